Source: an optimization exercise on an open RTL-to-GDS flow (aim: small area, a short achievable clock period and few clock cycles per item). Production flows keep margins and buffers that such runs may drop.
Where RTL was checked, it was by simulation tests only, not by an equivalence proof against the original.
Runs are listed by start time; runs that overlapped did not see each other's results, and the first one shown may already differ from the original design.
Not every run is shown, and edits may drop behaviour that the tests do not exercise.
No functional check of the RTL was part of runs 2 to 6, 11, 12, 16 to 20, 23 to 27, 38 and 39.

===== flow/config.mk =====
export PLATFORM = sky130hd
export DESIGN_NAME = fx25_kiss_enc
export DESIGN_NICKNAME = fx25_kiss_enc
export VERILOG_FILES = /design/flow/design.v
export SDC_FILE = /design/flow/constraint.sdc
export NUM_CORES = 4
export LEC_CHECK = 0
export CAP_MARGIN = 20
export CORE_MARGIN = 2
export CORE_UTILIZATION = 40
export SLEW_MARGIN = 20

===== flow/constraint.sdc =====
create_clock -name core_clock -period 5.0 [get_ports {clk}]
set_input_delay 1.0000 -clock core_clock [delete_from_list [all_inputs] [get_ports {clk}]]
set_output_delay 1.0000 -clock core_clock [all_outputs]
set_load 0.01 [all_outputs]

===== flow/design.v =====
module crc16_ccitt (
    input  wire        clk,
    input  wire        init,    
    input  wire        en,      
    input  wire [7:0]  data_in,
    output reg  [15:0] crc
);
    function [15:0] crc_byte;
        input [15:0] c;
        input [7:0]  b;
        integer k;
        reg [15:0] r;
        begin
            r = c ^ {b, 8'h00};
            for (k = 0; k < 8; k = k + 1)
                r = r[15] ? ((r << 1) ^ 16'h1021) : (r << 1);
            crc_byte = r;
        end
    endfunction
    always @(posedge clk) begin
        if (init)
            crc <= 16'hFFFF;
        else if (en)
            crc <= crc_byte(crc, data_in);
    end
endmodule
module rs_enc_255_223 (
    input  wire       clk,
    input  wire       clear,
    input  wire       en,
    input  wire       shift,
    input  wire [7:0] data_in,
    output wire [7:0] par_out
);
    function [7:0] gen_coef;
        input integer k;
        begin
            case (k)
                0:  gen_coef = 8'h01;  1:  gen_coef = 8'h5B;  2:  gen_coef = 8'h7F;
                3:  gen_coef = 8'h56;  4:  gen_coef = 8'h10;  5:  gen_coef = 8'h1E;
                6:  gen_coef = 8'h0D;  7:  gen_coef = 8'hEB;  8:  gen_coef = 8'h61;
                9:  gen_coef = 8'hA5;  10: gen_coef = 8'h08;  11: gen_coef = 8'h2A;
                12: gen_coef = 8'h36;  13: gen_coef = 8'h56;  14: gen_coef = 8'hAB;
                15: gen_coef = 8'h20;  16: gen_coef = 8'h71;  17: gen_coef = 8'h20;
                18: gen_coef = 8'hAB;  19: gen_coef = 8'h56;  20: gen_coef = 8'h36;
                21: gen_coef = 8'h2A;  22: gen_coef = 8'h08;  23: gen_coef = 8'hA5;
                24: gen_coef = 8'h61;  25: gen_coef = 8'hEB;  26: gen_coef = 8'h0D;
                27: gen_coef = 8'h1E;  28: gen_coef = 8'h10;  29: gen_coef = 8'h56;
                30: gen_coef = 8'h7F;  31: gen_coef = 8'h5B;
                default: gen_coef = 8'h01;
            endcase
        end
    endfunction
    function [7:0] gf_mul;
        input [7:0] a;
        input [7:0] b;
        integer k;
        reg [7:0] r;
        begin
            r = 8'h00;
            for (k = 7; k >= 0; k = k - 1) begin
                r = r[7] ? ((r << 1) ^ 8'h87) : (r << 1);
                if (b[k])
                    r = r ^ a;
            end
            gf_mul = r;
        end
    endfunction
    reg  [7:0] par [0:31];    
    wire [7:0] fb = data_in ^ par[0];
    assign par_out = par[0];
    integer j;
    always @(posedge clk) begin
        if (clear) begin
            for (j = 0; j < 32; j = j + 1)
                par[j] <= 8'h00;
        end else if (en) begin
            if (shift) begin
                for (j = 0; j < 31; j = j + 1)
                    par[j] <= par[j+1];
                par[31] <= 8'h00;
            end else begin
                for (j = 0; j < 31; j = j + 1)
                    par[j] <= par[j+1] ^ gf_mul(fb, gen_coef(31 - j));
                par[31] <= gf_mul(fb, gen_coef(0));
            end
        end
    end
endmodule
module fx25_kiss_enc (
    input  wire        clk,
    input  wire        rst,
    input  wire        chunk_valid,
    output wire        chunk_ready,
    input  wire [7:0]  chunk_len,
    input  wire [47:0] dst_call,      
    input  wire [3:0]  dst_ssid,
    input  wire [47:0] src_call,      
    input  wire [3:0]  src_ssid,
    input  wire        in_valid,
    output wire        in_ready,
    input  wire [7:0]  in_data,
    output reg         out_valid,
    input  wire        out_ready,
    output reg  [7:0]  out_data,
    output reg         out_last,
    output reg  [15:0] skip_count
);
    localparam [3:0] P_IDLE  = 4'd0,
                     P_FEND0 = 4'd1,
                     P_CMD   = 4'd2,
                     P_TAG   = 4'd3,
                     P_HDR   = 4'd4,
                     P_CTL   = 4'd5,
                     P_PID   = 4'd6,
                     P_PAY   = 4'd7,
                     P_FCS0  = 4'd8,
                     P_FCS1  = 4'd9,
                     P_PAD   = 4'd10,
                     P_PAR   = 4'd11,
                     P_FEND1 = 4'd12;
    localparam [7:0] FEND = 8'hC0, FESC = 8'hDB, TFEND = 8'hDC, TFESC = 8'hDD;
    localparam [7:0] MAX_PAYLOAD = 8'd150;
    reg [3:0]  phase;
    reg [7:0]  idx;         
    reg [7:0]  dcount;      
    reg [7:0]  len_r;
    reg [47:0] dst_call_r, src_call_r;
    reg [3:0]  dst_ssid_r, src_ssid_r;
    reg        esc_pend;
    reg [7:0]  esc_byte;
    wire [15:0] crc;
    wire [7:0]  par_out;
    function [7:0] tag_byte;
        input [2:0] i;
        begin
            case (i)
                3'd0: tag_byte = 8'hCC;  3'd1: tag_byte = 8'h8F;
                3'd2: tag_byte = 8'h8A;  3'd3: tag_byte = 8'hE4;
                3'd4: tag_byte = 8'h85;  3'd5: tag_byte = 8'hE2;
                3'd6: tag_byte = 8'h98;  default: tag_byte = 8'h01;
            endcase
        end
    endfunction
    reg [7:0] hdr_byte;
    always @(*) begin
        case (idx[3:0])
            4'd0:  hdr_byte = {dst_call_r[46:40], 1'b0};
            4'd1:  hdr_byte = {dst_call_r[38:32], 1'b0};
            4'd2:  hdr_byte = {dst_call_r[30:24], 1'b0};
            4'd3:  hdr_byte = {dst_call_r[22:16], 1'b0};
            4'd4:  hdr_byte = {dst_call_r[14:8],  1'b0};
            4'd5:  hdr_byte = {dst_call_r[6:0],   1'b0};
            4'd6:  hdr_byte = {3'b011, dst_ssid_r, 1'b0};
            4'd7:  hdr_byte = {src_call_r[46:40], 1'b0};
            4'd8:  hdr_byte = {src_call_r[38:32], 1'b0};
            4'd9:  hdr_byte = {src_call_r[30:24], 1'b0};
            4'd10: hdr_byte = {src_call_r[22:16], 1'b0};
            4'd11: hdr_byte = {src_call_r[14:8],  1'b0};
            4'd12: hdr_byte = {src_call_r[6:0],   1'b0};
            default: hdr_byte = {3'b011, src_ssid_r, 1'b1};
        endcase
    end
    reg [7:0] cur;
    always @(*) begin
        case (phase)
            P_FEND0: cur = FEND;
            P_CMD:   cur = 8'h00;
            P_TAG:   cur = tag_byte(idx[2:0]);
            P_HDR:   cur = hdr_byte;
            P_CTL:   cur = 8'h03;
            P_PID:   cur = 8'hF0;
            P_PAY:   cur = in_data;
            P_FCS0:  cur = ~crc[7:0];
            P_FCS1:  cur = ~crc[15:8];
            P_PAD:   cur = 8'h00;
            P_PAR:   cur = par_out;
            P_FEND1: cur = FEND;
            default: cur = 8'h00;
        endcase
    end
    wire advance   = !out_valid || out_ready;           
    wire in_frame  = (phase != P_IDLE);
    wire cur_avail = (phase != P_PAY) || in_valid;
    wire step      = advance && !esc_pend && in_frame && cur_avail;
    wire in_cw     = (phase >= P_TAG) && (phase <= P_PAR);    
    wire to_crc    = (phase >= P_HDR) && (phase <= P_PAY);
    wire to_rs     = (phase >= P_HDR) && (phase <= P_PAR);
    wire needs_esc = in_cw && ((cur == FEND) || (cur == FESC));
    assign chunk_ready = (phase == P_IDLE);
    assign in_ready    = (phase == P_PAY) && advance && !esc_pend;
    wire accept = chunk_valid && chunk_ready;
    wire start  = accept && (chunk_len <= MAX_PAYLOAD);
    crc16_ccitt u_crc (
        .clk     (clk),
        .init    (start),
        .en      (step && to_crc),
        .data_in (cur),
        .crc     (crc)
    );
    rs_enc_255_223 u_rs (
        .clk     (clk),
        .clear   (start),
        .en      (step && to_rs),
        .shift   (phase == P_PAR),
        .data_in (cur),
        .par_out (par_out)
    );
    always @(posedge clk) begin
        if (rst) begin
            phase      <= P_IDLE;
            idx        <= 8'd0;
            dcount     <= 8'd0;
            esc_pend   <= 1'b0;
            out_valid  <= 1'b0;
            skip_count <= 16'd0;
        end else begin
            if (accept) begin
                if (start) begin
                    len_r      <= chunk_len;
                    dst_call_r <= dst_call;
                    dst_ssid_r <= dst_ssid;
                    src_call_r <= src_call;
                    src_ssid_r <= src_ssid;
                    phase      <= P_FEND0;
                    idx        <= 8'd0;
                    dcount     <= 8'd0;
                end else if (skip_count != 16'hFFFF) begin
                    skip_count <= skip_count + 16'd1;
                end
            end
            if (advance) begin
                if (esc_pend) begin
                    out_valid <= 1'b1;
                    out_data  <= esc_byte;
                    out_last  <= 1'b0;
                    esc_pend  <= 1'b0;
                end else if (step) begin
                    out_valid <= 1'b1;
                    out_data  <= needs_esc ? FESC : cur;
                    out_last  <= (phase == P_FEND1);
                    esc_pend  <= needs_esc;
                    esc_byte  <= (cur == FEND) ? TFEND : TFESC;
                end else begin
                    out_valid <= 1'b0;
                end
            end
            if (step) begin
                if (to_rs)
                    dcount <= dcount + 8'd1;
                idx <= idx + 8'd1;
                case (phase)
                    P_FEND0: phase <= P_CMD;
                    P_CMD:   begin phase <= P_TAG; idx <= 8'd0; end
                    P_TAG:   if (idx == 8'd7)  begin phase <= P_HDR; idx <= 8'd0; end
                    P_HDR:   if (idx == 8'd13) phase <= P_CTL;
                    P_CTL:   phase <= P_PID;
                    P_PID:   begin
                                 idx <= 8'd0;
                                 phase <= (len_r == 8'd0) ? P_FCS0 : P_PAY;
                             end
                    P_PAY:   if (idx == len_r - 8'd1) phase <= P_FCS0;
                    P_FCS0:  phase <= P_FCS1;
                    P_FCS1:  phase <= P_PAD;
                    P_PAD:   if (dcount == 8'd222) begin phase <= P_PAR; idx <= 8'd0; end
                    P_PAR:   if (idx == 8'd31) phase <= P_FEND1;
                    P_FEND1: phase <= P_IDLE;
                    default: phase <= P_IDLE;
                endcase
            end
        end
    end
endmodule

===== flow/run.sh =====
#!/bin/bash
# synth_recipe.tcl (not shown) runs the flow's synth.tcl, then flattens the netlist and writes it again
# the make line also repeats each setting of config.mk as NAME=value (left out here)
make -C /OpenROAD-flow-scripts/flow DESIGN_CONFIG=/design/flow/config.mk WORK_HOME=/design/flow/orfs CLKGATE_MAP_FILE= SYNTH_SCRIPT=/design/flow/synth_recipe.tcl finish

==> flow_results.xml, run 1 <==
<?xml version="1.0" encoding="UTF-8"?>
<metrics>
  <group name="cells_and_area">
    <metric name="finish.instance_area" unit="mm2">0.02451</metric>
    <metric name="area_growth" unit="%">18.53</metric>
    <metric name="antenna_cells_inserted" unit="">0</metric>
    <metric name="finish.net_count" unit="">2324</metric>
    <metric name="drive_gt1_share" unit="%">9.419</metric>
  </group>
  <group name="clock_network">
    <metric name="tritoncts.num_buffers" unit="">47</metric>
    <metric name="cts_num_sinks" unit="">420</metric>
    <metric name="h-tree-depth" unit="">2</metric>
    <metric name="clk-insertion-delay-late" unit="ps">590</metric>
    <metric name="cts_resized" unit="">0</metric>
    <metric name="cts.path.max_buffers" unit="">3</metric>
    <metric name="cts.clk_slew.worst_paths" unit="ps">60</metric>
    <metric name="cts-root-buf" unit="">sky130_fd_sc_hd__clkbuf_16</metric>
    <metric name="cts_post_setup_buffers_inserted" unit="">0</metric>
    <metric name="tritoncts" unit="">built</metric>
    <metric name="cts_hold_buffers" unit="">0</metric>
  </group>
  <group name="routing">
    <metric name="initialDrtViolationCount" unit="">1067</metric>
    <metric name="routedWlPerCell" unit="um">17.62</metric>
    <metric name="drc" unit="">0</metric>
    <metric name="dr.pass1.iters" unit="">5</metric>
    <metric name="post_drt_via_cell_ratio" unit="">5.275</metric>
    <metric name="ant_nets" unit="">0</metric>
    <metric name="vias" unit="">15290</metric>
    <metric name="drt-total-wl" unit="um">51070</metric>
  </group>
  <group name="job">
    <metric name="drv.max_cap_violation_count" unit="">0</metric>
  </group>
  <group name="timing">
    <metric name="final_period_minus_worst_setup_slack" unit="ps">4591</metric>
    <metric name="max_slew_margin" unit="%">36.21</metric>
    <metric name="final.period_utilization" unit="%">91.82</metric>
    <metric name="worst_slew_pin_slew" unit="ps">953.8</metric>
    <metric name="timing.final.hold_violations" unit="">0</metric>
    <metric name="setup_repair_after_global_routing_missed_its_margin" unit="">false</metric>
    <metric name="setup_tns" unit="ps">0</metric>
    <metric name="timing.clock.skew" unit="ps">35.51</metric>
    <metric name="drv_slew" unit="">0</metric>
    <metric name="achievable-frequency" unit="MHz">217.8</metric>
    <metric name="final-setup-viol-count" unit="">0</metric>
  </group>
  <group name="floorplanning">
    <metric name="start_util" unit="%">40.38</metric>
    <metric name="floorplan.die.width" unit="um">231.4</metric>
    <metric name="core_region_area" unit="mm2">0.05120</metric>
    <metric name="die_area" unit="mm2">0.05353</metric>
    <metric name="num_rows" unit="">83</metric>
    <metric name="pin_count" unit="">153</metric>
    <metric name="die_h" unit="um">231.4</metric>
  </group>
  <group name="logic_synthesis">
    <metric name="netlist_instances" unit="">2086</metric>
    <metric name="ys_ff_latch" unit="">420</metric>
    <metric name="asyncSetResetFlopFracSynth" unit="%">0</metric>
    <metric name="synth_warnings" unit="">4</metric>
    <metric name="syn_area" unit="mm2">0.02068</metric>
    <metric name="synth_seq_area_share" unit="%">45.99</metric>
    <metric name="yosys_most_used_dff" unit="">sky130_fd_sc_hd__dfxtp_1</metric>
    <metric name="synth_enable_flop_cells" unit="">110</metric>
    <metric name="yosys.cell_types.count" unit="">85</metric>
    <metric name="synth_nets" unit="">2225</metric>
    <metric name="syn-mean-instance-area" unit="um2">9.912</metric>
  </group>
  <group name="setup_path">
    <metric name="max_stage_delay" unit="ps">640</metric>
    <metric name="criticalPathCategory" unit="">flip-flop to flip-flop</metric>
    <metric name="crit_path_cell_trace" unit="">inv_1 -&gt; ha_1 -&gt; or4_1 -&gt; o211a_1 -&gt; o211ai_1 -&gt; o21ai_0 -&gt; a211oi_4 -&gt; buf_4 -&gt; xnor3_1 -&gt; xnor3_1 -&gt; and2_2 -&gt; xnor2_1 -&gt; a21oi_1</metric>
    <metric name="cp-start-kind" unit="">flip-flop</metric>
    <metric name="crit_slowest_cell" unit="">sky130_fd_sc_hd__or4_1</metric>
    <metric name="cp_data_required_time" unit="ps">5430</metric>
    <metric name="top_cell_by_count_worst_path" unit="">sky130_fd_sc_hd__xnor3_1</metric>
    <metric name="cp-end-kind" unit="">flip-flop</metric>
    <metric name="crit_fanout" unit="">14</metric>
    <metric name="data_arrival_critical_path" unit="ps">5020</metric>
    <metric name="worst-r2r-setup-slack" unit="ps">410</metric>
  </group>
  <group name="global_route">
    <metric name="grt_antenna_before_repair" unit="">1</metric>
    <metric name="grt.total_usage" unit="%">19.19</metric>
    <metric name="global_route.overflow_total" unit="">0</metric>
    <metric name="grt_start_max_net_pins" unit="">122</metric>
    <metric name="grt_pass1_wl" unit="um">82280</metric>
    <metric name="via_count_of_the_first_global_routing_pass" unit="">14910</metric>
  </group>
  <group name="place">
    <metric name="placedInstanceArea" unit="mm2">0.02301</metric>
    <metric name="numPortBuffers" unit="">140</metric>
    <metric name="dp_hpwl" unit="um">35110</metric>
    <metric name="globalplace.congestion" unit="">0.8742</metric>
  </group>
  <group name="status">
    <metric name="run_status" unit="">finished clean</metric>
  </group>
  <group name="hold_path">
    <metric name="min_path_type" unit="">flip-flop to flip-flop</metric>
  </group>
</metrics>
==> critical path, delay by kind of cell, from the launching register on <==
kind | cells | cell delay, ps
AND/OR/NAND/NOR | 2 | 860
AO/OA/AOI/OAI | 5 | 950
adder cells (fa/ha/maj) | 1 | 470
flip-flops | 1 | 560
buffers and inverters | 2 | 490
XOR/XNOR | 3 | 1080
==> cell usage in the layout, fill, tap and decap left out, types with 9 or more instances in the layout <==
master	instances
sky130_fd_sc_hd__a22oi_1	19
sky130_fd_sc_hd__nor2b_1	10
sky130_fd_sc_hd__xnor2_2	9
sky130_fd_sc_hd__buf_12	17
sky130_fd_sc_hd__ha_1	14
sky130_fd_sc_hd__nor3_1	20
sky130_fd_sc_hd__or3_1	10
sky130_fd_sc_hd__and3_1	12
sky130_fd_sc_hd__dfxtp_1	310
sky130_fd_sc_hd__a211oi_1	158
sky130_fd_sc_hd__o21ai_0	126
sky130_fd_sc_hd__xnor2_1	251
sky130_fd_sc_hd__buf_4	49
sky130_fd_sc_hd__a21oi_1	133
sky130_fd_sc_hd__mux2i_1	13
sky130_fd_sc_hd__edfxtp_1	110
sky130_fd_sc_hd__mux2_2	9
sky130_fd_sc_hd__or2_2	10
sky130_fd_sc_hd__nand2b_1	11
sky130_fd_sc_hd__clkbuf_1	15
sky130_fd_sc_hd__xnor3_1	24
sky130_fd_sc_hd__clkbuf_16	47
sky130_fd_sc_hd__xor2_1	105
sky130_fd_sc_hd__inv_1	15
sky130_fd_sc_hd__nand4_1	10
sky130_fd_sc_hd__clkdlybuf4s50_1	140
sky130_fd_sc_hd__nor2_1	269
sky130_fd_sc_hd__nand3_1	26
sky130_fd_sc_hd__o211ai_1	18
sky130_fd_sc_hd__nand2_1	93
==> kinds of logic after synthesis <==
logic type | Yosys count | synth area share (%)
AOI/OAI and AO/OA | 531 | 16.84
buffers and inverters | 172 | 3.467
adders and majority gates | 14 | 0.8472
muxes | 23 | 1.228
DFF | 420 | 45.99
xor gates and xnor gates | 405 | 20.21
and+or+nand+nor | 521 | 11.42
==> flip-flops by register name (all words and copies together), names as in the netlist <==
signal      count
u_rs.par      256
dst_call_r     42
src_call_r     42
skip_count     16
u_crc.crc      16
dcount          8
idx             8
len_r           8
out_data        8
dst_ssid_r      4
phase           4
src_ssid_r      4
esc_byte        1
esc_pend        1
out_last        1
out_valid       1
==> through the flow <==
step,hold slack (ps),cells,setup WS (ps),utilization (%)
after floorplan,443.3,2086,988.1,-
after global placement,455.4,2816,404.1,44.95
after detailed placement,460.5,2816,368.7,44.95
after CTS,468.3,2899,456.8,47.86
after global routing,489.9,2899,168.9,47.87
final,469.2,2899,409.1,47.87
==> path summary, 6_finish.rpt <==
| kind | from | end | depth (start not counted) |
|---|---|---|---|
| worst max-delay path | idx[0]$_SDFFE_PP0P_ | u_rs.par[1][6]$_SDFFE_PP0P_ | 13 |
| worst min-delay path | u_rs.par[31][3]$_SDFFE_PP0P_ | u_rs.par[31][3]$_SDFFE_PP0P_ | 2 |
| worst max register to register | idx[0]$_SDFFE_PP0P_ | u_rs.par[1][6]$_SDFFE_PP0P_ | 13 |
| worst min register to register | u_rs.par[31][3]$_SDFFE_PP0P_ | u_rs.par[31][3]$_SDFFE_PP0P_ | 2 |
==> layer usage <==
metal	part of all wire, %	vias to the layer above	track usage (%)
li1	-	7576	-
met1	47	7318	26.62
met2	46	310	30.60
met3	4.5	86	3.137
met4	2.6	2	5.887
met5	0.025	-	0
==> area by class of cell <==
type | count | area [um2]
clock buffers | 65 | 1274
flip-flops and latches | 420 | 9509
clock inverters | 18 | 215.2
well taps | 680 | 850.8
inverters | 16 | 60.06
multi-input cells | 1494 | 10490
repair buffers | 206 | 2110
fillers | 4732 | 26690
==> cells in the mapped netlist (21+ instances only) <==
master,number,area (um2)
sky130_fd_sc_hd__o21ai_0,126,630.6
sky130_fd_sc_hd__a21oi_1,133,665.6
sky130_fd_sc_hd__edfxtp_1,110,3303
sky130_fd_sc_hd__xnor2_1,251,2198
sky130_fd_sc_hd__buf_2,21,105.1
sky130_fd_sc_hd__nor2_1,270,1013
sky130_fd_sc_hd__xnor3_1,24,540.5
sky130_fd_sc_hd__nand2_1,93,349.1
sky130_fd_sc_hd__xor2_1,105,919.6
sky130_fd_sc_hd__a211oi_1,158,1186
sky130_fd_sc_hd__nand3_1,27,135.1
sky130_fd_sc_hd__clkbuf_1,114,427.9
sky130_fd_sc_hd__nor3_1,21,105.1
sky130_fd_sc_hd__dfxtp_1,310,6206
Testbench counts, summed over its fixed seeds: cycles 34,308, frames 128.
Power of run 1 is not shown: the default activity estimate is doubtful for this run.
==> run 2: changes to the inputs <==
==> flow/design.v (replaced) <==
module crc16_ccitt (
    input  wire        clk,
    input  wire        init,    
    input  wire        en,      
    input  wire [7:0]  data_in,
    output reg  [15:0] crc,
    output reg  [15:0] crc_next
);
    function [15:0] crc_byte;
        input [15:0] c;
        input [7:0]  b;
        integer k;
        reg [15:0] r;
        begin
            r = c ^ {b, 8'h00};
            for (k = 0; k < 8; k = k + 1)
                r = r[15] ? ((r << 1) ^ 16'h1021) : (r << 1);
            crc_byte = r;
        end
    endfunction
    always @(*) begin
        if (init)
            crc_next = 16'hFFFF;
        else if (en)
            crc_next = crc_byte(crc, data_in);
        else
            crc_next = crc;
    end
    always @(posedge clk)
        crc <= crc_next;
endmodule
module rs_enc_255_223 (
    input  wire       clk,
    input  wire       en,
    input  wire       dat,
    input  wire [7:0] data_in,
    output wire [7:0] par_out
);
    function [7:0] gen_coef;
        input integer k;
        begin
            case (k)
                0:  gen_coef = 8'h01;  1:  gen_coef = 8'h5B;  2:  gen_coef = 8'h7F;
                3:  gen_coef = 8'h56;  4:  gen_coef = 8'h10;  5:  gen_coef = 8'h1E;
                6:  gen_coef = 8'h0D;  7:  gen_coef = 8'hEB;  8:  gen_coef = 8'h61;
                9:  gen_coef = 8'hA5;  10: gen_coef = 8'h08;  11: gen_coef = 8'h2A;
                12: gen_coef = 8'h36;  13: gen_coef = 8'h56;  14: gen_coef = 8'hAB;
                15: gen_coef = 8'h20;  16: gen_coef = 8'h71;  17: gen_coef = 8'h20;
                18: gen_coef = 8'hAB;  19: gen_coef = 8'h56;  20: gen_coef = 8'h36;
                21: gen_coef = 8'h2A;  22: gen_coef = 8'h08;  23: gen_coef = 8'hA5;
                24: gen_coef = 8'h61;  25: gen_coef = 8'hEB;  26: gen_coef = 8'h0D;
                27: gen_coef = 8'h1E;  28: gen_coef = 8'h10;  29: gen_coef = 8'h56;
                30: gen_coef = 8'h7F;  31: gen_coef = 8'h5B;
                default: gen_coef = 8'h01;
            endcase
        end
    endfunction
    function [7:0] gf_mul;
        input [7:0] a;
        input [7:0] b;
        integer k;
        reg [7:0] r;
        begin
            r = 8'h00;
            for (k = 7; k >= 0; k = k - 1) begin
                r = r[7] ? ((r << 1) ^ 8'h87) : (r << 1);
                if (b[k])
                    r = r ^ a;
            end
            gf_mul = r;
        end
    endfunction
    reg  [7:0] par [0:31];    
    wire [7:0] fb = (data_in ^ par[0]) & {8{dat}};
    assign par_out = par[0];
    integer j;
    always @(posedge clk) begin
        if (en) begin
            for (j = 0; j < 31; j = j + 1)
                par[j] <= par[j+1] ^ gf_mul(fb, gen_coef(31 - j));
            par[31] <= fb;
        end
    end
endmodule
module fx25_kiss_enc (
    input  wire        clk,
    input  wire        rst,
    input  wire        chunk_valid,
    output reg         chunk_ready,
    input  wire [7:0]  chunk_len,
    input  wire [47:0] dst_call,      
    input  wire [3:0]  dst_ssid,
    input  wire [47:0] src_call,      
    input  wire [3:0]  src_ssid,
    input  wire        in_valid,
    output reg         in_ready,
    input  wire [7:0]  in_data,
    output reg         out_valid,
    input  wire        out_ready,
    output reg  [7:0]  out_data,
    output reg         out_last,
    output reg  [15:0] skip_count
);
    localparam [3:0] S_IDLE  = 4'd0,
                     S_CMD   = 4'd1,
                     S_TAG   = 4'd2,
                     S_HDR   = 4'd3,
                     S_CTL   = 4'd4,
                     S_PID   = 4'd5,
                     S_PAY   = 4'd6,
                     S_FCS0  = 4'd7,
                     S_FCS1  = 4'd8,
                     S_PAD   = 4'd9,
                     S_PAR   = 4'd10,
                     S_FEND1 = 4'd11;
    localparam [7:0] FEND = 8'hC0, FESC = 8'hDB, TFEND = 8'hDC, TFESC = 8'hDD;
    localparam [7:0] MAX_PAYLOAD = 8'd150;
    reg [47:0] dst_call_r, src_call_r;
    reg [3:0]  dst_ssid_r, src_ssid_r;
    reg [7:0]  owed;         
    wire       have_desc = !chunk_ready;
    reg [1:0]  pb_n;
    reg [7:0]  pb0, pb1;
    reg [3:0]  phase;
    reg [7:0]  cnt;
    reg        cb_valid;
    reg [7:0]  cb;
    reg        cb_rs, cb_crc, cb_par, cb_cw, cb_last;
    reg        esc_pend, esc_fend;
    reg        fl_on;
    reg [4:0]  fl_cnt;
    reg        skip_evt;
    wire [15:0] crc, crc_next;
    wire [7:0]  par_out;
    function [7:0] tag_byte;
        input [2:0] i;
        begin
            case (i)
                3'd0: tag_byte = 8'hCC;  3'd1: tag_byte = 8'h8F;
                3'd2: tag_byte = 8'h8A;  3'd3: tag_byte = 8'hE4;
                3'd4: tag_byte = 8'h85;  3'd5: tag_byte = 8'hE2;
                3'd6: tag_byte = 8'h98;  default: tag_byte = 8'h01;
            endcase
        end
    endfunction
    reg [7:0] hdr_byte;
    always @(*) begin
        case (cnt[3:0])
            4'd0:  hdr_byte = {dst_call_r[46:40], 1'b0};
            4'd1:  hdr_byte = {dst_call_r[38:32], 1'b0};
            4'd2:  hdr_byte = {dst_call_r[30:24], 1'b0};
            4'd3:  hdr_byte = {dst_call_r[22:16], 1'b0};
            4'd4:  hdr_byte = {dst_call_r[14:8],  1'b0};
            4'd5:  hdr_byte = {dst_call_r[6:0],   1'b0};
            4'd6:  hdr_byte = {3'b011, dst_ssid_r, 1'b0};
            4'd7:  hdr_byte = {src_call_r[46:40], 1'b0};
            4'd8:  hdr_byte = {src_call_r[38:32], 1'b0};
            4'd9:  hdr_byte = {src_call_r[30:24], 1'b0};
            4'd10: hdr_byte = {src_call_r[22:16], 1'b0};
            4'd11: hdr_byte = {src_call_r[14:8],  1'b0};
            4'd12: hdr_byte = {src_call_r[6:0],   1'b0};
            default: hdr_byte = {3'b011, src_ssid_r, 1'b1};
        endcase
    end
    wire       advance = !out_valid || out_ready;
    wire       take    = cb_valid && advance && !esc_pend;
    wire [7:0] ob      = cb_par ? par_out : cb;
    wire       ob_fend = (ob == FEND);
    wire       ob_esc  = cb_cw && (ob_fend || (ob == FESC));
    wire pay_last = (owed == 8'd0) && (pb_n == 2'd1);
    wire pay_none = (owed == 8'd0) && (pb_n == 2'd0);
    reg  s_has;
    always @(*) begin
        case (phase)
            S_IDLE:  s_has = have_desc;
            S_HDR:   s_has = !fl_on;
            S_PAY:   s_has = (pb_n != 2'd0);
            default: s_has = 1'b1;
        endcase
    end
    wire s_ld      = (!cb_valid || take) && s_has;
    wire pop       = s_ld && (phase == S_PAY);
    wire push      = in_valid && in_ready;
    wire leave_pay = s_ld && (((phase == S_PID) && pay_none) ||
                              ((phase == S_PAY) && (owed == 8'd0) && (pb_n == 2'd1)));
    crc16_ccitt u_crc (
        .clk      (clk),
        .init     (s_ld && (phase == S_IDLE)),
        .en       (take && cb_crc),
        .data_in  (cb),
        .crc      (crc),
        .crc_next (crc_next)
    );
    rs_enc_255_223 u_rs (
        .clk     (clk),
        .en      ((take && (cb_rs || cb_par)) || fl_on),
        .dat     (cb_rs),
        .data_in (cb),
        .par_out (par_out)
    );
    reg [7:0] nb;
    reg       nb_rs, nb_crc, nb_par, nb_cw, nb_last;
    always @(*) begin
        nb = 8'h00; nb_rs = 1'b0; nb_crc = 1'b0; nb_par = 1'b0; nb_cw = 1'b1; nb_last = 1'b0;
        case (phase)
            S_IDLE:  begin nb = FEND; nb_cw = 1'b0; end
            S_CMD:   begin nb = 8'h00; nb_cw = 1'b0; end
            S_TAG:   nb = tag_byte(cnt[2:0]);
            S_HDR:   begin nb = hdr_byte; nb_rs = 1'b1; nb_crc = 1'b1; end
            S_CTL:   begin nb = 8'h03; nb_rs = 1'b1; nb_crc = 1'b1; end
            S_PID:   begin nb = 8'hF0; nb_rs = 1'b1; nb_crc = 1'b1; end
            S_PAY:   begin nb = pb0; nb_rs = 1'b1; nb_crc = 1'b1; end
            S_FCS0:  begin nb = ~crc_next[7:0]; nb_rs = 1'b1; end
            S_FCS1:  begin nb = ~crc[15:8]; nb_rs = 1'b1; end
            S_PAD:   begin nb = 8'h00; nb_rs = 1'b1; end
            S_PAR:   nb_par = 1'b1;
            default: begin nb = FEND; nb_cw = 1'b0; nb_last = 1'b1; end
        endcase
    end
    wire       accept_ok   = chunk_valid && chunk_ready && (chunk_len <= MAX_PAYLOAD);
    wire       cr_next     = accept_ok ? 1'b0 : (leave_pay ? 1'b1 : chunk_ready);
    wire [7:0] owed_next   = chunk_ready ? chunk_len : (owed - {7'd0, push});
    reg  [1:0] pb_n_next;
    always @(*) begin
        pb_n_next = pb_n;
        if (push && !pop)
            pb_n_next = pb_n + 2'd1;
        else if (pop && !push)
            pb_n_next = pb_n - 2'd1;
    end
    always @(posedge clk) begin
        if (chunk_ready) begin
            dst_call_r <= dst_call;
            dst_ssid_r <= dst_ssid;
            src_call_r <= src_call;
            src_ssid_r <= src_ssid;
        end
        owed <= owed_next;
        case (pb_n)
            2'd0: if (push) pb0 <= in_data;
            2'd1: begin
                      if (push && pop)  pb0 <= in_data;
                      if (push && !pop) pb1 <= in_data;
                  end
            default: if (pop) pb0 <= pb1;
        endcase
        if (s_ld) begin
            cb <= nb;
            cb_rs <= nb_rs; cb_crc <= nb_crc; cb_par <= nb_par; cb_cw <= nb_cw; cb_last <= nb_last;
        end
        if (take) begin
            out_data <= ob_esc ? FESC : ob;
            out_last <= cb_last;
            esc_fend <= ob_fend;
        end else if (advance && esc_pend) begin
            out_data <= esc_fend ? TFEND : TFESC;
            out_last <= 1'b0;
        end
        if (skip_evt && (skip_count != 16'hFFFF))
            skip_count <= skip_count + 16'd1;
        if (fl_on)
            fl_cnt <= fl_cnt + 5'd1;
        if (rst) begin
            chunk_ready <= 1'b1;
            in_ready    <= 1'b0;
            pb_n        <= 2'd0;
            phase       <= S_IDLE;
            cb_valid    <= 1'b0;
            cb_rs       <= 1'b0;
            cb_par      <= 1'b0;
            esc_pend    <= 1'b0;
            out_valid   <= 1'b0;
            skip_evt    <= 1'b0;
            skip_count  <= 16'd0;
            fl_on       <= 1'b1;
            fl_cnt      <= 5'd0;
        end else begin
            chunk_ready <= cr_next;
            in_ready    <= !cr_next && (owed_next != 8'd0) && (pb_n_next != 2'd2);
            pb_n        <= pb_n_next;
            skip_evt    <= chunk_valid && chunk_ready && (chunk_len > MAX_PAYLOAD);
            if (fl_on && (fl_cnt == 5'd31))
                fl_on <= 1'b0;
            if (s_ld)
                cb_valid <= 1'b1;
            else if (take)
                cb_valid <= 1'b0;
            if (advance) begin
                out_valid <= cb_valid || esc_pend;
                if (esc_pend)
                    esc_pend <= 1'b0;
                else if (cb_valid)
                    esc_pend <= ob_esc;
            end
            if (s_ld) begin
                cnt <= cnt + 8'd1;
                case (phase)
                    S_IDLE:  phase <= S_CMD;
                    S_CMD:   begin phase <= S_TAG; cnt <= 8'd0; end
                    S_TAG:   if (cnt[2:0] == 3'd7) begin phase <= S_HDR; cnt <= 8'd0; end
                    S_HDR:   if (cnt[3:0] == 4'd13) phase <= S_CTL;
                    S_CTL:   phase <= S_PID;
                    S_PID:   phase <= pay_none ? S_FCS0 : S_PAY;
                    S_PAY:   if (pay_last) phase <= S_FCS0;
                    S_FCS0:  phase <= S_FCS1;
                    S_FCS1:  phase <= S_PAD;
                    S_PAD:   if (cnt == 8'd222) begin phase <= S_PAR; cnt <= 8'd0; end
                    S_PAR:   if (cnt[4:0] == 5'd31) phase <= S_FEND1;
                    default: phase <= S_IDLE;
                endcase
            end
        end
    end
endmodule
==> run 2 against run 1 <==
Against the previous run:
- critical path depth fell by 7
- sequential cell count rose by 33
- register-to-register slack improved by 1400 ps
- wire length fell by 14%
- setup slack improved by 1400 ps
- utilization rose by 0.45 points
- die area fell by 1.2%
- synthesized cell count fell by 31%
- global-route usage fell by 2.5 points
- clock skew rose by 2.6 ps
- worst hold slack improved by 38 ps
- via count fell by 24%
- critical path type unchanged
- highest routed layer unchanged
==> flow_results.xml, run 2 <==
<?xml version="1.0" encoding="UTF-8"?>
<metrics>
  <group name="clock_network">
    <metric name="cts_post_setup_buffers_inserted" unit="">0</metric>
    <metric name="clk-insertion-delay-late" unit="ps">600</metric>
    <metric name="h-tree-depth" unit="">2</metric>
    <metric name="tritoncts" unit="">built</metric>
    <metric name="tritoncts.num_buffers" unit="">51</metric>
    <metric name="cts_hold_buffers" unit="">0</metric>
    <metric name="cts_resized" unit="">0</metric>
    <metric name="cts.clk_slew.worst_paths" unit="ps">60</metric>
    <metric name="cts_num_sinks" unit="">453</metric>
    <metric name="cts.path.max_buffers" unit="">3</metric>
    <metric name="cts-root-buf" unit="">sky130_fd_sc_hd__clkbuf_16</metric>
  </group>
  <group name="global_route">
    <metric name="global_route.overflow_total" unit="">0</metric>
    <metric name="grt_antenna_before_repair" unit="">3</metric>
    <metric name="gr-usage-met2" unit="%">25.06</metric>
    <metric name="met1_resource_use_gr" unit="%">24.48</metric>
    <metric name="grt_pass1_wl" unit="um">68440</metric>
    <metric name="via_count_of_the_first_global_routing_pass" unit="">11740</metric>
    <metric name="grt.busiest_layer" unit="">met2</metric>
    <metric name="grt.total_usage" unit="%">16.73</metric>
    <metric name="grt_start_max_net_pins" unit="">86</metric>
    <metric name="grt_use_met3" unit="%">3.646</metric>
  </group>
  <group name="setup_path">
    <metric name="crit_fanout" unit="">12</metric>
    <metric name="r2r-end" unit="">u_rs.par[0][4]$_DFFE_PP_</metric>
    <metric name="data_arrival_critical_path" unit="ps">3520</metric>
    <metric name="cp-start-kind" unit="">flip-flop</metric>
    <metric name="r2r_start" unit="">cb[7]$_DFFE_PN_</metric>
    <metric name="r2r_cells" unit="">6</metric>
    <metric name="cp-end-kind" unit="">flip-flop</metric>
    <metric name="worst-r2r-setup-slack" unit="ps">1790</metric>
    <metric name="cp_data_required_time" unit="ps">5320</metric>
    <metric name="criticalPathCategory" unit="">flip-flop to flip-flop</metric>
  </group>
  <group name="hold_path">
    <metric name="min_path_type" unit="">flip-flop to flip-flop</metric>
    <metric name="hold_path.startpoint" unit="">fl_cnt[4]$_SDFFE_PP0P_</metric>
    <metric name="worstHoldPathCells" unit="">2</metric>
    <metric name="hold_path_end" unit="">fl_cnt[4]$_SDFFE_PP0P_</metric>
  </group>
  <group name="timing">
    <metric name="achievable-frequency" unit="MHz">311.9</metric>
    <metric name="drv_slew" unit="">0</metric>
    <metric name="max_slew_margin" unit="%">29.61</metric>
    <metric name="final-setup-viol-count" unit="">0</metric>
    <metric name="timing.clock.skew" unit="ps">38.08</metric>
    <metric name="worst_slew_pin_slew" unit="ps">1048</metric>
    <metric name="final_period_minus_worst_setup_slack" unit="ps">3206</metric>
    <metric name="final.period_utilization" unit="%">64.11</metric>
    <metric name="setup_repair_after_global_routing_missed_its_margin" unit="">false</metric>
    <metric name="final.hold.worst_slack" unit="ps">507.4</metric>
    <metric name="timing.final.hold_violations" unit="">0</metric>
  </group>
  <group name="logic_synthesis">
    <metric name="synth_enable_flop_cells" unit="">393</metric>
    <metric name="synth_top_area_share" unit="%">57.77</metric>
    <metric name="synth_largest_area_cell" unit="">sky130_fd_sc_hd__edfxtp_1</metric>
    <metric name="synth_nets" unit="">1580</metric>
    <metric name="syn_area" unit="mm2">0.02043</metric>
    <metric name="post-synth-top-count-cell" unit="">sky130_fd_sc_hd__edfxtp_1</metric>
    <metric name="yosys-top-cells-area" unit="">sky130_fd_sc_hd__edfxtp_1 58%, sky130_fd_sc_hd__xnor2_1 9.2%, sky130_fd_sc_hd__xor2_1 7.1%</metric>
    <metric name="ys_ff_latch" unit="">453</metric>
    <metric name="netlist_instances" unit="">1442</metric>
    <metric name="synth_seq_area_share" unit="%">63.65</metric>
    <metric name="synth.cells.most_frequent" unit="">393 x sky130_fd_sc_hd__edfxtp_1, 214 x sky130_fd_sc_hd__xnor2_1, 166 x sky130_fd_sc_hd__xor2_1</metric>
    <metric name="asyncSetResetFlopFracSynth" unit="%">0</metric>
    <metric name="syn-mean-instance-area" unit="um2">14.17</metric>
    <metric name="yosys.cell_types.count" unit="">74</metric>
    <metric name="yosys_most_used_dff" unit="">sky130_fd_sc_hd__edfxtp_1</metric>
    <metric name="synth_warnings" unit="">4</metric>
  </group>
  <group name="place">
    <metric name="numPortBuffers" unit="">140</metric>
    <metric name="dp_hpwl" unit="um">30560</metric>
    <metric name="globalplace.congestion" unit="">0.8248</metric>
  </group>
  <group name="cells_and_area">
    <metric name="reg_top3" unit="">u_rs.par: 256 flops, dst_call_r: 42 flops, src_call_r: 42 flops</metric>
    <metric name="area_growth" unit="%">18.90</metric>
    <metric name="finish.net_count" unit="">1748</metric>
    <metric name="layout_commonest_cell" unit="">sky130_fd_sc_hd__edfxtp_1</metric>
    <metric name="drive_gt1_share" unit="%">9.322</metric>
    <metric name="largest-register" unit="">u_rs.par</metric>
    <metric name="largest_reg_flops" unit="">256</metric>
    <metric name="layout_common_cells" unit="">393 x sky130_fd_sc_hd__edfxtp_1, 214 x sky130_fd_sc_hd__xnor2_1, 166 x sky130_fd_sc_hd__xor2_1, 140 x sky130_fd_sc_hd__clkdlybuf4s50_1, 83 x sky130_fd_sc_hd__nand2_1</metric>
  </group>
  <group name="routing">
    <metric name="post_drt_via_cell_ratio" unit="">5.027</metric>
    <metric name="routedWlPerCell" unit="um">18.93</metric>
    <metric name="drt-total-wl" unit="um">44030</metric>
    <metric name="drc" unit="">0</metric>
    <metric name="ant_nets" unit="">0</metric>
    <metric name="vias" unit="">11690</metric>
    <metric name="initialDrtViolationCount" unit="">980</metric>
    <metric name="dr.pass1.iters" unit="">7</metric>
  </group>
  <group name="floorplanning">
    <metric name="start_util" unit="%">40.64</metric>
    <metric name="num_rows" unit="">82</metric>
    <metric name="die_area" unit="mm2">0.05290</metric>
    <metric name="floorplan.die.width" unit="um">230.0</metric>
    <metric name="die_h" unit="um">230.0</metric>
    <metric name="core_region_area" unit="mm2">0.05027</metric>
    <metric name="pin_count" unit="">153</metric>
  </group>
  <group name="status">
    <metric name="run_status" unit="">finished clean</metric>
  </group>
  <group name="job">
    <metric name="drv.max_cap_violation_count" unit="">0</metric>
  </group>
</metrics>
## run 2: cell types whose count changed after synthesis, sizes merged, moves of 34 or more
| cell | delta |
|---|---|
| dfxtp | -250 |
| a21oi | -97 |
| xnor2 | -34 |
| a211oi | -148 |
| edfxtp | +283 |
| nor2 | -212 |
| o21ai | -99 |
| clkbuf | -82 |
| xor2 | +66 |
## run 2: cell families (layout without fill, tap and decap cells)
group / after synthesis / count (layout) / share of synthesized area [%]
compound gates: 170 / 170 / 5.690
simple gates: 293 / 293 / 7.135
flops: 453 / 453 / 63.65
mux: 25 / 25 / 1.311
other cells: 0 / 2 / 0
fa+ha+maj: 13 / 13 / 0.7962
xor+xnor: 415 / 415 / 19.95
buf+inv: 73 / 283 / 1.470
## run 2: cell type report
class | count | area (um2)
Antenna cell | 2 | 5.005
Clock buffer | 65 | 1359
Clock inverter | 30 | 198.9
Fill cell | 4409 | 25980
Inverter | 26 | 97.59
Multi-Input combinational cell | 916 | 7153
Sequential cell | 453 | 13010
Tap cell | 672 | 840.8
Timing Repair Buffer | 162 | 1629
## run 2: how the worst max path moves through the flow
| stage | start | end | slack [ps] | cells after the start |
|---|---|---|---|---|
| 6_report | cb[7]$_DFFE_PN_ | u_rs.par[0][4]$_DFFE_PP_ | 1790 | 6 |
| 5_1_grt | cb[7]$_DFFE_PN_ | u_rs.par[0][4]$_DFFE_PP_ | 1600 | 6 |
| 4_1_cts | cb[7]$_DFFE_PN_ | u_rs.par[0][4]$_DFFE_PP_ | 1730 | 6 |
| 3_5_place_dp | out_ready | pb0[6]$_DFFE_PP_ | 1340 | 6 |
| 3_3_place_gp | out_ready | pb0[6]$_DFFE_PP_ | 1400 | 6 |
| 2_1_floorplan | out_ready | u_rs.par[0][0]$_DFFE_PP_ | -780 | 3 |
## run 2: critical path: stages, from the launching register on
cell,delay (ps)
sky130_fd_sc_hd__edfxtp_1,560
sky130_fd_sc_hd__xnor2_4,470
sky130_fd_sc_hd__xor2_4,390
sky130_fd_sc_hd__nand2_1,610
sky130_fd_sc_hd__xnor2_1,480
sky130_fd_sc_hd__xnor2_2,180
sky130_fd_sc_hd__xor2_1,220
## run 2: stage by stage
stage	setup TNS, ps	utilization [%]	cell area [um2]	cells	setup WS, ps
after global routing	0	48.31	24290	2324	1602
after CTS	0	48.31	24290	2324	1734
after detailed placement	0	45.21	22730	2229	1344
after floorplan	-198560	-	20470	1442	-775.6
after global placement	0	45.21	22730	2229	1399
final	0	48.32	24290	2326	1794
## run 2: per-layer routing
metal,part of all wire (%),wire length [um],vias to the layer above
li1,-,-,5550
met2,44,19450,299
met4,1.9,824,2
met5,0.030,13,-
met3,6.0,2621,61
met1,48,21120,5781
Power of run 2 is not shown: the default activity estimate is doubtful for this run.
==> run 3: changes to the inputs <==
--- a/flow/design.v
+++ b/flow/design.v
@@ -115,10 +115,8 @@
                      S_FEND1 = 4'd11;
     localparam [7:0] FEND = 8'hC0, FESC = 8'hDB, TFEND = 8'hDC, TFESC = 8'hDD;
     localparam [7:0] MAX_PAYLOAD = 8'd150;
-    reg [47:0] dst_call_r, src_call_r;
-    reg [3:0]  dst_ssid_r, src_ssid_r;
     reg [7:0]  owed;         
-    wire       have_desc = !chunk_ready;
+    wire       len_ok = (chunk_len <= MAX_PAYLOAD);
     reg [1:0]  pb_n;
     reg [7:0]  pb0, pb1;
     reg [3:0]  phase;
@@ -146,20 +144,20 @@
     reg [7:0] hdr_byte;
     always @(*) begin
         case (cnt[3:0])
-            4'd0:  hdr_byte = {dst_call_r[46:40], 1'b0};
-            4'd1:  hdr_byte = {dst_call_r[38:32], 1'b0};
-            4'd2:  hdr_byte = {dst_call_r[30:24], 1'b0};
-            4'd3:  hdr_byte = {dst_call_r[22:16], 1'b0};
-            4'd4:  hdr_byte = {dst_call_r[14:8],  1'b0};
-            4'd5:  hdr_byte = {dst_call_r[6:0],   1'b0};
-            4'd6:  hdr_byte = {3'b011, dst_ssid_r, 1'b0};
-            4'd7:  hdr_byte = {src_call_r[46:40], 1'b0};
-            4'd8:  hdr_byte = {src_call_r[38:32], 1'b0};
-            4'd9:  hdr_byte = {src_call_r[30:24], 1'b0};
-            4'd10: hdr_byte = {src_call_r[22:16], 1'b0};
-            4'd11: hdr_byte = {src_call_r[14:8],  1'b0};
-            4'd12: hdr_byte = {src_call_r[6:0],   1'b0};
-            default: hdr_byte = {3'b011, src_ssid_r, 1'b1};
+            4'd0:  hdr_byte = {dst_call[46:40], 1'b0};
+            4'd1:  hdr_byte = {dst_call[38:32], 1'b0};
+            4'd2:  hdr_byte = {dst_call[30:24], 1'b0};
+            4'd3:  hdr_byte = {dst_call[22:16], 1'b0};
+            4'd4:  hdr_byte = {dst_call[14:8],  1'b0};
+            4'd5:  hdr_byte = {dst_call[6:0],   1'b0};
+            4'd6:  hdr_byte = {3'b011, dst_ssid, 1'b0};
+            4'd7:  hdr_byte = {src_call[46:40], 1'b0};
+            4'd8:  hdr_byte = {src_call[38:32], 1'b0};
+            4'd9:  hdr_byte = {src_call[30:24], 1'b0};
+            4'd10: hdr_byte = {src_call[22:16], 1'b0};
+            4'd11: hdr_byte = {src_call[14:8],  1'b0};
+            4'd12: hdr_byte = {src_call[6:0],   1'b0};
+            default: hdr_byte = {3'b011, src_ssid, 1'b1};
         endcase
     end
     wire       advance = !out_valid || out_ready;
@@ -172,7 +170,7 @@
     reg  s_has;
     always @(*) begin
         case (phase)
-            S_IDLE:  s_has = have_desc;
+            S_IDLE:  s_has = chunk_valid && len_ok && !chunk_ready;
             S_HDR:   s_has = !fl_on;
             S_PAY:   s_has = (pb_n != 2'd0);
             default: s_has = 1'b1;
@@ -181,8 +179,6 @@
     wire s_ld      = (!cb_valid || take) && s_has;
     wire pop       = s_ld && (phase == S_PAY);
     wire push      = in_valid && in_ready;
-    wire leave_pay = s_ld && (((phase == S_PID) && pay_none) ||
-                              ((phase == S_PAY) && (owed == 8'd0) && (pb_n == 2'd1)));
     crc16_ccitt u_crc (
         .clk      (clk),
         .init     (s_ld && (phase == S_IDLE)),
@@ -217,9 +213,11 @@
             default: begin nb = FEND; nb_cw = 1'b0; nb_last = 1'b1; end
         endcase
     end
-    wire       accept_ok   = chunk_valid && chunk_ready && (chunk_len <= MAX_PAYLOAD);
-    wire       cr_next     = accept_ok ? 1'b0 : (leave_pay ? 1'b1 : chunk_ready);
-    wire [7:0] owed_next   = chunk_ready ? chunk_len : (owed - {7'd0, push});
+    wire       own         = (phase == S_CMD) || (phase == S_TAG) || (phase == S_HDR);
+    wire       hdr_done    = s_ld && (phase == S_HDR) && (cnt[3:0] == 4'd13);
+    wire       cr_next     = !chunk_ready &&
+                             (hdr_done || (!own && chunk_valid && !len_ok));
+    wire [7:0] owed_next   = (chunk_ready && len_ok) ? chunk_len : (owed - {7'd0, push});
     reg  [1:0] pb_n_next;
     always @(*) begin
         pb_n_next = pb_n;
@@ -229,13 +227,6 @@
             pb_n_next = pb_n - 2'd1;
     end
     always @(posedge clk) begin
-        if (chunk_ready) begin
-            dst_call_r <= dst_call;
-            dst_ssid_r <= dst_ssid;
-            src_call_r <= src_call;
-            src_ssid_r <= src_ssid;
-        end
-        owed <= owed_next;
         case (pb_n)
             2'd0: if (push) pb0 <= in_data;
             2'd1: begin
@@ -261,8 +252,9 @@
         if (fl_on)
             fl_cnt <= fl_cnt + 5'd1;
         if (rst) begin
-            chunk_ready <= 1'b1;
+            chunk_ready <= 1'b0;
             in_ready    <= 1'b0;
+            owed        <= 8'd0;
             pb_n        <= 2'd0;
             phase       <= S_IDLE;
             cb_valid    <= 1'b0;
@@ -276,7 +268,8 @@
             fl_cnt      <= 5'd0;
         end else begin
             chunk_ready <= cr_next;
-            in_ready    <= !cr_next && (owed_next != 8'd0) && (pb_n_next != 2'd2);
+            owed        <= owed_next;
+            in_ready    <= (owed_next != 8'd0) && (pb_n_next != 2'd2);
             pb_n        <= pb_n_next;
             skip_evt    <= chunk_valid && chunk_ready && (chunk_len > MAX_PAYLOAD);
             if (fl_on && (fl_cnt == 5'd31))
--- a/flow/config.mk
+++ b/flow/config.mk
@@ -8,4 +8,5 @@
 export CAP_MARGIN = 20
 export CORE_MARGIN = 2
 export CORE_UTILIZATION = 40
+export SETUP_SLACK_MARGIN = 2.5
 export SLEW_MARGIN = 20
==> run 3 against run 2 <==
Against the previous run:
- worst hold slack lost 6.1 ps
- cell area fell by 3.9%
- maximum frequency rose by 25%
- synthesized area down 13%
- non-clock buffer count rose by 119
- sequential share of layout area decreased by 9.6 points
- utilization is 4.6 points higher
- sequential cell count fell by 92
- clock-buffer cell count decreased by 7
- final cell count fell by 3.2%
- wire length hardly changed
==> flow_results.xml, run 3 <==
<?xml version="1.0" encoding="UTF-8"?>
<metrics>
  <group name="clock_network">
    <metric name="cts_hold_buffers" unit="">0</metric>
    <metric name="h-tree-depth" unit="">2</metric>
    <metric name="tritoncts.num_buffers" unit="">40</metric>
    <metric name="tritoncts" unit="">built</metric>
    <metric name="clk-insertion-delay-late" unit="ps">540</metric>
    <metric name="cts-root-buf" unit="">sky130_fd_sc_hd__clkbuf_16</metric>
    <metric name="cts_num_sinks" unit="">361</metric>
    <metric name="cts.path.max_buffers" unit="">3</metric>
    <metric name="cts.clk_slew.worst_paths" unit="ps">60</metric>
  </group>
  <group name="routing">
    <metric name="dr.pass1.iters" unit="">5</metric>
    <metric name="ant_nets" unit="">0</metric>
    <metric name="drt-total-wl" unit="um">44050</metric>
    <metric name="vias" unit="">11400</metric>
    <metric name="drc" unit="">0</metric>
    <metric name="post_drt_via_cell_ratio" unit="">5.062</metric>
    <metric name="initialDrtViolationCount" unit="">998</metric>
    <metric name="routedWlPerCell" unit="um">19.56</metric>
  </group>
  <group name="timing">
    <metric name="setup_repair_after_global_routing_missed_its_margin" unit="">true</metric>
    <metric name="setup_tns" unit="ps">0</metric>
    <metric name="timing.final.hold_violations" unit="">0</metric>
    <metric name="final_period_minus_worst_setup_slack" unit="ps">2555</metric>
    <metric name="max_slew_margin" unit="%">39.79</metric>
    <metric name="final.period_utilization" unit="%">51.10</metric>
    <metric name="worst_slew_pin_slew" unit="ps">903.1</metric>
    <metric name="achievable-frequency" unit="MHz">391.4</metric>
    <metric name="final-setup-viol-count" unit="">0</metric>
    <metric name="timing.clock.skew" unit="ps">17.96</metric>
    <metric name="drv_slew" unit="">0</metric>
  </group>
  <group name="setup_path">
    <metric name="critPathLaunch" unit="">cb[3]$_DFFE_PN_</metric>
    <metric name="crit_family" unit="">XOR/XNOR gates</metric>
    <metric name="crit_fanout" unit="">7</metric>
    <metric name="worst-path-buf-inv" unit="">1</metric>
    <metric name="worst-r2r-setup-slack" unit="ps">2450</metric>
    <metric name="setup.worst_path.end" unit="">u_rs.par[4][3]$_DFFE_PP_</metric>
    <metric name="criticalPathCategory" unit="">flip-flop to flip-flop</metric>
    <metric name="cp-end-kind" unit="">flip-flop</metric>
    <metric name="critical_path_depth" unit="">7</metric>
    <metric name="crit_slowest_cell" unit="">sky130_fd_sc_hd__xnor3_4</metric>
    <metric name="r2r_start" unit="">cb[3]$_DFFE_PN_</metric>
    <metric name="cp-start-kind" unit="">flip-flop</metric>
    <metric name="max_stage_delay" unit="ps">650</metric>
    <metric name="crit_path_cell_trace" unit="">xor2_4 -&gt; buf_6 -&gt; xor2_2 -&gt; nand2_4 -&gt; xnor3_4 -&gt; xor2_4 -&gt; xor2_1</metric>
    <metric name="data_arrival_critical_path" unit="ps">2830</metric>
    <metric name="r2r_cells" unit="">7</metric>
    <metric name="r2r-end" unit="">u_rs.par[4][3]$_DFFE_PP_</metric>
    <metric name="cp_data_required_time" unit="ps">5280</metric>
    <metric name="top_cell_by_count_worst_path" unit="">sky130_fd_sc_hd__xor2_4</metric>
  </group>
  <group name="hold_path">
    <metric name="min_path_type" unit="">flip-flop to flip-flop</metric>
    <metric name="worstHoldPathCells" unit="">2</metric>
  </group>
  <group name="logic_synthesis">
    <metric name="syn-mean-instance-area" unit="um2">13.14</metric>
    <metric name="netlist_instances" unit="">1357</metric>
    <metric name="synth_nets" unit="">1496</metric>
    <metric name="synth_enable_flop_cells" unit="">301</metric>
    <metric name="synth_top_area_share" unit="%">50.68</metric>
    <metric name="syn_area" unit="mm2">0.01783</metric>
    <metric name="synth_warnings" unit="">4</metric>
    <metric name="synth_seq_area_share" unit="%">57.42</metric>
    <metric name="synth_largest_area_cell" unit="">sky130_fd_sc_hd__edfxtp_1</metric>
    <metric name="post-synth-top-count-cell" unit="">sky130_fd_sc_hd__edfxtp_1</metric>
    <metric name="asyncSetResetFlopFracSynth" unit="%">0</metric>
    <metric name="ys_ff_latch" unit="">361</metric>
    <metric name="yosys.cell_types.count" unit="">74</metric>
    <metric name="synth.cells.most_frequent" unit="">301 x sky130_fd_sc_hd__edfxtp_1, 200 x sky130_fd_sc_hd__xor2_1, 192 x sky130_fd_sc_hd__xnor2_1</metric>
    <metric name="yosys-top-cells-area" unit="">sky130_fd_sc_hd__edfxtp_1 51%, sky130_fd_sc_hd__xor2_1 9.8%, sky130_fd_sc_hd__xnor2_1 9.4%</metric>
    <metric name="yosys_most_used_dff" unit="">sky130_fd_sc_hd__edfxtp_1</metric>
  </group>
  <group name="cells_and_area">
    <metric name="largest-register" unit="">u_rs.par</metric>
    <metric name="layout_common_cells" unit="">301 x sky130_fd_sc_hd__edfxtp_1, 186 x sky130_fd_sc_hd__xor2_1, 172 x sky130_fd_sc_hd__xnor2_1, 108 x sky130_fd_sc_hd__buf_4, 106 x sky130_fd_sc_hd__clkdlybuf4s50_1</metric>
    <metric name="reg_top3" unit="">u_rs.par: 256 flops, skip_count: 16 flops, u_crc.crc: 16 flops</metric>
    <metric name="antenna_cells_inserted" unit="">0</metric>
    <metric name="largest_reg_flops" unit="">256</metric>
    <metric name="layout_commonest_cell" unit="">sky130_fd_sc_hd__edfxtp_1</metric>
    <metric name="area_growth" unit="%">30.95</metric>
    <metric name="drive_gt1_share" unit="%">22.11</metric>
    <metric name="finish.net_count" unit="">1767</metric>
  </group>
  <group name="floorplanning">
    <metric name="start_util" unit="%">40.42</metric>
    <metric name="die_area" unit="mm2">0.04629</metric>
    <metric name="core_region_area" unit="mm2">0.04412</metric>
    <metric name="die_h" unit="um">215.1</metric>
    <metric name="floorplan.die.width" unit="um">215.1</metric>
    <metric name="pin_count" unit="">153</metric>
    <metric name="num_rows" unit="">77</metric>
  </group>
  <group name="global_route">
    <metric name="grt.total_usage" unit="%">18.52</metric>
    <metric name="grt_pass1_wl" unit="um">66510</metric>
    <metric name="grt_antenna_before_repair" unit="">0</metric>
    <metric name="grt_start_max_net_pins" unit="">57</metric>
    <metric name="global_route.overflow_total" unit="">0</metric>
    <metric name="via_count_of_the_first_global_routing_pass" unit="">11300</metric>
  </group>
  <group name="place">
    <metric name="globalplace.congestion" unit="">0.8340</metric>
    <metric name="dp_hpwl" unit="um">27600</metric>
    <metric name="numPortBuffers" unit="">140</metric>
  </group>
  <group name="status">
    <metric name="run_status" unit="">finished clean</metric>
  </group>
  <group name="job">
    <metric name="drv.max_cap_violation_count" unit="">0</metric>
  </group>
</metrics>
[run 3: cell count changes after synthesis, moves of 6 or more]
cell                       previous run  this run
sky130_fd_sc_hd__clkbuf_1            31        42
sky130_fd_sc_hd__nor2_1              68        87
sky130_fd_sc_hd__edfxtp_1           393       301
sky130_fd_sc_hd__xnor2_1            214       192
sky130_fd_sc_hd__a22oi_1             26        17
sky130_fd_sc_hd__mux2i_1             14        21
sky130_fd_sc_hd__nand3_1             23        13
sky130_fd_sc_hd__a21oi_1             38        32
sky130_fd_sc_hd__nand2_1             84        64
sky130_fd_sc_hd__xor2_1             166       200
[run 3: worst register-to-register path, delay by kind of cell, from the launching register on]
family / cells / cell delay (ps)
simple gates: 1 / 180
xor+xnor: 5 / 1460
flops: 1 / 510
buf+inv: 1 / 150
[run 3: logic make-up after synthesis]
| family | count (synthesis) | synth area share (%) |
|---|---|---|
| AO/OA/AOI/OAI | 167 | 6.665 |
| XOR/XNOR | 429 | 23.71 |
| adder cells (fa/ha/maj) | 14 | 0.9823 |
| buffers and inverters | 81 | 1.845 |
| flip-flops | 361 | 57.42 |
| multiplexers | 30 | 1.747 |
| AND/OR/NAND/NOR | 275 | 7.626 |
[run 3: worst min path at each step]
| stage | endpoint | slack (ps) | start |
|---|---|---|---|
| 2_1_floorplan | out_valid$_SDFFE_PP0N_ | 460 | cb_valid$_SDFFE_PP0P_ |
| 3_3_place_gp | out_valid$_SDFFE_PP0N_ | 480 | cb_valid$_SDFFE_PP0P_ |
| 3_5_place_dp | out_valid$_SDFFE_PP0N_ | 480 | cb_valid$_SDFFE_PP0P_ |
| 4_1_cts | out_valid$_SDFFE_PP0N_ | 490 | cb_valid$_SDFFE_PP0P_ |
| 5_1_grt | out_valid$_SDFFE_PP0N_ | 530 | cb_valid$_SDFFE_PP0P_ |
| 6_report | pb_n[1]$_SDFF_PP0_ | 500 | pb_n[1]$_SDFF_PP0_ |
[run 3: layer usage]
layer	track usage, %	vias up	part of all wire (%)
met5	0	-	0
met4	4.943	0	2.5
met3	3.015	69	4.2
met2	29.42	268	47
met1	26.37	5674	46
li1	-	5388	-
[run 3: area by class of cell]
type                    instances  area [um2]
fillers                      3795       20770
well taps                     592       740.7
repair buffers                281        2770
clock buffers                  58        1116
clock inverters                16       115.1
inverters                      26       116.4
multi-input cells             918        8237
flip-flops and latches        361       10260
[run 3: timing repair]
| item | CTS | global route |
|---|---|---|
| cloned | 2 | 3 |
| endpoints found under the setup margin | 489 | 292 |
| resized for setup | 110 | 87 |
| setup buffers | 80 | 45 |
| endpoints found under the hold margin | 0 | 0 |
| pin swaps | 40 | 46 |
[run 3: per-stage QoR]
stage | cell area, um2 | setup slack, ps | util (%) | hold WS, ps | cells
after floorplan | 17970 | 1382 | - | 459.7 | 1357
after global placement | 19970 | 1366 | 45.26 | 480.6 | 2048
after detailed placement | 19970 | 1316 | 45.26 | 475.7 | 2048
after CTS | 22390 | 2481 | 50.75 | 491.6 | 2204
after global routing | 23350 | 2362 | 52.92 | 529.4 | 2252
final | 23350 | 2445 | 52.92 | 501.3 | 2252
Power of run 3 is not shown: the default activity estimate is doubtful for this run.
==> run 4: changes to the inputs <==
--- a/flow/config.mk
+++ b/flow/config.mk
@@ -8,5 +8,5 @@
 export CAP_MARGIN = 20
 export CORE_MARGIN = 2
 export CORE_UTILIZATION = 40
-export SETUP_SLACK_MARGIN = 2.5
+export SETUP_SLACK_MARGIN = 3.0
 export SLEW_MARGIN = 20
==> run 4 against run 3 <==
Against the previous run:
- still clean on timing, DRC and antenna
- clock skew grew 2.5 ps
- setup slack got worse by 37 ps
- cell area rose by 14%
- sequential share of layout area shrank 5.4 points
- worst hold slack gained 1.7 ps
- register-to-register slack got worse by 40 ps
==> flow_results.xml, run 4 <==
<?xml version="1.0" encoding="UTF-8"?>
<metrics>
  <group name="clock_network">
    <metric name="cts-root-buf" unit="">sky130_fd_sc_hd__clkbuf_16</metric>
    <metric name="h-tree-depth" unit="">2</metric>
    <metric name="clk-insertion-delay-late" unit="ps">560</metric>
    <metric name="cts_hold_buffers" unit="">0</metric>
    <metric name="cts_num_sinks" unit="">361</metric>
    <metric name="cts.clk_slew.worst_paths" unit="ps">60</metric>
    <metric name="tritoncts" unit="">built</metric>
    <metric name="tritoncts.num_buffers" unit="">40</metric>
    <metric name="cts.path.max_buffers" unit="">3</metric>
  </group>
  <group name="global_route">
    <metric name="via_count_of_the_first_global_routing_pass" unit="">11780</metric>
    <metric name="global_route.overflow_total" unit="">0</metric>
    <metric name="grt_pass1_wl" unit="um">69120</metric>
    <metric name="grt.total_usage" unit="%">19.35</metric>
    <metric name="grt_start_max_net_pins" unit="">46</metric>
    <metric name="grt_antenna_before_repair" unit="">0</metric>
  </group>
  <group name="routing">
    <metric name="routedWlPerCell" unit="um">20.85</metric>
    <metric name="vias" unit="">12180</metric>
    <metric name="initialDrtViolationCount" unit="">994</metric>
    <metric name="dr.pass1.iters" unit="">5</metric>
    <metric name="drt-total-wl" unit="um">50160</metric>
    <metric name="ant_nets" unit="">0</metric>
    <metric name="drc" unit="">0</metric>
    <metric name="post_drt_via_cell_ratio" unit="">5.062</metric>
  </group>
  <group name="floorplanning">
    <metric name="floorplan.die.width" unit="um">215.1</metric>
    <metric name="die_area" unit="mm2">0.04629</metric>
    <metric name="core_region_area" unit="mm2">0.04412</metric>
    <metric name="die_h" unit="um">215.1</metric>
    <metric name="num_rows" unit="">77</metric>
    <metric name="start_util" unit="%">40.42</metric>
    <metric name="pin_count" unit="">153</metric>
  </group>
  <group name="logic_synthesis">
    <metric name="synth_top_area_share" unit="%">50.68</metric>
    <metric name="yosys.cell_types.count" unit="">74</metric>
    <metric name="yosys_most_used_dff" unit="">sky130_fd_sc_hd__edfxtp_1</metric>
    <metric name="post-synth-top-count-cell" unit="">sky130_fd_sc_hd__edfxtp_1</metric>
    <metric name="synth_enable_flop_cells" unit="">301</metric>
    <metric name="synth_warnings" unit="">4</metric>
    <metric name="synth_largest_area_cell" unit="">sky130_fd_sc_hd__edfxtp_1</metric>
    <metric name="yosys-top-cells-area" unit="">sky130_fd_sc_hd__edfxtp_1 51%, sky130_fd_sc_hd__xor2_1 9.8%, sky130_fd_sc_hd__xnor2_1 9.4%</metric>
    <metric name="syn-mean-instance-area" unit="um2">13.14</metric>
    <metric name="netlist_instances" unit="">1357</metric>
    <metric name="ys_ff_latch" unit="">361</metric>
    <metric name="syn_area" unit="mm2">0.01783</metric>
    <metric name="synth_seq_area_share" unit="%">57.42</metric>
    <metric name="synth.cells.most_frequent" unit="">301 x sky130_fd_sc_hd__edfxtp_1, 200 x sky130_fd_sc_hd__xor2_1, 192 x sky130_fd_sc_hd__xnor2_1</metric>
    <metric name="synth_nets" unit="">1496</metric>
    <metric name="asyncSetResetFlopFracSynth" unit="%">0</metric>
  </group>
  <group name="place">
    <metric name="globalplace.congestion" unit="">0.8086</metric>
    <metric name="numPortBuffers" unit="">140</metric>
    <metric name="dp_hpwl" unit="um">27460</metric>
  </group>
  <group name="hold_path">
    <metric name="min_path_type" unit="">flip-flop to flip-flop</metric>
    <metric name="hold_path.startpoint" unit="">cb_valid$_SDFFE_PP0P_</metric>
  </group>
  <group name="timing">
    <metric name="timing.clock.skew" unit="ps">20.45</metric>
    <metric name="max_slew_margin" unit="%">36.43</metric>
    <metric name="final-setup-viol-count" unit="">0</metric>
    <metric name="achievable-frequency" unit="MHz">385.9</metric>
    <metric name="worst_slew_pin_slew" unit="ps">950.0</metric>
    <metric name="final.period_utilization" unit="%">51.83</metric>
    <metric name="drv_slew" unit="">0</metric>
    <metric name="final_period_minus_worst_setup_slack" unit="ps">2592</metric>
    <metric name="timing.final.hold_violations" unit="">0</metric>
    <metric name="setup_tns" unit="ps">0</metric>
    <metric name="setup_repair_after_global_routing_missed_its_margin" unit="">true</metric>
  </group>
  <group name="setup_path">
    <metric name="cp-end-kind" unit="">flip-flop</metric>
    <metric name="cp_data_required_time" unit="ps">5300</metric>
    <metric name="data_arrival_critical_path" unit="ps">2890</metric>
    <metric name="crit_fanout" unit="">7</metric>
    <metric name="critPathLaunch" unit="">cb[3]$_DFFE_PN_</metric>
    <metric name="cp-start-kind" unit="">flip-flop</metric>
    <metric name="criticalPathCategory" unit="">flip-flop to flip-flop</metric>
    <metric name="r2r_start" unit="">cb[3]$_DFFE_PN_</metric>
  </group>
  <group name="cells_and_area">
    <metric name="reg_top3" unit="">u_rs.par: 256 flops, skip_count: 16 flops, u_crc.crc: 16 flops</metric>
    <metric name="drive_gt1_share" unit="%">37.27</metric>
    <metric name="area_growth" unit="%">49.90</metric>
    <metric name="fill_cells" unit="">3340</metric>
    <metric name="antenna_cells_inserted" unit="">0</metric>
    <metric name="layout_commonest_cell" unit="">sky130_fd_sc_hd__edfxtp_1</metric>
    <metric name="register_area" unit="mm2">0.01031</metric>
    <metric name="largest-register" unit="">u_rs.par</metric>
    <metric name="multiInputGateArea" unit="mm2">0.009667</metric>
    <metric name="largest_reg_flops" unit="">256</metric>
    <metric name="finish.net_count" unit="">1922</metric>
    <metric name="layout_common_cells" unit="">301 x sky130_fd_sc_hd__edfxtp_1, 166 x sky130_fd_sc_hd__xor2_1, 137 x sky130_fd_sc_hd__buf_4, 132 x sky130_fd_sc_hd__buf_6, 120 x sky130_fd_sc_hd__xnor2_1</metric>
  </group>
  <group name="status">
    <metric name="run_status" unit="">finished clean</metric>
  </group>
  <group name="job">
    <metric name="drv.max_cap_violation_count" unit="">0</metric>
  </group>
</metrics>
## run 4: cell counts after synthesis
Identical to the previous run, type by type.
## run 4: layout make-up
| cell class | instances | area share [%] |
|---|---|---|
| clock buffer | 51 | 3.978 |
| clock inverter | 22 | 0.5476 |
| inverter | 26 | 0.4681 |
| multi-input combinational | 918 | 36.16 |
| sequential | 361 | 38.56 |
| tap | 592 | 2.771 |
| timing repair buffer | 436 | 17.51 |
## run 4: worst paths after layout
path	endpoint	slack, ps	cells after the start
min	out_valid$_SDFFE_PP0N_	500	2
min reg2reg	out_valid$_SDFFE_PP0N_	500	2
max reg2reg	u_rs.par[4][3]$_DFFE_PP_	2410	8
max	u_rs.par[4][3]$_DFFE_PP_	2410	8
## run 4: cell families after synthesis
logic type                 after synthesis  synth area share (%)
adders and majority gates               14                0.9823
DFF                                    361                 57.42
buffers and inverters                   81                 1.845
muxes                                   30                 1.747
AOI/OAI and AO/OA                      167                 6.665
xor gates and xnor gates               429                 23.71
and+or+nand+nor                        275                 7.626
## run 4: per-stage QoR
step	std cells	area [um2]	setup slack [ps]	util, %	hold WS (ps)
2_1_floorplan	1357	18740	1382	-	459.7
3_3_place_gp	2041	20580	1446	46.63	479.3
3_5_place_dp	2041	20580	1399	46.63	475.4
4_1_cts	2296	24650	2543	55.87	493.0
5_1_grt	2406	26730	2351	60.58	529.3
6_report	2406	26730	2409	60.58	503.0
## run 4: critical path, stage by stage, from the launching register on
cell and delay (ps):
sky130_fd_sc_hd__edfxtp_1 510, sky130_fd_sc_hd__xor2_4 280, sky130_fd_sc_hd__buf_6 160, sky130_fd_sc_hd__xor2_4 190, sky130_fd_sc_hd__nand2_4 120, sky130_fd_sc_hd__buf_12 150
sky130_fd_sc_hd__xnor3_4 570, sky130_fd_sc_hd__xor2_2 210, sky130_fd_sc_hd__xor2_1 150
## run 4: repair_timing
| item | 4_1_cts | 5_1_grt |
|---|---|---|
| cloned | 9 | 1 |
| resized for setup | 381 | 213 |
| pin swaps | 91 | 133 |
| setup buffers | 173 | 109 |
| setup endpoints to repair | 578 | 316 |
## run 4: layer usage
layer	track usage [%]	routed length [um]	vias up
met5	0	0	-
met4	6.069	1692	0
met3	3.128	1857	94
met2	31.41	25050	295
met1	26.65	21560	6106
li1	-	-	5683
Power of run 4 is not shown: the default activity estimate is doubtful for this run.
==> run 5: changes to the inputs <==
--- a/flow/design.v
+++ b/flow/design.v
@@ -32,8 +32,8 @@
 module rs_enc_255_223 (
     input  wire       clk,
     input  wire       en,
-    input  wire       dat,
-    input  wire [7:0] data_in,
+    input  wire       dat_nx,
+    input  wire [7:0] data_nx,
     output wire [7:0] par_out
 );
     function [7:0] gen_coef;
@@ -71,10 +71,12 @@
         end
     endfunction
     reg  [7:0] par [0:31];    
-    wire [7:0] fb = (data_in ^ par[0]) & {8{dat}};
+    reg  [7:0] fb;            
     assign par_out = par[0];
+    wire [7:0] par0_nx = en ? (par[1] ^ gf_mul(fb, gen_coef(31))) : par[0];
     integer j;
     always @(posedge clk) begin
+        fb <= (data_nx ^ par0_nx) & {8{dat_nx}};
         if (en) begin
             for (j = 0; j < 31; j = j + 1)
                 par[j] <= par[j+1] ^ gf_mul(fb, gen_coef(31 - j));
@@ -124,6 +126,8 @@
     reg        cb_valid;
     reg [7:0]  cb;
     reg        cb_rs, cb_crc, cb_par, cb_cw, cb_last;
+    wire [7:0] cb_nx;        
+    wire       cb_rs_nx;
     reg        esc_pend, esc_fend;
     reg        fl_on;
     reg [4:0]  fl_cnt;
@@ -190,8 +194,8 @@
     rs_enc_255_223 u_rs (
         .clk     (clk),
         .en      ((take && (cb_rs || cb_par)) || fl_on),
-        .dat     (cb_rs),
-        .data_in (cb),
+        .dat_nx  (cb_rs_nx),
+        .data_nx (cb_nx),
         .par_out (par_out)
     );
     reg [7:0] nb;
@@ -213,6 +217,8 @@
             default: begin nb = FEND; nb_cw = 1'b0; nb_last = 1'b1; end
         endcase
     end
+    assign cb_nx    = s_ld ? nb : cb;
+    assign cb_rs_nx = !rst && (s_ld ? nb_rs : cb_rs);
     wire       own         = (phase == S_CMD) || (phase == S_TAG) || (phase == S_HDR);
     wire       hdr_done    = s_ld && (phase == S_HDR) && (cnt[3:0] == 4'd13);
     wire       cr_next     = !chunk_ready &&
@@ -235,9 +241,10 @@
                   end
             default: if (pop) pb0 <= pb1;
         endcase
+        cb    <= cb_nx;
+        cb_rs <= cb_rs_nx;
         if (s_ld) begin
-            cb <= nb;
-            cb_rs <= nb_rs; cb_crc <= nb_crc; cb_par <= nb_par; cb_cw <= nb_cw; cb_last <= nb_last;
+            cb_crc <= nb_crc; cb_par <= nb_par; cb_cw <= nb_cw; cb_last <= nb_last;
         end
         if (take) begin
             out_data <= ob_esc ? FESC : ob;
@@ -258,7 +265,6 @@
             pb_n        <= 2'd0;
             phase       <= S_IDLE;
             cb_valid    <= 1'b0;
-            cb_rs       <= 1'b0;
             cb_par      <= 1'b0;
             esc_pend    <= 1'b0;
             out_valid   <= 1'b0;
--- a/flow/config.mk
+++ b/flow/config.mk
@@ -8,5 +8,5 @@
 export CAP_MARGIN = 20
 export CORE_MARGIN = 2
 export CORE_UTILIZATION = 40
-export SETUP_SLACK_MARGIN = 3.0
+export SETUP_SLACK_MARGIN = 2.9
 export SLEW_MARGIN = 20
==> run 5 against run 4 <==
Against the previous run:
- first-iteration DRC count fell by 5.6%
- largest cell class unchanged
- clock-buffer cell count rose by 8
- die area fell by 0.67%
- final cell count fell by 5.4%
- cell area fell by 12%
- sequential cell count rose by 8
- highest routed layer is now met5
- critical path depth rose by 2
- via count fell by 3.9%
- synthesized cell count rose by 0.74%
- synthesized area fell by 0.69%
- setup slack improved by 76 ps
- utilization fell by 6.8 points
==> flow_results.xml, run 5 <==
<?xml version="1.0" encoding="UTF-8"?>
<metrics>
  <group name="setup_path">
    <metric name="crit_fanout" unit="">8</metric>
    <metric name="cp-end-kind" unit="">flip-flop</metric>
    <metric name="criticalPathCategory" unit="">flip-flop to flip-flop</metric>
    <metric name="data_arrival_critical_path" unit="ps">2980</metric>
    <metric name="cp_data_required_time" unit="ps">5460</metric>
    <metric name="cp-start-kind" unit="">flip-flop</metric>
  </group>
  <group name="routing">
    <metric name="initialDrtViolationCount" unit="">938</metric>
    <metric name="dr.pass1.iters" unit="">6</metric>
    <metric name="drc" unit="">0</metric>
    <metric name="ant_nets" unit="">0</metric>
    <metric name="drt-total-wl" unit="um">44190</metric>
    <metric name="post_drt_via_cell_ratio" unit="">5.143</metric>
    <metric name="routedWlPerCell" unit="um">19.42</metric>
    <metric name="vias" unit="">11710</metric>
  </group>
  <group name="floorplanning">
    <metric name="num_rows" unit="">77</metric>
    <metric name="start_util" unit="%">40.31</metric>
    <metric name="pin_count" unit="">153</metric>
    <metric name="core_region_area" unit="mm2">0.04393</metric>
    <metric name="die_h" unit="um">214.4</metric>
    <metric name="die_area" unit="mm2">0.04598</metric>
    <metric name="floorplan.die.width" unit="um">214.4</metric>
  </group>
  <group name="clock_network">
    <metric name="h-tree-depth" unit="">2</metric>
    <metric name="cts_num_sinks" unit="">369</metric>
    <metric name="tritoncts" unit="">built</metric>
    <metric name="cts.clk_slew.worst_paths" unit="ps">60</metric>
    <metric name="cts.path.max_buffers" unit="">3</metric>
    <metric name="cts-root-buf" unit="">sky130_fd_sc_hd__clkbuf_16</metric>
    <metric name="tritoncts.num_buffers" unit="">41</metric>
    <metric name="clk-insertion-delay-late" unit="ps">570</metric>
  </group>
  <group name="timing">
    <metric name="final.hold.worst_slack" unit="ps">499.8</metric>
    <metric name="timing.clock.skew" unit="ps">12.08</metric>
    <metric name="worst_slew_pin_slew" unit="ps">963.8</metric>
    <metric name="setup_tns" unit="ps">0</metric>
    <metric name="final-setup-viol-count" unit="">0</metric>
    <metric name="setup_repair_after_global_routing_missed_its_margin" unit="">true</metric>
    <metric name="finalWorstSetupSlack" unit="ps">2484</metric>
    <metric name="max_slew_margin" unit="%">35.51</metric>
    <metric name="achievable-frequency" unit="MHz">397.5</metric>
    <metric name="drv_slew" unit="">0</metric>
    <metric name="final.period_utilization" unit="%">50.32</metric>
    <metric name="timing.final.hold_violations" unit="">0</metric>
    <metric name="final_period_minus_worst_setup_slack" unit="ps">2516</metric>
  </group>
  <group name="job">
    <metric name="drv.max_cap_violation_count" unit="">0</metric>
  </group>
  <group name="logic_synthesis">
    <metric name="synth.cells.most_frequent" unit="">309 x sky130_fd_sc_hd__xnor2_1, 293 x sky130_fd_sc_hd__edfxtp_1, 91 x sky130_fd_sc_hd__xor2_1</metric>
    <metric name="synth_top_area_share" unit="%">49.68</metric>
    <metric name="synth_warnings" unit="">4</metric>
    <metric name="yosys_most_used_dff" unit="">sky130_fd_sc_hd__edfxtp_1</metric>
    <metric name="synthAdderAreaFrac" unit="%">0.9890</metric>
    <metric name="ys_ff_latch" unit="">369</metric>
    <metric name="asyncSetResetFlopFracSynth" unit="%">0</metric>
    <metric name="synth_xor_xnor_area_share" unit="%">21.54</metric>
    <metric name="post-synth-top-count-cell" unit="">sky130_fd_sc_hd__xnor2_1</metric>
    <metric name="synth_simple_gate_area_share" unit="%">7.729</metric>
    <metric name="netlist_instances" unit="">1367</metric>
    <metric name="synth_enable_flop_cells" unit="">293</metric>
    <metric name="yosys-top-cells-area" unit="">sky130_fd_sc_hd__edfxtp_1 50%, sky130_fd_sc_hd__xnor2_1 15%, sky130_fd_sc_hd__dfxtp_1 8.6%</metric>
    <metric name="synth_compound_area_share" unit="%">7.107</metric>
    <metric name="synth_largest_area_cell" unit="">sky130_fd_sc_hd__edfxtp_1</metric>
    <metric name="synth_seq_area_share" unit="%">58.27</metric>
    <metric name="synth_comb_area_leader" unit="">XOR/XNOR gates</metric>
    <metric name="yosys-mux-area-fraction" unit="%">2.282</metric>
    <metric name="synth_nets" unit="">1506</metric>
    <metric name="syn-mean-instance-area" unit="um2">12.96</metric>
    <metric name="yosys.cell_types.count" unit="">69</metric>
    <metric name="syn_area" unit="mm2">0.01771</metric>
  </group>
  <group name="place">
    <metric name="dp_hpwl" unit="um">27640</metric>
    <metric name="placedInstanceArea" unit="mm2">0.02000</metric>
    <metric name="globalplace.congestion" unit="">0.8627</metric>
    <metric name="dp_worst_setup_slack" unit="ps">1445</metric>
    <metric name="numPortBuffers" unit="">140</metric>
  </group>
  <group name="cells_and_area">
    <metric name="layout_common_cells" unit="">293 x sky130_fd_sc_hd__edfxtp_1, 284 x sky130_fd_sc_hd__xnor2_1, 111 x sky130_fd_sc_hd__buf_4, 100 x sky130_fd_sc_hd__clkdlybuf4s50_1, 76 x sky130_fd_sc_hd__xor2_1</metric>
    <metric name="antenna_cells_inserted" unit="">0</metric>
    <metric name="finish.instance_area" unit="mm2">0.02362</metric>
    <metric name="area_growth" unit="%">33.35</metric>
    <metric name="finish.net_count" unit="">1790</metric>
    <metric name="fill_cells" unit="">3740</metric>
    <metric name="largest-register" unit="">u_rs.par</metric>
    <metric name="multiInputGateArea" unit="mm2">0.008119</metric>
    <metric name="largest_reg_flops" unit="">256</metric>
    <metric name="reg_top3" unit="">u_rs.par: 256 flops, skip_count: 16 flops, u_crc.crc: 16 flops</metric>
    <metric name="drive_gt1_share" unit="%">27.08</metric>
    <metric name="layout_commonest_cell" unit="">sky130_fd_sc_hd__edfxtp_1</metric>
    <metric name="register_area" unit="mm2">0.01040</metric>
  </group>
  <group name="global_route">
    <metric name="grt_antenna_before_repair" unit="">2</metric>
    <metric name="global_route.overflow_total" unit="">0</metric>
    <metric name="via_count_of_the_first_global_routing_pass" unit="">11810</metric>
    <metric name="grt_start_max_net_pins" unit="">68</metric>
    <metric name="grt_pass1_wl" unit="um">68150</metric>
    <metric name="grt.total_usage" unit="%">19.01</metric>
  </group>
  <group name="hold_path">
    <metric name="min_path_type" unit="">flip-flop to flip-flop</metric>
  </group>
  <group name="status">
    <metric name="run_status" unit="">finished clean</metric>
  </group>
</metrics>
==> run 5: final timing paths <==
kind,start,depth (start not counted),to,slack [ps]
worst min register to register,skip_count[10]$_SDFFE_PP0P_,2,skip_count[10]$_SDFFE_PP0P_,500
worst max-delay path,cnt[1]$_DFFE_PP_,10,u_rs.fb[0]$_DFF_P_,2480
worst min-delay path,skip_count[10]$_SDFFE_PP0P_,2,skip_count[10]$_SDFFE_PP0P_,500
worst max register to register,cnt[1]$_DFFE_PP_,10,u_rs.fb[0]$_DFF_P_,2480
==> run 5: kinds of logic (layout without fill, tap and decap cells) <==
kind of cell	Yosys count	after routing
xor+xnor	415	415
buf+inv	83	399
fa+ha+maj	14	14
simple gates	268	269
mux	39	39
compound gates	179	179
flops	369	369
==> run 5: layout make-up <==
| type | instances | share of cell area (%) |
|---|---|---|
| Multi-Input combinational cell | 916 | 34.38 |
| Clock inverter | 17 | 0.8636 |
| Timing Repair Buffer | 298 | 12.11 |
| Tap cell | 592 | 3.136 |
| Clock buffer | 59 | 4.927 |
| Sequential cell | 369 | 44.05 |
| Inverter | 24 | 0.4874 |
| Timing Repair inverter | 1 | 0.04768 |
==> run 5: timing repair <==
action	4_1_cts	5_1_grt
setup buffers	99	31
hold endpoints to repair	0	0
setup endpoints to repair	524	258
gates cloned	5	2
gates resized for setup	333	67
pin swaps	58	51
hold buffers	0	0
==> run 5: critical path: stages (launching register included) <==
cell	delay, ps
sky130_fd_sc_hd__edfxtp_1	510
sky130_fd_sc_hd__buf_6	180
sky130_fd_sc_hd__ha_4	190
sky130_fd_sc_hd__or3_4	360
sky130_fd_sc_hd__a2111oi_4	350
sky130_fd_sc_hd__buf_4	220
sky130_fd_sc_hd__a31oi_4	50
sky130_fd_sc_hd__nand4_1	160
sky130_fd_sc_hd__a22o_1	170
sky130_fd_sc_hd__xor2_1	140
sky130_fd_sc_hd__nor2_1	50
==> run 5: routing by layer <==
layer	global-route usage (%)	wire (um)	share of wire, %
met1	25.89	19600	44
met2	31.02	21200	48
met3	3.291	2240	5.1
met4	5.995	1128	2.6
met5	0	13	0.029
==> run 5: metrics by stage <==
step                      std cells  util [%]
after floorplan                1367         -
after global placement         2063     45.52
after detailed placement       2063     45.52
after CTS                      2243     52.30
after global routing           2276     53.76
final                          2276     53.76
Power of run 5 is not shown: the default activity estimate is doubtful for this run.
==> run 6: changes to the inputs <==
--- a/flow/config.mk
+++ b/flow/config.mk
@@ -8,5 +8,5 @@
 export CAP_MARGIN = 20
 export CORE_MARGIN = 2
 export CORE_UTILIZATION = 40
-export SETUP_SLACK_MARGIN = 2.9
+export SETUP_SLACK_MARGIN = 2.6
 export SLEW_MARGIN = 20
==> run 6 against run 5 <==
Against the previous run:
- utilization fell by 3.0 points
- register-to-register slack barely moved
- cell area fell by 5.6%
- clock-buffer cell count fell by 12
- wire length fell by 4.9%
- final cell count fell by 3.7%
- critical endpoint is now u_rs.fb[3]$_DFF_P_
- setup slack got worse by 2.7 ps
- via count fell by 4.9%
- critical path type unchanged
- first-iteration DRC count fell by 18%
- critical path depth fell by 1
==> flow_results.xml, run 6 <==
<?xml version="1.0" encoding="UTF-8"?>
<metrics>
  <group name="status">
    <metric name="run_status" unit="">finished clean</metric>
  </group>
  <group name="timing">
    <metric name="setup_repair_after_global_routing_missed_its_margin" unit="">true</metric>
    <metric name="worst_slew_pin_slew" unit="ps">919.5</metric>
    <metric name="finalWorstSetupSlack" unit="ps">2481</metric>
    <metric name="max_slew_margin" unit="%">38.70</metric>
    <metric name="final-setup-viol-count" unit="">0</metric>
    <metric name="final.period_utilization" unit="%">50.37</metric>
    <metric name="drv_slew" unit="">0</metric>
    <metric name="timing.final.hold_violations" unit="">0</metric>
    <metric name="achievable-frequency" unit="MHz">397.0</metric>
    <metric name="timing.clock.skew" unit="ps">22.42</metric>
    <metric name="final_period_minus_worst_setup_slack" unit="ps">2519</metric>
    <metric name="final.hold.worst_slack" unit="ps">494.4</metric>
  </group>
  <group name="routing">
    <metric name="routedWlPerCell" unit="um">19.18</metric>
    <metric name="post_drt_via_cell_ratio" unit="">5.080</metric>
    <metric name="ant_nets" unit="">0</metric>
    <metric name="drc" unit="">0</metric>
    <metric name="drt-total-wl" unit="um">42030</metric>
    <metric name="initialDrtViolationCount" unit="">771</metric>
    <metric name="dr.pass1.iters" unit="">5</metric>
    <metric name="vias" unit="">11140</metric>
  </group>
  <group name="place">
    <metric name="dp_hpwl" unit="um">27090</metric>
    <metric name="dp_worst_setup_slack" unit="ps">1339</metric>
    <metric name="numPortBuffers" unit="">140</metric>
    <metric name="placedInstanceArea" unit="mm2">0.01994</metric>
    <metric name="globalplace.congestion" unit="">0.8408</metric>
  </group>
  <group name="logic_synthesis">
    <metric name="synth_enable_flop_cells" unit="">293</metric>
    <metric name="synth_largest_area_cell" unit="">sky130_fd_sc_hd__edfxtp_1</metric>
    <metric name="netlist_instances" unit="">1367</metric>
    <metric name="synth.cells.most_frequent" unit="">309 x sky130_fd_sc_hd__xnor2_1, 293 x sky130_fd_sc_hd__edfxtp_1, 91 x sky130_fd_sc_hd__xor2_1</metric>
    <metric name="ys_ff_latch" unit="">369</metric>
    <metric name="syn_area" unit="mm2">0.01771</metric>
    <metric name="synth_nets" unit="">1506</metric>
    <metric name="yosys-top-cells-area" unit="">sky130_fd_sc_hd__edfxtp_1 50%, sky130_fd_sc_hd__xnor2_1 15%, sky130_fd_sc_hd__dfxtp_1 8.6%</metric>
    <metric name="syn-mean-instance-area" unit="um2">12.96</metric>
    <metric name="yosys_most_used_dff" unit="">sky130_fd_sc_hd__edfxtp_1</metric>
    <metric name="synth_seq_area_share" unit="%">58.27</metric>
    <metric name="yosys.cell_types.count" unit="">69</metric>
    <metric name="synth_warnings" unit="">4</metric>
    <metric name="post-synth-top-count-cell" unit="">sky130_fd_sc_hd__xnor2_1</metric>
    <metric name="synth_top_area_share" unit="%">49.68</metric>
    <metric name="asyncSetResetFlopFracSynth" unit="%">0</metric>
  </group>
  <group name="cells_and_area">
    <metric name="largest_reg_flops" unit="">256</metric>
    <metric name="antenna_cells_inserted" unit="">0</metric>
    <metric name="largest-register" unit="">u_rs.par</metric>
    <metric name="finish.net_count" unit="">1707</metric>
    <metric name="reg_top3" unit="">u_rs.par: 256 flops, skip_count: 16 flops, u_crc.crc: 16 flops</metric>
    <metric name="finish.instance_area" unit="mm2">0.02229</metric>
    <metric name="drive_gt1_share" unit="%">17.44</metric>
    <metric name="layout_commonest_cell" unit="">sky130_fd_sc_hd__xnor2_1</metric>
    <metric name="layout_common_cells" unit="">298 x sky130_fd_sc_hd__xnor2_1, 293 x sky130_fd_sc_hd__edfxtp_1, 100 x sky130_fd_sc_hd__clkdlybuf4s50_1, 86 x sky130_fd_sc_hd__xor2_1, 69 x sky130_fd_sc_hd__nor2_1</metric>
    <metric name="area_growth" unit="%">25.88</metric>
    <metric name="fill_cells" unit="">3882</metric>
  </group>
  <group name="global_route">
    <metric name="grt_start_max_net_pins" unit="">110</metric>
    <metric name="via_count_of_the_first_global_routing_pass" unit="">11390</metric>
    <metric name="global_route.overflow_total" unit="">0</metric>
    <metric name="grt_antenna_before_repair" unit="">2</metric>
    <metric name="grt_pass1_wl" unit="um">65720</metric>
    <metric name="grt.total_usage" unit="%">18.31</metric>
  </group>
  <group name="clock_network">
    <metric name="h-tree-depth" unit="">2</metric>
    <metric name="cts_num_sinks" unit="">369</metric>
    <metric name="cts.path.max_buffers" unit="">3</metric>
    <metric name="cts-root-buf" unit="">sky130_fd_sc_hd__clkbuf_16</metric>
    <metric name="tritoncts.num_buffers" unit="">40</metric>
    <metric name="tritoncts" unit="">built</metric>
    <metric name="cts.clk_slew.worst_paths" unit="ps">60</metric>
    <metric name="cts_hold_buffers" unit="">0</metric>
    <metric name="clk-insertion-delay-late" unit="ps">550</metric>
  </group>
  <group name="setup_path">
    <metric name="crit_fanout" unit="">5</metric>
    <metric name="cp-start-kind" unit="">flip-flop</metric>
    <metric name="criticalPathCategory" unit="">flip-flop to flip-flop</metric>
    <metric name="cp-end-kind" unit="">flip-flop</metric>
    <metric name="cp_data_required_time" unit="ps">5440</metric>
    <metric name="data_arrival_critical_path" unit="ps">2950</metric>
  </group>
  <group name="floorplanning">
    <metric name="die_area" unit="mm2">0.04598</metric>
    <metric name="floorplan.die.width" unit="um">214.4</metric>
    <metric name="start_util" unit="%">40.31</metric>
    <metric name="pin_count" unit="">153</metric>
    <metric name="num_rows" unit="">77</metric>
    <metric name="die_h" unit="um">214.4</metric>
    <metric name="core_region_area" unit="mm2">0.04393</metric>
  </group>
  <group name="hold_path">
    <metric name="min_path_type" unit="">flip-flop to flip-flop</metric>
  </group>
  <group name="job">
    <metric name="drv.max_cap_violation_count" unit="">0</metric>
  </group>
</metrics>
[run 6: cell counts after synthesis]
No cell type changed its count.
[run 6: final timing paths]
kind                      startpoint             endpoint  slack (ps)  depth (start not counted)
setup / recovery    cnt[0]$_DFFE_PP_   u_rs.fb[3]$_DFF_P_        2480                          9
hold / removal    pb_n[0]$_SDFF_PP0_  in_ready$_SDFF_PP0_         490                          1
setup reg to reg    cnt[0]$_DFFE_PP_   u_rs.fb[3]$_DFF_P_        2480                          9
hold reg to reg   pb_n[0]$_SDFF_PP0_  in_ready$_SDFF_PP0_         490                          1
[run 6: final cells by class]
type	count	area (um2)	area share, %
well taps	592	740.7	3.322
inverters	24	118.9	0.5332
multi-input cells	915	7639	34.26
flip-flops and latches	369	10350	46.45
clock inverters	27	275.3	1.235
clock buffers	47	1069	4.793
repair buffers	218	2097	9.406
[run 6: kinds of logic after synthesis]
kind of cell | share of synthesized area (%)
XOR/XNOR | 21.54
flip-flops | 58.27
AND/OR/NAND/NOR | 7.729
AO/OA/AOI/OAI | 7.107
buffers and inverters | 2.084
multiplexers | 2.282
adder cells (fa/ha/maj) | 0.9891
[run 6: critical path, cell delays in order (launching register included)]
cell,delay [ps]
sky130_fd_sc_hd__edfxtp_1,460
sky130_fd_sc_hd__buf_6,160
sky130_fd_sc_hd__ha_4,180
sky130_fd_sc_hd__or3_4,410
sky130_fd_sc_hd__a2111oi_4,390
sky130_fd_sc_hd__a222oi_1,240
sky130_fd_sc_hd__a21oi_1,230
sky130_fd_sc_hd__a211o_1,160
sky130_fd_sc_hd__xor2_1,140
sky130_fd_sc_hd__nor2_1,50
[run 6: stage by stage]
| step | utilization [%] | std cells | setup TNS [ps] |
|---|---|---|---|
| after floorplan | - | 1367 | -240700 |
| after global placement | 45.38 | 2065 | 0 |
| after detailed placement | 45.38 | 2065 | 0 |
| after CTS | 50.23 | 2184 | 0 |
| after global routing | 50.75 | 2192 | 0 |
| final | 50.75 | 2192 | 0 |
[run 6: routing by layer]
metal | global-route usage (%) | wire [um] | vias to the layer above
met1 | 25.58 | 19420 | 5496
met2 | 29.56 | 19740 | 264
met3 | 3.177 | 1965 | 68
met4 | 4.884 | 893 | 2
li1 | - | - | 5305
met5 | 0 | 12 | -
[run 6: timing repair]
action	in CTS	in global routing
setup endpoints to repair	428	175
cloned	2	1
pin swaps	41	16
resized for setup	160	30
setup buffers	43	7
Power of run 6 is not shown: the default activity estimate is doubtful for this run.
==> run 7: changes to the inputs <==
--- a/flow/design.v
+++ b/flow/design.v
@@ -117,17 +117,17 @@
                      S_FEND1 = 4'd11;
     localparam [7:0] FEND = 8'hC0, FESC = 8'hDB, TFEND = 8'hDC, TFESC = 8'hDD;
     localparam [7:0] MAX_PAYLOAD = 8'd150;
-    reg [7:0]  owed;         
     wire       len_ok = (chunk_len <= MAX_PAYLOAD);
+    reg        dv;           
+    reg [7:0]  owed;         
     reg [1:0]  pb_n;
     reg [7:0]  pb0, pb1;
     reg [3:0]  phase;
     reg [7:0]  cnt;
-    reg        cb_valid;
-    reg [7:0]  cb;
-    reg        cb_rs, cb_crc, cb_par, cb_cw, cb_last;
-    wire [7:0] cb_nx;        
-    wire       cb_rs_nx;
+    reg        a_valid, a_rs, a_crc, a_par, a_cw, a_last;
+    reg [7:0]  a;
+    reg        b_valid, b_rs, b_par, b_cw, b_last;
+    reg [7:0]  b;
     reg        esc_pend, esc_fend;
     reg        fl_on;
     reg [4:0]  fl_cnt;
@@ -165,37 +165,40 @@
         endcase
     end
     wire       advance = !out_valid || out_ready;
-    wire       take    = cb_valid && advance && !esc_pend;
-    wire [7:0] ob      = cb_par ? par_out : cb;
+    wire       take    = b_valid && advance && !esc_pend;    
+    wire       mv      = a_valid && (!b_valid || take);      
+    wire [7:0] ob      = b_par ? par_out : b;
     wire       ob_fend = (ob == FEND);
-    wire       ob_esc  = cb_cw && (ob_fend || (ob == FESC));
+    wire       ob_esc  = b_cw && (ob_fend || (ob == FESC));
     wire pay_last = (owed == 8'd0) && (pb_n == 2'd1);
     wire pay_none = (owed == 8'd0) && (pb_n == 2'd0);
     reg  s_has;
     always @(*) begin
         case (phase)
-            S_IDLE:  s_has = chunk_valid && len_ok && !chunk_ready;
+            S_IDLE:  s_has = dv;
             S_HDR:   s_has = !fl_on;
             S_PAY:   s_has = (pb_n != 2'd0);
             default: s_has = 1'b1;
         endcase
     end
-    wire s_ld      = (!cb_valid || take) && s_has;
-    wire pop       = s_ld && (phase == S_PAY);
-    wire push      = in_valid && in_ready;
+    wire s_ld = s_has && (!a_valid || mv);                   
+    wire pop  = s_ld && (phase == S_PAY);
+    wire push = in_valid && in_ready;
     crc16_ccitt u_crc (
         .clk      (clk),
         .init     (s_ld && (phase == S_IDLE)),
-        .en       (take && cb_crc),
-        .data_in  (cb),
+        .en       (mv && a_crc),
+        .data_in  (a),
         .crc      (crc),
         .crc_next (crc_next)
     );
+    wire [7:0] b_nx    = mv ? a : b;
+    wire       b_rs_nx = !rst && (mv ? a_rs : b_rs);
     rs_enc_255_223 u_rs (
         .clk     (clk),
-        .en      ((take && (cb_rs || cb_par)) || fl_on),
-        .dat_nx  (cb_rs_nx),
-        .data_nx (cb_nx),
+        .en      ((take && (b_rs || b_par)) || fl_on),
+        .dat_nx  (b_rs_nx),
+        .data_nx (b_nx),
         .par_out (par_out)
     );
     reg [7:0] nb;
@@ -217,13 +220,11 @@
             default: begin nb = FEND; nb_cw = 1'b0; nb_last = 1'b1; end
         endcase
     end
-    assign cb_nx    = s_ld ? nb : cb;
-    assign cb_rs_nx = !rst && (s_ld ? nb_rs : cb_rs);
-    wire       own         = (phase == S_CMD) || (phase == S_TAG) || (phase == S_HDR);
-    wire       hdr_done    = s_ld && (phase == S_HDR) && (cnt[3:0] == 4'd13);
-    wire       cr_next     = !chunk_ready &&
-                             (hdr_done || (!own && chunk_valid && !len_ok));
-    wire [7:0] owed_next   = (chunk_ready && len_ok) ? chunk_len : (owed - {7'd0, push});
+    wire       own       = (phase == S_CMD) || (phase == S_TAG) || (phase == S_HDR);
+    wire       hdr_done  = s_ld && (phase == S_HDR) && (cnt[3:0] == 4'd13);
+    wire       cr_next   = !chunk_ready &&
+                           (hdr_done || (!own && chunk_valid && !len_ok));
+    wire [7:0] owed_next = (chunk_ready && len_ok) ? chunk_len : (owed - {7'd0, push});
     reg  [1:0] pb_n_next;
     always @(*) begin
         pb_n_next = pb_n;
@@ -241,14 +242,18 @@
                   end
             default: if (pop) pb0 <= pb1;
         endcase
-        cb    <= cb_nx;
-        cb_rs <= cb_rs_nx;
         if (s_ld) begin
-            cb_crc <= nb_crc; cb_par <= nb_par; cb_cw <= nb_cw; cb_last <= nb_last;
+            a <= nb;
+            a_rs <= nb_rs; a_crc <= nb_crc; a_par <= nb_par; a_cw <= nb_cw; a_last <= nb_last;
+        end
+        b    <= b_nx;
+        b_rs <= b_rs_nx;
+        if (mv) begin
+            b_par <= a_par; b_cw <= a_cw; b_last <= a_last;
         end
         if (take) begin
             out_data <= ob_esc ? FESC : ob;
-            out_last <= cb_last;
+            out_last <= b_last;
             esc_fend <= ob_fend;
         end else if (advance && esc_pend) begin
             out_data <= esc_fend ? TFEND : TFESC;
@@ -259,13 +264,14 @@
         if (fl_on)
             fl_cnt <= fl_cnt + 5'd1;
         if (rst) begin
+            dv          <= 1'b0;
             chunk_ready <= 1'b0;
             in_ready    <= 1'b0;
             owed        <= 8'd0;
             pb_n        <= 2'd0;
             phase       <= S_IDLE;
-            cb_valid    <= 1'b0;
-            cb_par      <= 1'b0;
+            a_valid     <= 1'b0;
+            b_valid     <= 1'b0;
             esc_pend    <= 1'b0;
             out_valid   <= 1'b0;
             skip_evt    <= 1'b0;
@@ -273,22 +279,27 @@
             fl_on       <= 1'b1;
             fl_cnt      <= 5'd0;
         end else begin
+            dv          <= chunk_valid && len_ok && !chunk_ready;
             chunk_ready <= cr_next;
             owed        <= owed_next;
             in_ready    <= (owed_next != 8'd0) && (pb_n_next != 2'd2);
             pb_n        <= pb_n_next;
-            skip_evt    <= chunk_valid && chunk_ready && (chunk_len > MAX_PAYLOAD);
+            skip_evt    <= chunk_valid && chunk_ready && !len_ok;
             if (fl_on && (fl_cnt == 5'd31))
                 fl_on <= 1'b0;
             if (s_ld)
-                cb_valid <= 1'b1;
+                a_valid <= 1'b1;
+            else if (mv)
+                a_valid <= 1'b0;
+            if (mv)
+                b_valid <= 1'b1;
             else if (take)
-                cb_valid <= 1'b0;
+                b_valid <= 1'b0;
             if (advance) begin
-                out_valid <= cb_valid || esc_pend;
+                out_valid <= b_valid || esc_pend;
                 if (esc_pend)
                     esc_pend <= 1'b0;
-                else if (cb_valid)
+                else if (b_valid)
                     esc_pend <= ob_esc;
             end
             if (s_ld) begin
==> run 7 against run 6 <==
Against the previous run:
- still clean
- utilization shrank 0.12 points
- sequential share of layout area is 0.50 points higher
- die area grew 3.4%
- register-to-register slack improved by 180 ps
- synthesized area rose by 3.4%
==> flow_results.xml, run 7 <==
<?xml version="1.0" encoding="UTF-8"?>
<metrics>
  <group name="routing">
    <metric name="initialDrtViolationCount" unit="">778</metric>
    <metric name="drt-total-wl" unit="um">41880</metric>
    <metric name="routedWlPerCell" unit="um">18.77</metric>
    <metric name="drc" unit="">0</metric>
    <metric name="dr.pass1.iters" unit="">6</metric>
    <metric name="post_drt_via_cell_ratio" unit="">5.050</metric>
    <metric name="ant_nets" unit="">0</metric>
    <metric name="vias" unit="">11270</metric>
  </group>
  <group name="setup_path">
    <metric name="r2r_start" unit="">u_rs.fb[0]$_DFF_P_</metric>
    <metric name="data_arrival_critical_path" unit="ps">2620</metric>
    <metric name="r2r-end" unit="">u_rs.par[1][3]$_DFFE_PN_</metric>
    <metric name="cp-end-kind" unit="">flip-flop</metric>
    <metric name="crit_path_cell_trace" unit="">xor2_1 -&gt; xnor2_2 -&gt; xnor2_2 -&gt; xnor2_1 -&gt; xnor2_2</metric>
    <metric name="top_cell_by_count_worst_path" unit="">sky130_fd_sc_hd__xnor2_2</metric>
    <metric name="r2r_cells" unit="">5</metric>
    <metric name="criticalPathCategory" unit="">flip-flop to flip-flop</metric>
    <metric name="cp_data_required_time" unit="ps">5290</metric>
    <metric name="max_stage_delay" unit="ps">590</metric>
    <metric name="worst-path-buf-inv" unit="">0</metric>
    <metric name="crit_slowest_cell" unit="">sky130_fd_sc_hd__dfxtp_2</metric>
    <metric name="worst-r2r-setup-slack" unit="ps">2670</metric>
    <metric name="critical_path_depth" unit="">5</metric>
    <metric name="crit_family" unit="">XOR/XNOR gates</metric>
    <metric name="cp-start-kind" unit="">flip-flop</metric>
    <metric name="crit_fanout" unit="">8</metric>
  </group>
  <group name="logic_synthesis">
    <metric name="synth.cells.most_frequent" unit="">317 x sky130_fd_sc_hd__xnor2_1, 306 x sky130_fd_sc_hd__edfxtp_1, 83 x sky130_fd_sc_hd__nor2_1</metric>
    <metric name="synth_nets" unit="">1532</metric>
    <metric name="yosys-top-cells-area" unit="">sky130_fd_sc_hd__edfxtp_1 50%, sky130_fd_sc_hd__xnor2_1 15%, sky130_fd_sc_hd__dfxtp_1 8.4%</metric>
    <metric name="syn_area" unit="mm2">0.01832</metric>
    <metric name="post-synth-top-count-cell" unit="">sky130_fd_sc_hd__xnor2_1</metric>
    <metric name="asyncSetResetFlopFracSynth" unit="%">0</metric>
    <metric name="syn-mean-instance-area" unit="um2">13.14</metric>
    <metric name="synth_seq_area_share" unit="%">58.57</metric>
    <metric name="yosys.cell_types.count" unit="">75</metric>
    <metric name="synth_enable_flop_cells" unit="">306</metric>
    <metric name="synth_top_area_share" unit="%">50.16</metric>
    <metric name="synth_largest_area_cell" unit="">sky130_fd_sc_hd__edfxtp_1</metric>
    <metric name="synth_warnings" unit="">4</metric>
    <metric name="netlist_instances" unit="">1394</metric>
    <metric name="yosys_most_used_dff" unit="">sky130_fd_sc_hd__edfxtp_1</metric>
    <metric name="ys_ff_latch" unit="">383</metric>
  </group>
  <group name="timing">
    <metric name="drv_slew" unit="">0</metric>
    <metric name="final_period_minus_worst_setup_slack" unit="ps">2334</metric>
    <metric name="timing.clock.skew" unit="ps">21.26</metric>
    <metric name="final.period_utilization" unit="%">46.68</metric>
    <metric name="timing.final.hold_violations" unit="">0</metric>
    <metric name="final.hold.worst_slack" unit="ps">421.2</metric>
    <metric name="worst_slew_pin_slew" unit="ps">894.0</metric>
    <metric name="final-setup-viol-count" unit="">0</metric>
    <metric name="max_slew_margin" unit="%">39.97</metric>
    <metric name="achievable-frequency" unit="MHz">428.5</metric>
    <metric name="setup_repair_after_global_routing_missed_its_margin" unit="">true</metric>
    <metric name="setup_tns" unit="ps">0</metric>
  </group>
  <group name="floorplanning">
    <metric name="pin_count" unit="">153</metric>
    <metric name="num_rows" unit="">78</metric>
    <metric name="start_util" unit="%">40.46</metric>
    <metric name="core_region_area" unit="mm2">0.04528</metric>
    <metric name="floorplan.die.width" unit="um">218.0</metric>
    <metric name="die_area" unit="mm2">0.04753</metric>
    <metric name="die_h" unit="um">218.0</metric>
  </group>
  <group name="global_route">
    <metric name="grt_antenna_before_repair" unit="">0</metric>
    <metric name="grt_pass1_wl" unit="um">65000</metric>
    <metric name="global_route.overflow_total" unit="">0</metric>
    <metric name="via_count_of_the_first_global_routing_pass" unit="">11310</metric>
    <metric name="grt_start_max_net_pins" unit="">76</metric>
    <metric name="grt.total_usage" unit="%">17.71</metric>
  </group>
  <group name="cells_and_area">
    <metric name="layout_commonest_cell" unit="">sky130_fd_sc_hd__xnor2_1</metric>
    <metric name="antenna_cells_inserted" unit="">0</metric>
    <metric name="finish.net_count" unit="">1734</metric>
    <metric name="largest_reg_flops" unit="">256</metric>
    <metric name="largest-register" unit="">u_rs.par</metric>
    <metric name="drive_gt1_share" unit="%">16.37</metric>
    <metric name="fill_cells" unit="">3973</metric>
    <metric name="reg_top3" unit="">u_rs.par: 256 flops, skip_count: 16 flops, u_crc.crc: 16 flops</metric>
    <metric name="layout_common_cells" unit="">307 x sky130_fd_sc_hd__xnor2_1, 306 x sky130_fd_sc_hd__edfxtp_1, 109 x sky130_fd_sc_hd__clkdlybuf4s50_1, 82 x sky130_fd_sc_hd__nor2_1, 72 x sky130_fd_sc_hd__xor2_1</metric>
    <metric name="finish.instance_area" unit="mm2">0.02292</metric>
    <metric name="area_growth" unit="%">25.13</metric>
  </group>
  <group name="clock_network">
    <metric name="h-tree-depth" unit="">2</metric>
    <metric name="cts_num_sinks" unit="">383</metric>
    <metric name="cts_hold_buffers" unit="">0</metric>
    <metric name="tritoncts.num_buffers" unit="">44</metric>
    <metric name="cts-root-buf" unit="">sky130_fd_sc_hd__clkbuf_16</metric>
    <metric name="clk-insertion-delay-late" unit="ps">570</metric>
    <metric name="cts.path.max_buffers" unit="">3</metric>
    <metric name="tritoncts" unit="">built</metric>
    <metric name="cts.clk_slew.worst_paths" unit="ps">60</metric>
  </group>
  <group name="place">
    <metric name="placedInstanceArea" unit="mm2">0.02037</metric>
    <metric name="numPortBuffers" unit="">140</metric>
    <metric name="globalplace.congestion" unit="">0.8444</metric>
    <metric name="dp_hpwl" unit="um">26960</metric>
  </group>
  <group name="hold_path">
    <metric name="worstHoldPathCells" unit="">0</metric>
    <metric name="hold_path_end" unit="">b_cw$_DFFE_PN_</metric>
    <metric name="min_path_type" unit="">flip-flop to flip-flop</metric>
    <metric name="hold_path.startpoint" unit="">a_cw$_DFFE_PN_</metric>
  </group>
  <group name="job">
    <metric name="drv.max_cap_violation_count" unit="">0</metric>
  </group>
  <group name="status">
    <metric name="run_status" unit="">finished clean</metric>
  </group>
</metrics>
-- run 7: cell count changes after synthesis, sizes merged, moves of 9 or more --
cell,change
xnor2,+18
xor2,-18
a21oi,+15
edfxtp,+13
mux2,+12
nor2,+10
o211ai,-10
nand2,+9
-- run 7: metal layers --
| layer | vias to the layer above | GRT usage, % | share of wire (%) |
|---|---|---|---|
| met2 | 255 | 27.25 | 46 |
| met1 | 5535 | 25.38 | 48 |
| met5 | - | 0 | 0 |
| li1 | 5419 | - | - |
| met3 | 57 | 3.668 | 4.7 |
| met4 | 0 | 4.694 | 1.8 |
-- run 7: layout make-up --
cell class / instances / area (um2) / area share (%)
inverters: 21 / 86.33 / 0.3766
repair buffers: 221 / 2150 / 9.377
multi-input cells: 925 / 7601 / 33.16
clock buffers: 56 / 1207 / 5.267
well taps: 600 / 750.7 / 3.275
flip-flops and latches: 383 / 10760 / 46.95
clock inverters: 25 / 365.4 / 1.594
-- run 7: cell families (layout without fill, tap and decap cells) --
kind of cell | after synthesis | after routing | synth area share, %
flip-flops | 383 | 383 | 58.57
buffers and inverters | 86 | 323 | 2.165
AND/OR/NAND/NOR | 269 | 269 | 7.192
multiplexers | 48 | 48 | 2.780
XOR/XNOR | 417 | 417 | 21.62
AO/OA/AOI/OAI | 178 | 178 | 6.789
adder cells (fa/ha/maj) | 13 | 13 | 0.8879
-- run 7: how the worst max path moves through the flow --
stage | endpoint | slack (ps) | from
CTS | a[4]$_DFFE_PN_ | 2580 | cnt[0]$_DFFE_PP_
detailed placement | a[4]$_DFFE_PN_ | 1410 | out_ready
finish | u_rs.par[1][3]$_DFFE_PN_ | 2670 | u_rs.fb[0]$_DFF_P_
global route | phase[0]$_SDFFE_PP0P_ | 2520 | cnt[1]$_DFFE_PP_
global placement | a[4]$_DFFE_PN_ | 1450 | out_ready
floorplan | u_rs.par[0][0]$_DFFE_PN_ | -970 | out_ready
-- run 7: per-stage QoR --
stage,cells,util (%),setup slack (ps)
after floorplan,1394,-,-972.1
after global placement,2086,44.99,1450
after detailed placement,2086,44.99,1415
after CTS,2201,49.77,2576
after global routing,2231,50.62,2518
final,2231,50.62,2666
-- run 7: timing repair --
action,4_1_cts,5_1_grt
setup endpoints to repair,464,319
pin swaps,17,10
gates resized for setup,97,32
cloned,2,1
setup buffers,32,29
-- run 7: worst register-to-register path, stage by stage, from the launching register on --
cell and delay, ps:
sky130_fd_sc_hd__dfxtp_2 590, sky130_fd_sc_hd__xor2_1 220, sky130_fd_sc_hd__xnor2_2 500, sky130_fd_sc_hd__xnor2_2 230, sky130_fd_sc_hd__xnor2_1 370, sky130_fd_sc_hd__xnor2_2 160
Testbench counts for the RTL of run 7, summed over its fixed seeds: cycles 34,364, frames 128.
Power of run 7 is not shown: the default activity estimate is doubtful for this run.
==> run 8: changes to the inputs <==
--- a/flow/config.mk
+++ b/flow/config.mk
@@ -8,5 +8,5 @@
 export CAP_MARGIN = 20
 export CORE_MARGIN = 2
 export CORE_UTILIZATION = 40
-export SETUP_SLACK_MARGIN = 2.6
+export SETUP_SLACK_MARGIN = 2.8
 export SLEW_MARGIN = 20
==> run 8 against run 7 <==
Against the previous run:
- still clean
- global-route usage grew 0.36 points
- via count increased by 2.8%
- final cell count grew 2.0%
- utilization is 1.3 points higher
- critical endpoint is now a[4]$_DFFE_PN_
- highest routed layer unchanged
==> flow_results.xml, run 8 <==
<?xml version="1.0" encoding="UTF-8"?>
<metrics>
  <group name="place">
    <metric name="dp_hpwl" unit="um">26960</metric>
    <metric name="numPortBuffers" unit="">140</metric>
    <metric name="globalplace.congestion" unit="">0.8285</metric>
    <metric name="dp_worst_setup_slack" unit="ps">1419</metric>
    <metric name="placedInstanceArea" unit="mm2">0.02044</metric>
  </group>
  <group name="logic_synthesis">
    <metric name="synth_enable_flop_cells" unit="">306</metric>
    <metric name="synth_largest_area_cell" unit="">sky130_fd_sc_hd__edfxtp_1</metric>
    <metric name="synth_top_area_share" unit="%">50.16</metric>
    <metric name="yosys_most_used_dff" unit="">sky130_fd_sc_hd__edfxtp_1</metric>
    <metric name="asyncSetResetFlopFracSynth" unit="%">0</metric>
    <metric name="synth_xor_xnor_area_share" unit="%">21.62</metric>
    <metric name="syn-mean-instance-area" unit="um2">13.14</metric>
    <metric name="synth_nets" unit="">1532</metric>
    <metric name="ys_ff_latch" unit="">383</metric>
    <metric name="synthAdderAreaFrac" unit="%">0.8879</metric>
    <metric name="synth_compound_area_share" unit="%">6.789</metric>
    <metric name="syn_area" unit="mm2">0.01832</metric>
    <metric name="netlist_instances" unit="">1394</metric>
    <metric name="yosys-mux-area-fraction" unit="%">2.780</metric>
    <metric name="yosys-top-cells-area" unit="">sky130_fd_sc_hd__edfxtp_1 50%, sky130_fd_sc_hd__xnor2_1 15%, sky130_fd_sc_hd__dfxtp_1 8.4%</metric>
    <metric name="synth_comb_area_leader" unit="">XOR/XNOR gates</metric>
    <metric name="synth_warnings" unit="">4</metric>
    <metric name="yosys.cell_types.count" unit="">75</metric>
    <metric name="synth_simple_gate_area_share" unit="%">7.192</metric>
    <metric name="post-synth-top-count-cell" unit="">sky130_fd_sc_hd__xnor2_1</metric>
    <metric name="synth.cells.most_frequent" unit="">317 x sky130_fd_sc_hd__xnor2_1, 306 x sky130_fd_sc_hd__edfxtp_1, 83 x sky130_fd_sc_hd__nor2_1</metric>
    <metric name="synth_seq_area_share" unit="%">58.57</metric>
  </group>
  <group name="routing">
    <metric name="post_drt_via_cell_ratio" unit="">5.089</metric>
    <metric name="drt-total-wl" unit="um">43130</metric>
    <metric name="initialDrtViolationCount" unit="">874</metric>
    <metric name="ant_nets" unit="">0</metric>
    <metric name="drc" unit="">0</metric>
    <metric name="dr.pass1.iters" unit="">5</metric>
    <metric name="vias" unit="">11580</metric>
    <metric name="routedWlPerCell" unit="um">18.96</metric>
  </group>
  <group name="timing">
    <metric name="max_slew_margin" unit="%">35.19</metric>
    <metric name="final_period_minus_worst_setup_slack" unit="ps">2279</metric>
    <metric name="worst_slew_pin_slew" unit="ps">972.1</metric>
    <metric name="timing.clock.skew" unit="ps">16.01</metric>
    <metric name="setup_repair_after_global_routing_missed_its_margin" unit="">true</metric>
    <metric name="final.period_utilization" unit="%">45.59</metric>
    <metric name="final-setup-viol-count" unit="">0</metric>
    <metric name="finalWorstSetupSlack" unit="ps">2721</metric>
    <metric name="timing.final.hold_violations" unit="">0</metric>
    <metric name="drv_slew" unit="">0</metric>
    <metric name="achievable-frequency" unit="MHz">438.7</metric>
  </group>
  <group name="cells_and_area">
    <metric name="largest-register" unit="">u_rs.par</metric>
    <metric name="reg_top3" unit="">u_rs.par: 256 flops, skip_count: 16 flops, u_crc.crc: 16 flops</metric>
    <metric name="finish.net_count" unit="">1779</metric>
    <metric name="area_growth" unit="%">28.34</metric>
    <metric name="layout_commonest_cell" unit="">sky130_fd_sc_hd__edfxtp_1</metric>
    <metric name="antenna_cells_inserted" unit="">0</metric>
    <metric name="finish.instance_area" unit="mm2">0.02351</metric>
    <metric name="layout_common_cells" unit="">306 x sky130_fd_sc_hd__edfxtp_1, 302 x sky130_fd_sc_hd__xnor2_1, 108 x sky130_fd_sc_hd__buf_4, 103 x sky130_fd_sc_hd__clkdlybuf4s50_1, 82 x sky130_fd_sc_hd__nor2_1</metric>
    <metric name="fill_cells" unit="">3934</metric>
    <metric name="largest_reg_flops" unit="">256</metric>
    <metric name="finish.utilization" unit="%">51.92</metric>
    <metric name="drive_gt1_share" unit="%">22.87</metric>
  </group>
  <group name="job">
    <metric name="drv.max_cap_violation_count" unit="">0</metric>
  </group>
  <group name="setup_path">
    <metric name="cp-start-kind" unit="">input port</metric>
    <metric name="crit_fanout" unit="">1</metric>
    <metric name="data_arrival_critical_path" unit="ps">2570</metric>
    <metric name="criticalPathCategory" unit="">input port to flip-flop</metric>
    <metric name="cp_data_required_time" unit="ps">5290</metric>
    <metric name="cp-end-kind" unit="">flip-flop</metric>
  </group>
  <group name="global_route">
    <metric name="global_route.overflow_total" unit="">0</metric>
    <metric name="grt_antenna_before_repair" unit="">0</metric>
    <metric name="grt_start_max_net_pins" unit="">51</metric>
    <metric name="grt_pass1_wl" unit="um">66020</metric>
    <metric name="grt.total_usage" unit="%">18.07</metric>
    <metric name="via_count_of_the_first_global_routing_pass" unit="">11510</metric>
  </group>
  <group name="floorplanning">
    <metric name="start_util" unit="%">40.46</metric>
    <metric name="core_region_area" unit="mm2">0.04528</metric>
    <metric name="die_area" unit="mm2">0.04753</metric>
    <metric name="pin_count" unit="">153</metric>
    <metric name="floorplan.die.width" unit="um">218.0</metric>
    <metric name="num_rows" unit="">78</metric>
    <metric name="die_h" unit="um">218.0</metric>
  </group>
  <group name="clock_network">
    <metric name="cts_hold_buffers" unit="">0</metric>
    <metric name="cts-root-buf" unit="">sky130_fd_sc_hd__clkbuf_16</metric>
    <metric name="cts.path.max_buffers" unit="">3</metric>
    <metric name="clk-insertion-delay-late" unit="ps">560</metric>
    <metric name="cts.clk_slew.worst_paths" unit="ps">60</metric>
    <metric name="h-tree-depth" unit="">2</metric>
    <metric name="tritoncts" unit="">built</metric>
    <metric name="tritoncts.num_buffers" unit="">42</metric>
    <metric name="cts_num_sinks" unit="">383</metric>
  </group>
  <group name="hold_path">
    <metric name="min_path_type" unit="">flip-flop to flip-flop</metric>
  </group>
  <group name="status">
    <metric name="run_status" unit="">finished clean</metric>
  </group>
</metrics>
[run 8: cell families (layout without fill, tap and decap cells)]
family / after synthesis / after routing
AO/OA/AOI/OAI: 178 / 178
XOR/XNOR: 417 / 417
adder cells (fa/ha/maj): 13 / 13
buffers and inverters: 86 / 366
flip-flops: 383 / 383
multiplexers: 48 / 48
AND/OR/NAND/NOR: 269 / 270
[run 8: final timing paths]
kind                                  startpoint                     to  slack (ps)  cells after the start
worst min-delay path              a_cw$_DFFE_PN_         b_cw$_DFFE_PN_         430                      0
worst max register to register  cnt[1]$_DFFE_PP_  phase[1]$_SDFFE_PP0P_        2750                     10
worst min register to register    a_cw$_DFFE_PN_         b_cw$_DFFE_PN_         430                      0
worst max-delay path                 dst_call[3]         a[4]$_DFFE_PN_        2720                      7
[run 8: layout make-up]
| type | count | area [um2] | area share, % |
|---|---|---|---|
| clock buffer | 55 | 1204 | 5.119 |
| multi-input combinational | 926 | 7856 | 33.41 |
| clock inverter | 23 | 289.0 | 1.229 |
| sequential | 383 | 10820 | 46.03 |
| inverter | 21 | 96.34 | 0.4098 |
| timing repair buffer | 267 | 2492 | 10.60 |
| tap | 600 | 750.7 | 3.193 |
[run 8: what timing repair did]
action,in CTS,in global routing
pin swaps,26,23
gates resized for setup,206,73
hold endpoints to repair,0,0
cloned,4,0
setup buffers,71,35
endpoints found under the setup margin,541,201
[run 8: through the flow]
step	TNS (ps)	hold WS, ps	cells
2_1_floorplan	-248820	400.3	1394
3_3_place_gp	0	410.5	2087
3_5_place_dp	0	413.2	2087
4_1_cts	0	428.3	2240
5_1_grt	0	435.5	2275
6_report	0	426.4	2275
[run 8: layer usage]
metal / GRT usage, % / vias to the layer above / wire [um]
met1: 25.32 / 5755 / 20020
met5: 0 / - / 0
met2: 28.38 / 273 / 20190
met3: 3.989 / 54 / 2165
met4: 4.649 / 0 / 761
li1: - / 5496 / -
[run 8: worst max-delay path, cell delays in order]
cell and delay, ps:
sky130_fd_sc_hd__clkdlybuf4s50_1 400, sky130_fd_sc_hd__a222oi_1 390, sky130_fd_sc_hd__a21oi_1 140, sky130_fd_sc_hd__a311oi_1 230, sky130_fd_sc_hd__a21oi_1 80, sky130_fd_sc_hd__o21ai_2 200, sky130_fd_sc_hd__o311ai_1 120
Power of run 8 is not shown: the default activity estimate is doubtful for this run.
==> run 9: changes to the inputs <==
--- a/flow/config.mk
+++ b/flow/config.mk
@@ -7,6 +7,7 @@
 export LEC_CHECK = 0
 export CAP_MARGIN = 20
 export CORE_MARGIN = 2
-export CORE_UTILIZATION = 40
+export CORE_UTILIZATION = 60
+export CTS_BUF_LIST = sky130_fd_sc_hd__clkbuf_4
 export SETUP_SLACK_MARGIN = 2.8
 export SLEW_MARGIN = 20
==> run 9 against run 8 <==
Against the previous run:
- sequential share of layout area up 0.93 points
- register-to-register slack hardly changed
- setup slack better by 16 ps
- synthesized cell count is the same
==> flow_results.xml, run 9 <==
<?xml version="1.0" encoding="UTF-8"?>
<metrics>
  <group name="timing">
    <metric name="final.period_utilization" unit="%">45.26</metric>
    <metric name="achievable-frequency" unit="MHz">441.9</metric>
    <metric name="worst_slew_pin_slew" unit="ps">927.3</metric>
    <metric name="final-setup-viol-count" unit="">0</metric>
    <metric name="max_slew_margin" unit="%">38.18</metric>
    <metric name="timing.clock.skew" unit="ps">53.61</metric>
    <metric name="setup_repair_after_global_routing_missed_its_margin" unit="">true</metric>
    <metric name="final_period_minus_worst_setup_slack" unit="ps">2263</metric>
    <metric name="finalWorstSetupSlack" unit="ps">2737</metric>
    <metric name="timing.final.hold_violations" unit="">0</metric>
    <metric name="drv_slew" unit="">0</metric>
  </group>
  <group name="clock_network">
    <metric name="h-tree-depth" unit="">3</metric>
    <metric name="tritoncts.num_buffers" unit="">99</metric>
    <metric name="cts_num_sinks" unit="">383</metric>
    <metric name="tritoncts" unit="">built</metric>
    <metric name="clk-insertion-delay-late" unit="ps">760</metric>
    <metric name="cts.path.max_buffers" unit="">3</metric>
    <metric name="cts-root-buf" unit="">sky130_fd_sc_hd__clkbuf_4</metric>
    <metric name="cts_hold_buffers" unit="">0</metric>
    <metric name="cts.clk_slew.worst_paths" unit="ps">60</metric>
  </group>
  <group name="place">
    <metric name="dp_worst_setup_slack" unit="ps">1172</metric>
    <metric name="dp_hpwl" unit="um">26130</metric>
    <metric name="dpl.cell_count" unit="">1878</metric>
    <metric name="globalplace.congestion" unit="">0.8356</metric>
    <metric name="numPortBuffers" unit="">140</metric>
  </group>
  <group name="setup_path">
    <metric name="worst-path-buf-inv" unit="">2</metric>
    <metric name="r2r_cells" unit="">9</metric>
    <metric name="data_arrival_critical_path" unit="ps">2710</metric>
    <metric name="criticalPathCategory" unit="">flip-flop to flip-flop</metric>
    <metric name="crit_slowest_cell" unit="">sky130_fd_sc_hd__edfxtp_1</metric>
    <metric name="r2r_start" unit="">cnt[1]$_DFFE_PP_</metric>
    <metric name="worst-r2r-setup-slack" unit="ps">2740</metric>
    <metric name="cp_data_required_time" unit="ps">5450</metric>
    <metric name="crit_fanout" unit="">12</metric>
    <metric name="cp-end-kind" unit="">flip-flop</metric>
    <metric name="crit_path_cell_trace" unit="">buf_4 -&gt; ha_4 -&gt; buf_12 -&gt; a222oi_1 -&gt; a211oi_1 -&gt; a21oi_1 -&gt; a21oi_2 -&gt; a41oi_2 -&gt; o211ai_1</metric>
    <metric name="r2r-end" unit="">a[1]$_DFFE_PN_</metric>
    <metric name="cp-start-kind" unit="">flip-flop</metric>
    <metric name="max_stage_delay" unit="ps">440</metric>
    <metric name="crit_family" unit="">compound AO/OA/AOI/OAI gates</metric>
  </group>
  <group name="logic_synthesis">
    <metric name="post-synth-top-count-cell" unit="">sky130_fd_sc_hd__xnor2_1</metric>
    <metric name="yosys.cell_types.count" unit="">75</metric>
    <metric name="synth_warnings" unit="">4</metric>
    <metric name="yosys-top-cells-area" unit="">sky130_fd_sc_hd__edfxtp_1 50%, sky130_fd_sc_hd__xnor2_1 15%, sky130_fd_sc_hd__dfxtp_1 8.4%</metric>
    <metric name="yosys-mux-area-fraction" unit="%">2.780</metric>
    <metric name="netlist_instances" unit="">1394</metric>
    <metric name="syn-mean-instance-area" unit="um2">13.14</metric>
    <metric name="synth_xor_xnor_area_share" unit="%">21.62</metric>
    <metric name="synth_compound_area_share" unit="%">6.789</metric>
    <metric name="synth_nets" unit="">1532</metric>
    <metric name="synthAdderAreaFrac" unit="%">0.8879</metric>
    <metric name="synth_top_area_share" unit="%">50.16</metric>
    <metric name="yosys_most_used_dff" unit="">sky130_fd_sc_hd__edfxtp_1</metric>
    <metric name="synth_enable_flop_cells" unit="">306</metric>
    <metric name="asyncSetResetFlopFracSynth" unit="%">0</metric>
    <metric name="synth_largest_area_cell" unit="">sky130_fd_sc_hd__edfxtp_1</metric>
    <metric name="ys_ff_latch" unit="">383</metric>
    <metric name="synth_comb_area_leader" unit="">XOR/XNOR gates</metric>
    <metric name="synth_seq_area_share" unit="%">58.57</metric>
    <metric name="synth.cells.most_frequent" unit="">317 x sky130_fd_sc_hd__xnor2_1, 306 x sky130_fd_sc_hd__edfxtp_1, 83 x sky130_fd_sc_hd__nor2_1</metric>
    <metric name="syn_area" unit="mm2">0.01832</metric>
    <metric name="synth_simple_gate_area_share" unit="%">7.192</metric>
  </group>
  <group name="cells_and_area">
    <metric name="area_growth" unit="%">25.64</metric>
    <metric name="largest-register" unit="">u_rs.par</metric>
    <metric name="largest_reg_flops" unit="">256</metric>
    <metric name="finish.net_count" unit="">1838</metric>
    <metric name="fill_cells" unit="">1931</metric>
    <metric name="drive_gt1_share" unit="%">27.08</metric>
    <metric name="finish.utilization" unit="%">77.04</metric>
    <metric name="final-instance-count-excl-fill" unit="">2167</metric>
    <metric name="layout_commonest_cell" unit="">sky130_fd_sc_hd__edfxtp_1</metric>
    <metric name="reg_top3" unit="">u_rs.par: 256 flops, skip_count: 16 flops, u_crc.crc: 16 flops</metric>
    <metric name="layout_common_cells" unit="">306 x sky130_fd_sc_hd__edfxtp_1, 304 x sky130_fd_sc_hd__xnor2_1, 141 x sky130_fd_sc_hd__clkbuf_4, 110 x sky130_fd_sc_hd__buf_4, 108 x sky130_fd_sc_hd__clkdlybuf4s50_1</metric>
  </group>
  <group name="routing">
    <metric name="drc" unit="">0</metric>
    <metric name="routedWlPerCell" unit="um">19.60</metric>
    <metric name="vias" unit="">12100</metric>
    <metric name="post_drt_via_cell_ratio" unit="">5.582</metric>
    <metric name="initialDrtViolationCount" unit="">1047</metric>
    <metric name="drt-total-wl" unit="um">42470</metric>
    <metric name="ant_nets" unit="">0</metric>
    <metric name="dr.pass1.iters" unit="">7</metric>
  </group>
  <group name="floorplanning">
    <metric name="num_rows" unit="">63</metric>
    <metric name="floorplan.die.width" unit="um">178.7</metric>
    <metric name="die_area" unit="mm2">0.03195</metric>
    <metric name="core_region_area" unit="mm2">0.02987</metric>
    <metric name="pin_count" unit="">153</metric>
    <metric name="die_h" unit="um">178.7</metric>
    <metric name="start_util" unit="%">61.32</metric>
  </group>
  <group name="global_route">
    <metric name="grt.total_usage" unit="%">26.55</metric>
    <metric name="grt_pass1_wl" unit="um">64760</metric>
    <metric name="grt_start_max_net_pins" unit="">98</metric>
    <metric name="grt_antenna_before_repair" unit="">1</metric>
    <metric name="global_route.overflow_total" unit="">0</metric>
    <metric name="via_count_of_the_first_global_routing_pass" unit="">12180</metric>
  </group>
  <group name="status">
    <metric name="run_status" unit="">finished clean</metric>
  </group>
  <group name="hold_path">
    <metric name="hold_path.startpoint" unit="">a_cw$_DFFE_PN_</metric>
    <metric name="hold_path_end" unit="">b_cw$_DFFE_PN_</metric>
    <metric name="min_path_type" unit="">flip-flop to flip-flop</metric>
    <metric name="worstHoldPathCells" unit="">0</metric>
  </group>
  <group name="job">
    <metric name="drv.max_cap_violation_count" unit="">0</metric>
  </group>
</metrics>
[run 9: cell types whose count changed in the layout (fill, tap and decap cells not counted), moves of 6 or more]
cell	change
sky130_fd_sc_hd__buf_6	+22
sky130_fd_sc_hd__clkbuf_1	-6
sky130_fd_sc_hd__clkbuf_16	-43
sky130_fd_sc_hd__clkbuf_4	+140
sky130_fd_sc_hd__clkdlybuf4s15_2	-12
sky130_fd_sc_hd__clkinv_1	+18
sky130_fd_sc_hd__dfxtp_2	+8
sky130_fd_sc_hd__dfxtp_4	-6
sky130_fd_sc_hd__inv_2	+6
[run 9: cells by family (layout without fill, tap and decap cells)]
logic type | count (synthesis) | in the layout
other | 0 | 1
xor gates and xnor gates | 417 | 417
adders and majority gates | 13 | 13
AOI/OAI and AO/OA | 178 | 178
muxes | 48 | 48
buffers and inverters | 86 | 468
DFF | 383 | 383
and+or+nand+nor | 269 | 269
[run 9: worst reg2reg max path: stages, from the launching register on]
cell and delay (ps):
sky130_fd_sc_hd__edfxtp_1 440, sky130_fd_sc_hd__buf_4 170, sky130_fd_sc_hd__ha_4 170, sky130_fd_sc_hd__buf_12 150, sky130_fd_sc_hd__a222oi_1 340, sky130_fd_sc_hd__a211oi_1 130
sky130_fd_sc_hd__a21oi_1 170, sky130_fd_sc_hd__a21oi_2 100, sky130_fd_sc_hd__a41oi_2 160, sky130_fd_sc_hd__o211ai_1 110
[run 9: how the worst max path moves through the flow]
stage	startpoint	to	slack, ps	depth (start not counted)
final	cnt[1]$_DFFE_PP_	a[1]$_DFFE_PN_	2740	9
after CTS	u_rs.fb[3]$_DFF_P_	u_rs.fb[6]$_DFF_P_	2620	6
after detailed placement	out_ready	u_rs.par[14][7]$_DFFE_PN_	1170	9
after global routing	out_data[3]$_SDFFCE_PP1P_	out_data[3]	2660	1
after floorplan	out_ready	u_rs.par[0][0]$_DFFE_PN_	-970	7
after global placement	out_ready	u_rs.par[14][5]$_DFFE_PN_	1180	9
[run 9: what timing repair did]
item	in CTS	in global routing
setup endpoints to repair	510	136
cloned	1	2
pin swaps	16	32
setup buffers	60	48
resized for setup	236	74
hold endpoints to repair	0	0
[run 9: per-layer routing]
layer / global-route usage, % / routed length, um
met1: 33.65 / 17710
met2: 45.46 / 21610
met4: 10.37 / 1237
met5: 0 / 0
met3: 4.665 / 1915
[run 9: cell type report]
| class | count | area, um2 | area share, % |
|---|---|---|---|
| Clock buffer | 141 | 1059 | 4.599 |
| Timing Repair Buffer | 270 | 2532 | 11.00 |
| Multi-Input combinational cell | 925 | 7812 | 33.94 |
| Antenna cell | 1 | 2.502 | 0.01087 |
| Clock inverter | 36 | 224.0 | 0.9730 |
| Sequential cell | 383 | 10810 | 46.97 |
| Tap cell | 390 | 488.0 | 2.120 |
| Inverter | 21 | 88.84 | 0.3860 |
[run 9: per-stage QoR]
step / hold WS (ps) / instance area, um2 / setup TNS [ps]
after floorplan: 400.3 / 18450 / -248820
after global placement: 405.4 / 20160 / 0
after detailed placement: 411.1 / 20160 / 0
after CTS: 421.1 / 22290 / 0
after global routing: 450.0 / 23020 / 0
final: 424.6 / 23020 / 0
Power of run 9 is not shown: the default activity estimate is doubtful for this run.
==> run 10: changes to the inputs <==
--- a/flow/config.mk
+++ b/flow/config.mk
@@ -8,6 +8,6 @@
 export CAP_MARGIN = 20
 export CORE_MARGIN = 2
 export CORE_UTILIZATION = 60
-export CTS_BUF_LIST = sky130_fd_sc_hd__clkbuf_4
+export CTS_BUF_LIST = sky130_fd_sc_hd__clkbuf_8
 export SETUP_SLACK_MARGIN = 2.8
 export SLEW_MARGIN = 20
==> run 10 against run 9 <==
Against the previous run:
- critical path type unchanged
- synthesized area unchanged
- largest cell class unchanged
- still clean
- sequential share of layout area down 0.099 points
- via count down 2.4%
- clock-buffer cell count down 71
- sequential cell count unchanged
- synthesized cell count unchanged
- worst hold slack worse by 0.75 ps
==> flow_results.xml, run 10 <==
<?xml version="1.0" encoding="UTF-8"?>
<metrics>
  <group name="cells_and_area">
    <metric name="drive_gt1_share" unit="%">23.65</metric>
    <metric name="largest-register" unit="">u_rs.par</metric>
    <metric name="antenna_cells_inserted" unit="">0</metric>
    <metric name="layout_commonest_cell" unit="">sky130_fd_sc_hd__edfxtp_1</metric>
    <metric name="layout_common_cells" unit="">306 x sky130_fd_sc_hd__edfxtp_1, 304 x sky130_fd_sc_hd__xnor2_1, 105 x sky130_fd_sc_hd__clkdlybuf4s50_1, 87 x sky130_fd_sc_hd__buf_4, 78 x sky130_fd_sc_hd__nor2_1</metric>
    <metric name="finish.instance_area" unit="mm2">0.02307</metric>
    <metric name="largest_reg_flops" unit="">256</metric>
    <metric name="finish.net_count" unit="">1793</metric>
    <metric name="area_growth" unit="%">25.91</metric>
    <metric name="fill_cells" unit="">1867</metric>
    <metric name="reg_top3" unit="">u_rs.par: 256 flops, skip_count: 16 flops, u_crc.crc: 16 flops</metric>
    <metric name="finish.utilization" unit="%">77.21</metric>
  </group>
  <group name="routing">
    <metric name="ant_nets" unit="">0</metric>
    <metric name="drt-total-wl" unit="um">42460</metric>
    <metric name="initialDrtViolationCount" unit="">992</metric>
    <metric name="routedWlPerCell" unit="um">20.28</metric>
    <metric name="post_drt_via_cell_ratio" unit="">5.640</metric>
    <metric name="vias" unit="">11810</metric>
    <metric name="drc" unit="">0</metric>
    <metric name="dr.pass1.iters" unit="">5</metric>
  </group>
  <group name="place">
    <metric name="dp_hpwl" unit="um">26130</metric>
    <metric name="placedInstanceArea" unit="mm2">0.02016</metric>
    <metric name="numPortBuffers" unit="">140</metric>
    <metric name="globalplace.congestion" unit="">0.8356</metric>
  </group>
  <group name="timing">
    <metric name="setup_repair_after_global_routing_missed_its_margin" unit="">true</metric>
    <metric name="final.period_utilization" unit="%">45.04</metric>
    <metric name="timing.final.hold_violations" unit="">0</metric>
    <metric name="worst_slew_pin_slew" unit="ps">976.9</metric>
    <metric name="final-setup-viol-count" unit="">0</metric>
    <metric name="final_period_minus_worst_setup_slack" unit="ps">2252</metric>
    <metric name="achievable-frequency" unit="MHz">444.0</metric>
    <metric name="timing.clock.skew" unit="ps">44.11</metric>
    <metric name="setup_tns" unit="ps">0</metric>
    <metric name="drv_slew" unit="">0</metric>
    <metric name="max_slew_margin" unit="%">34.40</metric>
  </group>
  <group name="clock_network">
    <metric name="cts-root-buf" unit="">sky130_fd_sc_hd__clkbuf_8</metric>
    <metric name="cts.clk_slew.worst_paths" unit="ps">60</metric>
    <metric name="h-tree-depth" unit="">3</metric>
    <metric name="tritoncts.num_buffers" unit="">66</metric>
    <metric name="tritoncts" unit="">built</metric>
    <metric name="cts_hold_buffers" unit="">0</metric>
    <metric name="cts_num_sinks" unit="">383</metric>
    <metric name="clk-insertion-delay-late" unit="ps">590</metric>
    <metric name="cts.path.max_buffers" unit="">3</metric>
  </group>
  <group name="hold_path">
    <metric name="min_path_type" unit="">flip-flop to flip-flop</metric>
    <metric name="worstHoldPathCells" unit="">0</metric>
  </group>
  <group name="status">
    <metric name="run_status" unit="">finished clean</metric>
  </group>
  <group name="setup_path">
    <metric name="crit_slowest_cell" unit="">sky130_fd_sc_hd__edfxtp_1</metric>
    <metric name="crit_fanout" unit="">9</metric>
    <metric name="criticalPathCategory" unit="">flip-flop to flip-flop</metric>
    <metric name="worst-r2r-setup-slack" unit="ps">2750</metric>
    <metric name="r2r_cells" unit="">10</metric>
    <metric name="cp-start-kind" unit="">flip-flop</metric>
    <metric name="cp-end-kind" unit="">flip-flop</metric>
    <metric name="data_arrival_critical_path" unit="ps">2570</metric>
    <metric name="cp_data_required_time" unit="ps">5320</metric>
    <metric name="max_stage_delay" unit="ps">440</metric>
    <metric name="crit_path_cell_trace" unit="">buf_6 -&gt; ha_4 -&gt; buf_6 -&gt; buf_12 -&gt; a222oi_1 -&gt; nand2_1 -&gt; a21oi_2 -&gt; a21oi_2 -&gt; o21ai_1 -&gt; o311ai_1</metric>
  </group>
  <group name="global_route">
    <metric name="grt_antenna_before_repair" unit="">0</metric>
    <metric name="grt_pass1_wl" unit="um">64850</metric>
    <metric name="global_route.overflow_total" unit="">0</metric>
    <metric name="grt.total_usage" unit="%">26.71</metric>
    <metric name="grt_start_max_net_pins" unit="">50</metric>
    <metric name="via_count_of_the_first_global_routing_pass" unit="">11920</metric>
  </group>
  <group name="logic_synthesis">
    <metric name="synth_largest_area_cell" unit="">sky130_fd_sc_hd__edfxtp_1</metric>
    <metric name="synth.cells.most_frequent" unit="">317 x sky130_fd_sc_hd__xnor2_1, 306 x sky130_fd_sc_hd__edfxtp_1, 83 x sky130_fd_sc_hd__nor2_1</metric>
    <metric name="yosys_most_used_dff" unit="">sky130_fd_sc_hd__edfxtp_1</metric>
    <metric name="yosys-top-cells-area" unit="">sky130_fd_sc_hd__edfxtp_1 50%, sky130_fd_sc_hd__xnor2_1 15%, sky130_fd_sc_hd__dfxtp_1 8.4%</metric>
    <metric name="asyncSetResetFlopFracSynth" unit="%">0</metric>
    <metric name="syn-mean-instance-area" unit="um2">13.14</metric>
    <metric name="syn_area" unit="mm2">0.01832</metric>
    <metric name="netlist_instances" unit="">1394</metric>
    <metric name="synth_top_area_share" unit="%">50.16</metric>
    <metric name="yosys.cell_types.count" unit="">75</metric>
    <metric name="post-synth-top-count-cell" unit="">sky130_fd_sc_hd__xnor2_1</metric>
    <metric name="synth_enable_flop_cells" unit="">306</metric>
    <metric name="ys_ff_latch" unit="">383</metric>
    <metric name="synth_nets" unit="">1532</metric>
    <metric name="synth_warnings" unit="">4</metric>
    <metric name="synth_seq_area_share" unit="%">58.57</metric>
  </group>
  <group name="floorplanning">
    <metric name="start_util" unit="%">61.32</metric>
    <metric name="floorplan.die.width" unit="um">178.7</metric>
    <metric name="num_rows" unit="">63</metric>
    <metric name="die_h" unit="um">178.7</metric>
    <metric name="core_region_area" unit="mm2">0.02987</metric>
    <metric name="die_area" unit="mm2">0.03195</metric>
    <metric name="pin_count" unit="">153</metric>
  </group>
  <group name="job">
    <metric name="drv.max_cap_violation_count" unit="">0</metric>
  </group>
</metrics>
==> run 10: cells by family (layout without fill, tap and decap cells) <==
group | count (synthesis) | count (layout) | share of synthesized area (%)
xor gates and xnor gates | 417 | 417 | 21.62
DFF | 383 | 383 | 58.57
and+or+nand+nor | 269 | 269 | 7.192
buffers and inverters | 86 | 396 | 2.165
muxes | 48 | 48 | 2.780
adders and majority gates | 13 | 13 | 0.8879
AOI/OAI and AO/OA | 178 | 178 | 6.789
==> run 10: path summary, 6_finish.rpt <==
| kind | from | to |
|---|---|---|
| setup / recovery | cnt[0]$_DFFE_PP_ | a[3]$_DFFE_PN_ |
| hold / removal | a_cw$_DFFE_PN_ | b_cw$_DFFE_PN_ |
| setup reg to reg | cnt[0]$_DFFE_PP_ | a[3]$_DFFE_PN_ |
| hold reg to reg | a_cw$_DFFE_PN_ | b_cw$_DFFE_PN_ |
==> run 10: timing repair <==
| item | 4_1_cts | 5_1_grt |
|---|---|---|
| setup buffers | 60 | 33 |
| setup endpoints to repair | 527 | 207 |
| gates resized for setup | 219 | 86 |
| gates cloned | 3 | 3 |
| pin swaps | 19 | 31 |
==> run 10: worst max-delay path, delay by kind of cell (launching register included) <==
family | cells | cell delay, ps
buf+inv | 3 | 410
fa+ha+maj | 1 | 180
flops | 1 | 440
simple gates | 1 | 130
compound gates | 5 | 810
==> run 10: area by class of cell <==
class | count | area, um2 | share of cell area, %
sequential | 383 | 10810 | 46.87
multi-input combinational | 925 | 7894 | 34.22
timing repair buffer | 258 | 2529 | 10.96
clock buffer | 70 | 963.4 | 4.177
tap | 390 | 488.0 | 2.116
clock inverter | 47 | 285.3 | 1.237
inverter | 21 | 96.34 | 0.4177
==> run 10: routing by layer <==
layer	wire (um)	track usage (%)	share of wire [%]
met3	1925	4.707	4.5
met4	1340	11.14	3.2
met1	17770	33.94	42
met5	0	0	0
met2	21430	45.30	50
==> run 10: through the flow <==
stage	hold slack, ps	cells	worst slack, ps
5_1_grt	443.3	2094	2635
3_3_place_gp	405.4	1878	1177
4_1_cts	424.8	2058	2645
3_5_place_dp	411.1	1878	1172
6_report	423.8	2094	2748
2_1_floorplan	400.3	1394	-972.0
Power of run 10 is not shown: the default activity estimate is doubtful for this run.
==> run 11: changes to the inputs <==
--- a/flow/design.v
+++ b/flow/design.v
@@ -103,18 +103,8 @@
     output reg         out_last,
     output reg  [15:0] skip_count
 );
-    localparam [3:0] S_IDLE  = 4'd0,
-                     S_CMD   = 4'd1,
-                     S_TAG   = 4'd2,
-                     S_HDR   = 4'd3,
-                     S_CTL   = 4'd4,
-                     S_PID   = 4'd5,
-                     S_PAY   = 4'd6,
-                     S_FCS0  = 4'd7,
-                     S_FCS1  = 4'd8,
-                     S_PAD   = 4'd9,
-                     S_PAR   = 4'd10,
-                     S_FEND1 = 4'd11;
+    localparam I_IDLE = 0, I_CMD = 1, I_TAG = 2, I_HDR = 3, I_CTL = 4, I_PID = 5,
+               I_PAY = 6, I_FCS0 = 7, I_FCS1 = 8, I_PAD = 9, I_PAR = 10, I_FEND1 = 11;
     localparam [7:0] FEND = 8'hC0, FESC = 8'hDB, TFEND = 8'hDC, TFESC = 8'hDD;
     localparam [7:0] MAX_PAYLOAD = 8'd150;
     wire       len_ok = (chunk_len <= MAX_PAYLOAD);
@@ -122,7 +112,7 @@
     reg [7:0]  owed;         
     reg [1:0]  pb_n;
     reg [7:0]  pb0, pb1;
-    reg [3:0]  phase;
+    reg [11:0] ph;
     reg [7:0]  cnt;
     reg        a_valid, a_rs, a_crc, a_par, a_cw, a_last;
     reg [7:0]  a;
@@ -170,23 +160,20 @@
     wire [7:0] ob      = b_par ? par_out : b;
     wire       ob_fend = (ob == FEND);
     wire       ob_esc  = b_cw && (ob_fend || (ob == FESC));
+    wire tag_end  = (cnt[2:0] == 3'd7);
+    wire hdr_end  = (cnt[3:0] == 4'd13);
+    wire pad_end  = (cnt == 8'd222);
+    wire par_end  = (cnt[4:0] == 5'd31);
     wire pay_last = (owed == 8'd0) && (pb_n == 2'd1);
     wire pay_none = (owed == 8'd0) && (pb_n == 2'd0);
-    reg  s_has;
-    always @(*) begin
-        case (phase)
-            S_IDLE:  s_has = dv;
-            S_HDR:   s_has = !fl_on;
-            S_PAY:   s_has = (pb_n != 2'd0);
-            default: s_has = 1'b1;
-        endcase
-    end
+    wire s_has = !((ph[I_IDLE] && !dv) || (ph[I_HDR] && fl_on) ||
+                   (ph[I_PAY] && (pb_n == 2'd0)));
     wire s_ld = s_has && (!a_valid || mv);                   
-    wire pop  = s_ld && (phase == S_PAY);
+    wire pop  = s_ld && ph[I_PAY];
     wire push = in_valid && in_ready;
     crc16_ccitt u_crc (
         .clk      (clk),
-        .init     (s_ld && (phase == S_IDLE)),
+        .init     (s_ld && ph[I_IDLE]),
         .en       (mv && a_crc),
         .data_in  (a),
         .crc      (crc),
@@ -201,30 +188,27 @@
         .data_nx (b_nx),
         .par_out (par_out)
     );
-    reg [7:0] nb;
-    reg       nb_rs, nb_crc, nb_par, nb_cw, nb_last;
-    always @(*) begin
-        nb = 8'h00; nb_rs = 1'b0; nb_crc = 1'b0; nb_par = 1'b0; nb_cw = 1'b1; nb_last = 1'b0;
-        case (phase)
-            S_IDLE:  begin nb = FEND; nb_cw = 1'b0; end
-            S_CMD:   begin nb = 8'h00; nb_cw = 1'b0; end
-            S_TAG:   nb = tag_byte(cnt[2:0]);
-            S_HDR:   begin nb = hdr_byte; nb_rs = 1'b1; nb_crc = 1'b1; end
-            S_CTL:   begin nb = 8'h03; nb_rs = 1'b1; nb_crc = 1'b1; end
-            S_PID:   begin nb = 8'hF0; nb_rs = 1'b1; nb_crc = 1'b1; end
-            S_PAY:   begin nb = pb0; nb_rs = 1'b1; nb_crc = 1'b1; end
-            S_FCS0:  begin nb = ~crc_next[7:0]; nb_rs = 1'b1; end
-            S_FCS1:  begin nb = ~crc[15:8]; nb_rs = 1'b1; end
-            S_PAD:   begin nb = 8'h00; nb_rs = 1'b1; end
-            S_PAR:   nb_par = 1'b1;
-            default: begin nb = FEND; nb_cw = 1'b0; nb_last = 1'b1; end
-        endcase
-    end
-    wire       own       = (phase == S_CMD) || (phase == S_TAG) || (phase == S_HDR);
-    wire       hdr_done  = s_ld && (phase == S_HDR) && (cnt[3:0] == 4'd13);
+    wire [7:0] nb = ({8{ph[I_IDLE] | ph[I_FEND1]}} & FEND) |
+                    ({8{ph[I_TAG]}}  & tag_byte(cnt[2:0])) |
+                    ({8{ph[I_HDR]}}  & hdr_byte) |
+                    ({8{ph[I_CTL]}}  & 8'h03) |
+                    ({8{ph[I_PID]}}  & 8'hF0) |
+                    ({8{ph[I_PAY]}}  & pb0) |
+                    ({8{ph[I_FCS0]}} & ~crc_next[7:0]) |
+                    ({8{ph[I_FCS1]}} & ~crc[15:8]);
+    wire nb_rs   = ph[I_HDR] | ph[I_CTL] | ph[I_PID] | ph[I_PAY] | ph[I_FCS0] | ph[I_FCS1] | ph[I_PAD];
+    wire nb_crc  = ph[I_HDR] | ph[I_CTL] | ph[I_PID] | ph[I_PAY];
+    wire nb_par  = ph[I_PAR];
+    wire nb_cw   = !(ph[I_IDLE] | ph[I_CMD] | ph[I_FEND1]);
+    wire nb_last = ph[I_FEND1];
+    wire       own       = ph[I_CMD] | ph[I_TAG] | ph[I_HDR];
+    wire       hdr_done  = s_ld && ph[I_HDR] && (cnt[3:0] == 4'd13);
     wire       cr_next   = !chunk_ready &&
                            (hdr_done || (!own && chunk_valid && !len_ok));
-    wire [7:0] owed_next = (chunk_ready && len_ok) ? chunk_len : (owed - {7'd0, push});
+    wire       owed_load = chunk_ready && len_ok;
+    wire [7:0] owed_next = owed_load ? chunk_len : (owed - {7'd0, push});
+    wire       owed_nz   = owed_load ? (chunk_len != 8'd0)
+                                     : ((owed != 8'd0) && !((owed == 8'd1) && push));
     reg  [1:0] pb_n_next;
     always @(*) begin
         pb_n_next = pb_n;
@@ -269,7 +253,7 @@
             in_ready    <= 1'b0;
             owed        <= 8'd0;
             pb_n        <= 2'd0;
-            phase       <= S_IDLE;
+            ph          <= 12'd1 << I_IDLE;
             a_valid     <= 1'b0;
             b_valid     <= 1'b0;
             esc_pend    <= 1'b0;
@@ -282,7 +266,7 @@
             dv          <= chunk_valid && len_ok && !chunk_ready;
             chunk_ready <= cr_next;
             owed        <= owed_next;
-            in_ready    <= (owed_next != 8'd0) && (pb_n_next != 2'd2);
+            in_ready    <= owed_nz && (pb_n_next != 2'd2);
             pb_n        <= pb_n_next;
             skip_evt    <= chunk_valid && chunk_ready && !len_ok;
             if (fl_on && (fl_cnt == 5'd31))
@@ -303,21 +287,22 @@
                     esc_pend <= ob_esc;
             end
             if (s_ld) begin
-                cnt <= cnt + 8'd1;
-                case (phase)
-                    S_IDLE:  phase <= S_CMD;
-                    S_CMD:   begin phase <= S_TAG; cnt <= 8'd0; end
-                    S_TAG:   if (cnt[2:0] == 3'd7) begin phase <= S_HDR; cnt <= 8'd0; end
-                    S_HDR:   if (cnt[3:0] == 4'd13) phase <= S_CTL;
-                    S_CTL:   phase <= S_PID;
-                    S_PID:   phase <= pay_none ? S_FCS0 : S_PAY;
-                    S_PAY:   if (pay_last) phase <= S_FCS0;
-                    S_FCS0:  phase <= S_FCS1;
-                    S_FCS1:  phase <= S_PAD;
-                    S_PAD:   if (cnt == 8'd222) begin phase <= S_PAR; cnt <= 8'd0; end
-                    S_PAR:   if (cnt[4:0] == 5'd31) phase <= S_FEND1;
-                    default: phase <= S_IDLE;
-                endcase
+                if (ph[I_CMD] || (ph[I_TAG] && tag_end) || (ph[I_PAD] && pad_end))
+                    cnt <= 8'd0;
+                else
+                    cnt <= cnt + 8'd1;
+                ph[I_IDLE]  <= ph[I_FEND1];
+                ph[I_CMD]   <= ph[I_IDLE];
+                ph[I_TAG]   <= ph[I_CMD] | (ph[I_TAG] & !tag_end);
+                ph[I_HDR]   <= (ph[I_TAG] & tag_end) | (ph[I_HDR] & !hdr_end);
+                ph[I_CTL]   <= ph[I_HDR] & hdr_end;
+                ph[I_PID]   <= ph[I_CTL];
+                ph[I_PAY]   <= (ph[I_PID] & !pay_none) | (ph[I_PAY] & !pay_last);
+                ph[I_FCS0]  <= (ph[I_PID] & pay_none) | (ph[I_PAY] & pay_last);
+                ph[I_FCS1]  <= ph[I_FCS0];
+                ph[I_PAD]   <= ph[I_FCS1] | (ph[I_PAD] & !pad_end);
+                ph[I_PAR]   <= (ph[I_PAD] & pad_end) | (ph[I_PAR] & !par_end);
+                ph[I_FEND1] <= ph[I_PAR] & par_end;
             end
         end
     end
==> run 11 against run 10 <==
Against the previous run:
- final cell count down 3.2%
- critical path depth is 1 lower
- critical path type unchanged
- synthesized area down 0.69%
- largest cell class unchanged
- setup slack worse by 17 ps
- non-clock buffer count fell by 29
==> flow_results.xml, run 11 <==
<?xml version="1.0" encoding="UTF-8"?>
<metrics>
  <group name="logic_synthesis">
    <metric name="yosys_most_used_dff" unit="">sky130_fd_sc_hd__edfxtp_1</metric>
    <metric name="ys_ff_latch" unit="">391</metric>
    <metric name="syn_area" unit="mm2">0.01819</metric>
    <metric name="synth_seq_area_share" unit="%">59.86</metric>
    <metric name="synth_enable_flop_cells" unit="">306</metric>
    <metric name="synth_largest_area_cell" unit="">sky130_fd_sc_hd__edfxtp_1</metric>
    <metric name="synth_warnings" unit="">4</metric>
    <metric name="netlist_instances" unit="">1350</metric>
    <metric name="synth.cells.most_frequent" unit="">311 x sky130_fd_sc_hd__xnor2_1, 306 x sky130_fd_sc_hd__edfxtp_1, 85 x sky130_fd_sc_hd__dfxtp_1</metric>
    <metric name="asyncSetResetFlopFracSynth" unit="%">0</metric>
    <metric name="synth_top_area_share" unit="%">50.51</metric>
    <metric name="synth_nets" unit="">1488</metric>
    <metric name="post-synth-top-count-cell" unit="">sky130_fd_sc_hd__xnor2_1</metric>
    <metric name="yosys-top-cells-area" unit="">sky130_fd_sc_hd__edfxtp_1 51%, sky130_fd_sc_hd__xnor2_1 15%, sky130_fd_sc_hd__dfxtp_1 9.4%</metric>
    <metric name="yosys.cell_types.count" unit="">70</metric>
    <metric name="syn-mean-instance-area" unit="um2">13.48</metric>
  </group>
  <group name="cells_and_area">
    <metric name="largest-register" unit="">u_rs.par</metric>
    <metric name="largest_reg_flops" unit="">256</metric>
    <metric name="finish.net_count" unit="">1724</metric>
    <metric name="layout_common_cells" unit="">306 x sky130_fd_sc_hd__edfxtp_1, 293 x sky130_fd_sc_hd__xnor2_1, 110 x sky130_fd_sc_hd__clkdlybuf4s50_1, 70 x sky130_fd_sc_hd__nand2_1, 67 x sky130_fd_sc_hd__xor2_1</metric>
    <metric name="reg_top3" unit="">u_rs.par: 256 flops, skip_count: 16 flops, u_crc.crc: 16 flops</metric>
    <metric name="layout_commonest_cell" unit="">sky130_fd_sc_hd__edfxtp_1</metric>
    <metric name="fill_cells" unit="">1849</metric>
    <metric name="drive_gt1_share" unit="%">20.89</metric>
    <metric name="area_growth" unit="%">23.74</metric>
    <metric name="register_area" unit="mm2">0.01096</metric>
    <metric name="multiInputGateArea" unit="mm2">0.007604</metric>
    <metric name="antenna_cells_inserted" unit="">0</metric>
  </group>
  <group name="clock_network">
    <metric name="cts.clk_slew.worst_paths" unit="ps">70</metric>
    <metric name="tritoncts" unit="">built</metric>
    <metric name="clk-insertion-delay-late" unit="ps">620</metric>
    <metric name="cts-root-buf" unit="">sky130_fd_sc_hd__clkbuf_8</metric>
    <metric name="cts_num_sinks" unit="">391</metric>
    <metric name="cts.path.max_buffers" unit="">3</metric>
    <metric name="h-tree-depth" unit="">2</metric>
    <metric name="tritoncts.num_buffers" unit="">61</metric>
  </group>
  <group name="setup_path">
    <metric name="cp-start-kind" unit="">flip-flop</metric>
    <metric name="cp_data_required_time" unit="ps">5350</metric>
    <metric name="r2r_start" unit="">cnt[0]$_SDFFCE_PP0P_</metric>
    <metric name="data_arrival_critical_path" unit="ps">2620</metric>
    <metric name="criticalPathCategory" unit="">flip-flop to flip-flop</metric>
    <metric name="cp-end-kind" unit="">flip-flop</metric>
    <metric name="crit_fanout" unit="">7</metric>
    <metric name="worst-r2r-setup-slack" unit="ps">2730</metric>
    <metric name="r2r-end" unit="">a[5]$_DFFE_PN_</metric>
    <metric name="r2r_cells" unit="">9</metric>
  </group>
  <group name="floorplanning">
    <metric name="die_area" unit="mm2">0.03173</metric>
    <metric name="die_h" unit="um">178.1</metric>
    <metric name="floorplan.die.width" unit="um">178.1</metric>
    <metric name="num_rows" unit="">63</metric>
    <metric name="pin_count" unit="">153</metric>
    <metric name="core_region_area" unit="mm2">0.02972</metric>
    <metric name="start_util" unit="%">61.22</metric>
  </group>
  <group name="global_route">
    <metric name="grt_start_max_net_pins" unit="">114</metric>
    <metric name="global_route.overflow_total" unit="">0</metric>
    <metric name="grt_antenna_before_repair" unit="">0</metric>
    <metric name="grt.total_usage" unit="%">25.96</metric>
    <metric name="grt_pass1_wl" unit="um">62620</metric>
    <metric name="via_count_of_the_first_global_routing_pass" unit="">11320</metric>
  </group>
  <group name="routing">
    <metric name="drc" unit="">0</metric>
    <metric name="post_drt_via_cell_ratio" unit="">5.575</metric>
    <metric name="drt-total-wl" unit="um">40720</metric>
    <metric name="dr.pass1.iters" unit="">5</metric>
    <metric name="routedWlPerCell" unit="um">20.09</metric>
    <metric name="vias" unit="">11300</metric>
    <metric name="initialDrtViolationCount" unit="">930</metric>
    <metric name="ant_nets" unit="">0</metric>
  </group>
  <group name="timing">
    <metric name="final_period_minus_worst_setup_slack" unit="ps">2269</metric>
    <metric name="achievable-frequency" unit="MHz">440.7</metric>
    <metric name="final.period_utilization" unit="%">45.39</metric>
    <metric name="final.hold.worst_slack" unit="ps">422.6</metric>
    <metric name="setup_repair_after_global_routing_missed_its_margin" unit="">true</metric>
    <metric name="timing.final.hold_violations" unit="">0</metric>
    <metric name="drv_slew" unit="">0</metric>
    <metric name="worst_slew_pin_slew" unit="ps">948.5</metric>
    <metric name="setup_tns" unit="ps">0</metric>
    <metric name="max_slew_margin" unit="%">36.77</metric>
    <metric name="timing.clock.skew" unit="ps">17.15</metric>
    <metric name="final-setup-viol-count" unit="">0</metric>
  </group>
  <group name="hold_path">
    <metric name="hold_path_end" unit="">b_par$_DFFE_PN_</metric>
    <metric name="worstHoldPathCells" unit="">0</metric>
    <metric name="hold_path.startpoint" unit="">a_par$_DFFE_PN_</metric>
    <metric name="min_path_type" unit="">flip-flop to flip-flop</metric>
  </group>
  <group name="status">
    <metric name="run_status" unit="">finished clean</metric>
  </group>
  <group name="job">
    <metric name="drv.max_cap_violation_count" unit="">0</metric>
  </group>
  <group name="place">
    <metric name="numPortBuffers" unit="">140</metric>
    <metric name="dp_hpwl" unit="um">25750</metric>
    <metric name="globalplace.congestion" unit="">0.8328</metric>
  </group>
</metrics>
-- run 11: cell count changes in the layout (fill, tap and decap cells not counted), moves of 8 or more --
| cell | change |
|---|---|
| sky130_fd_sc_hd__nor2_1 | -12 |
| sky130_fd_sc_hd__buf_4 | -23 |
| sky130_fd_sc_hd__nand2_1 | +8 |
| sky130_fd_sc_hd__dfxtp_1 | +14 |
| sky130_fd_sc_hd__nor3_1 | -9 |
| sky130_fd_sc_hd__a21oi_1 | -11 |
| sky130_fd_sc_hd__o211ai_1 | +8 |
| sky130_fd_sc_hd__buf_2 | +9 |
| sky130_fd_sc_hd__inv_1 | +19 |
| sky130_fd_sc_hd__clkdlybuf4s15_2 | -11 |
| sky130_fd_sc_hd__xnor2_1 | -11 |
-- run 11: worst max-delay path, cell delays in order (launching register included) --
cell                        delay (ps)
sky130_fd_sc_hd__edfxtp_1          430
sky130_fd_sc_hd__buf_6             150
sky130_fd_sc_hd__ha_4              190
sky130_fd_sc_hd__buf_6             140
sky130_fd_sc_hd__buf_6             120
sky130_fd_sc_hd__a222oi_1          360
sky130_fd_sc_hd__mux2i_1           120
sky130_fd_sc_hd__o22ai_1           170
sky130_fd_sc_hd__a31o_2            210
sky130_fd_sc_hd__o2111ai_2         120
-- run 11: how the worst max path moves through the flow --
stage | from | end | slack (ps) | cells after the start
after detailed placement | out_ready | a[5]$_DFFE_PN_ | 1530 | 7
after floorplan | out_ready | u_rs.fb[2]$_DFF_P_ | 2170 | 6
final | cnt[0]$_SDFFCE_PP0P_ | a[5]$_DFFE_PN_ | 2730 | 9
after CTS | cnt[0]$_SDFFCE_PP0P_ | a[5]$_DFFE_PN_ | 2690 | 9
after global placement | out_ready | ph[9]$_SDFFE_PP0N_ | 1580 | 8
after global routing | cnt[0]$_SDFFCE_PP0P_ | a[5]$_DFFE_PN_ | 2610 | 9
-- run 11: routing by layer --
| layer | wire, um | global-route usage [%] | vias to the layer above | share of wire [%] |
|---|---|---|---|---|
| met5 | 0 | 0 | - | 0 |
| met1 | 17290 | 33.99 | 5569 | 42 |
| met4 | 889 | 7.377 | 0 | 2.2 |
| met3 | 1838 | 4.156 | 69 | 4.5 |
| li1 | - | - | 5323 | - |
| met2 | 20700 | 44.88 | 339 | 51 |
-- run 11: timing repair --
action | 4_1_cts | 5_1_grt
resized for setup | 233 | 54
pin swaps | 17 | 16
hold buffers | 0 | 0
setup endpoints to repair | 504 | 133
gates cloned | 3 | 1
setup buffers | 48 | 14
-- run 11: area by class of cell --
cell class	count	area share, %
clock inverters	50	1.195
flip-flops and latches	391	48.67
inverters	33	0.5669
repair inverters	1	0.03335
repair buffers	229	9.676
well taps	390	2.168
clock buffers	64	3.913
multi-input cells	869	33.77
-- run 11: metrics by stage --
step	util [%]	instances	setup slack, ps	cell area, um2
final	75.76	2027	2731	22510
after global routing	75.76	2027	2610	22510
after CTS	74.50	2012	2690	22140
after detailed placement	67.61	1847	1531	20090
after global placement	67.61	1847	1583	20090
after floorplan	-	1350	2169	18340
-- run 11: cells by family after synthesis --
kind of cell / count (synthesis) / synth area share [%]
AOI/OAI and AO/OA: 166 / 6.609
xor gates and xnor gates: 413 / 21.46
adders and majority gates: 13 / 0.8940
buffers and inverters: 90 / 2.153
DFF: 391 / 59.86
muxes: 51 / 3.157
and+or+nand+nor: 226 / 5.866
Power of run 11 is not shown: the default activity estimate is doubtful for this run.
==> run 12: changes to the inputs <==
==> flow/flow/run.sh (new file) <==
#!/bin/bash
set -euo pipefail
export BUFFER_PORTS_ARGS="-buffer_cell sky130_fd_sc_hd__buf_2"
export CTS_ARGS="-sink_clustering_enable -repair_clock_nets -dont_use_dummy_load -buf_list sky130_fd_sc_hd__clkbuf_16 -sink_clustering_size 30 -sink_clustering_max_diameter 100"
bash standard.sh > standard_flow.log 2>&1
==> flow/standard.sh (new file) <==
#!/bin/bash
# synth_recipe.tcl (not shown) runs the flow's synth.tcl, then flattens the netlist and writes it again
# the make line also repeats each setting of config.mk as NAME=value (left out here)
make -C /OpenROAD-flow-scripts/flow DESIGN_CONFIG=/design/flow/config.mk WORK_HOME=/design/flow/orfs CLKGATE_MAP_FILE= SYNTH_SCRIPT=/design/flow/synth_recipe.tcl "${@:-finish}"
--- a/flow/config.mk
+++ b/flow/config.mk
@@ -8,6 +8,5 @@
 export CAP_MARGIN = 20
 export CORE_MARGIN = 2
 export CORE_UTILIZATION = 60
-export CTS_BUF_LIST = sky130_fd_sc_hd__clkbuf_8
 export SETUP_SLACK_MARGIN = 2.8
 export SLEW_MARGIN = 20
removed: flow/run.sh
==> run 12 against run 11 <==
Against the previous run:
- worst hold slack better by 9.7 ps
- still clean on timing, DRC and antenna
- utilization down 5.1 points
- sequential cell count unchanged
- first-iteration DRC count up 1.5%
==> flow_results.xml, run 12 <==
<?xml version="1.0" encoding="UTF-8"?>
<metrics>
  <group name="status">
    <metric name="run_status" unit="">finished clean</metric>
  </group>
  <group name="logic_synthesis">
    <metric name="synth_simple_gate_area_share" unit="%">5.866</metric>
    <metric name="yosys-mux-area-fraction" unit="%">3.157</metric>
    <metric name="synth_largest_area_cell" unit="">sky130_fd_sc_hd__edfxtp_1</metric>
    <metric name="ys_ff_latch" unit="">391</metric>
    <metric name="synth_enable_flop_cells" unit="">306</metric>
    <metric name="synth_top_area_share" unit="%">50.51</metric>
    <metric name="synth.cells.most_frequent" unit="">311 x sky130_fd_sc_hd__xnor2_1, 306 x sky130_fd_sc_hd__edfxtp_1, 85 x sky130_fd_sc_hd__dfxtp_1</metric>
    <metric name="synth_comb_area_leader" unit="">XOR/XNOR gates</metric>
    <metric name="yosys.cell_types.count" unit="">70</metric>
    <metric name="syn-mean-instance-area" unit="um2">13.48</metric>
    <metric name="asyncSetResetFlopFracSynth" unit="%">0</metric>
    <metric name="synth_compound_area_share" unit="%">6.609</metric>
    <metric name="post-synth-top-count-cell" unit="">sky130_fd_sc_hd__xnor2_1</metric>
    <metric name="synth_warnings" unit="">4</metric>
    <metric name="synthAdderAreaFrac" unit="%">0.8940</metric>
    <metric name="synth_nets" unit="">1488</metric>
    <metric name="netlist_instances" unit="">1350</metric>
    <metric name="yosys-top-cells-area" unit="">sky130_fd_sc_hd__edfxtp_1 51%, sky130_fd_sc_hd__xnor2_1 15%, sky130_fd_sc_hd__dfxtp_1 9.4%</metric>
    <metric name="synth_xor_xnor_area_share" unit="%">21.46</metric>
    <metric name="syn_area" unit="mm2">0.01819</metric>
    <metric name="yosys_most_used_dff" unit="">sky130_fd_sc_hd__edfxtp_1</metric>
    <metric name="synth_seq_area_share" unit="%">59.86</metric>
  </group>
  <group name="cells_and_area">
    <metric name="layout_commonest_cell" unit="">sky130_fd_sc_hd__edfxtp_1</metric>
    <metric name="finish.net_count" unit="">1681</metric>
    <metric name="reg_top3" unit="">u_rs.par: 256 flops, skip_count: 16 flops, u_crc.crc: 16 flops</metric>
    <metric name="antenna_cells_inserted" unit="">0</metric>
    <metric name="drive_gt1_share" unit="%">23.56</metric>
    <metric name="largest-register" unit="">u_rs.par</metric>
    <metric name="layout_common_cells" unit="">306 x sky130_fd_sc_hd__edfxtp_1, 295 x sky130_fd_sc_hd__xnor2_1, 141 x sky130_fd_sc_hd__buf_2, 73 x sky130_fd_sc_hd__dfxtp_1</metric>
    <metric name="largest_reg_flops" unit="">256</metric>
    <metric name="fill_cells" unit="">2042</metric>
    <metric name="finish.utilization" unit="%">70.70</metric>
    <metric name="area_growth" unit="%">15.47</metric>
  </group>
  <group name="place">
    <metric name="dp_hpwl" unit="um">25420</metric>
    <metric name="globalplace.congestion" unit="">0.8416</metric>
    <metric name="numPortBuffers" unit="">140</metric>
  </group>
  <group name="timing">
    <metric name="final_period_minus_worst_setup_slack" unit="ps">2243</metric>
    <metric name="final.hold.worst_slack" unit="ps">432.3</metric>
    <metric name="final.period_utilization" unit="%">44.86</metric>
    <metric name="timing.clock.skew" unit="ps">54.27</metric>
    <metric name="max_slew_margin" unit="%">35.51</metric>
    <metric name="setup_tns" unit="ps">0</metric>
    <metric name="timing.final.hold_violations" unit="">0</metric>
    <metric name="achievable-frequency" unit="MHz">445.9</metric>
    <metric name="setup_repair_after_global_routing_missed_its_margin" unit="">true</metric>
    <metric name="final-setup-viol-count" unit="">0</metric>
    <metric name="worst_slew_pin_slew" unit="ps">967.4</metric>
    <metric name="drv_slew" unit="">0</metric>
  </group>
  <group name="setup_path">
    <metric name="data_arrival_critical_path" unit="ps">2520</metric>
    <metric name="crit_fanout" unit="">7</metric>
    <metric name="critPathLaunch" unit="">cnt[0]$_SDFFCE_PP0P_</metric>
    <metric name="cp-start-kind" unit="">flip-flop</metric>
    <metric name="cp_data_required_time" unit="ps">5280</metric>
    <metric name="criticalPathCategory" unit="">flip-flop to flip-flop</metric>
    <metric name="cp-end-kind" unit="">flip-flop</metric>
    <metric name="r2r_start" unit="">cnt[0]$_SDFFCE_PP0P_</metric>
  </group>
  <group name="floorplanning">
    <metric name="num_rows" unit="">63</metric>
    <metric name="die_h" unit="um">178.1</metric>
    <metric name="pin_count" unit="">153</metric>
    <metric name="die_area" unit="mm2">0.03173</metric>
    <metric name="core_region_area" unit="mm2">0.02972</metric>
    <metric name="start_util" unit="%">61.22</metric>
    <metric name="floorplan.die.width" unit="um">178.1</metric>
  </group>
  <group name="job">
    <metric name="drv.max_cap_violation_count" unit="">0</metric>
  </group>
  <group name="global_route">
    <metric name="global_route.overflow_total" unit="">0</metric>
    <metric name="grt_antenna_before_repair" unit="">0</metric>
    <metric name="grt_start_max_net_pins" unit="">92</metric>
    <metric name="via_count_of_the_first_global_routing_pass" unit="">10880</metric>
    <metric name="grt.total_usage" unit="%">24.52</metric>
    <metric name="grt_pass1_wl" unit="um">59840</metric>
  </group>
  <group name="clock_network">
    <metric name="cts.path.max_buffers" unit="">3</metric>
    <metric name="tritoncts" unit="">built</metric>
    <metric name="clk-insertion-delay-late" unit="ps">530</metric>
    <metric name="cts-root-buf" unit="">sky130_fd_sc_hd__clkbuf_16</metric>
    <metric name="cts.clk_slew.worst_paths" unit="ps">120</metric>
    <metric name="tritoncts.num_buffers" unit="">17</metric>
    <metric name="h-tree-depth" unit="">1</metric>
    <metric name="cts_num_sinks" unit="">391</metric>
  </group>
  <group name="routing">
    <metric name="post_drt_via_cell_ratio" unit="">5.615</metric>
    <metric name="drt-total-wl" unit="um">39150</metric>
    <metric name="ant_nets" unit="">0</metric>
    <metric name="vias" unit="">10840</metric>
    <metric name="initialDrtViolationCount" unit="">944</metric>
    <metric name="dr.pass1.iters" unit="">6</metric>
    <metric name="drc" unit="">0</metric>
    <metric name="routedWlPerCell" unit="um">20.27</metric>
  </group>
  <group name="hold_path">
    <metric name="hold_path.startpoint" unit="">a_last$_DFFE_PN_</metric>
    <metric name="min_path_type" unit="">flip-flop to flip-flop</metric>
  </group>
</metrics>
## run 12: cell counts after synthesis
No cell type changed its count.
## run 12: critical path, cell delays in order (launching register included)
cell and delay (ps):
sky130_fd_sc_hd__edfxtp_1 420, sky130_fd_sc_hd__buf_6 160, sky130_fd_sc_hd__ha_4 190, sky130_fd_sc_hd__buf_4 140
sky130_fd_sc_hd__a222oi_1 400, sky130_fd_sc_hd__nand3_1 160, sky130_fd_sc_hd__a32oi_2 250, sky130_fd_sc_hd__a21oi_2 90
sky130_fd_sc_hd__a211o_1 230
## run 12: layout make-up
cell class / count / area, um2 / share of cell area [%]
Clock buffer: 17 / 425.4 / 2.025
Inverter: 33 / 127.6 / 0.6075
Timing Repair Buffer: 230 / 1628 / 7.748
Tap cell: 390 / 488.0 / 2.323
Timing Repair inverter: 1 / 7.507 / 0.03573
Sequential cell: 391 / 10920 / 51.98
Multi-Input combinational cell: 869 / 7412 / 35.28
## run 12: through the flow
step | setup WS (ps) | std cells | area (um2)
after floorplan | 2169 | 1350 | 18340
after global placement | 1725 | 1843 | 19370
after detailed placement | 1648 | 1843 | 19370
after CTS | 2803 | 1913 | 20620
after global routing | 2643 | 1931 | 21010
final | 2757 | 1931 | 21010
## run 12: worst paths after layout
path,endpoint,slack (ps),depth (start not counted)
worst max-delay path,a[3]$_DFFE_PN_,2760,8
worst min-delay path,b_last$_DFFE_PN_,430,0
worst max register to register,a[3]$_DFFE_PN_,2760,8
worst min register to register,b_last$_DFFE_PN_,430,0
## run 12: logic make-up after synthesis
| logic type | after synthesis |
|---|---|
| adders and majority gates | 13 |
| muxes | 51 |
| DFF | 391 |
| and+or+nand+nor | 226 |
| AOI/OAI and AO/OA | 166 |
| xor gates and xnor gates | 413 |
| buffers and inverters | 90 |
## run 12: what timing repair did
action	4_1_cts	5_1_grt
setup endpoints to repair	475	75
setup buffers	50	15
pin swaps	16	21
hold buffers	0	0
resized for setup	63	42
cloned	3	3
## run 12: layer usage
layer | global-route usage [%] | vias to the layer above | part of all wire (%)
met3 | 2.835 | 60 | 3.6
li1 | - | 5176 | -
met4 | 5.464 | 0 | 2.4
met1 | 33.10 | 5382 | 44
met2 | 42.81 | 224 | 50
met5 | 0 | - | 0
Power of run 12 is not shown: the default activity estimate is doubtful for this run.
==> run 13: changes to the inputs <==
--- a/flow/design.v
+++ b/flow/design.v
@@ -120,7 +120,6 @@
     reg [7:0]  b;
     reg        esc_pend, esc_fend;
     reg        fl_on;
-    reg [4:0]  fl_cnt;
     reg        skip_evt;
     wire [15:0] crc, crc_next;
     wire [7:0]  par_out;
@@ -166,7 +165,7 @@
     wire par_end  = (cnt[4:0] == 5'd31);
     wire pay_last = (owed == 8'd0) && (pb_n == 2'd1);
     wire pay_none = (owed == 8'd0) && (pb_n == 2'd0);
-    wire s_has = !((ph[I_IDLE] && !dv) || (ph[I_HDR] && fl_on) ||
+    wire s_has = !((ph[I_IDLE] && (!dv || fl_on)) ||
                    (ph[I_PAY] && (pb_n == 2'd0)));
     wire s_ld = s_has && (!a_valid || mv);                   
     wire pop  = s_ld && ph[I_PAY];
@@ -245,8 +244,6 @@
         end
         if (skip_evt && (skip_count != 16'hFFFF))
             skip_count <= skip_count + 16'd1;
-        if (fl_on)
-            fl_cnt <= fl_cnt + 5'd1;
         if (rst) begin
             dv          <= 1'b0;
             chunk_ready <= 1'b0;
@@ -261,7 +258,7 @@
             skip_evt    <= 1'b0;
             skip_count  <= 16'd0;
             fl_on       <= 1'b1;
-            fl_cnt      <= 5'd0;
+            cnt         <= 8'd0;
         end else begin
             dv          <= chunk_valid && len_ok && !chunk_ready;
             chunk_ready <= cr_next;
@@ -269,8 +266,11 @@
             in_ready    <= owed_nz && (pb_n_next != 2'd2);
             pb_n        <= pb_n_next;
             skip_evt    <= chunk_valid && chunk_ready && !len_ok;
-            if (fl_on && (fl_cnt == 5'd31))
-                fl_on <= 1'b0;
+            if (fl_on) begin
+                cnt <= cnt + 8'd1;
+                if (cnt[4:0] == 5'd31)
+                    fl_on <= 1'b0;
+            end
             if (s_ld)
                 a_valid <= 1'b1;
             else if (mv)
==> flow/run.sh (new file) <==
#!/bin/bash
# synth_recipe.tcl (not shown) runs the flow's synth.tcl, then flattens the netlist and writes it again
# the make line also repeats each setting of config.mk as NAME=value (left out here)
make -C /OpenROAD-flow-scripts/flow DESIGN_CONFIG=/design/flow/config.mk WORK_HOME=/design/flow/orfs CLKGATE_MAP_FILE= SYNTH_SCRIPT=/design/flow/synth_recipe.tcl finish
--- a/flow/config.mk
+++ b/flow/config.mk
@@ -8,5 +8,8 @@
 export CAP_MARGIN = 20
 export CORE_MARGIN = 2
 export CORE_UTILIZATION = 60
+export CTS_BUF_LIST = sky130_fd_sc_hd__clkbuf_16
+export CTS_CLUSTER_DIAMETER = 100
+export CTS_CLUSTER_SIZE = 30
 export SETUP_SLACK_MARGIN = 2.8
 export SLEW_MARGIN = 20
removed: flow/flow/run.sh
removed: flow/standard.sh
==> run 13 against run 12 <==
Against the previous run:
- still clean on timing, DRC and antenna
- first-iteration DRC count shrank 20%
- global-route usage grew 0.89 points
- synthesized cell count grew 0.44%
- clock skew shrank 34 ps
- register-to-register slack lost 80 ps
- die area shrank 0.81%
- largest cell class unchanged
- highest routed layer unchanged
==> flow_results.xml, run 13 <==
<?xml version="1.0" encoding="UTF-8"?>
<metrics>
  <group name="timing">
    <metric name="drv_slew" unit="">0</metric>
    <metric name="timing.final.hold_violations" unit="">0</metric>
    <metric name="achievable-frequency" unit="MHz">430.2</metric>
    <metric name="setup_repair_after_global_routing_missed_its_margin" unit="">true</metric>
    <metric name="timing.clock.skew" unit="ps">19.87</metric>
    <metric name="final-setup-viol-count" unit="">0</metric>
    <metric name="max_slew_margin" unit="%">34.75</metric>
    <metric name="worst_slew_pin_slew" unit="ps">978.7</metric>
    <metric name="final.period_utilization" unit="%">46.49</metric>
    <metric name="final_period_minus_worst_setup_slack" unit="ps">2325</metric>
    <metric name="setup_tns" unit="ps">0</metric>
  </group>
  <group name="global_route">
    <metric name="grt_pass1_wl" unit="um">61290</metric>
    <metric name="global_route.overflow_total" unit="">0</metric>
    <metric name="grt_antenna_before_repair" unit="">0</metric>
    <metric name="grt.total_usage" unit="%">25.41</metric>
    <metric name="via_count_of_the_first_global_routing_pass" unit="">10810</metric>
    <metric name="grt_start_max_net_pins" unit="">74</metric>
  </group>
  <group name="cells_and_area">
    <metric name="antenna_cells_inserted" unit="">0</metric>
    <metric name="layout_commonest_cell" unit="">sky130_fd_sc_hd__edfxtp_1</metric>
    <metric name="register_area" unit="mm2">0.01078</metric>
    <metric name="area_growth" unit="%">19.57</metric>
    <metric name="multiInputGateArea" unit="mm2">0.007572</metric>
    <metric name="final-instance-count-excl-fill" unit="">1924</metric>
    <metric name="largest-register" unit="">u_rs.par</metric>
    <metric name="drive_gt1_share" unit="%">15.12</metric>
    <metric name="fill_cells" unit="">2009</metric>
    <metric name="finish.instance_area" unit="mm2">0.02157</metric>
    <metric name="largest_reg_flops" unit="">256</metric>
    <metric name="layout_common_cells" unit="">298 x sky130_fd_sc_hd__edfxtp_1, 289 x sky130_fd_sc_hd__xnor2_1, 101 x sky130_fd_sc_hd__clkdlybuf4s50_1, 74 x sky130_fd_sc_hd__xor2_1, 71 x sky130_fd_sc_hd__nand2_1</metric>
    <metric name="finish.net_count" unit="">1660</metric>
    <metric name="reg_top3" unit="">u_rs.par: 256 flops, skip_count: 16 flops, u_crc.crc: 16 flops</metric>
  </group>
  <group name="setup_path">
    <metric name="max_stage_delay" unit="ps">450</metric>
    <metric name="cp_data_required_time" unit="ps">5450</metric>
    <metric name="crit_slowest_cell" unit="">sky130_fd_sc_hd__dfxtp_1</metric>
    <metric name="crit_path_cell_trace" unit="">buf_12 -&gt; xnor2_2 -&gt; buf_4 -&gt; xnor3_2 -&gt; xor2_2 -&gt; inv_1 -&gt; a221o_1 -&gt; a21oi_1</metric>
    <metric name="worst-path-buf-inv" unit="">3</metric>
    <metric name="data_arrival_critical_path" unit="ps">2770</metric>
    <metric name="cp-start-kind" unit="">flip-flop</metric>
    <metric name="cp-end-kind" unit="">flip-flop</metric>
    <metric name="crit_family" unit="">XOR/XNOR gates</metric>
    <metric name="crit_fanout" unit="">11</metric>
    <metric name="criticalPathCategory" unit="">flip-flop to flip-flop</metric>
  </group>
  <group name="clock_network">
    <metric name="cts.clk_slew.worst_paths" unit="ps">120</metric>
    <metric name="cts_hold_buffers" unit="">0</metric>
    <metric name="tritoncts.num_buffers" unit="">16</metric>
    <metric name="cts-root-buf" unit="">sky130_fd_sc_hd__clkbuf_16</metric>
    <metric name="tritoncts" unit="">built</metric>
    <metric name="clk-insertion-delay-late" unit="ps">530</metric>
    <metric name="cts_num_sinks" unit="">386</metric>
    <metric name="h-tree-depth" unit="">1</metric>
    <metric name="cts.path.max_buffers" unit="">3</metric>
  </group>
  <group name="routing">
    <metric name="drc" unit="">0</metric>
    <metric name="drt-total-wl" unit="um">40150</metric>
    <metric name="routedWlPerCell" unit="um">20.87</metric>
    <metric name="ant_nets" unit="">0</metric>
    <metric name="dr.pass1.iters" unit="">8</metric>
    <metric name="initialDrtViolationCount" unit="">759</metric>
    <metric name="post_drt_via_cell_ratio" unit="">5.700</metric>
    <metric name="vias" unit="">10970</metric>
  </group>
  <group name="logic_synthesis">
    <metric name="synth_compound_area_share" unit="%">7.357</metric>
    <metric name="synth_top_area_share" unit="%">49.59</metric>
    <metric name="post-synth-top-count-cell" unit="">sky130_fd_sc_hd__xnor2_1</metric>
    <metric name="synth_seq_area_share" unit="%">59.36</metric>
    <metric name="syn-mean-instance-area" unit="um2">13.31</metric>
    <metric name="asyncSetResetFlopFracSynth" unit="%">0</metric>
    <metric name="yosys-top-cells-area" unit="">sky130_fd_sc_hd__edfxtp_1 50%, sky130_fd_sc_hd__xnor2_1 15%, sky130_fd_sc_hd__dfxtp_1 9.8%</metric>
    <metric name="netlist_instances" unit="">1356</metric>
    <metric name="ys_ff_latch" unit="">386</metric>
    <metric name="synthAdderAreaFrac" unit="%">0.7628</metric>
    <metric name="yosys.cell_types.count" unit="">75</metric>
    <metric name="synth_enable_flop_cells" unit="">298</metric>
    <metric name="yosys-mux-area-fraction" unit="%">2.739</metric>
    <metric name="yosys_most_used_dff" unit="">sky130_fd_sc_hd__edfxtp_1</metric>
    <metric name="synth_warnings" unit="">4</metric>
    <metric name="synth_largest_area_cell" unit="">sky130_fd_sc_hd__edfxtp_1</metric>
    <metric name="synth_comb_area_leader" unit="">XOR/XNOR gates</metric>
    <metric name="syn_area" unit="mm2">0.01804</metric>
    <metric name="synth_simple_gate_area_share" unit="%">6.061</metric>
    <metric name="synth.cells.most_frequent" unit="">306 x sky130_fd_sc_hd__xnor2_1, 298 x sky130_fd_sc_hd__edfxtp_1, 88 x sky130_fd_sc_hd__dfxtp_1</metric>
    <metric name="synth_nets" unit="">1492</metric>
    <metric name="synth_xor_xnor_area_share" unit="%">21.57</metric>
  </group>
  <group name="floorplanning">
    <metric name="pin_count" unit="">153</metric>
    <metric name="num_rows" unit="">63</metric>
    <metric name="floorplan.die.width" unit="um">177.4</metric>
    <metric name="die_area" unit="mm2">0.03148</metric>
    <metric name="start_util" unit="%">60.88</metric>
    <metric name="die_h" unit="um">177.4</metric>
    <metric name="core_region_area" unit="mm2">0.02964</metric>
  </group>
  <group name="place">
    <metric name="numPortBuffers" unit="">140</metric>
    <metric name="dp_hpwl" unit="um">26230</metric>
    <metric name="globalplace.congestion" unit="">0.8434</metric>
    <metric name="placedInstanceArea" unit="mm2">0.02000</metric>
    <metric name="dpl.cell_count" unit="">1849</metric>
  </group>
  <group name="job">
    <metric name="drv.max_cap_violation_count" unit="">0</metric>
  </group>
  <group name="status">
    <metric name="run_status" unit="">finished clean</metric>
  </group>
  <group name="hold_path">
    <metric name="min_path_type" unit="">flip-flop to flip-flop</metric>
  </group>
</metrics>
==> run 13: logic make-up (layout without fill, tap and decap cells) <==
kind of cell               after synthesis  count (layout)
xor gates and xnor gates               411             411
adders and majority gates               11              11
DFF                                    386             386
and+or+nand+nor                        224             224
buffers and inverters                   89             267
muxes                                   46              46
AOI/OAI and AO/OA                      189             189
==> run 13: cell type report <==
cell class	count	share of cell area, %
multi-input combinational	881	35.10
tap	390	2.262
timing repair buffer	206	9.790
clock buffer	18	2.088
timing repair inverter	1	0.02900
sequential	386	49.94
clock inverter	10	0.1740
inverter	32	0.6147
==> run 13: final timing paths <==
| check | startpoint | endpoint | slack (ps) | cells after the start |
|---|---|---|---|---|
| worst max-delay path | u_rs.fb[5]$_DFF_P_ | u_rs.fb[1]$_DFF_P_ | 2680 | 8 |
| worst min-delay path | a_cw$_DFFE_PN_ | b_cw$_DFFE_PN_ | 430 | 0 |
| worst max register to register | u_rs.fb[5]$_DFF_P_ | u_rs.fb[1]$_DFF_P_ | 2680 | 8 |
| worst min register to register | a_cw$_DFFE_PN_ | b_cw$_DFFE_PN_ | 430 | 0 |
==> run 13: through the flow <==
| stage | setup WS (ps) | utilization [%] | hold slack [ps] |
|---|---|---|---|
| 2_1_floorplan | 2168 | - | 400.3 |
| 3_3_place_gp | 1521 | 67.46 | 402.2 |
| 3_5_place_dp | 1473 | 67.46 | 410.7 |
| 4_1_cts | 2557 | 71.88 | 436.6 |
| 5_1_grt | 2605 | 72.79 | 442.7 |
| 6_report | 2675 | 72.79 | 430.3 |
==> run 13: worst reg2reg max path: stages (launching register included) <==
cell and delay (ps):
sky130_fd_sc_hd__dfxtp_1 450, sky130_fd_sc_hd__buf_12 240, sky130_fd_sc_hd__xnor2_2 130, sky130_fd_sc_hd__buf_4 230, sky130_fd_sc_hd__xnor3_2 420, sky130_fd_sc_hd__xor2_2 220
sky130_fd_sc_hd__inv_1 90, sky130_fd_sc_hd__a221o_1 320, sky130_fd_sc_hd__a21oi_1 160
==> run 13: timing repair <==
action / CTS / global route
resized for setup: 149 / 55
setup buffers: 27 / 14
pin swaps: 12 / 12
cloned: 6 / 0
endpoints found under the setup margin: 498 / 161
==> run 13: per-layer routing <==
layer / track usage [%] / wire [um]
met5: 0 / 0
met3: 2.656 / 1429
met4: 6.216 / 894
met2: 43.18 / 20120
met1: 35.28 / 17700
Testbench counts for the RTL of run 13, summed over its fixed seeds: cycles 34,444, frames 128.
Power of run 13 is not shown: the default activity estimate is doubtful for this run.
==> run 14: changes to the inputs <==
==> flow/flow/run.sh (new file) <==
#!/bin/bash
set -euo pipefail
export BUFFER_PORTS_ARGS="-buffer_cell sky130_fd_sc_hd__buf_1"
export CTS_ARGS="-sink_clustering_enable -repair_clock_nets -dont_use_dummy_load -buf_list sky130_fd_sc_hd__clkbuf_16 -sink_clustering_size 20 -sink_clustering_max_diameter 100"
bash standard.sh > standard_flow.log 2>&1
==> flow/standard.sh (new file) <==
#!/bin/bash
# synth_recipe.tcl (not shown) runs the flow's synth.tcl, then flattens the netlist and writes it again
# the make line also repeats each setting of config.mk as NAME=value (left out here)
make -C /OpenROAD-flow-scripts/flow DESIGN_CONFIG=/design/flow/config.mk WORK_HOME=/design/flow/orfs CLKGATE_MAP_FILE= SYNTH_SCRIPT=/design/flow/synth_recipe.tcl "${@:-finish}"
--- a/flow/config.mk
+++ b/flow/config.mk
@@ -8,8 +8,5 @@
 export CAP_MARGIN = 20
 export CORE_MARGIN = 2
 export CORE_UTILIZATION = 60
-export CTS_BUF_LIST = sky130_fd_sc_hd__clkbuf_16
-export CTS_CLUSTER_DIAMETER = 100
-export CTS_CLUSTER_SIZE = 30
 export SETUP_SLACK_MARGIN = 2.8
 export SLEW_MARGIN = 20
removed: flow/run.sh
==> run 14 against run 13 <==
Against the previous run:
- clock skew up 7.8 ps
- synthesized area unchanged
- final cell count rose by 0.26%
- clock-buffer cell count rose by 5
- non-clock buffer count rose by 10
- utilization decreased by 2.9 points
- wire length shrank 3.3%
- synthesized cell count unchanged
- via count shrank 0.77%
- worst hold slack gained 2.3 ps
- die area stayed put
- largest cell class unchanged
==> flow_results.xml, run 14 <==
<?xml version="1.0" encoding="UTF-8"?>
<metrics>
  <group name="status">
    <metric name="run_status" unit="">finished clean</metric>
  </group>
  <group name="clock_network">
    <metric name="h-tree-depth" unit="">1</metric>
    <metric name="cts.path.max_buffers" unit="">3</metric>
    <metric name="cts.clk_slew.worst_paths" unit="ps">90</metric>
    <metric name="tritoncts.num_buffers" unit="">23</metric>
    <metric name="tritoncts" unit="">built</metric>
    <metric name="cts_num_sinks" unit="">386</metric>
    <metric name="clk-insertion-delay-late" unit="ps">530</metric>
    <metric name="cts_hold_buffers" unit="">0</metric>
    <metric name="cts-root-buf" unit="">sky130_fd_sc_hd__clkbuf_16</metric>
  </group>
  <group name="routing">
    <metric name="post_drt_via_cell_ratio" unit="">5.641</metric>
    <metric name="vias" unit="">10880</metric>
    <metric name="drt-total-wl" unit="um">38810</metric>
    <metric name="routedWlPerCell" unit="um">20.12</metric>
    <metric name="ant_nets" unit="">0</metric>
    <metric name="initialDrtViolationCount" unit="">838</metric>
    <metric name="dr.pass1.iters" unit="">5</metric>
    <metric name="drc" unit="">0</metric>
  </group>
  <group name="setup_path">
    <metric name="r2r_cells" unit="">6</metric>
    <metric name="r2r_start" unit="">u_rs.fb[6]$_DFF_P_</metric>
    <metric name="critPathLaunch" unit="">u_rs.fb[6]$_DFF_P_</metric>
    <metric name="setup.worst_path.end" unit="">u_rs.par[12][6]$_DFFE_PN_</metric>
    <metric name="criticalPathCategory" unit="">flip-flop to flip-flop</metric>
    <metric name="r2r-end" unit="">u_rs.par[12][6]$_DFFE_PN_</metric>
    <metric name="crit_fanout" unit="">12</metric>
    <metric name="data_arrival_critical_path" unit="ps">2440</metric>
    <metric name="crit_path_cell_trace" unit="">buf_4 -&gt; xnor2_2 -&gt; buf_4 -&gt; xnor2_2 -&gt; xor2_2 -&gt; xnor2_1</metric>
    <metric name="cp-start-kind" unit="">flip-flop</metric>
    <metric name="cp-end-kind" unit="">flip-flop</metric>
    <metric name="crit_slowest_cell" unit="">sky130_fd_sc_hd__xnor2_2</metric>
    <metric name="max_stage_delay" unit="ps">470</metric>
    <metric name="cp_data_required_time" unit="ps">5270</metric>
    <metric name="worst-r2r-setup-slack" unit="ps">2830</metric>
  </group>
  <group name="cells_and_area">
    <metric name="layout_common_cells" unit="">298 x sky130_fd_sc_hd__edfxtp_1, 291 x sky130_fd_sc_hd__xnor2_1, 139 x sky130_fd_sc_hd__buf_1, 77 x sky130_fd_sc_hd__dfxtp_1, 72 x sky130_fd_sc_hd__nand2_1</metric>
    <metric name="largest_reg_flops" unit="">256</metric>
    <metric name="drive_gt1_share" unit="%">14.36</metric>
    <metric name="multiInputGateArea" unit="mm2">0.007517</metric>
    <metric name="register_area" unit="mm2">0.01074</metric>
    <metric name="reg_top3" unit="">u_rs.par: 256 flops, skip_count: 16 flops, u_crc.crc: 16 flops</metric>
    <metric name="finish.net_count" unit="">1677</metric>
    <metric name="fill_cells" unit="">2177</metric>
    <metric name="antenna_cells_inserted" unit="">0</metric>
    <metric name="finish.utilization" unit="%">69.91</metric>
    <metric name="layout_commonest_cell" unit="">sky130_fd_sc_hd__edfxtp_1</metric>
    <metric name="largest-register" unit="">u_rs.par</metric>
    <metric name="area_growth" unit="%">14.84</metric>
  </group>
  <group name="timing">
    <metric name="final_period_minus_worst_setup_slack" unit="ps">2169</metric>
    <metric name="setup_tns" unit="ps">0</metric>
    <metric name="timing.final.hold_violations" unit="">0</metric>
    <metric name="worst_slew_pin_slew" unit="ps">951.4</metric>
    <metric name="max_slew_margin" unit="%">36.57</metric>
    <metric name="achievable-frequency" unit="MHz">461.0</metric>
    <metric name="drv_slew" unit="">0</metric>
    <metric name="timing.clock.skew" unit="ps">27.67</metric>
    <metric name="finalWorstSetupSlack" unit="ps">2831</metric>
    <metric name="setup_repair_after_global_routing_missed_its_margin" unit="">true</metric>
    <metric name="final-setup-viol-count" unit="">0</metric>
    <metric name="final.period_utilization" unit="%">43.39</metric>
  </group>
  <group name="global_route">
    <metric name="grt_pass1_wl" unit="um">59450</metric>
    <metric name="global_route.overflow_total" unit="">0</metric>
    <metric name="grt.total_usage" unit="%">24.70</metric>
    <metric name="grt_antenna_before_repair" unit="">0</metric>
    <metric name="grt_start_max_net_pins" unit="">83</metric>
    <metric name="via_count_of_the_first_global_routing_pass" unit="">10580</metric>
  </group>
  <group name="logic_synthesis">
    <metric name="syn_area" unit="mm2">0.01804</metric>
    <metric name="synth_top_area_share" unit="%">49.59</metric>
    <metric name="synth.cells.most_frequent" unit="">306 x sky130_fd_sc_hd__xnor2_1, 298 x sky130_fd_sc_hd__edfxtp_1, 88 x sky130_fd_sc_hd__dfxtp_1</metric>
    <metric name="synth_nets" unit="">1492</metric>
    <metric name="asyncSetResetFlopFracSynth" unit="%">0</metric>
    <metric name="synth_seq_area_share" unit="%">59.36</metric>
    <metric name="netlist_instances" unit="">1356</metric>
    <metric name="synth_largest_area_cell" unit="">sky130_fd_sc_hd__edfxtp_1</metric>
    <metric name="synth_warnings" unit="">4</metric>
    <metric name="ys_ff_latch" unit="">386</metric>
    <metric name="yosys_most_used_dff" unit="">sky130_fd_sc_hd__edfxtp_1</metric>
    <metric name="syn-mean-instance-area" unit="um2">13.31</metric>
    <metric name="post-synth-top-count-cell" unit="">sky130_fd_sc_hd__xnor2_1</metric>
    <metric name="synth_enable_flop_cells" unit="">298</metric>
    <metric name="yosys.cell_types.count" unit="">75</metric>
    <metric name="yosys-top-cells-area" unit="">sky130_fd_sc_hd__edfxtp_1 50%, sky130_fd_sc_hd__xnor2_1 15%, sky130_fd_sc_hd__dfxtp_1 9.8%</metric>
  </group>
  <group name="job">
    <metric name="drv.max_cap_violation_count" unit="">0</metric>
  </group>
  <group name="floorplanning">
    <metric name="num_rows" unit="">63</metric>
    <metric name="die_area" unit="mm2">0.03148</metric>
    <metric name="die_h" unit="um">177.4</metric>
    <metric name="floorplan.die.width" unit="um">177.4</metric>
    <metric name="core_region_area" unit="mm2">0.02964</metric>
    <metric name="pin_count" unit="">153</metric>
    <metric name="start_util" unit="%">60.88</metric>
  </group>
  <group name="place">
    <metric name="globalplace.congestion" unit="">0.8554</metric>
    <metric name="numPortBuffers" unit="">140</metric>
    <metric name="dp_worst_setup_slack" unit="ps">1865</metric>
    <metric name="dp_hpwl" unit="um">25630</metric>
  </group>
  <group name="hold_path">
    <metric name="worstHoldPathCells" unit="">0</metric>
    <metric name="min_path_type" unit="">flip-flop to flip-flop</metric>
  </group>
</metrics>
run 14: stage by stage:
step                instance area (um2)  hold WS [ps]  instances
CTS                               20320         434.7       1901
floorplan                         18270         400.3       1356
global placement                  19160         402.4       1852
global route                      20720         455.4       1929
detailed placement                19160         406.1       1852
finish                            20720         432.7       1929
run 14: layout make-up:
class	count	area share, %
multi-input combinational	881	36.28
inverter	32	0.6461
sequential	386	51.85
timing repair buffer	216	6.062
timing repair inverter	1	0.03019
clock buffer	23	2.778
tap	390	2.355
run 14: per-layer routing:
metal  vias up  share of wire (%)  track usage (%)
met2       267                 49            41.80
met3        58                4.1            2.871
met1      5351                 44            34.30
met5         -                  0                0
met4         0                2.6            6.045
li1       5206                  -                -
run 14: cell families (layout without fill, tap and decap cells):
logic type / count (synthesis) / in the layout / synth area share, %
muxes: 46 / 46 / 2.739
AOI/OAI and AO/OA: 189 / 189 / 7.357
buffers and inverters: 89 / 272 / 2.157
xor gates and xnor gates: 411 / 411 / 21.57
and+or+nand+nor: 224 / 224 / 6.061
adders and majority gates: 11 / 11 / 0.7628
DFF: 386 / 386 / 59.36
run 14: worst min-delay path by stage:
stage	from	end	slack, ps
floorplan	a_cw$_DFFE_PN_	b_cw$_DFFE_PN_	400
global placement	a_last$_DFFE_PN_	b_last$_DFFE_PN_	400
detailed placement	a_cw$_DFFE_PN_	b_cw$_DFFE_PN_	410
CTS	a_cw$_DFFE_PN_	b_cw$_DFFE_PN_	430
global route	a_par$_DFFE_PN_	b_par$_DFFE_PN_	460
finish	a_cw$_DFFE_PN_	b_cw$_DFFE_PN_	430
run 14: critical path, delay by kind of cell, from the launching register on:
kind | cells | cell delay (ps)
xor gates and xnor gates | 4 | 1050
DFF | 1 | 310
buffers and inverters | 2 | 530
run 14: what timing repair did:
action / in CTS / in global routing
setup endpoints to repair: 456 / 55
setup buffers: 25 / 26
gates cloned: 1 / 2
resized for setup: 66 / 27
pin swaps: 10 / 8
hold endpoints to repair: 0 / 0
Power of run 14 is not shown: the default activity estimate is doubtful for this run.
==> run 15: changes to the inputs <==
--- a/flow/config.mk
+++ b/flow/config.mk
@@ -8,5 +8,5 @@
 export CAP_MARGIN = 20
 export CORE_MARGIN = 2
 export CORE_UTILIZATION = 60
-export SETUP_SLACK_MARGIN = 2.8
+export SETUP_SLACK_MARGIN = 3.05
 export SLEW_MARGIN = 20
==> run 15 against run 14 <==
Against the previous run:
- maximum frequency is 3.8% higher
- synthesized area stayed put
- largest cell class unchanged
- final cell count is 6.7% higher
- worst hold slack worse by 6.6 ps
==> flow_results.xml, run 15 <==
<?xml version="1.0" encoding="UTF-8"?>
<metrics>
  <group name="status">
    <metric name="run_status" unit="">finished clean</metric>
  </group>
  <group name="place">
    <metric name="dpl.cell_count" unit="">1846</metric>
    <metric name="dp_worst_setup_slack" unit="ps">1993</metric>
    <metric name="globalplace.congestion" unit="">0.8677</metric>
    <metric name="dp_hpwl" unit="um">25110</metric>
    <metric name="numPortBuffers" unit="">140</metric>
    <metric name="placedInstanceArea" unit="mm2">0.01922</metric>
  </group>
  <group name="clock_network">
    <metric name="cts_num_sinks" unit="">386</metric>
    <metric name="cts.clk_slew.worst_paths" unit="ps">80</metric>
    <metric name="cts_hold_buffers" unit="">0</metric>
    <metric name="tritoncts.num_buffers" unit="">23</metric>
    <metric name="cts.path.max_buffers" unit="">3</metric>
    <metric name="clk-insertion-delay-late" unit="ps">530</metric>
    <metric name="h-tree-depth" unit="">1</metric>
    <metric name="tritoncts" unit="">built</metric>
    <metric name="cts-root-buf" unit="">sky130_fd_sc_hd__clkbuf_16</metric>
  </group>
  <group name="setup_path">
    <metric name="worst-path-buf-inv" unit="">2</metric>
    <metric name="r2r_cells" unit="">8</metric>
    <metric name="crit_fanout" unit="">6</metric>
    <metric name="data_arrival_critical_path" unit="ps">2350</metric>
    <metric name="cp-start-kind" unit="">flip-flop</metric>
    <metric name="cp-end-kind" unit="">flip-flop</metric>
    <metric name="cp_data_required_time" unit="ps">5260</metric>
    <metric name="critical_path_depth" unit="">8</metric>
    <metric name="criticalPathCategory" unit="">flip-flop to flip-flop</metric>
    <metric name="crit_path_cell_trace" unit="">inv_4 -&gt; ha_4 -&gt; buf_6 -&gt; a221oi_1 -&gt; a21oi_1 -&gt; o21ai_1 -&gt; a31oi_1 -&gt; a2111o_1</metric>
    <metric name="crit_slowest_cell" unit="">sky130_fd_sc_hd__dfxtp_4</metric>
    <metric name="max_stage_delay" unit="ps">410</metric>
    <metric name="crit_family" unit="">compound AO/OA/AOI/OAI gates</metric>
  </group>
  <group name="routing">
    <metric name="routedWlPerCell" unit="um">21.56</metric>
    <metric name="drt-total-wl" unit="um">44400</metric>
    <metric name="drc" unit="">0</metric>
    <metric name="ant_nets" unit="">0</metric>
    <metric name="initialDrtViolationCount" unit="">1010</metric>
    <metric name="vias" unit="">11810</metric>
    <metric name="dr.pass1.iters" unit="">7</metric>
    <metric name="post_drt_via_cell_ratio" unit="">5.735</metric>
  </group>
  <group name="timing">
    <metric name="timing.final.hold_violations" unit="">0</metric>
    <metric name="finalWorstSetupSlack" unit="ps">2911</metric>
    <metric name="worst_slew_pin_slew" unit="ps">940.7</metric>
    <metric name="achievable-frequency" unit="MHz">478.7</metric>
    <metric name="timing.clock.skew" unit="ps">26.27</metric>
    <metric name="final-setup-viol-count" unit="">0</metric>
    <metric name="max_slew_margin" unit="%">37.29</metric>
    <metric name="final.period_utilization" unit="%">41.78</metric>
    <metric name="setup_tns" unit="ps">0</metric>
    <metric name="drv_slew" unit="">0</metric>
    <metric name="setup_repair_after_global_routing_missed_its_margin" unit="">true</metric>
    <metric name="final_period_minus_worst_setup_slack" unit="ps">2089</metric>
  </group>
  <group name="cells_and_area">
    <metric name="final-instance-count-excl-fill" unit="">2059</metric>
    <metric name="antenna_cells_inserted" unit="">0</metric>
    <metric name="drive_gt1_share" unit="%">29.24</metric>
    <metric name="finish.net_count" unit="">1807</metric>
    <metric name="largest-register" unit="">u_rs.par</metric>
    <metric name="area_growth" unit="%">28.22</metric>
    <metric name="finish.instance_area" unit="mm2">0.02313</metric>
    <metric name="layout_common_cells" unit="">298 x sky130_fd_sc_hd__edfxtp_1, 273 x sky130_fd_sc_hd__xnor2_1, 151 x sky130_fd_sc_hd__buf_4, 107 x sky130_fd_sc_hd__buf_1, 72 x sky130_fd_sc_hd__nand2_1</metric>
    <metric name="fill_cells" unit="">1764</metric>
    <metric name="layout_commonest_cell" unit="">sky130_fd_sc_hd__edfxtp_1</metric>
    <metric name="largest_reg_flops" unit="">256</metric>
    <metric name="reg_top3" unit="">u_rs.par: 256 flops, skip_count: 16 flops, u_crc.crc: 16 flops</metric>
  </group>
  <group name="job">
    <metric name="drv.max_cap_violation_count" unit="">0</metric>
  </group>
  <group name="hold_path">
    <metric name="worstHoldPathCells" unit="">0</metric>
    <metric name="min_path_type" unit="">flip-flop to flip-flop</metric>
  </group>
  <group name="floorplanning">
    <metric name="die_h" unit="um">177.4</metric>
    <metric name="core_region_area" unit="mm2">0.02964</metric>
    <metric name="num_rows" unit="">63</metric>
    <metric name="start_util" unit="%">60.88</metric>
    <metric name="die_area" unit="mm2">0.03148</metric>
    <metric name="floorplan.die.width" unit="um">177.4</metric>
    <metric name="pin_count" unit="">153</metric>
  </group>
  <group name="logic_synthesis">
    <metric name="synth.cells.most_frequent" unit="">306 x sky130_fd_sc_hd__xnor2_1, 298 x sky130_fd_sc_hd__edfxtp_1, 88 x sky130_fd_sc_hd__dfxtp_1</metric>
    <metric name="post-synth-top-count-cell" unit="">sky130_fd_sc_hd__xnor2_1</metric>
    <metric name="syn-mean-instance-area" unit="um2">13.31</metric>
    <metric name="yosys.cell_types.count" unit="">75</metric>
    <metric name="asyncSetResetFlopFracSynth" unit="%">0</metric>
    <metric name="yosys_most_used_dff" unit="">sky130_fd_sc_hd__edfxtp_1</metric>
    <metric name="ys_ff_latch" unit="">386</metric>
    <metric name="synth_top_area_share" unit="%">49.59</metric>
    <metric name="synth_seq_area_share" unit="%">59.36</metric>
    <metric name="synth_nets" unit="">1492</metric>
    <metric name="synth_warnings" unit="">4</metric>
    <metric name="netlist_instances" unit="">1356</metric>
    <metric name="synth_largest_area_cell" unit="">sky130_fd_sc_hd__edfxtp_1</metric>
    <metric name="syn_area" unit="mm2">0.01804</metric>
    <metric name="synth_enable_flop_cells" unit="">298</metric>
    <metric name="yosys-top-cells-area" unit="">sky130_fd_sc_hd__edfxtp_1 50%, sky130_fd_sc_hd__xnor2_1 15%, sky130_fd_sc_hd__dfxtp_1 9.8%</metric>
  </group>
  <group name="global_route">
    <metric name="grt_antenna_before_repair" unit="">0</metric>
    <metric name="global_route.overflow_total" unit="">0</metric>
    <metric name="grt.total_usage" unit="%">26.97</metric>
    <metric name="grt_start_max_net_pins" unit="">66</metric>
    <metric name="grt_pass1_wl" unit="um">64890</metric>
    <metric name="via_count_of_the_first_global_routing_pass" unit="">11490</metric>
  </group>
</metrics>
## run 15: cell count changes in the layout (fill, tap and decap cells not counted), sizes merged
cell	previous run	this run
inv	31	30
bufbuf	0	3
buf	213	327
nand2	75	77
clkinvlp	0	1
clkbuf	26	37
## run 15: final timing paths
path                  startpoint               to  slack [ps]
max          cnt[1]$_SDFFE_PP0P_   a[1]$_DFFE_PN_        2910
min              a_par$_DFFE_PN_  b_par$_DFFE_PN_         430
max reg2reg  cnt[1]$_SDFFE_PP0P_   a[1]$_DFFE_PN_        2910
min reg2reg      a_par$_DFFE_PN_  b_par$_DFFE_PN_         430
## run 15: final cells by class
cell class	count	area [um2]	share of cell area [%]
inverter	32	148.9	0.6436
timing repair buffer	344	2763	11.94
tap	390	488.0	2.109
clock buffer	23	575.6	2.488
sequential	386	10800	46.70
timing repair inverter	1	6.256	0.02704
multi-input combinational	883	8351	36.10
## run 15: kinds of logic after synthesis
logic type / share of synthesized area (%)
DFF: 59.36
and+or+nand+nor: 6.061
buffers and inverters: 2.157
AOI/OAI and AO/OA: 7.357
adders and majority gates: 0.7628
xor gates and xnor gates: 21.57
muxes: 2.739
## run 15: metrics by stage
| step | util (%) | hold slack [ps] |
|---|---|---|
| final | 78.06 | 426.1 |
| after global routing | 78.06 | 434.2 |
| after CTS | 73.60 | 427.1 |
| after detailed placement | 64.84 | 406.3 |
| after global placement | 64.84 | 402.2 |
| after floorplan | - | 400.3 |
## run 15: routing by layer
layer | part of all wire (%) | routed length (um) | global-route usage, % | up-vias
met1 | 42 | 18520 | 35.73 | 5878
met3 | 4.7 | 2108 | 3.685 | 82
met5 | 0 | 0 | 0 | -
met4 | 2.9 | 1289 | 7.548 | 0
li1 | - | - | - | 5481
met2 | 51 | 22480 | 46.67 | 367
## run 15: what timing repair did
action / 4_1_cts / 5_1_grt
setup endpoints to repair: 575 / 283
gates resized for setup: 203 / 134
setup buffers: 108 / 70
pin swaps: 37 / 66
gates cloned: 7 / 5
Power of run 15 is not shown: the default activity estimate is doubtful for this run.
==> run 16: changes to the inputs <==
--- a/flow/design.v
+++ b/flow/design.v
@@ -110,8 +110,8 @@
     wire       len_ok = (chunk_len <= MAX_PAYLOAD);
     reg        dv;           
     reg [7:0]  owed;         
-    reg [1:0]  pb_n;
-    reg [7:0]  pb0, pb1;
+    reg        pb_v;
+    reg [7:0]  pb0;
     reg [11:0] ph;
     reg [7:0]  cnt;
     reg        a_valid, a_rs, a_crc, a_par, a_cw, a_last;
@@ -163,13 +163,14 @@
     wire hdr_end  = (cnt[3:0] == 4'd13);
     wire pad_end  = (cnt == 8'd222);
     wire par_end  = (cnt[4:0] == 5'd31);
-    wire pay_last = (owed == 8'd0) && (pb_n == 2'd1);
-    wire pay_none = (owed == 8'd0) && (pb_n == 2'd0);
+    wire push     = in_valid && in_ready;
+    wire pay_has  = pb_v || push;
+    wire pay_last = pb_v ? (owed == 8'd0) : (push && (owed == 8'd1));
+    wire pay_none = (owed == 8'd0) && !pb_v;
     wire s_has = !((ph[I_IDLE] && (!dv || fl_on)) ||
-                   (ph[I_PAY] && (pb_n == 2'd0)));
+                   (ph[I_PAY] && !pay_has));
     wire s_ld = s_has && (!a_valid || mv);                   
     wire pop  = s_ld && ph[I_PAY];
-    wire push = in_valid && in_ready;
     crc16_ccitt u_crc (
         .clk      (clk),
         .init     (s_ld && ph[I_IDLE]),
@@ -192,7 +193,7 @@
                     ({8{ph[I_HDR]}}  & hdr_byte) |
                     ({8{ph[I_CTL]}}  & 8'h03) |
                     ({8{ph[I_PID]}}  & 8'hF0) |
-                    ({8{ph[I_PAY]}}  & pb0) |
+                    ({8{ph[I_PAY]}}  & (pb_v ? pb0 : in_data)) |
                     ({8{ph[I_FCS0]}} & ~crc_next[7:0]) |
                     ({8{ph[I_FCS1]}} & ~crc[15:8]);
     wire nb_rs   = ph[I_HDR] | ph[I_CTL] | ph[I_PID] | ph[I_PAY] | ph[I_FCS0] | ph[I_FCS1] | ph[I_PAD];
@@ -208,23 +209,10 @@
     wire [7:0] owed_next = owed_load ? chunk_len : (owed - {7'd0, push});
     wire       owed_nz   = owed_load ? (chunk_len != 8'd0)
                                      : ((owed != 8'd0) && !((owed == 8'd1) && push));
-    reg  [1:0] pb_n_next;
-    always @(*) begin
-        pb_n_next = pb_n;
-        if (push && !pop)
-            pb_n_next = pb_n + 2'd1;
-        else if (pop && !push)
-            pb_n_next = pb_n - 2'd1;
-    end
+    wire       pb_v_next = pb_v ? !pop : (push && !pop);
     always @(posedge clk) begin
-        case (pb_n)
-            2'd0: if (push) pb0 <= in_data;
-            2'd1: begin
-                      if (push && pop)  pb0 <= in_data;
-                      if (push && !pop) pb1 <= in_data;
-                  end
-            default: if (pop) pb0 <= pb1;
-        endcase
+        if (!pb_v)
+            pb0 <= in_data;
         if (s_ld) begin
             a <= nb;
             a_rs <= nb_rs; a_crc <= nb_crc; a_par <= nb_par; a_cw <= nb_cw; a_last <= nb_last;
@@ -249,7 +237,7 @@
             chunk_ready <= 1'b0;
             in_ready    <= 1'b0;
             owed        <= 8'd0;
-            pb_n        <= 2'd0;
+            pb_v        <= 1'b0;
             ph          <= 12'd1 << I_IDLE;
             a_valid     <= 1'b0;
             b_valid     <= 1'b0;
@@ -263,8 +251,8 @@
             dv          <= chunk_valid && len_ok && !chunk_ready;
             chunk_ready <= cr_next;
             owed        <= owed_next;
-            in_ready    <= owed_nz && (pb_n_next != 2'd2);
-            pb_n        <= pb_n_next;
+            in_ready    <= owed_nz && !pb_v_next;
+            pb_v        <= pb_v_next;
             skip_evt    <= chunk_valid && chunk_ready && !len_ok;
             if (fl_on) begin
                 cnt <= cnt + 8'd1;
--- a/flow/config.mk
+++ b/flow/config.mk
@@ -8,5 +8,5 @@
 export CAP_MARGIN = 20
 export CORE_MARGIN = 2
 export CORE_UTILIZATION = 60
-export SETUP_SLACK_MARGIN = 3.05
+export SETUP_SLACK_MARGIN = 2.6
 export SLEW_MARGIN = 20
==> run 16 against run 15 <==
Against the previous run:
- highest routed layer unchanged
- maximum frequency is 11% lower
- clock-buffer cell count shrank 1
- register-to-register slack got worse by 240 ps
- final cell count is 9.2% lower
==> flow_results.xml, run 16 <==
<?xml version="1.0" encoding="UTF-8"?>
<metrics>
  <group name="routing">
    <metric name="routedWlPerCell" unit="um">19.90</metric>
    <metric name="vias" unit="">10670</metric>
    <metric name="ant_nets" unit="">0</metric>
    <metric name="dr.pass1.iters" unit="">5</metric>
    <metric name="drc" unit="">0</metric>
    <metric name="post_drt_via_cell_ratio" unit="">5.707</metric>
    <metric name="drt-total-wl" unit="um">37180</metric>
    <metric name="initialDrtViolationCount" unit="">726</metric>
  </group>
  <group name="place">
    <metric name="globalplace.congestion" unit="">0.8185</metric>
    <metric name="dp_hpwl" unit="um">24620</metric>
    <metric name="numPortBuffers" unit="">140</metric>
  </group>
  <group name="cells_and_area">
    <metric name="reg_top3" unit="">u_rs.par: 256 flops, skip_count: 16 flops, u_crc.crc: 16 flops</metric>
    <metric name="antenna_cells_inserted" unit="">0</metric>
    <metric name="layout_commonest_cell" unit="">sky130_fd_sc_hd__edfxtp_1</metric>
    <metric name="register_area" unit="mm2">0.01039</metric>
    <metric name="finish.net_count" unit="">1621</metric>
    <metric name="layout_common_cells" unit="">282 x sky130_fd_sc_hd__edfxtp_1, 279 x sky130_fd_sc_hd__xnor2_1, 139 x sky130_fd_sc_hd__buf_1, 88 x sky130_fd_sc_hd__dfxtp_1, 81 x sky130_fd_sc_hd__nand2_1</metric>
    <metric name="largest-register" unit="">u_rs.par</metric>
    <metric name="largest_reg_flops" unit="">256</metric>
    <metric name="fill_cells" unit="">2167</metric>
    <metric name="multiInputGateArea" unit="mm2">0.007262</metric>
    <metric name="drive_gt1_share" unit="%">8.956</metric>
    <metric name="area_growth" unit="%">10.89</metric>
  </group>
  <group name="global_route">
    <metric name="global_route.overflow_total" unit="">0</metric>
    <metric name="grt_antenna_before_repair" unit="">0</metric>
    <metric name="grt.total_usage" unit="%">24.24</metric>
    <metric name="grt_pass1_wl" unit="um">58350</metric>
    <metric name="grt_start_max_net_pins" unit="">76</metric>
    <metric name="via_count_of_the_first_global_routing_pass" unit="">10460</metric>
  </group>
  <group name="setup_path">
    <metric name="crit_family" unit="">buffers and inverters</metric>
    <metric name="worst-path-buf-inv" unit="">3</metric>
    <metric name="cp_data_required_time" unit="ps">5180</metric>
    <metric name="critPathLaunch" unit="">out_ready</metric>
    <metric name="crit_fanout" unit="">75</metric>
    <metric name="crit_slowest_cell" unit="">sky130_fd_sc_hd__bufbuf_16</metric>
    <metric name="cp-start-kind" unit="">input port</metric>
    <metric name="criticalPathCategory" unit="">input port to flip-flop</metric>
    <metric name="crit_path_cell_trace" unit="">buf_1 -&gt; nor2b_4 -&gt; o41ai_4 -&gt; buf_12 -&gt; bufbuf_16</metric>
    <metric name="max_stage_delay" unit="ps">540</metric>
    <metric name="cp-end-kind" unit="">flip-flop</metric>
    <metric name="data_arrival_critical_path" unit="ps">2540</metric>
    <metric name="r2r_start" unit="">u_rs.fb[2]$_DFF_P_</metric>
  </group>
  <group name="timing">
    <metric name="final-setup-viol-count" unit="">0</metric>
    <metric name="setup_tns" unit="ps">0</metric>
    <metric name="timing.clock.skew" unit="ps">36.88</metric>
    <metric name="max_slew_margin" unit="%">32.98</metric>
    <metric name="drv_slew" unit="">0</metric>
    <metric name="setup_repair_after_global_routing_missed_its_margin" unit="">true</metric>
    <metric name="worst_slew_pin_slew" unit="ps">1005</metric>
    <metric name="achievable-frequency" unit="MHz">424.9</metric>
    <metric name="timing.final.hold_violations" unit="">0</metric>
    <metric name="final_period_minus_worst_setup_slack" unit="ps">2354</metric>
    <metric name="final.period_utilization" unit="%">47.07</metric>
  </group>
  <group name="clock_network">
    <metric name="tritoncts" unit="">built</metric>
    <metric name="cts.clk_slew.worst_paths" unit="ps">80</metric>
    <metric name="cts-root-buf" unit="">sky130_fd_sc_hd__clkbuf_16</metric>
    <metric name="h-tree-depth" unit="">1</metric>
    <metric name="cts.path.max_buffers" unit="">3</metric>
    <metric name="clk-insertion-delay-late" unit="ps">540</metric>
    <metric name="cts_hold_buffers" unit="">0</metric>
    <metric name="cts_num_sinks" unit="">377</metric>
    <metric name="tritoncts.num_buffers" unit="">22</metric>
  </group>
  <group name="logic_synthesis">
    <metric name="asyncSetResetFlopFracSynth" unit="%">0</metric>
    <metric name="synth_enable_flop_cells" unit="">282</metric>
    <metric name="yosys_most_used_dff" unit="">sky130_fd_sc_hd__edfxtp_1</metric>
    <metric name="yosys.cell_types.count" unit="">68</metric>
    <metric name="post-synth-top-count-cell" unit="">sky130_fd_sc_hd__xnor2_1</metric>
    <metric name="ys_ff_latch" unit="">377</metric>
    <metric name="synth_largest_area_cell" unit="">sky130_fd_sc_hd__edfxtp_1</metric>
    <metric name="syn-mean-instance-area" unit="um2">13.15</metric>
    <metric name="synth_nets" unit="">1482</metric>
    <metric name="syn_area" unit="mm2">0.01773</metric>
    <metric name="yosys-top-cells-area" unit="">sky130_fd_sc_hd__edfxtp_1 48%, sky130_fd_sc_hd__xnor2_1 14%, sky130_fd_sc_hd__dfxtp_1 11%</metric>
    <metric name="synth_seq_area_share" unit="%">58.50</metric>
    <metric name="synth.cells.most_frequent" unit="">286 x sky130_fd_sc_hd__xnor2_1, 282 x sky130_fd_sc_hd__edfxtp_1, 95 x sky130_fd_sc_hd__dfxtp_1</metric>
    <metric name="synth_top_area_share" unit="%">47.77</metric>
    <metric name="synth_warnings" unit="">4</metric>
    <metric name="netlist_instances" unit="">1348</metric>
  </group>
  <group name="floorplanning">
    <metric name="num_rows" unit="">62</metric>
    <metric name="pin_count" unit="">153</metric>
    <metric name="die_area" unit="mm2">0.03094</metric>
    <metric name="core_region_area" unit="mm2">0.02894</metric>
    <metric name="die_h" unit="um">175.9</metric>
    <metric name="start_util" unit="%">61.26</metric>
    <metric name="floorplan.die.width" unit="um">175.9</metric>
  </group>
  <group name="hold_path">
    <metric name="hold_path.startpoint" unit="">a_par$_DFFE_PN_</metric>
    <metric name="min_path_type" unit="">flip-flop to flip-flop</metric>
  </group>
  <group name="job">
    <metric name="drv.max_cap_violation_count" unit="">0</metric>
  </group>
  <group name="status">
    <metric name="run_status" unit="">finished clean</metric>
  </group>
</metrics>
-- run 16: cell types whose count changed in the layout (fill, tap and decap cells not counted), sizes merged, moves of 9 or more --
cell,before,now
nand3,19,37
xnor2,318,300
inv,30,21
o21ai,25,35
edfxtp,298,282
buf,327,173
clkbuf,37,23
-- run 16: kinds of logic after synthesis --
family                   Yosys count  synth area share, %
adder cells (fa/ha/maj)            9               0.6352
flip-flops                       377                58.50
XOR/XNOR                         396                21.83
AND/OR/NAND/NOR                  245                6.719
multiplexers                      42                2.470
buffers and inverters             83                2.096
AO/OA/AOI/OAI                    196                7.750
-- run 16: what timing repair did --
item / 4_1_cts / 5_1_grt
pin swaps: 1 / 6
setup endpoints to repair: 314 / 55
gates resized for setup: 33 / 26
gates cloned: 2 / 0
setup buffers: 3 / 12
-- run 16: worst register-to-register path, stage by stage (launching register included) --
cell and delay (ps):
sky130_fd_sc_hd__dfxtp_4 400, sky130_fd_sc_hd__buf_4 170, sky130_fd_sc_hd__xnor2_4 540, sky130_fd_sc_hd__xor3_1 540
sky130_fd_sc_hd__mux2_2 310, sky130_fd_sc_hd__a21o_1 160, sky130_fd_sc_hd__a21oi_1 140
-- run 16: through the flow --
stage	setup slack, ps	instances	instance area, um2	utilization [%]	hold WS, ps
4_1_cts	2396	1857	19410	67.09	426.1
6_report	2646	1869	19660	67.94	423.7
5_1_grt	2581	1869	19660	67.94	438.7
2_1_floorplan	-5888	1348	17740	-	400.3
3_3_place_gp	1681	1830	18630	64.40	407.1
3_5_place_dp	1692	1830	18630	64.40	406.2
-- run 16: path summary, 6_finish.rpt --
kind / endpoint / slack [ps] / cells after the start
max: u_rs.par[1][4]$_DFFE_PN_ / 2650 / 5
min: b_par$_DFFE_PN_ / 420 / 0
max reg2reg: u_rs.fb[7]$_DFF_P_ / 2670 / 6
min reg2reg: b_par$_DFFE_PN_ / 420 / 0
-- run 16: cell type report --
class	instances	share of cell area, %
Sequential cell	377	52.85
Timing Repair inverter	1	0.03819
Tap cell	384	2.444
Multi-Input combinational cell	888	36.94
Clock buffer	22	2.801
Inverter	22	0.4392
Timing Repair Buffer	175	4.487
-- run 16: per-layer routing --
layer	routed length (um)	GRT usage [%]	vias up
met3	1267	2.727	39
met5	0	0	-
met1	16520	33.31	5348
li1	-	-	5085
met2	18760	42.32	194
met4	635	4.408	0
Power of run 16 is not shown: the default activity estimate is doubtful for this run.
==> run 17: changes to the inputs <==
--- a/flow/config.mk
+++ b/flow/config.mk
@@ -8,5 +8,5 @@
 export CAP_MARGIN = 20
 export CORE_MARGIN = 2
 export CORE_UTILIZATION = 60
-export SETUP_SLACK_MARGIN = 2.6
+export SETUP_SLACK_MARGIN = 2.8
 export SLEW_MARGIN = 20
==> run 17 against run 16 <==
Against the previous run:
- synthesized area is the same
- clock-buffer cell count unchanged
- sequential share of layout area shrank 1.8 points
- critical path depth grew 3
- highest routed layer unchanged
==> flow_results.xml, run 17 <==
<?xml version="1.0" encoding="UTF-8"?>
<metrics>
  <group name="status">
    <metric name="run_status" unit="">finished clean</metric>
  </group>
  <group name="floorplanning">
    <metric name="die_area" unit="mm2">0.03094</metric>
    <metric name="num_rows" unit="">62</metric>
    <metric name="die_h" unit="um">175.9</metric>
    <metric name="floorplan.die.width" unit="um">175.9</metric>
    <metric name="start_util" unit="%">61.26</metric>
    <metric name="pin_count" unit="">153</metric>
    <metric name="core_region_area" unit="mm2">0.02894</metric>
  </group>
  <group name="logic_synthesis">
    <metric name="syn_area" unit="mm2">0.01773</metric>
    <metric name="synth_top_area_share" unit="%">47.77</metric>
    <metric name="yosys-top-cells-area" unit="">sky130_fd_sc_hd__edfxtp_1 48%, sky130_fd_sc_hd__xnor2_1 14%, sky130_fd_sc_hd__dfxtp_1 11%</metric>
    <metric name="synth_enable_flop_cells" unit="">282</metric>
    <metric name="ys_ff_latch" unit="">377</metric>
    <metric name="synth_nets" unit="">1482</metric>
    <metric name="syn-mean-instance-area" unit="um2">13.15</metric>
    <metric name="synth_seq_area_share" unit="%">58.50</metric>
    <metric name="asyncSetResetFlopFracSynth" unit="%">0</metric>
    <metric name="yosys_most_used_dff" unit="">sky130_fd_sc_hd__edfxtp_1</metric>
    <metric name="synth_warnings" unit="">4</metric>
    <metric name="synth_largest_area_cell" unit="">sky130_fd_sc_hd__edfxtp_1</metric>
    <metric name="synth.cells.most_frequent" unit="">286 x sky130_fd_sc_hd__xnor2_1, 282 x sky130_fd_sc_hd__edfxtp_1, 95 x sky130_fd_sc_hd__dfxtp_1</metric>
    <metric name="post-synth-top-count-cell" unit="">sky130_fd_sc_hd__xnor2_1</metric>
    <metric name="netlist_instances" unit="">1348</metric>
    <metric name="yosys.cell_types.count" unit="">68</metric>
  </group>
  <group name="clock_network">
    <metric name="cts.path.max_buffers" unit="">3</metric>
    <metric name="cts_hold_buffers" unit="">0</metric>
    <metric name="h-tree-depth" unit="">1</metric>
    <metric name="tritoncts.num_buffers" unit="">22</metric>
    <metric name="clk-insertion-delay-late" unit="ps">550</metric>
    <metric name="cts_num_sinks" unit="">377</metric>
    <metric name="tritoncts" unit="">built</metric>
    <metric name="cts.clk_slew.worst_paths" unit="ps">90</metric>
    <metric name="cts-root-buf" unit="">sky130_fd_sc_hd__clkbuf_16</metric>
  </group>
  <group name="setup_path">
    <metric name="data_arrival_critical_path" unit="ps">2490</metric>
    <metric name="crit_fanout" unit="">29</metric>
    <metric name="max_stage_delay" unit="ps">420</metric>
    <metric name="cp-end-kind" unit="">flip-flop</metric>
    <metric name="crit_path_cell_trace" unit="">inv_1 -&gt; ha_1 -&gt; buf_12 -&gt; a221oi_2 -&gt; a21oi_1 -&gt; a2111oi_2 -&gt; a2111oi_2 -&gt; a211o_1</metric>
    <metric name="cp_data_required_time" unit="ps">5280</metric>
    <metric name="crit_family" unit="">compound AO/OA/AOI/OAI gates</metric>
    <metric name="cp-start-kind" unit="">flip-flop</metric>
    <metric name="top_cell_by_count_worst_path" unit="">sky130_fd_sc_hd__a2111oi_2</metric>
    <metric name="crit_slowest_cell" unit="">sky130_fd_sc_hd__a2111oi_2</metric>
    <metric name="criticalPathCategory" unit="">flip-flop to flip-flop</metric>
    <metric name="worst-path-buf-inv" unit="">2</metric>
  </group>
  <group name="global_route">
    <metric name="global_route.overflow_total" unit="">0</metric>
    <metric name="grt_antenna_before_repair" unit="">0</metric>
    <metric name="grt.total_usage" unit="%">24.64</metric>
    <metric name="grt_start_max_net_pins" unit="">59</metric>
    <metric name="via_count_of_the_first_global_routing_pass" unit="">10480</metric>
    <metric name="grt_pass1_wl" unit="um">59170</metric>
  </group>
  <group name="cells_and_area">
    <metric name="finish.utilization" unit="%">70.45</metric>
    <metric name="finish.instance_area" unit="mm2">0.02039</metric>
    <metric name="reg_top3" unit="">u_rs.par: 256 flops, skip_count: 16 flops, u_crc.crc: 16 flops</metric>
    <metric name="fill_cells" unit="">2024</metric>
    <metric name="finish.net_count" unit="">1677</metric>
    <metric name="drive_gt1_share" unit="%">13.30</metric>
    <metric name="area_growth" unit="%">15.00</metric>
    <metric name="largest-register" unit="">u_rs.par</metric>
    <metric name="multiInputGateArea" unit="mm2">0.007406</metric>
    <metric name="layout_commonest_cell" unit="">sky130_fd_sc_hd__edfxtp_1</metric>
    <metric name="register_area" unit="mm2">0.01040</metric>
    <metric name="antenna_cells_inserted" unit="">0</metric>
    <metric name="largest_reg_flops" unit="">256</metric>
    <metric name="layout_common_cells" unit="">282 x sky130_fd_sc_hd__edfxtp_1, 276 x sky130_fd_sc_hd__xnor2_1, 139 x sky130_fd_sc_hd__buf_1, 83 x sky130_fd_sc_hd__dfxtp_1, 81 x sky130_fd_sc_hd__nand2_1</metric>
  </group>
  <group name="routing">
    <metric name="drc" unit="">0</metric>
    <metric name="post_drt_via_cell_ratio" unit="">5.660</metric>
    <metric name="ant_nets" unit="">0</metric>
    <metric name="drt-total-wl" unit="um">38550</metric>
    <metric name="routedWlPerCell" unit="um">20.02</metric>
    <metric name="dr.pass1.iters" unit="">5</metric>
    <metric name="vias" unit="">10900</metric>
    <metric name="initialDrtViolationCount" unit="">872</metric>
  </group>
  <group name="job">
    <metric name="drv.max_cap_violation_count" unit="">0</metric>
  </group>
  <group name="hold_path">
    <metric name="min_path_type" unit="">flip-flop to flip-flop</metric>
  </group>
  <group name="place">
    <metric name="placedInstanceArea" unit="mm2">0.01863</metric>
    <metric name="dp_hpwl" unit="um">24900</metric>
    <metric name="numPortBuffers" unit="">140</metric>
    <metric name="globalplace.congestion" unit="">0.8266</metric>
    <metric name="dp_worst_setup_slack" unit="ps">1627</metric>
  </group>
  <group name="timing">
    <metric name="finalWorstSetupSlack" unit="ps">2784</metric>
    <metric name="timing.final.hold_violations" unit="">0</metric>
    <metric name="max_slew_margin" unit="%">31.40</metric>
    <metric name="final-setup-viol-count" unit="">0</metric>
    <metric name="setup_repair_after_global_routing_missed_its_margin" unit="">true</metric>
    <metric name="drv_slew" unit="">0</metric>
    <metric name="worst_slew_pin_slew" unit="ps">1022</metric>
    <metric name="achievable-frequency" unit="MHz">451.2</metric>
    <metric name="timing.clock.skew" unit="ps">41.55</metric>
    <metric name="final_period_minus_worst_setup_slack" unit="ps">2216</metric>
    <metric name="final.period_utilization" unit="%">44.32</metric>
  </group>
</metrics>
==> run 17: cell counts after synthesis <==
No cell type changed its count.
==> run 17: logic make-up after synthesis <==
kind of cell	synth area share, %
buffers and inverters	2.096
muxes	2.470
adders and majority gates	0.6352
AOI/OAI and AO/OA	7.750
and+or+nand+nor	6.719
DFF	58.50
xor gates and xnor gates	21.83
==> run 17: final cells by class <==
cell class	instances	area share [%]
clock buffer	22	2.701
inverter	22	0.4235
multi-input combinational	890	36.33
sequential	377	51.03
tap	384	2.357
timing repair buffer	229	7.126
timing repair inverter	1	0.03683
==> run 17: worst reg2reg max path, stage by stage, from the launching register on <==
cell and delay [ps]:
sky130_fd_sc_hd__dfxtp_4 390, sky130_fd_sc_hd__inv_1 90, sky130_fd_sc_hd__ha_1 230, sky130_fd_sc_hd__buf_12 170, sky130_fd_sc_hd__a221oi_2 240, sky130_fd_sc_hd__a21oi_1 80, sky130_fd_sc_hd__a2111oi_2 420, sky130_fd_sc_hd__a2111oi_2 100
sky130_fd_sc_hd__a211o_1 240
==> run 17: per-layer routing <==
metal | vias to the layer above | wire (um) | track usage [%] | share of wire [%]
met5 | - | 0 | 0 | 0
met4 | 0 | 615 | 4.545 | 1.6
met3 | 42 | 1719 | 2.857 | 4.5
met2 | 270 | 19150 | 41.90 | 50
met1 | 5381 | 17060 | 34.76 | 44
li1 | 5203 | - | - | -
==> run 17: metrics by stage <==
stage | hold slack, ps | cells | TNS (ps)
floorplan | 400.3 | 1348 | -1360800
global placement | 408.0 | 1831 | 0
detailed placement | 414.3 | 1831 | 0
CTS | 435.6 | 1877 | 0
global route | 447.2 | 1925 | 0
finish | 433.4 | 1925 | 0
==> run 17: final timing paths <==
kind	from	end	slack [ps]	depth (start not counted)
setup / recovery	cnt[0]$_SDFFE_PP0P_	a[7]$_DFFE_PN_	2780	8
hold / removal	a_par$_DFFE_PN_	b_par$_DFFE_PN_	430	0
setup reg to reg	cnt[0]$_SDFFE_PP0P_	a[7]$_DFFE_PN_	2780	8
hold reg to reg	a_par$_DFFE_PN_	b_par$_DFFE_PN_	430	0
==> run 17: repair_timing <==
item	4_1_cts	5_1_grt
setup buffers	21	47
resized for setup	69	32
cloned	3	1
hold endpoints to repair	0	0
setup endpoints to repair	406	229
pin swaps	9	15
Power of run 17 is not shown: the default activity estimate is doubtful for this run.
==> run 18: changes to the inputs <==
--- a/flow/config.mk
+++ b/flow/config.mk
@@ -7,6 +7,6 @@
 export LEC_CHECK = 0
 export CAP_MARGIN = 20
 export CORE_MARGIN = 2
-export CORE_UTILIZATION = 60
-export SETUP_SLACK_MARGIN = 2.8
+export CORE_UTILIZATION = 70
+export SETUP_SLACK_MARGIN = 2.75
 export SLEW_MARGIN = 20
==> run 18 against run 17 <==
Against the previous run:
- still clean
- setup slack got worse by 14 ps
- synthesized area is the same
- utilization increased by 9.8 points
- global-route usage increased by 3.7 points
- via count up 2.4%
- worst hold slack is essentially flat
- first-iteration DRC count increased by 21%
- largest cell class unchanged
- highest routed layer unchanged
==> flow_results.xml, run 18 <==
<?xml version="1.0" encoding="UTF-8"?>
<metrics>
  <group name="status">
    <metric name="run_status" unit="">finished clean</metric>
  </group>
  <group name="cells_and_area">
    <metric name="area_growth" unit="%">13.30</metric>
    <metric name="drive_gt1_share" unit="%">12.62</metric>
    <metric name="layout_commonest_cell" unit="">sky130_fd_sc_hd__edfxtp_1</metric>
    <metric name="finish.net_count" unit="">1665</metric>
    <metric name="antenna_cells_inserted" unit="">0</metric>
    <metric name="reg_top3" unit="">u_rs.par: 256 flops, skip_count: 16 flops, u_crc.crc: 16 flops</metric>
    <metric name="largest-register" unit="">u_rs.par</metric>
    <metric name="finish.instance_area" unit="mm2">0.02009</metric>
    <metric name="largest_reg_flops" unit="">256</metric>
    <metric name="layout_common_cells" unit="">282 x sky130_fd_sc_hd__edfxtp_1, 274 x sky130_fd_sc_hd__xnor2_1, 139 x sky130_fd_sc_hd__buf_1, 86 x sky130_fd_sc_hd__dfxtp_1, 81 x sky130_fd_sc_hd__nand2_1</metric>
  </group>
  <group name="global_route">
    <metric name="grt_antenna_before_repair" unit="">1</metric>
    <metric name="grt_pass1_wl" unit="um">57950</metric>
    <metric name="grt.total_usage" unit="%">28.32</metric>
    <metric name="global_route.overflow_total" unit="">0</metric>
    <metric name="grt_start_max_net_pins" unit="">124</metric>
    <metric name="via_count_of_the_first_global_routing_pass" unit="">10630</metric>
  </group>
  <group name="setup_path">
    <metric name="critical_path_depth" unit="">6</metric>
    <metric name="cp-end-kind" unit="">flip-flop</metric>
    <metric name="r2r_cells" unit="">6</metric>
    <metric name="data_arrival_critical_path" unit="ps">2620</metric>
    <metric name="crit_path_cell_trace" unit="">buf_6 -&gt; xnor3_2 -&gt; xor3_1 -&gt; mux2i_1 -&gt; nand3_1 -&gt; nor3b_1</metric>
    <metric name="cp-start-kind" unit="">flip-flop</metric>
    <metric name="worst-path-buf-inv" unit="">1</metric>
    <metric name="crit_family" unit="">XOR/XNOR gates</metric>
    <metric name="max_stage_delay" unit="ps">570</metric>
    <metric name="crit_fanout" unit="">13</metric>
    <metric name="crit_slowest_cell" unit="">sky130_fd_sc_hd__xnor3_2</metric>
    <metric name="criticalPathCategory" unit="">flip-flop to flip-flop</metric>
    <metric name="cp_data_required_time" unit="ps">5390</metric>
  </group>
  <group name="timing">
    <metric name="finalWorstSetupSlack" unit="ps">2770</metric>
    <metric name="max_slew_margin" unit="%">30.63</metric>
    <metric name="timing.clock.skew" unit="ps">35.72</metric>
    <metric name="worst_slew_pin_slew" unit="ps">1041</metric>
    <metric name="drv_slew" unit="">0</metric>
    <metric name="timing.final.hold_violations" unit="">0</metric>
    <metric name="achievable-frequency" unit="MHz">448.4</metric>
    <metric name="final_period_minus_worst_setup_slack" unit="ps">2230</metric>
    <metric name="final-setup-viol-count" unit="">0</metric>
    <metric name="final.period_utilization" unit="%">44.60</metric>
    <metric name="setup_repair_after_global_routing_missed_its_margin" unit="">true</metric>
  </group>
  <group name="clock_network">
    <metric name="cts.clk_slew.worst_paths" unit="ps">90</metric>
    <metric name="tritoncts.num_buffers" unit="">22</metric>
    <metric name="cts_num_sinks" unit="">377</metric>
    <metric name="cts_hold_buffers" unit="">0</metric>
    <metric name="clk-insertion-delay-late" unit="ps">540</metric>
    <metric name="cts.path.max_buffers" unit="">3</metric>
    <metric name="cts-root-buf" unit="">sky130_fd_sc_hd__clkbuf_16</metric>
    <metric name="h-tree-depth" unit="">1</metric>
    <metric name="tritoncts" unit="">built</metric>
  </group>
  <group name="routing">
    <metric name="ant_nets" unit="">0</metric>
    <metric name="routed.top_layer" unit="">met4</metric>
    <metric name="drt-total-wl" unit="um">38880</metric>
    <metric name="dr.pass1.iters" unit="">5</metric>
    <metric name="initialDrtViolationCount" unit="">1055</metric>
    <metric name="post_drt_via_cell_ratio" unit="">6.001</metric>
    <metric name="routedWlPerCell" unit="um">20.92</metric>
    <metric name="drc" unit="">0</metric>
    <metric name="met3_length" unit="um">1828</metric>
    <metric name="routed-wl-met2" unit="um">19740</metric>
    <metric name="drt-met1-wl" unit="um">16250</metric>
    <metric name="vias" unit="">11160</metric>
  </group>
  <group name="hold_path">
    <metric name="min_path_type" unit="">flip-flop to flip-flop</metric>
    <metric name="worstHoldPathCells" unit="">0</metric>
  </group>
  <group name="logic_synthesis">
    <metric name="synth_nets" unit="">1482</metric>
    <metric name="synth_top_area_share" unit="%">47.77</metric>
    <metric name="syn-mean-instance-area" unit="um2">13.15</metric>
    <metric name="synth.cells.most_frequent" unit="">286 x sky130_fd_sc_hd__xnor2_1, 282 x sky130_fd_sc_hd__edfxtp_1, 95 x sky130_fd_sc_hd__dfxtp_1</metric>
    <metric name="synth_warnings" unit="">4</metric>
    <metric name="yosys_most_used_dff" unit="">sky130_fd_sc_hd__edfxtp_1</metric>
    <metric name="ys_ff_latch" unit="">377</metric>
    <metric name="synth_seq_area_share" unit="%">58.50</metric>
    <metric name="asyncSetResetFlopFracSynth" unit="%">0</metric>
    <metric name="synth_largest_area_cell" unit="">sky130_fd_sc_hd__edfxtp_1</metric>
    <metric name="syn_area" unit="mm2">0.01773</metric>
    <metric name="netlist_instances" unit="">1348</metric>
    <metric name="yosys.cell_types.count" unit="">68</metric>
    <metric name="post-synth-top-count-cell" unit="">sky130_fd_sc_hd__xnor2_1</metric>
    <metric name="synth_enable_flop_cells" unit="">282</metric>
    <metric name="yosys-top-cells-area" unit="">sky130_fd_sc_hd__edfxtp_1 48%, sky130_fd_sc_hd__xnor2_1 14%, sky130_fd_sc_hd__dfxtp_1 11%</metric>
  </group>
  <group name="floorplanning">
    <metric name="floorplan.die.width" unit="um">163.1</metric>
    <metric name="core_region_area" unit="mm2">0.02504</metric>
    <metric name="die_h" unit="um">163.1</metric>
    <metric name="start_util" unit="%">70.80</metric>
    <metric name="pin_count" unit="">153</metric>
    <metric name="num_rows" unit="">58</metric>
    <metric name="die_area" unit="mm2">0.02661</metric>
  </group>
  <group name="place">
    <metric name="dp_worst_setup_slack" unit="ps">1635</metric>
    <metric name="globalplace.congestion" unit="">0.8338</metric>
    <metric name="numPortBuffers" unit="">140</metric>
    <metric name="placedInstanceArea" unit="mm2">0.01857</metric>
    <metric name="dp_hpwl" unit="um">24480</metric>
  </group>
  <group name="job">
    <metric name="drv.max_cap_violation_count" unit="">0</metric>
  </group>
</metrics>
-- run 18: cell counts after synthesis --
No cell type changed its count.
-- run 18: final timing paths --
kind | slack [ps] | startpoint | end
max | 2770 | u_rs.fb[0]$_DFF_P_ | u_rs.fb[0]$_DFF_P_
min reg2reg | 430 | a_par$_DFFE_PN_ | b_par$_DFFE_PN_
max reg2reg | 2770 | u_rs.fb[0]$_DFF_P_ | u_rs.fb[0]$_DFF_P_
min | 430 | a_par$_DFFE_PN_ | b_par$_DFFE_PN_
-- run 18: stage by stage --
stage                     instances  util, %  TNS (ps)  hold slack [ps]
after floorplan                1348        -  -1360800            400.3
after global placement         1775    74.12         0            405.3
after detailed placement       1775    74.17         0            415.9
after CTS                      1819    78.16         0            430.4
after global routing           1859    80.22         0            437.8
final                          1859    80.22         0            432.9
-- run 18: what timing repair did --
action / CTS / global route
endpoints found under the setup margin: 425 / 291
cloned: 2 / 0
pin swaps: 8 / 7
setup buffers: 20 / 40
resized for setup: 51 / 31
-- run 18: logic make-up (layout without fill, tap and decap cells) --
kind of cell	after synthesis	count (layout)	synth area share (%)
AND/OR/NAND/NOR	245	246	6.719
adder cells (fa/ha/maj)	9	9	0.6352
XOR/XNOR	396	396	21.83
buffers and inverters	83	263	2.096
multiplexers	42	42	2.470
AO/OA/AOI/OAI	196	196	7.750
flip-flops	377	377	58.50
-- run 18: final cells by class --
type                       instances  area (um2)
sequential                       377       10400
inverter                          22       86.33
clock buffer                      22       550.5
fill                            1501        4951
timing repair buffer             218        1220
tap                              330       412.9
multi-input combinational        889        7412
timing repair inverter             1       7.507
-- run 18: metal layers --
| metal | global-route usage, % | up-vias |
|---|---|---|
| li1 | - | 5170 |
| met1 | 39.22 | 5539 |
| met2 | 48.44 | 377 |
| met3 | 2.895 | 70 |
| met4 | 7.603 | 0 |
| met5 | 0 | - |
Power of run 18 is not shown: the default activity estimate is doubtful for this run.
==> run 19: changes to the inputs <==
--- a/flow/config.mk
+++ b/flow/config.mk
@@ -7,6 +7,7 @@
 export LEC_CHECK = 0
 export CAP_MARGIN = 20
 export CORE_MARGIN = 2
-export CORE_UTILIZATION = 70
-export SETUP_SLACK_MARGIN = 2.75
+export CORE_UTILIZATION = 60
+export SETUP_SLACK_MARGIN = 2.8
 export SLEW_MARGIN = 20
+export TNS_END_PERCENT = 10
==> run 19 against run 18 <==
Against the previous run:
- register-to-register slack worse by 70 ps
- largest cell class unchanged
- non-clock buffer count down 20
- utilization fell by 11 points
- synthesized cell count stayed put
- first-iteration DRC count decreased by 31%
- sequential share of layout area up 0.36 points
- die area increased by 16%
- critical endpoint is now u_rs.par[13][4]$_DFFE_PN_
- critical path depth shrank 1
- via count shrank 3.6%
==> flow_results.xml, run 19 <==
<?xml version="1.0" encoding="UTF-8"?>
<metrics>
  <group name="floorplanning">
    <metric name="floorplan.die.width" unit="um">175.9</metric>
    <metric name="die_h" unit="um">175.9</metric>
    <metric name="start_util" unit="%">61.26</metric>
    <metric name="num_rows" unit="">62</metric>
    <metric name="core_region_area" unit="mm2">0.02894</metric>
    <metric name="pin_count" unit="">153</metric>
    <metric name="die_area" unit="mm2">0.03094</metric>
  </group>
  <group name="logic_synthesis">
    <metric name="synth_xor_xnor_area_share" unit="%">21.83</metric>
    <metric name="synth_largest_area_cell" unit="">sky130_fd_sc_hd__edfxtp_1</metric>
    <metric name="asyncSetResetFlopFracSynth" unit="%">0</metric>
    <metric name="netlist_instances" unit="">1348</metric>
    <metric name="synth_compound_area_share" unit="%">7.750</metric>
    <metric name="synth_nets" unit="">1482</metric>
    <metric name="syn_area" unit="mm2">0.01773</metric>
    <metric name="synth_simple_gate_area_share" unit="%">6.719</metric>
    <metric name="synth_enable_flop_cells" unit="">282</metric>
    <metric name="yosys-mux-area-fraction" unit="%">2.470</metric>
    <metric name="yosys-top-cells-area" unit="">sky130_fd_sc_hd__edfxtp_1 48%, sky130_fd_sc_hd__xnor2_1 14%, sky130_fd_sc_hd__dfxtp_1 11%</metric>
    <metric name="synth_comb_area_leader" unit="">XOR/XNOR gates</metric>
    <metric name="synthAdderAreaFrac" unit="%">0.6352</metric>
    <metric name="synth.cells.most_frequent" unit="">286 x sky130_fd_sc_hd__xnor2_1, 282 x sky130_fd_sc_hd__edfxtp_1, 95 x sky130_fd_sc_hd__dfxtp_1</metric>
    <metric name="syn-mean-instance-area" unit="um2">13.15</metric>
    <metric name="yosys_most_used_dff" unit="">sky130_fd_sc_hd__edfxtp_1</metric>
    <metric name="post-synth-top-count-cell" unit="">sky130_fd_sc_hd__xnor2_1</metric>
    <metric name="synth_warnings" unit="">4</metric>
    <metric name="synth_top_area_share" unit="%">47.77</metric>
    <metric name="synth_seq_area_share" unit="%">58.50</metric>
    <metric name="ys_ff_latch" unit="">377</metric>
    <metric name="yosys.cell_types.count" unit="">68</metric>
  </group>
  <group name="setup_path">
    <metric name="r2r_start" unit="">u_rs.fb[6]$_DFF_P_</metric>
    <metric name="cp-start-kind" unit="">flip-flop</metric>
    <metric name="data_arrival_critical_path" unit="ps">2570</metric>
    <metric name="cp-end-kind" unit="">flip-flop</metric>
    <metric name="criticalPathCategory" unit="">flip-flop to flip-flop</metric>
    <metric name="cp_data_required_time" unit="ps">5270</metric>
    <metric name="worst-r2r-setup-slack" unit="ps">2700</metric>
    <metric name="r2r-end" unit="">u_rs.par[13][4]$_DFFE_PN_</metric>
    <metric name="crit_fanout" unit="">10</metric>
    <metric name="r2r_cells" unit="">5</metric>
  </group>
  <group name="clock_network">
    <metric name="tritoncts.num_buffers" unit="">22</metric>
    <metric name="cts_hold_buffers" unit="">0</metric>
    <metric name="cts.clk_slew.worst_paths" unit="ps">80</metric>
    <metric name="clk-insertion-delay-late" unit="ps">530</metric>
    <metric name="cts.path.max_buffers" unit="">3</metric>
    <metric name="cts_num_sinks" unit="">377</metric>
    <metric name="h-tree-depth" unit="">1</metric>
    <metric name="cts-root-buf" unit="">sky130_fd_sc_hd__clkbuf_16</metric>
    <metric name="tritoncts" unit="">built</metric>
  </group>
  <group name="cells_and_area">
    <metric name="largest_reg_flops" unit="">256</metric>
    <metric name="reg_top3" unit="">u_rs.par: 256 flops, skip_count: 16 flops, u_crc.crc: 16 flops</metric>
    <metric name="largest-register" unit="">u_rs.par</metric>
    <metric name="antenna_cells_inserted" unit="">0</metric>
    <metric name="layout_commonest_cell" unit="">sky130_fd_sc_hd__edfxtp_1</metric>
    <metric name="area_growth" unit="%">12.56</metric>
    <metric name="drive_gt1_share" unit="%">10.68</metric>
    <metric name="finish.net_count" unit="">1644</metric>
    <metric name="layout_common_cells" unit="">282 x sky130_fd_sc_hd__edfxtp_1, 279 x sky130_fd_sc_hd__xnor2_1, 139 x sky130_fd_sc_hd__buf_1, 84 x sky130_fd_sc_hd__dfxtp_1, 81 x sky130_fd_sc_hd__nand2_1</metric>
  </group>
  <group name="timing">
    <metric name="worst_slew_pin_slew" unit="ps">1016</metric>
    <metric name="setup_tns" unit="ps">0</metric>
    <metric name="final.period_utilization" unit="%">45.99</metric>
    <metric name="timing.clock.skew" unit="ps">26.80</metric>
    <metric name="finalWorstSetupSlack" unit="ps">2701</metric>
    <metric name="final_period_minus_worst_setup_slack" unit="ps">2299</metric>
    <metric name="max_slew_margin" unit="%">32.24</metric>
    <metric name="timing.final.hold_violations" unit="">0</metric>
    <metric name="achievable-frequency" unit="MHz">434.9</metric>
    <metric name="drv_slew" unit="">0</metric>
    <metric name="setup_repair_after_global_routing_missed_its_margin" unit="">true</metric>
    <metric name="final-setup-viol-count" unit="">0</metric>
  </group>
  <group name="global_route">
    <metric name="grt_pass1_wl" unit="um">58550</metric>
    <metric name="grt_start_max_net_pins" unit="">86</metric>
    <metric name="grt_antenna_before_repair" unit="">0</metric>
    <metric name="via_count_of_the_first_global_routing_pass" unit="">10550</metric>
    <metric name="grt.total_usage" unit="%">24.38</metric>
    <metric name="global_route.overflow_total" unit="">0</metric>
  </group>
  <group name="place">
    <metric name="numPortBuffers" unit="">140</metric>
    <metric name="dp_hpwl" unit="um">24660</metric>
    <metric name="globalplace.congestion" unit="">0.8321</metric>
    <metric name="dp_worst_setup_slack" unit="ps">1511</metric>
  </group>
  <group name="routing">
    <metric name="dr.pass1.iters" unit="">5</metric>
    <metric name="initialDrtViolationCount" unit="">725</metric>
    <metric name="drc" unit="">0</metric>
    <metric name="vias" unit="">10760</metric>
    <metric name="post_drt_via_cell_ratio" unit="">5.686</metric>
    <metric name="routedWlPerCell" unit="um">20.00</metric>
    <metric name="drt-total-wl" unit="um">37840</metric>
    <metric name="ant_nets" unit="">0</metric>
  </group>
  <group name="hold_path">
    <metric name="min_path_type" unit="">flip-flop to flip-flop</metric>
    <metric name="hold_path.startpoint" unit="">a_par$_DFFE_PN_</metric>
    <metric name="worstHoldPathCells" unit="">0</metric>
    <metric name="hold_path_end" unit="">b_par$_DFFE_PN_</metric>
  </group>
  <group name="status">
    <metric name="run_status" unit="">finished clean</metric>
  </group>
  <group name="job">
    <metric name="drv.max_cap_violation_count" unit="">0</metric>
  </group>
</metrics>
## run 19: cell counts after synthesis
No cell type changed its count.
## run 19: final cells by class
class	instances	area (um2)
Fill cell	2060	8982
Inverter	22	86.33
Timing Repair inverter	1	7.507
Sequential cell	377	10400
Timing Repair Buffer	198	1151
Multi-Input combinational cell	888	7278
Tap cell	384	480.5
Clock buffer	22	550.5
## run 19: worst max path at each step
stage | start | end | slack [ps] | cells after the start
2_1_floorplan | out_ready | u_rs.fb[1]$_DFF_P_ | -5890 | 6
3_3_place_gp | out_ready | a[3]$_DFFE_PN_ | 1560 | 8
3_5_place_dp | out_ready | a[3]$_DFFE_PN_ | 1510 | 8
4_1_cts | b_valid$_SDFFE_PP0P_ | u_rs.fb[7]$_DFF_P_ | 2580 | 7
5_1_grt | cnt[1]$_SDFFE_PP0P_ | a[7]$_DFFE_PN_ | 2580 | 8
6_report | u_rs.fb[6]$_DFF_P_ | u_rs.par[13][4]$_DFFE_PN_ | 2700 | 5
## run 19: timing repair
| item | 4_1_cts | 5_1_grt |
|---|---|---|
| endpoints found under the setup margin | 379 | 141 |
| gates resized for setup | 67 | 9 |
| pin swaps | 11 | 2 |
| setup buffers | 27 | 8 |
| gates cloned | 2 | 3 |
## run 19: logic make-up (layout without fill, tap and decap cells)
logic type,after synthesis,in the layout
xor+xnor,396,396
flops,377,377
simple gates,245,245
compound gates,196,196
buf+inv,83,243
mux,42,42
fa+ha+maj,9,9
## run 19: critical path, stage by stage, from the launching register on
cell and delay (ps):
sky130_fd_sc_hd__dfxtp_1 370, sky130_fd_sc_hd__buf_4 260, sky130_fd_sc_hd__xnor2_4 540, sky130_fd_sc_hd__xor2_2 440, sky130_fd_sc_hd__xor2_1 290, sky130_fd_sc_hd__xnor2_1 140
## run 19: per-stage QoR
step,utilization (%),cells,area [um2],hold slack [ps]
after floorplan,-,1348,17730,400.3
after global placement,64.38,1830,18630,407.9
after detailed placement,64.38,1830,18630,407.5
after CTS,68.25,1881,19750,427.2
after global routing,68.96,1892,19950,431.6
final,68.96,1892,19950,426.4
## run 19: metal layers
| metal | vias up | track usage, % | share of wire [%] |
|---|---|---|---|
| met3 | 57 | 2.857 | 3.9 |
| li1 | 5138 | - | - |
| met1 | 5328 | 33.50 | 44 |
| met5 | - | 0 | 0 |
| met4 | 0 | 6.164 | 2.5 |
| met2 | 234 | 41.65 | 49 |
Power of run 19 is not shown: the default activity estimate is doubtful for this run.
==> run 20: changes to the inputs <==
--- a/flow/design.v
+++ b/flow/design.v
@@ -114,53 +114,57 @@
     reg [7:0]  pb0;
     reg [11:0] ph;
     reg [7:0]  cnt;
+    reg [6:0]  jc;           
     reg        a_valid, a_rs, a_crc, a_par, a_cw, a_last;
     reg [7:0]  a;
     reg        b_valid, b_rs, b_par, b_cw, b_last;
     reg [7:0]  b;
     reg        esc_pend, esc_fend;
+    reg        sk_v, sk_last;    
+    reg [7:0]  sk_data;
     reg        fl_on;
     reg        skip_evt;
     wire [15:0] crc, crc_next;
     wire [7:0]  par_out;
-    function [7:0] tag_byte;
-        input [2:0] i;
-        begin
-            case (i)
-                3'd0: tag_byte = 8'hCC;  3'd1: tag_byte = 8'h8F;
-                3'd2: tag_byte = 8'h8A;  3'd3: tag_byte = 8'hE4;
-                3'd4: tag_byte = 8'h85;  3'd5: tag_byte = 8'hE2;
-                3'd6: tag_byte = 8'h98;  default: tag_byte = 8'h01;
-            endcase
+    wire [13:0] js;
+    assign js[0] = !jc[6] && !jc[0];
+    assign js[7] =  jc[6] &&  jc[0];
+    genvar gi;
+    generate
+        for (gi = 1; gi < 7; gi = gi + 1) begin : g_js
+            assign js[gi]     =  jc[gi-1] && !jc[gi];
+            assign js[gi + 7] = !jc[gi-1] &&  jc[gi];
         end
-    endfunction
-    reg [7:0] hdr_byte;
-    always @(*) begin
-        case (cnt[3:0])
-            4'd0:  hdr_byte = {dst_call[46:40], 1'b0};
-            4'd1:  hdr_byte = {dst_call[38:32], 1'b0};
-            4'd2:  hdr_byte = {dst_call[30:24], 1'b0};
-            4'd3:  hdr_byte = {dst_call[22:16], 1'b0};
-            4'd4:  hdr_byte = {dst_call[14:8],  1'b0};
-            4'd5:  hdr_byte = {dst_call[6:0],   1'b0};
-            4'd6:  hdr_byte = {3'b011, dst_ssid, 1'b0};
-            4'd7:  hdr_byte = {src_call[46:40], 1'b0};
-            4'd8:  hdr_byte = {src_call[38:32], 1'b0};
-            4'd9:  hdr_byte = {src_call[30:24], 1'b0};
-            4'd10: hdr_byte = {src_call[22:16], 1'b0};
-            4'd11: hdr_byte = {src_call[14:8],  1'b0};
-            4'd12: hdr_byte = {src_call[6:0],   1'b0};
-            default: hdr_byte = {3'b011, src_ssid, 1'b1};
-        endcase
-    end
+    endgenerate
+    wire [7:0] tag_byte = ({8{js[0]}} & 8'hCC) | ({8{js[1]}} & 8'h8F) |
+                          ({8{js[2]}} & 8'h8A) | ({8{js[3]}} & 8'hE4) |
+                          ({8{js[4]}} & 8'h85) | ({8{js[5]}} & 8'hE2) |
+                          ({8{js[6]}} & 8'h98) | ({8{js[7]}} & 8'h01);
+    wire [7:0] hdr_byte = ({8{js[0]}}  & {dst_call[46:40], 1'b0}) |
+                          ({8{js[1]}}  & {dst_call[38:32], 1'b0}) |
+                          ({8{js[2]}}  & {dst_call[30:24], 1'b0}) |
+                          ({8{js[3]}}  & {dst_call[22:16], 1'b0}) |
+                          ({8{js[4]}}  & {dst_call[14:8],  1'b0}) |
+                          ({8{js[5]}}  & {dst_call[6:0],   1'b0}) |
+                          ({8{js[6]}}  & {3'b011, dst_ssid, 1'b0}) |
+                          ({8{js[7]}}  & {src_call[46:40], 1'b0}) |
+                          ({8{js[8]}}  & {src_call[38:32], 1'b0}) |
+                          ({8{js[9]}}  & {src_call[30:24], 1'b0}) |
+                          ({8{js[10]}} & {src_call[22:16], 1'b0}) |
+                          ({8{js[11]}} & {src_call[14:8],  1'b0}) |
+                          ({8{js[12]}} & {src_call[6:0],   1'b0}) |
+                          ({8{js[13]}} & {3'b011, src_ssid, 1'b1});
     wire       advance = !out_valid || out_ready;
-    wire       take    = b_valid && advance && !esc_pend;    
+    wire       prod    = (b_valid || esc_pend) && !sk_v;
+    wire       take    = b_valid && !esc_pend && !sk_v;      
     wire       mv      = a_valid && (!b_valid || take);      
     wire [7:0] ob      = b_par ? par_out : b;
     wire       ob_fend = (ob == FEND);
     wire       ob_esc  = b_cw && (ob_fend || (ob == FESC));
-    wire tag_end  = (cnt[2:0] == 3'd7);
-    wire hdr_end  = (cnt[3:0] == 4'd13);
+    wire [7:0] pbyte   = esc_pend ? (esc_fend ? TFEND : TFESC) : (ob_esc ? FESC : ob);
+    wire       plast   = !esc_pend && b_last;
+    wire tag_end  = js[7];
+    wire hdr_end  = js[13];
     wire pad_end  = (cnt == 8'd222);
     wire par_end  = (cnt[4:0] == 5'd31);
     wire push     = in_valid && in_ready;
@@ -189,7 +193,7 @@
         .par_out (par_out)
     );
     wire [7:0] nb = ({8{ph[I_IDLE] | ph[I_FEND1]}} & FEND) |
-                    ({8{ph[I_TAG]}}  & tag_byte(cnt[2:0])) |
+                    ({8{ph[I_TAG]}}  & tag_byte) |
                     ({8{ph[I_HDR]}}  & hdr_byte) |
                     ({8{ph[I_CTL]}}  & 8'h03) |
                     ({8{ph[I_PID]}}  & 8'hF0) |
@@ -202,7 +206,7 @@
     wire nb_cw   = !(ph[I_IDLE] | ph[I_CMD] | ph[I_FEND1]);
     wire nb_last = ph[I_FEND1];
     wire       own       = ph[I_CMD] | ph[I_TAG] | ph[I_HDR];
-    wire       hdr_done  = s_ld && ph[I_HDR] && (cnt[3:0] == 4'd13);
+    wire       hdr_done  = s_ld && ph[I_HDR] && hdr_end;
     wire       cr_next   = !chunk_ready &&
                            (hdr_done || (!own && chunk_valid && !len_ok));
     wire       owed_load = chunk_ready && len_ok;
@@ -222,13 +226,19 @@
         if (mv) begin
             b_par <= a_par; b_cw <= a_cw; b_last <= a_last;
         end
-        if (take) begin
-            out_data <= ob_esc ? FESC : ob;
-            out_last <= b_last;
+        if (take)
             esc_fend <= ob_fend;
-        end else if (advance && esc_pend) begin
-            out_data <= esc_fend ? TFEND : TFESC;
-            out_last <= 1'b0;
+        if (advance) begin
+            if (sk_v) begin
+                out_data <= sk_data;
+                out_last <= sk_last;
+            end else if (prod) begin
+                out_data <= pbyte;
+                out_last <= plast;
+            end
+        end else if (prod) begin
+            sk_data <= pbyte;
+            sk_last <= plast;
         end
         if (skip_evt && (skip_count != 16'hFFFF))
             skip_count <= skip_count + 16'd1;
@@ -242,6 +252,7 @@
             a_valid     <= 1'b0;
             b_valid     <= 1'b0;
             esc_pend    <= 1'b0;
+            sk_v        <= 1'b0;
             out_valid   <= 1'b0;
             skip_evt    <= 1'b0;
             skip_count  <= 16'd0;
@@ -267,18 +278,23 @@
                 b_valid <= 1'b1;
             else if (take)
                 b_valid <= 1'b0;
+            if (prod)
+                esc_pend <= !esc_pend && ob_esc;
             if (advance) begin
-                out_valid <= b_valid || esc_pend;
-                if (esc_pend)
-                    esc_pend <= 1'b0;
-                else if (b_valid)
-                    esc_pend <= ob_esc;
+                out_valid <= sk_v || prod;
+                sk_v      <= 1'b0;
+            end else if (prod) begin
+                sk_v      <= 1'b1;
             end
             if (s_ld) begin
                 if (ph[I_CMD] || (ph[I_TAG] && tag_end) || (ph[I_PAD] && pad_end))
                     cnt <= 8'd0;
                 else
                     cnt <= cnt + 8'd1;
+                if (ph[I_CMD] || (ph[I_TAG] && tag_end))
+                    jc <= 7'd0;
+                else
+                    jc <= {jc[5:0], !jc[6]};
                 ph[I_IDLE]  <= ph[I_FEND1];
                 ph[I_CMD]   <= ph[I_IDLE];
                 ph[I_TAG]   <= ph[I_CMD] | (ph[I_TAG] & !tag_end);
--- a/flow/config.mk
+++ b/flow/config.mk
@@ -7,7 +7,6 @@
 export LEC_CHECK = 0
 export CAP_MARGIN = 20
 export CORE_MARGIN = 2
-export CORE_UTILIZATION = 60
-export SETUP_SLACK_MARGIN = 2.8
+export CORE_UTILIZATION = 70
+export SETUP_SLACK_MARGIN = 2.85
 export SLEW_MARGIN = 20
-export TNS_END_PERCENT = 10
==> run 20 against run 19 <==
Against the previous run:
- still clean on timing, DRC and antenna
- critical path depth increased by 2
- clock skew increased by 17 ps
- utilization increased by 12 points
- worst hold slack improved by 15 ps
- sequential share of layout area increased by 0.97 points
- synthesized area increased by 2.0%
- critical endpoint is now u_rs.par[1][1]$_DFFE_PN_
- largest cell class unchanged
==> flow_results.xml, run 20 <==
<?xml version="1.0" encoding="UTF-8"?>
<metrics>
  <group name="logic_synthesis">
    <metric name="yosys_most_used_dff" unit="">sky130_fd_sc_hd__edfxtp_1</metric>
    <metric name="netlist_instances" unit="">1343</metric>
    <metric name="yosys-top-cells-area" unit="">sky130_fd_sc_hd__edfxtp_1 49%, sky130_fd_sc_hd__xnor2_1 14%, sky130_fd_sc_hd__dfxtp_1 11%</metric>
    <metric name="post-synth-top-count-cell" unit="">sky130_fd_sc_hd__edfxtp_1</metric>
    <metric name="ys_ff_latch" unit="">394</metric>
    <metric name="asyncSetResetFlopFracSynth" unit="%">0</metric>
    <metric name="synth.cells.most_frequent" unit="">298 x sky130_fd_sc_hd__edfxtp_1, 291 x sky130_fd_sc_hd__xnor2_1, 96 x sky130_fd_sc_hd__dfxtp_1</metric>
    <metric name="syn_area" unit="mm2">0.01808</metric>
    <metric name="synth_top_area_share" unit="%">49.49</metric>
    <metric name="synth_nets" unit="">1474</metric>
    <metric name="synth_seq_area_share" unit="%">60.12</metric>
    <metric name="synth_largest_area_cell" unit="">sky130_fd_sc_hd__edfxtp_1</metric>
    <metric name="syn-mean-instance-area" unit="um2">13.46</metric>
    <metric name="yosys.cell_types.count" unit="">68</metric>
    <metric name="synth_warnings" unit="">4</metric>
    <metric name="synth_enable_flop_cells" unit="">298</metric>
  </group>
  <group name="timing">
    <metric name="final.period_utilization" unit="%">43.36</metric>
    <metric name="final_period_minus_worst_setup_slack" unit="ps">2168</metric>
    <metric name="timing.final.hold_violations" unit="">0</metric>
    <metric name="setup_repair_after_global_routing_missed_its_margin" unit="">true</metric>
    <metric name="max_slew_margin" unit="%">40.86</metric>
    <metric name="final-setup-viol-count" unit="">0</metric>
    <metric name="worst_slew_pin_slew" unit="ps">887.1</metric>
    <metric name="setup_tns" unit="ps">0</metric>
    <metric name="timing.clock.skew" unit="ps">43.71</metric>
    <metric name="drv_slew" unit="">0</metric>
    <metric name="achievable-frequency" unit="MHz">461.3</metric>
  </group>
  <group name="global_route">
    <metric name="grt_start_max_net_pins" unit="">70</metric>
    <metric name="grt_use_met3" unit="%">2.587</metric>
    <metric name="grt_pass1_wl" unit="um">61470</metric>
    <metric name="gr-usage-met2" unit="%">52.17</metric>
    <metric name="grt_antenna_before_repair" unit="">0</metric>
    <metric name="grt.busiest_layer" unit="">met2</metric>
    <metric name="grt.total_usage" unit="%">29.59</metric>
    <metric name="via_count_of_the_first_global_routing_pass" unit="">11200</metric>
    <metric name="met1_resource_use_gr" unit="%">39.48</metric>
    <metric name="global_route.overflow_total" unit="">0</metric>
  </group>
  <group name="clock_network">
    <metric name="h-tree-depth" unit="">1</metric>
    <metric name="tritoncts" unit="">built</metric>
    <metric name="cts.clk_slew.worst_paths" unit="ps">80</metric>
    <metric name="cts-root-buf" unit="">sky130_fd_sc_hd__clkbuf_16</metric>
    <metric name="clk-insertion-delay-late" unit="ps">550</metric>
    <metric name="cts_hold_buffers" unit="">0</metric>
    <metric name="tritoncts.num_buffers" unit="">23</metric>
    <metric name="cts.path.max_buffers" unit="">3</metric>
    <metric name="cts_num_sinks" unit="">394</metric>
  </group>
  <group name="setup_path">
    <metric name="crit_slowest_cell" unit="">sky130_fd_sc_hd__dfxtp_4</metric>
    <metric name="worst-path-buf-inv" unit="">2</metric>
    <metric name="r2r-end" unit="">u_rs.par[1][1]$_DFFE_PN_</metric>
    <metric name="crit_family" unit="">XOR/XNOR gates</metric>
    <metric name="max_stage_delay" unit="ps">400</metric>
    <metric name="worst-r2r-setup-slack" unit="ps">2830</metric>
    <metric name="cp-start-kind" unit="">flip-flop</metric>
    <metric name="criticalPathCategory" unit="">flip-flop to flip-flop</metric>
    <metric name="r2r_cells" unit="">7</metric>
    <metric name="top_cell_by_count_worst_path" unit="">sky130_fd_sc_hd__xor2_4</metric>
    <metric name="data_arrival_critical_path" unit="ps">2430</metric>
    <metric name="r2r_start" unit="">u_rs.fb[2]$_DFF_P_</metric>
    <metric name="cp-end-kind" unit="">flip-flop</metric>
    <metric name="crit_fanout" unit="">6</metric>
    <metric name="crit_path_cell_trace" unit="">buf_4 -&gt; xnor2_4 -&gt; xor2_4 -&gt; xor2_4 -&gt; buf_12 -&gt; xor2_4 -&gt; xnor2_1</metric>
    <metric name="cp_data_required_time" unit="ps">5270</metric>
  </group>
  <group name="cells_and_area">
    <metric name="reg_top3" unit="">u_rs.par: 256 flops, skip_count: 16 flops, u_crc.crc: 16 flops</metric>
    <metric name="area_growth" unit="%">13.67</metric>
    <metric name="largest_reg_flops" unit="">256</metric>
    <metric name="finish.net_count" unit="">1655</metric>
    <metric name="layout_commonest_cell" unit="">sky130_fd_sc_hd__edfxtp_1</metric>
    <metric name="antenna_cells_inserted" unit="">0</metric>
    <metric name="largest-register" unit="">u_rs.par</metric>
    <metric name="drive_gt1_share" unit="%">14.52</metric>
    <metric name="layout_common_cells" unit="">298 x sky130_fd_sc_hd__edfxtp_1, 277 x sky130_fd_sc_hd__xnor2_1, 138 x sky130_fd_sc_hd__buf_1, 90 x sky130_fd_sc_hd__xor2_1, 80 x sky130_fd_sc_hd__dfxtp_1</metric>
    <metric name="finish.utilization" unit="%">81.39</metric>
    <metric name="fill_cells" unit="">1334</metric>
  </group>
  <group name="routing">
    <metric name="drt-total-wl" unit="um">40330</metric>
    <metric name="ant_nets" unit="">0</metric>
    <metric name="initialDrtViolationCount" unit="">1060</metric>
    <metric name="drc" unit="">0</metric>
    <metric name="routedWlPerCell" unit="um">21.78</metric>
    <metric name="post_drt_via_cell_ratio" unit="">6.072</metric>
    <metric name="vias" unit="">11250</metric>
    <metric name="dr.pass1.iters" unit="">6</metric>
  </group>
  <group name="hold_path">
    <metric name="worstHoldPathCells" unit="">0</metric>
    <metric name="hold_path_end" unit="">b_par$_DFFE_PP_</metric>
    <metric name="hold_path.startpoint" unit="">a_par$_DFFE_PP_</metric>
    <metric name="min_path_type" unit="">flip-flop to flip-flop</metric>
  </group>
  <group name="floorplanning">
    <metric name="core_region_area" unit="mm2">0.02525</metric>
    <metric name="die_h" unit="um">164.7</metric>
    <metric name="num_rows" unit="">58</metric>
    <metric name="die_area" unit="mm2">0.02713</metric>
    <metric name="start_util" unit="%">71.60</metric>
    <metric name="floorplan.die.width" unit="um">164.7</metric>
    <metric name="pin_count" unit="">153</metric>
  </group>
  <group name="place">
    <metric name="globalplace.congestion" unit="">0.8715</metric>
    <metric name="dp_hpwl" unit="um">25110</metric>
    <metric name="numPortBuffers" unit="">140</metric>
  </group>
  <group name="job">
    <metric name="drv.max_cap_violation_count" unit="">0</metric>
  </group>
  <group name="status">
    <metric name="run_status" unit="">finished clean</metric>
  </group>
</metrics>
-- run 20: cell count changes after synthesis, sizes merged, moves of 14 or more --
cell,delta
o21ai,-14
nor2b,+14
nand2,-28
nand3,-20
edfxtp,+16
nor2,+18
-- run 20: area by class of cell --
cell class                      instances  area [um2]  area share, %
Multi-Input combinational cell        866        7362          35.82
Clock buffer                           23       575.6          2.800
Tap cell                              330       412.9          2.009
Timing Repair Buffer                  207        1125          5.473
Timing Repair inverter                  1       8.758        0.04261
Sequential cell                       394       10910          53.08
Inverter                               31       158.9         0.7731
-- run 20: through the flow --
step                      instances  setup slack (ps)  hold slack, ps  area [um2]
after floorplan                1343              2652           400.3       18280
after global placement         1775              1900           401.9       19020
after detailed placement       1775              1867           418.3       19020
after CTS                      1840              2832           437.6       20310
after global routing           1852              2788           451.3       20550
final                          1852              2832           441.2       20550
-- run 20: worst max path at each step --
stage,startpoint,to,slack (ps),cells past startpoint
4_1_cts,u_rs.fb[0]$_DFF_P_,u_rs.fb[0]$_DFF_P_,2830,5
5_1_grt,jc[4]$_SDFFCE_PP0P_,a[5]$_DFFE_PP_,2790,6
6_report,u_rs.fb[2]$_DFF_P_,u_rs.par[1][1]$_DFFE_PN_,2830,7
3_5_place_dp,in_valid,cnt[1]$_SDFFE_PP0P_,1870,8
3_3_place_gp,in_valid,cnt[0]$_SDFFE_PP0P_,1900,8
2_1_floorplan,in_valid,a[4]$_DFFE_PP_,2650,6
-- run 20: kinds of logic (layout without fill, tap and decap cells) --
logic type	count (synthesis)	count (layout)	share of synthesized area [%]
XOR/XNOR	408	408	21.42
multiplexers	41	41	2.436
AND/OR/NAND/NOR	229	230	6.276
flip-flops	394	394	60.12
adder cells (fa/ha/maj)	6	6	0.4152
buffers and inverters	84	262	2.007
AO/OA/AOI/OAI	181	181	7.321
-- run 20: worst reg2reg max path, delay by kind of cell (launching register included) --
family	cells	cell delay, ps
DFF	1	400
xor gates and xnor gates	5	1150
buffers and inverters	2	360
-- run 20: what timing repair did --
action,in CTS,in global routing
pin swaps,8,3
endpoints found under the setup margin,335,158
gates resized for setup,72,33
gates cloned,2,0
setup buffers,40,12
-- run 20: layer usage --
| layer | up-vias | share of wire [%] |
|---|---|---|
| li1 | 5158 | - |
| met1 | 5566 | 40 |
| met2 | 430 | 51 |
| met3 | 91 | 5.0 |
| met4 | 0 | 3.5 |
| met5 | - | 0 |
Power of run 20 is not shown: the default activity estimate is doubtful for this run.
==> run 21: changes to the inputs <==
--- a/flow/design.v
+++ b/flow/design.v
@@ -120,8 +120,6 @@
     reg        b_valid, b_rs, b_par, b_cw, b_last;
     reg [7:0]  b;
     reg        esc_pend, esc_fend;
-    reg        sk_v, sk_last;    
-    reg [7:0]  sk_data;
     reg        fl_on;
     reg        skip_evt;
     wire [15:0] crc, crc_next;
@@ -155,14 +153,11 @@
                           ({8{js[12]}} & {src_call[6:0],   1'b0}) |
                           ({8{js[13]}} & {3'b011, src_ssid, 1'b1});
     wire       advance = !out_valid || out_ready;
-    wire       prod    = (b_valid || esc_pend) && !sk_v;
-    wire       take    = b_valid && !esc_pend && !sk_v;      
+    wire       take    = b_valid && advance && !esc_pend;    
     wire       mv      = a_valid && (!b_valid || take);      
     wire [7:0] ob      = b_par ? par_out : b;
     wire       ob_fend = (ob == FEND);
     wire       ob_esc  = b_cw && (ob_fend || (ob == FESC));
-    wire [7:0] pbyte   = esc_pend ? (esc_fend ? TFEND : TFESC) : (ob_esc ? FESC : ob);
-    wire       plast   = !esc_pend && b_last;
     wire tag_end  = js[7];
     wire hdr_end  = js[13];
     wire pad_end  = (cnt == 8'd222);
@@ -226,19 +221,13 @@
         if (mv) begin
             b_par <= a_par; b_cw <= a_cw; b_last <= a_last;
         end
-        if (take)
+        if (take) begin
+            out_data <= ob_esc ? FESC : ob;
+            out_last <= b_last;
             esc_fend <= ob_fend;
-        if (advance) begin
-            if (sk_v) begin
-                out_data <= sk_data;
-                out_last <= sk_last;
-            end else if (prod) begin
-                out_data <= pbyte;
-                out_last <= plast;
-            end
-        end else if (prod) begin
-            sk_data <= pbyte;
-            sk_last <= plast;
+        end else if (advance && esc_pend) begin
+            out_data <= esc_fend ? TFEND : TFESC;
+            out_last <= 1'b0;
         end
         if (skip_evt && (skip_count != 16'hFFFF))
             skip_count <= skip_count + 16'd1;
@@ -252,7 +241,6 @@
             a_valid     <= 1'b0;
             b_valid     <= 1'b0;
             esc_pend    <= 1'b0;
-            sk_v        <= 1'b0;
             out_valid   <= 1'b0;
             skip_evt    <= 1'b0;
             skip_count  <= 16'd0;
@@ -278,13 +266,12 @@
                 b_valid <= 1'b1;
             else if (take)
                 b_valid <= 1'b0;
-            if (prod)
-                esc_pend <= !esc_pend && ob_esc;
             if (advance) begin
-                out_valid <= sk_v || prod;
-                sk_v      <= 1'b0;
-            end else if (prod) begin
-                sk_v      <= 1'b1;
+                out_valid <= b_valid || esc_pend;
+                if (esc_pend)
+                    esc_pend <= 1'b0;
+                else if (b_valid)
+                    esc_pend <= ob_esc;
             end
             if (s_ld) begin
                 if (ph[I_CMD] || (ph[I_TAG] && tag_end) || (ph[I_PAD] && pad_end))
--- a/flow/config.mk
+++ b/flow/config.mk
@@ -7,6 +7,6 @@
 export LEC_CHECK = 0
 export CAP_MARGIN = 20
 export CORE_MARGIN = 2
-export CORE_UTILIZATION = 70
-export SETUP_SLACK_MARGIN = 2.85
+export CORE_UTILIZATION = 60
+export SETUP_SLACK_MARGIN = 2.8
 export SLEW_MARGIN = 20
==> run 21 against run 20 <==
Against the previous run:
- clock skew decreased by 4.1 ps
- critical endpoint is now u_rs.fb[1]$_DFF_P_
- still clean on timing, DRC and antenna
- via count decreased by 8.0%
- critical path depth unchanged
==> flow_results.xml, run 21 <==
<?xml version="1.0" encoding="UTF-8"?>
<metrics>
  <group name="setup_path">
    <metric name="crit_path_cell_trace" unit="">buf_6 -&gt; xor2_1 -&gt; xnor3_1 -&gt; xnor2_2 -&gt; mux2i_1 -&gt; xor2_1 -&gt; nor2_1</metric>
    <metric name="data_arrival_critical_path" unit="ps">2590</metric>
    <metric name="critical_path_depth" unit="">7</metric>
    <metric name="top_cell_by_count_worst_path" unit="">sky130_fd_sc_hd__xor2_1</metric>
    <metric name="crit_slowest_cell" unit="">sky130_fd_sc_hd__xnor3_1</metric>
    <metric name="cp_data_required_time" unit="ps">5420</metric>
    <metric name="crit_fanout" unit="">13</metric>
    <metric name="cp-end-kind" unit="">flip-flop</metric>
    <metric name="crit_family" unit="">XOR/XNOR gates</metric>
    <metric name="cp-start-kind" unit="">flip-flop</metric>
    <metric name="r2r_cells" unit="">7</metric>
    <metric name="criticalPathCategory" unit="">flip-flop to flip-flop</metric>
    <metric name="worst-path-buf-inv" unit="">1</metric>
    <metric name="max_stage_delay" unit="ps">540</metric>
    <metric name="worst-r2r-setup-slack" unit="ps">2840</metric>
  </group>
  <group name="timing">
    <metric name="max_slew_margin" unit="%">49.39</metric>
    <metric name="final.period_utilization" unit="%">43.28</metric>
    <metric name="drv_slew" unit="">0</metric>
    <metric name="achievable-frequency" unit="MHz">462.1</metric>
    <metric name="setup_tns" unit="ps">0</metric>
    <metric name="worst_slew_pin_slew" unit="ps">756.4</metric>
    <metric name="setup_repair_after_global_routing_missed_its_margin" unit="">true</metric>
    <metric name="final-setup-viol-count" unit="">0</metric>
    <metric name="final_period_minus_worst_setup_slack" unit="ps">2164</metric>
    <metric name="timing.final.hold_violations" unit="">0</metric>
    <metric name="timing.clock.skew" unit="ps">39.60</metric>
  </group>
  <group name="global_route">
    <metric name="grt_antenna_before_repair" unit="">0</metric>
    <metric name="via_count_of_the_first_global_routing_pass" unit="">10440</metric>
    <metric name="grt.total_usage" unit="%">24.07</metric>
    <metric name="grt_pass1_wl" unit="um">57860</metric>
    <metric name="global_route.overflow_total" unit="">0</metric>
    <metric name="grt_start_max_net_pins" unit="">91</metric>
  </group>
  <group name="logic_synthesis">
    <metric name="synth_largest_area_cell" unit="">sky130_fd_sc_hd__edfxtp_1</metric>
    <metric name="synth_nets" unit="">1433</metric>
    <metric name="syn_area" unit="mm2">0.01764</metric>
    <metric name="yosys-top-cells-area" unit="">sky130_fd_sc_hd__edfxtp_1 49%, sky130_fd_sc_hd__xnor2_1 15%, sky130_fd_sc_hd__dfxtp_1 11%</metric>
    <metric name="yosys_most_used_dff" unit="">sky130_fd_sc_hd__edfxtp_1</metric>
    <metric name="post-synth-top-count-cell" unit="">sky130_fd_sc_hd__xnor2_1</metric>
    <metric name="netlist_instances" unit="">1302</metric>
    <metric name="yosys.cell_types.count" unit="">64</metric>
    <metric name="synth_seq_area_share" unit="%">59.98</metric>
    <metric name="ys_ff_latch" unit="">384</metric>
    <metric name="synth.cells.most_frequent" unit="">306 x sky130_fd_sc_hd__xnor2_1, 289 x sky130_fd_sc_hd__edfxtp_1, 95 x sky130_fd_sc_hd__dfxtp_1</metric>
    <metric name="asyncSetResetFlopFracSynth" unit="%">0</metric>
    <metric name="syn-mean-instance-area" unit="um2">13.55</metric>
    <metric name="synth_warnings" unit="">4</metric>
    <metric name="synth_top_area_share" unit="%">49.20</metric>
    <metric name="synth_enable_flop_cells" unit="">289</metric>
  </group>
  <group name="clock_network">
    <metric name="cts_num_sinks" unit="">384</metric>
    <metric name="tritoncts.num_buffers" unit="">23</metric>
    <metric name="cts.path.max_buffers" unit="">3</metric>
    <metric name="clk-insertion-delay-late" unit="ps">530</metric>
    <metric name="cts-root-buf" unit="">sky130_fd_sc_hd__clkbuf_16</metric>
    <metric name="tritoncts" unit="">built</metric>
    <metric name="h-tree-depth" unit="">1</metric>
    <metric name="cts.clk_slew.worst_paths" unit="ps">80</metric>
  </group>
  <group name="floorplanning">
    <metric name="core_region_area" unit="mm2">0.02886</metric>
    <metric name="die_area" unit="mm2">0.03078</metric>
    <metric name="die_h" unit="um">175.5</metric>
    <metric name="num_rows" unit="">62</metric>
    <metric name="pin_count" unit="">153</metric>
    <metric name="floorplan.die.width" unit="um">175.5</metric>
    <metric name="start_util" unit="%">61.12</metric>
  </group>
  <group name="place">
    <metric name="numPortBuffers" unit="">140</metric>
    <metric name="dp_hpwl" unit="um">24430</metric>
    <metric name="globalplace.congestion" unit="">0.8968</metric>
  </group>
  <group name="cells_and_area">
    <metric name="drive_gt1_share" unit="%">11.70</metric>
    <metric name="finish.net_count" unit="">1603</metric>
    <metric name="layout_commonest_cell" unit="">sky130_fd_sc_hd__xnor2_1</metric>
    <metric name="antenna_cells_inserted" unit="">0</metric>
    <metric name="layout_common_cells" unit="">299 x sky130_fd_sc_hd__xnor2_1, 289 x sky130_fd_sc_hd__edfxtp_1, 139 x sky130_fd_sc_hd__buf_1, 89 x sky130_fd_sc_hd__dfxtp_1, 66 x sky130_fd_sc_hd__xor2_1</metric>
    <metric name="largest-register" unit="">u_rs.par</metric>
    <metric name="largest_reg_flops" unit="">256</metric>
    <metric name="finish.utilization" unit="%">68.65</metric>
    <metric name="reg_top3" unit="">u_rs.par: 256 flops, skip_count: 16 flops, u_crc.crc: 16 flops</metric>
    <metric name="area_growth" unit="%">12.32</metric>
  </group>
  <group name="hold_path">
    <metric name="min_path_type" unit="">flip-flop to flip-flop</metric>
    <metric name="worstHoldPathCells" unit="">0</metric>
  </group>
  <group name="routing">
    <metric name="routedWlPerCell" unit="um">19.95</metric>
    <metric name="drc" unit="">0</metric>
    <metric name="vias" unit="">10350</metric>
    <metric name="ant_nets" unit="">0</metric>
    <metric name="post_drt_via_cell_ratio" unit="">5.583</metric>
    <metric name="initialDrtViolationCount" unit="">819</metric>
    <metric name="drt-total-wl" unit="um">36990</metric>
    <metric name="dr.pass1.iters" unit="">4</metric>
  </group>
  <group name="status">
    <metric name="run_status" unit="">finished clean</metric>
  </group>
  <group name="job">
    <metric name="drv.max_cap_violation_count" unit="">0</metric>
  </group>
</metrics>
==> run 21: final cells by class <==
cell class / count / area (um2)
inverters: 30 / 147.6
multi-input cells: 836 / 6970
well taps: 384 / 480.5
flip-flops and latches: 384 / 10600
repair buffers: 195 / 1022
clock buffers: 23 / 575.6
repair inverters: 2 / 20.02
fillers: 2128 / 9046
==> run 21: repair_timing <==
item | in CTS | in global routing
endpoints found under the setup margin | 448 | 65
gates resized for setup | 42 | 18
hold endpoints to repair | 0 | 0
cloned | 2 | 0
setup buffers | 30 | 12
pin swaps | 6 | 0
hold buffers | 0 | 0
==> run 21: metal layers <==
| layer | GRT usage (%) | up-vias | part of all wire (%) |
|---|---|---|---|
| met1 | 32.04 | 5117 | 43 |
| met3 | 2.619 | 52 | 3.4 |
| met2 | 43.39 | 245 | 52 |
| met5 | 0 | - | 0 |
| li1 | - | 4936 | - |
| met4 | 4.132 | 0 | 1.9 |
==> run 21: kinds of logic (layout without fill, tap and decap cells) <==
group           after synthesis  count (layout)  synth area share [%]
compound gates              158             158                 6.406
xor+xnor                    411             411                 22.65
fa+ha+maj                     6               6                0.4256
buf+inv                      82             250                 2.213
flops                       384             384                 59.98
mux                          41              41                 2.440
simple gates                220             220                 5.881
==> run 21: worst paths after layout <==
check	start	endpoint
hold / removal	a_last$_DFFE_PP_	b_last$_DFFE_PP_
setup / recovery	u_rs.fb[2]$_DFF_P_	u_rs.fb[1]$_DFF_P_
hold reg to reg	a_last$_DFFE_PP_	b_last$_DFFE_PP_
setup reg to reg	u_rs.fb[2]$_DFF_P_	u_rs.fb[1]$_DFF_P_
==> run 21: stage by stage <==
step	area [um2]	hold slack, ps	setup WS, ps	cells
final	19810	424.9	2836	1854
after global routing	19810	435.6	2728	1854
after global placement	18550	402.2	1707	1787
after detailed placement	18550	406.2	1692	1787
after floorplan	17730	400.3	2036	1302
after CTS	19610	426.1	2758	1842
==> run 21: worst register-to-register path, stage by stage (launching register included) <==
cell and delay (ps):
sky130_fd_sc_hd__dfxtp_1 330, sky130_fd_sc_hd__buf_6 260, sky130_fd_sc_hd__xor2_1 360, sky130_fd_sc_hd__xnor3_1 540
sky130_fd_sc_hd__xnor2_2 190, sky130_fd_sc_hd__mux2i_1 170, sky130_fd_sc_hd__xor2_1 150, sky130_fd_sc_hd__nor2_1 50
Testbench counts for the RTL of run 21, summed over its fixed seeds: cycles 34,444, frames 128.
Power of run 21 is not shown: the default activity estimate is doubtful for this run.
==> run 22: changes to the inputs <==
--- a/flow/config.mk
+++ b/flow/config.mk
@@ -7,6 +7,6 @@
 export LEC_CHECK = 0
 export CAP_MARGIN = 20
 export CORE_MARGIN = 2
-export CORE_UTILIZATION = 60
-export SETUP_SLACK_MARGIN = 2.8
+export CORE_UTILIZATION = 70
+export SETUP_SLACK_MARGIN = 2.95
 export SLEW_MARGIN = 20
==> run 22 against run 21 <==
Against the previous run:
- register-to-register slack improved by 20 ps
- die area is 14% lower
- first-iteration DRC count is 21% higher
- clock-buffer cell count stayed put
- sequential cell count unchanged
- critical endpoint is now out_last
- via count grew 10%
==> flow_results.xml, run 22 <==
<?xml version="1.0" encoding="UTF-8"?>
<metrics>
  <group name="hold_path">
    <metric name="worstHoldPathCells" unit="">0</metric>
    <metric name="hold_path.startpoint" unit="">a_last$_DFFE_PP_</metric>
    <metric name="hold_path_end" unit="">b_last$_DFFE_PP_</metric>
    <metric name="min_path_type" unit="">flip-flop to flip-flop</metric>
  </group>
  <group name="routing">
    <metric name="ant_nets" unit="">0</metric>
    <metric name="routedWlPerCell" unit="um">23.65</metric>
    <metric name="drc" unit="">0</metric>
    <metric name="initialDrtViolationCount" unit="">988</metric>
    <metric name="post_drt_via_cell_ratio" unit="">6.076</metric>
    <metric name="dr.pass1.iters" unit="">5</metric>
    <metric name="drt-total-wl" unit="um">44400</metric>
    <metric name="vias" unit="">11400</metric>
  </group>
  <group name="clock_network">
    <metric name="h-tree-depth" unit="">1</metric>
    <metric name="cts.path.max_buffers" unit="">3</metric>
    <metric name="cts.clk_slew.worst_paths" unit="ps">80</metric>
    <metric name="clk-insertion-delay-late" unit="ps">540</metric>
    <metric name="cts-root-buf" unit="">sky130_fd_sc_hd__clkbuf_16</metric>
    <metric name="tritoncts.num_buffers" unit="">23</metric>
    <metric name="tritoncts" unit="">built</metric>
    <metric name="cts_num_sinks" unit="">384</metric>
    <metric name="cts_hold_buffers" unit="">0</metric>
  </group>
  <group name="global_route">
    <metric name="grt_pass1_wl" unit="um">61490</metric>
    <metric name="grt.total_usage" unit="%">30.72</metric>
    <metric name="grt_start_max_net_pins" unit="">95</metric>
    <metric name="via_count_of_the_first_global_routing_pass" unit="">10870</metric>
    <metric name="global_route.overflow_total" unit="">0</metric>
    <metric name="grt_antenna_before_repair" unit="">0</metric>
  </group>
  <group name="cells_and_area">
    <metric name="finish.instance_area" unit="mm2">0.02088</metric>
    <metric name="largest-register" unit="">u_rs.par</metric>
    <metric name="reg_top3" unit="">u_rs.par: 256 flops, skip_count: 16 flops, u_crc.crc: 16 flops</metric>
    <metric name="register_area" unit="mm2">0.01064</metric>
    <metric name="drive_gt1_share" unit="%">21.53</metric>
    <metric name="multiInputGateArea" unit="mm2">0.007261</metric>
    <metric name="finish.net_count" unit="">1680</metric>
    <metric name="largest_reg_flops" unit="">256</metric>
    <metric name="layout_common_cells" unit="">289 x sky130_fd_sc_hd__xnor2_1, 289 x sky130_fd_sc_hd__edfxtp_1, 112 x sky130_fd_sc_hd__buf_1, 107 x sky130_fd_sc_hd__buf_4, 70 x sky130_fd_sc_hd__dfxtp_1</metric>
    <metric name="area_growth" unit="%">18.40</metric>
    <metric name="final-instance-count-excl-fill" unit="">1877</metric>
    <metric name="fill_cells" unit="">1266</metric>
    <metric name="antenna_cells_inserted" unit="">0</metric>
  </group>
  <group name="setup_path">
    <metric name="r2r_start" unit="">u_rs.fb[6]$_DFF_P_</metric>
    <metric name="crit_path_cell_trace" unit="">buf_1</metric>
    <metric name="worst-r2r-setup-slack" unit="ps">2860</metric>
    <metric name="worst-path-buf-inv" unit="">1</metric>
    <metric name="max_stage_delay" unit="ps">450</metric>
    <metric name="r2r_cells" unit="">5</metric>
    <metric name="crit_family" unit="">flip-flops</metric>
    <metric name="data_arrival_critical_path" unit="ps">1160</metric>
    <metric name="r2r-end" unit="">u_rs.par[12][0]$_DFFE_PN_</metric>
    <metric name="crit_slowest_cell" unit="">sky130_fd_sc_hd__edfxtp_1</metric>
    <metric name="cp-start-kind" unit="">flip-flop</metric>
    <metric name="crit_fanout" unit="">1</metric>
    <metric name="cp-end-kind" unit="">primary output</metric>
    <metric name="criticalPathCategory" unit="">flip-flop to primary output</metric>
    <metric name="cp_data_required_time" unit="ps">4000</metric>
  </group>
  <group name="timing">
    <metric name="timing.clock.skew" unit="ps">42.57</metric>
    <metric name="max_slew_margin" unit="%">43.59</metric>
    <metric name="final_period_minus_worst_setup_slack" unit="ps">2156</metric>
    <metric name="timing.final.hold_violations" unit="">0</metric>
    <metric name="setup_tns" unit="ps">0</metric>
    <metric name="achievable-frequency" unit="MHz">463.7</metric>
    <metric name="setup_repair_after_global_routing_missed_its_margin" unit="">true</metric>
    <metric name="worst_slew_pin_slew" unit="ps">846.1</metric>
    <metric name="drv_slew" unit="">0</metric>
    <metric name="final-setup-viol-count" unit="">0</metric>
    <metric name="final.period_utilization" unit="%">43.13</metric>
  </group>
  <group name="logic_synthesis">
    <metric name="asyncSetResetFlopFracSynth" unit="%">0</metric>
    <metric name="yosys-top-cells-area" unit="">sky130_fd_sc_hd__edfxtp_1 49%, sky130_fd_sc_hd__xnor2_1 15%, sky130_fd_sc_hd__dfxtp_1 11%</metric>
    <metric name="synth_seq_area_share" unit="%">59.98</metric>
    <metric name="synth_warnings" unit="">4</metric>
    <metric name="yosys_most_used_dff" unit="">sky130_fd_sc_hd__edfxtp_1</metric>
    <metric name="ys_ff_latch" unit="">384</metric>
    <metric name="synth_nets" unit="">1433</metric>
    <metric name="yosys.cell_types.count" unit="">64</metric>
    <metric name="synth.cells.most_frequent" unit="">306 x sky130_fd_sc_hd__xnor2_1, 289 x sky130_fd_sc_hd__edfxtp_1, 95 x sky130_fd_sc_hd__dfxtp_1</metric>
    <metric name="syn_area" unit="mm2">0.01764</metric>
    <metric name="synth_largest_area_cell" unit="">sky130_fd_sc_hd__edfxtp_1</metric>
    <metric name="synth_enable_flop_cells" unit="">289</metric>
    <metric name="netlist_instances" unit="">1302</metric>
    <metric name="syn-mean-instance-area" unit="um2">13.55</metric>
    <metric name="post-synth-top-count-cell" unit="">sky130_fd_sc_hd__xnor2_1</metric>
    <metric name="synth_top_area_share" unit="%">49.20</metric>
  </group>
  <group name="floorplanning">
    <metric name="core_region_area" unit="mm2">0.02496</metric>
    <metric name="floorplan.die.width" unit="um">162.7</metric>
    <metric name="start_util" unit="%">70.65</metric>
    <metric name="die_h" unit="um">162.7</metric>
    <metric name="die_area" unit="mm2">0.02648</metric>
    <metric name="pin_count" unit="">153</metric>
    <metric name="num_rows" unit="">58</metric>
  </group>
  <group name="job">
    <metric name="drv.max_cap_violation_count" unit="">0</metric>
  </group>
  <group name="status">
    <metric name="run_status" unit="">finished clean</metric>
  </group>
  <group name="place">
    <metric name="placedInstanceArea" unit="mm2">0.01851</metric>
    <metric name="dp_hpwl" unit="um">24730</metric>
    <metric name="globalplace.congestion" unit="">0.8659</metric>
    <metric name="numPortBuffers" unit="">140</metric>
    <metric name="dpl.cell_count" unit="">1735</metric>
  </group>
</metrics>
## run 22: cell counts after synthesis
Identical to the previous run, type by type.
## run 22: metal layers
layer | vias up | global-route usage [%] | wire length (um)
met3 | 119 | 3.387 | 2555
met4 | 0 | 11.42 | 1907
met1 | 5627 | 39.74 | 16930
met2 | 561 | 53.93 | 23010
li1 | 5097 | - | -
met5 | - | 0 | 0
## run 22: area by class of cell
type / instances / area share, %
clock buffers: 23 / 2.756
inverters: 30 / 0.7789
well taps: 330 / 1.977
repair inverters: 5 / 0.2816
repair buffers: 269 / 8.484
flip-flops and latches: 384 / 50.96
multi-input cells: 836 / 34.77
## run 22: logic make-up (layout without fill, tap and decap cells)
family                     Yosys count  count (layout)  share of synthesized area, %
xor gates and xnor gates           411             411                         22.65
muxes                               41              41                         2.440
adders and majority gates            6               6                        0.4256
DFF                                384             384                         59.98
buffers and inverters               82             327                         2.213
and+or+nand+nor                    220             220                         5.881
AOI/OAI and AO/OA                  158             158                         6.406
## run 22: per-stage QoR
step / utilization, % / worst slack, ps / hold slack, ps
after floorplan: - / 2036 / 400.3
after global placement: 74.13 / 1726 / 403.8
after detailed placement: 74.13 / 1677 / 415.2
after CTS: 80.60 / 2844 / 376.5
after global routing: 83.66 / 2838 / 394.6
final: 83.66 / 2844 / 385.4
## run 22: worst max-delay path by stage
stage	end	slack (ps)	depth (start not counted)	startpoint
floorplan	u_rs.fb[0]$_DFF_P_	2040	7	out_ready
global placement	u_rs.par[11][2]$_DFFE_PN_	1730	5	out_ready
detailed placement	u_rs.par[2][2]$_DFFE_PN_	1680	5	out_ready
CTS	out_last	2840	1	out_last$_SDFFCE_PN0P_
global route	u_rs.par[19][6]$_DFFE_PN_	2840	6	u_rs.fb[4]$_DFF_P_
finish	out_last	2840	1	out_last$_SDFFCE_PN0P_
## run 22: timing repair
action | CTS | global route
endpoints found under the hold margin | 0 | 0
setup buffers | 64 | 50
cloned | 3 | 2
pin swaps | 12 | 16
gates resized for setup | 120 | 66
endpoints found under the setup margin | 504 | 299
Power of run 22 is not shown: the default activity estimate is doubtful for this run.
==> run 23: changes to the inputs <==
--- a/flow/design.v
+++ b/flow/design.v
@@ -166,7 +166,7 @@
     wire pay_has  = pb_v || push;
     wire pay_last = pb_v ? (owed == 8'd0) : (push && (owed == 8'd1));
     wire pay_none = (owed == 8'd0) && !pb_v;
-    wire s_has = !((ph[I_IDLE] && (!dv || fl_on)) ||
+    wire s_has = !((ph[I_IDLE] && !dv) || (ph[I_HDR] && fl_on) ||
                    (ph[I_PAY] && !pay_has));
     wire s_ld = s_has && (!a_valid || mv);                   
     wire pop  = s_ld && ph[I_PAY];
@@ -255,8 +255,10 @@
             skip_evt    <= chunk_valid && chunk_ready && !len_ok;
             if (fl_on) begin
                 cnt <= cnt + 8'd1;
-                if (cnt[4:0] == 5'd31)
+                if (cnt[4:0] == 5'd31) begin
                     fl_on <= 1'b0;
+                    cnt   <= 8'd0;
+                end
             end
             if (s_ld)
                 a_valid <= 1'b1;
@@ -274,10 +276,12 @@
                     esc_pend <= ob_esc;
             end
             if (s_ld) begin
-                if (ph[I_CMD] || (ph[I_TAG] && tag_end) || (ph[I_PAD] && pad_end))
-                    cnt <= 8'd0;
-                else
-                    cnt <= cnt + 8'd1;
+                if (!fl_on) begin
+                    if ((ph[I_TAG] && tag_end) || (ph[I_PAD] && pad_end))
+                        cnt <= 8'd0;
+                    else
+                        cnt <= cnt + 8'd1;
+                end
                 if (ph[I_CMD] || (ph[I_TAG] && tag_end))
                     jc <= 7'd0;
                 else
--- a/flow/config.mk
+++ b/flow/config.mk
@@ -8,5 +8,5 @@
 export CAP_MARGIN = 20
 export CORE_MARGIN = 2
 export CORE_UTILIZATION = 70
-export SETUP_SLACK_MARGIN = 2.95
+export SETUP_SLACK_MARGIN = 2.85
 export SLEW_MARGIN = 20
==> run 23 against run 22 <==
Against the previous run:
- first-iteration DRC count increased by 5.0%
- register-to-register slack got worse by 90 ps
- sequential share of layout area up 1.7 points
- utilization fell by 2.9 points
- clock-buffer cell count unchanged
- still clean on timing, DRC and antenna
- setup slack worse by 77 ps
- die area is 0.12% higher
- clock skew increased by 8.1 ps
- worst hold slack improved by 41 ps
- cell area fell by 3.4%
- maximum frequency decreased by 3.4%
==> flow_results.xml, run 23 <==
<?xml version="1.0" encoding="UTF-8"?>
<metrics>
  <group name="logic_synthesis">
    <metric name="ys_ff_latch" unit="">384</metric>
    <metric name="yosys.cell_types.count" unit="">65</metric>
    <metric name="synth_warnings" unit="">4</metric>
    <metric name="synth_enable_flop_cells" unit="">289</metric>
    <metric name="syn-mean-instance-area" unit="um2">13.34</metric>
    <metric name="synth_nets" unit="">1455</metric>
    <metric name="synth_top_area_share" unit="%">49.14</metric>
    <metric name="post-synth-top-count-cell" unit="">sky130_fd_sc_hd__xnor2_1</metric>
    <metric name="synth_largest_area_cell" unit="">sky130_fd_sc_hd__edfxtp_1</metric>
    <metric name="synth.cells.most_frequent" unit="">309 x sky130_fd_sc_hd__xnor2_1, 289 x sky130_fd_sc_hd__edfxtp_1, 95 x sky130_fd_sc_hd__dfxtp_1</metric>
    <metric name="asyncSetResetFlopFracSynth" unit="%">0</metric>
    <metric name="yosys_most_used_dff" unit="">sky130_fd_sc_hd__edfxtp_1</metric>
    <metric name="netlist_instances" unit="">1324</metric>
    <metric name="syn_area" unit="mm2">0.01766</metric>
    <metric name="synth_seq_area_share" unit="%">59.91</metric>
    <metric name="yosys-top-cells-area" unit="">sky130_fd_sc_hd__edfxtp_1 49%, sky130_fd_sc_hd__xnor2_1 15%, sky130_fd_sc_hd__dfxtp_1 11%</metric>
  </group>
  <group name="timing">
    <metric name="final_period_minus_worst_setup_slack" unit="ps">2233</metric>
    <metric name="timing.final.hold_violations" unit="">0</metric>
    <metric name="worst_slew_pin_slew" unit="ps">977.7</metric>
    <metric name="final-setup-viol-count" unit="">0</metric>
    <metric name="final.period_utilization" unit="%">44.66</metric>
    <metric name="drv_slew" unit="">0</metric>
    <metric name="setup_repair_after_global_routing_missed_its_margin" unit="">true</metric>
    <metric name="achievable-frequency" unit="MHz">447.8</metric>
    <metric name="timing.clock.skew" unit="ps">50.69</metric>
    <metric name="max_slew_margin" unit="%">34.82</metric>
  </group>
  <group name="place">
    <metric name="dpl.cell_count" unit="">1757</metric>
    <metric name="placedInstanceArea" unit="mm2">0.01857</metric>
    <metric name="dp_hpwl" unit="um">25090</metric>
    <metric name="globalplace.congestion" unit="">0.9236</metric>
    <metric name="numPortBuffers" unit="">140</metric>
  </group>
  <group name="routing">
    <metric name="met3_length" unit="um">2271</metric>
    <metric name="routed.top_layer" unit="">met4</metric>
    <metric name="routed-wl-met2" unit="um">21150</metric>
    <metric name="drt-met1-wl" unit="um">16510</metric>
    <metric name="drt-total-wl" unit="um">41160</metric>
    <metric name="dr.pass1.iters" unit="">5</metric>
    <metric name="initialDrtViolationCount" unit="">1037</metric>
    <metric name="routedWlPerCell" unit="um">22.29</metric>
    <metric name="vias" unit="">11100</metric>
    <metric name="post_drt_via_cell_ratio" unit="">6.009</metric>
    <metric name="ant_nets" unit="">0</metric>
    <metric name="drc" unit="">0</metric>
  </group>
  <group name="floorplanning">
    <metric name="core_region_area" unit="mm2">0.02496</metric>
    <metric name="floorplan.die.width" unit="um">162.8</metric>
    <metric name="start_util" unit="%">70.74</metric>
    <metric name="die_h" unit="um">162.8</metric>
    <metric name="pin_count" unit="">153</metric>
    <metric name="die_area" unit="mm2">0.02651</metric>
    <metric name="num_rows" unit="">58</metric>
  </group>
  <group name="cells_and_area">
    <metric name="largest-register" unit="">u_rs.par</metric>
    <metric name="reg_top3" unit="">u_rs.par: 256 flops, skip_count: 16 flops, u_crc.crc: 16 flops</metric>
    <metric name="area_growth" unit="%">14.21</metric>
    <metric name="finish.net_count" unit="">1650</metric>
    <metric name="drive_gt1_share" unit="%">14.44</metric>
    <metric name="fill_cells" unit="">1367</metric>
    <metric name="layout_common_cells" unit="">299 x sky130_fd_sc_hd__xnor2_1, 289 x sky130_fd_sc_hd__edfxtp_1, 136 x sky130_fd_sc_hd__buf_1, 77 x sky130_fd_sc_hd__dfxtp_1, 70 x sky130_fd_sc_hd__nor2_1</metric>
    <metric name="multiInputGateArea" unit="mm2">0.007078</metric>
    <metric name="final-instance-count-excl-fill" unit="">1847</metric>
    <metric name="finish.utilization" unit="%">80.79</metric>
    <metric name="layout_commonest_cell" unit="">sky130_fd_sc_hd__xnor2_1</metric>
    <metric name="antenna_cells_inserted" unit="">0</metric>
    <metric name="register_area" unit="mm2">0.01062</metric>
    <metric name="finish.instance_area" unit="mm2">0.02017</metric>
    <metric name="largest_reg_flops" unit="">256</metric>
  </group>
  <group name="setup_path">
    <metric name="cp-end-kind" unit="">flip-flop</metric>
    <metric name="cp_data_required_time" unit="ps">5250</metric>
    <metric name="data_arrival_critical_path" unit="ps">2480</metric>
    <metric name="criticalPathCategory" unit="">flip-flop to flip-flop</metric>
    <metric name="cp-start-kind" unit="">flip-flop</metric>
    <metric name="r2r_cells" unit="">4</metric>
    <metric name="crit_fanout" unit="">12</metric>
  </group>
  <group name="global_route">
    <metric name="via_count_of_the_first_global_routing_pass" unit="">11090</metric>
    <metric name="grt_antenna_before_repair" unit="">0</metric>
    <metric name="grt.total_usage" unit="%">30.64</metric>
    <metric name="global_route.overflow_total" unit="">0</metric>
    <metric name="grt_pass1_wl" unit="um">62040</metric>
    <metric name="grt_start_max_net_pins" unit="">80</metric>
  </group>
  <group name="status">
    <metric name="run_status" unit="">finished clean</metric>
  </group>
  <group name="clock_network">
    <metric name="tritoncts.num_buffers" unit="">23</metric>
    <metric name="tritoncts" unit="">built</metric>
    <metric name="clk-insertion-delay-late" unit="ps">530</metric>
    <metric name="cts.clk_slew.worst_paths" unit="ps">90</metric>
    <metric name="cts_num_sinks" unit="">384</metric>
    <metric name="h-tree-depth" unit="">1</metric>
    <metric name="cts.path.max_buffers" unit="">3</metric>
    <metric name="cts-root-buf" unit="">sky130_fd_sc_hd__clkbuf_16</metric>
  </group>
  <group name="job">
    <metric name="drv.max_cap_violation_count" unit="">0</metric>
  </group>
  <group name="hold_path">
    <metric name="worstHoldPathCells" unit="">0</metric>
    <metric name="min_path_type" unit="">flip-flop to flip-flop</metric>
  </group>
</metrics>
-- run 23: layout make-up --
cell class / count / area share [%]
sequential: 384 / 52.63
multi-input combinational: 861 / 35.10
timing repair buffer: 222 / 6.737
clock buffer: 23 / 2.854
tap: 330 / 2.047
inverter: 27 / 0.6328
-- run 23: path summary, 6_finish.rpt --
kind | endpoint | slack, ps | startpoint
min reg2reg | b_cw$_DFFE_PP_ | 430 | a_cw$_DFFE_PP_
max | u_rs.par[28][6]$_DFFE_PN_ | 2770 | u_rs.fb[4]$_DFF_P_
max reg2reg | u_rs.par[28][6]$_DFFE_PN_ | 2770 | u_rs.fb[4]$_DFF_P_
min | b_cw$_DFFE_PP_ | 430 | a_cw$_DFFE_PP_
-- run 23: what timing repair did --
action	in CTS	in global routing
pin swaps	10	5
setup endpoints to repair	449	262
gates resized for setup	55	33
setup buffers	56	7
gates cloned	2	2
hold buffers	0	0
-- run 23: metrics by stage --
step                hold slack, ps  TNS, ps  setup slack [ps]
floorplan                    400.3  -248500            -970.7
global placement             402.9        0              1943
detailed placement           409.3        0              1896
CTS                          417.7        0              2829
global route                 433.6        0              2676
finish                       426.9        0              2767
-- run 23: cell families (layout without fill, tap and decap cells) --
logic type,Yosys count,count (layout),share of synthesized area [%]
AOI/OAI and AO/OA,168,168,6.788
xor gates and xnor gates,412,412,22.30
adders and majority gates,6,6,0.4251
buffers and inverters,79,272,2.055
DFF,384,384,59.91
muxes,39,39,2.324
and+or+nand+nor,236,236,6.192
-- run 23: metal layers --
metal	track usage, %	vias up
li1	-	5067
met1	39.80	5510
met4	9.533	0
met3	3.387	86
met2	54.47	435
met5	0	-
-- run 23: critical path: stages, from the launching register on --
cell	delay [ps]
sky130_fd_sc_hd__dfxtp_4	560
sky130_fd_sc_hd__xnor3_2	450
sky130_fd_sc_hd__buf_4	170
sky130_fd_sc_hd__xnor2_1	610
sky130_fd_sc_hd__xnor2_1	170
Power of run 23 is not shown: the default activity estimate is doubtful for this run.
==> run 24: changes to the inputs <==
--- a/flow/design.v
+++ b/flow/design.v
@@ -115,9 +115,7 @@
     reg [11:0] ph;
     reg [7:0]  cnt;
     reg [6:0]  jc;           
-    reg        a_valid, a_rs, a_crc, a_par, a_cw, a_last;
-    reg [7:0]  a;
-    reg        b_valid, b_rs, b_par, b_cw, b_last;
+    reg        b_valid, b_rs, b_crc, b_par, b_cw, b_last;
     reg [7:0]  b;
     reg        esc_pend, esc_fend;
     reg        fl_on;
@@ -154,7 +152,6 @@
                           ({8{js[13]}} & {3'b011, src_ssid, 1'b1});
     wire       advance = !out_valid || out_ready;
     wire       take    = b_valid && advance && !esc_pend;    
-    wire       mv      = a_valid && (!b_valid || take);      
     wire [7:0] ob      = b_par ? par_out : b;
     wire       ob_fend = (ob == FEND);
     wire       ob_esc  = b_cw && (ob_fend || (ob == FESC));
@@ -168,18 +165,18 @@
     wire pay_none = (owed == 8'd0) && !pb_v;
     wire s_has = !((ph[I_IDLE] && !dv) || (ph[I_HDR] && fl_on) ||
                    (ph[I_PAY] && !pay_has));
-    wire s_ld = s_has && (!a_valid || mv);                   
+    wire s_ld = s_has && (!b_valid || take);                 
     wire pop  = s_ld && ph[I_PAY];
     crc16_ccitt u_crc (
         .clk      (clk),
         .init     (s_ld && ph[I_IDLE]),
-        .en       (mv && a_crc),
-        .data_in  (a),
+        .en       (take && b_crc),
+        .data_in  (b),
         .crc      (crc),
         .crc_next (crc_next)
     );
-    wire [7:0] b_nx    = mv ? a : b;
-    wire       b_rs_nx = !rst && (mv ? a_rs : b_rs);
+    wire [7:0] b_nx;
+    wire       b_rs_nx;
     rs_enc_255_223 u_rs (
         .clk     (clk),
         .en      ((take && (b_rs || b_par)) || fl_on),
@@ -200,6 +197,8 @@
     wire nb_par  = ph[I_PAR];
     wire nb_cw   = !(ph[I_IDLE] | ph[I_CMD] | ph[I_FEND1]);
     wire nb_last = ph[I_FEND1];
+    assign b_nx    = s_ld ? nb : b;
+    assign b_rs_nx = !rst && (s_ld ? nb_rs : b_rs);
     wire       own       = ph[I_CMD] | ph[I_TAG] | ph[I_HDR];
     wire       hdr_done  = s_ld && ph[I_HDR] && hdr_end;
     wire       cr_next   = !chunk_ready &&
@@ -212,14 +211,10 @@
     always @(posedge clk) begin
         if (!pb_v)
             pb0 <= in_data;
-        if (s_ld) begin
-            a <= nb;
-            a_rs <= nb_rs; a_crc <= nb_crc; a_par <= nb_par; a_cw <= nb_cw; a_last <= nb_last;
-        end
         b    <= b_nx;
         b_rs <= b_rs_nx;
-        if (mv) begin
-            b_par <= a_par; b_cw <= a_cw; b_last <= a_last;
+        if (s_ld) begin
+            b_crc <= nb_crc; b_par <= nb_par; b_cw <= nb_cw; b_last <= nb_last;
         end
         if (take) begin
             out_data <= ob_esc ? FESC : ob;
@@ -238,7 +233,6 @@
             owed        <= 8'd0;
             pb_v        <= 1'b0;
             ph          <= 12'd1 << I_IDLE;
-            a_valid     <= 1'b0;
             b_valid     <= 1'b0;
             esc_pend    <= 1'b0;
             out_valid   <= 1'b0;
@@ -261,10 +255,6 @@
                 end
             end
             if (s_ld)
-                a_valid <= 1'b1;
-            else if (mv)
-                a_valid <= 1'b0;
-            if (mv)
                 b_valid <= 1'b1;
             else if (take)
                 b_valid <= 1'b0;
--- a/flow/config.mk
+++ b/flow/config.mk
@@ -7,6 +7,6 @@
 export LEC_CHECK = 0
 export CAP_MARGIN = 20
 export CORE_MARGIN = 2
-export CORE_UTILIZATION = 70
-export SETUP_SLACK_MARGIN = 2.85
+export CORE_UTILIZATION = 60
+export SETUP_SLACK_MARGIN = 2.8
 export SLEW_MARGIN = 20
==> run 24 against run 23 <==
Against the previous run:
- still clean on timing, DRC and antenna
- clock skew decreased by 20 ps
- global-route usage decreased by 4.7 points
- setup slack got worse by 25 ps
- first-iteration DRC count decreased by 19%
- synthesized cell count is 0.30% lower
- maximum frequency decreased by 1.1%
- sequential cell count decreased by 13
- cell area shrank 1.1%
- worst hold slack better by 50 ps
- final cell count up 2.5%
- sequential share of layout area fell by 1.4 points
- register-to-register slack got worse by 20 ps
==> flow_results.xml, run 24 <==
<?xml version="1.0" encoding="UTF-8"?>
<metrics>
  <group name="setup_path">
    <metric name="data_arrival_critical_path" unit="ps">2690</metric>
    <metric name="cp-start-kind" unit="">flip-flop</metric>
    <metric name="cp-end-kind" unit="">flip-flop</metric>
    <metric name="criticalPathCategory" unit="">flip-flop to flip-flop</metric>
    <metric name="cp_data_required_time" unit="ps">5430</metric>
    <metric name="crit_fanout" unit="">6</metric>
    <metric name="r2r_cells" unit="">9</metric>
  </group>
  <group name="logic_synthesis">
    <metric name="synth_seq_area_share" unit="%">58.97</metric>
    <metric name="synth_nets" unit="">1451</metric>
    <metric name="synth.cells.most_frequent" unit="">302 x sky130_fd_sc_hd__xnor2_1, 277 x sky130_fd_sc_hd__edfxtp_1, 94 x sky130_fd_sc_hd__dfxtp_1</metric>
    <metric name="yosys-mux-area-fraction" unit="%">1.967</metric>
    <metric name="synth_simple_gate_area_share" unit="%">7.306</metric>
    <metric name="synth_comb_area_leader" unit="">XOR/XNOR gates</metric>
    <metric name="synth_xor_xnor_area_share" unit="%">22.24</metric>
    <metric name="synthAdderAreaFrac" unit="%">0.4340</metric>
    <metric name="asyncSetResetFlopFracSynth" unit="%">0</metric>
    <metric name="yosys_most_used_dff" unit="">sky130_fd_sc_hd__edfxtp_1</metric>
    <metric name="synth_enable_flop_cells" unit="">277</metric>
    <metric name="synth_largest_area_cell" unit="">sky130_fd_sc_hd__edfxtp_1</metric>
    <metric name="syn_area" unit="mm2">0.01730</metric>
    <metric name="yosys.cell_types.count" unit="">71</metric>
    <metric name="netlist_instances" unit="">1320</metric>
    <metric name="synth_compound_area_share" unit="%">6.756</metric>
    <metric name="post-synth-top-count-cell" unit="">sky130_fd_sc_hd__xnor2_1</metric>
    <metric name="yosys-top-cells-area" unit="">sky130_fd_sc_hd__edfxtp_1 48%, sky130_fd_sc_hd__xnor2_1 15%, sky130_fd_sc_hd__dfxtp_1 11%</metric>
    <metric name="syn-mean-instance-area" unit="um2">13.10</metric>
    <metric name="synth_warnings" unit="">4</metric>
    <metric name="synth_top_area_share" unit="%">48.09</metric>
    <metric name="ys_ff_latch" unit="">371</metric>
  </group>
  <group name="timing">
    <metric name="setup_repair_after_global_routing_missed_its_margin" unit="">true</metric>
    <metric name="achievable-frequency" unit="MHz">442.9</metric>
    <metric name="max_slew_margin" unit="%">44.34</metric>
    <metric name="timing.final.hold_violations" unit="">0</metric>
    <metric name="drv_slew" unit="">0</metric>
    <metric name="final-setup-viol-count" unit="">0</metric>
    <metric name="final.period_utilization" unit="%">45.15</metric>
    <metric name="timing.clock.skew" unit="ps">30.21</metric>
    <metric name="worst_slew_pin_slew" unit="ps">831.8</metric>
    <metric name="final_period_minus_worst_setup_slack" unit="ps">2258</metric>
  </group>
  <group name="floorplanning">
    <metric name="num_rows" unit="">62</metric>
    <metric name="die_area" unit="mm2">0.03020</metric>
    <metric name="die_h" unit="um">173.8</metric>
    <metric name="floorplan.die.width" unit="um">173.8</metric>
    <metric name="start_util" unit="%">60.59</metric>
    <metric name="core_region_area" unit="mm2">0.02855</metric>
    <metric name="pin_count" unit="">153</metric>
  </group>
  <group name="routing">
    <metric name="dr.pass1.iters" unit="">6</metric>
    <metric name="routedWlPerCell" unit="um">21.07</metric>
    <metric name="post_drt_via_cell_ratio" unit="">5.688</metric>
    <metric name="drt-total-wl" unit="um">39910</metric>
    <metric name="vias" unit="">10770</metric>
    <metric name="initialDrtViolationCount" unit="">842</metric>
    <metric name="drc" unit="">0</metric>
    <metric name="ant_nets" unit="">0</metric>
  </group>
  <group name="clock_network">
    <metric name="cts_hold_buffers" unit="">0</metric>
    <metric name="clk-insertion-delay-late" unit="ps">530</metric>
    <metric name="h-tree-depth" unit="">1</metric>
    <metric name="tritoncts" unit="">built</metric>
    <metric name="cts.path.max_buffers" unit="">3</metric>
    <metric name="cts-root-buf" unit="">sky130_fd_sc_hd__clkbuf_16</metric>
    <metric name="cts_num_sinks" unit="">371</metric>
    <metric name="tritoncts.num_buffers" unit="">22</metric>
    <metric name="cts.clk_slew.worst_paths" unit="ps">90</metric>
  </group>
  <group name="place">
    <metric name="numPortBuffers" unit="">140</metric>
    <metric name="globalplace.congestion" unit="">0.9786</metric>
    <metric name="dp_hpwl" unit="um">25540</metric>
  </group>
  <group name="cells_and_area">
    <metric name="drive_gt1_share" unit="%">14.83</metric>
    <metric name="fill_cells" unit="">2121</metric>
    <metric name="reg_top3" unit="">u_rs.par: 256 flops, skip_count: 16 flops, u_crc.crc: 16 flops</metric>
    <metric name="finish.net_count" unit="">1643</metric>
    <metric name="largest_reg_flops" unit="">256</metric>
    <metric name="layout_common_cells" unit="">290 x sky130_fd_sc_hd__xnor2_1, 277 x sky130_fd_sc_hd__edfxtp_1, 137 x sky130_fd_sc_hd__buf_1, 87 x sky130_fd_sc_hd__dfxtp_1, 74 x sky130_fd_sc_hd__nor2_1</metric>
    <metric name="layout_commonest_cell" unit="">sky130_fd_sc_hd__xnor2_1</metric>
    <metric name="finish.utilization" unit="%">69.87</metric>
    <metric name="area_growth" unit="%">15.31</metric>
    <metric name="largest-register" unit="">u_rs.par</metric>
    <metric name="antenna_cells_inserted" unit="">0</metric>
  </group>
  <group name="global_route">
    <metric name="grt_antenna_before_repair" unit="">0</metric>
    <metric name="grt.total_usage" unit="%">25.95</metric>
    <metric name="via_count_of_the_first_global_routing_pass" unit="">10520</metric>
    <metric name="grt_start_max_net_pins" unit="">73</metric>
    <metric name="global_route.overflow_total" unit="">0</metric>
    <metric name="grt_pass1_wl" unit="um">60390</metric>
  </group>
  <group name="job">
    <metric name="drv.max_cap_violation_count" unit="">0</metric>
  </group>
  <group name="status">
    <metric name="run_status" unit="">finished clean</metric>
  </group>
  <group name="hold_path">
    <metric name="min_path_type" unit="">flip-flop to flip-flop</metric>
    <metric name="worstHoldPathCells" unit="">0</metric>
  </group>
</metrics>
[run 24: cell types whose count changed in the layout (fill, tap and decap cells not counted), sizes merged, moves of 10 or more]
cell	before	now
xor2	82	72
a21oi	33	46
nand2	72	59
nor2b	7	21
edfxtp	289	277
[run 24: path summary, 6_finish.rpt]
path	start	slack [ps]	to
worst min register to register	ph[10]$_SDFFE_PP0P_	480	b_par$_DFFE_PP_
worst min-delay path	ph[10]$_SDFFE_PP0P_	480	b_par$_DFFE_PP_
worst max register to register	jc[3]$_SDFFCE_PP0P_	2740	u_rs.fb[2]$_DFF_P_
worst max-delay path	jc[3]$_SDFFCE_PP0P_	2740	u_rs.fb[2]$_DFF_P_
[run 24: kinds of logic (layout without fill, tap and decap cells)]
family | Yosys count | after routing
compound gates | 171 | 171
xor+xnor | 401 | 401
fa+ha+maj | 6 | 6
buf+inv | 82 | 271
flops | 371 | 371
mux | 33 | 33
simple gates | 256 | 257
[run 24: worst max-delay path, cell delays in order (launching register included)]
cell and delay, ps:
sky130_fd_sc_hd__edfxtp_1 390, sky130_fd_sc_hd__buf_4 170, sky130_fd_sc_hd__clkinvlp_4 150, sky130_fd_sc_hd__buf_4 200, sky130_fd_sc_hd__a221oi_2 220, sky130_fd_sc_hd__o21ai_0 100, sky130_fd_sc_hd__o21a_2 250, sky130_fd_sc_hd__o32a_1 400
sky130_fd_sc_hd__xnor2_1 130, sky130_fd_sc_hd__and2_1 150
[run 24: final cells by class]
type | count | area [um2] | area share [%]
tap | 384 | 480.5 | 2.409
multi-input combinational | 868 | 7172 | 35.96
inverter | 25 | 118.9 | 0.5959
sequential | 371 | 10220 | 51.25
timing repair buffer | 223 | 1394 | 6.988
clock buffer | 22 | 550.5 | 2.760
timing repair inverter | 1 | 8.758 | 0.04391
[run 24: metrics by stage]
stage          setup TNS (ps)  cell area, um2  hold slack [ps]  std cells  worst slack [ps]
3_3_place_gp                0           18210            449.2       1802              1640
2_1_floorplan         -233430           17420            402.9       1320            -901.9
3_5_place_dp                0           18210            451.8       1802              1618
4_1_cts                     0           19470            476.6       1867              2734
6_report                    0           19950            477.1       1894              2742
5_1_grt                     0           19950            508.1       1894              2631
[run 24: routing by layer]
layer / GRT usage, % / routed length (um) / up-vias
li1: - / - / 5051
met1: 34.19 / 16540 / 5326
met2: 44.72 / 19970 / 322
met3: 3.443 / 1866 / 74
met4: 8.543 / 1532 / 0
met5: 0 / 0 / -
[run 24: timing repair]
item	CTS	global route
pin swaps	13	19
endpoints found under the setup margin	426	120
resized for setup	61	51
setup buffers	39	23
gates cloned	4	4
Power of run 24 is not shown: the default activity estimate is doubtful for this run.
==> run 25: changes to the inputs <==
==> flow/design.v: back to that of run 23 <==
==> run 25 against run 24 <==
Against the previous run:
- still clean on timing, DRC and antenna
- first-iteration DRC count down 9.5%
- critical path depth is 4 lower
- via count decreased by 0.99%
- die area is 2.0% higher
- setup slack improved by 16 ps
- cell area rose by 0.97%
- clock skew rose by 18 ps
- non-clock buffer count down 6
- sequential cell count grew 13
- final cell count rose by 0.11%
- utilization decreased by 0.079 points
- wire length fell by 3.5%
- critical endpoint is now a[5]$_DFFE_PP_
==> flow_results.xml, run 25 <==
<?xml version="1.0" encoding="UTF-8"?>
<metrics>
  <group name="timing">
    <metric name="max_slew_margin" unit="%">32.57</metric>
    <metric name="final_period_minus_worst_setup_slack" unit="ps">2242</metric>
    <metric name="drv_slew" unit="">0</metric>
    <metric name="final.period_utilization" unit="%">44.84</metric>
    <metric name="achievable-frequency" unit="MHz">446.1</metric>
    <metric name="setup_repair_after_global_routing_missed_its_margin" unit="">true</metric>
    <metric name="final.hold.worst_slack" unit="ps">433.4</metric>
    <metric name="timing.clock.skew" unit="ps">47.87</metric>
    <metric name="worst_slew_pin_slew" unit="ps">1011</metric>
    <metric name="timing.final.hold_violations" unit="">0</metric>
    <metric name="final-setup-viol-count" unit="">0</metric>
  </group>
  <group name="clock_network">
    <metric name="h-tree-depth" unit="">1</metric>
    <metric name="tritoncts.num_buffers" unit="">23</metric>
    <metric name="cts.clk_slew.worst_paths" unit="ps">80</metric>
    <metric name="cts-root-buf" unit="">sky130_fd_sc_hd__clkbuf_16</metric>
    <metric name="cts.path.max_buffers" unit="">3</metric>
    <metric name="clk-insertion-delay-late" unit="ps">530</metric>
    <metric name="cts_hold_buffers" unit="">0</metric>
    <metric name="tritoncts" unit="">built</metric>
    <metric name="cts_num_sinks" unit="">384</metric>
  </group>
  <group name="logic_synthesis">
    <metric name="synth_warnings" unit="">4</metric>
    <metric name="post-synth-top-count-cell" unit="">sky130_fd_sc_hd__xnor2_1</metric>
    <metric name="synth_top_area_share" unit="%">49.14</metric>
    <metric name="yosys.cell_types.count" unit="">65</metric>
    <metric name="yosys_most_used_dff" unit="">sky130_fd_sc_hd__edfxtp_1</metric>
    <metric name="ys_ff_latch" unit="">384</metric>
    <metric name="synth.cells.most_frequent" unit="">309 x sky130_fd_sc_hd__xnor2_1, 289 x sky130_fd_sc_hd__edfxtp_1, 95 x sky130_fd_sc_hd__dfxtp_1</metric>
    <metric name="asyncSetResetFlopFracSynth" unit="%">0</metric>
    <metric name="syn_area" unit="mm2">0.01766</metric>
    <metric name="synth_enable_flop_cells" unit="">289</metric>
    <metric name="netlist_instances" unit="">1324</metric>
    <metric name="synth_largest_area_cell" unit="">sky130_fd_sc_hd__edfxtp_1</metric>
    <metric name="yosys-top-cells-area" unit="">sky130_fd_sc_hd__edfxtp_1 49%, sky130_fd_sc_hd__xnor2_1 15%, sky130_fd_sc_hd__dfxtp_1 11%</metric>
    <metric name="synth_nets" unit="">1455</metric>
    <metric name="syn-mean-instance-area" unit="um2">13.34</metric>
    <metric name="synth_seq_area_share" unit="%">59.91</metric>
  </group>
  <group name="routing">
    <metric name="routedWlPerCell" unit="um">20.31</metric>
    <metric name="ant_nets" unit="">0</metric>
    <metric name="vias" unit="">10670</metric>
    <metric name="initialDrtViolationCount" unit="">762</metric>
    <metric name="post_drt_via_cell_ratio" unit="">5.626</metric>
    <metric name="drt-total-wl" unit="um">38500</metric>
    <metric name="dr.pass1.iters" unit="">5</metric>
    <metric name="drc" unit="">0</metric>
  </group>
  <group name="cells_and_area">
    <metric name="layout_commonest_cell" unit="">sky130_fd_sc_hd__xnor2_1</metric>
    <metric name="largest-register" unit="">u_rs.par</metric>
    <metric name="reg_top3" unit="">u_rs.par: 256 flops, skip_count: 16 flops, u_crc.crc: 16 flops</metric>
    <metric name="area_growth" unit="%">14.04</metric>
    <metric name="drive_gt1_share" unit="%">12.83</metric>
    <metric name="antenna_cells_inserted" unit="">0</metric>
    <metric name="final-instance-count-excl-fill" unit="">1896</metric>
    <metric name="largest_reg_flops" unit="">256</metric>
    <metric name="finish.instance_area" unit="mm2">0.02014</metric>
    <metric name="fill_cells" unit="">2127</metric>
    <metric name="layout_common_cells" unit="">300 x sky130_fd_sc_hd__xnor2_1, 289 x sky130_fd_sc_hd__edfxtp_1, 139 x sky130_fd_sc_hd__buf_1, 88 x sky130_fd_sc_hd__dfxtp_1, 71 x sky130_fd_sc_hd__xor2_1</metric>
    <metric name="finish.net_count" unit="">1645</metric>
  </group>
  <group name="place">
    <metric name="dp_hpwl" unit="um">25040</metric>
    <metric name="globalplace.congestion" unit="">0.9325</metric>
    <metric name="dpl.cell_count" unit="">1813</metric>
    <metric name="numPortBuffers" unit="">140</metric>
    <metric name="placedInstanceArea" unit="mm2">0.01861</metric>
  </group>
  <group name="setup_path">
    <metric name="cp-end-kind" unit="">flip-flop</metric>
    <metric name="cp-start-kind" unit="">flip-flop</metric>
    <metric name="criticalPathCategory" unit="">flip-flop to flip-flop</metric>
    <metric name="data_arrival_critical_path" unit="ps">2500</metric>
    <metric name="r2r_cells" unit="">5</metric>
    <metric name="cp_data_required_time" unit="ps">5260</metric>
    <metric name="crit_fanout" unit="">10</metric>
  </group>
  <group name="hold_path">
    <metric name="worstHoldPathCells" unit="">0</metric>
    <metric name="min_path_type" unit="">flip-flop to flip-flop</metric>
  </group>
  <group name="floorplanning">
    <metric name="die_area" unit="mm2">0.03082</metric>
    <metric name="die_h" unit="um">175.6</metric>
    <metric name="start_util" unit="%">61.19</metric>
    <metric name="floorplan.die.width" unit="um">175.6</metric>
    <metric name="core_region_area" unit="mm2">0.02886</metric>
    <metric name="num_rows" unit="">62</metric>
    <metric name="pin_count" unit="">153</metric>
  </group>
  <group name="status">
    <metric name="run_status" unit="">finished clean</metric>
  </group>
  <group name="global_route">
    <metric name="grt_antenna_before_repair" unit="">0</metric>
    <metric name="via_count_of_the_first_global_routing_pass" unit="">10670</metric>
    <metric name="grt.total_usage" unit="%">25.32</metric>
    <metric name="global_route.overflow_total" unit="">0</metric>
    <metric name="grt_pass1_wl" unit="um">60530</metric>
    <metric name="grt_start_max_net_pins" unit="">77</metric>
  </group>
  <group name="job">
    <metric name="drv.max_cap_violation_count" unit="">0</metric>
  </group>
</metrics>
## run 25: cell types whose count changed after synthesis, sizes merged, moves of 9 or more
cell,change
buf,-14
xor2,+10
clkbuf,+9
edfxtp,+12
a21oi,-13
nor2b,-14
nand2,+13
## run 25: cells by family (layout without fill, tap and decap cells)
logic type / Yosys count / after routing / synth area share (%)
compound gates: 168 / 168 / 6.788
xor+xnor: 412 / 412 / 22.30
fa+ha+maj: 6 / 6 / 0.4251
buf+inv: 79 / 267 / 2.055
flops: 384 / 384 / 59.91
mux: 39 / 39 / 2.324
simple gates: 236 / 236 / 6.192
## run 25: cell type report
type | instances | area (um2) | area share [%]
clock buffers | 23 | 575.6 | 2.858
inverters | 27 | 122.6 | 0.6088
multi-input cells | 861 | 7008 | 34.80
flip-flops and latches | 384 | 10600 | 52.62
well taps | 384 | 480.5 | 2.386
repair buffers | 217 | 1356 | 6.735
## run 25: final timing paths
path | start | slack (ps) | endpoint
worst max-delay path | jc[5]$_SDFFCE_PP0P_ | 2760 | a[5]$_DFFE_PP_
worst min-delay path | a_par$_DFFE_PP_ | 430 | b_par$_DFFE_PP_
worst max register to register | jc[5]$_SDFFCE_PP0P_ | 2760 | a[5]$_DFFE_PP_
worst min register to register | a_par$_DFFE_PP_ | 430 | b_par$_DFFE_PP_
## run 25: routing by layer
| layer | vias up | GRT usage (%) | part of all wire, % |
|---|---|---|---|
| met1 | 5229 | 34.06 | 43 |
| met4 | 0 | 7.197 | 3.0 |
| met5 | - | 0 | 0 |
| met3 | 63 | 3.247 | 4.6 |
| met2 | 310 | 43.49 | 49 |
| li1 | 5064 | - | - |
## run 25: per-stage QoR
step           utilization, %  setup TNS, ps  setup WS (ps)
5_1_grt                 69.79              0           2754
4_1_cts                 68.76              0           2758
2_1_floorplan               -        -248500         -970.7
6_report                69.79              0           2758
3_5_place_dp            64.49              0           1194
3_3_place_gp            64.49              0           1213
## run 25: critical path: stages (launching register included)
cell and delay (ps):
sky130_fd_sc_hd__edfxtp_1 490, sky130_fd_sc_hd__buf_6 200, sky130_fd_sc_hd__a222oi_1 480, sky130_fd_sc_hd__o211ai_1 240, sky130_fd_sc_hd__o41ai_2 390, sky130_fd_sc_hd__o2111ai_1 170
## run 25: repair_timing
item	CTS	global route
endpoints found under the setup margin	415	229
pin swaps	10	9
setup buffers	41	14
cloned	2	3
gates resized for setup	48	25
Power of run 25 is not shown: the default activity estimate is doubtful for this run.
==> run 26: changes to the inputs <==
--- a/flow/config.mk
+++ b/flow/config.mk
@@ -8,5 +8,5 @@
 export CAP_MARGIN = 20
 export CORE_MARGIN = 2
 export CORE_UTILIZATION = 60
-export SETUP_SLACK_MARGIN = 2.8
+export SETUP_SLACK_MARGIN = 2.7
 export SLEW_MARGIN = 20
==> run 26 against run 25 <==
Against the previous run:
- first-iteration DRC count up 0.66%
- largest cell class unchanged
- utilization shrank 0.73 points
- clock skew fell by 3.3 ps
- synthesized area is the same
- wire length shrank 3.8%
- clock-buffer cell count unchanged
- register-to-register slack about the same
- highest routed layer unchanged
- setup slack improved by 11 ps
- critical path depth rose by 5
- maximum frequency is 0.51% higher
- global-route usage is 1.1 points lower
- still clean
- synthesized cell count stayed put
==> flow_results.xml, run 26 <==
<?xml version="1.0" encoding="UTF-8"?>
<metrics>
  <group name="logic_synthesis">
    <metric name="synth_top_area_share" unit="%">49.14</metric>
    <metric name="asyncSetResetFlopFracSynth" unit="%">0</metric>
    <metric name="syn-mean-instance-area" unit="um2">13.34</metric>
    <metric name="synth_largest_area_cell" unit="">sky130_fd_sc_hd__edfxtp_1</metric>
    <metric name="synth.cells.most_frequent" unit="">309 x sky130_fd_sc_hd__xnor2_1, 289 x sky130_fd_sc_hd__edfxtp_1, 95 x sky130_fd_sc_hd__dfxtp_1</metric>
    <metric name="post-synth-top-count-cell" unit="">sky130_fd_sc_hd__xnor2_1</metric>
    <metric name="netlist_instances" unit="">1324</metric>
    <metric name="synth_warnings" unit="">4</metric>
    <metric name="yosys.cell_types.count" unit="">65</metric>
    <metric name="yosys_most_used_dff" unit="">sky130_fd_sc_hd__edfxtp_1</metric>
    <metric name="yosys-top-cells-area" unit="">sky130_fd_sc_hd__edfxtp_1 49%, sky130_fd_sc_hd__xnor2_1 15%, sky130_fd_sc_hd__dfxtp_1 11%</metric>
    <metric name="ys_ff_latch" unit="">384</metric>
    <metric name="synth_nets" unit="">1455</metric>
    <metric name="syn_area" unit="mm2">0.01766</metric>
    <metric name="synth_seq_area_share" unit="%">59.91</metric>
    <metric name="synth_enable_flop_cells" unit="">289</metric>
  </group>
  <group name="floorplanning">
    <metric name="start_util" unit="%">61.19</metric>
    <metric name="die_h" unit="um">175.6</metric>
    <metric name="die_area" unit="mm2">0.03082</metric>
    <metric name="core_region_area" unit="mm2">0.02886</metric>
    <metric name="pin_count" unit="">153</metric>
    <metric name="floorplan.die.width" unit="um">175.6</metric>
    <metric name="num_rows" unit="">62</metric>
  </group>
  <group name="setup_path">
    <metric name="r2r_cells" unit="">8</metric>
    <metric name="cp-start-kind" unit="">input port</metric>
    <metric name="cp_data_required_time" unit="ps">5220</metric>
    <metric name="r2r-end" unit="">u_rs.fb[0]$_DFF_P_</metric>
    <metric name="crit_fanout" unit="">92</metric>
    <metric name="data_arrival_critical_path" unit="ps">2450</metric>
    <metric name="crit_path_cell_trace" unit="">buf_1 -&gt; nor2b_4 -&gt; nor2_1 -&gt; nand2_2 -&gt; clkinv_4 -&gt; a21oi_2 -&gt; buf_6 -&gt; clkinvlp_4 -&gt; buf_12 -&gt; buf_16</metric>
    <metric name="criticalPathCategory" unit="">input port to flip-flop</metric>
    <metric name="critPathLaunch" unit="">out_ready</metric>
    <metric name="max_stage_delay" unit="ps">240</metric>
    <metric name="worst-r2r-setup-slack" unit="ps">2770</metric>
    <metric name="crit_slowest_cell" unit="">sky130_fd_sc_hd__buf_16</metric>
    <metric name="setup.worst_path.end" unit="">u_rs.par[3][3]$_DFFE_PN_</metric>
    <metric name="r2r_start" unit="">u_rs.fb[0]$_DFF_P_</metric>
    <metric name="cp-end-kind" unit="">flip-flop</metric>
  </group>
  <group name="timing">
    <metric name="final-setup-viol-count" unit="">0</metric>
    <metric name="timing.clock.skew" unit="ps">44.56</metric>
    <metric name="max_slew_margin" unit="%">32.28</metric>
    <metric name="worst_slew_pin_slew" unit="ps">1016</metric>
    <metric name="final_period_minus_worst_setup_slack" unit="ps">2230</metric>
    <metric name="final.period_utilization" unit="%">44.61</metric>
    <metric name="achievable-frequency" unit="MHz">448.3</metric>
    <metric name="drv_slew" unit="">0</metric>
    <metric name="timing.final.hold_violations" unit="">0</metric>
    <metric name="finalWorstSetupSlack" unit="ps">2770</metric>
    <metric name="setup_repair_after_global_routing_missed_its_margin" unit="">false</metric>
  </group>
  <group name="cells_and_area">
    <metric name="final-instance-count-excl-fill" unit="">1889</metric>
    <metric name="area_growth" unit="%">12.85</metric>
    <metric name="largest_reg_flops" unit="">256</metric>
    <metric name="layout_commonest_cell" unit="">sky130_fd_sc_hd__xnor2_1</metric>
    <metric name="finish.utilization" unit="%">69.06</metric>
    <metric name="layout_common_cells" unit="">303 x sky130_fd_sc_hd__xnor2_1, 289 x sky130_fd_sc_hd__edfxtp_1, 139 x sky130_fd_sc_hd__buf_1, 91 x sky130_fd_sc_hd__dfxtp_1</metric>
    <metric name="drive_gt1_share" unit="%">11.63</metric>
    <metric name="antenna_cells_inserted" unit="">0</metric>
    <metric name="largest-register" unit="">u_rs.par</metric>
    <metric name="finish.net_count" unit="">1638</metric>
    <metric name="reg_top3" unit="">u_rs.par: 256 flops, skip_count: 16 flops, u_crc.crc: 16 flops</metric>
    <metric name="fill_cells" unit="">2097</metric>
  </group>
  <group name="place">
    <metric name="dp_worst_setup_slack" unit="ps">1856</metric>
    <metric name="dp_hpwl" unit="um">24440</metric>
    <metric name="numPortBuffers" unit="">140</metric>
    <metric name="dpl.cell_count" unit="">1813</metric>
    <metric name="globalplace.congestion" unit="">0.9241</metric>
  </group>
  <group name="clock_network">
    <metric name="tritoncts" unit="">built</metric>
    <metric name="clk-insertion-delay-late" unit="ps">540</metric>
    <metric name="h-tree-depth" unit="">1</metric>
    <metric name="cts-root-buf" unit="">sky130_fd_sc_hd__clkbuf_16</metric>
    <metric name="cts_num_sinks" unit="">384</metric>
    <metric name="cts.clk_slew.worst_paths" unit="ps">80</metric>
    <metric name="cts_hold_buffers" unit="">0</metric>
    <metric name="tritoncts.num_buffers" unit="">23</metric>
    <metric name="cts.path.max_buffers" unit="">3</metric>
  </group>
  <group name="routing">
    <metric name="vias" unit="">10590</metric>
    <metric name="ant_nets" unit="">0</metric>
    <metric name="drt-total-wl" unit="um">37060</metric>
    <metric name="initialDrtViolationCount" unit="">767</metric>
    <metric name="routedWlPerCell" unit="um">19.62</metric>
    <metric name="drc" unit="">0</metric>
    <metric name="dr.pass1.iters" unit="">8</metric>
    <metric name="post_drt_via_cell_ratio" unit="">5.607</metric>
  </group>
  <group name="hold_path">
    <metric name="min_path_type" unit="">flip-flop to flip-flop</metric>
  </group>
  <group name="global_route">
    <metric name="grt_start_max_net_pins" unit="">93</metric>
    <metric name="global_route.overflow_total" unit="">0</metric>
    <metric name="grt_antenna_before_repair" unit="">0</metric>
    <metric name="grt.total_usage" unit="%">24.24</metric>
    <metric name="grt_pass1_wl" unit="um">58040</metric>
    <metric name="via_count_of_the_first_global_routing_pass" unit="">10430</metric>
  </group>
  <group name="status">
    <metric name="run_status" unit="">finished clean</metric>
  </group>
  <group name="job">
    <metric name="drv.max_cap_violation_count" unit="">0</metric>
  </group>
</metrics>
run 26: cell count changes in the layout (fill, tap and decap cells not counted), sizes merged:
cell / before / now
clkinv: 2 / 4
clkinvlp: 3 / 2
clkbuf: 26 / 23
inv: 22 / 21
buf: 213 / 209
run 26: worst max-delay path, delay by kind of cell:
kind                   cells  cell delay, ps
AND/OR/NAND/NOR            3             360
buffers and inverters      6             890
AO/OA/AOI/OAI              1             130
run 26: cells by family (layout without fill, tap and decap cells):
kind of cell	count (synthesis)	after routing	share of synthesized area, %
buffers and inverters	79	260	2.055
multiplexers	39	39	2.324
AND/OR/NAND/NOR	236	236	6.192
XOR/XNOR	412	412	22.30
AO/OA/AOI/OAI	168	168	6.788
flip-flops	384	384	59.91
adder cells (fa/ha/maj)	6	6	0.4251
run 26: worst min path at each step:
stage / cells after the start / from / slack, ps / end
2_1_floorplan: 0 / a_cw$_DFFE_PP_ / 400 / b_cw$_DFFE_PP_
3_3_place_gp: 0 / a_cw$_DFFE_PP_ / 400 / b_cw$_DFFE_PP_
3_5_place_dp: 0 / a_cw$_DFFE_PP_ / 400 / b_cw$_DFFE_PP_
4_1_cts: 0 / a_last$_DFFE_PP_ / 430 / b_last$_DFFE_PP_
5_1_grt: 0 / a_last$_DFFE_PP_ / 430 / b_last$_DFFE_PP_
6_report: 0 / a_last$_DFFE_PP_ / 420 / b_last$_DFFE_PP_
run 26: per-stage QoR:
step | instance area (um2) | hold WS [ps] | TNS (ps)
after detailed placement | 18590 | 404.5 | 0
after floorplan | 17710 | 400.3 | -248540
after global placement | 18590 | 400.5 | 0
after CTS | 19660 | 425.4 | 0
final | 19930 | 424.1 | 0
after global routing | 19930 | 431.6 | 0
run 26: layout make-up:
cell class,count,area (um2),share of cell area (%)
Multi-Input combinational cell,861,6944,34.85
Tap cell,384,480.5,2.411
Inverter,27,115.1,0.5776
Timing Repair Buffer,210,1222,6.134
Sequential cell,384,10590,53.14
Clock buffer,23,575.6,2.888
run 26: what timing repair did:
| action | CTS | global route |
|---|---|---|
| setup buffers | 31 | 20 |
| resized for setup | 34 | 23 |
| gates cloned | 2 | 0 |
| endpoints found under the setup margin | 385 | 267 |
| pin swaps | 6 | 4 |
| hold endpoints to repair | 0 | 0 |
run 26: layer usage:
metal,up-vias,track usage (%),wire [um],share of wire [%]
met5,-,0,0,0
met4,0,4.787,714,1.9
met3,42,2.554,1492,4.0
met2,305,42.81,18590,50
met1,5189,32.85,16270,44
li1,5055,-,-,-
Power of run 26 is not shown: the default activity estimate is doubtful for this run.
==> run 27: changes to the inputs <==
--- a/flow/config.mk
+++ b/flow/config.mk
@@ -7,6 +7,6 @@
 export LEC_CHECK = 0
 export CAP_MARGIN = 20
 export CORE_MARGIN = 2
-export CORE_UTILIZATION = 60
-export SETUP_SLACK_MARGIN = 2.7
+export CORE_UTILIZATION = 65
+export SETUP_SLACK_MARGIN = 2.8
 export SLEW_MARGIN = 20
==> run 27 against run 26 <==
Against the previous run:
- worst hold slack better by 8.6 ps
- critical path depth is 3 lower
- clock skew is 2.8 ps lower
- sequential cell count stayed put
- synthesized cell count stayed put
- register-to-register slack hardly changed
- setup slack worse by 13 ps
- maximum frequency is 0.57% lower
- first-iteration DRC count is 0.52% higher
- cell area is 0.82% higher
- utilization is 5.9 points higher
- critical endpoint is now u_rs.fb[0]$_DFF_P_
- highest routed layer unchanged
==> flow_results.xml, run 27 <==
<?xml version="1.0" encoding="UTF-8"?>
<metrics>
  <group name="clock_network">
    <metric name="cts-root-buf" unit="">sky130_fd_sc_hd__clkbuf_16</metric>
    <metric name="tritoncts.num_buffers" unit="">23</metric>
    <metric name="cts_num_sinks" unit="">384</metric>
    <metric name="tritoncts" unit="">built</metric>
    <metric name="cts.path.max_buffers" unit="">3</metric>
    <metric name="cts.clk_slew.worst_paths" unit="ps">80</metric>
    <metric name="clk-insertion-delay-late" unit="ps">520</metric>
    <metric name="h-tree-depth" unit="">1</metric>
  </group>
  <group name="logic_synthesis">
    <metric name="synth_warnings" unit="">4</metric>
    <metric name="syn_area" unit="mm2">0.01766</metric>
    <metric name="yosys_most_used_dff" unit="">sky130_fd_sc_hd__edfxtp_1</metric>
    <metric name="synth_seq_area_share" unit="%">59.91</metric>
    <metric name="synth.cells.most_frequent" unit="">309 x sky130_fd_sc_hd__xnor2_1, 289 x sky130_fd_sc_hd__edfxtp_1, 95 x sky130_fd_sc_hd__dfxtp_1</metric>
    <metric name="synth_nets" unit="">1455</metric>
    <metric name="netlist_instances" unit="">1324</metric>
    <metric name="ys_ff_latch" unit="">384</metric>
    <metric name="synth_enable_flop_cells" unit="">289</metric>
    <metric name="post-synth-top-count-cell" unit="">sky130_fd_sc_hd__xnor2_1</metric>
    <metric name="syn-mean-instance-area" unit="um2">13.34</metric>
    <metric name="yosys-top-cells-area" unit="">sky130_fd_sc_hd__edfxtp_1 49%, sky130_fd_sc_hd__xnor2_1 15%, sky130_fd_sc_hd__dfxtp_1 11%</metric>
    <metric name="synth_top_area_share" unit="%">49.14</metric>
    <metric name="synth_largest_area_cell" unit="">sky130_fd_sc_hd__edfxtp_1</metric>
    <metric name="yosys.cell_types.count" unit="">65</metric>
    <metric name="asyncSetResetFlopFracSynth" unit="%">0</metric>
  </group>
  <group name="setup_path">
    <metric name="crit_family" unit="">XOR/XNOR gates</metric>
    <metric name="crit_slowest_cell" unit="">sky130_fd_sc_hd__dfxtp_1</metric>
    <metric name="crit_fanout" unit="">15</metric>
    <metric name="data_arrival_critical_path" unit="ps">2650</metric>
    <metric name="top_cell_by_count_worst_path" unit="">sky130_fd_sc_hd__xor2_1</metric>
    <metric name="cp-start-kind" unit="">flip-flop</metric>
    <metric name="criticalPathCategory" unit="">flip-flop to flip-flop</metric>
    <metric name="cp-end-kind" unit="">flip-flop</metric>
    <metric name="crit_path_cell_trace" unit="">buf_12 -&gt; xnor3_2 -&gt; xnor3_1 -&gt; xor2_1 -&gt; mux2i_1 -&gt; xor2_1 -&gt; nor2_1</metric>
    <metric name="worst-path-buf-inv" unit="">1</metric>
    <metric name="cp_data_required_time" unit="ps">5410</metric>
    <metric name="max_stage_delay" unit="ps">470</metric>
  </group>
  <group name="timing">
    <metric name="max_slew_margin" unit="%">40.88</metric>
    <metric name="timing.clock.skew" unit="ps">41.75</metric>
    <metric name="final-setup-viol-count" unit="">0</metric>
    <metric name="drv_slew" unit="">0</metric>
    <metric name="setup_repair_after_global_routing_missed_its_margin" unit="">true</metric>
    <metric name="final.hold.worst_slack" unit="ps">432.7</metric>
    <metric name="achievable-frequency" unit="MHz">445.8</metric>
    <metric name="final_period_minus_worst_setup_slack" unit="ps">2243</metric>
    <metric name="timing.final.hold_violations" unit="">0</metric>
    <metric name="final.period_utilization" unit="%">44.86</metric>
    <metric name="setup_tns" unit="ps">0</metric>
    <metric name="worst_slew_pin_slew" unit="ps">883.5</metric>
  </group>
  <group name="cells_and_area">
    <metric name="finish.utilization" unit="%">74.97</metric>
    <metric name="layout_common_cells" unit="">302 x sky130_fd_sc_hd__xnor2_1, 289 x sky130_fd_sc_hd__edfxtp_1, 139 x sky130_fd_sc_hd__buf_1, 91 x sky130_fd_sc_hd__dfxtp_1, 72 x sky130_fd_sc_hd__nor2_1</metric>
    <metric name="antenna_cells_inserted" unit="">0</metric>
    <metric name="largest_reg_flops" unit="">256</metric>
    <metric name="finish.net_count" unit="">1650</metric>
    <metric name="drive_gt1_share" unit="%">12.85</metric>
    <metric name="layout_commonest_cell" unit="">sky130_fd_sc_hd__xnor2_1</metric>
    <metric name="largest-register" unit="">u_rs.par</metric>
    <metric name="final-instance-count-excl-fill" unit="">1858</metric>
    <metric name="fill_cells" unit="">1757</metric>
    <metric name="reg_top3" unit="">u_rs.par: 256 flops, skip_count: 16 flops, u_crc.crc: 16 flops</metric>
    <metric name="area_growth" unit="%">13.77</metric>
  </group>
  <group name="global_route">
    <metric name="global_route.overflow_total" unit="">0</metric>
    <metric name="grt.total_usage" unit="%">26.45</metric>
    <metric name="grt_start_max_net_pins" unit="">89</metric>
    <metric name="grt_pass1_wl" unit="um">58170</metric>
    <metric name="grt_antenna_before_repair" unit="">0</metric>
    <metric name="via_count_of_the_first_global_routing_pass" unit="">10610</metric>
  </group>
  <group name="routing">
    <metric name="drc" unit="">0</metric>
    <metric name="dr.pass1.iters" unit="">5</metric>
    <metric name="routedWlPerCell" unit="um">20.02</metric>
    <metric name="vias" unit="">10680</metric>
    <metric name="drt-total-wl" unit="um">37190</metric>
    <metric name="initialDrtViolationCount" unit="">771</metric>
    <metric name="post_drt_via_cell_ratio" unit="">5.748</metric>
    <metric name="ant_nets" unit="">0</metric>
  </group>
  <group name="status">
    <metric name="run_status" unit="">finished clean</metric>
  </group>
  <group name="place">
    <metric name="numPortBuffers" unit="">140</metric>
    <metric name="dp_hpwl" unit="um">24210</metric>
    <metric name="dpl.cell_count" unit="">1771</metric>
    <metric name="globalplace.congestion" unit="">0.9413</metric>
  </group>
  <group name="floorplanning">
    <metric name="core_region_area" unit="mm2">0.02680</metric>
    <metric name="pin_count" unit="">153</metric>
    <metric name="die_area" unit="mm2">0.02850</metric>
    <metric name="floorplan.die.width" unit="um">168.8</metric>
    <metric name="num_rows" unit="">60</metric>
    <metric name="die_h" unit="um">168.8</metric>
    <metric name="start_util" unit="%">65.89</metric>
  </group>
  <group name="job">
    <metric name="drv.max_cap_violation_count" unit="">0</metric>
  </group>
  <group name="hold_path">
    <metric name="min_path_type" unit="">flip-flop to flip-flop</metric>
  </group>
</metrics>
-- run 27: cell counts after synthesis --
Identical to the previous run, type by type.
-- run 27: logic make-up after synthesis --
kind of cell	share of synthesized area (%)
compound gates	6.788
xor+xnor	22.30
fa+ha+maj	0.4251
buf+inv	2.055
flops	59.91
mux	2.324
simple gates	6.192
-- run 27: layer usage --
metal	track usage (%)	wire length, um	up-vias
li1	-	-	5066
met1	35.93	15960	5239
met2	45.33	18310	313
met3	3.320	1860	62
met4	7.459	1059	0
met5	0	0	-
-- run 27: final cells by class --
cell class	instances	area, um2	share of cell area [%]
sequential	384	10590	52.71
multi-input combinational	861	7023	34.95
inverter	27	118.9	0.5916
tap	341	426.7	2.124
clock buffer	23	575.6	2.865
timing repair buffer	222	1358	6.757
-- run 27: final timing paths --
| kind | startpoint | endpoint | slack [ps] | depth (start not counted) |
|---|---|---|---|---|
| setup reg to reg | u_rs.fb[2]$_DFF_P_ | u_rs.fb[0]$_DFF_P_ | 2760 | 7 |
| setup / recovery | u_rs.fb[2]$_DFF_P_ | u_rs.fb[0]$_DFF_P_ | 2760 | 7 |
| hold / removal | a_last$_DFFE_PP_ | b_last$_DFFE_PP_ | 430 | 0 |
| hold reg to reg | a_last$_DFFE_PP_ | b_last$_DFFE_PP_ | 430 | 0 |
-- run 27: worst register-to-register path, delay by kind of cell (launching register included) --
kind | cells | cell delay [ps]
simple gates | 1 | 50
mux | 1 | 120
flops | 1 | 470
buf+inv | 1 | 250
xor+xnor | 4 | 1250
-- run 27: stage by stage --
stage | setup slack [ps] | instance area (um2)
finish | 2757 | 20090
global placement | 1858 | 18560
detailed placement | 1854 | 18570
global route | 2646 | 20090
floorplan | -970.7 | 17750
CTS | 2740 | 19770
-- run 27: timing repair --
item | 4_1_cts | 5_1_grt
cloned | 2 | 1
resized for setup | 42 | 23
endpoints found under the setup margin | 421 | 278
hold buffers | 0 | 0
setup buffers | 40 | 21
pin swaps | 9 | 7
Power of run 27 is not shown: the default activity estimate is doubtful for this run.
==> run 28: changes to the inputs <==
--- a/flow/design.v
+++ b/flow/design.v
@@ -166,7 +166,7 @@
     wire pay_has  = pb_v || push;
     wire pay_last = pb_v ? (owed == 8'd0) : (push && (owed == 8'd1));
     wire pay_none = (owed == 8'd0) && !pb_v;
-    wire s_has = !((ph[I_IDLE] && !dv) || (ph[I_HDR] && fl_on) ||
+    wire s_has = !((ph[I_IDLE] && (!dv || fl_on)) ||
                    (ph[I_PAY] && !pay_has));
     wire s_ld = s_has && (!a_valid || mv);                   
     wire pop  = s_ld && ph[I_PAY];
@@ -255,10 +255,8 @@
             skip_evt    <= chunk_valid && chunk_ready && !len_ok;
             if (fl_on) begin
                 cnt <= cnt + 8'd1;
-                if (cnt[4:0] == 5'd31) begin
+                if (cnt[4:0] == 5'd31)
                     fl_on <= 1'b0;
-                    cnt   <= 8'd0;
-                end
             end
             if (s_ld)
                 a_valid <= 1'b1;
@@ -276,12 +274,10 @@
                     esc_pend <= ob_esc;
             end
             if (s_ld) begin
-                if (!fl_on) begin
-                    if ((ph[I_TAG] && tag_end) || (ph[I_PAD] && pad_end))
-                        cnt <= 8'd0;
-                    else
-                        cnt <= cnt + 8'd1;
-                end
+                if (ph[I_CMD] || (ph[I_TAG] && tag_end) || (ph[I_PAD] && pad_end))
+                    cnt <= 8'd0;
+                else
+                    cnt <= cnt + 8'd1;
                 if (ph[I_CMD] || (ph[I_TAG] && tag_end))
                     jc <= 7'd0;
                 else
--- a/flow/config.mk
+++ b/flow/config.mk
@@ -7,6 +7,6 @@
 export LEC_CHECK = 0
 export CAP_MARGIN = 20
 export CORE_MARGIN = 2
-export CORE_UTILIZATION = 65
-export SETUP_SLACK_MARGIN = 2.8
+export CORE_UTILIZATION = 60
+export SETUP_SLACK_MARGIN = 2.75
 export SLEW_MARGIN = 20
==> run 28 against run 27 <==
Against the previous run:
- setup slack better by 58 ps
- clock-buffer cell count unchanged
- register-to-register slack better by 70 ps
- global-route usage down 1.8 points
- die area up 8.0%
- critical path depth down 6
- critical path type is now flip-flop to primary output
- highest routed layer unchanged
==> flow_results.xml, run 28 <==
<?xml version="1.0" encoding="UTF-8"?>
<metrics>
  <group name="timing">
    <metric name="timing.clock.skew" unit="ps">42.39</metric>
    <metric name="setup_repair_after_global_routing_missed_its_margin" unit="">false</metric>
    <metric name="final_period_minus_worst_setup_slack" unit="ps">2185</metric>
    <metric name="drv_slew" unit="">0</metric>
    <metric name="worst_slew_pin_slew" unit="ps">710.5</metric>
    <metric name="final.period_utilization" unit="%">43.70</metric>
    <metric name="setup_tns" unit="ps">0</metric>
    <metric name="finalWorstSetupSlack" unit="ps">2815</metric>
    <metric name="achievable-frequency" unit="MHz">457.6</metric>
    <metric name="final-setup-viol-count" unit="">0</metric>
    <metric name="max_slew_margin" unit="%">52.46</metric>
    <metric name="timing.final.hold_violations" unit="">0</metric>
  </group>
  <group name="logic_synthesis">
    <metric name="synth_compound_area_share" unit="%">6.406</metric>
    <metric name="yosys-mux-area-fraction" unit="%">2.440</metric>
    <metric name="synth_largest_area_cell" unit="">sky130_fd_sc_hd__edfxtp_1</metric>
    <metric name="synth.cells.most_frequent" unit="">306 x sky130_fd_sc_hd__xnor2_1, 289 x sky130_fd_sc_hd__edfxtp_1, 95 x sky130_fd_sc_hd__dfxtp_1</metric>
    <metric name="synth_warnings" unit="">4</metric>
    <metric name="synth_enable_flop_cells" unit="">289</metric>
    <metric name="synth_nets" unit="">1433</metric>
    <metric name="yosys-top-cells-area" unit="">sky130_fd_sc_hd__edfxtp_1 49%, sky130_fd_sc_hd__xnor2_1 15%, sky130_fd_sc_hd__dfxtp_1 11%</metric>
    <metric name="synth_top_area_share" unit="%">49.20</metric>
    <metric name="yosys.cell_types.count" unit="">64</metric>
    <metric name="post-synth-top-count-cell" unit="">sky130_fd_sc_hd__xnor2_1</metric>
    <metric name="yosys_most_used_dff" unit="">sky130_fd_sc_hd__edfxtp_1</metric>
    <metric name="syn-mean-instance-area" unit="um2">13.55</metric>
    <metric name="netlist_instances" unit="">1302</metric>
    <metric name="syn_area" unit="mm2">0.01764</metric>
    <metric name="synth_comb_area_leader" unit="">XOR/XNOR gates</metric>
    <metric name="synth_seq_area_share" unit="%">59.98</metric>
    <metric name="synthAdderAreaFrac" unit="%">0.4256</metric>
    <metric name="synth_simple_gate_area_share" unit="%">5.881</metric>
    <metric name="ys_ff_latch" unit="">384</metric>
    <metric name="asyncSetResetFlopFracSynth" unit="%">0</metric>
    <metric name="synth_xor_xnor_area_share" unit="%">22.65</metric>
  </group>
  <group name="floorplanning">
    <metric name="pin_count" unit="">153</metric>
    <metric name="die_area" unit="mm2">0.03078</metric>
    <metric name="floorplan.die.width" unit="um">175.5</metric>
    <metric name="core_region_area" unit="mm2">0.02886</metric>
    <metric name="start_util" unit="%">61.12</metric>
    <metric name="die_h" unit="um">175.5</metric>
    <metric name="num_rows" unit="">62</metric>
  </group>
  <group name="global_route">
    <metric name="grt_pass1_wl" unit="um">58520</metric>
    <metric name="grt.busiest_layer" unit="">met2</metric>
    <metric name="grt_use_met3" unit="%">3.139</metric>
    <metric name="via_count_of_the_first_global_routing_pass" unit="">10230</metric>
    <metric name="grt_start_max_net_pins" unit="">88</metric>
    <metric name="gr-usage-met2" unit="%">41.85</metric>
    <metric name="grt.total_usage" unit="%">24.63</metric>
    <metric name="met1_resource_use_gr" unit="%">33.50</metric>
    <metric name="global_route.overflow_total" unit="">0</metric>
    <metric name="grt_antenna_before_repair" unit="">0</metric>
  </group>
  <group name="setup_path">
    <metric name="r2r_start" unit="">u_rs.fb[6]$_DFF_P_</metric>
    <metric name="crit_fanout" unit="">7</metric>
    <metric name="cp-start-kind" unit="">flip-flop</metric>
    <metric name="max_stage_delay" unit="ps">460</metric>
    <metric name="worst-path-buf-inv" unit="">1</metric>
    <metric name="crit_family" unit="">flip-flops</metric>
    <metric name="data_arrival_critical_path" unit="ps">1190</metric>
    <metric name="crit_path_cell_trace" unit="">buf_1</metric>
    <metric name="crit_slowest_cell" unit="">sky130_fd_sc_hd__dfxtp_1</metric>
    <metric name="cp_data_required_time" unit="ps">4000</metric>
    <metric name="critPathLaunch" unit="">skip_count[12]$_SDFFE_PP0P_</metric>
    <metric name="cp-end-kind" unit="">primary output</metric>
    <metric name="criticalPathCategory" unit="">flip-flop to primary output</metric>
  </group>
  <group name="clock_network">
    <metric name="cts-root-buf" unit="">sky130_fd_sc_hd__clkbuf_16</metric>
    <metric name="tritoncts" unit="">built</metric>
    <metric name="clk-insertion-delay-late" unit="ps">520</metric>
    <metric name="tritoncts.num_buffers" unit="">23</metric>
    <metric name="cts.path.max_buffers" unit="">3</metric>
    <metric name="cts.clk_slew.worst_paths" unit="ps">80</metric>
    <metric name="cts_hold_buffers" unit="">0</metric>
    <metric name="cts_num_sinks" unit="">384</metric>
    <metric name="h-tree-depth" unit="">1</metric>
  </group>
  <group name="routing">
    <metric name="drt-total-wl" unit="um">37690</metric>
    <metric name="ant_nets" unit="">0</metric>
    <metric name="initialDrtViolationCount" unit="">831</metric>
    <metric name="dr.pass1.iters" unit="">5</metric>
    <metric name="drc" unit="">0</metric>
    <metric name="vias" unit="">10410</metric>
    <metric name="post_drt_via_cell_ratio" unit="">5.635</metric>
    <metric name="routedWlPerCell" unit="um">20.40</metric>
  </group>
  <group name="place">
    <metric name="numPortBuffers" unit="">140</metric>
    <metric name="dp_worst_setup_slack" unit="ps">1716</metric>
    <metric name="dp_hpwl" unit="um">25360</metric>
    <metric name="globalplace.congestion" unit="">0.9313</metric>
  </group>
  <group name="cells_and_area">
    <metric name="largest_reg_flops" unit="">256</metric>
    <metric name="reg_top3" unit="">u_rs.par: 256 flops, skip_count: 16 flops, u_crc.crc: 16 flops</metric>
    <metric name="drive_gt1_share" unit="%">10.94</metric>
    <metric name="area_growth" unit="%">11.81</metric>
    <metric name="layout_common_cells" unit="">301 x sky130_fd_sc_hd__xnor2_1, 289 x sky130_fd_sc_hd__edfxtp_1, 139 x sky130_fd_sc_hd__buf_1, 89 x sky130_fd_sc_hd__dfxtp_1, 68 x sky130_fd_sc_hd__xor2_1</metric>
    <metric name="finish.net_count" unit="">1596</metric>
    <metric name="antenna_cells_inserted" unit="">0</metric>
    <metric name="layout_commonest_cell" unit="">sky130_fd_sc_hd__xnor2_1</metric>
    <metric name="largest-register" unit="">u_rs.par</metric>
  </group>
  <group name="status">
    <metric name="run_status" unit="">finished clean</metric>
  </group>
  <group name="job">
    <metric name="drv.max_cap_violation_count" unit="">0</metric>
  </group>
  <group name="hold_path">
    <metric name="min_path_type" unit="">flip-flop to flip-flop</metric>
    <metric name="hold_path.startpoint" unit="">a_last$_DFFE_PP_</metric>
  </group>
</metrics>
[run 28: cell count changes after synthesis, sizes merged, moves of 5 or more]
cell,before,now
a211oi,3,11
a21oi,33,28
a221oi,8,20
a22oi,35,26
and2,3,8
and3,10,5
nand2,72,61
nor2,73,66
o211ai,16,11
[run 28: cells by family (layout without fill, tap and decap cells)]
| kind of cell | after synthesis | count (layout) |
|---|---|---|
| XOR/XNOR | 411 | 411 |
| flip-flops | 384 | 384 |
| AND/OR/NAND/NOR | 220 | 220 |
| AO/OA/AOI/OAI | 158 | 158 |
| buffers and inverters | 82 | 243 |
| multiplexers | 41 | 41 |
| adder cells (fa/ha/maj) | 6 | 6 |
[run 28: timing repair]
item	in CTS	in global routing
setup buffers	31	3
pin swaps	3	3
endpoints found under the setup margin	433	129
cloned	3	0
resized for setup	40	17
[run 28: area by class of cell]
type,instances,area [um2]
Timing Repair inverter,2,20.02
Inverter,30,147.6
Tap cell,384,480.5
Fill cell,2145,9136
Timing Repair Buffer,188,975.9
Sequential cell,384,10600
Multi-Input combinational cell,836,6924
Clock buffer,23,575.6
[run 28: path summary, 6_finish.rpt]
check	end	slack [ps]	cells after the start
worst max-delay path	skip_count[12]	2810	1
worst min-delay path	b_last$_DFFE_PP_	420	0
worst max register to register	u_rs.par[1][1]$_DFFE_PN_	2830	8
worst min register to register	b_last$_DFFE_PP_	420	0
[run 28: routing by layer]
layer / vias up / share of wire (%)
met3: 72 / 4.4
met5: - / 0
met2: 327 / 49
met4: 0 / 3.2
met1: 5073 / 43
li1: 4936 / -
[run 28: metrics by stage]
step,utilization (%),hold slack [ps],cell area (um2),std cells
floorplan,-,400.3,17700,1302
global placement,64.22,401.1,18530,1787
detailed placement,64.22,406.5,18530,1787
CTS,67.92,426.1,19600,1844
global route,68.34,444.1,19720,1847
finish,68.34,422.9,19720,1847
Testbench counts for the RTL of run 28, summed over its fixed seeds: cycles 34,444, frames 128.
Power of run 28 is not shown: the default activity estimate is doubtful for this run.
==> run 29: changes to the inputs <==
==> flow/config.mk (replaced) <==
export PLATFORM = sky130hd
export DESIGN_NAME = fx25_kiss_enc
export DESIGN_NICKNAME = fx25_kiss_enc
export VERILOG_FILES = /design/flow/design.v
export SDC_FILE = /design/flow/constraint.sdc
export NUM_CORES = 4
export LEC_CHECK = 0
export CAP_MARGIN = 5
export CORE_MARGIN = 2
export CORE_UTILIZATION = 60
export SETUP_SLACK_MARGIN = 2.8
export SLEW_MARGIN = 5
==> run 29 against run 28 <==
Against the previous run:
- maximum frequency rose by 0.99%
- sequential cell count did not move
- largest cell class unchanged
- cell area rose by 0.46%
- synthesized area did not move
- worst hold slack improved by 1.9 ps
- first-iteration DRC count fell by 1.4%
- clock-buffer cell count did not move
==> flow_results.xml, run 29 <==
<?xml version="1.0" encoding="UTF-8"?>
<metrics>
  <group name="global_route">
    <metric name="grt_start_max_net_pins" unit="">91</metric>
    <metric name="via_count_of_the_first_global_routing_pass" unit="">10440</metric>
    <metric name="grt_antenna_before_repair" unit="">0</metric>
    <metric name="grt_pass1_wl" unit="um">57860</metric>
    <metric name="global_route.overflow_total" unit="">0</metric>
    <metric name="grt.total_usage" unit="%">24.07</metric>
  </group>
  <group name="timing">
    <metric name="drv_slew" unit="">0</metric>
    <metric name="max_slew_margin" unit="%">49.39</metric>
    <metric name="timing.final.hold_violations" unit="">0</metric>
    <metric name="final.period_utilization" unit="%">43.28</metric>
    <metric name="worst_slew_pin_slew" unit="ps">756.4</metric>
    <metric name="timing.clock.skew" unit="ps">39.60</metric>
    <metric name="setup_tns" unit="ps">0</metric>
    <metric name="setup_repair_after_global_routing_missed_its_margin" unit="">true</metric>
    <metric name="final-setup-viol-count" unit="">0</metric>
    <metric name="achievable-frequency" unit="MHz">462.1</metric>
    <metric name="final_period_minus_worst_setup_slack" unit="ps">2164</metric>
  </group>
  <group name="setup_path">
    <metric name="setup.worst_path.end" unit="">u_rs.fb[1]$_DFF_P_</metric>
    <metric name="r2r_start" unit="">u_rs.fb[2]$_DFF_P_</metric>
    <metric name="cp-start-kind" unit="">flip-flop</metric>
    <metric name="data_arrival_critical_path" unit="ps">2590</metric>
    <metric name="critPathLaunch" unit="">u_rs.fb[2]$_DFF_P_</metric>
    <metric name="crit_fanout" unit="">13</metric>
    <metric name="r2r_cells" unit="">7</metric>
    <metric name="criticalPathCategory" unit="">flip-flop to flip-flop</metric>
    <metric name="cp-end-kind" unit="">flip-flop</metric>
    <metric name="cp_data_required_time" unit="ps">5420</metric>
    <metric name="worst-r2r-setup-slack" unit="ps">2840</metric>
    <metric name="r2r-end" unit="">u_rs.fb[1]$_DFF_P_</metric>
  </group>
  <group name="cells_and_area">
    <metric name="largest_reg_flops" unit="">256</metric>
    <metric name="finish.utilization" unit="%">68.65</metric>
    <metric name="layout_commonest_cell" unit="">sky130_fd_sc_hd__xnor2_1</metric>
    <metric name="finish.net_count" unit="">1603</metric>
    <metric name="reg_top3" unit="">u_rs.par: 256 flops, skip_count: 16 flops, u_crc.crc: 16 flops</metric>
    <metric name="antenna_cells_inserted" unit="">0</metric>
    <metric name="drive_gt1_share" unit="%">11.70</metric>
    <metric name="layout_common_cells" unit="">299 x sky130_fd_sc_hd__xnor2_1, 289 x sky130_fd_sc_hd__edfxtp_1, 139 x sky130_fd_sc_hd__buf_1, 89 x sky130_fd_sc_hd__dfxtp_1, 66 x sky130_fd_sc_hd__xor2_1</metric>
    <metric name="fill_cells" unit="">2128</metric>
    <metric name="area_growth" unit="%">12.32</metric>
    <metric name="largest-register" unit="">u_rs.par</metric>
  </group>
  <group name="logic_synthesis">
    <metric name="asyncSetResetFlopFracSynth" unit="%">0</metric>
    <metric name="synth_warnings" unit="">4</metric>
    <metric name="synth_top_area_share" unit="%">49.20</metric>
    <metric name="synth_largest_area_cell" unit="">sky130_fd_sc_hd__edfxtp_1</metric>
    <metric name="synth.cells.most_frequent" unit="">306 x sky130_fd_sc_hd__xnor2_1, 289 x sky130_fd_sc_hd__edfxtp_1, 95 x sky130_fd_sc_hd__dfxtp_1</metric>
    <metric name="ys_ff_latch" unit="">384</metric>
    <metric name="yosys-top-cells-area" unit="">sky130_fd_sc_hd__edfxtp_1 49%, sky130_fd_sc_hd__xnor2_1 15%, sky130_fd_sc_hd__dfxtp_1 11%</metric>
    <metric name="synth_enable_flop_cells" unit="">289</metric>
    <metric name="syn-mean-instance-area" unit="um2">13.55</metric>
    <metric name="yosys_most_used_dff" unit="">sky130_fd_sc_hd__edfxtp_1</metric>
    <metric name="synth_seq_area_share" unit="%">59.98</metric>
    <metric name="yosys.cell_types.count" unit="">64</metric>
    <metric name="post-synth-top-count-cell" unit="">sky130_fd_sc_hd__xnor2_1</metric>
    <metric name="synth_nets" unit="">1433</metric>
    <metric name="netlist_instances" unit="">1302</metric>
    <metric name="syn_area" unit="mm2">0.01764</metric>
  </group>
  <group name="status">
    <metric name="run_status" unit="">finished clean</metric>
  </group>
  <group name="place">
    <metric name="globalplace.congestion" unit="">0.8968</metric>
    <metric name="dp_hpwl" unit="um">24430</metric>
    <metric name="numPortBuffers" unit="">140</metric>
  </group>
  <group name="clock_network">
    <metric name="h-tree-depth" unit="">1</metric>
    <metric name="cts.clk_slew.worst_paths" unit="ps">80</metric>
    <metric name="cts_hold_buffers" unit="">0</metric>
    <metric name="tritoncts" unit="">built</metric>
    <metric name="cts_num_sinks" unit="">384</metric>
    <metric name="cts.path.max_buffers" unit="">3</metric>
    <metric name="tritoncts.num_buffers" unit="">23</metric>
    <metric name="clk-insertion-delay-late" unit="ps">530</metric>
    <metric name="cts-root-buf" unit="">sky130_fd_sc_hd__clkbuf_16</metric>
  </group>
  <group name="floorplanning">
    <metric name="start_util" unit="%">61.12</metric>
    <metric name="pin_count" unit="">153</metric>
    <metric name="die_h" unit="um">175.5</metric>
    <metric name="die_area" unit="mm2">0.03078</metric>
    <metric name="floorplan.die.width" unit="um">175.5</metric>
    <metric name="num_rows" unit="">62</metric>
    <metric name="core_region_area" unit="mm2">0.02886</metric>
  </group>
  <group name="routing">
    <metric name="ant_nets" unit="">0</metric>
    <metric name="vias" unit="">10350</metric>
    <metric name="post_drt_via_cell_ratio" unit="">5.583</metric>
    <metric name="drc" unit="">0</metric>
    <metric name="drt-total-wl" unit="um">36990</metric>
    <metric name="dr.pass1.iters" unit="">4</metric>
    <metric name="routedWlPerCell" unit="um">19.95</metric>
    <metric name="initialDrtViolationCount" unit="">819</metric>
  </group>
  <group name="hold_path">
    <metric name="min_path_type" unit="">flip-flop to flip-flop</metric>
  </group>
  <group name="job">
    <metric name="drv.max_cap_violation_count" unit="">0</metric>
  </group>
</metrics>
-- run 29: cell counts after synthesis --
Identical to the previous run, type by type.
-- run 29: what timing repair did --
item                       4_1_cts  5_1_grt
cloned                           2        0
pin swaps                        6        0
setup endpoints to repair      448       65
setup buffers                   30       12
gates resized for setup         42       18
-- run 29: how the worst min path moves through the flow --
stage / from / end / slack, ps / cells past startpoint
CTS: a_last$_DFFE_PP_ / b_last$_DFFE_PP_ / 430 / 0
global placement: a_par$_DFFE_PP_ / b_par$_DFFE_PP_ / 400 / 0
global route: a_last$_DFFE_PP_ / b_last$_DFFE_PP_ / 440 / 0
finish: a_last$_DFFE_PP_ / b_last$_DFFE_PP_ / 420 / 0
detailed placement: a_last$_DFFE_PP_ / b_last$_DFFE_PP_ / 410 / 0
floorplan: a_cw$_DFFE_PP_ / b_cw$_DFFE_PP_ / 400 / 0
-- run 29: cell type report --
type / count / area [um2] / share of cell area, %
clock buffers: 23 / 575.6 / 2.905
flip-flops and latches: 384 / 10600 / 53.48
well taps: 384 / 480.5 / 2.425
repair buffers: 195 / 1022 / 5.160
inverters: 30 / 147.6 / 0.7452
repair inverters: 2 / 20.02 / 0.1010
multi-input cells: 836 / 6970 / 35.18
-- run 29: kinds of logic (layout without fill, tap and decap cells) --
logic type / Yosys count / in the layout / share of synthesized area [%]
xor+xnor: 411 / 411 / 22.65
fa+ha+maj: 6 / 6 / 0.4256
flops: 384 / 384 / 59.98
simple gates: 220 / 220 / 5.881
mux: 41 / 41 / 2.440
buf+inv: 82 / 250 / 2.213
compound gates: 158 / 158 / 6.406
-- run 29: through the flow --
step	instances	hold slack, ps	setup slack [ps]	instance area [um2]
final	1854	424.9	2836	19810
after CTS	1842	426.1	2758	19610
after global routing	1854	435.6	2728	19810
after floorplan	1302	400.3	2036	17730
after global placement	1787	402.2	1707	18550
after detailed placement	1787	406.2	1692	18550
-- run 29: routing by layer --
layer	GRT usage, %	part of all wire [%]
met4	4.132	1.9
met2	43.39	52
met1	32.04	43
met5	0	0
met3	2.619	3.4
-- run 29: critical path, stage by stage, from the launching register on --
cell	delay (ps)
sky130_fd_sc_hd__dfxtp_1	330
sky130_fd_sc_hd__buf_6	260
sky130_fd_sc_hd__xor2_1	350
sky130_fd_sc_hd__xnor3_1	540
sky130_fd_sc_hd__xnor2_2	190
sky130_fd_sc_hd__mux2i_1	170
sky130_fd_sc_hd__xor2_1	150
sky130_fd_sc_hd__nor2_1	50
Power of run 29 is not shown: the default activity estimate is doubtful for this run.
==> run 30: changes to the inputs <==
--- a/flow/config.mk
+++ b/flow/config.mk
@@ -5,8 +5,8 @@
 export SDC_FILE = /design/flow/constraint.sdc
 export NUM_CORES = 4
 export LEC_CHECK = 0
-export CAP_MARGIN = 5
+export CAP_MARGIN = 20
 export CORE_MARGIN = 2
-export CORE_UTILIZATION = 60
+export CORE_UTILIZATION = 70
 export SETUP_SLACK_MARGIN = 2.8
-export SLEW_MARGIN = 5
+export SLEW_MARGIN = 20
==> run 30 against run 29 <==
Against the previous run:
- wire length is 1.0% lower
- synthesized cell count stayed put
- non-clock buffer count is 8 lower
- critical path type unchanged
- critical endpoint is now u_rs.par[19][5]$_DFFE_PN_
- highest routed layer unchanged
==> flow_results.xml, run 30 <==
<?xml version="1.0" encoding="UTF-8"?>
<metrics>
  <group name="status">
    <metric name="run_status" unit="">finished clean</metric>
  </group>
  <group name="floorplanning">
    <metric name="die_area" unit="mm2">0.02648</metric>
    <metric name="start_util" unit="%">70.65</metric>
    <metric name="pin_count" unit="">153</metric>
    <metric name="floorplan.die.width" unit="um">162.7</metric>
    <metric name="core_region_area" unit="mm2">0.02496</metric>
    <metric name="num_rows" unit="">58</metric>
    <metric name="die_h" unit="um">162.7</metric>
  </group>
  <group name="global_route">
    <metric name="via_count_of_the_first_global_routing_pass" unit="">10110</metric>
    <metric name="grt_start_max_net_pins" unit="">86</metric>
    <metric name="global_route.overflow_total" unit="">0</metric>
    <metric name="grt.total_usage" unit="%">27.57</metric>
    <metric name="grt_antenna_before_repair" unit="">0</metric>
    <metric name="grt_pass1_wl" unit="um">56240</metric>
  </group>
  <group name="timing">
    <metric name="final-setup-viol-count" unit="">0</metric>
    <metric name="drv_slew" unit="">0</metric>
    <metric name="achievable-frequency" unit="MHz">457.0</metric>
    <metric name="timing.final.hold_violations" unit="">0</metric>
    <metric name="setup_repair_after_global_routing_missed_its_margin" unit="">true</metric>
    <metric name="timing.clock.skew" unit="ps">42.68</metric>
    <metric name="setup_tns" unit="ps">0</metric>
    <metric name="max_slew_margin" unit="%">46.24</metric>
    <metric name="finalWorstSetupSlack" unit="ps">2812</metric>
    <metric name="worst_slew_pin_slew" unit="ps">803.4</metric>
    <metric name="final_period_minus_worst_setup_slack" unit="ps">2188</metric>
    <metric name="final.period_utilization" unit="%">43.76</metric>
  </group>
  <group name="place">
    <metric name="globalplace.congestion" unit="">0.8978</metric>
    <metric name="placedInstanceArea" unit="mm2">0.01850</metric>
    <metric name="dp_hpwl" unit="um">23930</metric>
    <metric name="dp_worst_setup_slack" unit="ps">1734</metric>
    <metric name="numPortBuffers" unit="">140</metric>
    <metric name="dpl.cell_count" unit="">1735</metric>
  </group>
  <group name="routing">
    <metric name="ant_nets" unit="">0</metric>
    <metric name="drt-total-wl" unit="um">36610</metric>
    <metric name="drc" unit="">0</metric>
    <metric name="routedWlPerCell" unit="um">20.43</metric>
    <metric name="dr.pass1.iters" unit="">5</metric>
    <metric name="vias" unit="">10520</metric>
    <metric name="initialDrtViolationCount" unit="">824</metric>
    <metric name="post_drt_via_cell_ratio" unit="">5.870</metric>
  </group>
  <group name="cells_and_area">
    <metric name="finish.net_count" unit="">1595</metric>
    <metric name="antenna_cells_inserted" unit="">0</metric>
    <metric name="drive_gt1_share" unit="%">11.29</metric>
    <metric name="area_growth" unit="%">11.30</metric>
    <metric name="largest_reg_flops" unit="">256</metric>
    <metric name="layout_common_cells" unit="">300 x sky130_fd_sc_hd__xnor2_1, 289 x sky130_fd_sc_hd__edfxtp_1, 139 x sky130_fd_sc_hd__buf_1, 86 x sky130_fd_sc_hd__dfxtp_1, 66 x sky130_fd_sc_hd__xor2_1</metric>
    <metric name="layout_commonest_cell" unit="">sky130_fd_sc_hd__xnor2_1</metric>
    <metric name="final-instance-count-excl-fill" unit="">1792</metric>
    <metric name="finish.instance_area" unit="mm2">0.01963</metric>
    <metric name="reg_top3" unit="">u_rs.par: 256 flops, skip_count: 16 flops, u_crc.crc: 16 flops</metric>
    <metric name="largest-register" unit="">u_rs.par</metric>
  </group>
  <group name="logic_synthesis">
    <metric name="post-synth-top-count-cell" unit="">sky130_fd_sc_hd__xnor2_1</metric>
    <metric name="synth_warnings" unit="">4</metric>
    <metric name="yosys_most_used_dff" unit="">sky130_fd_sc_hd__edfxtp_1</metric>
    <metric name="asyncSetResetFlopFracSynth" unit="%">0</metric>
    <metric name="synth_top_area_share" unit="%">49.20</metric>
    <metric name="synth_enable_flop_cells" unit="">289</metric>
    <metric name="netlist_instances" unit="">1302</metric>
    <metric name="syn_area" unit="mm2">0.01764</metric>
    <metric name="yosys-top-cells-area" unit="">sky130_fd_sc_hd__edfxtp_1 49%, sky130_fd_sc_hd__xnor2_1 15%, sky130_fd_sc_hd__dfxtp_1 11%</metric>
    <metric name="ys_ff_latch" unit="">384</metric>
    <metric name="yosys.cell_types.count" unit="">64</metric>
    <metric name="synth_nets" unit="">1433</metric>
    <metric name="syn-mean-instance-area" unit="um2">13.55</metric>
    <metric name="synth_seq_area_share" unit="%">59.98</metric>
    <metric name="synth.cells.most_frequent" unit="">306 x sky130_fd_sc_hd__xnor2_1, 289 x sky130_fd_sc_hd__edfxtp_1, 95 x sky130_fd_sc_hd__dfxtp_1</metric>
    <metric name="synth_largest_area_cell" unit="">sky130_fd_sc_hd__edfxtp_1</metric>
  </group>
  <group name="setup_path">
    <metric name="crit_fanout" unit="">7</metric>
    <metric name="r2r-end" unit="">u_rs.par[19][5]$_DFFE_PN_</metric>
    <metric name="cp-end-kind" unit="">flip-flop</metric>
    <metric name="top_cell_by_count_worst_path" unit="">sky130_fd_sc_hd__xor2_2</metric>
    <metric name="data_arrival_critical_path" unit="ps">2520</metric>
    <metric name="worst-r2r-setup-slack" unit="ps">2810</metric>
    <metric name="r2r_cells" unit="">5</metric>
    <metric name="crit_slowest_cell" unit="">sky130_fd_sc_hd__dfxtp_4</metric>
    <metric name="max_stage_delay" unit="ps">480</metric>
    <metric name="crit_path_cell_trace" unit="">buf_4 -&gt; xor2_2 -&gt; xnor2_1 -&gt; xor2_2 -&gt; xor2_1</metric>
    <metric name="cp-start-kind" unit="">flip-flop</metric>
    <metric name="criticalPathCategory" unit="">flip-flop to flip-flop</metric>
    <metric name="cp_data_required_time" unit="ps">5330</metric>
    <metric name="r2r_start" unit="">u_rs.fb[6]$_DFF_P_</metric>
  </group>
  <group name="clock_network">
    <metric name="tritoncts" unit="">built</metric>
    <metric name="tritoncts.num_buffers" unit="">23</metric>
    <metric name="clk-insertion-delay-late" unit="ps">530</metric>
    <metric name="cts-root-buf" unit="">sky130_fd_sc_hd__clkbuf_16</metric>
    <metric name="cts.path.max_buffers" unit="">3</metric>
    <metric name="cts.clk_slew.worst_paths" unit="ps">80</metric>
    <metric name="cts_num_sinks" unit="">384</metric>
    <metric name="h-tree-depth" unit="">1</metric>
  </group>
  <group name="hold_path">
    <metric name="worstHoldPathCells" unit="">0</metric>
    <metric name="min_path_type" unit="">flip-flop to flip-flop</metric>
    <metric name="hold_path.startpoint" unit="">a_par$_DFFE_PP_</metric>
    <metric name="hold_path_end" unit="">b_par$_DFFE_PP_</metric>
  </group>
  <group name="job">
    <metric name="drv.max_cap_violation_count" unit="">0</metric>
  </group>
</metrics>
-- run 30: repair_timing --
item,4_1_cts,5_1_grt
endpoints found under the setup margin,415,47
hold buffers,0,0
resized for setup,38,20
pin swaps,6,3
setup buffers,23,9
cloned,2,0
-- run 30: cells by family (layout without fill, tap and decap cells) --
group | count (synthesis) | count (layout) | synth area share [%]
AO/OA/AOI/OAI | 158 | 158 | 6.406
adder cells (fa/ha/maj) | 6 | 6 | 0.4256
multiplexers | 41 | 41 | 2.440
flip-flops | 384 | 384 | 59.98
buffers and inverters | 82 | 242 | 2.213
XOR/XNOR | 411 | 411 | 22.65
AND/OR/NAND/NOR | 220 | 220 | 5.881
-- run 30: how the worst max path moves through the flow --
| stage | cells past startpoint | end | slack [ps] | from |
|---|---|---|---|---|
| 6_report | 5 | u_rs.par[19][5]$_DFFE_PN_ | 2810 | u_rs.fb[6]$_DFF_P_ |
| 5_1_grt | 5 | u_rs.par[11][6]$_DFFE_PN_ | 2730 | u_rs.fb[4]$_DFF_P_ |
| 4_1_cts | 7 | u_rs.fb[6]$_DFF_P_ | 2640 | u_rs.fb[5]$_DFF_P_ |
| 3_5_place_dp | 5 | u_rs.par[1][5]$_DFFE_PN_ | 1730 | out_ready |
| 3_3_place_gp | 5 | u_rs.par[27][5]$_DFFE_PN_ | 1760 | out_ready |
| 2_1_floorplan | 7 | u_rs.fb[0]$_DFF_P_ | 2040 | out_ready |
-- run 30: cell type report --
cell class | count | area (um2)
inverter | 30 | 146.4
multi-input combinational | 836 | 6929
tap | 330 | 412.9
timing repair buffer | 187 | 943.4
fill | 1546 | 5333
timing repair inverter | 2 | 20.02
sequential | 384 | 10600
clock buffer | 23 | 575.6
-- run 30: metal layers --
metal	GRT usage (%)	part of all wire (%)	vias up
met5	0	0	-
met4	4.787	1.5	0
met3	2.878	4.6	42
met2	48.86	52	332
met1	37.74	42	5228
li1	-	-	4917
-- run 30: metrics by stage --
step | hold slack, ps | utilization (%)
floorplan | 400.3 | -
global placement | 400.4 | 74.11
detailed placement | 406.1 | 74.11
CTS | 425.0 | 77.80
global route | 435.7 | 78.64
finish | 423.7 | 78.64
-- run 30: critical path: cells and delay by family (launching register included) --
| family | cells | cell delay, ps |
|---|---|---|
| buffers and inverters | 1 | 270 |
| flip-flops | 1 | 480 |
| XOR/XNOR | 4 | 1240 |
Power of run 30 is not shown: the default activity estimate is doubtful for this run.
==> run 31: changes to the inputs <==
==> flow/flow/run.sh (replaced) <==
#!/bin/bash
set -euo pipefail
export BUFFER_PORTS_ARGS="-buffer_cell sky130_fd_sc_hd__buf_1"
export CTS_ARGS="-sink_clustering_enable -repair_clock_nets -dont_use_dummy_load -buf_list sky130_fd_sc_hd__clkbuf_8 -sink_clustering_size 14 -sink_clustering_max_diameter 80"
bash standard.sh > standard_flow.log 2>&1
--- a/flow/config.mk
+++ b/flow/config.mk
@@ -7,6 +7,6 @@
 export LEC_CHECK = 0
 export CAP_MARGIN = 20
 export CORE_MARGIN = 2
-export CORE_UTILIZATION = 70
+export CORE_UTILIZATION = 60
 export SETUP_SLACK_MARGIN = 2.8
 export SLEW_MARGIN = 20
==> run 31 against run 30 <==
Against the previous run:
- via count fell by 0.31%
- register-to-register slack gained 30 ps
- utilization decreased by 10 points
- non-clock buffer count rose by 11
- critical path depth rose by 2
- global-route usage fell by 3.4 points
- maximum frequency rose by 1.4%
- clock-buffer cell count up 8
- worst hold slack about the same
==> flow_results.xml, run 31 <==
<?xml version="1.0" encoding="UTF-8"?>
<metrics>
  <group name="status">
    <metric name="run_status" unit="">finished clean</metric>
  </group>
  <group name="floorplanning">
    <metric name="pin_count" unit="">153</metric>
    <metric name="start_util" unit="%">61.12</metric>
    <metric name="floorplan.die.width" unit="um">175.5</metric>
    <metric name="num_rows" unit="">62</metric>
    <metric name="die_h" unit="um">175.5</metric>
    <metric name="die_area" unit="mm2">0.03078</metric>
    <metric name="core_region_area" unit="mm2">0.02886</metric>
  </group>
  <group name="cells_and_area">
    <metric name="layout_commonest_cell" unit="">sky130_fd_sc_hd__xnor2_1</metric>
    <metric name="area_growth" unit="%">11.54</metric>
    <metric name="layout_common_cells" unit="">299 x sky130_fd_sc_hd__xnor2_1, 289 x sky130_fd_sc_hd__edfxtp_1, 138 x sky130_fd_sc_hd__buf_1, 83 x sky130_fd_sc_hd__dfxtp_1, 67 x sky130_fd_sc_hd__xor2_1</metric>
    <metric name="finish.net_count" unit="">1614</metric>
    <metric name="finish.utilization" unit="%">68.18</metric>
    <metric name="reg_top3" unit="">u_rs.par: 256 flops, skip_count: 16 flops, u_crc.crc: 16 flops</metric>
    <metric name="largest_reg_flops" unit="">256</metric>
    <metric name="drive_gt1_share" unit="%">12.63</metric>
    <metric name="antenna_cells_inserted" unit="">0</metric>
    <metric name="largest-register" unit="">u_rs.par</metric>
  </group>
  <group name="clock_network">
    <metric name="cts-root-buf" unit="">sky130_fd_sc_hd__clkbuf_8</metric>
    <metric name="tritoncts.num_buffers" unit="">31</metric>
    <metric name="clk-insertion-delay-late" unit="ps">620</metric>
    <metric name="tritoncts" unit="">built</metric>
    <metric name="h-tree-depth" unit="">1</metric>
    <metric name="cts_num_sinks" unit="">384</metric>
    <metric name="cts_hold_buffers" unit="">0</metric>
    <metric name="cts.clk_slew.worst_paths" unit="ps">90</metric>
    <metric name="cts.path.max_buffers" unit="">3</metric>
  </group>
  <group name="routing">
    <metric name="post_drt_via_cell_ratio" unit="">5.623</metric>
    <metric name="drc" unit="">0</metric>
    <metric name="routedWlPerCell" unit="um">19.94</metric>
    <metric name="vias" unit="">10490</metric>
    <metric name="initialDrtViolationCount" unit="">745</metric>
    <metric name="ant_nets" unit="">0</metric>
    <metric name="drt-total-wl" unit="um">37190</metric>
    <metric name="dr.pass1.iters" unit="">5</metric>
  </group>
  <group name="logic_synthesis">
    <metric name="synth_top_area_share" unit="%">49.20</metric>
    <metric name="asyncSetResetFlopFracSynth" unit="%">0</metric>
    <metric name="netlist_instances" unit="">1302</metric>
    <metric name="synth_largest_area_cell" unit="">sky130_fd_sc_hd__edfxtp_1</metric>
    <metric name="yosys-top-cells-area" unit="">sky130_fd_sc_hd__edfxtp_1 49%, sky130_fd_sc_hd__xnor2_1 15%, sky130_fd_sc_hd__dfxtp_1 11%</metric>
    <metric name="synth_warnings" unit="">4</metric>
    <metric name="synth_nets" unit="">1433</metric>
    <metric name="yosys_most_used_dff" unit="">sky130_fd_sc_hd__edfxtp_1</metric>
    <metric name="syn_area" unit="mm2">0.01764</metric>
    <metric name="syn-mean-instance-area" unit="um2">13.55</metric>
    <metric name="ys_ff_latch" unit="">384</metric>
    <metric name="synth_enable_flop_cells" unit="">289</metric>
    <metric name="synth_seq_area_share" unit="%">59.98</metric>
    <metric name="synth.cells.most_frequent" unit="">306 x sky130_fd_sc_hd__xnor2_1, 289 x sky130_fd_sc_hd__edfxtp_1, 95 x sky130_fd_sc_hd__dfxtp_1</metric>
    <metric name="post-synth-top-count-cell" unit="">sky130_fd_sc_hd__xnor2_1</metric>
    <metric name="yosys.cell_types.count" unit="">64</metric>
  </group>
  <group name="global_route">
    <metric name="via_count_of_the_first_global_routing_pass" unit="">10550</metric>
    <metric name="grt_pass1_wl" unit="um">58020</metric>
    <metric name="grt_start_max_net_pins" unit="">91</metric>
    <metric name="grt_antenna_before_repair" unit="">0</metric>
    <metric name="grt.total_usage" unit="%">24.17</metric>
    <metric name="global_route.overflow_total" unit="">0</metric>
  </group>
  <group name="timing">
    <metric name="setup_repair_after_global_routing_missed_its_margin" unit="">true</metric>
    <metric name="drv_slew" unit="">0</metric>
    <metric name="final-setup-viol-count" unit="">0</metric>
    <metric name="achievable-frequency" unit="MHz">463.5</metric>
    <metric name="setup_tns" unit="ps">0</metric>
    <metric name="timing.final.hold_violations" unit="">0</metric>
    <metric name="timing.clock.skew" unit="ps">47.74</metric>
    <metric name="final_period_minus_worst_setup_slack" unit="ps">2157</metric>
    <metric name="final.period_utilization" unit="%">43.15</metric>
    <metric name="final.hold.worst_slack" unit="ps">423.4</metric>
    <metric name="worst_slew_pin_slew" unit="ps">761.9</metric>
    <metric name="max_slew_margin" unit="%">49.02</metric>
  </group>
  <group name="hold_path">
    <metric name="min_path_type" unit="">flip-flop to flip-flop</metric>
  </group>
  <group name="setup_path">
    <metric name="crit_fanout" unit="">13</metric>
    <metric name="data_arrival_critical_path" unit="ps">2630</metric>
    <metric name="cp_data_required_time" unit="ps">5480</metric>
    <metric name="cp-start-kind" unit="">flip-flop</metric>
    <metric name="criticalPathCategory" unit="">flip-flop to flip-flop</metric>
    <metric name="cp-end-kind" unit="">flip-flop</metric>
  </group>
  <group name="place">
    <metric name="numPortBuffers" unit="">140</metric>
    <metric name="dp_hpwl" unit="um">24430</metric>
    <metric name="globalplace.congestion" unit="">0.8968</metric>
  </group>
  <group name="job">
    <metric name="drv.max_cap_violation_count" unit="">0</metric>
  </group>
</metrics>
run 31: cell counts after synthesis:
Identical to the previous run, type by type.
run 31: stage by stage:
stage,setup slack (ps),cells,area [um2]
2_1_floorplan,2036,1302,17730
5_1_grt,2728,1865,19670
4_1_cts,2761,1853,19500
6_report,2843,1865,19670
3_5_place_dp,1692,1787,18550
3_3_place_gp,1707,1787,18550
run 31: per-layer routing:
metal  track usage [%]  share of wire (%)
met5                 0                  0
met3             2.706                4.5
met2             43.13                 51
met1             32.30                 42
met4             4.649                2.2
run 31: cells by family after synthesis:
group | count (synthesis) | synth area share, %
multiplexers | 41 | 2.440
buffers and inverters | 82 | 2.213
flip-flops | 384 | 59.98
AND/OR/NAND/NOR | 220 | 5.881
AO/OA/AOI/OAI | 158 | 6.406
XOR/XNOR | 411 | 22.65
adder cells (fa/ha/maj) | 6 | 0.4256
run 31: path summary, 6_finish.rpt:
kind	start	endpoint	slack (ps)	cells after the start
min	a_par$_DFFE_PP_	b_par$_DFFE_PP_	420	0
max reg2reg	u_rs.fb[2]$_DFF_P_	u_rs.fb[1]$_DFF_P_	2840	7
max	u_rs.fb[2]$_DFF_P_	u_rs.fb[1]$_DFF_P_	2840	7
min reg2reg	a_par$_DFFE_PP_	b_par$_DFFE_PP_	420	0
run 31: timing repair:
action                                  in CTS  in global routing
setup buffers                               33                 12
cloned                                       2                  0
gates resized for setup                     46                 15
pin swaps                                    7                  0
endpoints found under the setup margin     439                 32
run 31: critical path, cell delays in order (launching register included):
cell and delay [ps]:
sky130_fd_sc_hd__dfxtp_1 330, sky130_fd_sc_hd__buf_6 260, sky130_fd_sc_hd__xor2_1 340, sky130_fd_sc_hd__xnor3_1 530, sky130_fd_sc_hd__xnor2_2 190, sky130_fd_sc_hd__mux2i_1 170, sky130_fd_sc_hd__xor2_1 150, sky130_fd_sc_hd__nor2_1 50
run 31: cell type report:
cell class	count	area [um2]
Multi-Input combinational cell	836	6925
Timing Repair Buffer	198	1069
Timing Repair inverter	2	20.02
Inverter	30	147.6
Fill cell	2150	9184
Sequential cell	384	10610
Clock buffer	31	426.7
Tap cell	384	480.5
Power of run 31 is not shown: the default activity estimate is doubtful for this run.
==> run 32: changes to the inputs <==
--- a/flow/config.mk
+++ b/flow/config.mk
@@ -8,5 +8,6 @@
 export CAP_MARGIN = 20
 export CORE_MARGIN = 2
 export CORE_UTILIZATION = 60
+export PLACE_DENSITY = 0.8
 export SETUP_SLACK_MARGIN = 2.8
 export SLEW_MARGIN = 20
==> run 32 against run 31 <==
Against the previous run:
- critical path type unchanged
- first-iteration DRC count grew 28%
- clock skew is 13 ps higher
- utilization down 0.21 points
- via count increased by 1.3%
- synthesized cell count unchanged
- sequential share of layout area rose by 0.17 points
- global-route usage increased by 1.0 points
==> flow_results.xml, run 32 <==
<?xml version="1.0" encoding="UTF-8"?>
<metrics>
  <group name="status">
    <metric name="run_status" unit="">finished clean</metric>
  </group>
  <group name="logic_synthesis">
    <metric name="ys_ff_latch" unit="">384</metric>
    <metric name="syn_area" unit="mm2">0.01764</metric>
    <metric name="synth_compound_area_share" unit="%">6.406</metric>
    <metric name="synth_simple_gate_area_share" unit="%">5.881</metric>
    <metric name="synth_enable_flop_cells" unit="">289</metric>
    <metric name="synth_xor_xnor_area_share" unit="%">22.65</metric>
    <metric name="synth_seq_area_share" unit="%">59.98</metric>
    <metric name="synth_top_area_share" unit="%">49.20</metric>
    <metric name="synthAdderAreaFrac" unit="%">0.4256</metric>
    <metric name="synth_warnings" unit="">4</metric>
    <metric name="yosys-top-cells-area" unit="">sky130_fd_sc_hd__edfxtp_1 49%, sky130_fd_sc_hd__xnor2_1 15%, sky130_fd_sc_hd__dfxtp_1 11%</metric>
    <metric name="yosys-mux-area-fraction" unit="%">2.440</metric>
    <metric name="syn-mean-instance-area" unit="um2">13.55</metric>
    <metric name="synth_comb_area_leader" unit="">XOR/XNOR gates</metric>
    <metric name="yosys.cell_types.count" unit="">64</metric>
    <metric name="synth_nets" unit="">1433</metric>
    <metric name="post-synth-top-count-cell" unit="">sky130_fd_sc_hd__xnor2_1</metric>
    <metric name="synth_largest_area_cell" unit="">sky130_fd_sc_hd__edfxtp_1</metric>
    <metric name="asyncSetResetFlopFracSynth" unit="%">0</metric>
    <metric name="synth.cells.most_frequent" unit="">306 x sky130_fd_sc_hd__xnor2_1, 289 x sky130_fd_sc_hd__edfxtp_1, 95 x sky130_fd_sc_hd__dfxtp_1</metric>
    <metric name="yosys_most_used_dff" unit="">sky130_fd_sc_hd__edfxtp_1</metric>
    <metric name="netlist_instances" unit="">1302</metric>
  </group>
  <group name="cells_and_area">
    <metric name="fill_cells" unit="">2048</metric>
    <metric name="multiInputGateArea" unit="mm2">0.006945</metric>
    <metric name="reg_top3" unit="">u_rs.par: 256 flops, skip_count: 16 flops, u_crc.crc: 16 flops</metric>
    <metric name="largest-register" unit="">u_rs.par</metric>
    <metric name="largest_reg_flops" unit="">256</metric>
    <metric name="layout_common_cells" unit="">300 x sky130_fd_sc_hd__xnor2_1, 289 x sky130_fd_sc_hd__edfxtp_1, 134 x sky130_fd_sc_hd__buf_1, 80 x sky130_fd_sc_hd__dfxtp_1, 68 x sky130_fd_sc_hd__xor2_1</metric>
    <metric name="drive_gt1_share" unit="%">12.94</metric>
    <metric name="register_area" unit="mm2">0.01061</metric>
    <metric name="area_growth" unit="%">11.19</metric>
    <metric name="finish.net_count" unit="">1609</metric>
    <metric name="finish.instance_area" unit="mm2">0.01961</metric>
    <metric name="layout_commonest_cell" unit="">sky130_fd_sc_hd__xnor2_1</metric>
  </group>
  <group name="clock_network">
    <metric name="cts_num_sinks" unit="">384</metric>
    <metric name="cts-root-buf" unit="">sky130_fd_sc_hd__clkbuf_8</metric>
    <metric name="h-tree-depth" unit="">1</metric>
    <metric name="cts.clk_slew.worst_paths" unit="ps">100</metric>
    <metric name="tritoncts.num_buffers" unit="">31</metric>
    <metric name="cts.path.max_buffers" unit="">3</metric>
    <metric name="tritoncts" unit="">built</metric>
    <metric name="clk-insertion-delay-late" unit="ps">620</metric>
  </group>
  <group name="routing">
    <metric name="post_drt_via_cell_ratio" unit="">5.710</metric>
    <metric name="drc" unit="">0</metric>
    <metric name="routedWlPerCell" unit="um">20.70</metric>
    <metric name="drt-total-wl" unit="um">38530</metric>
    <metric name="initialDrtViolationCount" unit="">952</metric>
    <metric name="ant_nets" unit="">0</metric>
    <metric name="vias" unit="">10630</metric>
    <metric name="dr.pass1.iters" unit="">5</metric>
  </group>
  <group name="setup_path">
    <metric name="critical_path_depth" unit="">5</metric>
    <metric name="r2r_cells" unit="">5</metric>
    <metric name="r2r_start" unit="">jc[0]$_SDFFCE_PP0P_</metric>
    <metric name="crit_path_cell_trace" unit="">buf_4 -&gt; a221oi_1 -&gt; o21ai_0 -&gt; o31ai_1 -&gt; o2111ai_1</metric>
    <metric name="data_arrival_critical_path" unit="ps">2520</metric>
    <metric name="cp-start-kind" unit="">flip-flop</metric>
    <metric name="max_stage_delay" unit="ps">510</metric>
    <metric name="crit_family" unit="">compound AO/OA/AOI/OAI gates</metric>
    <metric name="criticalPathCategory" unit="">flip-flop to flip-flop</metric>
    <metric name="r2r-end" unit="">a[1]$_DFFE_PP_</metric>
    <metric name="worst-path-buf-inv" unit="">1</metric>
    <metric name="crit_fanout" unit="">17</metric>
    <metric name="cp_data_required_time" unit="ps">5300</metric>
    <metric name="cp-end-kind" unit="">flip-flop</metric>
    <metric name="critPathLaunch" unit="">jc[0]$_SDFFCE_PP0P_</metric>
    <metric name="worst-r2r-setup-slack" unit="ps">2780</metric>
    <metric name="crit_slowest_cell" unit="">sky130_fd_sc_hd__edfxtp_1</metric>
  </group>
  <group name="place">
    <metric name="placedInstanceArea" unit="mm2">0.01855</metric>
    <metric name="globalplace.congestion" unit="">0.9418</metric>
    <metric name="dp_hpwl" unit="um">25330</metric>
    <metric name="numPortBuffers" unit="">140</metric>
  </group>
  <group name="timing">
    <metric name="setup_tns" unit="ps">0</metric>
    <metric name="final.period_utilization" unit="%">44.41</metric>
    <metric name="setup_repair_after_global_routing_missed_its_margin" unit="">true</metric>
    <metric name="final-setup-viol-count" unit="">0</metric>
    <metric name="worst_slew_pin_slew" unit="ps">976.2</metric>
    <metric name="drv_slew" unit="">0</metric>
    <metric name="achievable-frequency" unit="MHz">450.4</metric>
    <metric name="final_period_minus_worst_setup_slack" unit="ps">2220</metric>
    <metric name="timing.final.hold_violations" unit="">0</metric>
    <metric name="max_slew_margin" unit="%">34.92</metric>
    <metric name="timing.clock.skew" unit="ps">60.78</metric>
  </group>
  <group name="hold_path">
    <metric name="worstHoldPathCells" unit="">0</metric>
    <metric name="hold_path_end" unit="">b_par$_DFFE_PP_</metric>
    <metric name="min_path_type" unit="">flip-flop to flip-flop</metric>
    <metric name="hold_path.startpoint" unit="">a_par$_DFFE_PP_</metric>
  </group>
  <group name="job">
    <metric name="drv.max_cap_violation_count" unit="">0</metric>
  </group>
  <group name="global_route">
    <metric name="via_count_of_the_first_global_routing_pass" unit="">10750</metric>
    <metric name="global_route.overflow_total" unit="">0</metric>
    <metric name="grt_antenna_before_repair" unit="">1</metric>
    <metric name="grt_pass1_wl" unit="um">60330</metric>
    <metric name="grt.total_usage" unit="%">25.20</metric>
    <metric name="grt_start_max_net_pins" unit="">89</metric>
  </group>
  <group name="floorplanning">
    <metric name="core_region_area" unit="mm2">0.02886</metric>
    <metric name="floorplan.die.width" unit="um">175.5</metric>
    <metric name="die_h" unit="um">175.5</metric>
    <metric name="num_rows" unit="">62</metric>
    <metric name="pin_count" unit="">153</metric>
    <metric name="start_util" unit="%">61.12</metric>
    <metric name="die_area" unit="mm2">0.03078</metric>
  </group>
</metrics>
run 32: cell counts after synthesis:
No cell type changed its count.
run 32: kinds of logic after synthesis:
| family | after synthesis |
|---|---|
| adders and majority gates | 6 |
| muxes | 41 |
| AOI/OAI and AO/OA | 158 |
| and+or+nand+nor | 220 |
| xor gates and xnor gates | 411 |
| DFF | 384 |
| buffers and inverters | 82 |
run 32: how the worst max path moves through the flow:
stage / to / slack, ps
4_1_cts: out_data[1] / 2770
3_5_place_dp: u_rs.par[0][1]$_DFFE_PN_ / 1710
6_report: a[1]$_DFFE_PP_ / 2780
2_1_floorplan: u_rs.fb[0]$_DFF_P_ / 2040
3_3_place_gp: u_rs.par[0][1]$_DFFE_PN_ / 1720
5_1_grt: a[1]$_DFFE_PP_ / 2670
run 32: per-stage QoR:
stage	utilization, %	cells	setup WS [ps]	hold WS (ps)
after floorplan	-	1302	2036	400.3
after global placement	64.27	1788	1719	403.2
after detailed placement	64.27	1788	1712	408.9
after CTS	67.31	1854	2771	429.7
after global routing	67.96	1861	2671	452.3
final	67.96	1861	2780	438.9
run 32: cell type report:
cell class,instances,share of cell area [%]
multi-input cells,836,35.41
well taps,384,2.450
repair inverters,2,0.1021
repair buffers,193,5.002
flip-flops and latches,384,54.08
clock buffers,31,2.175
inverters,30,0.7655
diodes,1,0.01276
run 32: layer usage:
| layer | vias up | GRT usage (%) | wire [um] |
|---|---|---|---|
| li1 | 4957 | - | - |
| met1 | 5180 | 33.89 | 16330 |
| met2 | 403 | 43.19 | 19040 |
| met3 | 86 | 3.485 | 2021 |
| met4 | 0 | 7.059 | 1140 |
| met5 | - | 0 | 0 |
run 32: timing repair:
| action | 4_1_cts | 5_1_grt |
|---|---|---|
| gates resized for setup | 41 | 36 |
| hold buffers | 0 | 0 |
| cloned | 2 | 0 |
| pin swaps | 7 | 3 |
| setup endpoints to repair | 437 | 231 |
| endpoints found under the hold margin | 0 | 0 |
| setup buffers | 33 | 6 |
Power of run 32 is not shown: the default activity estimate is doubtful for this run.
==> run 33: changes to the inputs <==
--- a/flow/config.mk
+++ b/flow/config.mk
@@ -9,5 +9,5 @@
 export CORE_MARGIN = 2
 export CORE_UTILIZATION = 60
 export PLACE_DENSITY = 0.8
-export SETUP_SLACK_MARGIN = 2.8
+export SETUP_SLACK_MARGIN = 2.85
 export SLEW_MARGIN = 20
==> run 33 against run 32 <==
Against the previous run:
- wire length rose by 1.0%
- cell area rose by 2.1%
- die area did not move
- setup slack improved by 66 ps
- global-route usage fell by 0.42 points
- sequential cell count did not move
- register-to-register slack improved by 120 ps
- worst hold slack got worse by 13 ps
- sequential share of layout area fell by 0.95 points
- first-iteration DRC count fell by 13%
- final cell count rose by 1.3%
- critical path type is now flip-flop to primary output
==> flow_results.xml, run 33 <==
<?xml version="1.0" encoding="UTF-8"?>
<metrics>
  <group name="logic_synthesis">
    <metric name="synth_warnings" unit="">4</metric>
    <metric name="synth_seq_area_share" unit="%">59.98</metric>
    <metric name="yosys_most_used_dff" unit="">sky130_fd_sc_hd__edfxtp_1</metric>
    <metric name="synth.cells.most_frequent" unit="">306 x sky130_fd_sc_hd__xnor2_1, 289 x sky130_fd_sc_hd__edfxtp_1, 95 x sky130_fd_sc_hd__dfxtp_1</metric>
    <metric name="yosys.cell_types.count" unit="">64</metric>
    <metric name="synth_top_area_share" unit="%">49.20</metric>
    <metric name="netlist_instances" unit="">1302</metric>
    <metric name="synth_nets" unit="">1433</metric>
    <metric name="synth_largest_area_cell" unit="">sky130_fd_sc_hd__edfxtp_1</metric>
    <metric name="ys_ff_latch" unit="">384</metric>
    <metric name="syn-mean-instance-area" unit="um2">13.55</metric>
    <metric name="syn_area" unit="mm2">0.01764</metric>
    <metric name="post-synth-top-count-cell" unit="">sky130_fd_sc_hd__xnor2_1</metric>
    <metric name="asyncSetResetFlopFracSynth" unit="%">0</metric>
    <metric name="synth_enable_flop_cells" unit="">289</metric>
    <metric name="yosys-top-cells-area" unit="">sky130_fd_sc_hd__edfxtp_1 49%, sky130_fd_sc_hd__xnor2_1 15%, sky130_fd_sc_hd__dfxtp_1 11%</metric>
  </group>
  <group name="clock_network">
    <metric name="tritoncts" unit="">built</metric>
    <metric name="tritoncts.num_buffers" unit="">31</metric>
    <metric name="cts_hold_buffers" unit="">0</metric>
    <metric name="cts.clk_slew.worst_paths" unit="ps">90</metric>
    <metric name="h-tree-depth" unit="">1</metric>
    <metric name="cts_num_sinks" unit="">384</metric>
    <metric name="cts.path.max_buffers" unit="">3</metric>
    <metric name="clk-insertion-delay-late" unit="ps">610</metric>
    <metric name="cts-root-buf" unit="">sky130_fd_sc_hd__clkbuf_8</metric>
  </group>
  <group name="timing">
    <metric name="setup_tns" unit="ps">0</metric>
    <metric name="worst_slew_pin_slew" unit="ps">755.0</metric>
    <metric name="drv_slew" unit="">0</metric>
    <metric name="final.period_utilization" unit="%">43.09</metric>
    <metric name="max_slew_margin" unit="%">49.42</metric>
    <metric name="setup_repair_after_global_routing_missed_its_margin" unit="">true</metric>
    <metric name="timing.clock.skew" unit="ps">35.61</metric>
    <metric name="achievable-frequency" unit="MHz">464.2</metric>
    <metric name="timing.final.hold_violations" unit="">0</metric>
    <metric name="final_period_minus_worst_setup_slack" unit="ps">2154</metric>
    <metric name="final-setup-viol-count" unit="">0</metric>
  </group>
  <group name="routing">
    <metric name="routedWlPerCell" unit="um">20.65</metric>
    <metric name="ant_nets" unit="">0</metric>
    <metric name="initialDrtViolationCount" unit="">830</metric>
    <metric name="post_drt_via_cell_ratio" unit="">5.723</metric>
    <metric name="dr.pass1.iters" unit="">5</metric>
    <metric name="vias" unit="">10790</metric>
    <metric name="drt-total-wl" unit="um">38930</metric>
    <metric name="drc" unit="">0</metric>
  </group>
  <group name="cells_and_area">
    <metric name="drive_gt1_share" unit="%">16.79</metric>
    <metric name="reg_top3" unit="">u_rs.par: 256 flops, skip_count: 16 flops, u_crc.crc: 16 flops</metric>
    <metric name="antenna_cells_inserted" unit="">0</metric>
    <metric name="finish.utilization" unit="%">69.40</metric>
    <metric name="finish.net_count" unit="">1634</metric>
    <metric name="largest_reg_flops" unit="">256</metric>
    <metric name="area_growth" unit="%">13.55</metric>
    <metric name="finish.instance_area" unit="mm2">0.02003</metric>
    <metric name="largest-register" unit="">u_rs.par</metric>
    <metric name="layout_common_cells" unit="">297 x sky130_fd_sc_hd__xnor2_1, 289 x sky130_fd_sc_hd__edfxtp_1, 111 x sky130_fd_sc_hd__buf_1, 71 x sky130_fd_sc_hd__dfxtp_1, 67 x sky130_fd_sc_hd__xor2_1</metric>
    <metric name="layout_commonest_cell" unit="">sky130_fd_sc_hd__xnor2_1</metric>
  </group>
  <group name="floorplanning">
    <metric name="die_h" unit="um">175.5</metric>
    <metric name="die_area" unit="mm2">0.03078</metric>
    <metric name="core_region_area" unit="mm2">0.02886</metric>
    <metric name="start_util" unit="%">61.12</metric>
    <metric name="floorplan.die.width" unit="um">175.5</metric>
    <metric name="pin_count" unit="">153</metric>
    <metric name="num_rows" unit="">62</metric>
  </group>
  <group name="setup_path">
    <metric name="crit_path_cell_trace" unit="">clkbuf_2</metric>
    <metric name="crit_family" unit="">flip-flops</metric>
    <metric name="max_stage_delay" unit="ps">400</metric>
    <metric name="cp-end-kind" unit="">primary output</metric>
    <metric name="data_arrival_critical_path" unit="ps">1150</metric>
    <metric name="crit_slowest_cell" unit="">sky130_fd_sc_hd__edfxtp_1</metric>
    <metric name="criticalPathCategory" unit="">flip-flop to primary output</metric>
    <metric name="worst-path-buf-inv" unit="">1</metric>
    <metric name="cp_data_required_time" unit="ps">4000</metric>
    <metric name="cp-start-kind" unit="">flip-flop</metric>
    <metric name="crit_fanout" unit="">1</metric>
  </group>
  <group name="global_route">
    <metric name="grt_antenna_before_repair" unit="">0</metric>
    <metric name="grt_start_max_net_pins" unit="">92</metric>
    <metric name="grt_pass1_wl" unit="um">59340</metric>
    <metric name="grt.total_usage" unit="%">24.77</metric>
    <metric name="global_route.overflow_total" unit="">0</metric>
    <metric name="via_count_of_the_first_global_routing_pass" unit="">10810</metric>
  </group>
  <group name="hold_path">
    <metric name="min_path_type" unit="">flip-flop to flip-flop</metric>
  </group>
  <group name="status">
    <metric name="run_status" unit="">finished clean</metric>
  </group>
  <group name="job">
    <metric name="drv.max_cap_violation_count" unit="">0</metric>
  </group>
  <group name="place">
    <metric name="globalplace.congestion" unit="">0.8980</metric>
    <metric name="placedInstanceArea" unit="mm2">0.01858</metric>
    <metric name="numPortBuffers" unit="">140</metric>
    <metric name="dp_hpwl" unit="um">25230</metric>
  </group>
</metrics>
[run 33: cell counts after synthesis]
No cell type changed its count.
[run 33: repair_timing]
action | CTS | global route
endpoints found under the setup margin | 438 | 145
setup buffers | 36 | 24
pin swaps | 7 | 3
gates resized for setup | 84 | 52
gates cloned | 3 | 0
[run 33: layer usage]
| metal | wire (um) | global-route usage (%) |
|---|---|---|
| met3 | 2189 | 2.792 |
| met4 | 1259 | 7.438 |
| met5 | 0 | 0 |
| met1 | 15760 | 32.61 |
| met2 | 19720 | 43.49 |
[run 33: path summary, 6_finish.rpt]
path                            cells past startpoint                 end                 startpoint  slack [ps]
worst min-delay path                                0      b_cw$_DFFE_PP_             a_cw$_DFFE_PP_         430
worst max register to register                      8  u_rs.fb[1]$_DFF_P_         u_rs.fb[5]$_DFF_P_        2900
worst max-delay path                                1         out_data[6]  out_data[6]$_SDFFCE_PP1P_        2850
worst min register to register                      0      b_cw$_DFFE_PP_             a_cw$_DFFE_PP_         430
[run 33: cell type report]
cell class / count / area, um2
Multi-Input combinational cell: 836 / 7022
Timing Repair Buffer: 217 / 1282
Fill cell: 1977 / 8830
Timing Repair inverter: 3 / 27.53
Tap cell: 384 / 480.5
Inverter: 30 / 148.9
Sequential cell: 384 / 10640
Clock buffer: 31 / 426.7
[run 33: logic make-up after synthesis]
kind of cell	Yosys count	share of synthesized area (%)
flip-flops	384	59.98
XOR/XNOR	411	22.65
AO/OA/AOI/OAI	158	6.406
multiplexers	41	2.440
AND/OR/NAND/NOR	220	5.881
buffers and inverters	82	2.213
adder cells (fa/ha/maj)	6	0.4256
[run 33: metrics by stage]
step | hold WS [ps] | worst slack [ps] | instances
6_report | 425.7 | 2846 | 1885
5_1_grt | 453.3 | 2775 | 1885
4_1_cts | 426.3 | 2747 | 1861
3_5_place_dp | 404.5 | 1667 | 1791
3_3_place_gp | 400.8 | 1735 | 1791
2_1_floorplan | 400.3 | 2036 | 1302
Power of run 33 is not shown: the default activity estimate is doubtful for this run.
==> run 34: changes to the inputs <==
==> flow/flow/run.sh (replaced) <==
#!/bin/bash
set -euo pipefail
export BUFFER_PORTS_ARGS="-buffer_cell sky130_fd_sc_hd__buf_1"
export CTS_ARGS="-sink_clustering_enable -repair_clock_nets -dont_use_dummy_load -buf_list sky130_fd_sc_hd__clkbuf_16 -sink_clustering_size 20 -sink_clustering_max_diameter 100"
bash standard.sh > standard_flow.log 2>&1
--- a/flow/config.mk
+++ b/flow/config.mk
@@ -9,5 +9,5 @@
 export CORE_MARGIN = 2
 export CORE_UTILIZATION = 60
 export PLACE_DENSITY = 0.8
-export SETUP_SLACK_MARGIN = 2.85
+export SETUP_SLACK_MARGIN = 2.8
 export SLEW_MARGIN = 20
==> run 34 against run 33 <==
Against the previous run:
- still clean
- first-iteration DRC count increased by 38%
- register-to-register slack worse by 30 ps
- clock skew increased by 29 ps
- sequential share of layout area is essentially flat
- sequential cell count is the same
- synthesized area is the same
- worst hold slack improved by 2.5 ps
- setup slack about the same
- utilization shrank 0.26 points
- critical path type unchanged
- critical endpoint is now skip_count[7]
- highest routed layer unchanged
==> flow_results.xml, run 34 <==
<?xml version="1.0" encoding="UTF-8"?>
<metrics>
  <group name="timing">
    <metric name="final_period_minus_worst_setup_slack" unit="ps">2154</metric>
    <metric name="finalWorstSetupSlack" unit="ps">2846</metric>
    <metric name="final-setup-viol-count" unit="">0</metric>
    <metric name="achievable-frequency" unit="MHz">464.2</metric>
    <metric name="final.period_utilization" unit="%">43.09</metric>
    <metric name="drv_slew" unit="">0</metric>
    <metric name="worst_slew_pin_slew" unit="ps">993.7</metric>
    <metric name="timing.clock.skew" unit="ps">64.73</metric>
    <metric name="setup_tns" unit="ps">0</metric>
    <metric name="max_slew_margin" unit="%">33.75</metric>
    <metric name="timing.final.hold_violations" unit="">0</metric>
    <metric name="setup_repair_after_global_routing_missed_its_margin" unit="">true</metric>
  </group>
  <group name="logic_synthesis">
    <metric name="synth_seq_area_share" unit="%">59.98</metric>
    <metric name="synth_largest_area_cell" unit="">sky130_fd_sc_hd__edfxtp_1</metric>
    <metric name="synth.cells.most_frequent" unit="">306 x sky130_fd_sc_hd__xnor2_1, 289 x sky130_fd_sc_hd__edfxtp_1, 95 x sky130_fd_sc_hd__dfxtp_1</metric>
    <metric name="yosys.cell_types.count" unit="">64</metric>
    <metric name="yosys-top-cells-area" unit="">sky130_fd_sc_hd__edfxtp_1 49%, sky130_fd_sc_hd__xnor2_1 15%, sky130_fd_sc_hd__dfxtp_1 11%</metric>
    <metric name="synth_enable_flop_cells" unit="">289</metric>
    <metric name="synth_nets" unit="">1433</metric>
    <metric name="synth_warnings" unit="">4</metric>
    <metric name="ys_ff_latch" unit="">384</metric>
    <metric name="syn_area" unit="mm2">0.01764</metric>
    <metric name="post-synth-top-count-cell" unit="">sky130_fd_sc_hd__xnor2_1</metric>
    <metric name="asyncSetResetFlopFracSynth" unit="%">0</metric>
    <metric name="syn-mean-instance-area" unit="um2">13.55</metric>
    <metric name="synth_top_area_share" unit="%">49.20</metric>
    <metric name="yosys_most_used_dff" unit="">sky130_fd_sc_hd__edfxtp_1</metric>
    <metric name="netlist_instances" unit="">1302</metric>
  </group>
  <group name="hold_path">
    <metric name="worstHoldPathCells" unit="">0</metric>
    <metric name="hold_path_end" unit="">b_par$_DFFE_PP_</metric>
    <metric name="min_path_type" unit="">flip-flop to flip-flop</metric>
    <metric name="hold_path.startpoint" unit="">a_par$_DFFE_PP_</metric>
  </group>
  <group name="cells_and_area">
    <metric name="area_growth" unit="%">13.12</metric>
    <metric name="final-instance-count-excl-fill" unit="">1865</metric>
    <metric name="largest-register" unit="">u_rs.par</metric>
    <metric name="layout_commonest_cell" unit="">sky130_fd_sc_hd__xnor2_1</metric>
    <metric name="layout_common_cells" unit="">300 x sky130_fd_sc_hd__xnor2_1, 289 x sky130_fd_sc_hd__edfxtp_1, 139 x sky130_fd_sc_hd__buf_1, 86 x sky130_fd_sc_hd__dfxtp_1</metric>
    <metric name="reg_top3" unit="">u_rs.par: 256 flops, skip_count: 16 flops, u_crc.crc: 16 flops</metric>
    <metric name="drive_gt1_share" unit="%">12.70</metric>
    <metric name="fill_cells" unit="">1993</metric>
    <metric name="largest_reg_flops" unit="">256</metric>
    <metric name="finish.net_count" unit="">1613</metric>
    <metric name="finish.instance_area" unit="mm2">0.01995</metric>
  </group>
  <group name="routing">
    <metric name="ant_nets" unit="">0</metric>
    <metric name="dr.pass1.iters" unit="">5</metric>
    <metric name="drt-total-wl" unit="um">38720</metric>
    <metric name="routedWlPerCell" unit="um">20.76</metric>
    <metric name="drc" unit="">0</metric>
    <metric name="post_drt_via_cell_ratio" unit="">5.703</metric>
    <metric name="vias" unit="">10640</metric>
    <metric name="initialDrtViolationCount" unit="">1147</metric>
  </group>
  <group name="clock_network">
    <metric name="h-tree-depth" unit="">1</metric>
    <metric name="cts_hold_buffers" unit="">0</metric>
    <metric name="tritoncts" unit="">built</metric>
    <metric name="cts.path.max_buffers" unit="">3</metric>
    <metric name="tritoncts.num_buffers" unit="">23</metric>
    <metric name="cts.clk_slew.worst_paths" unit="ps">80</metric>
    <metric name="clk-insertion-delay-late" unit="ps">560</metric>
    <metric name="cts_num_sinks" unit="">384</metric>
    <metric name="cts-root-buf" unit="">sky130_fd_sc_hd__clkbuf_16</metric>
  </group>
  <group name="floorplanning">
    <metric name="num_rows" unit="">62</metric>
    <metric name="pin_count" unit="">153</metric>
    <metric name="core_region_area" unit="mm2">0.02886</metric>
    <metric name="die_area" unit="mm2">0.03078</metric>
    <metric name="floorplan.die.width" unit="um">175.5</metric>
    <metric name="die_h" unit="um">175.5</metric>
    <metric name="start_util" unit="%">61.12</metric>
  </group>
  <group name="setup_path">
    <metric name="worst-path-buf-inv" unit="">1</metric>
    <metric name="r2r_cells" unit="">8</metric>
    <metric name="data_arrival_critical_path" unit="ps">1150</metric>
    <metric name="r2r_start" unit="">u_rs.fb[2]$_DFF_P_</metric>
    <metric name="crit_slowest_cell" unit="">sky130_fd_sc_hd__dfxtp_1</metric>
    <metric name="cp_data_required_time" unit="ps">4000</metric>
    <metric name="crit_fanout" unit="">4</metric>
    <metric name="critPathLaunch" unit="">skip_count[7]$_SDFFE_PP0P_</metric>
    <metric name="cp-end-kind" unit="">primary output</metric>
    <metric name="max_stage_delay" unit="ps">400</metric>
    <metric name="cp-start-kind" unit="">flip-flop</metric>
    <metric name="worst-r2r-setup-slack" unit="ps">2870</metric>
    <metric name="crit_path_cell_trace" unit="">buf_1</metric>
    <metric name="crit_family" unit="">flip-flops</metric>
    <metric name="r2r-end" unit="">u_rs.par[29][1]$_DFFE_PN_</metric>
    <metric name="criticalPathCategory" unit="">flip-flop to primary output</metric>
  </group>
  <group name="global_route">
    <metric name="via_count_of_the_first_global_routing_pass" unit="">10700</metric>
    <metric name="grt_pass1_wl" unit="um">60520</metric>
    <metric name="grt_start_max_net_pins" unit="">89</metric>
    <metric name="global_route.overflow_total" unit="">0</metric>
    <metric name="grt_antenna_before_repair" unit="">1</metric>
    <metric name="grt.total_usage" unit="%">25.31</metric>
  </group>
  <group name="place">
    <metric name="placedInstanceArea" unit="mm2">0.01855</metric>
    <metric name="dp_hpwl" unit="um">25330</metric>
    <metric name="dp_worst_setup_slack" unit="ps">1712</metric>
    <metric name="dpl.cell_count" unit="">1788</metric>
    <metric name="globalplace.congestion" unit="">0.9418</metric>
    <metric name="numPortBuffers" unit="">140</metric>
  </group>
  <group name="job">
    <metric name="drv.max_cap_violation_count" unit="">0</metric>
  </group>
  <group name="status">
    <metric name="run_status" unit="">finished clean</metric>
  </group>
</metrics>
==> run 34: cell counts after synthesis <==
No cell type changed its count.
==> run 34: timing repair <==
item	CTS	global route
gates resized for setup	45	31
cloned	2	0
endpoints found under the setup margin	443	206
pin swaps	7	5
setup buffers	31	20
==> run 34: through the flow <==
stage               hold WS [ps]  util, %
floorplan                  400.3        -
global placement           403.2    64.27
detailed placement         408.9    64.27
CTS                        428.1    67.98
global route               432.2    69.14
finish                     428.3    69.14
==> run 34: metal layers <==
metal	GRT usage, %	vias up	wire (um)	part of all wire (%)
met5	0	-	0	0
met4	6.577	0	942	2.4
met3	2.879	61	2091	5.4
met2	43.67	421	19360	50
met1	34.43	5181	16330	42
li1	-	4974	-	-
==> run 34: how the worst max path moves through the flow <==
stage	end	cells past startpoint	slack, ps
after floorplan	u_rs.fb[0]$_DFF_P_	7	2040
after global placement	u_rs.par[0][1]$_DFFE_PN_	5	1720
after detailed placement	u_rs.par[0][1]$_DFFE_PN_	5	1710
after CTS	a[6]$_DFFE_PP_	5	2810
after global routing	u_rs.par[19][3]$_DFFE_PN_	5	2770
final	skip_count[7]	1	2850
==> run 34: cell families after synthesis <==
logic type	count (synthesis)	synth area share, %
AO/OA/AOI/OAI	158	6.406
XOR/XNOR	411	22.65
adder cells (fa/ha/maj)	6	0.4256
buffers and inverters	82	2.213
flip-flops	384	59.98
multiplexers	41	2.440
AND/OR/NAND/NOR	220	5.881
==> run 34: cell type report <==
class / instances / area [um2] / area share (%)
diodes: 1 / 2.502 / 0.01254
clock buffers: 23 / 575.6 / 2.885
inverters: 30 / 155.1 / 0.7776
multi-input cells: 836 / 6998 / 35.07
flip-flops and latches: 384 / 10600 / 53.14
well taps: 384 / 480.5 / 2.408
repair buffers: 205 / 1119 / 5.606
repair inverters: 2 / 20.02 / 0.1003
Power of run 34 is not shown: the default activity estimate is doubtful for this run.
==> run 35: changes to the inputs <==
--- a/flow/config.mk
+++ b/flow/config.mk
@@ -8,6 +8,6 @@
 export CAP_MARGIN = 20
 export CORE_MARGIN = 2
 export CORE_UTILIZATION = 60
-export PLACE_DENSITY = 0.8
-export SETUP_SLACK_MARGIN = 2.8
+export PLACE_DENSITY = 0.85
+export SETUP_SLACK_MARGIN = 2.9
 export SLEW_MARGIN = 20
==> run 35 against run 34 <==
Against the previous run:
- maximum frequency is 0.37% higher
- setup slack better by 7.9 ps
- synthesized area stayed put
==> flow_results.xml, run 35 <==
<?xml version="1.0" encoding="UTF-8"?>
<metrics>
  <group name="clock_network">
    <metric name="clk-insertion-delay-late" unit="ps">530</metric>
    <metric name="tritoncts" unit="">built</metric>
    <metric name="h-tree-depth" unit="">1</metric>
    <metric name="cts_num_sinks" unit="">384</metric>
    <metric name="cts-root-buf" unit="">sky130_fd_sc_hd__clkbuf_16</metric>
    <metric name="cts.clk_slew.worst_paths" unit="ps">90</metric>
    <metric name="cts.path.max_buffers" unit="">3</metric>
    <metric name="tritoncts.num_buffers" unit="">23</metric>
    <metric name="cts_hold_buffers" unit="">0</metric>
  </group>
  <group name="logic_synthesis">
    <metric name="ys_ff_latch" unit="">384</metric>
    <metric name="syn_area" unit="mm2">0.01764</metric>
    <metric name="post-synth-top-count-cell" unit="">sky130_fd_sc_hd__xnor2_1</metric>
    <metric name="netlist_instances" unit="">1302</metric>
    <metric name="synth.cells.most_frequent" unit="">306 x sky130_fd_sc_hd__xnor2_1, 289 x sky130_fd_sc_hd__edfxtp_1, 95 x sky130_fd_sc_hd__dfxtp_1</metric>
    <metric name="synth_top_area_share" unit="%">49.20</metric>
    <metric name="syn-mean-instance-area" unit="um2">13.55</metric>
    <metric name="synth_enable_flop_cells" unit="">289</metric>
    <metric name="synth_nets" unit="">1433</metric>
    <metric name="synth_warnings" unit="">4</metric>
    <metric name="yosys_most_used_dff" unit="">sky130_fd_sc_hd__edfxtp_1</metric>
    <metric name="synth_largest_area_cell" unit="">sky130_fd_sc_hd__edfxtp_1</metric>
    <metric name="asyncSetResetFlopFracSynth" unit="%">0</metric>
    <metric name="synth_seq_area_share" unit="%">59.98</metric>
    <metric name="yosys.cell_types.count" unit="">64</metric>
    <metric name="yosys-top-cells-area" unit="">sky130_fd_sc_hd__edfxtp_1 49%, sky130_fd_sc_hd__xnor2_1 15%, sky130_fd_sc_hd__dfxtp_1 11%</metric>
  </group>
  <group name="floorplanning">
    <metric name="floorplan.die.width" unit="um">175.5</metric>
    <metric name="pin_count" unit="">153</metric>
    <metric name="core_region_area" unit="mm2">0.02886</metric>
    <metric name="start_util" unit="%">61.12</metric>
    <metric name="num_rows" unit="">62</metric>
    <metric name="die_area" unit="mm2">0.03078</metric>
    <metric name="die_h" unit="um">175.5</metric>
  </group>
  <group name="routing">
    <metric name="vias" unit="">11200</metric>
    <metric name="routedWlPerCell" unit="um">21.98</metric>
    <metric name="drc" unit="">0</metric>
    <metric name="post_drt_via_cell_ratio" unit="">5.962</metric>
    <metric name="initialDrtViolationCount" unit="">1167</metric>
    <metric name="dr.pass1.iters" unit="">6</metric>
    <metric name="ant_nets" unit="">0</metric>
    <metric name="drt-total-wl" unit="um">41310</metric>
  </group>
  <group name="timing">
    <metric name="final-setup-viol-count" unit="">0</metric>
    <metric name="drv_slew" unit="">0</metric>
    <metric name="achievable-frequency" unit="MHz">465.9</metric>
    <metric name="timing.clock.skew" unit="ps">43.48</metric>
    <metric name="final_period_minus_worst_setup_slack" unit="ps">2146</metric>
    <metric name="setup_repair_after_global_routing_missed_its_margin" unit="">true</metric>
    <metric name="timing.final.hold_violations" unit="">0</metric>
    <metric name="setup_tns" unit="ps">0</metric>
    <metric name="worst_slew_pin_slew" unit="ps">832.5</metric>
    <metric name="max_slew_margin" unit="%">44.10</metric>
    <metric name="final.period_utilization" unit="%">42.93</metric>
  </group>
  <group name="hold_path">
    <metric name="hold_path_end" unit="">b_par$_DFFE_PP_</metric>
    <metric name="worstHoldPathCells" unit="">0</metric>
    <metric name="hold_path.startpoint" unit="">a_par$_DFFE_PP_</metric>
    <metric name="min_path_type" unit="">flip-flop to flip-flop</metric>
  </group>
  <group name="setup_path">
    <metric name="worst-r2r-setup-slack" unit="ps">2850</metric>
    <metric name="crit_fanout" unit="">12</metric>
    <metric name="r2r_start" unit="">u_rs.fb[2]$_DFF_P_</metric>
    <metric name="cp-end-kind" unit="">flip-flop</metric>
    <metric name="cp-start-kind" unit="">flip-flop</metric>
    <metric name="data_arrival_critical_path" unit="ps">2570</metric>
    <metric name="r2r-end" unit="">u_rs.fb[1]$_DFF_P_</metric>
    <metric name="cp_data_required_time" unit="ps">5420</metric>
    <metric name="r2r_cells" unit="">7</metric>
    <metric name="criticalPathCategory" unit="">flip-flop to flip-flop</metric>
  </group>
  <group name="cells_and_area">
    <metric name="largest_reg_flops" unit="">256</metric>
    <metric name="finish.net_count" unit="">1628</metric>
    <metric name="area_growth" unit="%">15.09</metric>
    <metric name="drive_gt1_share" unit="%">16.39</metric>
    <metric name="final-instance-count-excl-fill" unit="">1879</metric>
    <metric name="reg_top3" unit="">u_rs.par: 256 flops, skip_count: 16 flops, u_crc.crc: 16 flops</metric>
    <metric name="layout_common_cells" unit="">297 x sky130_fd_sc_hd__xnor2_1, 289 x sky130_fd_sc_hd__edfxtp_1, 129 x sky130_fd_sc_hd__buf_1, 69 x sky130_fd_sc_hd__dfxtp_1, 66 x sky130_fd_sc_hd__xor2_1</metric>
    <metric name="antenna_cells_inserted" unit="">0</metric>
    <metric name="largest-register" unit="">u_rs.par</metric>
    <metric name="layout_commonest_cell" unit="">sky130_fd_sc_hd__xnor2_1</metric>
  </group>
  <group name="global_route">
    <metric name="via_count_of_the_first_global_routing_pass" unit="">10910</metric>
    <metric name="global_route.overflow_total" unit="">0</metric>
    <metric name="grt.total_usage" unit="%">25.83</metric>
    <metric name="grt_pass1_wl" unit="um">61420</metric>
    <metric name="grt_antenna_before_repair" unit="">0</metric>
    <metric name="grt_start_max_net_pins" unit="">105</metric>
  </group>
  <group name="job">
    <metric name="drv.max_cap_violation_count" unit="">0</metric>
  </group>
  <group name="status">
    <metric name="run_status" unit="">finished clean</metric>
  </group>
  <group name="place">
    <metric name="dpl.cell_count" unit="">1788</metric>
    <metric name="numPortBuffers" unit="">140</metric>
    <metric name="globalplace.congestion" unit="">0.9326</metric>
    <metric name="dp_hpwl" unit="um">25940</metric>
  </group>
</metrics>
==> run 35: changes by cell type in the layout (fill, tap and decap cells not counted), sizes merged <==
cell | before | now
clkbuf | 24 | 31
buf | 204 | 210
clkinvlp | 3 | 5
clkinv | 3 | 4
diode | 1 | 0
inv | 26 | 25
==> run 35: kinds of logic after synthesis <==
kind of cell | share of synthesized area [%]
multiplexers | 2.440
XOR/XNOR | 22.65
buffers and inverters | 2.213
adder cells (fa/ha/maj) | 0.4256
AO/OA/AOI/OAI | 6.406
AND/OR/NAND/NOR | 5.881
flip-flops | 59.98
==> run 35: worst max-delay path by stage <==
stage,startpoint,end
2_1_floorplan,out_ready,u_rs.fb[0]$_DFF_P_
3_3_place_gp,out_ready,u_rs.par[13][2]$_DFFE_PN_
3_5_place_dp,out_ready,u_rs.par[3][2]$_DFFE_PN_
4_1_cts,u_rs.fb[1]$_DFF_P_,u_rs.par[1][2]$_DFFE_PN_
5_1_grt,u_rs.fb[2]$_DFF_P_,u_rs.fb[1]$_DFF_P_
6_report,u_rs.fb[2]$_DFF_P_,u_rs.fb[1]$_DFF_P_
==> run 35: final cells by class <==
class	instances	area (um2)
well taps	384	480.5
inverters	30	167.7
clock buffers	23	575.6
repair buffers	218	1318
flip-flops and latches	384	10630
repair inverters	4	40.04
multi-input cells	836	7091
fillers	1826	8558
==> run 35: critical path, cell delays in order (launching register included) <==
cell and delay, ps:
sky130_fd_sc_hd__dfxtp_2 410, sky130_fd_sc_hd__buf_8 240, sky130_fd_sc_hd__xor2_4 230, sky130_fd_sc_hd__xnor3_2 530, sky130_fd_sc_hd__xnor2_2 180, sky130_fd_sc_hd__mux2i_1 170
sky130_fd_sc_hd__xor2_1 200, sky130_fd_sc_hd__nor2_1 50
==> run 35: timing repair <==
action | in CTS | in global routing
cloned | 2 | 3
pin swaps | 5 | 8
resized for setup | 83 | 50
setup buffers | 30 | 33
setup endpoints to repair | 476 | 133
==> run 35: per-layer routing <==
metal | wire length (um) | part of all wire (%) | global-route usage, %
met2 | 20790 | 50 | 44.14
met5 | 0 | 0 | 0
met3 | 2709 | 6.6 | 3.831
met1 | 16130 | 39 | 33.51
met4 | 1681 | 4.1 | 9.952
==> run 35: per-stage QoR <==
step	setup WS, ps	hold WS [ps]	cell area, um2	util [%]
2_1_floorplan	2036	400.3	17760	-
3_3_place_gp	1732	406.5	18560	64.32
3_5_place_dp	1736	404.5	18570	64.36
4_1_cts	2862	422.5	19760	68.48
5_1_grt	2768	441.1	20300	70.34
6_report	2854	416.3	20300	70.34
Power of run 35 is not shown: the default activity estimate is doubtful for this run.
==> run 36: changes to the inputs <==
--- a/flow/config.mk
+++ b/flow/config.mk
@@ -7,7 +7,7 @@
 export LEC_CHECK = 0
 export CAP_MARGIN = 20
 export CORE_MARGIN = 2
-export CORE_UTILIZATION = 60
+export CORE_UTILIZATION = 70
 export PLACE_DENSITY = 0.85
-export SETUP_SLACK_MARGIN = 2.9
+export SETUP_SLACK_MARGIN = 2.8
 export SLEW_MARGIN = 20
==> run 36 against run 35 <==
Against the previous run:
- still clean on timing, DRC and antenna
- critical path depth is 1 lower
- maximum frequency is 0.29% lower
- clock-buffer cell count stayed put
- die area is 14% lower
- via count is 4.4% lower
- sequential cell count stayed put
- setup slack worse by 6.2 ps
- global-route usage is 3.1 points higher
- non-clock buffer count is 17 lower
- cell area is 2.5% lower
- largest cell class unchanged
==> flow_results.xml, run 36 <==
<?xml version="1.0" encoding="UTF-8"?>
<metrics>
  <group name="status">
    <metric name="run_status" unit="">finished clean</metric>
  </group>
  <group name="timing">
    <metric name="drv_slew" unit="">0</metric>
    <metric name="timing.clock.skew" unit="ps">41.61</metric>
    <metric name="timing.final.hold_violations" unit="">0</metric>
    <metric name="final_period_minus_worst_setup_slack" unit="ps">2153</metric>
    <metric name="worst_slew_pin_slew" unit="ps">677.9</metric>
    <metric name="final-setup-viol-count" unit="">0</metric>
    <metric name="achievable-frequency" unit="MHz">464.5</metric>
    <metric name="final.period_utilization" unit="%">43.05</metric>
    <metric name="setup_tns" unit="ps">0</metric>
    <metric name="setup_repair_after_global_routing_missed_its_margin" unit="">false</metric>
    <metric name="max_slew_margin" unit="%">54.64</metric>
  </group>
  <group name="cells_and_area">
    <metric name="register_area" unit="mm2">0.01060</metric>
    <metric name="layout_common_cells" unit="">296 x sky130_fd_sc_hd__xnor2_1, 289 x sky130_fd_sc_hd__edfxtp_1, 139 x sky130_fd_sc_hd__buf_1, 86 x sky130_fd_sc_hd__dfxtp_1, 65 x sky130_fd_sc_hd__nor2_1</metric>
    <metric name="finish.net_count" unit="">1609</metric>
    <metric name="area_growth" unit="%">12.20</metric>
    <metric name="largest_reg_flops" unit="">256</metric>
    <metric name="antenna_cells_inserted" unit="">0</metric>
    <metric name="largest-register" unit="">u_rs.par</metric>
    <metric name="drive_gt1_share" unit="%">12.60</metric>
    <metric name="layout_commonest_cell" unit="">sky130_fd_sc_hd__xnor2_1</metric>
    <metric name="multiInputGateArea" unit="mm2">0.006999</metric>
    <metric name="fill_cells" unit="">1425</metric>
    <metric name="reg_top3" unit="">u_rs.par: 256 flops, skip_count: 16 flops, u_crc.crc: 16 flops</metric>
  </group>
  <group name="routing">
    <metric name="routed-wl-met2" unit="um">19030</metric>
    <metric name="drt-met1-wl" unit="um">15200</metric>
    <metric name="drc" unit="">0</metric>
    <metric name="dr.pass1.iters" unit="">5</metric>
    <metric name="ant_nets" unit="">0</metric>
    <metric name="drt-total-wl" unit="um">38030</metric>
    <metric name="routed.top_layer" unit="">met4</metric>
    <metric name="vias" unit="">10710</metric>
    <metric name="routedWlPerCell" unit="um">21.06</metric>
    <metric name="post_drt_via_cell_ratio" unit="">5.931</metric>
    <metric name="met3_length" unit="um">2486</metric>
    <metric name="initialDrtViolationCount" unit="">1001</metric>
  </group>
  <group name="clock_network">
    <metric name="cts-root-buf" unit="">sky130_fd_sc_hd__clkbuf_16</metric>
    <metric name="clk-insertion-delay-late" unit="ps">540</metric>
    <metric name="tritoncts" unit="">built</metric>
    <metric name="cts.path.max_buffers" unit="">3</metric>
    <metric name="cts.clk_slew.worst_paths" unit="ps">80</metric>
    <metric name="cts_num_sinks" unit="">384</metric>
    <metric name="h-tree-depth" unit="">1</metric>
    <metric name="tritoncts.num_buffers" unit="">23</metric>
    <metric name="cts_hold_buffers" unit="">0</metric>
  </group>
  <group name="floorplanning">
    <metric name="die_area" unit="mm2">0.02648</metric>
    <metric name="core_region_area" unit="mm2">0.02496</metric>
    <metric name="pin_count" unit="">153</metric>
    <metric name="die_h" unit="um">162.7</metric>
    <metric name="num_rows" unit="">58</metric>
    <metric name="floorplan.die.width" unit="um">162.7</metric>
    <metric name="start_util" unit="%">70.65</metric>
  </group>
  <group name="global_route">
    <metric name="grt_pass1_wl" unit="um">58360</metric>
    <metric name="global_route.overflow_total" unit="">0</metric>
    <metric name="grt_antenna_before_repair" unit="">0</metric>
    <metric name="grt_start_max_net_pins" unit="">92</metric>
    <metric name="via_count_of_the_first_global_routing_pass" unit="">10490</metric>
    <metric name="grt.total_usage" unit="%">28.91</metric>
  </group>
  <group name="place">
    <metric name="globalplace.congestion" unit="">0.8706</metric>
    <metric name="dp_hpwl" unit="um">24180</metric>
    <metric name="numPortBuffers" unit="">140</metric>
  </group>
  <group name="job">
    <metric name="drv.max_cap_violation_count" unit="">0</metric>
  </group>
  <group name="hold_path">
    <metric name="min_path_type" unit="">flip-flop to flip-flop</metric>
  </group>
  <group name="setup_path">
    <metric name="cp-end-kind" unit="">flip-flop</metric>
    <metric name="crit_family" unit="">XOR/XNOR gates</metric>
    <metric name="crit_slowest_cell" unit="">sky130_fd_sc_hd__xnor2_2</metric>
    <metric name="data_arrival_critical_path" unit="ps">2420</metric>
    <metric name="max_stage_delay" unit="ps">430</metric>
    <metric name="cp-start-kind" unit="">flip-flop</metric>
    <metric name="crit_path_cell_trace" unit="">buf_6 -&gt; xnor2_4 -&gt; buf_6 -&gt; xnor2_2 -&gt; xor2_1 -&gt; xnor2_1</metric>
    <metric name="top_cell_by_count_worst_path" unit="">sky130_fd_sc_hd__buf_6</metric>
    <metric name="crit_fanout" unit="">12</metric>
    <metric name="worst-path-buf-inv" unit="">2</metric>
    <metric name="criticalPathCategory" unit="">flip-flop to flip-flop</metric>
    <metric name="cp_data_required_time" unit="ps">5260</metric>
  </group>
  <group name="logic_synthesis">
    <metric name="yosys-top-cells-area" unit="">sky130_fd_sc_hd__edfxtp_1 49%, sky130_fd_sc_hd__xnor2_1 15%, sky130_fd_sc_hd__dfxtp_1 11%</metric>
    <metric name="synth_nets" unit="">1433</metric>
    <metric name="ys_ff_latch" unit="">384</metric>
    <metric name="syn-mean-instance-area" unit="um2">13.55</metric>
    <metric name="synth_largest_area_cell" unit="">sky130_fd_sc_hd__edfxtp_1</metric>
    <metric name="synth_seq_area_share" unit="%">59.98</metric>
    <metric name="yosys.cell_types.count" unit="">64</metric>
    <metric name="yosys_most_used_dff" unit="">sky130_fd_sc_hd__edfxtp_1</metric>
    <metric name="synth_top_area_share" unit="%">49.20</metric>
    <metric name="synth.cells.most_frequent" unit="">306 x sky130_fd_sc_hd__xnor2_1, 289 x sky130_fd_sc_hd__edfxtp_1, 95 x sky130_fd_sc_hd__dfxtp_1</metric>
    <metric name="synth_warnings" unit="">4</metric>
    <metric name="synth_enable_flop_cells" unit="">289</metric>
    <metric name="post-synth-top-count-cell" unit="">sky130_fd_sc_hd__xnor2_1</metric>
    <metric name="syn_area" unit="mm2">0.01764</metric>
    <metric name="asyncSetResetFlopFracSynth" unit="%">0</metric>
    <metric name="netlist_instances" unit="">1302</metric>
  </group>
</metrics>
==> run 36: changes by cell type in the layout (fill, tap and decap cells not counted), moves of 5 or more <==
cell	change
sky130_fd_sc_hd__buf_1	+10
sky130_fd_sc_hd__buf_12	-9
sky130_fd_sc_hd__buf_4	-7
sky130_fd_sc_hd__clkbuf_2	-6
sky130_fd_sc_hd__dfxtp_1	+17
sky130_fd_sc_hd__dfxtp_2	-16
sky130_fd_sc_hd__xor2_2	+5
==> run 36: repair_timing <==
| action | CTS | global route |
|---|---|---|
| pin swaps | 5 | 2 |
| resized for setup | 48 | 21 |
| setup endpoints to repair | 448 | 57 |
| setup buffers | 37 | 8 |
| gates cloned | 2 | 0 |
==> run 36: path summary, 6_finish.rpt <==
| check | startpoint | end | slack (ps) | depth (start not counted) |
|---|---|---|---|---|
| worst max-delay path | u_rs.fb[7]$_DFF_P_ | u_rs.par[26][2]$_DFFE_PN_ | 2850 | 6 |
| worst min-delay path | a_par$_DFFE_PP_ | b_par$_DFFE_PP_ | 430 | 0 |
| worst max register to register | u_rs.fb[7]$_DFF_P_ | u_rs.par[26][2]$_DFFE_PN_ | 2850 | 6 |
| worst min register to register | a_par$_DFFE_PP_ | b_par$_DFFE_PP_ | 430 | 0 |
==> run 36: cell type report <==
class                           instances  share of cell area [%]
Clock buffer                           23                   2.908
Timing Repair inverter                  2                  0.1012
Inverter                               30                  0.7650
Tap cell                              330                   2.086
Timing Repair Buffer                  201                   5.191
Sequential cell                       384                   53.58
Multi-Input combinational cell        836                   35.37
==> run 36: per-stage QoR <==
| step | instances | cell area, um2 | hold WS (ps) | utilization [%] | setup WS [ps] |
|---|---|---|---|---|---|
| final | 1806 | 19790 | 425.9 | 79.28 | 2847 |
| after global placement | 1735 | 18490 | 401.5 | 74.06 | 1723 |
| after floorplan | 1302 | 17730 | 400.3 | - | 2036 |
| after detailed placement | 1736 | 18500 | 405.2 | 74.09 | 1620 |
| after CTS | 1798 | 19620 | 420.8 | 78.59 | 2798 |
| after global routing | 1806 | 19790 | 427.4 | 79.28 | 2805 |
==> run 36: logic make-up (layout without fill, tap and decap cells) <==
logic type      count (synthesis)  in the layout  synth area share, %
fa+ha+maj                       6              6               0.4256
simple gates                  220            220                5.881
flops                         384            384                59.98
mux                            41             41                2.440
buf+inv                        82            256                2.213
compound gates                158            158                6.406
xor+xnor                      411            411                22.65
==> run 36: metal layers <==
metal,track usage (%),vias to the layer above
li1,-,4945
met1,39.07,5190
met2,49.65,498
met3,3.565,78
met4,8.689,0
met5,0,-
Power of run 36 is not shown: the default activity estimate is doubtful for this run.
==> run 37: changes to the inputs <==
==> flow/flow/run.sh (replaced) <==
#!/bin/bash
set -euo pipefail
export BUFFER_PORTS_ARGS="-buffer_cell sky130_fd_sc_hd__buf_1"
export CTS_ARGS="-sink_clustering_enable -repair_clock_nets -dont_use_dummy_load -buf_list sky130_fd_sc_hd__clkbuf_8 -sink_clustering_size 14 -sink_clustering_max_diameter 80"
bash standard.sh > standard_flow.log 2>&1
==> run 37 against run 36 <==
Against the previous run:
- cell area down 0.89%
- sequential share of layout area up 0.52 points
- synthesized area unchanged
- critical path depth unchanged
- largest cell class unchanged
==> flow_results.xml, run 37 <==
<?xml version="1.0" encoding="UTF-8"?>
<metrics>
  <group name="floorplanning">
    <metric name="core_region_area" unit="mm2">0.02496</metric>
    <metric name="start_util" unit="%">70.65</metric>
    <metric name="die_area" unit="mm2">0.02648</metric>
    <metric name="die_h" unit="um">162.7</metric>
    <metric name="num_rows" unit="">58</metric>
    <metric name="pin_count" unit="">153</metric>
    <metric name="floorplan.die.width" unit="um">162.7</metric>
  </group>
  <group name="routing">
    <metric name="routedWlPerCell" unit="um">20.78</metric>
    <metric name="post_drt_via_cell_ratio" unit="">5.911</metric>
    <metric name="vias" unit="">10710</metric>
    <metric name="ant_nets" unit="">0</metric>
    <metric name="drc" unit="">0</metric>
    <metric name="drt-total-wl" unit="um">37630</metric>
    <metric name="dr.pass1.iters" unit="">6</metric>
    <metric name="initialDrtViolationCount" unit="">1060</metric>
  </group>
  <group name="timing">
    <metric name="setup_repair_after_global_routing_missed_its_margin" unit="">true</metric>
    <metric name="max_slew_margin" unit="%">54.13</metric>
    <metric name="achievable-frequency" unit="MHz">454.1</metric>
    <metric name="worst_slew_pin_slew" unit="ps">685.5</metric>
    <metric name="final_period_minus_worst_setup_slack" unit="ps">2202</metric>
    <metric name="timing.final.hold_violations" unit="">0</metric>
    <metric name="final.period_utilization" unit="%">44.04</metric>
    <metric name="setup_tns" unit="ps">0</metric>
    <metric name="timing.clock.skew" unit="ps">32.20</metric>
    <metric name="final-setup-viol-count" unit="">0</metric>
    <metric name="drv_slew" unit="">0</metric>
  </group>
  <group name="cells_and_area">
    <metric name="drive_gt1_share" unit="%">13.03</metric>
    <metric name="area_growth" unit="%">11.20</metric>
    <metric name="largest_reg_flops" unit="">256</metric>
    <metric name="layout_common_cells" unit="">298 x sky130_fd_sc_hd__xnor2_1, 289 x sky130_fd_sc_hd__edfxtp_1, 139 x sky130_fd_sc_hd__buf_1, 80 x sky130_fd_sc_hd__dfxtp_1, 65 x sky130_fd_sc_hd__nor2_1</metric>
    <metric name="multiInputGateArea" unit="mm2">0.006975</metric>
    <metric name="fill_cells" unit="">1457</metric>
    <metric name="finish.net_count" unit="">1614</metric>
    <metric name="largest-register" unit="">u_rs.par</metric>
    <metric name="layout_commonest_cell" unit="">sky130_fd_sc_hd__xnor2_1</metric>
    <metric name="reg_top3" unit="">u_rs.par: 256 flops, skip_count: 16 flops, u_crc.crc: 16 flops</metric>
    <metric name="antenna_cells_inserted" unit="">0</metric>
    <metric name="register_area" unit="mm2">0.01061</metric>
  </group>
  <group name="global_route">
    <metric name="grt_start_max_net_pins" unit="">92</metric>
    <metric name="grt_pass1_wl" unit="um">58090</metric>
    <metric name="grt.total_usage" unit="%">28.77</metric>
    <metric name="via_count_of_the_first_global_routing_pass" unit="">10450</metric>
    <metric name="global_route.overflow_total" unit="">0</metric>
    <metric name="grt_antenna_before_repair" unit="">0</metric>
  </group>
  <group name="logic_synthesis">
    <metric name="asyncSetResetFlopFracSynth" unit="%">0</metric>
    <metric name="synth_top_area_share" unit="%">49.20</metric>
    <metric name="syn-mean-instance-area" unit="um2">13.55</metric>
    <metric name="yosys.cell_types.count" unit="">64</metric>
    <metric name="post-synth-top-count-cell" unit="">sky130_fd_sc_hd__xnor2_1</metric>
    <metric name="synth_warnings" unit="">4</metric>
    <metric name="syn_area" unit="mm2">0.01764</metric>
    <metric name="ys_ff_latch" unit="">384</metric>
    <metric name="synth_seq_area_share" unit="%">59.98</metric>
    <metric name="netlist_instances" unit="">1302</metric>
    <metric name="synth_largest_area_cell" unit="">sky130_fd_sc_hd__edfxtp_1</metric>
    <metric name="synth.cells.most_frequent" unit="">306 x sky130_fd_sc_hd__xnor2_1, 289 x sky130_fd_sc_hd__edfxtp_1, 95 x sky130_fd_sc_hd__dfxtp_1</metric>
    <metric name="yosys-top-cells-area" unit="">sky130_fd_sc_hd__edfxtp_1 49%, sky130_fd_sc_hd__xnor2_1 15%, sky130_fd_sc_hd__dfxtp_1 11%</metric>
    <metric name="synth_nets" unit="">1433</metric>
    <metric name="synth_enable_flop_cells" unit="">289</metric>
    <metric name="yosys_most_used_dff" unit="">sky130_fd_sc_hd__edfxtp_1</metric>
  </group>
  <group name="clock_network">
    <metric name="clk-insertion-delay-late" unit="ps">610</metric>
    <metric name="tritoncts.num_buffers" unit="">31</metric>
    <metric name="cts-root-buf" unit="">sky130_fd_sc_hd__clkbuf_8</metric>
    <metric name="cts_hold_buffers" unit="">0</metric>
    <metric name="cts_num_sinks" unit="">384</metric>
    <metric name="cts.clk_slew.worst_paths" unit="ps">90</metric>
    <metric name="cts.path.max_buffers" unit="">3</metric>
    <metric name="tritoncts" unit="">built</metric>
    <metric name="h-tree-depth" unit="">1</metric>
  </group>
  <group name="setup_path">
    <metric name="criticalPathCategory" unit="">flip-flop to flip-flop</metric>
    <metric name="crit_family" unit="">XOR/XNOR gates</metric>
    <metric name="max_stage_delay" unit="ps">570</metric>
    <metric name="crit_fanout" unit="">9</metric>
    <metric name="crit_slowest_cell" unit="">sky130_fd_sc_hd__xnor2_2</metric>
    <metric name="cp-end-kind" unit="">flip-flop</metric>
    <metric name="cp-start-kind" unit="">flip-flop</metric>
    <metric name="worst-r2r-setup-slack" unit="ps">2800</metric>
    <metric name="crit_path_cell_trace" unit="">xnor2_2 -&gt; xnor2_2 -&gt; xnor2_1 -&gt; mux2i_1 -&gt; xor2_1 -&gt; nor2_1</metric>
    <metric name="cp_data_required_time" unit="ps">5480</metric>
    <metric name="top_cell_by_count_worst_path" unit="">sky130_fd_sc_hd__xnor2_2</metric>
    <metric name="worst-path-buf-inv" unit="">0</metric>
    <metric name="data_arrival_critical_path" unit="ps">2690</metric>
  </group>
  <group name="place">
    <metric name="dp_hpwl" unit="um">24180</metric>
    <metric name="globalplace.congestion" unit="">0.8706</metric>
    <metric name="numPortBuffers" unit="">140</metric>
  </group>
  <group name="hold_path">
    <metric name="min_path_type" unit="">flip-flop to flip-flop</metric>
  </group>
  <group name="status">
    <metric name="run_status" unit="">finished clean</metric>
  </group>
  <group name="job">
    <metric name="drv.max_cap_violation_count" unit="">0</metric>
  </group>
</metrics>
[run 37: cell types whose count changed in the layout (fill, tap and decap cells not counted), sizes merged]
cell	previous run	this run
clkbuf	24	32
buf	200	197
[run 37: cell families (layout without fill, tap and decap cells)]
kind of cell             count (synthesis)  in the layout  share of synthesized area [%]
AO/OA/AOI/OAI                          158            158                          6.406
XOR/XNOR                               411            411                          22.65
adder cells (fa/ha/maj)                  6              6                         0.4256
buffers and inverters                   82            261                          2.213
flip-flops                             384            384                          59.98
multiplexers                            41             41                          2.440
AND/OR/NAND/NOR                        220            220                          5.881
[run 37: worst paths after layout]
| path | to | depth (start not counted) | startpoint |
|---|---|---|---|
| hold / removal | b_par$_DFFE_PP_ | 0 | a_par$_DFFE_PP_ |
| setup reg to reg | u_rs.fb[6]$_DFF_P_ | 6 | u_rs.fb[0]$_DFF_P_ |
| setup / recovery | u_rs.fb[6]$_DFF_P_ | 6 | u_rs.fb[0]$_DFF_P_ |
| hold reg to reg | b_par$_DFFE_PP_ | 0 | a_par$_DFFE_PP_ |
[run 37: final cells by class]
class | instances | area share [%]
Timing Repair inverter | 2 | 0.1276
Tap cell | 330 | 2.105
Clock buffer | 31 | 2.175
Inverter | 30 | 0.7400
Timing Repair Buffer | 198 | 5.186
Multi-Input combinational cell | 836 | 35.56
Sequential cell | 384 | 54.10
[run 37: per-layer routing]
layer  track usage, %  up-vias  part of all wire (%)  wire length [um]
met1            38.74     5196                    40             14890
met4            10.14        0                   4.2              1595
met5                0        -                     0                 0
li1                 -     4953                     -                 -
met2            48.92      459                    50             18940
met3            3.438       97                   5.8              2200
[run 37: per-stage QoR]
stage	hold WS (ps)	setup WS, ps	utilization (%)	instances	cell area, um2
floorplan	400.3	2036	-	1302	17730
global placement	401.5	1723	74.06	1735	18490
detailed placement	405.2	1620	74.09	1736	18500
CTS	426.0	2737	77.95	1805	19460
global route	429.5	2745	78.57	1811	19610
finish	430.3	2798	78.57	1811	19610
[run 37: what timing repair did]
action	4_1_cts	5_1_grt
setup buffers	36	6
gates resized for setup	46	27
pin swaps	5	2
gates cloned	2	0
endpoints found under the setup margin	436	223
hold endpoints to repair	0	0
[run 37: worst reg2reg max path: stages (launching register included)]
cell,delay [ps]
sky130_fd_sc_hd__dfxtp_4,460
sky130_fd_sc_hd__xnor2_2,570
sky130_fd_sc_hd__xnor2_2,270
sky130_fd_sc_hd__xnor2_1,420
sky130_fd_sc_hd__mux2i_1,170
sky130_fd_sc_hd__xor2_1,160
sky130_fd_sc_hd__nor2_1,50
Power of run 37 is not shown: the default activity estimate is doubtful for this run.
==> run 38: changes to the inputs <==
--- a/flow/design.v
+++ b/flow/design.v
@@ -31,10 +31,13 @@
 endmodule
 module rs_enc_255_223 (
     input  wire       clk,
+    input  wire       clr,       
     input  wire       en,
-    input  wire       dat_nx,
-    input  wire [7:0] data_nx,
-    output wire [7:0] par_out
+    input  wire       ld,
+    input  wire       ld_rs,
+    input  wire [7:0] ld_data,
+    output wire [7:0] par_out,
+    output wire [7:0] fb_out
 );
     function [7:0] gen_coef;
         input integer k;
@@ -73,10 +76,14 @@
     reg  [7:0] par [0:31];    
     reg  [7:0] fb;            
     assign par_out = par[0];
+    assign fb_out  = fb;
     wire [7:0] par0_nx = en ? (par[1] ^ gf_mul(fb, gen_coef(31))) : par[0];
     integer j;
     always @(posedge clk) begin
-        fb <= (data_nx ^ par0_nx) & {8{dat_nx}};
+        if (clr)
+            fb <= 8'h00;
+        else if (ld)
+            fb <= ld_rs ? (ld_data ^ par0_nx) : ld_data;
         if (en) begin
             for (j = 0; j < 31; j = j + 1)
                 par[j] <= par[j+1] ^ gf_mul(fb, gen_coef(31 - j));
@@ -118,7 +125,7 @@
     reg        a_valid, a_rs, a_crc, a_par, a_cw, a_last;
     reg [7:0]  a;
     reg        b_valid, b_rs, b_par, b_cw, b_last;
-    reg [7:0]  b;
+    wire [7:0] b_fb;         
     reg        esc_pend, esc_fend;
     reg        fl_on;
     reg        skip_evt;
@@ -155,7 +162,7 @@
     wire       advance = !out_valid || out_ready;
     wire       take    = b_valid && advance && !esc_pend;    
     wire       mv      = a_valid && (!b_valid || take);      
-    wire [7:0] ob      = b_par ? par_out : b;
+    wire [7:0] ob      = b_par ? par_out : (b_rs ? (b_fb ^ par_out) : b_fb);
     wire       ob_fend = (ob == FEND);
     wire       ob_esc  = b_cw && (ob_fend || (ob == FESC));
     wire tag_end  = js[7];
@@ -178,14 +185,15 @@
         .crc      (crc),
         .crc_next (crc_next)
     );
-    wire [7:0] b_nx    = mv ? a : b;
-    wire       b_rs_nx = !rst && (mv ? a_rs : b_rs);
     rs_enc_255_223 u_rs (
         .clk     (clk),
+        .clr     (rst),
         .en      ((take && (b_rs || b_par)) || fl_on),
-        .dat_nx  (b_rs_nx),
-        .data_nx (b_nx),
-        .par_out (par_out)
+        .ld      (mv),
+        .ld_rs   (a_rs),
+        .ld_data (a),
+        .par_out (par_out),
+        .fb_out  (b_fb)
     );
     wire [7:0] nb = ({8{ph[I_IDLE] | ph[I_FEND1]}} & FEND) |
                     ({8{ph[I_TAG]}}  & tag_byte) |
@@ -216,10 +224,8 @@
             a <= nb;
             a_rs <= nb_rs; a_crc <= nb_crc; a_par <= nb_par; a_cw <= nb_cw; a_last <= nb_last;
         end
-        b    <= b_nx;
-        b_rs <= b_rs_nx;
         if (mv) begin
-            b_par <= a_par; b_cw <= a_cw; b_last <= a_last;
+            b_rs <= a_rs; b_par <= a_par; b_cw <= a_cw; b_last <= a_last;
         end
         if (take) begin
             out_data <= ob_esc ? FESC : ob;
@@ -240,6 +246,7 @@
             ph          <= 12'd1 << I_IDLE;
             a_valid     <= 1'b0;
             b_valid     <= 1'b0;
+            b_rs        <= 1'b0;
             esc_pend    <= 1'b0;
             out_valid   <= 1'b0;
             skip_evt    <= 1'b0;
==> flow/flow/run.sh (replaced) <==
#!/bin/bash
set -euo pipefail
export BUFFER_PORTS_ARGS="-buffer_cell sky130_fd_sc_hd__buf_1"
export CTS_ARGS="-sink_clustering_enable -repair_clock_nets -dont_use_dummy_load -buf_list sky130_fd_sc_hd__clkbuf_16 -sink_clustering_size 20 -sink_clustering_max_diameter 100"
bash standard.sh > standard_flow.log 2>&1
--- a/flow/config.mk
+++ b/flow/config.mk
@@ -7,7 +7,7 @@
 export LEC_CHECK = 0
 export CAP_MARGIN = 20
 export CORE_MARGIN = 2
-export CORE_UTILIZATION = 70
-export PLACE_DENSITY = 0.85
+export CORE_UTILIZATION = 60
+export PLACE_DENSITY = 0.8
 export SETUP_SLACK_MARGIN = 2.8
 export SLEW_MARGIN = 20
==> run 38 against run 37 <==
Against the previous run:
- setup slack got worse by 15 ps
- maximum frequency decreased by 0.66%
- clock-buffer cell count down 9
- synthesized area is 0.43% lower
- register-to-register slack about the same
- worst hold slack lost 4.6 ps
- final cell count rose by 6.5%
- global-route usage is 4.1 points lower
- via count is 4.7% higher
- clock skew decreased by 6.1 ps
==> flow_results.xml, run 38 <==
<?xml version="1.0" encoding="UTF-8"?>
<metrics>
  <group name="logic_synthesis">
    <metric name="post-synth-top-count-cell" unit="">sky130_fd_sc_hd__xnor2_1</metric>
    <metric name="netlist_instances" unit="">1365</metric>
    <metric name="asyncSetResetFlopFracSynth" unit="%">0</metric>
    <metric name="ys_ff_latch" unit="">376</metric>
    <metric name="yosys-top-cells-area" unit="">sky130_fd_sc_hd__edfxtp_1 49%, sky130_fd_sc_hd__xnor2_1 16%, sky130_fd_sc_hd__dfxtp_1 9.9%</metric>
    <metric name="synth_seq_area_share" unit="%">59.33</metric>
    <metric name="synth_nets" unit="">1496</metric>
    <metric name="synth_largest_area_cell" unit="">sky130_fd_sc_hd__edfxtp_1</metric>
    <metric name="yosys.cell_types.count" unit="">69</metric>
    <metric name="synth.cells.most_frequent" unit="">313 x sky130_fd_sc_hd__xnor2_1, 289 x sky130_fd_sc_hd__edfxtp_1, 87 x sky130_fd_sc_hd__dfxtp_1</metric>
    <metric name="synth_enable_flop_cells" unit="">289</metric>
    <metric name="syn_area" unit="mm2">0.01756</metric>
    <metric name="synth_warnings" unit="">4</metric>
    <metric name="yosys_most_used_dff" unit="">sky130_fd_sc_hd__edfxtp_1</metric>
    <metric name="synth_top_area_share" unit="%">49.42</metric>
    <metric name="syn-mean-instance-area" unit="um2">12.87</metric>
  </group>
  <group name="routing">
    <metric name="post_drt_via_cell_ratio" unit="">5.811</metric>
    <metric name="initialDrtViolationCount" unit="">1003</metric>
    <metric name="drc" unit="">0</metric>
    <metric name="drt-total-wl" unit="um">38710</metric>
    <metric name="dr.pass1.iters" unit="">6</metric>
    <metric name="vias" unit="">11210</metric>
    <metric name="ant_nets" unit="">0</metric>
    <metric name="routedWlPerCell" unit="um">20.07</metric>
  </group>
  <group name="clock_network">
    <metric name="cts_num_sinks" unit="">376</metric>
    <metric name="h-tree-depth" unit="">1</metric>
    <metric name="cts-root-buf" unit="">sky130_fd_sc_hd__clkbuf_16</metric>
    <metric name="tritoncts.num_buffers" unit="">22</metric>
    <metric name="cts.clk_slew.worst_paths" unit="ps">80</metric>
    <metric name="clk-insertion-delay-late" unit="ps">540</metric>
    <metric name="cts_hold_buffers" unit="">0</metric>
    <metric name="cts.path.max_buffers" unit="">3</metric>
    <metric name="tritoncts" unit="">built</metric>
  </group>
  <group name="global_route">
    <metric name="grt_antenna_before_repair" unit="">0</metric>
    <metric name="grt_start_max_net_pins" unit="">131</metric>
    <metric name="grt.total_usage" unit="%">24.66</metric>
    <metric name="via_count_of_the_first_global_routing_pass" unit="">10910</metric>
    <metric name="global_route.overflow_total" unit="">0</metric>
    <metric name="grt_pass1_wl" unit="um">59200</metric>
  </group>
  <group name="cells_and_area">
    <metric name="area_growth" unit="%">13.56</metric>
    <metric name="drive_gt1_share" unit="%">11.97</metric>
    <metric name="finish.instance_area" unit="mm2">0.01994</metric>
    <metric name="antenna_cells_inserted" unit="">0</metric>
    <metric name="finish.utilization" unit="%">69.29</metric>
    <metric name="layout_commonest_cell" unit="">sky130_fd_sc_hd__xnor2_1</metric>
    <metric name="largest-register" unit="">u_rs.par</metric>
    <metric name="layout_common_cells" unit="">307 x sky130_fd_sc_hd__xnor2_1, 289 x sky130_fd_sc_hd__edfxtp_1, 139 x sky130_fd_sc_hd__buf_1, 75 x sky130_fd_sc_hd__xor2_1, 75 x sky130_fd_sc_hd__dfxtp_1</metric>
    <metric name="largest_reg_flops" unit="">256</metric>
    <metric name="finish.net_count" unit="">1678</metric>
    <metric name="reg_top3" unit="">u_rs.par: 256 flops, skip_count: 16 flops, u_crc.crc: 16 flops</metric>
  </group>
  <group name="timing">
    <metric name="max_slew_margin" unit="%">48.42</metric>
    <metric name="final.period_utilization" unit="%">44.33</metric>
    <metric name="final_period_minus_worst_setup_slack" unit="ps">2217</metric>
    <metric name="setup_repair_after_global_routing_missed_its_margin" unit="">true</metric>
    <metric name="achievable-frequency" unit="MHz">451.2</metric>
    <metric name="timing.clock.skew" unit="ps">26.10</metric>
    <metric name="final-setup-viol-count" unit="">0</metric>
    <metric name="timing.final.hold_violations" unit="">0</metric>
    <metric name="drv_slew" unit="">0</metric>
    <metric name="worst_slew_pin_slew" unit="ps">770.8</metric>
    <metric name="setup_tns" unit="ps">0</metric>
  </group>
  <group name="floorplanning">
    <metric name="start_util" unit="%">61.02</metric>
    <metric name="core_region_area" unit="mm2">0.02878</metric>
    <metric name="pin_count" unit="">153</metric>
    <metric name="num_rows" unit="">62</metric>
    <metric name="die_area" unit="mm2">0.03065</metric>
    <metric name="die_h" unit="um">175.1</metric>
    <metric name="floorplan.die.width" unit="um">175.1</metric>
  </group>
  <group name="setup_path">
    <metric name="r2r_cells" unit="">7</metric>
    <metric name="criticalPathCategory" unit="">flip-flop to flip-flop</metric>
    <metric name="r2r_start" unit="">b_par$_DFFE_PP_</metric>
    <metric name="cp-end-kind" unit="">flip-flop</metric>
    <metric name="data_arrival_critical_path" unit="ps">2590</metric>
    <metric name="crit_fanout" unit="">5</metric>
    <metric name="worst-r2r-setup-slack" unit="ps">2780</metric>
    <metric name="cp_data_required_time" unit="ps">5370</metric>
    <metric name="r2r-end" unit="">out_data[0]$_DFFE_PP_</metric>
    <metric name="cp-start-kind" unit="">flip-flop</metric>
  </group>
  <group name="place">
    <metric name="placedInstanceArea" unit="mm2">0.01856</metric>
    <metric name="dp_hpwl" unit="um">24780</metric>
    <metric name="numPortBuffers" unit="">140</metric>
    <metric name="globalplace.congestion" unit="">0.9322</metric>
  </group>
  <group name="job">
    <metric name="drv.max_cap_violation_count" unit="">0</metric>
  </group>
  <group name="hold_path">
    <metric name="worstHoldPathCells" unit="">0</metric>
    <metric name="hold_path_end" unit="">b_par$_DFFE_PP_</metric>
    <metric name="hold_path.startpoint" unit="">a_par$_DFFE_PP_</metric>
    <metric name="min_path_type" unit="">flip-flop to flip-flop</metric>
  </group>
  <group name="status">
    <metric name="run_status" unit="">finished clean</metric>
  </group>
</metrics>
[run 38: layout make-up]
cell class / instances / area (um2)
Multi-Input combinational cell: 906 / 7147
Tap cell: 384 / 480.5
Timing Repair Buffer: 206 / 1090
Clock buffer: 22 / 550.5
Sequential cell: 376 / 10460
Timing Repair inverter: 5 / 56.30
Inverter: 30 / 163.9
Fill cell: 1972 / 8837
[run 38: cell families (layout without fill, tap and decap cells)]
kind of cell	count (synthesis)	in the layout	synth area share, %
xor+xnor	415	415	22.11
fa+ha+maj	6	6	0.4275
simple gates	262	262	7.196
compound gates	205	205	7.880
buf+inv	83	263	1.945
flops	376	376	59.33
mux	18	18	1.111
[run 38: what timing repair did]
| item | CTS | global route |
|---|---|---|
| setup endpoints to repair | 387 | 183 |
| pin swaps | 8 | 5 |
| setup buffers | 30 | 22 |
| gates cloned | 4 | 1 |
| gates resized for setup | 53 | 34 |
[run 38: how the worst max path moves through the flow]
stage / startpoint / end / cells after the start
4_1_cts: u_rs.fb[3]$_SDFFE_PP0P_ / u_rs.par[29][1]$_DFFE_PN_ / 4
3_5_place_dp: out_ready / cnt[4]$_SDFFE_PP0P_ / 8
3_3_place_gp: out_ready / cnt[1]$_SDFFE_PP0P_ / 8
5_1_grt: b_par$_DFFE_PP_ / out_data[0]$_DFFE_PP_ / 7
2_1_floorplan: out_ready / u_rs.fb[6]$_SDFFE_PP0P_ / 6
6_report: b_par$_DFFE_PP_ / out_data[0]$_DFFE_PP_ / 7
[run 38: per-stage QoR]
stage | hold WS [ps] | worst slack [ps] | cells
after floorplan | 400.3 | 2377 | 1365
after global placement | 401.0 | 1689 | 1850
after detailed placement | 406.6 | 1584 | 1850
after CTS | 426.3 | 2686 | 1906
after global routing | 430.1 | 2739 | 1929
final | 425.6 | 2783 | 1929
[run 38: layer usage]
| metal | vias up | part of all wire [%] | routed length, um | global-route usage [%] |
|---|---|---|---|---|
| li1 | 5209 | - | - | - |
| met1 | 5494 | 41 | 15970 | 32.70 |
| met2 | 424 | 50 | 19220 | 42.65 |
| met3 | 82 | 5.8 | 2242 | 3.046 |
| met4 | 0 | 3.3 | 1279 | 7.639 |
| met5 | - | 0 | 0 | 0 |
[run 38: critical path, stage by stage (launching register included)]
cell and delay [ps]:
sky130_fd_sc_hd__edfxtp_1 400, sky130_fd_sc_hd__buf_4 180, sky130_fd_sc_hd__or3b_2 460, sky130_fd_sc_hd__a21oi_1 140, sky130_fd_sc_hd__o21ai_0 110, sky130_fd_sc_hd__a32o_2 280
sky130_fd_sc_hd__a211o_4 300, sky130_fd_sc_hd__a31oi_2 180
Power of run 38 is not shown: the default activity estimate is doubtful for this run.
==> run 39: changes to the inputs <==
--- a/flow/config.mk
+++ b/flow/config.mk
@@ -8,6 +8,5 @@
 export CAP_MARGIN = 20
 export CORE_MARGIN = 2
 export CORE_UTILIZATION = 60
-export PLACE_DENSITY = 0.8
 export SETUP_SLACK_MARGIN = 2.8
 export SLEW_MARGIN = 20
==> run 39 against run 38 <==
Against the previous run:
- clock-buffer cell count is the same
- synthesized cell count is the same
- first-iteration DRC count shrank 15%
- critical path depth shrank 1
- via count shrank 2.0%
- clock skew shrank 6.7 ps
- sequential cell count is the same
==> flow_results.xml, run 39 <==
<?xml version="1.0" encoding="UTF-8"?>
<metrics>
  <group name="status">
    <metric name="run_status" unit="">finished clean</metric>
  </group>
  <group name="clock_network">
    <metric name="cts.clk_slew.worst_paths" unit="ps">80</metric>
    <metric name="clk-insertion-delay-late" unit="ps">530</metric>
    <metric name="tritoncts.num_buffers" unit="">22</metric>
    <metric name="cts_hold_buffers" unit="">0</metric>
    <metric name="h-tree-depth" unit="">1</metric>
    <metric name="cts-root-buf" unit="">sky130_fd_sc_hd__clkbuf_16</metric>
    <metric name="cts.path.max_buffers" unit="">3</metric>
    <metric name="tritoncts" unit="">built</metric>
    <metric name="cts_num_sinks" unit="">376</metric>
  </group>
  <group name="routing">
    <metric name="vias" unit="">10990</metric>
    <metric name="dr.pass1.iters" unit="">7</metric>
    <metric name="routedWlPerCell" unit="um">19.55</metric>
    <metric name="drt-total-wl" unit="um">37940</metric>
    <metric name="post_drt_via_cell_ratio" unit="">5.664</metric>
    <metric name="initialDrtViolationCount" unit="">854</metric>
    <metric name="drc" unit="">0</metric>
    <metric name="ant_nets" unit="">0</metric>
  </group>
  <group name="logic_synthesis">
    <metric name="synthAdderAreaFrac" unit="%">0.4275</metric>
    <metric name="yosys-top-cells-area" unit="">sky130_fd_sc_hd__edfxtp_1 49%, sky130_fd_sc_hd__xnor2_1 16%, sky130_fd_sc_hd__dfxtp_1 9.9%</metric>
    <metric name="netlist_instances" unit="">1365</metric>
    <metric name="synth_top_area_share" unit="%">49.42</metric>
    <metric name="synth.cells.most_frequent" unit="">313 x sky130_fd_sc_hd__xnor2_1, 289 x sky130_fd_sc_hd__edfxtp_1, 87 x sky130_fd_sc_hd__dfxtp_1</metric>
    <metric name="asyncSetResetFlopFracSynth" unit="%">0</metric>
    <metric name="synth_warnings" unit="">4</metric>
    <metric name="yosys-mux-area-fraction" unit="%">1.111</metric>
    <metric name="synth_xor_xnor_area_share" unit="%">22.11</metric>
    <metric name="synth_seq_area_share" unit="%">59.33</metric>
    <metric name="synth_comb_area_leader" unit="">XOR/XNOR gates</metric>
    <metric name="yosys_most_used_dff" unit="">sky130_fd_sc_hd__edfxtp_1</metric>
    <metric name="yosys.cell_types.count" unit="">69</metric>
    <metric name="syn_area" unit="mm2">0.01756</metric>
    <metric name="post-synth-top-count-cell" unit="">sky130_fd_sc_hd__xnor2_1</metric>
    <metric name="synth_enable_flop_cells" unit="">289</metric>
    <metric name="syn-mean-instance-area" unit="um2">12.87</metric>
    <metric name="synth_simple_gate_area_share" unit="%">7.196</metric>
    <metric name="ys_ff_latch" unit="">376</metric>
    <metric name="synth_compound_area_share" unit="%">7.880</metric>
    <metric name="synth_nets" unit="">1496</metric>
    <metric name="synth_largest_area_cell" unit="">sky130_fd_sc_hd__edfxtp_1</metric>
  </group>
  <group name="timing">
    <metric name="finalWorstSetupSlack" unit="ps">2772</metric>
    <metric name="drv_slew" unit="">0</metric>
    <metric name="achievable-frequency" unit="MHz">448.9</metric>
    <metric name="timing.clock.skew" unit="ps">19.37</metric>
    <metric name="setup_repair_after_global_routing_missed_its_margin" unit="">true</metric>
    <metric name="setup_tns" unit="ps">0</metric>
    <metric name="final.period_utilization" unit="%">44.55</metric>
    <metric name="worst_slew_pin_slew" unit="ps">880.4</metric>
    <metric name="max_slew_margin" unit="%">40.88</metric>
    <metric name="timing.final.hold_violations" unit="">0</metric>
    <metric name="final-setup-viol-count" unit="">0</metric>
    <metric name="final_period_minus_worst_setup_slack" unit="ps">2228</metric>
  </group>
  <group name="setup_path">
    <metric name="cp-start-kind" unit="">flip-flop</metric>
    <metric name="max_stage_delay" unit="ps">580</metric>
    <metric name="criticalPathCategory" unit="">flip-flop to flip-flop</metric>
    <metric name="worst-path-buf-inv" unit="">1</metric>
    <metric name="data_arrival_critical_path" unit="ps">2600</metric>
    <metric name="cp-end-kind" unit="">flip-flop</metric>
    <metric name="crit_path_cell_trace" unit="">clkinvlp_4 -&gt; o21ai_2 -&gt; a32oi_4 -&gt; or4_4 -&gt; a211o_4 -&gt; a31oi_4</metric>
    <metric name="crit_family" unit="">compound AO/OA/AOI/OAI gates</metric>
    <metric name="crit_fanout" unit="">6</metric>
    <metric name="crit_slowest_cell" unit="">sky130_fd_sc_hd__edfxtp_1</metric>
    <metric name="cp_data_required_time" unit="ps">5370</metric>
  </group>
  <group name="place">
    <metric name="placedInstanceArea" unit="mm2">0.01858</metric>
    <metric name="numPortBuffers" unit="">140</metric>
    <metric name="dp_hpwl" unit="um">24730</metric>
    <metric name="globalplace.congestion" unit="">0.8235</metric>
    <metric name="dp_worst_setup_slack" unit="ps">1572</metric>
  </group>
  <group name="floorplanning">
    <metric name="core_region_area" unit="mm2">0.02878</metric>
    <metric name="pin_count" unit="">153</metric>
    <metric name="die_area" unit="mm2">0.03065</metric>
    <metric name="num_rows" unit="">62</metric>
    <metric name="start_util" unit="%">61.02</metric>
    <metric name="die_h" unit="um">175.1</metric>
    <metric name="floorplan.die.width" unit="um">175.1</metric>
  </group>
  <group name="global_route">
    <metric name="grt_start_max_net_pins" unit="">131</metric>
    <metric name="global_route.overflow_total" unit="">0</metric>
    <metric name="via_count_of_the_first_global_routing_pass" unit="">10790</metric>
    <metric name="grt_pass1_wl" unit="um">59260</metric>
    <metric name="grt.total_usage" unit="%">24.83</metric>
    <metric name="grt_antenna_before_repair" unit="">0</metric>
  </group>
  <group name="cells_and_area">
    <metric name="area_growth" unit="%">15.15</metric>
    <metric name="layout_common_cells" unit="">300 x sky130_fd_sc_hd__xnor2_1, 289 x sky130_fd_sc_hd__edfxtp_1, 138 x sky130_fd_sc_hd__buf_1, 77 x sky130_fd_sc_hd__dfxtp_1, 74 x sky130_fd_sc_hd__xor2_1</metric>
    <metric name="finish.instance_area" unit="mm2">0.02022</metric>
    <metric name="finish.utilization" unit="%">70.26</metric>
    <metric name="reg_top3" unit="">u_rs.par: 256 flops, skip_count: 16 flops, u_crc.crc: 16 flops</metric>
    <metric name="drive_gt1_share" unit="%">13.69</metric>
    <metric name="finish.net_count" unit="">1689</metric>
    <metric name="antenna_cells_inserted" unit="">0</metric>
    <metric name="largest-register" unit="">u_rs.par</metric>
    <metric name="layout_commonest_cell" unit="">sky130_fd_sc_hd__xnor2_1</metric>
    <metric name="largest_reg_flops" unit="">256</metric>
  </group>
  <group name="job">
    <metric name="drv.max_cap_violation_count" unit="">0</metric>
  </group>
  <group name="hold_path">
    <metric name="min_path_type" unit="">flip-flop to flip-flop</metric>
  </group>
</metrics>
==> run 39: changes by cell type in the layout (fill, tap and decap cells not counted), moves of 2 or more <==
cell                         previous run  this run
sky130_fd_sc_hd__xnor2_2               11        18
sky130_fd_sc_hd__buf_12                 3         9
sky130_fd_sc_hd__o21ai_1                6         4
sky130_fd_sc_hd__xnor2_1              307       300
sky130_fd_sc_hd__clkinvlp_4             4         6
sky130_fd_sc_hd__dfxtp_2                4         6
sky130_fd_sc_hd__dfxtp_1               75        77
sky130_fd_sc_hd__a32oi_1                6         2
sky130_fd_sc_hd__o21ai_2                1         5
sky130_fd_sc_hd__a32oi_2                0         3
sky130_fd_sc_hd__dfxtp_4                8         4
sky130_fd_sc_hd__buf_4                 58        64
sky130_fd_sc_hd__o21ai_0               32        30
==> run 39: path summary, 6_finish.rpt <==
kind	cells past startpoint	from	slack (ps)	end
hold reg to reg	0	a_last$_DFFE_PP_	420	b_last$_DFFE_PP_
hold / removal	0	a_last$_DFFE_PP_	420	b_last$_DFFE_PP_
setup reg to reg	6	b_par$_DFFE_PP_	2770	out_data[0]$_DFFE_PP_
setup / recovery	6	b_par$_DFFE_PP_	2770	out_data[0]$_DFFE_PP_
==> run 39: per-stage QoR <==
| stage | hold slack (ps) | instances |
|---|---|---|
| CTS | 425.4 | 1921 |
| floorplan | 400.3 | 1365 |
| detailed placement | 405.7 | 1851 |
| global route | 434.8 | 1940 |
| finish | 424.3 | 1940 |
| global placement | 401.9 | 1851 |
==> run 39: final cells by class <==
| type | count | area, um2 |
|---|---|---|
| Clock buffer | 22 | 550.5 |
| Fill cell | 2052 | 8558 |
| Inverter | 30 | 160.2 |
| Multi-Input combinational cell | 906 | 7284 |
| Sequential cell | 376 | 10440 |
| Tap cell | 384 | 480.5 |
| Timing Repair Buffer | 218 | 1256 |
| Timing Repair inverter | 4 | 47.55 |
==> run 39: timing repair <==
action / CTS / global route
setup endpoints to repair: 207 / 175
cloned: 4 / 0
setup buffers: 44 / 19
resized for setup: 57 / 48
pin swaps: 11 / 13
==> run 39: kinds of logic (layout without fill, tap and decap cells) <==
group | after synthesis | after routing
compound gates | 205 | 205
xor+xnor | 415 | 415
fa+ha+maj | 6 | 6
buf+inv | 83 | 274
flops | 376 | 376
mux | 18 | 18
simple gates | 262 | 262
==> run 39: layer usage <==
layer | up-vias | share of wire, % | GRT usage, %
li1 | 5250 | - | -
met1 | 5387 | 43 | 33.54
met2 | 302 | 50 | 43.13
met3 | 49 | 4.6 | 3.198
met4 | 0 | 2.1 | 5.556
met5 | - | 0 | 0
Power of run 39 is not shown: the default activity estimate is doubtful for this run.

separate check: timing with driven ports:
No port has a modelled driver above. Below, the same layouts with a new extraction and two added sets of constraints. Step 1: set_driving_cell puts a clkbuf_16 on clk and a buf_2 on each other input, an assumption about the parent block. Step 2 moves the port delays by t, midway between the first and last clock arrival at a register: inputs arrive t later, outputs are due t later. That takes back most of the time a late clock gives input paths. Slacks: ideal ports / drivers / drivers and shift; pairs: ideal ports / drivers.
| run | shift t [ns] | slack for setup (ns) | hold slack, ns | cell pins on the clock port's net |
|---|---|---|---|---|
| run 1 | 0.637 | 0.409 / 0.409 / 0.327 | 0.469 / 0.469 / 0.469 | 1 |
| run 2 | 0.636 | 1.794 / 1.794 / 1.319 | 0.507 / 0.507 / 0.507 | 1 |
| run 3 | 0.582 | 2.445 / 2.445 / 1.984 | 0.501 / 0.501 / 0.501 | 1 |
| run 4 | 0.597 | 2.408 / 2.408 / 2.081 | 0.503 / 0.503 / 0.503 | 1 |
| run 5 | 0.618 | 2.484 / 2.484 / 2.011 | 0.500 / 0.500 / 0.500 | 1 |
| run 6 | 0.589 | 2.481 / 2.481 / 2.021 | 0.494 / 0.494 / 0.494 | 1 |
| run 7 | 0.611 | 2.666 / 2.666 / 2.108 | 0.421 / 0.421 / 0.421 | 1 |
| run 8 | 0.603 | 2.721 / 2.749 / 2.147 | 0.426 / 0.426 / 0.426 | 1 |
| run 9 | 0.784 | 2.737 / 2.696 / 2.062 | 0.425 / 0.425 / 0.425 | 1 |
| run 10 | 0.621 | 2.748 / 2.748 / 2.240 | 0.424 / 0.424 / 0.424 | 1 |
| run 11 | 0.657 | 2.731 / 2.731 / 2.149 | 0.423 / 0.423 / 0.423 | 1 |
| run 12 | 0.556 | 2.757 / 2.757 / 2.282 | 0.432 / 0.432 / 0.432 | 1 |
| run 13 | 0.571 | 2.675 / 2.675 / 2.251 | 0.430 / 0.430 / 0.430 | 1 |
| run 14 | 0.571 | 2.831 / 2.795 / 2.289 | 0.433 / 0.433 / 0.433 | 1 |
| run 15 | 0.572 | 2.911 / 2.879 / 2.465 | 0.426 / 0.426 / 0.426 | 1 |
| run 16 | 0.570 | 2.646 / 2.664 / 2.095 | 0.424 / 0.424 / 0.424 | 1 |
| run 17 | 0.578 | 2.784 / 2.784 / 2.305 | 0.433 / 0.433 / 0.433 | 1 |
| run 18 | 0.575 | 2.770 / 2.770 / 2.245 | 0.433 / 0.433 / 0.433 | 1 |
| run 19 | 0.568 | 2.701 / 2.701 / 2.248 | 0.426 / 0.426 / 0.426 | 1 |
| run 20 | 0.571 | 2.832 / 2.832 / 2.378 | 0.441 / 0.441 / 0.441 | 1 |
| run 21 | 0.549 | 2.836 / 2.833 / 2.340 | 0.425 / 0.425 / 0.425 | 1 |
| run 22 | 0.577 | 2.844 / 2.793 / 2.431 | 0.385 / 0.385 / 0.385 | 1 |
| run 23 | 0.554 | 2.767 / 2.767 / 2.382 | 0.427 / 0.427 / 0.427 | 1 |
| run 24 | 0.572 | 2.742 / 2.742 / 2.197 | 0.477 / 0.477 / 0.477 | 1 |
| run 25 | 0.561 | 2.758 / 2.758 / 2.296 | 0.433 / 0.433 / 0.433 | 1 |
| run 26 | 0.562 | 2.770 / 2.774 / 2.235 | 0.424 / 0.424 / 0.424 | 1 |
| run 27 | 0.564 | 2.757 / 2.757 / 2.297 | 0.433 / 0.433 / 0.433 | 1 |
| run 28 | 0.561 | 2.815 / 2.765 / 2.342 | 0.423 / 0.423 / 0.423 | 1 |
| run 29 | 0.549 | 2.836 / 2.833 / 2.340 | 0.425 / 0.425 / 0.425 | 1 |
| run 30 | 0.549 | 2.812 / 2.812 / 2.300 | 0.424 / 0.424 / 0.424 | 1 |
| run 31 | 0.620 | 2.843 / 2.816 / 2.273 | 0.423 / 0.423 / 0.423 | 1 |
| run 32 | 0.632 | 2.780 / 2.762 / 2.301 | 0.439 / 0.439 / 0.439 | 1 |
| run 33 | 0.637 | 2.846 / 2.801 / 2.353 | 0.426 / 0.426 / 0.426 | 1 |
| run 34 | 0.573 | 2.846 / 2.796 / 2.342 | 0.428 / 0.428 / 0.428 | 1 |
| run 35 | 0.564 | 2.854 / 2.854 / 2.385 | 0.416 / 0.416 / 0.416 | 1 |
| run 36 | 0.558 | 2.847 / 2.834 / 2.306 | 0.426 / 0.426 / 0.426 | 1 |
| run 37 | 0.619 | 2.798 / 2.798 / 2.238 | 0.430 / 0.430 / 0.430 | 1 |
| run 38 | 0.576 | 2.783 / 2.783 / 2.284 | 0.426 / 0.426 / 0.426 | 1 |
| run 39 | 0.572 | 2.772 / 2.772 / 2.276 | 0.424 / 0.424 / 0.424 | 1 |
After both steps every run listed still meets setup and hold. The setup slack of run 9, which loses most, moves by -0.041 ns with the drivers and by -0.675 ns with both steps.
